This design comes from an exercise in tuning for small area, a short achievable clock period and few clock cycles on the open sky130 flow, not from production work.
Function was checked by simulation only, so behaviour that the tests miss may differ from the original.
The runs stand in the order in which they began. Some may have run side by side, so a run need not build on the results above it, and the first need not be the original design.
Some runs may be left out. An edit can pass the tests and still lose a function that they never use.

==> design.v <==
module ssdv_huff_dtab (
    input  wire        ac,
    input  wire        chroma,
    input  wire [4:0]  len,
    output reg         has,
    output reg  [15:0] mincode,
    output reg  [15:0] maxcode,
    output reg  [7:0]  valptr
);
    always @(*) begin
        has = 1'b0; mincode = 16'd0; maxcode = 16'd0; valptr = 8'd0;
        case ({ac, chroma, len})
            7'h02: begin has = 1'b1; mincode = 16'h0000; maxcode = 16'h0000; valptr = 8'd0; end
            7'h03: begin has = 1'b1; mincode = 16'h0002; maxcode = 16'h0006; valptr = 8'd1; end
            7'h04: begin has = 1'b1; mincode = 16'h000e; maxcode = 16'h000e; valptr = 8'd6; end
            7'h05: begin has = 1'b1; mincode = 16'h001e; maxcode = 16'h001e; valptr = 8'd7; end
            7'h06: begin has = 1'b1; mincode = 16'h003e; maxcode = 16'h003e; valptr = 8'd8; end
            7'h07: begin has = 1'b1; mincode = 16'h007e; maxcode = 16'h007e; valptr = 8'd9; end
            7'h08: begin has = 1'b1; mincode = 16'h00fe; maxcode = 16'h00fe; valptr = 8'd10; end
            7'h09: begin has = 1'b1; mincode = 16'h01fe; maxcode = 16'h01fe; valptr = 8'd11; end
            7'h22: begin has = 1'b1; mincode = 16'h0000; maxcode = 16'h0002; valptr = 8'd0; end
            7'h23: begin has = 1'b1; mincode = 16'h0006; maxcode = 16'h0006; valptr = 8'd3; end
            7'h24: begin has = 1'b1; mincode = 16'h000e; maxcode = 16'h000e; valptr = 8'd4; end
            7'h25: begin has = 1'b1; mincode = 16'h001e; maxcode = 16'h001e; valptr = 8'd5; end
            7'h26: begin has = 1'b1; mincode = 16'h003e; maxcode = 16'h003e; valptr = 8'd6; end
            7'h27: begin has = 1'b1; mincode = 16'h007e; maxcode = 16'h007e; valptr = 8'd7; end
            7'h28: begin has = 1'b1; mincode = 16'h00fe; maxcode = 16'h00fe; valptr = 8'd8; end
            7'h29: begin has = 1'b1; mincode = 16'h01fe; maxcode = 16'h01fe; valptr = 8'd9; end
            7'h2a: begin has = 1'b1; mincode = 16'h03fe; maxcode = 16'h03fe; valptr = 8'd10; end
            7'h2b: begin has = 1'b1; mincode = 16'h07fe; maxcode = 16'h07fe; valptr = 8'd11; end
            7'h42: begin has = 1'b1; mincode = 16'h0000; maxcode = 16'h0001; valptr = 8'd0; end
            7'h43: begin has = 1'b1; mincode = 16'h0004; maxcode = 16'h0004; valptr = 8'd2; end
            7'h44: begin has = 1'b1; mincode = 16'h000a; maxcode = 16'h000c; valptr = 8'd3; end
            7'h45: begin has = 1'b1; mincode = 16'h001a; maxcode = 16'h001c; valptr = 8'd6; end
            7'h46: begin has = 1'b1; mincode = 16'h003a; maxcode = 16'h003b; valptr = 8'd9; end
            7'h47: begin has = 1'b1; mincode = 16'h0078; maxcode = 16'h007b; valptr = 8'd11; end
            7'h48: begin has = 1'b1; mincode = 16'h00f8; maxcode = 16'h00fa; valptr = 8'd15; end
            7'h49: begin has = 1'b1; mincode = 16'h01f6; maxcode = 16'h01fa; valptr = 8'd18; end
            7'h4a: begin has = 1'b1; mincode = 16'h03f6; maxcode = 16'h03fa; valptr = 8'd23; end
            7'h4b: begin has = 1'b1; mincode = 16'h07f6; maxcode = 16'h07f9; valptr = 8'd28; end
            7'h4c: begin has = 1'b1; mincode = 16'h0ff4; maxcode = 16'h0ff7; valptr = 8'd32; end
            7'h4f: begin has = 1'b1; mincode = 16'h7fc0; maxcode = 16'h7fc0; valptr = 8'd36; end
            7'h50: begin has = 1'b1; mincode = 16'hff82; maxcode = 16'hfffe; valptr = 8'd37; end
            7'h62: begin has = 1'b1; mincode = 16'h0000; maxcode = 16'h0001; valptr = 8'd0; end
            7'h63: begin has = 1'b1; mincode = 16'h0004; maxcode = 16'h0004; valptr = 8'd2; end
            7'h64: begin has = 1'b1; mincode = 16'h000a; maxcode = 16'h000b; valptr = 8'd3; end
            7'h65: begin has = 1'b1; mincode = 16'h0018; maxcode = 16'h001b; valptr = 8'd5; end
            7'h66: begin has = 1'b1; mincode = 16'h0038; maxcode = 16'h003b; valptr = 8'd9; end
            7'h67: begin has = 1'b1; mincode = 16'h0078; maxcode = 16'h007a; valptr = 8'd13; end
            7'h68: begin has = 1'b1; mincode = 16'h00f6; maxcode = 16'h00f9; valptr = 8'd16; end
            7'h69: begin has = 1'b1; mincode = 16'h01f4; maxcode = 16'h01fa; valptr = 8'd20; end
            7'h6a: begin has = 1'b1; mincode = 16'h03f6; maxcode = 16'h03fa; valptr = 8'd27; end
            7'h6b: begin has = 1'b1; mincode = 16'h07f6; maxcode = 16'h07f9; valptr = 8'd32; end
            7'h6c: begin has = 1'b1; mincode = 16'h0ff4; maxcode = 16'h0ff7; valptr = 8'd36; end
            7'h6e: begin has = 1'b1; mincode = 16'h3fe0; maxcode = 16'h3fe0; valptr = 8'd40; end
            7'h6f: begin has = 1'b1; mincode = 16'h7fc2; maxcode = 16'h7fc3; valptr = 8'd41; end
            7'h70: begin has = 1'b1; mincode = 16'hff88; maxcode = 16'hfffe; valptr = 8'd43; end
            default: ;
        endcase
    end
endmodule
module ssdv_huff_vals (
    input  wire        ac,
    input  wire        chroma,
    input  wire [7:0]  idx,
    output reg  [7:0]  sym
);
    always @(*) begin
        case ({ac, chroma, idx})
            10'h000: sym = 8'h00;
            10'h001: sym = 8'h01;
            10'h002: sym = 8'h02;
            10'h003: sym = 8'h03;
            10'h004: sym = 8'h04;
            10'h005: sym = 8'h05;
            10'h006: sym = 8'h06;
            10'h007: sym = 8'h07;
            10'h008: sym = 8'h08;
            10'h009: sym = 8'h09;
            10'h00a: sym = 8'h0a;
            10'h00b: sym = 8'h0b;
            10'h100: sym = 8'h00;
            10'h101: sym = 8'h01;
            10'h102: sym = 8'h02;
            10'h103: sym = 8'h03;
            10'h104: sym = 8'h04;
            10'h105: sym = 8'h05;
            10'h106: sym = 8'h06;
            10'h107: sym = 8'h07;
            10'h108: sym = 8'h08;
            10'h109: sym = 8'h09;
            10'h10a: sym = 8'h0a;
            10'h10b: sym = 8'h0b;
            10'h200: sym = 8'h01;
            10'h201: sym = 8'h02;
            10'h202: sym = 8'h03;
            10'h203: sym = 8'h00;
            10'h204: sym = 8'h04;
            10'h205: sym = 8'h11;
            10'h206: sym = 8'h05;
            10'h207: sym = 8'h12;
            10'h208: sym = 8'h21;
            10'h209: sym = 8'h31;
            10'h20a: sym = 8'h41;
            10'h20b: sym = 8'h06;
            10'h20c: sym = 8'h13;
            10'h20d: sym = 8'h51;
            10'h20e: sym = 8'h61;
            10'h20f: sym = 8'h07;
            10'h210: sym = 8'h22;
            10'h211: sym = 8'h71;
            10'h212: sym = 8'h14;
            10'h213: sym = 8'h32;
            10'h214: sym = 8'h81;
            10'h215: sym = 8'h91;
            10'h216: sym = 8'ha1;
            10'h217: sym = 8'h08;
            10'h218: sym = 8'h23;
            10'h219: sym = 8'h42;
            10'h21a: sym = 8'hb1;
            10'h21b: sym = 8'hc1;
            10'h21c: sym = 8'h15;
            10'h21d: sym = 8'h52;
            10'h21e: sym = 8'hd1;
            10'h21f: sym = 8'hf0;
            10'h220: sym = 8'h24;
            10'h221: sym = 8'h33;
            10'h222: sym = 8'h62;
            10'h223: sym = 8'h72;
            10'h224: sym = 8'h82;
            10'h225: sym = 8'h09;
            10'h226: sym = 8'h0a;
            10'h227: sym = 8'h16;
            10'h228: sym = 8'h17;
            10'h229: sym = 8'h18;
            10'h22a: sym = 8'h19;
            10'h22b: sym = 8'h1a;
            10'h22c: sym = 8'h25;
            10'h22d: sym = 8'h26;
            10'h22e: sym = 8'h27;
            10'h22f: sym = 8'h28;
            10'h230: sym = 8'h29;
            10'h231: sym = 8'h2a;
            10'h232: sym = 8'h34;
            10'h233: sym = 8'h35;
            10'h234: sym = 8'h36;
            10'h235: sym = 8'h37;
            10'h236: sym = 8'h38;
            10'h237: sym = 8'h39;
            10'h238: sym = 8'h3a;
            10'h239: sym = 8'h43;
            10'h23a: sym = 8'h44;
            10'h23b: sym = 8'h45;
            10'h23c: sym = 8'h46;
            10'h23d: sym = 8'h47;
            10'h23e: sym = 8'h48;
            10'h23f: sym = 8'h49;
            10'h240: sym = 8'h4a;
            10'h241: sym = 8'h53;
            10'h242: sym = 8'h54;
            10'h243: sym = 8'h55;
            10'h244: sym = 8'h56;
            10'h245: sym = 8'h57;
            10'h246: sym = 8'h58;
            10'h247: sym = 8'h59;
            10'h248: sym = 8'h5a;
            10'h249: sym = 8'h63;
            10'h24a: sym = 8'h64;
            10'h24b: sym = 8'h65;
            10'h24c: sym = 8'h66;
            10'h24d: sym = 8'h67;
            10'h24e: sym = 8'h68;
            10'h24f: sym = 8'h69;
            10'h250: sym = 8'h6a;
            10'h251: sym = 8'h73;
            10'h252: sym = 8'h74;
            10'h253: sym = 8'h75;
            10'h254: sym = 8'h76;
            10'h255: sym = 8'h77;
            10'h256: sym = 8'h78;
            10'h257: sym = 8'h79;
            10'h258: sym = 8'h7a;
            10'h259: sym = 8'h83;
            10'h25a: sym = 8'h84;
            10'h25b: sym = 8'h85;
            10'h25c: sym = 8'h86;
            10'h25d: sym = 8'h87;
            10'h25e: sym = 8'h88;
            10'h25f: sym = 8'h89;
            10'h260: sym = 8'h8a;
            10'h261: sym = 8'h92;
            10'h262: sym = 8'h93;
            10'h263: sym = 8'h94;
            10'h264: sym = 8'h95;
            10'h265: sym = 8'h96;
            10'h266: sym = 8'h97;
            10'h267: sym = 8'h98;
            10'h268: sym = 8'h99;
            10'h269: sym = 8'h9a;
            10'h26a: sym = 8'ha2;
            10'h26b: sym = 8'ha3;
            10'h26c: sym = 8'ha4;
            10'h26d: sym = 8'ha5;
            10'h26e: sym = 8'ha6;
            10'h26f: sym = 8'ha7;
            10'h270: sym = 8'ha8;
            10'h271: sym = 8'ha9;
            10'h272: sym = 8'haa;
            10'h273: sym = 8'hb2;
            10'h274: sym = 8'hb3;
            10'h275: sym = 8'hb4;
            10'h276: sym = 8'hb5;
            10'h277: sym = 8'hb6;
            10'h278: sym = 8'hb7;
            10'h279: sym = 8'hb8;
            10'h27a: sym = 8'hb9;
            10'h27b: sym = 8'hba;
            10'h27c: sym = 8'hc2;
            10'h27d: sym = 8'hc3;
            10'h27e: sym = 8'hc4;
            10'h27f: sym = 8'hc5;
            10'h280: sym = 8'hc6;
            10'h281: sym = 8'hc7;
            10'h282: sym = 8'hc8;
            10'h283: sym = 8'hc9;
            10'h284: sym = 8'hca;
            10'h285: sym = 8'hd2;
            10'h286: sym = 8'hd3;
            10'h287: sym = 8'hd4;
            10'h288: sym = 8'hd5;
            10'h289: sym = 8'hd6;
            10'h28a: sym = 8'hd7;
            10'h28b: sym = 8'hd8;
            10'h28c: sym = 8'hd9;
            10'h28d: sym = 8'hda;
            10'h28e: sym = 8'he1;
            10'h28f: sym = 8'he2;
            10'h290: sym = 8'he3;
            10'h291: sym = 8'he4;
            10'h292: sym = 8'he5;
            10'h293: sym = 8'he6;
            10'h294: sym = 8'he7;
            10'h295: sym = 8'he8;
            10'h296: sym = 8'he9;
            10'h297: sym = 8'hea;
            10'h298: sym = 8'hf1;
            10'h299: sym = 8'hf2;
            10'h29a: sym = 8'hf3;
            10'h29b: sym = 8'hf4;
            10'h29c: sym = 8'hf5;
            10'h29d: sym = 8'hf6;
            10'h29e: sym = 8'hf7;
            10'h29f: sym = 8'hf8;
            10'h2a0: sym = 8'hf9;
            10'h2a1: sym = 8'hfa;
            10'h300: sym = 8'h00;
            10'h301: sym = 8'h01;
            10'h302: sym = 8'h02;
            10'h303: sym = 8'h03;
            10'h304: sym = 8'h11;
            10'h305: sym = 8'h04;
            10'h306: sym = 8'h05;
            10'h307: sym = 8'h21;
            10'h308: sym = 8'h31;
            10'h309: sym = 8'h06;
            10'h30a: sym = 8'h12;
            10'h30b: sym = 8'h41;
            10'h30c: sym = 8'h51;
            10'h30d: sym = 8'h07;
            10'h30e: sym = 8'h61;
            10'h30f: sym = 8'h71;
            10'h310: sym = 8'h13;
            10'h311: sym = 8'h22;
            10'h312: sym = 8'h32;
            10'h313: sym = 8'h81;
            10'h314: sym = 8'h08;
            10'h315: sym = 8'h14;
            10'h316: sym = 8'h42;
            10'h317: sym = 8'h91;
            10'h318: sym = 8'ha1;
            10'h319: sym = 8'hb1;
            10'h31a: sym = 8'hc1;
            10'h31b: sym = 8'h09;
            10'h31c: sym = 8'h23;
            10'h31d: sym = 8'h33;
            10'h31e: sym = 8'h52;
            10'h31f: sym = 8'hf0;
            10'h320: sym = 8'h15;
            10'h321: sym = 8'h62;
            10'h322: sym = 8'h72;
            10'h323: sym = 8'hd1;
            10'h324: sym = 8'h0a;
            10'h325: sym = 8'h16;
            10'h326: sym = 8'h24;
            10'h327: sym = 8'h34;
            10'h328: sym = 8'he1;
            10'h329: sym = 8'h25;
            10'h32a: sym = 8'hf1;
            10'h32b: sym = 8'h17;
            10'h32c: sym = 8'h18;
            10'h32d: sym = 8'h19;
            10'h32e: sym = 8'h1a;
            10'h32f: sym = 8'h26;
            10'h330: sym = 8'h27;
            10'h331: sym = 8'h28;
            10'h332: sym = 8'h29;
            10'h333: sym = 8'h2a;
            10'h334: sym = 8'h35;
            10'h335: sym = 8'h36;
            10'h336: sym = 8'h37;
            10'h337: sym = 8'h38;
            10'h338: sym = 8'h39;
            10'h339: sym = 8'h3a;
            10'h33a: sym = 8'h43;
            10'h33b: sym = 8'h44;
            10'h33c: sym = 8'h45;
            10'h33d: sym = 8'h46;
            10'h33e: sym = 8'h47;
            10'h33f: sym = 8'h48;
            10'h340: sym = 8'h49;
            10'h341: sym = 8'h4a;
            10'h342: sym = 8'h53;
            10'h343: sym = 8'h54;
            10'h344: sym = 8'h55;
            10'h345: sym = 8'h56;
            10'h346: sym = 8'h57;
            10'h347: sym = 8'h58;
            10'h348: sym = 8'h59;
            10'h349: sym = 8'h5a;
            10'h34a: sym = 8'h63;
            10'h34b: sym = 8'h64;
            10'h34c: sym = 8'h65;
            10'h34d: sym = 8'h66;
            10'h34e: sym = 8'h67;
            10'h34f: sym = 8'h68;
            10'h350: sym = 8'h69;
            10'h351: sym = 8'h6a;
            10'h352: sym = 8'h73;
            10'h353: sym = 8'h74;
            10'h354: sym = 8'h75;
            10'h355: sym = 8'h76;
            10'h356: sym = 8'h77;
            10'h357: sym = 8'h78;
            10'h358: sym = 8'h79;
            10'h359: sym = 8'h7a;
            10'h35a: sym = 8'h82;
            10'h35b: sym = 8'h83;
            10'h35c: sym = 8'h84;
            10'h35d: sym = 8'h85;
            10'h35e: sym = 8'h86;
            10'h35f: sym = 8'h87;
            10'h360: sym = 8'h88;
            10'h361: sym = 8'h89;
            10'h362: sym = 8'h8a;
            10'h363: sym = 8'h92;
            10'h364: sym = 8'h93;
            10'h365: sym = 8'h94;
            10'h366: sym = 8'h95;
            10'h367: sym = 8'h96;
            10'h368: sym = 8'h97;
            10'h369: sym = 8'h98;
            10'h36a: sym = 8'h99;
            10'h36b: sym = 8'h9a;
            10'h36c: sym = 8'ha2;
            10'h36d: sym = 8'ha3;
            10'h36e: sym = 8'ha4;
            10'h36f: sym = 8'ha5;
            10'h370: sym = 8'ha6;
            10'h371: sym = 8'ha7;
            10'h372: sym = 8'ha8;
            10'h373: sym = 8'ha9;
            10'h374: sym = 8'haa;
            10'h375: sym = 8'hb2;
            10'h376: sym = 8'hb3;
            10'h377: sym = 8'hb4;
            10'h378: sym = 8'hb5;
            10'h379: sym = 8'hb6;
            10'h37a: sym = 8'hb7;
            10'h37b: sym = 8'hb8;
            10'h37c: sym = 8'hb9;
            10'h37d: sym = 8'hba;
            10'h37e: sym = 8'hc2;
            10'h37f: sym = 8'hc3;
            10'h380: sym = 8'hc4;
            10'h381: sym = 8'hc5;
            10'h382: sym = 8'hc6;
            10'h383: sym = 8'hc7;
            10'h384: sym = 8'hc8;
            10'h385: sym = 8'hc9;
            10'h386: sym = 8'hca;
            10'h387: sym = 8'hd2;
            10'h388: sym = 8'hd3;
            10'h389: sym = 8'hd4;
            10'h38a: sym = 8'hd5;
            10'h38b: sym = 8'hd6;
            10'h38c: sym = 8'hd7;
            10'h38d: sym = 8'hd8;
            10'h38e: sym = 8'hd9;
            10'h38f: sym = 8'hda;
            10'h390: sym = 8'he2;
            10'h391: sym = 8'he3;
            10'h392: sym = 8'he4;
            10'h393: sym = 8'he5;
            10'h394: sym = 8'he6;
            10'h395: sym = 8'he7;
            10'h396: sym = 8'he8;
            10'h397: sym = 8'he9;
            10'h398: sym = 8'hea;
            10'h399: sym = 8'hf2;
            10'h39a: sym = 8'hf3;
            10'h39b: sym = 8'hf4;
            10'h39c: sym = 8'hf5;
            10'h39d: sym = 8'hf6;
            10'h39e: sym = 8'hf7;
            10'h39f: sym = 8'hf8;
            10'h3a0: sym = 8'hf9;
            10'h3a1: sym = 8'hfa;
            default: sym = 8'h00;
        endcase
    end
endmodule
module ssdv_huffdec (
    input  wire        clk,
    input  wire        rst,
    input  wire        in_valid,
    output wire        in_ready,
    input  wire        in_start,
    input  wire [7:0]  in_byte,
    output reg         out_valid,
    input  wire        out_ready,
    output reg  [1:0]  out_kind,
    output reg  [1:0]  out_comp,
    output reg  [5:0]  out_k,
    output reg  [11:0] out_val
);
    localparam ST_HUFF = 2'd0, ST_INT = 2'd1, ST_OUT = 2'd2, ST_END = 2'd3;
    localparam K_DC = 2'd0, K_AC = 2'd1, K_END = 2'd2;
    reg  [1:0]  state;
    reg  [7:0]  bbuf;
    reg  [3:0]  bcnt;
    reg  [2:0]  ycparts;
    reg  [2:0]  mcupart;
    reg  [6:0]  k;
    reg  [15:0] hcode;
    reg  [4:0]  hlen;
    reg  [3:0]  iw;
    reg  [10:0] ibits;
    reg  [3:0]  ilen;
    reg         end_after;    
    wire [1:0]  comp   = (mcupart < ycparts) ? 2'd0 : (mcupart - ycparts + 3'd1);
    wire        chroma = (comp != 2'd0);
    wire        is_ac  = (k != 7'd0);
    wire        need_bit = (state == ST_HUFF || state == ST_INT);
    assign in_ready = need_bit && (bcnt == 4'd0);
    wire        take     = in_valid && in_ready;
    wire        have_bit = need_bit && (bcnt != 4'd0);
    wire        nbit      = bbuf[bcnt - 4'd1];
    wire [15:0] code_nx = {hcode[14:0], nbit};
    wire [4:0]  len_nx  = hlen + 5'd1;
    wire        t_has;
    wire [15:0] t_min, t_max;
    wire [7:0]  t_ptr;
    ssdv_huff_dtab u_dtab (.ac(is_ac), .chroma(chroma), .len(len_nx),
                           .has(t_has), .mincode(t_min), .maxcode(t_max), .valptr(t_ptr));
    wire        hit     = t_has && (code_nx <= t_max);
    wire [7:0]  idx     = t_ptr + (code_nx[7:0] - t_min[7:0]);
    wire [7:0]  sym;
    ssdv_huff_vals u_vals (.ac(is_ac), .chroma(chroma), .idx(idx), .sym(sym));
    wire [3:0]  run     = sym[7:4];
    wire [3:0]  ssz     = sym[3:0];
    wire [10:0] ibits_nx = {ibits[9:0], nbit};
    function [11:0] extend;
        input [10:0] b;
        input [3:0]  s;
        reg   [11:0] one;
        begin
            one = 12'd1 << s;
            if (s == 4'd0)
                extend = 12'd0;
            else if (b[s - 4'd1])
                extend = {1'b0, b};
            else
                extend = {1'b0, b} - one + 12'd1;
        end
    endfunction
    task next_block;
        begin
            k <= 7'd0;
            if (mcupart + 3'd1 == ycparts + 3'd2) mcupart <= 3'd0;
            else                                  mcupart <= mcupart + 3'd1;
        end
    endtask
    always @(posedge clk) begin
        if (rst) begin
            state     <= ST_HUFF;
            bbuf      <= 8'd0;
            bcnt      <= 4'd0;
            ycparts   <= 3'd4;
            mcupart   <= 3'd0;
            k         <= 7'd0;
            hcode     <= 16'd0;
            hlen      <= 5'd0;
            iw        <= 4'd0;
            ibits     <= 11'd0;
            ilen      <= 4'd0;
            end_after <= 1'b0;
            out_valid <= 1'b0;
            out_kind  <= 2'd0;
            out_comp  <= 2'd0;
            out_k     <= 6'd0;
            out_val   <= 12'd0;
        end else begin
            if (take) begin
                if (in_start) begin
                    case (in_byte[1:0])
                        2'd0:    ycparts <= 3'd4;
                        2'd3:    ycparts <= 3'd1;
                        default: ycparts <= 3'd2;
                    endcase
                    mcupart <= 3'd0;
                    k       <= 7'd0;
                    hcode   <= 16'd0;
                    hlen    <= 5'd0;
                    state   <= ST_HUFF;
                end else begin
                    bbuf <= in_byte;
                    bcnt <= 4'd8;
                end
            end
            case (state)
                ST_HUFF: if (have_bit) begin
                    bcnt <= bcnt - 4'd1;
                    if (!hit) begin
                        hcode <= code_nx;
                        hlen  <= len_nx;
                    end else begin
                        hcode <= 16'd0;
                        hlen  <= 5'd0;
                        ibits <= 11'd0;
                        ilen  <= 4'd0;
                        if (!is_ac) begin
                            iw <= sym[3:0];
                            if (sym[3:0] == 4'd0) begin
                                out_valid <= 1'b1;
                                out_kind  <= K_DC;
                                out_comp  <= comp;
                                out_k     <= 6'd0;
                                out_val   <= 12'd0;
                                end_after <= 1'b0;
                                k         <= 7'd1;
                                state     <= ST_OUT;
                            end else begin
                                state <= ST_INT;
                            end
                        end else if (sym == 8'h00) begin
                            out_valid <= 1'b1;
                            out_kind  <= K_END;
                            out_comp  <= comp;
                            out_k     <= 6'd0;
                            out_val   <= 12'd0;
                            end_after <= 1'b0;
                            state     <= ST_OUT;
                            next_block();
                        end else if (sym == 8'hF0) begin
                            if (k + 7'd16 == 7'd64) begin
                                out_valid <= 1'b1;
                                out_kind  <= K_END;
                                out_comp  <= comp;
                                out_k     <= 6'd0;
                                out_val   <= 12'd0;
                                end_after <= 1'b0;
                                state     <= ST_OUT;
                                next_block();
                            end else begin
                                k <= k + 7'd16;
                            end
                        end else begin
                            k     <= k + {3'd0, run};
                            iw    <= ssz;
                            state <= ST_INT;
                        end
                    end
                end
                ST_INT: if (have_bit) begin
                    bcnt  <= bcnt - 4'd1;
                    ibits <= ibits_nx;
                    ilen  <= ilen + 4'd1;
                    if (ilen + 4'd1 == iw) begin
                        out_valid <= 1'b1;
                        out_kind  <= is_ac ? K_AC : K_DC;
                        out_comp  <= comp;
                        out_k     <= k[5:0];
                        out_val   <= extend(ibits_nx, iw);
                        end_after <= (k == 7'd63);
                        state     <= ST_OUT;
                        if (k == 7'd63) next_block();
                        else            k <= k + 7'd1;
                    end
                end
                ST_OUT: if (out_ready) begin
                    if (end_after) begin
                        out_kind  <= K_END;
                        out_k     <= 6'd0;
                        out_val   <= 12'd0;
                        end_after <= 1'b0;
                        state     <= ST_END;
                    end else begin
                        out_valid <= 1'b0;
                        state     <= ST_HUFF;
                    end
                end
                default: if (out_ready) begin  
                    out_valid <= 1'b0;
                    state     <= ST_HUFF;
                end
            endcase
        end
    end
endmodule
==> run.sh <==
#!/bin/bash
# synth_recipe.tcl (not shown) runs the flow's synth.tcl, then flattens the netlist and writes it again
# the make line also repeats each setting of config.mk as NAME=value (left out here)
make -C /OpenROAD-flow-scripts/flow DESIGN_CONFIG=/design/flow/config.mk WORK_HOME=/design/flow/orfs CLKGATE_MAP_FILE= SYNTH_SCRIPT=/design/flow/synth_recipe.tcl finish
==> config.mk <==
export PLATFORM = sky130hd
export DESIGN_NAME = ssdv_huffdec
export DESIGN_NICKNAME = ssdv_huffdec
export VERILOG_FILES = /design/flow/design.v
export SDC_FILE = /design/flow/constraint.sdc
export NUM_CORES = 4
export LEC_CHECK = 0
export CAP_MARGIN = 20
export CORE_MARGIN = 2
export CORE_UTILIZATION = 40
export PLACE_DENSITY = 0.6
export SLEW_MARGIN = 20
export SYNTH_MEMORY_MAX_BITS = 65536
==> constraint.sdc <==
create_clock -name core_clock -period 8.0 [get_ports {clk}]
set_input_delay 1.6000 -clock core_clock [delete_from_list [all_inputs] [get_ports {clk}]]
set_output_delay 1.6000 -clock core_clock [all_outputs]
set_load 0.01 [all_outputs]
==> run notes, run 1 <==
- Overflow after GRT: 0
- Count of final max-slew check failures: 0
- Total GRT Usage: 28.92%
- Synth Area per Inst: about 7.3 sq um
- Antenna-violating nets left: 0
- Multi-input logic area: around 8700 sq um
- Die Ht: 171.3 microns
- Diodes inserted: 0
- M1 GR Usage: between 40% and 50%
- Setup WS pre-CTS: around 0.48 ns
- DRT iter0 DRCs: 1,452
- Slew @ Worst Pin: 1.008 ns
- First-pass detailed-route iteration total: 6
- M3 GR Usage: under 10%
- CTS tree: done
- Number of enable flip-flop cells after synthesis: 0
- Initial antenna violation count: 0
- Vias per std cell: between 6 and 7
- Crit end category: register
- Global placer's final weighted congestion: 1.024
- Synth warn: 3
- Max-Cap Viols: 0
- Total I/O pin count: 37
- Mapped Cells: 1,528
- Sequential fraction of the synthesis area: around 16%
- First-pass GRT wire length: 66,920 microns
- Hold path cells: 2
- Commonest cells after routing, fill and taps aside: 143 x nor2_1, 141 x nand2_1, 141 x a21oi_1
- Latest clock arrival within the worst-skew pair: 0.35 ns
- Primary FF master, synth: dfxtp_1
- Flops & latches, synth: 89
- H-Tree Depth: 3
- CP Max Fanout: 14
- RSZ-0062 raised after global routing: false
- Setup slack after layout: 0.3876 ns
- CTS Buf Count: 9
- Inst Count DP: 1,906
- WHS Endpoint: out_k[3]$_SDFFE_PP0P_
- Status: no timing/DRC/antenna violations
- Critical Path RT: 8.29 ns
- Largest delay share family, worst path: compound AO/OA/AOI/OAI gates
- Grt peak-use layer: met2
- Post-DP HPWL: 31,590 microns
- M2 GR Usage: 44.30%
- Reg clk slew, reported paths: 0.07 ns
- Final wirelength: 42,800 microns
- Unique cell type count in the Yosys netlist: approximately 100
- Hold Startpoint: out_k[3]$_SDFFE_PP0P_
- Worst flop-to-flop path startpoint: mcupart[1]$_SDFF_PP0_
- Setup violations, final: 0
- Die span in x: 171.3 microns
- Final Hold Fails: 0
- Post-route minimum period: 7.612 ns
- Reg2reg path depth: 25
- Slowest Stage Delay on Critical Path: 0.65 ns
- Layout area overhead: 11.74%
- Vias in the first global route: between 10,000 and 15,000
- Most common cell after layout, fill and taps aside: nor2_1
- FF-to-FF setup slack: 0.39 ns
- Via Count: 12,510
- Die area: around 30,000 sq um
- Worst hold-check path type: register to register
- Utilization after layout: 45.17%
- Type of the worst setup path: register to register
- Most frequent CP cell: o21ai_0
- Critical path arrival: 7.91 ns
- Fin crit share: between 90% and 100%
- Relative slew slack: 32.58%
- Setup TNS: 0 ns
- DR WL/cell: 22.20 microns
- Layout Nets: 1,671
- Fmax: about 130 MHz
- Std-Cell Rows: 61
- Largest net degree at the start of global routing: 71
- DRC: 0
- WP buf/inv: 4
- Buffers on Ports: 36
- Fillers: 2,807
- Mapped Area: 11,200 sq um
- FF+latch area: between 1500 and 2000 sq um
- Initial Util: 40.43%
- Core ar.: 27,710 sq um
- Clk sink count: 89
- Fraction of layout cells with a size suffix above 1: 10.58%
- CTS Hold Buffers Added: 0
- Slowest CP cell: o211ai_1
- Reg2reg end: k[4]$_SDFF_PP0_
- Final setup skew: 0.01024 ns
- Final Non-Filler Cells: 1,928
- Async SR Flop Fraction: 0%
- Syn Nets: between 1,500 and 2,000
- Clock Tree Buf Depth: 2
- CTS Root Cell: clkbuf_16
- Startpoint types: register
-- layer usage --
| layer | routed length, microns | part of all wire, % | up-vias |
|---|---|---|---|
| met2 | 18500 | 43 | 709 |
| met4 | 1808 | 4.2 | 0 |
| met1 | 18800 | 44 | 5889 |
| li1 | - | - | 5783 |
| met3 | 3683 | 8.6 | 133 |
| met5 | 0 | 0 | - |
-- cells in the mapped netlist (all sizes together) (15+ instances only) --
library cell / n / area share, %
clkbuf: 74 / 2.5
nand3: 53 / 2.5
o21ai: 96 / 4.3
a22oi: 22 / 1.5
nor3: 48 / 2.4
inv: 60 / 2.0
o31ai: 18 / 1.2
nor4: 20 / 1.2
dfxtp: 89 / 16
a21oi: 143 / 6.5
ha: 105 / 12
nand2b: 19 / 1.1
nand4: 21 / 1.2
a21o: 15 / 1.0
o211ai: 43 / 2.9
a31oi: 23 / 1.3
mux2i: 27 / 2.4
a211oi: 26 / 1.8
buf: 43 / 2.2
nand2: 143 / 4.8
xnor2: 32 / 2.6
nor2: 147 / 5.0
-- registers in the layout, indices dropped and copies added, names as in the netlist --
| register | count |
|---|---|
| bbuf | 8 |
| hlen | 5 |
| out_valid | 1 |
| end_after | 1 |
| iw | 4 |
| k | 7 |
| out_k | 6 |
| state | 2 |
| bcnt | 4 |
| out_kind | 2 |
| hcode | 15 |
| out_val | 12 |
| ycparts | 3 |
| out_comp | 2 |
| ibits | 10 |
| ilen | 4 |
| mcupart | 3 |
-- through the flow --
| step | hold slack (ns) | cell area (sq um) |
|---|---|---|
| finish | 0.4737 | 12520 |
| global route | 0.5003 | 12520 |
| CTS | 0.4760 | 12460 |
| detailed placement | 0.4680 | 12180 |
| global placement | 0.4592 | 12180 |
| floorplan | 0.4492 | 11200 |
-- worst max path at each step --
stage,to,slack [ns],startpoint,cells after the start
global placement,k[4]$_SDFF_PP0_,0.32,ycparts[1]$_SDFFE_PP0P_,26
floorplan,out_val[11]$_SDFFE_PP0P_,0.56,ycparts[1]$_SDFFE_PP0P_,31
finish,k[4]$_SDFF_PP0_,0.39,mcupart[1]$_SDFF_PP0_,25
CTS,out_val[11]$_SDFFE_PP0P_,0.46,ycparts[1]$_SDFFE_PP0P_,25
detailed placement,out_val[11]$_SDFFE_PP0P_,0.48,ycparts[1]$_SDFFE_PP0P_,27
global route,k[4]$_SDFF_PP0_,0.01,ycparts[1]$_SDFFE_PP0P_,26
-- repair_timing --
action / CTS / global route
endpoints found under the setup margin: 0 / 5
setup buffers: 0 / 5
hold endpoints to repair: 0 / 0
resized for setup: 0 / 2
-- cell families after synthesis --
family / Yosys count / share of synthesized area (%)
buffers and inverters: 180 / 6.814
muxes: 45 / 5.261
and+or+nand+nor: 516 / 22.35
AOI/OAI and AO/OA: 548 / 33.31
DFF: 89 / 15.91
xor gates and xnor gates: 37 / 3.195
adders and majority gates: 113 / 13.16
-- layout make-up --
cell class                      instances  area share, %
Multi-Input combinational cell       1259          69.45
Sequential cell                        89          14.24
Timing Repair Buffer                  123          8.357
Tap cell                              378          3.779
Inverter                               63          1.919
Clock buffer                           10          1.909
Clock inverter                          6         0.3499
-- worst register-to-register path, stage by stage (launching register included) --
cell,delay [ns]
dfxtp_1,0.44
ha_1,0.30
or2_2,0.30
o21ai_0,0.14
buf_4,0.15
a21o_1,0.42
buf_4,0.25
a21oi_1,0.05
o21ai_0,0.14
o21ai_0,0.13
fa_1,0.51
inv_1,0.05
ha_1,0.58
nor2_1,0.13
a21boi_2,0.21
nor2_4,0.18
clkinvlp_4,0.34
o21ai_1,0.60
o32ai_1,0.26
o22ai_1,0.21
nor3_1,0.08
o211ai_1,0.65
nand4_1,0.50
nor4_1,0.61
or3_1,0.19
a32o_1,0.15
Testbench counts, summed over its fixed seeds: cycles 109,347.
Power of run 1 is left out: the tool's default activity adds up to more than one toggle a clock period on the data nets, which glitch-free logic cannot reach.
==> inputs of run 2 (changes only) <==
==> design.v (replaced) <==
module ssdv_huff_dec (
    input  wire [1:0]  tsel,
    input  wire [15:0] w,
    output wire [4:0]  n,
    output wire [3:0]  run,
    output wire [3:0]  size
);
    wire [99:0] m;
    assign m[0] = (tsel == 2'd0) && (w[15:14] == 2'b00);
    assign m[1] = (tsel == 2'd0) && (w[15:13] == 3'b010);
    assign m[2] = (tsel == 2'd0) && (w[15:13] == 3'b011);
    assign m[3] = (tsel == 2'd0) && (w[15:13] == 3'b100);
    assign m[4] = (tsel == 2'd0) && (w[15:13] == 3'b101);
    assign m[5] = (tsel == 2'd0) && (w[15:13] == 3'b110);
    assign m[6] = (tsel == 2'd0) && (w[15:12] == 4'b1110);
    assign m[7] = (tsel == 2'd0) && (w[15:11] == 5'b11110);
    assign m[8] = (tsel == 2'd0) && (w[15:10] == 6'b111110);
    assign m[9] = (tsel == 2'd0) && (w[15:9] == 7'b1111110);
    assign m[10] = (tsel == 2'd0) && (w[15:8] == 8'b11111110);
    assign m[11] = (tsel == 2'd0) && (w[15:7] == 9'b111111110);
    assign m[12] = (tsel == 2'd1) && (w[15:14] == 2'b00);
    assign m[13] = (tsel == 2'd1) && (w[15:14] == 2'b01);
    assign m[14] = (tsel == 2'd1) && (w[15:14] == 2'b10);
    assign m[15] = (tsel == 2'd1) && (w[15:13] == 3'b110);
    assign m[16] = (tsel == 2'd1) && (w[15:12] == 4'b1110);
    assign m[17] = (tsel == 2'd1) && (w[15:11] == 5'b11110);
    assign m[18] = (tsel == 2'd1) && (w[15:10] == 6'b111110);
    assign m[19] = (tsel == 2'd1) && (w[15:9] == 7'b1111110);
    assign m[20] = (tsel == 2'd1) && (w[15:8] == 8'b11111110);
    assign m[21] = (tsel == 2'd1) && (w[15:7] == 9'b111111110);
    assign m[22] = (tsel == 2'd1) && (w[15:6] == 10'b1111111110);
    assign m[23] = (tsel == 2'd1) && (w[15:5] == 11'b11111111110);
    assign m[24] = (tsel == 2'd2) && (w[15:14] == 2'b00);
    assign m[25] = (tsel == 2'd2) && (w[15:14] == 2'b01);
    assign m[26] = (tsel == 2'd2) && (w[15:13] == 3'b100);
    assign m[27] = (tsel == 2'd2) && (w[15:12] == 4'b1010);
    assign m[28] = (tsel == 2'd2) && (w[15:12] == 4'b1011);
    assign m[29] = (tsel == 2'd2) && (w[15:12] == 4'b1100);
    assign m[30] = (tsel == 2'd2) && (w[15:11] == 5'b11010);
    assign m[31] = (tsel == 2'd2) && (w[15:11] == 5'b11011);
    assign m[32] = (tsel == 2'd2) && (w[15:11] == 5'b11100);
    assign m[33] = (tsel == 2'd2) && (w[15:10] == 6'b111010);
    assign m[34] = (tsel == 2'd2) && (w[15:10] == 6'b111011);
    assign m[35] = (tsel == 2'd2) && (w[15:9] == 7'b1111000);
    assign m[36] = (tsel == 2'd2) && (w[15:9] == 7'b1111001);
    assign m[37] = (tsel == 2'd2) && (w[15:9] == 7'b1111010);
    assign m[38] = (tsel == 2'd2) && (w[15:9] == 7'b1111011);
    assign m[39] = (tsel == 2'd2) && (w[15:8] == 8'b11111000);
    assign m[40] = (tsel == 2'd2) && (w[15:8] == 8'b11111001);
    assign m[41] = (tsel == 2'd2) && (w[15:8] == 8'b11111010);
    assign m[42] = (tsel == 2'd2) && (w[15:7] == 9'b111110110);
    assign m[43] = (tsel == 2'd2) && (w[15:7] == 9'b111110111);
    assign m[44] = (tsel == 2'd2) && (w[15:7] == 9'b111111000);
    assign m[45] = (tsel == 2'd2) && (w[15:7] == 9'b111111001);
    assign m[46] = (tsel == 2'd2) && (w[15:7] == 9'b111111010);
    assign m[47] = (tsel == 2'd2) && (w[15:6] == 10'b1111110110);
    assign m[48] = (tsel == 2'd2) && (w[15:6] == 10'b1111110111);
    assign m[49] = (tsel == 2'd2) && (w[15:6] == 10'b1111111000);
    assign m[50] = (tsel == 2'd2) && (w[15:6] == 10'b1111111001);
    assign m[51] = (tsel == 2'd2) && (w[15:6] == 10'b1111111010);
    assign m[52] = (tsel == 2'd2) && (w[15:5] == 11'b11111110110);
    assign m[53] = (tsel == 2'd2) && (w[15:5] == 11'b11111110111);
    assign m[54] = (tsel == 2'd2) && (w[15:5] == 11'b11111111000);
    assign m[55] = (tsel == 2'd2) && (w[15:5] == 11'b11111111001);
    assign m[56] = (tsel == 2'd2) && (w[15:4] == 12'b111111110100);
    assign m[57] = (tsel == 2'd2) && (w[15:4] == 12'b111111110101);
    assign m[58] = (tsel == 2'd2) && (w[15:4] == 12'b111111110110);
    assign m[59] = (tsel == 2'd2) && (w[15:4] == 12'b111111110111);
    assign m[60] = (tsel == 2'd3) && (w[15:14] == 2'b00);
    assign m[61] = (tsel == 2'd3) && (w[15:14] == 2'b01);
    assign m[62] = (tsel == 2'd3) && (w[15:13] == 3'b100);
    assign m[63] = (tsel == 2'd3) && (w[15:12] == 4'b1010);
    assign m[64] = (tsel == 2'd3) && (w[15:12] == 4'b1011);
    assign m[65] = (tsel == 2'd3) && (w[15:11] == 5'b11000);
    assign m[66] = (tsel == 2'd3) && (w[15:11] == 5'b11001);
    assign m[67] = (tsel == 2'd3) && (w[15:11] == 5'b11010);
    assign m[68] = (tsel == 2'd3) && (w[15:11] == 5'b11011);
    assign m[69] = (tsel == 2'd3) && (w[15:10] == 6'b111000);
    assign m[70] = (tsel == 2'd3) && (w[15:10] == 6'b111001);
    assign m[71] = (tsel == 2'd3) && (w[15:10] == 6'b111010);
    assign m[72] = (tsel == 2'd3) && (w[15:10] == 6'b111011);
    assign m[73] = (tsel == 2'd3) && (w[15:9] == 7'b1111000);
    assign m[74] = (tsel == 2'd3) && (w[15:9] == 7'b1111001);
    assign m[75] = (tsel == 2'd3) && (w[15:9] == 7'b1111010);
    assign m[76] = (tsel == 2'd3) && (w[15:8] == 8'b11110110);
    assign m[77] = (tsel == 2'd3) && (w[15:8] == 8'b11110111);
    assign m[78] = (tsel == 2'd3) && (w[15:8] == 8'b11111000);
    assign m[79] = (tsel == 2'd3) && (w[15:8] == 8'b11111001);
    assign m[80] = (tsel == 2'd3) && (w[15:7] == 9'b111110100);
    assign m[81] = (tsel == 2'd3) && (w[15:7] == 9'b111110101);
    assign m[82] = (tsel == 2'd3) && (w[15:7] == 9'b111110110);
    assign m[83] = (tsel == 2'd3) && (w[15:7] == 9'b111110111);
    assign m[84] = (tsel == 2'd3) && (w[15:7] == 9'b111111000);
    assign m[85] = (tsel == 2'd3) && (w[15:7] == 9'b111111001);
    assign m[86] = (tsel == 2'd3) && (w[15:7] == 9'b111111010);
    assign m[87] = (tsel == 2'd3) && (w[15:6] == 10'b1111110110);
    assign m[88] = (tsel == 2'd3) && (w[15:6] == 10'b1111110111);
    assign m[89] = (tsel == 2'd3) && (w[15:6] == 10'b1111111000);
    assign m[90] = (tsel == 2'd3) && (w[15:6] == 10'b1111111001);
    assign m[91] = (tsel == 2'd3) && (w[15:6] == 10'b1111111010);
    assign m[92] = (tsel == 2'd3) && (w[15:5] == 11'b11111110110);
    assign m[93] = (tsel == 2'd3) && (w[15:5] == 11'b11111110111);
    assign m[94] = (tsel == 2'd3) && (w[15:5] == 11'b11111111000);
    assign m[95] = (tsel == 2'd3) && (w[15:5] == 11'b11111111001);
    assign m[96] = (tsel == 2'd3) && (w[15:4] == 12'b111111110100);
    assign m[97] = (tsel == 2'd3) && (w[15:4] == 12'b111111110101);
    assign m[98] = (tsel == 2'd3) && (w[15:4] == 12'b111111110110);
    assign m[99] = (tsel == 2'd3) && (w[15:4] == 12'b111111110111);
    wire any = |m;
    wire [12:0] sh;    
    wire [4:0] sh_n = sh[12:8];
    assign sh[0] = m[1] | m[3] | m[5] | m[7] | m[9] | m[11] | m[13] | m[15] | m[17] | m[19] | m[21] | m[23] | m[24] | m[26] | m[29] | m[30] | m[32] | m[33] | m[34] | m[36] | m[37] | m[38] | m[39] | m[41] | m[44] | m[45] | m[46] | m[48] | m[50] | m[51] | m[52] | m[54] | m[57] | m[61] | m[63] | m[64] | m[66] | m[67] | m[68] | m[71] | m[72] | m[73] | m[74] | m[75] | m[76] | m[79] | m[83] | m[84] | m[85] | m[86] | m[87] | m[88] | m[89] | m[92] | m[95];
    assign sh[1] = m[2] | m[3] | m[6] | m[7] | m[10] | m[11] | m[14] | m[15] | m[18] | m[19] | m[22] | m[23] | m[25] | m[26] | m[31] | m[35] | m[36] | m[39] | m[40] | m[43] | m[48] | m[49] | m[53] | m[57] | m[58] | m[59] | m[62] | m[63] | m[69] | m[70] | m[73] | m[76] | m[77] | m[78] | m[82] | m[88] | m[89] | m[90] | m[93] | m[94] | m[96] | m[97];
    assign sh[2] = m[4] | m[5] | m[6] | m[7] | m[16] | m[17] | m[18] | m[19] | m[28] | m[30] | m[35] | m[39] | m[42] | m[52] | m[56] | m[65] | m[66] | m[69] | m[73] | m[81] | m[92] | m[97] | m[98] | m[99];
    assign sh[3] = m[8] | m[9] | m[10] | m[11] | m[20] | m[21] | m[22] | m[23] | m[47] | m[80] | m[87] | m[96];
    assign sh[4] = m[29] | m[31] | m[33] | m[36] | m[37] | m[41] | m[42] | m[43] | m[45] | m[50] | m[52] | m[53] | m[54] | m[55] | m[57] | m[59] | m[64] | m[68] | m[70] | m[72] | m[75] | m[76] | m[78] | m[81] | m[83] | m[85] | m[89] | m[90] | m[91] | m[92] | m[94] | m[95] | m[97] | m[99];
    assign sh[5] = m[32] | m[33] | m[38] | m[40] | m[41] | m[43] | m[46] | m[48] | m[50] | m[55] | m[56] | m[57] | m[58] | m[59] | m[67] | m[68] | m[74] | m[75] | m[77] | m[78] | m[84] | m[85] | m[88] | m[89] | m[91] | m[93] | m[94] | m[98] | m[99];
    assign sh[6] = m[34] | m[37] | m[38] | m[41] | m[49] | m[51] | m[53] | m[54] | m[55] | m[58] | m[59] | m[71] | m[72] | m[74] | m[75] | m[82] | m[86] | m[90] | m[91] | m[93] | m[94] | m[95];
    assign sh[7] = m[44] | m[45] | m[46] | m[50] | m[51] | m[54] | m[55] | m[79] | m[83] | m[84] | m[85] | m[86] | m[91] | m[95];
    assign sh[8] = m[2] | m[4] | m[13] | m[24] | m[29] | m[31] | m[33] | m[34] | m[35] | m[39] | m[41] | m[42] | m[43] | m[48] | m[50] | m[51] | m[53] | m[55] | m[57] | m[61] | m[62] | m[63] | m[64] | m[65] | m[71] | m[72] | m[76] | m[79] | m[80] | m[81] | m[82] | m[87] | m[88] | m[89] | m[93] | m[94];
    assign sh[9] = m[0] | m[3] | m[4] | m[6] | m[8] | m[10] | m[12] | m[13] | m[15] | m[17] | m[19] | m[21] | m[23] | m[24] | m[26] | m[30] | m[31] | m[32] | m[33] | m[34] | m[36] | m[39] | m[40] | m[43] | m[44] | m[45] | m[46] | m[47] | m[50] | m[51] | m[55] | m[57] | m[58] | m[59] | m[60] | m[61] | m[63] | m[66] | m[67] | m[68] | m[71] | m[72] | m[73] | m[76] | m[77] | m[78] | m[82] | m[83] | m[84] | m[85] | m[86] | m[87] | m[91] | m[96] | m[97];
    assign sh[10] = m[1] | m[2] | m[3] | m[4] | m[7] | m[8] | m[11] | m[14] | m[15] | m[18] | m[19] | m[22] | m[23] | m[25] | m[26] | m[27] | m[29] | m[31] | m[32] | m[33] | m[34] | m[35] | m[39] | m[42] | m[48] | m[49] | m[53] | m[54] | m[57] | m[58] | m[59] | m[62] | m[63] | m[64] | m[67] | m[68] | m[69] | m[71] | m[72] | m[73] | m[81] | m[88] | m[89] | m[90] | m[93] | m[94] | m[95] | m[96];
    assign sh[11] = m[5] | m[6] | m[7] | m[8] | m[16] | m[17] | m[18] | m[19] | m[28] | m[30] | m[35] | m[36] | m[37] | m[38] | m[39] | m[40] | m[41] | m[42] | m[43] | m[44] | m[45] | m[46] | m[48] | m[49] | m[50] | m[51] | m[53] | m[54] | m[55] | m[57] | m[58] | m[59] | m[65] | m[66] | m[69] | m[70] | m[73] | m[74] | m[75] | m[76] | m[77] | m[78] | m[79] | m[81] | m[82] | m[83] | m[84] | m[85] | m[86] | m[88] | m[89] | m[90] | m[91] | m[93] | m[94] | m[95];
    assign sh[12] = m[9] | m[10] | m[11] | m[20] | m[21] | m[22] | m[23] | m[47] | m[52] | m[56] | m[80] | m[87] | m[92] | m[96] | m[97] | m[98] | m[99];
    reg  [12:0] lg;
    always @(*) begin
        case ({tsel[0], w[6:0]})
            8'h00: lg = 13'h1182;
            8'h01: lg = 13'h1182;
            8'h02: lg = 13'h1909;
            8'h03: lg = 13'h1a0a;
            8'h04: lg = 13'h1616;
            8'h05: lg = 13'h1717;
            8'h06: lg = 13'h1818;
            8'h07: lg = 13'h1919;
            8'h08: lg = 13'h1a1a;
            8'h09: lg = 13'h1525;
            8'h0a: lg = 13'h1626;
            8'h0b: lg = 13'h1727;
            8'h0c: lg = 13'h1828;
            8'h0d: lg = 13'h1929;
            8'h0e: lg = 13'h1a2a;
            8'h0f: lg = 13'h1434;
            8'h10: lg = 13'h1535;
            8'h11: lg = 13'h1636;
            8'h12: lg = 13'h1737;
            8'h13: lg = 13'h1838;
            8'h14: lg = 13'h1939;
            8'h15: lg = 13'h1a3a;
            8'h16: lg = 13'h1343;
            8'h17: lg = 13'h1444;
            8'h18: lg = 13'h1545;
            8'h19: lg = 13'h1646;
            8'h1a: lg = 13'h1747;
            8'h1b: lg = 13'h1848;
            8'h1c: lg = 13'h1949;
            8'h1d: lg = 13'h1a4a;
            8'h1e: lg = 13'h1353;
            8'h1f: lg = 13'h1454;
            8'h20: lg = 13'h1555;
            8'h21: lg = 13'h1656;
            8'h22: lg = 13'h1757;
            8'h23: lg = 13'h1858;
            8'h24: lg = 13'h1959;
            8'h25: lg = 13'h1a5a;
            8'h26: lg = 13'h1363;
            8'h27: lg = 13'h1464;
            8'h28: lg = 13'h1565;
            8'h29: lg = 13'h1666;
            8'h2a: lg = 13'h1767;
            8'h2b: lg = 13'h1868;
            8'h2c: lg = 13'h1969;
            8'h2d: lg = 13'h1a6a;
            8'h2e: lg = 13'h1373;
            8'h2f: lg = 13'h1474;
            8'h30: lg = 13'h1575;
            8'h31: lg = 13'h1676;
            8'h32: lg = 13'h1777;
            8'h33: lg = 13'h1878;
            8'h34: lg = 13'h1979;
            8'h35: lg = 13'h1a7a;
            8'h36: lg = 13'h1383;
            8'h37: lg = 13'h1484;
            8'h38: lg = 13'h1585;
            8'h39: lg = 13'h1686;
            8'h3a: lg = 13'h1787;
            8'h3b: lg = 13'h1888;
            8'h3c: lg = 13'h1989;
            8'h3d: lg = 13'h1a8a;
            8'h3e: lg = 13'h1292;
            8'h3f: lg = 13'h1393;
            8'h40: lg = 13'h1494;
            8'h41: lg = 13'h1595;
            8'h42: lg = 13'h1696;
            8'h43: lg = 13'h1797;
            8'h44: lg = 13'h1898;
            8'h45: lg = 13'h1999;
            8'h46: lg = 13'h1a9a;
            8'h47: lg = 13'h12a2;
            8'h48: lg = 13'h13a3;
            8'h49: lg = 13'h14a4;
            8'h4a: lg = 13'h15a5;
            8'h4b: lg = 13'h16a6;
            8'h4c: lg = 13'h17a7;
            8'h4d: lg = 13'h18a8;
            8'h4e: lg = 13'h19a9;
            8'h4f: lg = 13'h1aaa;
            8'h50: lg = 13'h12b2;
            8'h51: lg = 13'h13b3;
            8'h52: lg = 13'h14b4;
            8'h53: lg = 13'h15b5;
            8'h54: lg = 13'h16b6;
            8'h55: lg = 13'h17b7;
            8'h56: lg = 13'h18b8;
            8'h57: lg = 13'h19b9;
            8'h58: lg = 13'h1aba;
            8'h59: lg = 13'h12c2;
            8'h5a: lg = 13'h13c3;
            8'h5b: lg = 13'h14c4;
            8'h5c: lg = 13'h15c5;
            8'h5d: lg = 13'h16c6;
            8'h5e: lg = 13'h17c7;
            8'h5f: lg = 13'h18c8;
            8'h60: lg = 13'h19c9;
            8'h61: lg = 13'h1aca;
            8'h62: lg = 13'h12d2;
            8'h63: lg = 13'h13d3;
            8'h64: lg = 13'h14d4;
            8'h65: lg = 13'h15d5;
            8'h66: lg = 13'h16d6;
            8'h67: lg = 13'h17d7;
            8'h68: lg = 13'h18d8;
            8'h69: lg = 13'h19d9;
            8'h6a: lg = 13'h1ada;
            8'h6b: lg = 13'h11e1;
            8'h6c: lg = 13'h12e2;
            8'h6d: lg = 13'h13e3;
            8'h6e: lg = 13'h14e4;
            8'h6f: lg = 13'h15e5;
            8'h70: lg = 13'h16e6;
            8'h71: lg = 13'h17e7;
            8'h72: lg = 13'h18e8;
            8'h73: lg = 13'h19e9;
            8'h74: lg = 13'h1aea;
            8'h75: lg = 13'h11f1;
            8'h76: lg = 13'h12f2;
            8'h77: lg = 13'h13f3;
            8'h78: lg = 13'h14f4;
            8'h79: lg = 13'h15f5;
            8'h7a: lg = 13'h16f6;
            8'h7b: lg = 13'h17f7;
            8'h7c: lg = 13'h18f8;
            8'h7d: lg = 13'h19f9;
            8'h7e: lg = 13'h1afa;
            8'h80: lg = 13'h0fe1;
            8'h81: lg = 13'h0fe1;
            8'h82: lg = 13'h0fe1;
            8'h83: lg = 13'h0fe1;
            8'h84: lg = 13'h1425;
            8'h85: lg = 13'h1425;
            8'h86: lg = 13'h10f1;
            8'h87: lg = 13'h10f1;
            8'h88: lg = 13'h1717;
            8'h89: lg = 13'h1818;
            8'h8a: lg = 13'h1919;
            8'h8b: lg = 13'h1a1a;
            8'h8c: lg = 13'h1626;
            8'h8d: lg = 13'h1727;
            8'h8e: lg = 13'h1828;
            8'h8f: lg = 13'h1929;
            8'h90: lg = 13'h1a2a;
            8'h91: lg = 13'h1535;
            8'h92: lg = 13'h1636;
            8'h93: lg = 13'h1737;
            8'h94: lg = 13'h1838;
            8'h95: lg = 13'h1939;
            8'h96: lg = 13'h1a3a;
            8'h97: lg = 13'h1343;
            8'h98: lg = 13'h1444;
            8'h99: lg = 13'h1545;
            8'h9a: lg = 13'h1646;
            8'h9b: lg = 13'h1747;
            8'h9c: lg = 13'h1848;
            8'h9d: lg = 13'h1949;
            8'h9e: lg = 13'h1a4a;
            8'h9f: lg = 13'h1353;
            8'ha0: lg = 13'h1454;
            8'ha1: lg = 13'h1555;
            8'ha2: lg = 13'h1656;
            8'ha3: lg = 13'h1757;
            8'ha4: lg = 13'h1858;
            8'ha5: lg = 13'h1959;
            8'ha6: lg = 13'h1a5a;
            8'ha7: lg = 13'h1363;
            8'ha8: lg = 13'h1464;
            8'ha9: lg = 13'h1565;
            8'haa: lg = 13'h1666;
            8'hab: lg = 13'h1767;
            8'hac: lg = 13'h1868;
            8'had: lg = 13'h1969;
            8'hae: lg = 13'h1a6a;
            8'haf: lg = 13'h1373;
            8'hb0: lg = 13'h1474;
            8'hb1: lg = 13'h1575;
            8'hb2: lg = 13'h1676;
            8'hb3: lg = 13'h1777;
            8'hb4: lg = 13'h1878;
            8'hb5: lg = 13'h1979;
            8'hb6: lg = 13'h1a7a;
            8'hb7: lg = 13'h1282;
            8'hb8: lg = 13'h1383;
            8'hb9: lg = 13'h1484;
            8'hba: lg = 13'h1585;
            8'hbb: lg = 13'h1686;
            8'hbc: lg = 13'h1787;
            8'hbd: lg = 13'h1888;
            8'hbe: lg = 13'h1989;
            8'hbf: lg = 13'h1a8a;
            8'hc0: lg = 13'h1292;
            8'hc1: lg = 13'h1393;
            8'hc2: lg = 13'h1494;
            8'hc3: lg = 13'h1595;
            8'hc4: lg = 13'h1696;
            8'hc5: lg = 13'h1797;
            8'hc6: lg = 13'h1898;
            8'hc7: lg = 13'h1999;
            8'hc8: lg = 13'h1a9a;
            8'hc9: lg = 13'h12a2;
            8'hca: lg = 13'h13a3;
            8'hcb: lg = 13'h14a4;
            8'hcc: lg = 13'h15a5;
            8'hcd: lg = 13'h16a6;
            8'hce: lg = 13'h17a7;
            8'hcf: lg = 13'h18a8;
            8'hd0: lg = 13'h19a9;
            8'hd1: lg = 13'h1aaa;
            8'hd2: lg = 13'h12b2;
            8'hd3: lg = 13'h13b3;
            8'hd4: lg = 13'h14b4;
            8'hd5: lg = 13'h15b5;
            8'hd6: lg = 13'h16b6;
            8'hd7: lg = 13'h17b7;
            8'hd8: lg = 13'h18b8;
            8'hd9: lg = 13'h19b9;
            8'hda: lg = 13'h1aba;
            8'hdb: lg = 13'h12c2;
            8'hdc: lg = 13'h13c3;
            8'hdd: lg = 13'h14c4;
            8'hde: lg = 13'h15c5;
            8'hdf: lg = 13'h16c6;
            8'he0: lg = 13'h17c7;
            8'he1: lg = 13'h18c8;
            8'he2: lg = 13'h19c9;
            8'he3: lg = 13'h1aca;
            8'he4: lg = 13'h12d2;
            8'he5: lg = 13'h13d3;
            8'he6: lg = 13'h14d4;
            8'he7: lg = 13'h15d5;
            8'he8: lg = 13'h16d6;
            8'he9: lg = 13'h17d7;
            8'hea: lg = 13'h18d8;
            8'heb: lg = 13'h19d9;
            8'hec: lg = 13'h1ada;
            8'hed: lg = 13'h12e2;
            8'hee: lg = 13'h13e3;
            8'hef: lg = 13'h14e4;
            8'hf0: lg = 13'h15e5;
            8'hf1: lg = 13'h16e6;
            8'hf2: lg = 13'h17e7;
            8'hf3: lg = 13'h18e8;
            8'hf4: lg = 13'h19e9;
            8'hf5: lg = 13'h1aea;
            8'hf6: lg = 13'h12f2;
            8'hf7: lg = 13'h13f3;
            8'hf8: lg = 13'h14f4;
            8'hf9: lg = 13'h15f5;
            8'hfa: lg = 13'h16f6;
            8'hfb: lg = 13'h17f7;
            8'hfc: lg = 13'h18f8;
            8'hfd: lg = 13'h19f9;
            8'hfe: lg = 13'h1afa;
            default: lg = 13'h1f00;
        endcase
    end
    wire is_long = tsel[1] && (w[15:7] == 9'h1ff);
    assign n    = is_long ? lg[12:8] : any ? sh_n : 5'd31;
    assign run  = is_long ? lg[7:4] : sh[7:4];
    assign size = is_long ? lg[3:0] : sh[3:0];
endmodule
module ssdv_huffdec (
    input  wire        clk,
    input  wire        rst,
    input  wire        in_valid,
    output wire        in_ready,
    input  wire        in_start,
    input  wire [7:0]  in_byte,
    output reg         out_valid,
    input  wire        out_ready,
    output reg  [1:0]  out_kind,
    output reg  [1:0]  out_comp,
    output reg  [5:0]  out_k,
    output reg  [11:0] out_val
);
    localparam K_DC = 2'd0, K_AC = 2'd1, K_END = 2'd2;
    reg  [32:0] acc;
    reg  [5:0]  cnt;         
    reg         pend;        
    reg  [1:0]  pmode;
    reg  [1:0]  mode;        
    reg  [1:0]  comp;        
    reg  [1:0]  ycnt;        
    reg         dc;          
    reg  [5:0]  k;           
    reg         endq;        
    assign in_ready = !pend && (cnt <= 6'd25);
    wire take = in_valid && in_ready;
    wire [58:0] ext = {acc, 26'd0};
    wire [25:0] win = ext[cnt +: 26];
    wire [4:0]  n;
    wire [3:0]  run, size;
    ssdv_huff_dec u_dec (.tsel({!dc, comp != 2'd0}), .w(win[25:10]),
                         .n(n), .run(run), .size(size));
    wire        have    = ({1'b0, n} <= cnt);
    wire        out_free = !out_valid || out_ready;
    wire        fire    = have && out_free && !endq;
    wire        apply_start = pend && !have && !endq;
    wire [25:0] mshift = win >> (5'd26 - n);
    wire [10:0] mask   = ~(11'h7ff << size);
    wire [10:0] mb     = mshift[10:0] & mask;
    wire        mpos   = |(mb & ~(mask >> 1));    
    wire [11:0] mval   = (size == 4'd0) ? 12'd0 :
                         mpos ? {1'b0, mb} : ({1'b1, mb | ~mask} + 12'd1);
    wire        is_eob = !dc && (size == 4'd0) && (run == 4'd0);
    wire        is_zrl = !dc && (size == 4'd0) && (run == 4'd15);
    wire [5:0]  pos    = k + {2'd0, run};
    wire [6:0]  k16    = {1'b0, k} + 7'd16;
    wire        last_y = (mode == 2'd0) ? (ycnt == 2'd3) :
                         (mode == 2'd3) ? 1'b1 : (ycnt == 2'd1);
    wire [1:0]  comp_nb = (comp == 2'd0) ? (last_y ? 2'd1 : 2'd0) :
                          (comp == 2'd1) ? 2'd2 : 2'd0;
    wire [1:0]  ycnt_nb = (comp == 2'd0) ? ycnt + 2'd1 : 2'd0;
    wire [5:0]  cnt_dec = fire ? cnt - {1'b0, n} : cnt;
    always @(posedge clk) begin
        if (rst) begin
            cnt       <= 6'd0;
            pend      <= 1'b0;
            mode      <= 2'd0;
            comp      <= 2'd0;
            ycnt      <= 2'd0;
            dc        <= 1'b1;
            k         <= 6'd1;
            endq      <= 1'b0;
            out_valid <= 1'b0;
        end else begin
            if (take) begin
                if (in_start) begin
                    pend  <= 1'b1;
                    pmode <= in_byte[1:0];
                end else begin
                    acc <= {acc[24:0], in_byte};
                end
            end
            if (apply_start) begin
                cnt  <= take && !in_start ? 6'd8 : 6'd0;
                pend <= 1'b0;
                mode <= pmode;
                comp <= 2'd0;
                ycnt <= 2'd0;
                dc   <= 1'b1;
                k    <= 6'd1;
            end else begin
                cnt <= cnt_dec + ((take && !in_start) ? 6'd8 : 6'd0);
            end
            if (out_valid && out_ready) out_valid <= 1'b0;
            if (endq && out_free) begin
                out_valid <= 1'b1;
                out_kind  <= K_END;
                out_k     <= 6'd0;
                out_val   <= 12'd0;
                endq      <= 1'b0;
            end
            if (fire) begin
                if (dc) begin
                    out_valid <= 1'b1;
                    out_kind  <= K_DC;
                    out_comp  <= comp;
                    out_k     <= 6'd0;
                    out_val   <= mval;
                    dc        <= 1'b0;
                    k         <= 6'd1;
                end else if (is_eob || (is_zrl && k16[6])) begin
                    out_valid <= 1'b1;
                    out_kind  <= K_END;
                    out_comp  <= comp;
                    out_k     <= 6'd0;
                    out_val   <= 12'd0;
                    dc        <= 1'b1;
                    comp      <= comp_nb;
                    ycnt      <= ycnt_nb;
                end else if (is_zrl) begin
                    k <= k16[5:0];
                end else begin
                    out_valid <= 1'b1;
                    out_kind  <= K_AC;
                    out_comp  <= comp;
                    out_k     <= pos;
                    out_val   <= mval;
                    k         <= pos + 6'd1;
                    if (pos == 6'd63) begin
                        endq <= 1'b1;
                        dc   <= 1'b1;
                        comp <= comp_nb;
                        ycnt <= ycnt_nb;
                    end
                end
            end
        end
    end
endmodule
==> run 2 against run 1 <==
Register-to-register slack worse by 0.08 ns; clock skew is essentially flat; synthesized area up 23%; critical path type unchanged; count of clock-buffer cells in the layout is 1 higher; worst hold slack gained 0.0093 ns; synthesized cell count is 19% higher; sequential share of layout area fell by 1.0 points; routed wire length is 65% higher.
==> run notes, run 2 <==
- Status: no timing/DRC/antenna violations (unchanged)
- Fin crit share: 96.15% (was 95.15%)
- Die span in x: 189.8 microns (was 171.3 microns)
- Startpoint types: register (unchanged)
- Sequential fraction of the synthesis area: 15.59% (was 15.91%)
- DRC: 0 (unchanged)
- H-Tree Depth: 3 (unchanged)
- Buffers on Ports: 36 (unchanged)
- Diodes inserted: 0 (unchanged)
- Synth Area per Inst: 7.623 sq um (was 7.330 sq um)
- Final wirelength: 70,770 microns (was 42,800 microns)
- First-pass GRT wire length: 105,600 microns (was 66,920 microns)
- Slew @ Worst Pin: 0.9953 ns (was 1.008 ns)
- Total GRT Usage: 38.82% (was 28.92%)
- FF-to-FF setup slack: 0.31 ns (was 0.39 ns)
- Reg2reg path depth: 27 (was 25)
- Initial Util: 40.26% (was 40.43%)
- Final Hold Fails: 0 (unchanged)
- Via Count: 16,870 (was 12,510)
- CP Max Fanout: 21 (was 14)
- Largest reg by FF count: acc (was hcode)
- Largest net degree at the start of global routing: 34 (was 71)
- Type of the worst setup path: register to register (unchanged)
- Syn Nets: 1,861 (was 1,654)
- Async SR Flop Fraction: 0% (unchanged)
- Commonest cells in the netlist: 183 x nand2_1, 159 x nor2_1, 112 x a21oi_1 (was 144 x nor2_1, 142 x a21oi_1, 141 x nand2_1)
- Fraction of layout cells with a size suffix above 1: 20.87% (was 10.58%)
- Initial antenna violation count: 3 (was 0)
- Total I/O pin count: 37 (unchanged)
- DRT iter0 DRCs: 2,329 (was 1,452)
- Final setup skew: 0.01073 ns (was 0.01024 ns)
- WHS Endpoint: mode[0]$_SDFFE_PP0P_ (was out_k[3]$_SDFFE_PP0P_)
- Final Non-Filler Cells: 2,415 (was 1,928)
- Design Area, Final: 16,400 sq um (was 12,520 sq um)
- Std-Cell Rows: 68 (was 61)
- Commonest cells after routing, fill and taps aside: 243 x buf_4, 183 x nand2_1, 157 x nor2_1 (was 143 x nor2_1, 141 x nand2_1, 141 x a21oi_1)
- Post-route minimum period: 7.692 ns (was 7.612 ns)
- Critical path arrival: 7.79 ns (was 7.91 ns)
- Flops & latches, synth: 79 (was 89)
- Number of enable flip-flop cells after synthesis: 57 (was 0)
- Reg2reg end: out_val[10]$_DFFE_PN_ (was k[4]$_SDFF_PP0_)
- Fmax: 130.0 MHz (was 131.4 MHz)
- Max-Cap Viols: 0 (unchanged)
- First-pass detailed-route iteration total: 8 (was 6)
- Crit end category: register (unchanged)
- Global placer's final weighted congestion: 1.035 (was 1.024)
- Setup TNS: 0 ns (unchanged)
- Placed cell areas: 16,070 sq um (was 12,180 sq um)
- Layout area overhead: 18.81% (was 11.74%)
- Fillers: 3,417 (was 2,807)
- Biggest registers after layout: acc (33), out_val (12) (was hcode (15), out_val (12), ibits (10))
- Hold Startpoint: pmode[0]$_DFFE_PP_ (was out_k[3]$_SDFFE_PP0P_)
- Core ar.: 34,290 sq um (was 27,710 sq um)
- DR WL/cell: 29.31 microns (was 22.20 microns)
- Slowest CP cell: mux4_2 (was o211ai_1)
- Post-DP HPWL: 54,870 microns (was 31,590 microns)
- Slowest Stage Delay on Critical Path: 0.51 ns (was 0.65 ns)
- Synth warn: 2 (was 3)
- Primary FF master, synth: edfxtp_1 (was dfxtp_1)
- Largest area contributor in the netlist: edfxtp_1 (was dfxtp_1)
- CTS Buf Count: 9 (unchanged)
- Die area: 36,020 sq um (was 29,360 sq um)
- Area share of the largest cell type after synthesis: 12.40% (was 15.91%)
- Critical Path RT: 8.10 ns (was 8.29 ns)
- Overflow after GRT: 0 (unchanged)
- Die Ht: 189.8 microns (was 171.3 microns)
- Largest cells by area after synthesis: edfxtp_1 12%, mux4_2 5.5%, mux2i_1 5.4%, nand2_1 5.0%, nor2_1 4.3% (was dfxtp_1 16%, ha_1 12%, a21oi_1 6.3%, nor2_1 4.8%, nand2_1 4.7%)
- Largest register FFs: 33 (was 15)
- Clock Tree Buf Depth: 2 (unchanged)
- Mapped Cells: 1,811 (was 1,528)
- RSZ-0062 raised after global routing: false (unchanged)
- Clk sink count: 79 (was 89)
- Latest clock arrival within the worst-skew pair: 0.34 ns (was 0.35 ns)
- Vias in the first global route: 16,260 (was 11,510)
- Antenna-violating nets left: 0 (unchanged)
- Count of final max-slew check failures: 0 (unchanged)
- Vias per std cell: 6.986 (was 6.491)
- Mapped Area: 13,810 sq um (was 11,200 sq um)
- Setup violations, final: 0 (unchanged)
- Unique cell type count in the Yosys netlist: 119 (was 103)
- Count leader, synth: nand2_1 (was nor2_1)
- Relative slew slack: 33.08% (was 32.58%)
- CTS Hold Buffers Added: 0 (unchanged)
- Most common cell after layout, fill and taps aside: buf_4 (was nor2_1)
- Hold path cells: 2 (unchanged)
- Reg clk slew, reported paths: 0.06 ns (was 0.07 ns)
- CTS Root Cell: clkbuf_16 (unchanged)
- Inst Count DP: 2,396 (was 1,906)
- Layout Nets: 2,005 (was 1,671)
- CTS tree: done (unchanged)
- Worst hold-check path type: register to register (unchanged)
run 2: cell type report:
class	instances	area (sq um)	area share [%]
clock inverters	5	33.78	0.2060
clock buffers	11	232.7	1.419
well taps	455	569.3	3.471
multi-input cells	1532	10850	66.14
flip-flops and latches	79	2165	13.20
inverters	43	163.9	0.9993
repair buffers	290	2390	14.57
run 2: repair_timing:
item                       in CTS  in global routing
resized for setup               0                 10
setup endpoints to repair       0                 15
hold endpoints to repair        0                  0
setup buffers                   0                  3
run 2: metrics by stage:
step | setup slack [ns] | util, % | hold WS, ns
global route | 0.04386 | 47.84 | 0.5212
detailed placement | 0.2264 | 46.87 | 0.4739
CTS | 0.1609 | 47.65 | 0.4884
global placement | 0.2541 | 46.87 | 0.4680
floorplan | 0.1375 | - | 0.4524
finish | 0.3077 | 47.84 | 0.4830
run 2: routing by layer:
| layer | GRT usage, % | vias to the layer above | routed length, microns |
|---|---|---|---|
| li1 | - | 7364 | - |
| met1 | 47.65 | 8094 | 27440 |
| met2 | 62.47 | 1110 | 31690 |
| met3 | 9.906 | 296 | 7043 |
| met4 | 20.93 | 6 | 4560 |
| met5 | 0 | - | 40 |
run 2: critical path, delay by kind of cell, from the launching register on:
family	cells	cell delay, ns
buffers and inverters	3	0.66
AO/OA/AOI/OAI	7	2.30
adder cells (fa/ha/maj)	1	0.28
flip-flops	1	0.48
multiplexers	5	1.61
AND/OR/NAND/NOR	11	2.11
run 2: worst max path at each step:
stage / start / end / slack (ns) / depth (start not counted)
2_1_floorplan: register / out_val[2]$_DFFE_PN_ / 0.14 / 36
3_3_place_gp: register / out_val[2]$_DFFE_PN_ / 0.25 / 28
3_5_place_dp: register / out_val[4]$_DFFE_PN_ / 0.23 / 28
4_1_cts: register / out_val[4]$_DFFE_PN_ / 0.16 / 28
5_1_grt: register / out_val[2]$_DFFE_PN_ / 0.04 / 32
6_report: register / out_val[10]$_DFFE_PN_ / 0.31 / 27
run 2: cells by family (layout without fill, tap and decap cells):
family                     count (synthesis)  count (layout)  share of synthesized area [%]
buffers and inverters                    200             349                          6.371
muxes                                    151             151                          14.49
adders and majority gates                 37              37                          3.462
DFF                                       79              79                          15.59
xor gates and xnor gates                  26              26                          1.840
AOI/OAI and AO/OA                        611             611                          32.06
and+or+nand+nor                          707             707                          26.19
Testbench counts for the RTL of run 2, summed over its fixed seeds: cycles 11,704.
Power of run 2 is left out for the same reason.
==> inputs of run 3 (changes only) <==
==> design.v (replaced) <==
module ssdv_huff_dec(tsel, w, n, run, size);
  input [1:0] tsel;
  wire [1:0] tsel;
  input [15:0] w;
  wire [15:0] w;
  output [4:0] n;
  wire [4:0] n;
  output [3:0] run;
  wire [3:0] run;
  output [3:0] size;
  wire [3:0] size;
  wire _0000_;
  wire _0001_;
  wire _0002_;
  wire _0003_;
  wire _0004_;
  wire _0005_;
  wire _0006_;
  wire _0007_;
  wire _0008_;
  wire _0009_;
  wire _0010_;
  wire _0011_;
  wire _0012_;
  wire _0013_;
  wire _0014_;
  wire _0015_;
  wire _0016_;
  wire _0017_;
  wire _0018_;
  wire _0019_;
  wire _0020_;
  wire _0021_;
  wire _0022_;
  wire _0023_;
  wire _0024_;
  wire _0025_;
  wire _0026_;
  wire _0027_;
  wire _0028_;
  wire _0029_;
  wire _0030_;
  wire _0031_;
  wire _0032_;
  wire _0033_;
  wire _0034_;
  wire _0035_;
  wire _0036_;
  wire _0037_;
  wire _0038_;
  wire _0039_;
  wire _0040_;
  wire _0041_;
  wire _0042_;
  wire _0043_;
  wire _0044_;
  wire _0045_;
  wire _0046_;
  wire _0047_;
  wire _0048_;
  wire _0049_;
  wire _0050_;
  wire _0051_;
  wire _0052_;
  wire _0053_;
  wire _0054_;
  wire _0055_;
  wire _0056_;
  wire _0057_;
  wire _0058_;
  wire _0059_;
  wire _0060_;
  wire _0061_;
  wire _0062_;
  wire _0063_;
  wire _0064_;
  wire _0065_;
  wire _0066_;
  wire _0067_;
  wire _0068_;
  wire _0069_;
  wire _0070_;
  wire _0071_;
  wire _0072_;
  wire _0073_;
  wire _0074_;
  wire _0075_;
  wire _0076_;
  wire _0077_;
  wire _0078_;
  wire _0079_;
  wire _0080_;
  wire _0081_;
  wire _0082_;
  wire _0083_;
  wire _0084_;
  wire _0085_;
  wire _0086_;
  wire _0087_;
  wire _0088_;
  wire _0089_;
  wire _0090_;
  wire _0091_;
  wire _0092_;
  wire _0093_;
  wire _0094_;
  wire _0095_;
  wire _0096_;
  wire _0097_;
  wire _0098_;
  wire _0099_;
  wire _0100_;
  wire _0101_;
  wire _0102_;
  wire _0103_;
  wire _0104_;
  wire _0105_;
  wire _0106_;
  wire _0107_;
  wire _0108_;
  wire _0109_;
  wire _0110_;
  wire _0111_;
  wire _0112_;
  wire _0113_;
  wire _0114_;
  wire _0115_;
  wire _0116_;
  wire _0117_;
  wire _0118_;
  wire _0119_;
  wire _0120_;
  wire _0121_;
  wire _0122_;
  wire _0123_;
  wire _0124_;
  wire _0125_;
  wire _0126_;
  wire _0127_;
  wire _0128_;
  wire _0129_;
  wire _0130_;
  wire _0131_;
  wire _0132_;
  wire _0133_;
  wire _0134_;
  wire _0135_;
  wire _0136_;
  wire _0137_;
  wire _0138_;
  wire _0139_;
  wire _0140_;
  wire _0141_;
  wire _0142_;
  wire _0143_;
  wire _0144_;
  wire _0145_;
  wire _0146_;
  wire _0147_;
  wire _0148_;
  wire _0149_;
  wire _0150_;
  wire _0151_;
  wire _0152_;
  wire _0153_;
  wire _0154_;
  wire _0155_;
  wire _0156_;
  wire _0157_;
  wire _0158_;
  wire _0159_;
  wire _0160_;
  wire _0161_;
  wire _0162_;
  wire _0163_;
  wire _0164_;
  wire _0165_;
  wire _0166_;
  wire _0167_;
  wire _0168_;
  wire _0169_;
  wire _0170_;
  wire _0171_;
  wire _0172_;
  wire _0173_;
  wire _0174_;
  wire _0175_;
  wire _0176_;
  wire _0177_;
  wire _0178_;
  wire _0179_;
  wire _0180_;
  wire _0181_;
  wire _0182_;
  wire _0183_;
  wire _0184_;
  wire _0185_;
  wire _0186_;
  wire _0187_;
  wire _0188_;
  wire _0189_;
  wire _0190_;
  wire _0191_;
  wire _0192_;
  wire _0193_;
  wire _0194_;
  wire _0195_;
  wire _0196_;
  wire _0197_;
  wire _0198_;
  wire _0199_;
  wire _0200_;
  wire _0201_;
  wire _0202_;
  wire _0203_;
  wire _0204_;
  wire _0205_;
  wire _0206_;
  wire _0207_;
  wire _0208_;
  wire _0209_;
  wire _0210_;
  wire _0211_;
  wire _0212_;
  wire _0213_;
  wire _0214_;
  wire _0215_;
  wire _0216_;
  wire _0217_;
  wire _0218_;
  wire _0219_;
  wire _0220_;
  wire _0221_;
  wire _0222_;
  wire _0223_;
  wire _0224_;
  wire _0225_;
  wire _0226_;
  wire _0227_;
  wire _0228_;
  wire _0229_;
  wire _0230_;
  wire _0231_;
  wire _0232_;
  wire _0233_;
  wire _0234_;
  wire _0235_;
  wire _0236_;
  wire _0237_;
  wire _0238_;
  wire _0239_;
  wire _0240_;
  wire _0241_;
  wire _0242_;
  wire _0243_;
  wire _0244_;
  wire _0245_;
  wire _0246_;
  wire _0247_;
  wire _0248_;
  wire _0249_;
  wire _0250_;
  wire _0251_;
  wire _0252_;
  wire _0253_;
  wire _0254_;
  wire _0255_;
  wire _0256_;
  wire _0257_;
  wire _0258_;
  wire _0259_;
  wire _0260_;
  wire _0261_;
  wire _0262_;
  wire _0263_;
  wire _0264_;
  wire _0265_;
  wire _0266_;
  wire _0267_;
  wire _0268_;
  wire _0269_;
  wire _0270_;
  wire _0271_;
  wire _0272_;
  wire _0273_;
  wire _0274_;
  wire _0275_;
  wire _0276_;
  wire _0277_;
  wire _0278_;
  wire _0279_;
  wire _0280_;
  wire _0281_;
  wire _0282_;
  wire _0283_;
  wire _0284_;
  wire _0285_;
  wire _0286_;
  wire _0287_;
  wire _0288_;
  wire _0289_;
  wire _0290_;
  wire _0291_;
  wire _0292_;
  wire _0293_;
  wire _0294_;
  wire _0295_;
  wire _0296_;
  wire _0297_;
  wire _0298_;
  wire _0299_;
  wire _0300_;
  wire _0301_;
  wire _0302_;
  wire _0303_;
  wire _0304_;
  wire _0305_;
  wire _0306_;
  wire _0307_;
  wire _0308_;
  wire _0309_;
  wire _0310_;
  wire _0311_;
  wire _0312_;
  wire _0313_;
  wire _0314_;
  wire _0315_;
  wire _0316_;
  wire _0317_;
  wire _0318_;
  wire _0319_;
  wire _0320_;
  wire _0321_;
  wire _0322_;
  wire _0323_;
  wire _0324_;
  wire _0325_;
  wire _0326_;
  wire _0327_;
  wire _0328_;
  wire _0329_;
  wire _0330_;
  wire _0331_;
  wire _0332_;
  wire _0333_;
  wire _0334_;
  wire _0335_;
  wire _0336_;
  wire _0337_;
  wire _0338_;
  wire _0339_;
  wire _0340_;
  wire _0341_;
  wire _0342_;
  wire _0343_;
  wire _0344_;
  wire _0345_;
  wire _0346_;
  wire _0347_;
  wire _0348_;
  wire _0349_;
  wire _0350_;
  wire _0351_;
  wire _0352_;
  wire _0353_;
  wire _0354_;
  wire _0355_;
  wire _0356_;
  wire _0357_;
  wire _0358_;
  wire _0359_;
  wire _0360_;
  wire _0361_;
  wire _0362_;
  wire _0363_;
  wire _0364_;
  wire _0365_;
  wire _0366_;
  wire _0367_;
  wire _0368_;
  wire _0369_;
  wire _0370_;
  wire _0371_;
  wire _0372_;
  wire _0373_;
  wire _0374_;
  wire _0375_;
  wire _0376_;
  wire _0377_;
  wire _0378_;
  wire _0379_;
  wire _0380_;
  wire _0381_;
  wire _0382_;
  wire _0383_;
  wire _0384_;
  wire _0385_;
  wire _0386_;
  wire _0387_;
  wire _0388_;
  wire _0389_;
  wire _0390_;
  wire _0391_;
  wire _0392_;
  wire _0393_;
  wire _0394_;
  wire _0395_;
  wire _0396_;
  wire _0397_;
  wire _0398_;
  wire _0399_;
  wire _0400_;
  wire _0401_;
  wire _0402_;
  wire _0403_;
  wire _0404_;
  wire _0405_;
  wire _0406_;
  wire _0407_;
  wire _0408_;
  wire _0409_;
  wire _0410_;
  wire _0411_;
  wire _0412_;
  wire _0413_;
  wire _0414_;
  wire _0415_;
  wire _0416_;
  wire _0417_;
  wire _0418_;
  wire _0419_;
  wire _0420_;
  wire _0421_;
  wire _0422_;
  wire _0423_;
  wire _0424_;
  wire _0425_;
  wire _0426_;
  wire _0427_;
  wire _0428_;
  wire _0429_;
  wire _0430_;
  wire _0431_;
  wire _0432_;
  wire _0433_;
  wire _0434_;
  wire _0435_;
  wire _0436_;
  wire _0437_;
  wire _0438_;
  wire _0439_;
  wire _0440_;
  wire _0441_;
  wire _0442_;
  wire _0443_;
  wire _0444_;
  wire _0445_;
  wire _0446_;
  wire _0447_;
  wire _0448_;
  wire _0449_;
  wire _0450_;
  wire _0451_;
  wire _0452_;
  wire _0453_;
  wire _0454_;
  wire _0455_;
  wire _0456_;
  wire _0457_;
  wire _0458_;
  wire _0459_;
  wire _0460_;
  wire _0461_;
  wire _0462_;
  wire _0463_;
  wire _0464_;
  wire _0465_;
  wire _0466_;
  wire _0467_;
  wire _0468_;
  wire _0469_;
  wire _0470_;
  wire _0471_;
  wire _0472_;
  wire _0473_;
  wire _0474_;
  wire _0475_;
  wire _0476_;
  wire _0477_;
  wire _0478_;
  wire _0479_;
  wire _0480_;
  wire _0481_;
  wire _0482_;
  wire _0483_;
  wire _0484_;
  wire _0485_;
  wire _0486_;
  wire _0487_;
  wire _0488_;
  wire _0489_;
  wire _0490_;
  wire _0491_;
  wire _0492_;
  wire _0493_;
  wire _0494_;
  wire _0495_;
  wire _0496_;
  wire _0497_;
  wire _0498_;
  wire _0499_;
  wire _0500_;
  wire _0501_;
  wire _0502_;
  wire _0503_;
  wire _0504_;
  wire _0505_;
  wire _0506_;
  wire _0507_;
  wire _0508_;
  wire _0509_;
  wire _0510_;
  wire _0511_;
  wire _0512_;
  wire _0513_;
  wire _0514_;
  wire _0515_;
  wire _0516_;
  wire _0517_;
  wire _0518_;
  wire _0519_;
  wire _0520_;
  wire _0521_;
  wire _0522_;
  wire _0523_;
  wire _0524_;
  wire _0525_;
  wire _0526_;
  wire _0527_;
  wire _0528_;
  wire _0529_;
  wire _0530_;
  wire _0531_;
  wire _0532_;
  wire _0533_;
  wire _0534_;
  wire _0535_;
  wire _0536_;
  wire _0537_;
  wire _0538_;
  wire _0539_;
  wire _0540_;
  wire _0541_;
  wire _0542_;
  wire _0543_;
  wire _0544_;
  wire _0545_;
  wire _0546_;
  wire _0547_;
  wire _0548_;
  wire _0549_;
  wire _0550_;
  wire _0551_;
  wire _0552_;
  wire _0553_;
  wire _0554_;
  wire _0555_;
  wire _0556_;
  wire _0557_;
  wire _0558_;
  wire _0559_;
  wire _0560_;
  wire _0561_;
  wire _0562_;
  wire _0563_;
  wire _0564_;
  wire _0565_;
  wire _0566_;
  wire _0567_;
  wire _0568_;
  wire _0569_;
  wire _0570_;
  wire _0571_;
  wire _0572_;
  wire _0573_;
  wire _0574_;
  wire _0575_;
  wire _0576_;
  wire _0577_;
  wire _0578_;
  wire _0579_;
  wire _0580_;
  wire _0581_;
  wire _0582_;
  wire _0583_;
  wire _0584_;
  wire _0585_;
  wire _0586_;
  wire _0587_;
  wire _0588_;
  wire _0589_;
  wire _0590_;
  wire _0591_;
  wire _0592_;
  wire _0593_;
  wire _0594_;
  wire _0595_;
  wire _0596_;
  wire _0597_;
  wire _0598_;
  wire _0599_;
  wire _0600_;
  wire _0601_;
  wire _0602_;
  wire _0603_;
  wire _0604_;
  wire _0605_;
  wire _0606_;
  wire _0607_;
  wire _0608_;
  wire _0609_;
  wire _0610_;
  wire _0611_;
  wire _0612_;
  wire _0613_;
  wire _0614_;
  wire _0615_;
  wire _0616_;
  wire _0617_;
  wire _0618_;
  wire _0619_;
  wire _0620_;
  wire _0621_;
  wire _0622_;
  wire _0623_;
  wire _0624_;
  wire _0625_;
  wire _0626_;
  wire _0627_;
  wire _0628_;
  wire _0629_;
  wire _0630_;
  wire _0631_;
  wire _0632_;
  wire _0633_;
  wire _0634_;
  wire _0635_;
  wire _0636_;
  wire _0637_;
  wire _0638_;
  wire _0639_;
  wire _0640_;
  wire _0641_;
  wire _0642_;
  wire _0643_;
  wire _0644_;
  wire _0645_;
  wire _0646_;
  wire _0647_;
  wire _0648_;
  wire _0649_;
  assign _0219_ = w[9] & w[10];
  assign _0230_ = ~_0219_;
  assign _0241_ = ~w[11];
  assign _0251_ = ~w[12];
  assign _0262_ = w[13] & ~(w[14]);
  assign _0273_ = _0262_ | ~(w[15]);
  assign _0284_ = w[13] & ~(_0273_);
  assign _0295_ = _0284_ & ~(_0251_);
  assign _0306_ = _0295_ & ~(_0241_);
  assign _0317_ = w[7] & w[8];
  assign _0328_ = ~(_0317_ & _0306_);
  assign _0339_ = ~(_0328_ | _0230_);
  assign _0349_ = ~_0339_;
  assign _0360_ = ~(w[5] & w[6]);
  assign _0371_ = ~(_0360_ & _0339_);
  assign _0381_ = w[15] & ~(w[14]);
  assign _0392_ = _0381_ & ~(w[12]);
  assign _0402_ = _0371_ & ~(_0392_);
  assign _0413_ = tsel[0] & ~(_0402_);
  assign _0424_ = ~(_0413_ | _0349_);
  assign _0435_ = ~w[9];
  assign _0446_ = ~tsel[1];
  assign _0456_ = _0306_ & ~(_0446_);
  assign _0467_ = _0456_ & ~(_0435_);
  assign _0478_ = ~w[10];
  assign _0489_ = _0478_ & ~(_0317_);
  assign _0499_ = _0489_ & _0467_;
  assign _0510_ = _0456_ & ~(_0230_);
  assign _0521_ = ~w[7];
  assign _0532_ = _0521_ ? w[6] : _0360_;
  assign _0543_ = _0532_ | w[8];
  assign _0554_ = ~w[5];
  assign _0565_ = w[6] | w[7];
  assign _0575_ = _0554_ & ~(_0565_);
  assign _0585_ = _0543_ & ~(_0575_);
  assign _0596_ = ~tsel[0];
  assign _0606_ = ~(w[7] | w[8]);
  assign _0616_ = w[6] & ~(_0606_);
  assign _0620_ = _0596_ & ~(_0616_);
  assign _0621_ = ~(_0620_ & _0585_);
  assign _0622_ = _0510_ & ~(_0621_);
  assign _0623_ = tsel[0] | ~(w[8]);
  assign _0624_ = w[6] & ~(_0623_);
  assign _0625_ = w[5] | ~(w[4]);
  assign _0626_ = _0625_ | ~(_0624_);
  assign _0627_ = _0510_ & ~(_0626_);
  assign _0628_ = _0627_ | _0622_;
  assign _0629_ = _0628_ | _0499_;
  assign _0630_ = ~(tsel[0] & w[8]);
  assign _0631_ = ~(w[9] | w[10]);
  assign _0632_ = ~(_0631_ & _0456_);
  assign _0633_ = ~(_0632_ | _0630_);
  assign _0634_ = w[10] & ~(_0317_);
  assign _0635_ = w[10] | ~(tsel[0]);
  assign _0636_ = ~(_0635_ & _0623_);
  assign _0637_ = _0636_ | _0634_;
  assign _0638_ = _0456_ & ~(_0637_);
  assign _0639_ = _0638_ | _0633_;
  assign _0640_ = tsel[0] & tsel[1];
  assign _0641_ = ~(_0640_ & _0219_);
  assign _0642_ = _0641_ | ~(_0306_);
  assign _0643_ = ~(_0642_ | _0585_);
  assign _0644_ = w[15] & ~(w[13]);
  assign _0645_ = tsel[1] & ~(w[12]);
  assign _0646_ = tsel[0] & ~(_0645_);
  assign _0647_ = _0644_ & ~(_0646_);
  assign _0648_ = tsel[0] & ~(w[11]);
  assign _0649_ = ~_0648_;
  assign _0000_ = _0647_ & ~(_0649_);
  assign _0001_ = w[6] & w[10];
  assign _0002_ = ~(_0001_ & _0317_);
  assign _0003_ = _0456_ & ~(_0002_);
  assign _0004_ = _0003_ | _0000_;
  assign _0005_ = _0004_ | _0643_;
  assign _0006_ = _0005_ | _0639_;
  assign _0007_ = _0006_ | _0629_;
  assign _0008_ = ~(_0007_ | _0424_);
  assign _0009_ = tsel[1] & ~(tsel[0]);
  assign _0010_ = _0295_ & ~(_0446_);
  assign _0011_ = _0010_ & ~(_0631_);
  assign _0012_ = w[12] & ~(w[11]);
  assign _0013_ = ~(_0012_ & _0284_);
  assign _0014_ = ~(_0013_ | _0011_);
  assign _0015_ = ~(_0014_ & _0009_);
  assign _0016_ = ~(tsel[0] | w[10]);
  assign _0017_ = ~_0016_;
  assign _0018_ = ~(_0645_ & w[11]);
  assign _0019_ = _0018_ | ~(_0284_);
  assign _0020_ = _0017_ & ~(_0019_);
  assign _0021_ = _0640_ & _0381_;
  assign _0022_ = ~(w[14] | w[15]);
  assign _0023_ = _0022_ & _0009_;
  assign _0024_ = _0023_ | _0021_;
  assign _0025_ = w[15] | ~(w[14]);
  assign _0026_ = tsel[0] & ~(_0025_);
  assign _0027_ = _0026_ | _0024_;
  assign _0028_ = _0596_ & ~(_0025_);
  assign _0029_ = _0644_ | _0381_;
  assign _0030_ = _0029_ | _0028_;
  assign _0031_ = tsel[0] | tsel[1];
  assign _0032_ = _0031_ | ~(w[13]);
  assign _0033_ = _0030_ & ~(_0032_);
  assign _0034_ = _0033_ | _0027_;
  assign _0035_ = _0034_ | _0020_;
  assign _0036_ = _0015_ & ~(_0035_);
  assign _0037_ = ~(tsel[0] | w[8]);
  assign _0038_ = _0037_ & ~(_0360_);
  assign _0039_ = _0017_ & ~(_0038_);
  assign _0040_ = _0467_ & ~(_0039_);
  assign _0041_ = ~w[14];
  assign _0042_ = _0647_ & ~(_0041_);
  assign _0043_ = _0009_ & ~(_0012_);
  assign _0044_ = _0043_ | ~(_0042_);
  assign _0045_ = ~(w[12] & w[13]);
  assign _0046_ = _0381_ & ~(_0045_);
  assign _0047_ = _0046_ & _0009_;
  assign _0048_ = _0047_ | ~(_0044_);
  assign _0049_ = _0030_ & ~(_0048_);
  assign _0050_ = _0049_ & _0042_;
  assign _0051_ = w[14] & ~(_0645_);
  assign _0052_ = _0051_ | tsel[0];
  assign _0053_ = _0052_ | ~(_0284_);
  assign _0054_ = ~(_0053_ | _0020_);
  assign _0055_ = _0054_ & ~(_0241_);
  assign _0056_ = ~(_0013_ | _0641_);
  assign _0057_ = _0056_ & ~(w[8]);
  assign _0058_ = _0057_ | _0055_;
  assign _0059_ = _0058_ | _0050_;
  assign _0060_ = _0059_ | _0040_;
  assign _0061_ = _0036_ & ~(_0060_);
  assign _0062_ = ~(_0061_ & _0008_);
  assign _0063_ = ~w[2];
  assign _0064_ = ~(w[4] | w[5]);
  assign _0065_ = _0064_ & ~(w[3]);
  assign _0066_ = tsel[0] & ~(w[6]);
  assign _0067_ = _0066_ & _0065_;
  assign _0068_ = ~_0317_;
  assign _0069_ = _0510_ & ~(_0068_);
  assign _0070_ = _0069_ & _0067_;
  assign _0071_ = _0070_ & ~(_0063_);
  assign _0072_ = _0065_ & ~(w[1]);
  assign _0073_ = w[2] | w[6];
  assign _0074_ = _0072_ & ~(_0073_);
  assign _0075_ = _0069_ & ~(_0596_);
  assign _0076_ = ~w[6];
  assign _0077_ = ~(w[3] & w[0]);
  assign _0078_ = ~(w[4] & w[5]);
  assign _0079_ = w[3] & ~(_0078_);
  assign _0080_ = ~(w[2] & w[3]);
  assign _0081_ = _0080_ & _0064_;
  assign _0082_ = ~(_0081_ | _0079_);
  assign _0083_ = _0082_ | _0077_;
  assign _0084_ = _0082_ & ~(w[0]);
  assign _0085_ = ~w[3];
  assign _0086_ = ~(w[2] & w[1]);
  assign _0087_ = _0085_ & ~(_0086_);
  assign _0088_ = _0087_ & ~(_0078_);
  assign _0089_ = _0088_ | _0084_;
  assign _0090_ = _0089_ | ~(_0083_);
  assign _0091_ = w[4] & ~(w[1]);
  assign _0092_ = w[3] & ~(w[0]);
  assign _0093_ = _0092_ | _0091_;
  assign _0094_ = w[1] & ~(w[4]);
  assign _0095_ = _0094_ | w[2];
  assign _0096_ = _0093_ & ~(_0095_);
  assign _0097_ = _0096_ | w[5];
  assign _0098_ = _0093_ & ~(_0094_);
  assign _0099_ = w[2] & ~(_0098_);
  assign _0100_ = _0097_ & ~(_0099_);
  assign _0101_ = w[3] | w[0];
  assign _0102_ = _0101_ & _0077_;
  assign _0103_ = ~(_0102_ | _0079_);
  assign _0104_ = _0100_ ? _0102_ : _0103_;
  assign _0105_ = _0076_ ? _0090_ : _0104_;
  assign _0106_ = _0105_ & _0075_;
  assign _0107_ = ~(w[2] | w[4]);
  assign _0108_ = _0107_ & ~(w[1]);
  assign _0109_ = w[2] | w[0];
  assign _0110_ = _0091_ & ~(_0109_);
  assign _0111_ = _0101_ & ~(_0110_);
  assign _0112_ = ~(_0111_ | _0108_);
  assign _0113_ = w[6] & ~(w[5]);
  assign _0114_ = ~w[4];
  assign _0115_ = _0114_ & ~(_0086_);
  assign _0116_ = _0115_ & ~(_0092_);
  assign _0117_ = _0113_ & ~(_0116_);
  assign _0118_ = ~(_0117_ & _0102_);
  assign _0119_ = ~_0092_;
  assign _0120_ = w[3] | ~(w[0]);
  assign _0121_ = ~(_0120_ | _0091_);
  assign _0122_ = _0121_ | _0095_;
  assign _0123_ = _0122_ & ~(_0116_);
  assign _0124_ = ~(_0123_ | _0360_);
  assign _0125_ = w[1] & ~(_0092_);
  assign _0126_ = _0107_ & ~(_0125_);
  assign _0127_ = _0126_ | _0360_;
  assign _0128_ = _0127_ & ~(_0124_);
  assign _0129_ = _0119_ & ~(_0128_);
  assign _0130_ = _0118_ & ~(_0129_);
  assign _0131_ = ~(_0130_ | _0112_);
  assign _0132_ = ~w[0];
  assign _0133_ = _0086_ | ~(_0079_);
  assign _0134_ = w[2] | w[3];
  assign _0135_ = w[1] & ~(_0134_);
  assign _0136_ = _0064_ & ~(_0135_);
  assign _0137_ = _0133_ & ~(_0136_);
  assign _0138_ = _0132_ & ~(_0137_);
  assign _0139_ = w[5] | ~(w[3]);
  assign _0140_ = _0094_ & ~(_0139_);
  assign _0141_ = _0140_ | _0063_;
  assign _0142_ = _0141_ | _0137_;
  assign _0143_ = _0107_ & ~(_0139_);
  assign _0144_ = _0143_ | _0132_;
  assign _0145_ = _0142_ & ~(_0144_);
  assign _0146_ = _0145_ | w[6];
  assign _0147_ = ~(_0146_ | _0138_);
  assign _0148_ = _0069_ & ~(tsel[0]);
  assign _0149_ = _0148_ & ~(_0147_);
  assign _0150_ = _0149_ & ~(_0131_);
  assign _0151_ = _0150_ | _0106_;
  assign _0152_ = _0151_ & ~(_0074_);
  assign _0153_ = _0152_ | _0071_;
  assign n[0] = _0062_ & ~(_0153_);
  assign _0154_ = ~_0064_;
  assign _0155_ = _0132_ & ~(_0086_);
  assign _0156_ = _0133_ & ~(_0155_);
  assign _0157_ = _0154_ & ~(_0156_);
  assign _0158_ = _0091_ & ~(_0101_);
  assign _0159_ = _0083_ & ~(_0158_);
  assign _0160_ = _0554_ & ~(_0159_);
  assign _0161_ = _0140_ | w[6];
  assign _0162_ = _0161_ | _0160_;
  assign _0163_ = ~(_0094_ | _0091_);
  assign _0164_ = ~w[1];
  assign _0165_ = _0164_ & ~(_0092_);
  assign _0166_ = _0165_ | _0554_;
  assign _0167_ = _0166_ | _0163_;
  assign _0168_ = w[1] | ~(w[2]);
  assign _0169_ = _0168_ | _0064_;
  assign _0170_ = _0167_ & ~(_0169_);
  assign _0171_ = _0170_ | _0162_;
  assign _0172_ = _0171_ | _0157_;
  assign _0173_ = _0091_ | _0063_;
  assign _0174_ = _0117_ & ~(_0173_);
  assign _0175_ = _0124_ | _0596_;
  assign _0176_ = ~(_0175_ | _0174_);
  assign _0177_ = _0080_ & ~(_0135_);
  assign _0178_ = w[4] & ~(_0177_);
  assign _0179_ = _0158_ & ~(_0063_);
  assign _0180_ = _0179_ | _0127_;
  assign _0181_ = _0180_ | _0178_;
  assign _0182_ = ~_0181_;
  assign _0183_ = w[6] & ~(_0097_);
  assign _0184_ = _0099_ ? _0182_ : _0183_;
  assign _0185_ = _0184_ | ~(_0176_);
  assign _0186_ = _0172_ & ~(_0185_);
  assign _0187_ = w[0] & ~(_0094_);
  assign _0188_ = _0187_ | _0104_;
  assign _0189_ = _0091_ ? _0109_ : _0063_;
  assign _0190_ = _0188_ & ~(_0189_);
  assign _0191_ = ~(_0115_ & _0132_);
  assign _0192_ = ~(_0191_ & _0113_);
  assign _0193_ = _0192_ | _0190_;
  assign _0194_ = _0140_ & ~(_0155_);
  assign _0195_ = w[1] | ~(w[0]);
  assign _0196_ = _0063_ & ~(_0195_);
  assign _0197_ = ~(_0196_ | _0194_);
  assign _0198_ = _0109_ & _0086_;
  assign _0199_ = _0154_ & ~(_0198_);
  assign _0200_ = _0199_ | _0072_;
  assign _0201_ = _0197_ & ~(_0200_);
  assign _0202_ = _0201_ | w[6];
  assign _0203_ = ~(_0181_ & _0596_);
  assign _0204_ = _0203_ | ~(_0202_);
  assign _0205_ = _0193_ & ~(_0204_);
  assign _0206_ = _0205_ | _0186_;
  assign _0207_ = ~_0069_;
  assign _0208_ = _0070_ & ~(w[2]);
  assign _0209_ = _0208_ | _0207_;
  assign _0210_ = _0209_ | _0206_;
  assign _0211_ = _0624_ & ~(_0064_);
  assign _0212_ = _0543_ & ~(_0211_);
  assign _0213_ = _0510_ & ~(_0212_);
  assign _0214_ = tsel[0] & ~(tsel[1]);
  assign _0215_ = _0219_ | ~(_0214_);
  assign _0216_ = _0306_ & ~(_0215_);
  assign _0217_ = _0216_ | _0069_;
  assign _0218_ = _0217_ | _0003_;
  assign _0220_ = ~(_0218_ | _0213_);
  assign _0221_ = tsel[0] & ~(w[7]);
  assign _0222_ = _0221_ & ~(w[8]);
  assign _0223_ = _0222_ & _0499_;
  assign _0224_ = _0284_ & ~(tsel[1]);
  assign _0225_ = _0224_ & ~(_0306_);
  assign _0226_ = ~(_0225_ | _0048_);
  assign _0227_ = w[10] & w[11];
  assign _0228_ = _0295_ & ~(_0227_);
  assign _0229_ = _0284_ & ~(_0649_);
  assign _0231_ = _0229_ | _0228_;
  assign _0232_ = _0231_ | ~(_0226_);
  assign _0233_ = _0232_ & ~(_0223_);
  assign _0234_ = _0616_ & _0510_;
  assign _0235_ = _0435_ & ~(_0328_);
  assign _0236_ = _0317_ ? _0635_ : _0478_;
  assign _0237_ = _0236_ | ~(_0456_);
  assign _0238_ = ~(_0237_ | _0235_);
  assign _0239_ = _0238_ & ~(_0234_);
  assign _0240_ = _0239_ | _0233_;
  assign _0242_ = _0240_ | _0424_;
  assign _0243_ = _0220_ & ~(_0242_);
  assign n[3] = _0210_ & ~(_0243_);
  assign _0244_ = _0115_ & ~(_0192_);
  assign _0245_ = _0171_ | ~(_0143_);
  assign _0246_ = _0085_ & ~(_0115_);
  assign _0247_ = _0111_ & ~(_0246_);
  assign _0248_ = _0113_ & ~(_0247_);
  assign _0249_ = _0086_ & ~(_0094_);
  assign _0250_ = _0249_ | _0077_;
  assign _0252_ = _0158_ | _0360_;
  assign _0253_ = _0114_ & ~(_0080_);
  assign _0254_ = ~(_0134_ | _0094_);
  assign _0255_ = _0254_ | _0253_;
  assign _0256_ = _0255_ | _0252_;
  assign _0257_ = _0250_ & ~(_0256_);
  assign _0258_ = _0257_ | _0248_;
  assign _0259_ = _0245_ & ~(_0258_);
  assign _0260_ = _0087_ | _0154_;
  assign _0261_ = _0260_ | _0190_;
  assign _0263_ = _0087_ & ~(_0064_);
  assign _0264_ = _0086_ & ~(_0085_);
  assign _0265_ = _0264_ | w[6];
  assign _0266_ = _0265_ | _0263_;
  assign _0267_ = _0261_ & ~(_0266_);
  assign _0268_ = _0259_ & ~(_0267_);
  assign _0269_ = _0268_ | _0155_;
  assign _0270_ = _0087_ & ~(w[0]);
  assign _0271_ = _0270_ | _0162_;
  assign _0272_ = _0269_ & ~(_0271_);
  assign _0274_ = _0156_ & ~(_0202_);
  assign _0275_ = w[4] | ~(w[2]);
  assign _0276_ = _0275_ & ~(_0110_);
  assign _0277_ = _0554_ & ~(_0276_);
  assign _0278_ = ~_0100_;
  assign _0279_ = _0100_ & ~(_0076_);
  assign _0280_ = w[3] ? _0278_ : _0279_;
  assign _0281_ = _0274_ ? _0277_ : _0280_;
  assign _0282_ = _0281_ | _0272_;
  assign _0283_ = _0282_ | ~(_0186_);
  assign _0285_ = _0086_ & ~(w[3]);
  assign _0286_ = _0259_ & ~(_0285_);
  assign _0287_ = ~(_0286_ & w[4]);
  assign _0288_ = _0287_ | ~(_0283_);
  assign _0289_ = _0114_ & ~(_0286_);
  assign _0290_ = _0289_ | _0065_;
  assign _0291_ = _0288_ & ~(_0290_);
  assign _0292_ = _0291_ | _0244_;
  assign _0293_ = _0114_ & ~(_0283_);
  assign _0294_ = _0293_ | _0207_;
  assign _0296_ = _0292_ & ~(_0294_);
  assign _0297_ = w[9] & ~(_0317_);
  assign _0298_ = _0037_ ? _0435_ : _0297_;
  assign _0299_ = _0298_ | _0241_;
  assign _0300_ = _0596_ & ~(_0299_);
  assign _0301_ = _0230_ & ~(_0300_);
  assign _0302_ = tsel[0] & ~(w[8]);
  assign _0303_ = tsel[0] & ~(w[5]);
  assign _0304_ = w[6] & ~(_0303_);
  assign _0305_ = w[9] & ~(_0304_);
  assign _0307_ = _0305_ | w[7];
  assign _0308_ = w[8] & ~(w[7]);
  assign _0309_ = tsel[0] | ~(w[5]);
  assign _0310_ = _0308_ & ~(_0309_);
  assign _0311_ = _0310_ | ~(_0227_);
  assign _0312_ = _0307_ & ~(_0311_);
  assign _0313_ = _0312_ | _0302_;
  assign _0314_ = _0313_ | _0301_;
  assign _0315_ = ~(_0227_ & _0010_);
  assign _0316_ = _0076_ & ~(_0315_);
  assign _0318_ = _0316_ | _0435_;
  assign _0319_ = _0002_ & ~(_0302_);
  assign _0320_ = _0319_ | _0241_;
  assign _0321_ = _0318_ & ~(_0320_);
  assign _0322_ = _0314_ & ~(_0321_);
  assign _0323_ = _0010_ & ~(_0322_);
  assign _0324_ = _0054_ | _0643_;
  assign _0325_ = _0324_ | _0070_;
  assign _0326_ = _0219_ & ~(_0596_);
  assign _0327_ = _0016_ | w[11];
  assign _0329_ = _0521_ & ~(_0630_);
  assign _0330_ = _0329_ | ~(_0327_);
  assign _0331_ = ~(_0330_ & _0011_);
  assign _0332_ = ~(_0331_ | _0326_);
  assign _0333_ = _0332_ & ~(_0649_);
  assign _0334_ = ~_0640_;
  assign _0335_ = _0049_ & ~(_0041_);
  assign _0336_ = _0335_ & ~(_0334_);
  assign _0337_ = _0336_ | _0333_;
  assign _0338_ = _0337_ | _0325_;
  assign _0340_ = _0338_ | _0323_;
  assign run[1] = _0340_ | _0296_;
  assign _0341_ = tsel[0] & ~(_0282_);
  assign _0342_ = _0596_ & ~(_0268_);
  assign _0343_ = _0342_ | _0349_;
  assign _0344_ = _0343_ | _0341_;
  assign _0345_ = ~(_0632_ | w[8]);
  assign _0346_ = _0219_ & ~(w[8]);
  assign _0347_ = _0346_ | _0251_;
  assign _0348_ = _0347_ & ~(_0012_);
  assign _0350_ = _0031_ | ~(_0284_);
  assign _0351_ = _0348_ & ~(_0350_);
  assign _0352_ = ~(_0351_ | _0345_);
  assign _0353_ = w[12] | ~(w[10]);
  assign _0354_ = _0284_ & ~(_0353_);
  assign _0355_ = _0354_ | _0046_;
  assign _0356_ = _0352_ & ~(_0355_);
  assign _0357_ = _0356_ | _0334_;
  assign _0358_ = _0336_ & ~(_0241_);
  assign _0359_ = w[9] & ~(_0489_);
  assign _0361_ = w[11] & ~(_0359_);
  assign _0362_ = w[7] & ~(w[8]);
  assign _0363_ = _0361_ & ~(_0362_);
  assign _0364_ = w[7] & ~(_0360_);
  assign _0365_ = _0001_ & ~(_0364_);
  assign _0366_ = _0346_ & ~(_0066_);
  assign _0367_ = _0366_ & ~(_0365_);
  assign _0368_ = ~(_0001_ & _0114_);
  assign _0369_ = _0308_ & ~(_0368_);
  assign _0370_ = _0327_ & ~(_0369_);
  assign _0372_ = w[9] & ~(_0370_);
  assign _0373_ = _0372_ | _0367_;
  assign _0374_ = _0373_ | _0363_;
  assign _0375_ = _0011_ & ~(_0374_);
  assign _0376_ = _0375_ | _0060_;
  assign _0377_ = _0376_ | _0358_;
  assign _0378_ = _0357_ & ~(_0377_);
  assign run[0] = _0344_ & ~(_0378_);
  assign _0379_ = _0168_ & _0067_;
  assign _0380_ = _0379_ | w[5];
  assign _0382_ = _0380_ ^ _0288_;
  assign _0383_ = _0069_ & ~(_0382_);
  assign _0384_ = _0362_ | _0308_;
  assign _0385_ = ~(_0384_ & _0316_);
  assign _0386_ = _0585_ & ~(_0222_);
  assign _0387_ = _0001_ & ~(_0386_);
  assign _0388_ = _0037_ & ~(_0365_);
  assign _0389_ = w[6] | ~(w[7]);
  assign _0390_ = _0389_ & ~(_0310_);
  assign _0391_ = _0634_ & ~(_0390_);
  assign _0393_ = _0391_ | _0388_;
  assign _0394_ = _0393_ | _0387_;
  assign _0395_ = _0385_ & ~(_0394_);
  assign _0396_ = _0467_ & ~(_0395_);
  assign _0397_ = _0332_ | _0020_;
  assign _0398_ = _0397_ | _0396_;
  assign run[2] = _0398_ | _0383_;
  assign _0399_ = ~_0360_;
  assign _0400_ = _0510_ & ~(_0521_);
  assign _0401_ = ~(_0400_ & _0399_);
  assign _0403_ = _0401_ | _0288_;
  assign _0404_ = _0510_ & ~(_0565_);
  assign _0405_ = _0404_ | _0326_;
  assign _0406_ = _0239_ & ~(_0405_);
  assign _0407_ = ~(_0113_ & _0339_);
  assign _0408_ = w[12] & ~(w[13]);
  assign _0409_ = _0018_ & ~(_0408_);
  assign _0410_ = w[14] & ~(_0409_);
  assign _0411_ = _0410_ | _0014_;
  assign _0412_ = _0407_ & ~(_0411_);
  assign _0414_ = tsel[0] & ~(_0412_);
  assign _0415_ = _0009_ & ~(w[13]);
  assign _0416_ = _0415_ & ~(_0335_);
  assign _0417_ = _0416_ | _0627_;
  assign _0418_ = ~(_0417_ | _0414_);
  assign _0419_ = _0418_ & ~(_0406_);
  assign _0420_ = ~(_0306_ & _0446_);
  assign _0421_ = _0420_ | _0317_;
  assign _0422_ = _0421_ & ~(_0235_);
  assign _0423_ = _0422_ | _0478_;
  assign _0425_ = _0346_ | tsel[1];
  assign _0426_ = ~(_0425_ | _0423_);
  assign _0427_ = ~(tsel[1] | w[13]);
  assign _0428_ = _0427_ & ~(_0041_);
  assign _0429_ = _0428_ | _0026_;
  assign _0430_ = ~(_0429_ | _0426_);
  assign _0431_ = _0630_ | ~(_0219_);
  assign _0432_ = _0013_ | ~(_0431_);
  assign _0433_ = _0036_ & ~(_0432_);
  assign _0434_ = ~(_0052_ | _0273_);
  assign _0436_ = w[13] & ~(_0214_);
  assign _0437_ = _0381_ & ~(_0436_);
  assign _0438_ = _0024_ & ~(_0437_);
  assign _0439_ = _0438_ | _0434_;
  assign _0440_ = _0439_ | _0003_;
  assign _0441_ = _0440_ | _0639_;
  assign _0442_ = _0400_ & ~(_0394_);
  assign _0443_ = ~_0221_;
  assign _0444_ = _0606_ | w[5];
  assign _0445_ = _0317_ | tsel[0];
  assign _0447_ = _0444_ ? _0443_ : _0445_;
  assign _0448_ = _0316_ & ~(_0447_);
  assign _0449_ = _0448_ | _0442_;
  assign _0450_ = _0449_ | _0441_;
  assign _0451_ = ~(_0450_ | _0433_);
  assign _0452_ = ~(_0451_ & _0430_);
  assign _0453_ = _0419_ & ~(_0452_);
  assign _0454_ = _0453_ | _0151_;
  assign size[0] = _0403_ & ~(_0454_);
  assign _0455_ = _0413_ | ~(_0220_);
  assign _0457_ = _0234_ & ~(_0455_);
  assign _0458_ = ~(_0431_ | _0154_);
  assign _0459_ = _0457_ & ~(_0458_);
  assign _0460_ = ~(_0298_ & _0443_);
  assign _0461_ = _0456_ & ~(_0460_);
  assign _0462_ = _0229_ & ~(_0446_);
  assign _0463_ = _0462_ & ~(_0011_);
  assign _0464_ = _0463_ | _0461_;
  assign _0465_ = _0015_ & ~(_0464_);
  assign _0466_ = _0478_ & ~(_0465_);
  assign _0468_ = _0032_ | ~(_0381_);
  assign _0469_ = ~(_0468_ & _0226_);
  assign _0470_ = _0469_ | _0217_;
  assign _0471_ = _0470_ & ~(_0208_);
  assign _0472_ = _0471_ | _0466_;
  assign _0473_ = ~(_0110_ & _0079_);
  assign _0474_ = ~(_0473_ & _0086_);
  assign _0475_ = ~(_0474_ | _0171_);
  assign _0476_ = _0176_ & ~(_0475_);
  assign _0477_ = _0114_ & ~(_0264_);
  assign _0479_ = _0477_ | _0063_;
  assign _0480_ = _0107_ | _0360_;
  assign _0481_ = _0135_ | _0480_;
  assign _0482_ = _0481_ | ~(_0479_);
  assign _0483_ = _0482_ & ~(_0274_);
  assign _0484_ = _0483_ | _0074_;
  assign _0485_ = _0183_ & ~(_0099_);
  assign _0486_ = _0485_ | tsel[0];
  assign _0487_ = _0484_ & ~(_0486_);
  assign _0488_ = _0487_ | _0476_;
  assign _0490_ = _0100_ ? _0120_ : _0119_;
  assign _0491_ = ~(_0490_ ^ _0163_);
  assign _0492_ = _0491_ | ~(_0485_);
  assign _0493_ = ~(_0492_ & _0069_);
  assign _0494_ = _0488_ & ~(_0493_);
  assign _0495_ = _0472_ & ~(_0494_);
  assign size[2] = _0495_ | _0459_;
  assign _0496_ = _0606_ & ~(_0642_);
  assign _0497_ = _0031_ | ~(_0295_);
  assign _0498_ = _0497_ | _0361_;
  assign _0500_ = _0299_ & ~(_0498_);
  assign _0501_ = _0500_ | _0496_;
  assign _0502_ = _0501_ | _0455_;
  assign _0503_ = _0331_ | w[10];
  assign _0504_ = _0016_ & ~(_0297_);
  assign _0505_ = _0113_ & ~(_0431_);
  assign _0506_ = _0505_ | _0504_;
  assign _0507_ = _0503_ & ~(_0506_);
  assign _0508_ = _0456_ & ~(_0507_);
  assign _0509_ = _0214_ & _0335_;
  assign _0511_ = _0645_ | ~(_0647_);
  assign _0512_ = _0044_ & ~(_0511_);
  assign _0513_ = ~(_0512_ | _0056_);
  assign _0514_ = ~(_0513_ & _0352_);
  assign _0515_ = _0514_ | _0509_;
  assign _0516_ = _0515_ | _0508_;
  assign _0517_ = ~(_0221_ & _0554_);
  assign _0518_ = _0510_ & ~(_0517_);
  assign _0519_ = _0016_ & ~(_0013_);
  assign _0520_ = _0028_ & ~(_0427_);
  assign _0522_ = _0520_ | _0437_;
  assign _0523_ = _0522_ | _0519_;
  assign _0524_ = _0523_ | _0463_;
  assign _0525_ = _0524_ | _0518_;
  assign _0526_ = _0525_ | _0516_;
  assign _0527_ = _0526_ | _0502_;
  assign _0528_ = ~(_0491_ & w[6]);
  assign _0529_ = _0086_ | _0077_;
  assign _0530_ = ~(_0529_ | _0360_);
  assign _0531_ = _0530_ | _0528_;
  assign _0533_ = _0264_ & ~(_0154_);
  assign _0534_ = ~(_0533_ & _0197_);
  assign _0535_ = _0125_ & ~(_0477_);
  assign _0536_ = ~(_0101_ & _0164_);
  assign _0537_ = _0625_ | ~(_0168_);
  assign _0538_ = _0537_ | ~(_0536_);
  assign _0539_ = ~(_0538_ & _0167_);
  assign _0540_ = _0539_ | _0535_;
  assign _0541_ = _0534_ & ~(_0540_);
  assign _0542_ = _0541_ | w[6];
  assign _0544_ = ~(_0542_ & _0075_);
  assign _0545_ = _0531_ & ~(_0544_);
  assign _0546_ = ~(_0528_ | _0139_);
  assign _0547_ = ~(_0146_ ^ _0065_);
  assign _0548_ = ~(_0547_ | _0257_);
  assign _0549_ = _0114_ & ~(_0109_);
  assign _0550_ = _0164_ & ~(_0549_);
  assign _0551_ = ~(_0550_ & _0548_);
  assign _0552_ = ~(_0551_ | _0546_);
  assign _0553_ = w[1] & ~(_0548_);
  assign _0555_ = _0623_ | ~(_0400_);
  assign _0556_ = _0163_ | w[0];
  assign _0557_ = w[2] & ~(w[6]);
  assign _0558_ = _0557_ | _0139_;
  assign _0559_ = _0558_ | _0187_;
  assign _0560_ = _0556_ & ~(_0559_);
  assign _0561_ = _0560_ | _0555_;
  assign _0562_ = _0561_ | _0553_;
  assign _0563_ = ~(_0562_ | _0552_);
  assign _0564_ = _0563_ & ~(_0074_);
  assign _0566_ = _0564_ | _0545_;
  assign size[1] = _0527_ & ~(_0566_);
  assign _0567_ = _0016_ & ~(_0420_);
  assign _0568_ = ~(_0458_ & _0456_);
  assign _0569_ = _0568_ & ~(_0339_);
  assign _0570_ = _0008_ & ~(_0569_);
  assign _0571_ = _0570_ | _0567_;
  assign _0572_ = _0424_ | ~(_0053_);
  assign _0573_ = _0019_ & ~(_0404_);
  assign _0574_ = _0309_ & ~(_0573_);
  assign _0576_ = _0466_ | _0049_;
  assign _0577_ = _0576_ | _0574_;
  assign _0578_ = _0577_ | _0572_;
  assign _0579_ = _0578_ | _0502_;
  assign _0580_ = _0579_ | _0571_;
  assign _0581_ = _0494_ & ~(_0530_);
  assign n[2] = _0580_ & ~(_0581_);
  assign _0582_ = _0544_ & ~(_0563_);
  assign _0583_ = _0544_ & ~(_0530_);
  assign _0584_ = ~(_0583_ | _0528_);
  assign _0586_ = _0584_ | _0208_;
  assign _0587_ = _0586_ | _0582_;
  assign _0588_ = ~(_0390_ | _0315_);
  assign _0589_ = _0519_ & _0011_;
  assign _0590_ = _0262_ & ~(_0009_);
  assign _0591_ = _0590_ & ~(_0646_);
  assign _0592_ = _0591_ | _0022_;
  assign _0593_ = _0592_ | _0567_;
  assign _0594_ = _0593_ | _0589_;
  assign _0595_ = _0594_ | _0588_;
  assign _0597_ = _0419_ & ~(_0595_);
  assign _0598_ = tsel[0] & ~(_0430_);
  assign _0599_ = _0572_ | _0516_;
  assign _0600_ = _0599_ | _0598_;
  assign _0601_ = _0597_ & ~(_0600_);
  assign n[1] = _0587_ & ~(_0601_);
  assign _0602_ = _0530_ | ~(_0069_);
  assign _0603_ = _0206_ & ~(_0602_);
  assign _0604_ = ~(_0423_ | _0218_);
  assign _0605_ = _0604_ | _0223_;
  assign _0607_ = _0605_ | _0603_;
  assign size[3] = _0607_ | _0571_;
  assign _0608_ = ~(_0303_ & _0094_);
  assign _0609_ = _0608_ & _0078_;
  assign _0610_ = _0609_ & ~(_0074_);
  assign _0611_ = _0610_ | _0291_;
  assign _0612_ = _0611_ ? _0076_ : _0399_;
  assign _0613_ = _0069_ & ~(_0612_);
  assign _0614_ = _0406_ | ~(_0385_);
  assign _0615_ = _0614_ & ~(_0518_);
  assign _0617_ = _0615_ | _0633_;
  assign run[3] = _0617_ | _0613_;
  assign _0618_ = _0605_ | _0339_;
  assign _0619_ = _0618_ | _0457_;
  assign n[4] = _0619_ & ~(_0208_);
endmodule
module ssdv_huffdec (
    input  wire        clk,
    input  wire        rst,
    input  wire        in_valid,
    output wire        in_ready,
    input  wire        in_start,
    input  wire [7:0]  in_byte,
    output reg         out_valid,
    input  wire        out_ready,
    output reg  [1:0]  out_kind,
    output reg  [1:0]  out_comp,
    output reg  [5:0]  out_k,
    output reg  [11:0] out_val
);
    localparam K_DC = 2'd0, K_AC = 2'd1, K_END = 2'd2;
    reg  [36:0] acc;
    reg  [5:0]  cnt;         
    reg         pend;        
    reg  [1:0]  pmode;
    reg  [1:0]  mode;        
    reg  [1:0]  comp;        
    reg  [1:0]  ycnt;        
    reg         dc;          
    reg  [5:0]  k;           
    reg         endq;        
    assign in_ready = !pend && (cnt <= 6'd29);
    wire take = in_valid && in_ready;
    wire [62:0] ext = {acc, 26'd0};
    wire [25:0] win = ext[cnt +: 26];
    wire [4:0]  n;
    wire [3:0]  run, size;
    ssdv_huff_dec u_dec (.tsel({!dc, comp != 2'd0}), .w(win[25:10]),
                         .n(n), .run(run), .size(size));
    wire        have    = ({1'b0, n} <= cnt);
    wire        out_free = !out_valid || out_ready;
    wire        fire    = have && out_free && !endq;
    wire        apply_start = pend && !have && !endq;
    wire [25:0] mshift = win >> (5'd26 - n);
    wire [10:0] mask   = ~(11'h7ff << size);
    wire [10:0] mb     = mshift[10:0] & mask;
    wire        mpos   = |(mb & ~(mask >> 1));    
    wire [11:0] mval   = (size == 4'd0) ? 12'd0 :
                         mpos ? {1'b0, mb} : ({1'b1, mb | ~mask} + 12'd1);
    wire        is_eob = !dc && (size == 4'd0) && (run == 4'd0);
    wire        is_zrl = !dc && (size == 4'd0) && (run == 4'd15);
    wire [5:0]  pos    = k + {2'd0, run};
    wire [6:0]  k16    = {1'b0, k} + 7'd16;
    wire        last_y = (mode == 2'd0) ? (ycnt == 2'd3) :
                         (mode == 2'd3) ? 1'b1 : (ycnt == 2'd1);
    wire [1:0]  comp_nb = (comp == 2'd0) ? (last_y ? 2'd1 : 2'd0) :
                          (comp == 2'd1) ? 2'd2 : 2'd0;
    wire [1:0]  ycnt_nb = (comp == 2'd0) ? ycnt + 2'd1 : 2'd0;
    wire [5:0]  cnt_dec = fire ? cnt - {1'b0, n} : cnt;
    always @(posedge clk) begin
        if (rst) begin
            cnt       <= 6'd0;
            pend      <= 1'b0;
            mode      <= 2'd0;
            comp      <= 2'd0;
            ycnt      <= 2'd0;
            dc        <= 1'b1;
            k         <= 6'd1;
            endq      <= 1'b0;
            out_valid <= 1'b0;
        end else begin
            if (take) begin
                if (in_start) begin
                    pend  <= 1'b1;
                    pmode <= in_byte[1:0];
                end else begin
                    acc <= {acc[28:0], in_byte};
                end
            end
            if (apply_start) begin
                cnt  <= take && !in_start ? 6'd8 : 6'd0;
                pend <= 1'b0;
                mode <= pmode;
                comp <= 2'd0;
                ycnt <= 2'd0;
                dc   <= 1'b1;
                k    <= 6'd1;
            end else begin
                cnt <= cnt_dec + ((take && !in_start) ? 6'd8 : 6'd0);
            end
            if (out_valid && out_ready) out_valid <= 1'b0;
            if (endq && out_free) begin
                out_valid <= 1'b1;
                out_kind  <= K_END;
                out_k     <= 6'd0;
                out_val   <= 12'd0;
                endq      <= 1'b0;
            end
            if (fire) begin
                if (dc) begin
                    out_valid <= 1'b1;
                    out_kind  <= K_DC;
                    out_comp  <= comp;
                    out_k     <= 6'd0;
                    out_val   <= mval;
                    dc        <= 1'b0;
                    k         <= 6'd1;
                end else if (is_eob || (is_zrl && k16[6])) begin
                    out_valid <= 1'b1;
                    out_kind  <= K_END;
                    out_comp  <= comp;
                    out_k     <= 6'd0;
                    out_val   <= 12'd0;
                    dc        <= 1'b1;
                    comp      <= comp_nb;
                    ycnt      <= ycnt_nb;
                end else if (is_zrl) begin
                    k <= k16[5:0];
                end else begin
                    out_valid <= 1'b1;
                    out_kind  <= K_AC;
                    out_comp  <= comp;
                    out_k     <= pos;
                    out_val   <= mval;
                    k         <= pos + 6'd1;
                    if (pos == 6'd63) begin
                        endq <= 1'b1;
                        dc   <= 1'b1;
                        comp <= comp_nb;
                        ycnt <= ycnt_nb;
                    end
                end
            end
        end
    end
endmodule
--- a/config.mk
+++ b/config.mk
@@ -7,2 +7,3 @@
 export LEC_CHECK = 0
+export ABC_AREA = 1
 export CAP_MARGIN = 20
==> run 3 against run 2 <==
Final cell count down 4.1%; via count fell by 20%; non-clock buffer count fell by 235; critical path depth is 10 higher; synthesized cell count up 7.8%; count of clock-buffer cells in the layout is 2 lower; die area decreased by 17%; register-to-register slack improved by 0.50 ns; core utilization decreased by 4.1 points; fmax increased by 7.0%; synthesized area down 17%; sequential share of layout area up 5.4 points; critical path type unchanged; highest routed layer is now met4.
==> run notes, run 3 <==
- Fin crit share: 89.90% (was 96.15%)
- Met1 Wirelength: 19,310 microns (was 27,440 microns)
- Clock Tree Buf Depth: 2 (unchanged)
- Final setup skew: 0.01399 ns (was 0.01073 ns)
- Mapped Area: 11,400 sq um (was 13,810 sq um)
- CTS tree: done (unchanged)
- Die span in x: 172.8 microns (was 189.8 microns)
- CTS Hold Buffers Added: 0 (unchanged)
- Die Ht: 172.8 microns (was 189.8 microns)
- Critical Path RT: 8.13 ns (was 8.10 ns)
- DR WL/cell: 18.75 microns (was 29.31 microns)
- Max-Cap Viols: 0 (unchanged)
- Setup TNS: 0 ns (unchanged)
- Reg2reg path depth: 37 (was 27)
- Largest reg by FF count: acc (unchanged)
- Std-Cell Rows: 61 (was 68)
- Latest clock arrival within the worst-skew pair: 0.36 ns (was 0.34 ns)
- First-pass GRT wire length: 69,730 microns (was 105,600 microns)
- Top Metal Used: met4 (was met5)
- RSZ-0062 raised after global routing: false (unchanged)
- CTS Buf Count: 9 (unchanged)
- Crit end category: register (unchanged)
- Initial antenna violation count: 0 (was 3)
- Synth Area per Inst: 5.836 sq um (was 7.623 sq um)
- Type of the worst setup path: register to register (unchanged)
- Count leader, synth: nand2_1 (unchanged)
- Final wirelength: 43,400 microns (was 70,770 microns)
- Vias in the first global route: 12,710 (was 16,260)
- Setup violations, final: 0 (unchanged)
- Critical path endpoint: out_val[8]$_DFFE_PN_ (was out_val[10]$_DFFE_PN_)
- DRT iter0 DRCs: 1,661 (was 2,329)
- Unique cell type count in the Yosys netlist: 58 (was 119)
- CP Max Fanout: 20 (was 21)
- Most common cell after layout, fill and taps aside: nand2_1 (was buf_4)
- Total GRT Usage: 28.89% (was 38.82%)
- Largest cells by area after synthesis: nand2_1 21%, nand3_1 20%, edfxtp_1 16%, nor2_1 5.3%, inv_1 3.9% (was edfxtp_1 12%, mux4_2 5.5%, mux2i_1 5.4%, nand2_1 5.0%, nor2_1 4.3%)
- Metal2 WL: 19,380 microns (was 31,690 microns)
- DRC: 0 (unchanged)
- Slowest Stage Delay on Critical Path: 0.70 ns (was 0.51 ns)
- Fillers: 3,060 (was 3,417)
- Layout area overhead: 7.202% (was 18.81%)
- Flops & latches, synth: 83 (was 79)
- Post-CTS Setup Inserts: 0 (unchanged)
- Largest net degree at the start of global routing: 45 (was 34)
- Async SR Flop Fraction: 0% (unchanged)
- Sequential fraction of the synthesis area: 19.94% (was 15.59%)
- Global placer's final weighted congestion: 1.044 (was 1.035)
- Antenna-violating nets left: 0 (unchanged)
- H-Tree Depth: 3 (unchanged)
- First-pass detailed-route iteration total: 7 (was 8)
- Count of final max-slew check failures: 0 (unchanged)
- Most frequent CP cell: nand2_1
- Primary FF master, synth: edfxtp_1 (unchanged)
- Diodes inserted: 0 (unchanged)
- Synth warn: 1 (was 2)
- Number of enable flip-flop cells after synthesis: 61 (was 57)
- Largest register FFs: 37 (was 33)
- CTS Root Cell: clkbuf_16 (unchanged)
- Total I/O pin count: 37 (unchanged)
- Post-route minimum period: 7.192 ns (was 7.692 ns)
- Commonest cells after routing, fill and taps aside: 623 x nand2_1, 456 x nand3_1, 160 x nor2_1 (was 243 x buf_4, 183 x nand2_1, 157 x nor2_1)
- Post_cts resized: 0 (unchanged)
- Fraction of layout cells with a size suffix above 1: 7.434% (was 20.87%)
- Fmax: 139.0 MHz (was 130.0 MHz)
- FF-to-FF setup slack: 0.81 ns (was 0.31 ns)
- Status: no timing/DRC/antenna violations (unchanged)
- Worst hold-check path type: register to register (unchanged)
- Relative slew slack: 38.81% (was 33.08%)
- Slew @ Worst Pin: 0.9064 ns (was 0.9953 ns)
- Detailed-routed wire length on met3: 3159 microns (was 7043 microns)
- Commonest cells in the netlist: 623 x nand2_1, 456 x nand3_1, 161 x nor2_1 (was 183 x nand2_1, 159 x nor2_1, 112 x a21oi_1)
- Post-DP HPWL: 33,950 microns (was 54,870 microns)
- Biggest registers after layout: acc (37), out_val (12) (was acc (33), out_val (12))
- Largest area contributor in the netlist: nand2_1 (was edfxtp_1)
- Area share of the largest cell type after synthesis: 20.52% (was 12.40%)
- Slowest CP cell: dfxtp_1 (was mux4_2)
- Final Hold Fails: 0 (unchanged)
- Syn Nets: 1,995 (was 1,861)
- Core ar.: 27,930 sq um (was 34,290 sq um)
- Layout Nets: 1,974 (was 2,005)
- Crit path from: cnt[3]$_SDFF_PP0_
- Startpoint types: register (unchanged)
- Reg clk slew, reported paths: 0.08 ns (was 0.06 ns)
- Vias per std cell: 5.847 (was 6.986)
- Buffers on Ports: 36 (unchanged)
- Worst flop-to-flop path startpoint: cnt[3]$_SDFF_PP0_
- Mapped Cells: 1,953 (was 1,811)
- Initial Util: 40.80% (was 40.26%)
- Overflow after GRT: 0 (unchanged)
- Reg2reg end: out_val[8]$_DFFE_PN_ (was out_val[10]$_DFFE_PN_)
- Clk sink count: 83 (was 79)
- Critical path arrival: 7.32 ns (was 7.79 ns)
- Via Count: 13,540 (was 16,870)
- Die area: 29,860 sq um (was 36,020 sq um)
[run 3: layer usage]
metal / vias up / GRT usage (%)
met3: 104 / 3.804
met1: 6252 / 40.04
met4: 0 / 11.02
li1: 6576 / -
met5: - / 0
met2: 603 / 45.68
[run 3: worst min path at each step]
stage,to,depth (start not counted),from
after floorplan,out_comp[1]$_DFFE_PP_,0,comp[1]$_SDFF_PP0_
after CTS,mode[0]$_SDFFE_PP0P_,2,pmode[0]$_DFFE_PP_
after global placement,mode[0]$_SDFFE_PP0P_,2,pmode[0]$_DFFE_PP_
final,mode[0]$_SDFFE_PP0P_,2,pmode[0]$_DFFE_PP_
after detailed placement,mode[0]$_SDFFE_PP0P_,2,pmode[0]$_DFFE_PP_
after global routing,mode[1]$_SDFFE_PP0P_,2,pmode[1]$_DFFE_PP_
[run 3: cell families (layout without fill, tap and decap cells)]
kind of cell	count (synthesis)	after routing	share of synthesized area [%]
fa+ha+maj	29	29	3.315
xor+xnor	19	19	1.526
flops	83	83	19.94
simple gates	1387	1387	56.02
buf+inv	240	224	9.386
compound gates	195	195	9.815
[run 3: critical path: cells and delay by family (launching register included)]
kind            cells  cell delay, ns
xor+xnor            2            0.62
flops               1            0.70
compound gates      3            0.82
simple gates       24            3.09
buf+inv             5            0.89
fa+ha+maj           3            0.83
[run 3: layout make-up]
cell class | instances | area [sq um] | area share (%)
multi-input combinational | 1630 | 8063 | 65.99
sequential | 83 | 2272 | 18.60
inverter | 153 | 580.6 | 4.752
timing repair buffer | 55 | 523.0 | 4.281
tap | 378 | 473.0 | 3.871
clock buffer | 9 | 225.2 | 1.843
clock inverter | 7 | 81.33 | 0.6656
[run 3: metrics by stage]
stage               setup slack (ns)  instance area, sq um  hold WS (ns)  cells  utilization [%]
finish                        0.8080                 12220        0.4834   2315            43.74
global route                 0.02459                 12220        0.5141   2315            43.74
CTS                           0.9176                 12190        0.4831   2314            43.63
detailed placement            0.9153                 11880        0.4716   2298            42.53
global placement               1.021                 11880        0.4579   2298            42.53
floorplan                      2.327                 11400        0.4447   1953                -
Testbench counts for the RTL of run 3, summed over its fixed seeds: cycles 11,360.
Power of run 3 is left out for the same reason.
==> inputs of run 4 (changes only) <==
--- a/config.mk
+++ b/config.mk
@@ -12,2 +12,3 @@
 export PLACE_DENSITY = 0.6
+export SETUP_SLACK_MARGIN = 2.5
 export SLEW_MARGIN = 20
==> run 4 against run 3 <==
Critical path depth increased by 2; core utilization increased by 11 points; largest cell class unchanged; still clean; global-route usage increased by 1.4 points; routed wire length increased by 16%; final cell count increased by 6.5%; critical endpoint is now k[5]$_SDFF_PP0_; worst hold slack improved by 0.0079 ns; die area unchanged; synthesized area unchanged.
==> run notes, run 4 <==
- Hold path cells: 2 (unchanged)
- Largest net degree at the start of global routing: 45 (unchanged)
- CP Max Fanout: 5 (was 20)
- Flops & latches, synth: 83 (unchanged)
- FF-to-FF setup slack: 2.40 ns (was 0.81 ns)
- Largest reg by FF count: acc (unchanged)
- Die area: 29,860 sq um (unchanged)
- Final Non-Filler Cells: 2,466 (was 2,315)
- H-Tree Depth: 3 (unchanged)
- Most frequent CP cell: nand2_2 (was nand2_1)
- Latest clock arrival within the worst-skew pair: 0.36 ns (about the same)
- Critical Path RT: 8.23 ns (was 8.13 ns)
- First-pass GRT wire length: 73,170 microns (was 69,730 microns)
- Diodes inserted: 0 (unchanged)
- Setup slack after layout: 2.405 ns (was 0.8080 ns)
- Global placer's final weighted congestion: 1.008 (was 1.044)
- FF+latch area: 2286 sq um (was 2272 sq um)
- Slowest CP cell: dfxtp_4 (was dfxtp_1)
- Count leader, synth: nand2_1 (unchanged)
- Reg2reg end: k[5]$_SDFF_PP0_ (was out_val[8]$_DFFE_PN_)
- Core ar.: 27,930 sq um (unchanged)
- Commonest cells in the netlist: 623 x nand2_1, 456 x nand3_1, 161 x nor2_1 (unchanged)
- Die Ht: 172.8 microns (unchanged)
- Setup TNS: 0 ns (unchanged)
- Layout area overhead: 35.06% (was 7.202%)
- Hold Startpoint: k[4]$_SDFF_PP0_ (was pmode[0]$_DFFE_PP_)
- Sequential fraction of the synthesis area: 19.94% (unchanged)
- Fraction of layout cells with a size suffix above 1: 27.54% (was 7.434%)
- WHS Endpoint: k[4]$_SDFF_PP0_ (was mode[0]$_SDFFE_PP0P_)
- Slew @ Worst Pin: 0.7728 ns (was 0.9064 ns)
- Total I/O pin count: 37 (unchanged)
- Primary FF master, synth: edfxtp_1 (unchanged)
- Worst hold-check path type: register to register (unchanged)
- Number of enable flip-flop cells after synthesis: 61 (unchanged)
- Slowest Stage Delay on Critical Path: 0.39 ns (was 0.70 ns)
- DR WL/cell: 20.50 microns (was 18.75 microns)
- Initial antenna violation count: 0 (unchanged)
- First-pass detailed-route iteration total: 8 (was 7)
- CTS tree: done (unchanged)
- Count of final max-slew check failures: 0 (unchanged)
- Post-DP HPWL: 33,850 microns (was 33,950 microns)
- Synth Area per Inst: 5.836 sq um (unchanged)
- Most common cell after layout, fill and taps aside: nand2_1 (unchanged)
- Fin crit share: 69.94% (was 89.90%)
- Via Count: 15,060 (was 13,540)
- Largest delay share family, worst path: simple AND/OR/NAND/NOR gates (unchanged)
- Mapped Area: 11,400 sq um (unchanged)
- DRC: 0 (unchanged)
- Layout Nets: 2,125 (was 1,974)
- Final setup skew: 0.01599 ns (was 0.01399 ns)
- Unique cell type count in the Yosys netlist: 58 (unchanged)
- Biggest registers after layout: acc (37), out_val (12) (unchanged)
- CTS Buf Count: 9 (unchanged)
- Setup violations, final: 0 (unchanged)
- Std-Cell Rows: 61 (unchanged)
- WP buf/inv: 6 (was 5)
- Antenna-violating nets left: 0 (unchanged)
- DRT iter0 DRCs: 2,140 (was 1,661)
- Relative slew slack: 48.01% (was 38.81%)
- Fillers: 2,746 (was 3,060)
- Synth warn: 1 (unchanged)
- Clk sink count: 83 (unchanged)
- Largest area contributor in the netlist: nand2_1 (unchanged)
- Reg clk slew, reported paths: 0.08 ns (about the same)
- Mapped Cells: 1,953 (unchanged)
- Initial Util: 40.80% (unchanged)
- Largest register FFs: 37 (unchanged)
- Max-Cap Viols: 0 (unchanged)
- Final Hold Fails: 0 (unchanged)
- Die span in x: 172.8 microns (unchanged)
- Post-route minimum period: 5.595 ns (was 7.192 ns)
- Syn Nets: 1,995 (unchanged)
- RSZ-0062 raised after global routing: true (was false)
- Startpoint types: register (unchanged)
- Status: no timing/DRC/antenna violations (unchanged)
- Type of the worst setup path: register to register (unchanged)
- Buffers on Ports: 36 (unchanged)
- Vias per std cell: 6.107 (was 5.847)
- Final wirelength: 50,540 microns (was 43,400 microns)
- Inst Count DP: 2,299 (was 2,298)
- Largest cells by area after synthesis: nand2_1 21%, nand3_1 20%, edfxtp_1 16%, nor2_1 5.3%, inv_1 3.9% (unchanged)
- CTS Hold Buffers Added: 0 (unchanged)
- CTS Root Cell: clkbuf_16 (unchanged)
- Crit end category: register (unchanged)
- Clock Tree Buf Depth: 2 (unchanged)
- Fmax: 178.7 MHz (was 139.0 MHz)
- Commonest cells after routing, fill and taps aside: 541 x nand2_1, 342 x nand3_1, 136 x nor2_1 (was 623 x nand2_1, 456 x nand3_1, 160 x nor2_1)
- Vias in the first global route: 13,350 (was 12,710)
- Reg2reg path depth: 39 (was 37)
- Critical path arrival: 5.82 ns (was 7.32 ns)
- Overflow after GRT: 0 (unchanged)
- Setup WS pre-CTS: 1.091 ns (was 0.9153 ns)
- Total GRT Usage: 30.30% (was 28.89%)
- Multi-input logic area: 9625 sq um (was 8063 sq um)
- Async SR Flop Fraction: 0% (unchanged)
- Area share of the largest cell type after synthesis: 20.52% (unchanged)
-- run 4: cell types whose count changed in the layout (fill, tap and decap cells not counted), moves of 24 or more --
cell	change
nand3_1	-114
buf_4	+113
nand3_2	+99
nand2_1	-82
nand2_2	+61
nor2_1	-24
-- run 4: worst min-delay path, delay by kind of cell, from the launching register on --
family / cells / cell delay, ns
simple gates: 1 / 0.06
flops: 1 / 0.33
compound gates: 1 / 0.05
-- run 4: metal layers --
metal  GRT usage [%]  part of all wire, %  vias up
met3           4.683                  9.8      231
met1           40.87                   40     6964
met5               0                    0        -
li1                -                    -     6893
met4           12.68                  5.3        0
met2           48.27                   45      973
-- run 4: stage by stage --
step / util, % / instance area, sq um / hold WS (ns)
final: 55.11 / 15390 / 0.4914
after global routing: 55.11 / 15390 / 0.5128
after CTS: 48.11 / 13440 / 0.4854
after detailed placement: 42.58 / 11890 / 0.4637
after global placement: 42.58 / 11890 / 0.4565
after floorplan: - / 11410 / 0.4447
-- run 4: kinds of logic after synthesis --
logic type,count (synthesis),synth area share [%]
AO/OA/AOI/OAI,195,9.815
XOR/XNOR,19,1.526
flip-flops,83,19.94
buffers and inverters,240,9.386
AND/OR/NAND/NOR,1387,56.02
adder cells (fa/ha/maj),29,3.315
-- run 4: timing repair --
action | in CTS | in global routing
gates cloned | 6 | 15
gates resized for setup | 148 | 290
setup buffers | 59 | 70
endpoints found under the setup margin | 44 | 44
pin swaps | 39 | 82
-- run 4: cell type report --
cell class	instances	area share, %
clock buffers	9	1.463
flip-flops and latches	83	14.85
repair inverters	3	0.2357
well taps	378	3.072
multi-input cells	1635	62.53
inverters	153	4.503
clock inverters	7	0.5283
repair buffers	198	12.82
-- run 4: how the worst max path moves through the flow --
| stage | to | slack (ns) | cells after the start |
|---|---|---|---|
| 5_1_grt | out_val[3]$_DFFE_PN_ | 2.14 | 46 |
| 2_1_floorplan | out_val[8]$_DFFE_PN_ | 2.54 | 51 |
| 6_report | k[5]$_SDFF_PP0_ | 2.40 | 39 |
| 4_1_cts | out_val[8]$_DFFE_PN_ | 2.44 | 42 |
| 3_3_place_gp | out_val[8]$_DFFE_PN_ | 1.13 | 43 |
| 3_5_place_dp | out_val[8]$_DFFE_PN_ | 1.09 | 48 |
Power of run 4 is left out for the same reason.
==> inputs of run 5 (changes only) <==
==> design.v (replaced) <==
module ssdv_huff_dec(tsel, w, m, run, size);
  input [1:0] tsel;
  wire [1:0] tsel;
  input [15:0] w;
  wire [15:0] w;
  output [4:0] m;
  wire [4:0] m;
  output [3:0] run;
  wire [3:0] run;
  output [3:0] size;
  wire [3:0] size;
  wire _0000_;
  wire _0001_;
  wire _0002_;
  wire _0003_;
  wire _0004_;
  wire _0005_;
  wire _0006_;
  wire _0007_;
  wire _0008_;
  wire _0009_;
  wire _0010_;
  wire _0011_;
  wire _0012_;
  wire _0013_;
  wire _0014_;
  wire _0015_;
  wire _0016_;
  wire _0017_;
  wire _0018_;
  wire _0019_;
  wire _0020_;
  wire _0021_;
  wire _0022_;
  wire _0023_;
  wire _0024_;
  wire _0025_;
  wire _0026_;
  wire _0027_;
  wire _0028_;
  wire _0029_;
  wire _0030_;
  wire _0031_;
  wire _0032_;
  wire _0033_;
  wire _0034_;
  wire _0035_;
  wire _0036_;
  wire _0037_;
  wire _0038_;
  wire _0039_;
  wire _0040_;
  wire _0041_;
  wire _0042_;
  wire _0043_;
  wire _0044_;
  wire _0045_;
  wire _0046_;
  wire _0047_;
  wire _0048_;
  wire _0049_;
  wire _0050_;
  wire _0051_;
  wire _0052_;
  wire _0053_;
  wire _0054_;
  wire _0055_;
  wire _0056_;
  wire _0057_;
  wire _0058_;
  wire _0059_;
  wire _0060_;
  wire _0061_;
  wire _0062_;
  wire _0063_;
  wire _0064_;
  wire _0065_;
  wire _0066_;
  wire _0067_;
  wire _0068_;
  wire _0069_;
  wire _0070_;
  wire _0071_;
  wire _0072_;
  wire _0073_;
  wire _0074_;
  wire _0075_;
  wire _0076_;
  wire _0077_;
  wire _0078_;
  wire _0079_;
  wire _0080_;
  wire _0081_;
  wire _0082_;
  wire _0083_;
  wire _0084_;
  wire _0085_;
  wire _0086_;
  wire _0087_;
  wire _0088_;
  wire _0089_;
  wire _0090_;
  wire _0091_;
  wire _0092_;
  wire _0093_;
  wire _0094_;
  wire _0095_;
  wire _0096_;
  wire _0097_;
  wire _0098_;
  wire _0099_;
  wire _0100_;
  wire _0101_;
  wire _0102_;
  wire _0103_;
  wire _0104_;
  wire _0105_;
  wire _0106_;
  wire _0107_;
  wire _0108_;
  wire _0109_;
  wire _0110_;
  wire _0111_;
  wire _0112_;
  wire _0113_;
  wire _0114_;
  wire _0115_;
  wire _0116_;
  wire _0117_;
  wire _0118_;
  wire _0119_;
  wire _0120_;
  wire _0121_;
  wire _0122_;
  wire _0123_;
  wire _0124_;
  wire _0125_;
  wire _0126_;
  wire _0127_;
  wire _0128_;
  wire _0129_;
  wire _0130_;
  wire _0131_;
  wire _0132_;
  wire _0133_;
  wire _0134_;
  wire _0135_;
  wire _0136_;
  wire _0137_;
  wire _0138_;
  wire _0139_;
  wire _0140_;
  wire _0141_;
  wire _0142_;
  wire _0143_;
  wire _0144_;
  wire _0145_;
  wire _0146_;
  wire _0147_;
  wire _0148_;
  wire _0149_;
  wire _0150_;
  wire _0151_;
  wire _0152_;
  wire _0153_;
  wire _0154_;
  wire _0155_;
  wire _0156_;
  wire _0157_;
  wire _0158_;
  wire _0159_;
  wire _0160_;
  wire _0161_;
  wire _0162_;
  wire _0163_;
  wire _0164_;
  wire _0165_;
  wire _0166_;
  wire _0167_;
  wire _0168_;
  wire _0169_;
  wire _0170_;
  wire _0171_;
  wire _0172_;
  wire _0173_;
  wire _0174_;
  wire _0175_;
  wire _0176_;
  wire _0177_;
  wire _0178_;
  wire _0179_;
  wire _0180_;
  wire _0181_;
  wire _0182_;
  wire _0183_;
  wire _0184_;
  wire _0185_;
  wire _0186_;
  wire _0187_;
  wire _0188_;
  wire _0189_;
  wire _0190_;
  wire _0191_;
  wire _0192_;
  wire _0193_;
  wire _0194_;
  wire _0195_;
  wire _0196_;
  wire _0197_;
  wire _0198_;
  wire _0199_;
  wire _0200_;
  wire _0201_;
  wire _0202_;
  wire _0203_;
  wire _0204_;
  wire _0205_;
  wire _0206_;
  wire _0207_;
  wire _0208_;
  wire _0209_;
  wire _0210_;
  wire _0211_;
  wire _0212_;
  wire _0213_;
  wire _0214_;
  wire _0215_;
  wire _0216_;
  wire _0217_;
  wire _0218_;
  wire _0219_;
  wire _0220_;
  wire _0221_;
  wire _0222_;
  wire _0223_;
  wire _0224_;
  wire _0225_;
  wire _0226_;
  wire _0227_;
  wire _0228_;
  wire _0229_;
  wire _0230_;
  wire _0231_;
  wire _0232_;
  wire _0233_;
  wire _0234_;
  wire _0235_;
  wire _0236_;
  wire _0237_;
  wire _0238_;
  wire _0239_;
  wire _0240_;
  wire _0241_;
  wire _0242_;
  wire _0243_;
  wire _0244_;
  wire _0245_;
  wire _0246_;
  wire _0247_;
  wire _0248_;
  wire _0249_;
  wire _0250_;
  wire _0251_;
  wire _0252_;
  wire _0253_;
  wire _0254_;
  wire _0255_;
  wire _0256_;
  wire _0257_;
  wire _0258_;
  wire _0259_;
  wire _0260_;
  wire _0261_;
  wire _0262_;
  wire _0263_;
  wire _0264_;
  wire _0265_;
  wire _0266_;
  wire _0267_;
  wire _0268_;
  wire _0269_;
  wire _0270_;
  wire _0271_;
  wire _0272_;
  wire _0273_;
  wire _0274_;
  wire _0275_;
  wire _0276_;
  wire _0277_;
  wire _0278_;
  wire _0279_;
  wire _0280_;
  wire _0281_;
  wire _0282_;
  wire _0283_;
  wire _0284_;
  wire _0285_;
  wire _0286_;
  wire _0287_;
  wire _0288_;
  wire _0289_;
  wire _0290_;
  wire _0291_;
  wire _0292_;
  wire _0293_;
  wire _0294_;
  wire _0295_;
  wire _0296_;
  wire _0297_;
  wire _0298_;
  wire _0299_;
  wire _0300_;
  wire _0301_;
  wire _0302_;
  wire _0303_;
  wire _0304_;
  wire _0305_;
  wire _0306_;
  wire _0307_;
  wire _0308_;
  wire _0309_;
  wire _0310_;
  wire _0311_;
  wire _0312_;
  wire _0313_;
  wire _0314_;
  wire _0315_;
  wire _0316_;
  wire _0317_;
  wire _0318_;
  wire _0319_;
  wire _0320_;
  wire _0321_;
  wire _0322_;
  wire _0323_;
  wire _0324_;
  wire _0325_;
  wire _0326_;
  wire _0327_;
  wire _0328_;
  wire _0329_;
  wire _0330_;
  wire _0331_;
  wire _0332_;
  wire _0333_;
  wire _0334_;
  wire _0335_;
  wire _0336_;
  wire _0337_;
  wire _0338_;
  wire _0339_;
  wire _0340_;
  wire _0341_;
  wire _0342_;
  wire _0343_;
  wire _0344_;
  wire _0345_;
  wire _0346_;
  wire _0347_;
  wire _0348_;
  wire _0349_;
  wire _0350_;
  wire _0351_;
  wire _0352_;
  wire _0353_;
  wire _0354_;
  wire _0355_;
  wire _0356_;
  wire _0357_;
  wire _0358_;
  wire _0359_;
  wire _0360_;
  wire _0361_;
  wire _0362_;
  wire _0363_;
  wire _0364_;
  wire _0365_;
  wire _0366_;
  wire _0367_;
  wire _0368_;
  wire _0369_;
  wire _0370_;
  wire _0371_;
  wire _0372_;
  wire _0373_;
  wire _0374_;
  wire _0375_;
  wire _0376_;
  wire _0377_;
  wire _0378_;
  wire _0379_;
  wire _0380_;
  wire _0381_;
  wire _0382_;
  wire _0383_;
  wire _0384_;
  wire _0385_;
  wire _0386_;
  wire _0387_;
  wire _0388_;
  wire _0389_;
  wire _0390_;
  wire _0391_;
  wire _0392_;
  wire _0393_;
  wire _0394_;
  wire _0395_;
  wire _0396_;
  wire _0397_;
  wire _0398_;
  wire _0399_;
  wire _0400_;
  wire _0401_;
  wire _0402_;
  wire _0403_;
  wire _0404_;
  wire _0405_;
  wire _0406_;
  wire _0407_;
  wire _0408_;
  wire _0409_;
  wire _0410_;
  wire _0411_;
  wire _0412_;
  wire _0413_;
  wire _0414_;
  wire _0415_;
  wire _0416_;
  wire _0417_;
  wire _0418_;
  wire _0419_;
  wire _0420_;
  wire _0421_;
  wire _0422_;
  wire _0423_;
  wire _0424_;
  wire _0425_;
  wire _0426_;
  wire _0427_;
  wire _0428_;
  wire _0429_;
  wire _0430_;
  wire _0431_;
  wire _0432_;
  wire _0433_;
  wire _0434_;
  wire _0435_;
  wire _0436_;
  wire _0437_;
  wire _0438_;
  wire _0439_;
  wire _0440_;
  wire _0441_;
  wire _0442_;
  wire _0443_;
  wire _0444_;
  wire _0445_;
  wire _0446_;
  wire _0447_;
  wire _0448_;
  wire _0449_;
  wire _0450_;
  wire _0451_;
  wire _0452_;
  wire _0453_;
  wire _0454_;
  wire _0455_;
  wire _0456_;
  wire _0457_;
  wire _0458_;
  wire _0459_;
  wire _0460_;
  wire _0461_;
  wire _0462_;
  wire _0463_;
  wire _0464_;
  wire _0465_;
  wire _0466_;
  wire _0467_;
  wire _0468_;
  wire _0469_;
  wire _0470_;
  wire _0471_;
  wire _0472_;
  wire _0473_;
  wire _0474_;
  wire _0475_;
  wire _0476_;
  wire _0477_;
  wire _0478_;
  wire _0479_;
  wire _0480_;
  wire _0481_;
  wire _0482_;
  wire _0483_;
  wire _0484_;
  wire _0485_;
  wire _0486_;
  wire _0487_;
  wire _0488_;
  wire _0489_;
  wire _0490_;
  wire _0491_;
  wire _0492_;
  wire _0493_;
  wire _0494_;
  wire _0495_;
  wire _0496_;
  wire _0497_;
  wire _0498_;
  wire _0499_;
  wire _0500_;
  wire _0501_;
  wire _0502_;
  wire _0503_;
  wire _0504_;
  wire _0505_;
  wire _0506_;
  wire _0507_;
  wire _0508_;
  wire _0509_;
  wire _0510_;
  wire _0511_;
  wire _0512_;
  wire _0513_;
  wire _0514_;
  wire _0515_;
  wire _0516_;
  wire _0517_;
  wire _0518_;
  wire _0519_;
  wire _0520_;
  wire _0521_;
  wire _0522_;
  wire _0523_;
  wire _0524_;
  wire _0525_;
  wire _0526_;
  wire _0527_;
  wire _0528_;
  wire _0529_;
  wire _0530_;
  wire _0531_;
  wire _0532_;
  wire _0533_;
  wire _0534_;
  wire _0535_;
  wire _0536_;
  wire _0537_;
  wire _0538_;
  wire _0539_;
  wire _0540_;
  wire _0541_;
  wire _0542_;
  wire _0543_;
  wire _0544_;
  wire _0545_;
  wire _0546_;
  wire _0547_;
  wire _0548_;
  wire _0549_;
  wire _0550_;
  wire _0551_;
  wire _0552_;
  wire _0553_;
  wire _0554_;
  wire _0555_;
  wire _0556_;
  wire _0557_;
  wire _0558_;
  wire _0559_;
  wire _0560_;
  wire _0561_;
  wire _0562_;
  wire _0563_;
  wire _0564_;
  wire _0565_;
  wire _0566_;
  wire _0567_;
  wire _0568_;
  wire _0569_;
  wire _0570_;
  wire _0571_;
  wire _0572_;
  wire _0573_;
  wire _0574_;
  wire _0575_;
  wire _0576_;
  wire _0577_;
  wire _0578_;
  wire _0579_;
  wire _0580_;
  wire _0581_;
  wire _0582_;
  wire _0583_;
  wire _0584_;
  wire _0585_;
  wire _0586_;
  wire _0587_;
  wire _0588_;
  wire _0589_;
  wire _0590_;
  wire _0591_;
  wire _0592_;
  wire _0593_;
  wire _0594_;
  wire _0595_;
  wire _0596_;
  wire _0597_;
  wire _0598_;
  wire _0599_;
  wire _0600_;
  wire _0601_;
  wire _0602_;
  wire _0603_;
  wire _0604_;
  wire _0605_;
  wire _0606_;
  wire _0607_;
  wire _0608_;
  wire _0609_;
  wire _0610_;
  wire _0611_;
  wire _0612_;
  wire _0613_;
  wire _0614_;
  wire _0615_;
  wire _0616_;
  wire _0617_;
  wire _0618_;
  wire _0619_;
  wire _0620_;
  wire _0621_;
  wire _0622_;
  wire _0623_;
  wire _0624_;
  wire _0625_;
  wire _0626_;
  wire _0627_;
  wire _0628_;
  wire _0629_;
  wire _0630_;
  wire _0631_;
  wire _0632_;
  wire _0633_;
  wire _0634_;
  wire _0635_;
  wire _0636_;
  wire _0637_;
  wire _0638_;
  wire _0639_;
  wire _0640_;
  wire _0641_;
  wire _0642_;
  wire _0643_;
  wire _0644_;
  wire _0645_;
  wire _0646_;
  wire _0647_;
  wire _0648_;
  wire _0649_;
  wire _0650_;
  wire _0651_;
  wire _0652_;
  wire _0653_;
  wire _0654_;
  wire _0655_;
  wire _0656_;
  wire _0657_;
  wire _0658_;
  wire _0659_;
  wire _0660_;
  wire _0661_;
  wire _0662_;
  wire _0663_;
  wire _0664_;
  wire _0665_;
  wire _0666_;
  wire _0667_;
  wire _0668_;
  wire _0669_;
  wire _0670_;
  wire _0671_;
  wire _0672_;
  wire _0673_;
  wire _0674_;
  wire _0675_;
  wire _0676_;
  wire _0677_;
  wire _0678_;
  wire _0679_;
  wire _0680_;
  wire _0681_;
  wire _0682_;
  wire _0683_;
  wire _0684_;
  wire _0685_;
  wire _0686_;
  wire _0687_;
  wire _0688_;
  wire _0689_;
  wire _0690_;
  wire _0691_;
  wire _0692_;
  wire _0693_;
  wire _0694_;
  wire _0695_;
  wire _0696_;
  wire _0697_;
  wire _0698_;
  wire _0699_;
  wire _0700_;
  wire _0701_;
  wire _0702_;
  wire _0703_;
  wire _0704_;
  wire _0705_;
  wire _0706_;
  wire _0707_;
  wire _0708_;
  wire _0709_;
  wire _0710_;
  wire _0711_;
  wire _0712_;
  wire _0713_;
  wire _0714_;
  wire _0715_;
  wire _0716_;
  wire _0717_;
  wire _0718_;
  wire _0719_;
  wire _0720_;
  wire _0721_;
  wire _0722_;
  wire _0723_;
  wire _0724_;
  wire _0725_;
  wire _0726_;
  wire _0727_;
  wire _0728_;
  wire _0729_;
  wire _0730_;
  wire _0731_;
  wire _0732_;
  wire _0733_;
  wire _0734_;
  wire _0735_;
  wire _0736_;
  wire _0737_;
  wire _0738_;
  wire _0739_;
  wire _0740_;
  wire _0741_;
  wire _0742_;
  wire _0743_;
  wire _0744_;
  wire _0745_;
  wire _0746_;
  wire _0747_;
  wire _0748_;
  wire _0749_;
  wire _0750_;
  wire _0751_;
  wire _0752_;
  wire _0753_;
  wire _0754_;
  wire _0755_;
  wire _0756_;
  wire _0757_;
  wire _0758_;
  wire _0759_;
  wire _0760_;
  wire _0761_;
  wire _0762_;
  wire _0763_;
  wire _0764_;
  wire _0765_;
  wire _0766_;
  wire _0767_;
  wire _0768_;
  wire _0769_;
  wire _0770_;
  wire _0771_;
  wire _0772_;
  wire _0773_;
  wire _0774_;
  wire _0775_;
  wire _0776_;
  wire _0777_;
  wire _0778_;
  wire _0779_;
  wire _0780_;
  wire _0781_;
  wire _0782_;
  wire _0783_;
  wire _0784_;
  wire _0785_;
  wire _0786_;
  wire _0787_;
  wire [12:0] lg;
  assign _0219_ = ~(w[2] & w[1]);
  assign _0230_ = w[0] & ~(_0219_);
  assign _0241_ = ~w[3];
  assign _0252_ = w[4] & w[5];
  assign _0263_ = _0252_ & ~(_0241_);
  assign _0274_ = _0263_ & _0230_;
  assign _0285_ = _0274_ | w[6];
  assign _0296_ = ~w[0];
  assign _0307_ = w[3] & w[4];
  assign _0318_ = ~w[5];
  assign _0329_ = _0219_ | _0318_;
  assign _0340_ = _0307_ & ~(_0329_);
  assign _0351_ = _0296_ & ~(_0340_);
  assign _0362_ = ~(w[4] | w[5]);
  assign _0372_ = ~w[2];
  assign _0383_ = w[1] & ~(w[4]);
  assign _0394_ = w[1] | ~(w[4]);
  assign _0405_ = _0394_ & ~(_0383_);
  assign _0416_ = _0372_ & ~(_0405_);
  assign _0427_ = _0329_ & ~(_0416_);
  assign _0438_ = _0241_ & ~(_0427_);
  assign _0449_ = _0438_ | ~(_0362_);
  assign _0460_ = _0241_ ? w[2] : _0219_;
  assign _0470_ = _0460_ & ~(_0449_);
  assign _0481_ = _0470_ | _0351_;
  assign _0491_ = _0351_ & ~(_0449_);
  assign _0502_ = _0491_ | tsel[0];
  assign _0513_ = _0481_ & ~(_0502_);
  assign _0524_ = ~(_0513_ | _0285_);
  assign _0535_ = w[4] & ~(w[1]);
  assign _0545_ = w[5] | ~(w[2]);
  assign _0556_ = _0535_ & ~(_0545_);
  assign _0567_ = _0556_ | ~(_0427_);
  assign _0577_ = w[3] | ~(w[0]);
  assign _0588_ = _0577_ | _0405_;
  assign _0598_ = _0588_ | _0567_;
  assign _0609_ = w[2] & ~(_0577_);
  assign _0620_ = _0609_ | _0383_;
  assign _0630_ = _0620_ | _0318_;
  assign _0641_ = w[3] | w[0];
  assign _0652_ = w[3] & w[0];
  assign _0663_ = _0641_ & ~(_0652_);
  assign _0673_ = w[5] & ~(w[2]);
  assign _0684_ = _0394_ & ~(_0673_);
  assign _0695_ = _0545_ & ~(_0684_);
  assign _0706_ = _0663_ | ~(_0695_);
  assign _0717_ = _0630_ & ~(_0706_);
  assign _0728_ = ~(w[2] & w[3]);
  assign _0738_ = w[1] | w[4];
  assign _0749_ = _0738_ | _0728_;
  assign _0759_ = _0749_ | _0318_;
  assign _0769_ = _0296_ & ~(_0759_);
  assign _0772_ = ~w[6];
  assign _0773_ = _0641_ | _0219_;
  assign _0774_ = _0252_ & ~(_0773_);
  assign _0775_ = _0774_ | _0772_;
  assign _0776_ = _0775_ | _0769_;
  assign _0777_ = _0776_ | _0717_;
  assign _0778_ = _0777_ | ~(_0598_);
  assign _0779_ = _0778_ & ~(tsel[0]);
  assign _0780_ = _0545_ & ~(_0673_);
  assign _0781_ = _0535_ | _0383_;
  assign _0782_ = ~_0577_;
  assign _0783_ = _0782_ | _0781_;
  assign _0784_ = _0535_ | _0307_;
  assign _0785_ = _0783_ & ~(_0784_);
  assign _0786_ = _0785_ | ~(_0780_);
  assign _0787_ = w[3] & ~(w[0]);
  assign _0000_ = _0787_ & ~(_0786_);
  assign _0001_ = _0695_ ^ _0241_;
  assign _0002_ = ~(_0001_ | _0000_);
  assign _0003_ = _0002_ | _0779_;
  assign _0004_ = ~tsel[0];
  assign _0005_ = ~_0362_;
  assign _0006_ = ~w[4];
  assign _0007_ = w[3] ? _0006_ : _0738_;
  assign _0008_ = ~(_0007_ & _0005_);
  assign _0009_ = _0004_ & ~(_0008_);
  assign _0010_ = _0003_ & ~(_0009_);
  assign _0011_ = _0010_ ^ _0296_;
  assign _0012_ = ~(w[6] | tsel[0]);
  assign _0013_ = _0318_ & ~(_0535_);
  assign _0014_ = ~(_0787_ & _0004_);
  assign _0015_ = _0013_ & ~(_0014_);
  assign _0016_ = _0015_ | _0012_;
  assign _0017_ = _0011_ & ~(_0016_);
  assign _0018_ = ~(_0017_ | _0524_);
  assign _0019_ = ~_0252_;
  assign _0020_ = _0017_ | _0019_;
  assign _0021_ = _0362_ & ~(w[3]);
  assign _0022_ = ~_0021_;
  assign _0023_ = _0362_ & ~(w[2]);
  assign _0024_ = ~(_0023_ | _0263_);
  assign _0025_ = ~(_0024_ & _0022_);
  assign _0026_ = _0025_ | w[0];
  assign _0027_ = tsel[0] & ~(w[6]);
  assign _0028_ = ~_0027_;
  assign _0029_ = _0652_ & ~(_0024_);
  assign _0030_ = ~(_0029_ | _0028_);
  assign _0031_ = ~(_0030_ & _0026_);
  assign _0032_ = _0020_ & ~(_0031_);
  assign _0033_ = _0032_ | _0018_;
  assign _0034_ = w[1] & ~(_0787_);
  assign _0035_ = ~(_0034_ | _0460_);
  assign _0036_ = _0035_ & ~(_0002_);
  assign _0037_ = w[5] | w[6];
  assign _0038_ = _0036_ & ~(_0037_);
  assign _0039_ = _0038_ | _0033_;
  assign _0040_ = ~tsel[1];
  assign _0041_ = ~w[15];
  assign _0042_ = ~(w[13] & w[14]);
  assign _0043_ = _0042_ | _0041_;
  assign _0044_ = ~(w[11] & w[12]);
  assign _0045_ = _0044_ | _0043_;
  assign _0046_ = _0045_ | _0040_;
  assign _0047_ = ~(w[9] & w[10]);
  assign _0048_ = ~(_0047_ | _0046_);
  assign _0049_ = ~(w[7] & w[8]);
  assign _0050_ = _0048_ & ~(_0049_);
  assign _0051_ = ~_0050_;
  assign _0052_ = ~(w[3] | w[4]);
  assign _0053_ = _0052_ & ~(_0545_);
  assign _0054_ = _0053_ & _0524_;
  assign _0055_ = _0054_ | _0051_;
  assign _0056_ = _0039_ & ~(_0055_);
  assign _0057_ = _0047_ | _0046_;
  assign _0058_ = _0057_ | w[7];
  assign _0059_ = w[8] & ~(w[7]);
  assign _0060_ = _0772_ & ~(_0059_);
  assign _0061_ = _0058_ | ~(_0060_);
  assign _0062_ = w[8] | ~(w[7]);
  assign _0063_ = _0062_ | _0057_;
  assign _0064_ = w[5] & w[6];
  assign _0065_ = _0064_ & ~(_0063_);
  assign _0066_ = ~w[9];
  assign _0067_ = w[10] | ~(w[12]);
  assign _0068_ = _0067_ | _0066_;
  assign _0069_ = _0068_ | _0046_;
  assign _0070_ = _0059_ & ~(_0069_);
  assign _0071_ = _0070_ | _0065_;
  assign _0072_ = _0061_ & ~(_0071_);
  assign _0073_ = tsel[0] & ~(_0072_);
  assign _0074_ = w[6] & ~(tsel[0]);
  assign _0075_ = ~_0074_;
  assign _0076_ = _0075_ | _0058_;
  assign _0077_ = w[8] & ~(w[5]);
  assign _0078_ = w[6] & ~(w[4]);
  assign _0079_ = w[7] | tsel[0];
  assign _0080_ = _0079_ | _0078_;
  assign _0081_ = _0077_ & ~(_0080_);
  assign _0082_ = _0081_ & ~(_0076_);
  assign _0083_ = w[9] | ~(tsel[1]);
  assign _0084_ = _0083_ | _0045_;
  assign _0085_ = w[10] & ~(_0049_);
  assign _0086_ = ~_0085_;
  assign _0087_ = _0086_ | _0084_;
  assign _0088_ = w[6] & ~(_0087_);
  assign _0089_ = ~w[8];
  assign _0090_ = ~(w[8] & tsel[0]);
  assign _0091_ = _0090_ & ~(w[10]);
  assign _0092_ = ~_0091_;
  assign _0093_ = _0089_ ? _0004_ : _0092_;
  assign _0094_ = _0093_ | _0069_;
  assign _0095_ = ~(_0094_ | _0049_);
  assign _0096_ = _0095_ | _0088_;
  assign _0097_ = _0096_ | _0082_;
  assign _0098_ = ~w[10];
  assign _0099_ = _0098_ & ~(_0043_);
  assign _0100_ = w[11] | ~(w[12]);
  assign _0101_ = ~(_0100_ | _0083_);
  assign _0102_ = _0101_ & _0099_;
  assign _0103_ = ~(_0102_ | _0065_);
  assign _0104_ = _0004_ & ~(_0103_);
  assign _0105_ = ~(w[8] | tsel[0]);
  assign _0106_ = _0092_ | _0084_;
  assign _0107_ = _0105_ & ~(_0106_);
  assign _0108_ = _0107_ | _0104_;
  assign _0109_ = _0108_ | _0097_;
  assign _0110_ = _0109_ | _0073_;
  assign _0111_ = tsel[1] & ~(tsel[0]);
  assign _0112_ = _0318_ & ~(_0057_);
  assign _0113_ = _0112_ ? _0027_ : _0111_;
  assign _0114_ = w[10] & ~(_0045_);
  assign _0115_ = ~(_0114_ & _0059_);
  assign _0116_ = _0115_ | _0066_;
  assign _0117_ = _0113_ & ~(_0116_);
  assign _0118_ = _0117_ & ~(w[6]);
  assign _0119_ = _0105_ & ~(_0069_);
  assign _0120_ = tsel[1] & w[14];
  assign _0121_ = _0120_ & w[11];
  assign _0122_ = w[15] & ~(w[12]);
  assign _0123_ = ~(tsel[0] & w[13]);
  assign _0124_ = _0122_ & ~(_0123_);
  assign _0125_ = _0124_ & _0121_;
  assign _0126_ = _0125_ | _0119_;
  assign _0127_ = w[15] & ~(_0042_);
  assign _0128_ = _0127_ & ~(_0044_);
  assign _0129_ = _0128_ & ~(_0083_);
  assign _0130_ = _0129_ & ~(_0090_);
  assign _0131_ = _0130_ & _0115_;
  assign _0132_ = w[11] & tsel[0];
  assign _0133_ = w[15] & ~(w[13]);
  assign _0134_ = _0133_ & _0120_;
  assign _0135_ = _0134_ & _0100_;
  assign _0136_ = _0135_ & ~(_0132_);
  assign _0137_ = ~_0111_;
  assign _0138_ = _0127_ & ~(_0137_);
  assign _0139_ = w[12] | ~(w[11]);
  assign _0140_ = _0138_ & ~(_0139_);
  assign _0141_ = ~(_0140_ | _0136_);
  assign _0142_ = _0042_ | w[15];
  assign _0143_ = w[15] & ~(tsel[0]);
  assign _0144_ = w[14] | ~(w[13]);
  assign _0145_ = _0143_ & ~(_0144_);
  assign _0146_ = _0142_ & ~(_0145_);
  assign _0147_ = _0040_ & ~(_0146_);
  assign _0148_ = _0111_ | w[14];
  assign _0149_ = w[14] & ~(tsel[0]);
  assign _0150_ = _0149_ | w[15];
  assign _0151_ = _0148_ & ~(_0150_);
  assign _0152_ = w[15] & ~(w[14]);
  assign _0153_ = tsel[1] & tsel[0];
  assign _0154_ = _0153_ & _0152_;
  assign _0155_ = _0154_ | _0151_;
  assign _0156_ = _0155_ | _0147_;
  assign _0157_ = _0141_ & ~(_0156_);
  assign _0158_ = ~(_0157_ & _0094_);
  assign _0159_ = _0158_ | _0131_;
  assign _0160_ = _0159_ | _0126_;
  assign _0161_ = ~_0153_;
  assign _0162_ = _0100_ | _0043_;
  assign _0163_ = _0162_ | _0161_;
  assign _0164_ = _0163_ | _0047_;
  assign _0165_ = _0089_ & ~(_0164_);
  assign _0166_ = _0027_ & ~(w[5]);
  assign _0167_ = _0166_ & ~(_0058_);
  assign _0168_ = _0167_ | _0165_;
  assign _0169_ = _0168_ | _0160_;
  assign _0170_ = _0169_ | _0118_;
  assign _0171_ = _0004_ & ~(_0057_);
  assign _0172_ = _0076_ | w[8];
  assign _0173_ = ~w[7];
  assign _0174_ = _0046_ | _0173_;
  assign _0175_ = _0090_ | _0174_;
  assign _0176_ = w[10] & ~(_0084_);
  assign _0177_ = _0130_ | _0176_;
  assign _0178_ = _0175_ & ~(_0177_);
  assign _0179_ = _0086_ & ~(_0178_);
  assign _0180_ = _0772_ & ~(_0063_);
  assign _0181_ = _0180_ | _0179_;
  assign _0182_ = _0172_ & ~(_0181_);
  assign _0183_ = _0171_ & ~(_0182_);
  assign _0184_ = _0183_ | _0170_;
  assign _0185_ = _0184_ | _0110_;
  assign m[0] = _0185_ | _0056_;
  assign _0186_ = _0183_ | _0088_;
  assign _0187_ = tsel[0] & ~(w[8]);
  assign _0188_ = w[5] & ~(w[6]);
  assign _0189_ = _0188_ | _0187_;
  assign _0190_ = _0189_ | _0012_;
  assign _0191_ = _0190_ & ~(_0058_);
  assign _0192_ = _0191_ | _0073_;
  assign _0193_ = _0192_ | _0186_;
  assign _0194_ = tsel[0] & ~(tsel[1]);
  assign _0195_ = ~_0194_;
  assign _0196_ = _0128_ & ~(_0195_);
  assign _0197_ = _0196_ | _0171_;
  assign _0198_ = _0094_ & ~(_0197_);
  assign _0199_ = _0086_ & ~(_0198_);
  assign _0200_ = _0196_ & ~(w[9]);
  assign _0201_ = _0200_ | _0168_;
  assign _0202_ = _0107_ | _0050_;
  assign _0203_ = tsel[1] & ~(_0085_);
  assign _0204_ = w[8] & ~(_0047_);
  assign _0205_ = _0204_ | tsel[0];
  assign _0206_ = _0205_ | _0203_;
  assign _0207_ = _0128_ & ~(_0206_);
  assign _0208_ = _0041_ & ~(_0148_);
  assign _0209_ = _0208_ | _0207_;
  assign _0210_ = _0209_ | _0202_;
  assign _0211_ = _0210_ | _0201_;
  assign _0212_ = _0211_ | _0199_;
  assign _0213_ = ~(_0212_ | _0193_);
  assign _0214_ = _0058_ | _0362_;
  assign _0215_ = _0213_ & ~(_0214_);
  assign _0216_ = ~(tsel[1] | tsel[0]);
  assign _0217_ = _0216_ & ~(_0162_);
  assign _0218_ = w[6] & ~(w[5]);
  assign _0220_ = _0218_ & ~(_0063_);
  assign _0221_ = _0220_ | _0217_;
  assign _0222_ = _0153_ & _0122_;
  assign _0223_ = _0121_ | ~(_0222_);
  assign _0224_ = _0099_ & ~(_0223_);
  assign _0225_ = _0224_ | _0102_;
  assign _0226_ = _0225_ | _0221_;
  assign _0227_ = _0226_ | _0215_;
  assign _0228_ = _0227_ | ~(_0213_);
  assign _0229_ = _0196_ & ~(_0064_);
  assign _0231_ = _0058_ & ~(_0229_);
  assign _0232_ = ~(_0231_ | _0228_);
  assign _0233_ = tsel[1] & ~(_0064_);
  assign _0234_ = ~(_0233_ | _0116_);
  assign _0235_ = _0142_ & ~(_0234_);
  assign _0236_ = _0004_ & ~(_0235_);
  assign _0237_ = _0152_ & ~(w[13]);
  assign _0238_ = _0237_ | _0217_;
  assign _0239_ = _0238_ | _0050_;
  assign _0240_ = _0239_ | _0201_;
  assign _0242_ = _0240_ | _0236_;
  assign _0243_ = ~(_0242_ | _0232_);
  assign _0244_ = _0787_ & ~(_0545_);
  assign _0245_ = _0244_ & ~(_0781_);
  assign _0246_ = ~(_0695_ | _0405_);
  assign _0247_ = _0577_ ? _0245_ : _0246_;
  assign _0248_ = _0034_ & ~(_0019_);
  assign _0249_ = _0577_ | w[1];
  assign _0250_ = _0673_ & ~(_0249_);
  assign _0251_ = _0250_ | _0248_;
  assign _0253_ = _0251_ | _0247_;
  assign _0254_ = _0253_ | _0778_;
  assign _0255_ = ~w[1];
  assign _0256_ = _0362_ & ~(_0652_);
  assign _0257_ = _0256_ | _0255_;
  assign _0258_ = _0257_ | _0036_;
  assign _0259_ = _0023_ & ~(_0002_);
  assign _0260_ = _0259_ | w[6];
  assign _0261_ = ~_0641_;
  assign _0262_ = ~_0652_;
  assign _0264_ = _0005_ ? w[0] : _0262_;
  assign _0265_ = _0255_ ? _0022_ : _0264_;
  assign _0266_ = _0261_ & ~(_0265_);
  assign _0267_ = w[2] & ~(_0266_);
  assign _0268_ = _0267_ | _0260_;
  assign _0269_ = _0252_ & ~(_0577_);
  assign _0270_ = w[6] & ~(_0269_);
  assign _0271_ = w[2] & ~(_0270_);
  assign _0272_ = ~_0271_;
  assign _0273_ = _0258_ ? _0268_ : _0272_;
  assign _0275_ = _0273_ & _0254_;
  assign _0276_ = w[2] | w[5];
  assign _0277_ = _0787_ ^ _0781_;
  assign _0278_ = _0277_ & ~(_0034_);
  assign _0279_ = _0394_ & ~(_0278_);
  assign _0280_ = _0276_ | ~(_0279_);
  assign _0281_ = w[2] & ~(_0252_);
  assign _0282_ = _0281_ & ~(_0013_);
  assign _0283_ = _0282_ | _0245_;
  assign _0284_ = _0280_ & ~(_0283_);
  assign _0286_ = _0278_ | ~(_0588_);
  assign _0287_ = _0284_ & ~(_0286_);
  assign _0288_ = _0218_ & ~(_0287_);
  assign _0289_ = _0772_ & ~(_0265_);
  assign _0290_ = w[2] ^ w[4];
  assign _0291_ = _0290_ | _0609_;
  assign _0292_ = ~(_0291_ | _0034_);
  assign _0293_ = _0064_ & ~(_0292_);
  assign _0294_ = _0293_ | _0289_;
  assign _0295_ = _0294_ | _0288_;
  assign _0297_ = _0273_ & ~(_0295_);
  assign _0298_ = _0297_ | tsel[0];
  assign _0299_ = _0298_ | _0275_;
  assign _0300_ = ~(_0787_ & _0673_);
  assign _0301_ = _0300_ & _0545_;
  assign _0302_ = ~(_0301_ | _0620_);
  assign _0303_ = _0780_ ? _0785_ : _0535_;
  assign _0304_ = ~(_0303_ | _0302_);
  assign _0305_ = w[1] & w[0];
  assign _0306_ = ~(_0362_ | _0305_);
  assign _0308_ = _0255_ & ~(_0264_);
  assign _0309_ = _0276_ & ~(_0308_);
  assign _0310_ = _0309_ | _0306_;
  assign _0311_ = w[1] ? w[0] : _0362_;
  assign _0312_ = _0311_ & ~(_0252_);
  assign _0313_ = w[2] & ~(_0312_);
  assign _0314_ = _0276_ | w[1];
  assign _0315_ = _0261_ & ~(_0314_);
  assign _0316_ = _0315_ | _0004_;
  assign _0317_ = _0316_ | _0313_;
  assign _0319_ = _0310_ & ~(_0317_);
  assign _0320_ = ~(w[6] & tsel[0]);
  assign _0321_ = _0320_ & ~(_0319_);
  assign _0322_ = ~(_0321_ | _0304_);
  assign _0323_ = ~(w[2] | w[3]);
  assign _0324_ = w[4] & ~(_0323_);
  assign _0325_ = _0305_ & ~(_0324_);
  assign _0326_ = _0325_ | w[6];
  assign _0327_ = _0319_ & ~(_0326_);
  assign _0328_ = _0327_ | _0051_;
  assign _0330_ = _0328_ | _0322_;
  assign _0331_ = _0330_ | ~(_0299_);
  assign _0332_ = _0331_ & ~(_0243_);
  assign _0333_ = _0149_ & ~(w[11]);
  assign _0334_ = w[14] & ~(w[13]);
  assign _0335_ = _0334_ | _0333_;
  assign _0336_ = _0335_ | ~(_0087_);
  assign _0337_ = tsel[1] & ~(w[12]);
  assign _0338_ = _0143_ & ~(_0337_);
  assign _0339_ = _0338_ | _0222_;
  assign _0341_ = _0336_ & ~(_0339_);
  assign _0342_ = ~(_0105_ & w[5]);
  assign _0343_ = ~(_0342_ | _0057_);
  assign _0344_ = _0343_ | _0102_;
  assign _0345_ = _0344_ | _0341_;
  assign _0346_ = _0174_ & ~(_0138_);
  assign _0347_ = ~(_0346_ | _0094_);
  assign _0348_ = ~(_0087_ | _0028_);
  assign _0349_ = ~w[12];
  assign _0350_ = _0349_ & ~(_0144_);
  assign _0352_ = w[15] & ~(_0350_);
  assign _0353_ = _0111_ & ~(_0352_);
  assign _0354_ = _0194_ & _0152_;
  assign _0355_ = w[15] | ~(w[14]);
  assign _0356_ = tsel[0] & ~(_0355_);
  assign _0357_ = _0356_ | _0354_;
  assign _0358_ = _0357_ | _0224_;
  assign _0359_ = _0358_ | _0353_;
  assign _0360_ = _0359_ | _0348_;
  assign _0361_ = w[12] & tsel[0];
  assign _0363_ = _0361_ & _0152_;
  assign _0364_ = w[10] | tsel[1];
  assign _0365_ = _0128_ & ~(_0364_);
  assign _0366_ = _0365_ | _0363_;
  assign _0367_ = _0366_ | _0360_;
  assign _0368_ = _0367_ | _0347_;
  assign _0369_ = _0368_ | _0345_;
  assign _0370_ = _0369_ | _0193_;
  assign m[2] = _0370_ | _0332_;
  assign _0371_ = _0027_ & ~(_0318_);
  assign _0373_ = _0033_ & ~(_0296_);
  assign _0374_ = _0373_ ^ w[1];
  assign _0375_ = ~(_0374_ & _0371_);
  assign _0376_ = ~(_0738_ | _0545_);
  assign _0377_ = _0376_ & _0663_;
  assign _0378_ = ~(_0012_ & _0773_);
  assign _0379_ = _0378_ | _0377_;
  assign _0380_ = _0258_ & ~(_0379_);
  assign _0381_ = ~(_0787_ & w[5]);
  assign _0382_ = w[2] & ~(_0405_);
  assign _0384_ = w[0] ? _0405_ : _0382_;
  assign _0385_ = _0787_ & ~(w[1]);
  assign _0386_ = _0385_ & ~(w[2]);
  assign _0387_ = _0386_ | _0052_;
  assign _0388_ = ~(_0387_ | _0384_);
  assign _0389_ = _0388_ | _0381_;
  assign _0390_ = _0567_ & ~(_0577_);
  assign _0391_ = _0663_ | _0781_;
  assign _0392_ = _0291_ & ~(_0391_);
  assign _0393_ = _0318_ & ~(_0783_);
  assign _0395_ = _0393_ | _0075_;
  assign _0396_ = _0395_ | _0392_;
  assign _0397_ = _0396_ | _0390_;
  assign _0398_ = _0389_ & ~(_0397_);
  assign _0399_ = _0388_ & _0166_;
  assign _0400_ = ~_0673_;
  assign _0401_ = _0400_ & ~(_0663_);
  assign _0402_ = _0401_ | _0277_;
  assign _0403_ = _0246_ & _0577_;
  assign _0404_ = _0403_ | _0320_;
  assign _0406_ = _0402_ & ~(_0404_);
  assign _0407_ = _0406_ | _0399_;
  assign _0408_ = _0407_ | _0398_;
  assign _0409_ = _0408_ | _0380_;
  assign _0410_ = _0375_ & ~(_0409_);
  assign _0411_ = _0410_ | _0051_;
  assign _0412_ = _0191_ ^ _0073_;
  assign _0413_ = ~(_0412_ & _0173_);
  assign _0414_ = _0114_ & ~(w[9]);
  assign _0415_ = _0115_ & ~(_0414_);
  assign _0417_ = _0216_ & ~(_0415_);
  assign _0418_ = w[10] & ~(_0043_);
  assign _0419_ = _0139_ & _0100_;
  assign _0420_ = _0419_ | _0137_;
  assign _0421_ = _0418_ & ~(_0420_);
  assign _0422_ = _0421_ | _0417_;
  assign _0423_ = _0422_ | _0221_;
  assign _0424_ = _0423_ | _0360_;
  assign _0425_ = _0413_ & ~(_0424_);
  assign _0426_ = w[8] & ~(_0060_);
  assign _0428_ = w[9] & ~(_0426_);
  assign _0429_ = ~(_0428_ & _0197_);
  assign _0430_ = _0334_ & _0216_;
  assign _0431_ = _0145_ | _0124_;
  assign _0432_ = ~(_0431_ | _0430_);
  assign _0433_ = _0095_ | ~(_0432_);
  assign _0434_ = _0433_ | ~(_0429_);
  assign _0435_ = _0434_ & ~(_0104_);
  assign _0436_ = _0127_ & ~(_0195_);
  assign _0437_ = _0134_ & ~(tsel[0]);
  assign _0439_ = _0437_ | _0436_;
  assign _0440_ = _0418_ | _0044_;
  assign _0441_ = _0439_ & ~(_0440_);
  assign _0442_ = ~(_0194_ & w[15]);
  assign _0443_ = _0042_ & ~(_0442_);
  assign _0444_ = _0111_ & ~(_0355_);
  assign _0445_ = _0444_ | _0443_;
  assign _0446_ = ~(_0445_ | _0102_);
  assign _0447_ = ~(_0446_ & _0164_);
  assign _0448_ = _0447_ | _0441_;
  assign _0450_ = ~(_0448_ | _0163_);
  assign _0451_ = _0234_ & ~(_0161_);
  assign _0452_ = _0451_ | _0450_;
  assign _0453_ = _0441_ | _0202_;
  assign _0454_ = _0112_ & ~(tsel[0]);
  assign _0455_ = _0454_ | _0453_;
  assign _0456_ = _0187_ & ~(_0162_);
  assign _0457_ = _0154_ & w[13];
  assign _0458_ = _0457_ | _0151_;
  assign _0459_ = ~(_0458_ | _0456_);
  assign _0461_ = tsel[1] & ~(_0459_);
  assign _0462_ = _0222_ | _0101_;
  assign _0463_ = _0462_ | _0461_;
  assign _0464_ = _0418_ ? _0463_ : _0140_;
  assign _0465_ = _0464_ | _0455_;
  assign _0466_ = _0465_ | _0452_;
  assign _0467_ = _0466_ | _0435_;
  assign _0468_ = _0425_ & ~(_0467_);
  assign m[1] = _0411_ & ~(_0468_);
  assign _0469_ = _0772_ & ~(_0036_);
  assign _0471_ = _0779_ & ~(_0469_);
  assign _0472_ = _0230_ & ~(_0019_);
  assign _0473_ = _0362_ & ~(_0376_);
  assign _0474_ = ~(_0473_ | _0472_);
  assign _0475_ = ~(_0027_ & _0241_);
  assign _0476_ = ~(_0475_ | _0474_);
  assign _0477_ = _0785_ & _0673_;
  assign _0478_ = _0787_ & ~(_0673_);
  assign _0479_ = _0383_ & ~(_0478_);
  assign _0480_ = _0479_ & ~(_0545_);
  assign _0482_ = _0480_ | _0320_;
  assign _0483_ = ~(_0482_ | _0477_);
  assign _0484_ = _0780_ & ~(_0279_);
  assign _0485_ = _0483_ & ~(_0484_);
  assign _0486_ = _0786_ | _0230_;
  assign _0487_ = _0485_ & ~(_0486_);
  assign _0488_ = _0487_ | _0476_;
  assign _0489_ = ~(_0488_ | _0471_);
  assign _0490_ = _0489_ & ~(_0051_);
  assign m[3] = _0228_ & ~(_0490_);
  assign _0492_ = _0695_ | _0241_;
  assign _0493_ = ~(_0492_ & _0728_);
  assign _0494_ = _0493_ | _0778_;
  assign _0495_ = _0323_ & ~(_0013_);
  assign _0496_ = _0495_ | _0252_;
  assign _0497_ = _0494_ & ~(_0496_);
  assign _0498_ = _0497_ | _0075_;
  assign _0499_ = _0498_ & _0320_;
  assign _0500_ = _0499_ | _0002_;
  assign _0501_ = _0219_ ^ _0241_;
  assign _0503_ = ~(_0501_ | _0362_);
  assign _0504_ = _0385_ & _0023_;
  assign _0505_ = _0504_ | _0053_;
  assign _0506_ = ~(_0505_ | _0480_);
  assign _0507_ = _0506_ & ~(_0503_);
  assign _0508_ = _0012_ & ~(_0507_);
  assign _0509_ = tsel[0] & ~(w[0]);
  assign _0510_ = _0509_ | _0219_;
  assign _0511_ = _0166_ ^ _0241_;
  assign _0512_ = ~(_0511_ & _0510_);
  assign _0514_ = _0512_ & ~(_0508_);
  assign _0515_ = _0728_ & ~(_0514_);
  assign _0516_ = _0500_ & ~(_0515_);
  assign _0517_ = _0516_ | w[4];
  assign _0518_ = _0510_ & ~(w[3]);
  assign _0519_ = _0518_ | _0006_;
  assign _0520_ = _0500_ & ~(_0519_);
  assign _0521_ = _0520_ | _0051_;
  assign _0522_ = _0517_ & ~(_0521_);
  assign _0523_ = _0361_ & _0134_;
  assign _0525_ = w[9] & ~(w[11]);
  assign _0526_ = _0525_ & _0421_;
  assign _0527_ = _0526_ | _0523_;
  assign _0528_ = _0527_ | _0119_;
  assign _0529_ = ~_0164_;
  assign _0530_ = _0093_ ? _0529_ : _0129_;
  assign _0531_ = ~(_0530_ | _0528_);
  assign _0532_ = ~(_0531_ & _0076_);
  assign _0533_ = _0532_ | _0097_;
  assign _0534_ = _0349_ & ~(_0043_);
  assign _0536_ = _0115_ & ~(_0534_);
  assign _0537_ = _0536_ | _0421_;
  assign _0538_ = _0113_ & ~(_0537_);
  assign _0539_ = _0538_ | _0452_;
  assign _0540_ = _0539_ | _0533_;
  assign _0541_ = _0540_ | _0522_;
  assign _0542_ = ~(_0187_ & _0048_);
  assign _0543_ = _0425_ & ~(_0542_);
  assign run[1] = _0543_ | _0541_;
  assign _0544_ = _0630_ & ~(_0498_);
  assign _0546_ = _0025_ | _0296_;
  assign _0547_ = _0546_ & ~(_0219_);
  assign _0548_ = _0503_ & ~(_0547_);
  assign _0549_ = _0728_ & _0362_;
  assign _0550_ = _0549_ | _0261_;
  assign _0551_ = _0021_ & _0219_;
  assign _0552_ = _0550_ & ~(_0551_);
  assign _0553_ = ~(_0552_ | _0548_);
  assign _0554_ = _0027_ & ~(_0315_);
  assign _0555_ = _0554_ & ~(_0553_);
  assign _0557_ = _0555_ | _0508_;
  assign _0558_ = _0557_ | _0544_;
  assign _0559_ = _0500_ & ~(_0558_);
  assign _0560_ = w[9] & ~(_0559_);
  assign _0561_ = _0560_ | _0089_;
  assign _0562_ = _0174_ | _0098_;
  assign _0563_ = _0562_ | _0193_;
  assign _0564_ = _0561_ & ~(_0563_);
  assign _0565_ = _0135_ & ~(_0222_);
  assign _0566_ = _0565_ | _0464_;
  assign _0568_ = _0089_ ? _0012_ : _0078_;
  assign _0569_ = ~(_0568_ | _0058_);
  assign _0570_ = ~(_0346_ | _0068_);
  assign _0571_ = _0106_ & ~(_0457_);
  assign _0572_ = _0361_ & ~(_0571_);
  assign _0573_ = _0572_ | _0570_;
  assign _0574_ = _0573_ | _0569_;
  assign _0575_ = _0574_ | _0566_;
  assign run[0] = _0575_ | _0564_;
  assign _0576_ = ~(_0520_ | _0476_);
  assign _0578_ = _0576_ ^ w[5];
  assign _0579_ = _0050_ & ~(_0578_);
  assign _0580_ = _0115_ | _0083_;
  assign _0581_ = _0580_ & ~(_0180_);
  assign _0582_ = tsel[0] & ~(_0581_);
  assign _0583_ = _0582_ | _0421_;
  assign _0584_ = _0450_ | _0126_;
  assign _0585_ = _0004_ & ~(_0218_);
  assign _0586_ = _0585_ & ~(_0063_);
  assign _0587_ = _0586_ | _0584_;
  assign _0589_ = _0587_ | _0117_;
  assign _0590_ = _0589_ | _0583_;
  assign _0591_ = _0590_ | _0412_;
  assign run[2] = _0591_ | _0579_;
  assign _0592_ = _0033_ & ~(_0051_);
  assign _0593_ = _0004_ & ~(_0133_);
  assign _0594_ = _0345_ & ~(_0593_);
  assign _0595_ = _0100_ & ~(_0414_);
  assign _0596_ = _0439_ & ~(_0595_);
  assign _0597_ = _0596_ | _0107_;
  assign _0599_ = _0115_ & ~(_0334_);
  assign _0600_ = _0040_ & ~(_0599_);
  assign _0601_ = ~(_0194_ & w[8]);
  assign _0602_ = _0218_ & ~(_0601_);
  assign _0603_ = w[7] | ~(tsel[1]);
  assign _0604_ = _0603_ | ~(_0027_);
  assign _0605_ = _0077_ ? _0080_ : _0604_;
  assign _0606_ = _0605_ & ~(_0602_);
  assign _0607_ = _0606_ | ~(_0114_);
  assign _0608_ = ~(_0607_ & _0459_);
  assign _0610_ = _0194_ | ~(_0133_);
  assign _0611_ = _0157_ & ~(_0610_);
  assign _0612_ = _0611_ | _0608_;
  assign _0613_ = _0612_ | _0600_;
  assign _0614_ = _0613_ | _0597_;
  assign _0615_ = _0614_ | _0594_;
  assign _0616_ = w[12] & ~(_0525_);
  assign _0617_ = _0138_ & ~(_0616_);
  assign _0618_ = _0617_ | _0179_;
  assign _0619_ = _0618_ | _0584_;
  assign _0621_ = _0619_ | _0423_;
  assign _0622_ = _0621_ | _0615_;
  assign _0623_ = _0622_ | _0186_;
  assign size[0] = _0623_ | _0592_;
  assign _0624_ = _0784_ & ~(_0400_);
  assign _0625_ = _0260_ & ~(_0624_);
  assign _0626_ = _0625_ | _0547_;
  assign _0627_ = _0626_ | _0298_;
  assign _0628_ = _0386_ & ~(_0019_);
  assign _0629_ = ~(_0787_ & _0252_);
  assign _0631_ = _0362_ | _0372_;
  assign _0632_ = _0629_ & ~(_0631_);
  assign _0633_ = w[2] ? w[1] : _0362_;
  assign _0634_ = _0633_ & ~(_0385_);
  assign _0635_ = _0634_ | _0632_;
  assign _0636_ = ~(_0635_ | _0628_);
  assign _0637_ = ~(_0636_ & _0554_);
  assign _0638_ = _0780_ | ~(_0483_);
  assign _0639_ = ~(_0759_ & w[6]);
  assign _0640_ = _0483_ & ~(_0277_);
  assign _0642_ = _0640_ | _0639_;
  assign _0643_ = _0284_ ? _0638_ : _0642_;
  assign _0644_ = ~(_0643_ & _0637_);
  assign _0645_ = _0627_ & ~(_0644_);
  assign _0646_ = _0050_ & ~(_0645_);
  assign _0647_ = ~(_0454_ & _0078_);
  assign _0648_ = ~(_0647_ & _0094_);
  assign _0649_ = _0062_ & ~(_0059_);
  assign _0650_ = _0648_ & ~(_0649_);
  assign _0651_ = _0338_ & ~(_0432_);
  assign _0653_ = _0099_ & ~(_0195_);
  assign _0654_ = _0334_ & _0222_;
  assign _0655_ = w[12] | tsel[1];
  assign _0656_ = _0127_ & ~(_0655_);
  assign _0657_ = _0656_ | _0654_;
  assign _0658_ = _0657_ | _0653_;
  assign _0659_ = _0658_ | _0651_;
  assign _0660_ = _0659_ | _0597_;
  assign _0661_ = _0660_ | _0650_;
  assign _0662_ = _0661_ | _0227_;
  assign size[2] = _0662_ | _0646_;
  assign _0664_ = ~(_0254_ | _0577_);
  assign _0665_ = ~(_0246_ | _0577_);
  assign _0666_ = _0244_ | _0394_;
  assign _0667_ = _0666_ | _0665_;
  assign _0668_ = _0245_ | _0782_;
  assign _0669_ = _0535_ | _0230_;
  assign _0670_ = _0668_ & ~(_0669_);
  assign _0671_ = _0479_ | _0274_;
  assign _0672_ = _0671_ | _0670_;
  assign _0674_ = _0667_ & ~(_0672_);
  assign _0675_ = _0674_ | _0320_;
  assign _0676_ = _0675_ | _0664_;
  assign _0677_ = _0383_ & ~(_0641_);
  assign _0678_ = _0749_ & ~(_0677_);
  assign _0679_ = _0678_ | w[5];
  assign _0680_ = _0305_ & ~(_0023_);
  assign _0681_ = _0680_ | _0308_;
  assign _0682_ = _0679_ & ~(_0681_);
  assign _0683_ = _0682_ | _0285_;
  assign _0685_ = ~(_0639_ | _0438_);
  assign _0686_ = _0300_ & ~(_0624_);
  assign _0687_ = w[1] & ~(_0686_);
  assign _0688_ = _0277_ & ~(w[5]);
  assign _0689_ = w[1] ? _0006_ : _0276_;
  assign _0690_ = _0787_ & ~(_0689_);
  assign _0691_ = _0535_ & ~(_0641_);
  assign _0692_ = _0691_ | _0250_;
  assign _0693_ = _0692_ | _0690_;
  assign _0694_ = _0693_ | _0688_;
  assign _0696_ = _0694_ | _0687_;
  assign _0697_ = _0685_ & ~(_0696_);
  assign _0698_ = _0683_ & ~(_0697_);
  assign _0699_ = _0004_ & ~(_0698_);
  assign _0700_ = ~(_0652_ & w[1]);
  assign _0701_ = _0700_ & ~(_0691_);
  assign _0702_ = _0701_ | w[2];
  assign _0703_ = ~(w[1] & w[4]);
  assign _0704_ = ~(_0703_ & _0166_);
  assign _0705_ = _0738_ | ~(_0787_);
  assign _0707_ = ~(_0705_ & _0749_);
  assign _0708_ = _0707_ | _0704_;
  assign _0709_ = _0702_ & ~(_0708_);
  assign _0710_ = ~(_0787_ & _0781_);
  assign _0711_ = _0034_ | ~(_0371_);
  assign _0712_ = _0710_ & ~(_0711_);
  assign _0713_ = _0712_ | _0709_;
  assign _0714_ = _0713_ | _0699_;
  assign _0715_ = _0676_ & ~(_0714_);
  assign _0716_ = _0715_ | _0051_;
  assign _0718_ = _0089_ & ~(_0074_);
  assign _0719_ = _0718_ & ~(_0058_);
  assign _0720_ = _0112_ & ~(_0090_);
  assign _0721_ = _0720_ | _0719_;
  assign _0722_ = _0098_ & ~(_0100_);
  assign _0723_ = _0655_ & ~(_0722_);
  assign _0724_ = _0149_ & ~(_0723_);
  assign _0725_ = _0223_ & ~(_0724_);
  assign _0726_ = w[13] & ~(_0725_);
  assign _0727_ = tsel[1] | ~(w[9]);
  assign _0729_ = _0727_ | ~(_0105_);
  assign _0730_ = _0729_ | ~(_0418_);
  assign _0731_ = ~(_0730_ & _0106_);
  assign _0732_ = _0731_ | _0726_;
  assign _0733_ = _0732_ | _0448_;
  assign _0734_ = _0733_ | _0721_;
  assign _0735_ = _0734_ | _0110_;
  assign _0736_ = _0243_ & ~(_0735_);
  assign size[1] = _0716_ & ~(_0736_);
  assign _0737_ = _0685_ & _0495_;
  assign _0739_ = _0737_ | _0298_;
  assign _0740_ = _0030_ & ~(_0691_);
  assign _0741_ = _0740_ | _0371_;
  assign _0742_ = _0241_ & ~(_0306_);
  assign _0743_ = ~(_0742_ | _0636_);
  assign _0744_ = _0743_ & ~(_0322_);
  assign _0745_ = _0741_ & ~(_0744_);
  assign _0746_ = _0485_ | _0051_;
  assign _0747_ = _0746_ | _0745_;
  assign _0748_ = _0739_ & ~(_0747_);
  assign _0750_ = _0094_ & ~(_0207_);
  assign _0751_ = _0346_ & ~(_0750_);
  assign _0752_ = _0083_ | w[6];
  assign _0753_ = _0049_ ? _0727_ : _0752_;
  assign _0754_ = _0114_ & ~(_0753_);
  assign _0755_ = _0754_ | _0751_;
  assign _0756_ = _0755_ | _0748_;
  assign size[3] = _0756_ | _0232_;
  assign _0757_ = w[6] & ~(_0274_);
  assign _0758_ = _0188_ & ~(_0519_);
  assign _0760_ = _0758_ | _0757_;
  assign _0761_ = _0489_ & ~(_0760_);
  assign _0762_ = _0050_ & ~(_0761_);
  assign _0763_ = ~(_0191_ & w[8]);
  assign _0764_ = ~(_0763_ & _0182_);
  assign run[3] = _0764_ | _0762_;
  assign _0765_ = _0043_ | _0349_;
  assign _0766_ = _0439_ | _0765_;
  assign _0767_ = _0224_ | _0128_;
  assign _0768_ = _0766_ & ~(_0767_);
  assign _0770_ = _0768_ | _0530_;
  assign _0771_ = _0770_ | _0583_;
  assign m[4] = _0771_ | _0619_;
  assign lg[12] = 1'h0;
endmodule
module ssdv_huffdec (
    input  wire        clk,
    input  wire        rst,
    input  wire        in_valid,
    output wire        in_ready,
    input  wire        in_start,
    input  wire [7:0]  in_byte,
    output reg         out_valid,
    input  wire        out_ready,
    output reg  [1:0]  out_kind,
    output reg  [1:0]  out_comp,
    output reg  [5:0]  out_k,
    output wire [11:0] out_val
);
    localparam K_DC = 2'd0, K_AC = 2'd1, K_END = 2'd2;
    reg  [36:0] acc;
    reg  [5:0]  cnt;         
    reg  [6:0]  cm;          
    reg         pend;        
    reg  [1:0]  pmode;
    reg  [1:0]  mode;        
    reg  [1:0]  comp;        
    reg  [1:0]  ycnt;        
    reg         dc;          
    reg  [5:0]  k;           
    reg         endq;        
    assign in_ready = !pend && (cnt <= 6'd29);
    wire take = in_valid && in_ready;
    wire [62:0] ext = {acc, 26'd0};
    wire [25:0] win = ext[cnt +: 26];
    wire [4:0]  m;
    wire [3:0]  run, size;
    ssdv_huff_dec u_dec (.tsel({!dc, comp != 2'd0}), .w(win[25:10]),
                         .m(m), .run(run), .size(size));
    wire [6:0]  csum    = cm + {2'd0, m};
    wire        have    = !csum[6];
    wire        out_free = !out_valid || out_ready;
    wire        fire    = have && out_free && !endq;
    wire        apply_start = pend && !have && !endq;
    wire [25:0] mshift = win >> m;
    wire [10:0] mask   = ~(11'h7ff << size);
    wire [10:0] mb     = mshift[10:0] & mask;
    wire        mneg   = (size != 4'd0) && !(|(mb & ~(mask >> 1)));
    wire [11:0] mraw   = mneg ? {1'b1, mb | ~mask} : {1'b0, mb};
    reg  [11:0] out_raw;
    reg         out_neg;
    assign out_val = out_raw + {11'd0, out_neg};
    wire        is_eob = !dc && (size == 4'd0) && (run == 4'd0);
    wire        is_zrl = !dc && (size == 4'd0) && (run == 4'd15);
    wire [5:0]  pos    = k + {2'd0, run};
    wire [6:0]  k16    = {1'b0, k} + 7'd16;
    wire        last_y = (mode == 2'd0) ? (ycnt == 2'd3) :
                         (mode == 2'd3) ? 1'b1 : (ycnt == 2'd1);
    wire [1:0]  comp_nb = (comp == 2'd0) ? (last_y ? 2'd1 : 2'd0) :
                          (comp == 2'd1) ? 2'd2 : 2'd0;
    wire [1:0]  ycnt_nb = (comp == 2'd0) ? ycnt + 2'd1 : 2'd0;
    wire        tbyte   = take && !in_start;
    wire [6:0]  cnt_b   = {1'b0, cnt} + (tbyte ? 7'd8 : 7'd0);
    wire [6:0]  cm_b    = cm + (tbyte ? 7'd8 : 7'd0);
    wire [6:0]  cnt_nx  = fire ? cm_b + {2'd0, m} : cnt_b;
    wire [6:0]  cm_nx   = fire ? cm_b - 7'd26 + {2'd0, m} : cm_b;
    always @(posedge clk) begin
        if (rst) begin
            cnt       <= 6'd0;
            cm        <= -7'd26;
            pend      <= 1'b0;
            mode      <= 2'd0;
            comp      <= 2'd0;
            ycnt      <= 2'd0;
            dc        <= 1'b1;
            k         <= 6'd1;
            endq      <= 1'b0;
            out_valid <= 1'b0;
        end else begin
            if (take) begin
                if (in_start) begin
                    pend  <= 1'b1;
                    pmode <= in_byte[1:0];
                end else begin
                    acc <= {acc[28:0], in_byte};
                end
            end
            if (apply_start) begin
                cnt  <= 6'd0;
                cm   <= -7'd26;
                pend <= 1'b0;
                mode <= pmode;
                comp <= 2'd0;
                ycnt <= 2'd0;
                dc   <= 1'b1;
                k    <= 6'd1;
            end else begin
                cnt <= cnt_nx[5:0];
                cm  <= cm_nx;
            end
            if (out_valid && out_ready) out_valid <= 1'b0;
            if (endq && out_free) begin
                out_valid <= 1'b1;
                out_kind  <= K_END;
                out_k     <= 6'd0;
                out_raw   <= 12'd0;
                out_neg   <= 1'b0;
                endq      <= 1'b0;
            end
            if (fire) begin
                if (dc) begin
                    out_valid <= 1'b1;
                    out_kind  <= K_DC;
                    out_comp  <= comp;
                    out_k     <= 6'd0;
                    out_raw   <= mraw;
                    out_neg   <= mneg;
                    dc        <= 1'b0;
                    k         <= 6'd1;
                end else if (is_eob || (is_zrl && k16[6])) begin
                    out_valid <= 1'b1;
                    out_kind  <= K_END;
                    out_comp  <= comp;
                    out_k     <= 6'd0;
                    out_raw   <= 12'd0;
                out_neg   <= 1'b0;
                    dc        <= 1'b1;
                    comp      <= comp_nb;
                    ycnt      <= ycnt_nb;
                end else if (is_zrl) begin
                    k <= k16[5:0];
                end else begin
                    out_valid <= 1'b1;
                    out_kind  <= K_AC;
                    out_comp  <= comp;
                    out_k     <= pos;
                    out_raw   <= mraw;
                    out_neg   <= mneg;
                    k         <= pos + 6'd1;
                    if (pos == 6'd63) begin
                        endq <= 1'b1;
                        dc   <= 1'b1;
                        comp <= comp_nb;
                        ycnt <= ycnt_nb;
                    end
                end
            end
        end
    end
endmodule
--- a/config.mk
+++ b/config.mk
@@ -10,5 +10,4 @@
 export CORE_MARGIN = 2
-export CORE_UTILIZATION = 40
-export PLACE_DENSITY = 0.6
-export SETUP_SLACK_MARGIN = 2.5
+export CORE_UTILIZATION = 60
+export PLACE_DENSITY = 0.75
 export SLEW_MARGIN = 20
==> run 5 against run 4 <==
Synthesized cell count is 2.0% higher; critical path depth stayed put; largest cell class unchanged; setup slack worse by 1.9 ns; non-clock buffer count is 131 lower; routed wire length is 11% lower; register-to-register slack worse by 1.9 ns; via count is 0.80% lower; clock skew is 0.0036 ns lower; still clean on timing, DRC and antenna; count of clock-buffer cells in the layout is 1 higher.
==> run notes, run 5 <==
- Final wirelength: 44,970 microns (was 50,540 microns)
- Slowest CP cell: dfxtp_1 (was dfxtp_4)
- Mapped Cells: 1,992 (was 1,953)
- Setup TNS: 0 ns (unchanged)
- Via Count: 14,940 (was 15,060)
- Primary FF master, synth: edfxtp_1 (unchanged)
- Largest register FFs: 37 (unchanged)
- Die area: 21,040 sq um (was 29,860 sq um)
- First-pass detailed-route iteration total: 10 (was 8)
- DR WL/cell: 20.00 microns (was 20.50 microns)
- Commonest cells in the netlist: 557 x nand2_1, 363 x nand3_1, 178 x inv_1 (was 623 x nand2_1, 456 x nand3_1, 161 x nor2_1)
- Largest net degree at the start of global routing: 47 (was 45)
- Mapped Area: 11,940 sq um (was 11,400 sq um)
- Post-DP HPWL: 32,680 microns (was 33,850 microns)
- Antenna-violating nets left: 0 (unchanged)
- WP buf/inv: 6 (unchanged)
- Area share of the largest cell type after synthesis: 17.52% (was 20.52%)
- Max-Cap Viols: 0 (unchanged)
- Initial antenna violation count: 0 (unchanged)
- Vias per std cell: 6.646 (was 6.107)
- Reg clk slew, reported paths: 0.07 ns (was 0.08 ns)
- Final Hold Fails: 0 (unchanged)
- First-pass GRT wire length: 70,770 microns (was 73,170 microns)
- Async SR Flop Fraction: 0% (unchanged)
- Relative slew slack: 27.85% (was 48.01%)
- Most common cell after layout, fill and taps aside: nand2_1 (unchanged)
- Clk sink count: 90 (was 83)
- Vias in the first global route: 13,620 (was 13,350)
- CTS tree: done (unchanged)
- Die Ht: 145.0 microns (was 172.8 microns)
- Largest reg by FF count: acc (unchanged)
- Die span in x: 145.0 microns (was 172.8 microns)
- CTS Buf Count: 9 (unchanged)
- Initial Util: 61.33% (was 40.80%)
- Layout area overhead: 5.902% (was 35.06%)
- Number of enable flip-flop cells after synthesis: 62 (was 61)
- Slew @ Worst Pin: 1.081 ns (was 0.7728 ns)
- Startpoint types: register (unchanged)
- Unique cell type count in the Yosys netlist: 65 (was 58)
- Clock Tree Buf Depth: 2 (unchanged)
- Layout Nets: 2,045 (was 2,125)
- Commonest cells after routing, fill and taps aside: 556 x nand2_1, 363 x nand3_1, 177 x inv_1 (was 541 x nand2_1, 342 x nand3_1, 136 x nor2_1)
- Latest clock arrival within the worst-skew pair: 0.35 ns (was 0.36 ns)
- RSZ-0062 raised after global routing: false (was true)
- Post-route minimum period: 7.472 ns (was 5.595 ns)
- Slowest Stage Delay on Critical Path: 0.40 ns (was 0.39 ns)
- Diodes inserted: 0 (unchanged)
- CTS Root Cell: clkbuf_16 (unchanged)
- Status: no timing/DRC/antenna violations (unchanged)
- Critical path arrival: 7.74 ns (was 5.82 ns)
- Type of the worst setup path: register to register (unchanged)
- Largest delay share family, worst path: simple AND/OR/NAND/NOR gates (unchanged)
- Overflow after GRT: 0 (unchanged)
- CTS Hold Buffers Added: 0 (unchanged)
- H-Tree Depth: 3 (unchanged)
- Setup violations, final: 0 (unchanged)
- Largest cells by area after synthesis: nand2_1 18%, edfxtp_1 16%, nand3_1 15%, inv_1 5.6%, ha_1 5.1% (was nand2_1 21%, nand3_1 20%, edfxtp_1 16%, nor2_1 5.3%, inv_1 3.9%)
- Total I/O pin count: 37 (unchanged)
- CP Max Fanout: 38 (was 5)
- Fraction of layout cells with a size suffix above 1: 7.211% (was 27.54%)
- Critical Path RT: 8.27 ns (was 8.23 ns)
- Global placer's final weighted congestion: 1.093 (was 1.008)
- Buffers on Ports: 36 (unchanged)
- Synth Area per Inst: 5.992 sq um (was 5.836 sq um)
- Largest area contributor in the netlist: nand2_1 (unchanged)
- Count leader, synth: nand2_1 (unchanged)
- Sequential fraction of the synthesis area: 20.29% (was 19.94%)
- Syn Nets: 2,059 (was 1,995)
- Biggest registers after layout: acc (37), out_raw (12), cm (7) (was acc (37), out_val (12))
- Crit end category: register (unchanged)
- FF+latch area: 2422 sq um (was 2286 sq um)
- Fillers: 1,758 (was 2,746)
- Total GRT Usage: 40.92% (was 30.30%)
- Flops & latches, synth: 90 (was 83)
- Most frequent CP cell: nand2_1 (was nand2_2)
- Multi-input logic area: 8213 sq um (was 9625 sq um)
- Core ar.: 19,460 sq um (was 27,930 sq um)
- Final setup skew: 0.01242 ns (was 0.01599 ns)
- DRC: 0 (unchanged)
- Std-Cell Rows: 51 (was 61)
- Count of final max-slew check failures: 0 (unchanged)
- Synth warn: 1 (unchanged)
- DRT iter0 DRCs: 2,613 (was 2,140)
- Fin crit share: 93.39% (was 69.94%)
- Fmax: 133.8 MHz (was 178.7 MHz)
- Worst hold-check path type: register to register (unchanged)
run 5: stage by stage:
| stage | setup WS (ns) | hold WS [ns] | instance area, sq um | utilization (%) | cells |
|---|---|---|---|---|---|
| floorplan | 1.681 | 0.4474 | 11940 | - | 1992 |
| global placement | 0.6492 | 0.4582 | 12290 | 63.15 | 2226 |
| detailed placement | 0.4622 | 0.4788 | 12290 | 63.15 | 2226 |
| CTS | 0.3224 | 0.4882 | 12570 | 64.58 | 2242 |
| global route | 0.06640 | 0.5089 | 12640 | 64.95 | 2248 |
| finish | 0.5285 | 0.4888 | 12640 | 64.95 | 2248 |
run 5: final timing paths:
kind | depth (start not counted) | slack [ns] | end | from
worst max-delay path | 39 | 0.53 | comp[0]$_SDFF_PP0_ | cm[0]$_SDFFE_PP0P_
worst min register to register | 0 | 0.49 | acc[23]$_DFFE_PP_ | acc[15]$_DFFE_PP_
worst min-delay path | 0 | 0.49 | acc[23]$_DFFE_PP_ | acc[15]$_DFFE_PP_
worst max register to register | 39 | 0.53 | comp[0]$_SDFF_PP0_ | cm[0]$_SDFFE_PP0P_
run 5: logic make-up after synthesis:
group           after synthesis  synth area share [%]
compound gates              327                 16.21
xor+xnor                     25                 1.834
fa+ha+maj                    54                 5.975
buf+inv                     303                 11.09
flops                        90                 20.29
simple gates               1193                 44.60
run 5: repair_timing:
item / CTS / global route
setup buffers: 0 / 6
gates resized for setup: 0 / 11
setup endpoints to repair: 0 / 37
run 5: metal layers:
layer / routed length [microns] / GRT usage [%]
met1: 16300 / 53.40
met2: 19560 / 64.88
met3: 6107 / 7.421
met4: 3007 / 21.04
met5: 0 / 0
run 5: final cells by class:
| class | instances | area share (%) |
|---|---|---|
| clock buffer | 10 | 1.811 |
| clock inverter | 6 | 0.3959 |
| inverter | 211 | 6.345 |
| multi-input combinational | 1599 | 64.97 |
| sequential | 90 | 19.16 |
| tap | 265 | 2.623 |
| timing repair buffer | 67 | 4.692 |
Testbench counts for the RTL of run 5, summed over its fixed seeds: cycles 11,360.
Power of run 5 is not shown: the default activity estimate is doubtful for this run.
==> inputs of run 6 (changes only) <==
==> design.v: back to that of run 3 <==
--- a/config.mk
+++ b/config.mk
@@ -11,2 +11,3 @@
 export CORE_UTILIZATION = 60
+export CTS_BUF_LIST = sky130_fd_sc_hd__clkbuf_4 sky130_fd_sc_hd__clkbuf_8
 export PLACE_DENSITY = 0.75
==> run 6 against run 5 <==
Synthesized cell count fell by 2.0%; critical path depth up 2; core utilization down 1.2 points; final cell count decreased by 3.5%; still clean on timing, DRC and antenna; synthesized area fell by 4.5%; global-route usage rose by 0.33 points.
==> run notes, run 6 <==
- Std-Cell Rows: 50 (was 51)
- Synth Area per Inst: 5.836 sq um (was 5.992 sq um)
- Reg2reg path depth: 41 (was 39)
- Setup violations, final: 0 (unchanged)
- Post-synthesis mux area share: 0% (unchanged)
- Clock Tree Buf Depth: 2 (unchanged)
- Post_cts resized: 0 (unchanged)
- Worst hold-check path type: register to register (unchanged)
- Adder-cell share of the synthesized area: 3.315% (was 5.975%)
- Slowest CP cell: inv_2 (was dfxtp_1)
- Setup TNS: 0 ns (unchanged)
- Latest clock arrival within the worst-skew pair: 0.39 ns (was 0.35 ns)
- Initial antenna violation count: 0 (unchanged)
- Die Ht: 141.8 microns (was 145.0 microns)
- Reg2reg end: out_val[8]$_DFFE_PN_ (was comp[0]$_SDFF_PP0_)
- Clk sink count: 83 (was 90)
- Max-Cap Viols: 0 (unchanged)
- Layout Nets: 1,972 (was 2,045)
- First-pass detailed-route iteration total: 12 (was 10)
- Die area: 20,110 sq um (was 21,040 sq um)
- FF-to-FF setup slack: 0.73 ns (was 0.53 ns)
- DR WL/cell: 19.25 microns (was 20.00 microns)
- Slew @ Worst Pin: 1.023 ns (was 1.081 ns)
- DRC: 0 (unchanged)
- Vias per std cell: 6.476 (was 6.646)
- Commonest cells in the netlist: 623 x nand2_1, 456 x nand3_1, 161 x nor2_1 (was 557 x nand2_1, 363 x nand3_1, 178 x inv_1)
- Type of the worst setup path: register to register (unchanged)
- Sequential fraction of the synthesis area: 19.94% (was 20.29%)
- First-pass GRT wire length: 66,100 microns (was 70,770 microns)
- Fmax: 137.5 MHz (was 133.8 MHz)
- Primary FF master, synth: edfxtp_1 (unchanged)
- Status: no timing/DRC/antenna violations (unchanged)
- Initial Util: 61.13% (was 61.33%)
- Via Count: 14,050 (was 14,940)
- Final Hold Fails: 0 (unchanged)
- Buffers on Ports: 36 (unchanged)
- Async SR Flop Fraction: 0% (unchanged)
- Diodes inserted: 0 (unchanged)
- Antenna-violating nets left: 0 (unchanged)
- Critical path endpoint: out_val[8]$_DFFE_PN_ (was comp[0]$_SDFF_PP0_)
- Mapped Cells: 1,953 (was 1,992)
- Largest reg by FF count: acc (unchanged)
- Syn Nets: 1,995 (was 2,059)
- Area share of the largest cell type after synthesis: 20.52% (was 17.52%)
- Global placer's final weighted congestion: 1.033 (was 1.093)
- Compound-gate portion of the synthesized area: 9.814% (was 16.21%)
- Total GRT Usage: 41.25% (was 40.92%)
- Post-route minimum period: 7.275 ns (was 7.472 ns)
- Flops & latches, synth: 83 (was 90)
- Mapped Area: 11,400 sq um (was 11,940 sq um)
- Number of enable flip-flop cells after synthesis: 61 (was 62)
- CTS Root Cell: clkbuf_8 (was clkbuf_16)
- RSZ-0062 raised after global routing: false (unchanged)
- Final setup skew: 0.02179 ns (was 0.01242 ns)
- Reg clk slew, reported paths: 0.12 ns (was 0.07 ns)
- Slowest Stage Delay on Critical Path: 0.57 ns (was 0.40 ns)
- Largest net degree at the start of global routing: 45 (was 47)
- Largest cells by area after synthesis: nand2_1 21%, nand3_1 20%, edfxtp_1 16%, nor2_1 5.3%, inv_1 3.9% (was nand2_1 18%, edfxtp_1 16%, nand3_1 15%, inv_1 5.6%, ha_1 5.1%)
- Biggest registers after layout: acc (37), out_val (12) (was acc (37), out_raw (12), cm (7))
- Count leader, synth: nand2_1 (unchanged)
- Hold Slack: 0.4997 ns (was 0.4888 ns)
- Die span in x: 141.8 microns (was 145.0 microns)
- Startpoint types: register (unchanged)
- Final wirelength: 41,760 microns (was 44,970 microns)
- DRT iter0 DRCs: 2,075 (was 2,613)
- Most common cell after layout, fill and taps aside: nand2_1 (unchanged)
- CP Max Fanout: 41 (was 38)
- Post-DP HPWL: 31,840 microns (was 32,680 microns)
- Count of final max-slew check failures: 0 (unchanged)
- Largest register FFs: 37 (unchanged)
- Post-CTS Setup Inserts: 0 (unchanged)
- CTS tree: done (unchanged)
- Most frequent CP cell: nand2_1 (unchanged)
- H-Tree Depth: 3 (unchanged)
- Main combinational cell family by area after synthesis: simple AND/OR/NAND/NOR gates (unchanged)
- XOR/XNOR Fraction of Synth Area: 1.526% (was 1.834%)
- Synth warn: 1 (unchanged)
- CTS Buf Count: 9 (unchanged)
- Relative slew slack: 31.40% (was 27.85%)
- Critical path arrival: 7.44 ns (was 7.74 ns)
- Overflow after GRT: 0 (unchanged)
- Vias in the first global route: 12,600 (was 13,620)
- Fraction of layout cells with a size suffix above 1: 7.287% (was 7.211%)
- Unique cell type count in the Yosys netlist: 58 (was 65)
- Critical Path RT: 8.16 ns (was 8.27 ns)
- Simple-gate share of the synthesized area: 56.02% (was 44.60%)
- CTS Hold Buffers Added: 0 (unchanged)
- Core ar.: 18,640 sq um (was 19,460 sq um)
- Layout area overhead: 4.326% (was 5.902%)
- Total I/O pin count: 37 (unchanged)
- Commonest cells after routing, fill and taps aside: 623 x nand2_1, 456 x nand3_1, 161 x nor2_1 (was 556 x nand2_1, 363 x nand3_1, 177 x inv_1)
- Crit end category: register (unchanged)
- Largest area contributor in the netlist: nand2_1 (unchanged)
- Fin crit share: 90.93% (was 93.39%)
[run 6: cell types whose count changed after synthesis, sizes merged, moves of 7 or more]
cell,delta
o22ai,-7
o221ai,-7
ha,-22
nor3,-21
a21oi,-41
a31oi,-13
or2,-12
nor2,+14
nand2,+75
nand3,+105
inv,-57
nand4,+31
o21ai,-36
[run 6: kinds of logic after synthesis]
kind of cell,after synthesis
AO/OA/AOI/OAI,195
XOR/XNOR,19
adder cells (fa/ha/maj),29
buffers and inverters,240
flip-flops,83
AND/OR/NAND/NOR,1387
[run 6: layout make-up]
cell class / count / area, sq um
clock buffers: 9 / 123.9
clock inverters: 7 / 76.32
fillers: 1792 / 6753
inverters: 153 / 576.8
multi-input cells: 1630 / 8060
flip-flops and latches: 83 / 2272
well taps: 234 / 292.8
repair buffers: 53 / 488.0
[run 6: through the flow]
stage | setup slack, ns | utilization [%] | cell area (sq um) | instances
2_1_floorplan | 2.327 | - | 11400 | 1953
3_3_place_gp | 1.188 | 62.70 | 11690 | 2153
3_5_place_dp | 0.9961 | 62.70 | 11690 | 2153
4_1_cts | 0.9745 | 63.78 | 11890 | 2169
5_1_grt | 0.1209 | 63.78 | 11890 | 2169
6_report | 0.7253 | 63.78 | 11890 | 2169
[run 6: worst min path at each step]
stage	startpoint	end	slack, ns	depth (start not counted)
floorplan	comp[1]$_SDFF_PP0_	out_comp[1]$_DFFE_PP_	0.44	0
global placement	comp[1]$_SDFF_PP0_	out_comp[1]$_DFFE_PP_	0.47	0
detailed placement	acc[2]$_DFFE_PP_	acc[10]$_DFFE_PP_	0.48	0
CTS	k[2]$_SDFFE_PP0P_	k[2]$_SDFFE_PP0P_	0.50	2
global route	k[4]$_SDFF_PP0_	k[4]$_SDFF_PP0_	0.52	2
finish	k[4]$_SDFF_PP0_	k[4]$_SDFF_PP0_	0.50	2
[run 6: layer usage]
| metal | track usage [%] | vias up | routed length (microns) |
|---|---|---|---|
| met5 | 0 | - | 0 |
| met2 | 62.90 | 1096 | 18050 |
| met3 | 7.087 | 191 | 5145 |
| met1 | 57.17 | 6200 | 16510 |
| li1 | - | 6560 | - |
| met4 | 19.05 | 0 | 2064 |
[run 6: critical path, delay by kind of cell (launching register included)]
kind / cells / cell delay (ns)
DFF: 1 / 0.34
buffers and inverters: 6 / 1.55
xor gates and xnor gates: 1 / 0.14
adders and majority gates: 3 / 0.86
and+or+nand+nor: 28 / 3.40
AOI/OAI and AO/OA: 3 / 0.74
Testbench counts for the RTL of run 6, summed over its fixed seeds: cycles 11,360.
Power of run 6 is left out: the tool's default activity adds up to more than one toggle a clock period on the data nets, which glitch-free logic cannot reach.
==> inputs of run 7 (changes only) <==
--- a/design.v
+++ b/design.v
@@ -1337,3 +1337,3 @@
     output reg  [5:0]  out_k,
-    output reg  [11:0] out_val
+    output wire [11:0] out_val
 );
@@ -1362,8 +1362,10 @@
     wire        apply_start = pend && !have && !endq;
-    wire [25:0] mshift = win >> (5'd26 - n);
+    wire [36:0] mshift = {11'd0, win} << n;
     wire [10:0] mask   = ~(11'h7ff << size);
-    wire [10:0] mb     = mshift[10:0] & mask;
-    wire        mpos   = |(mb & ~(mask >> 1));    
-    wire [11:0] mval   = (size == 4'd0) ? 12'd0 :
-                         mpos ? {1'b0, mb} : ({1'b1, mb | ~mask} + 12'd1);
+    wire [10:0] mb     = mshift[36:26] & mask;
+    wire        mneg   = (size != 4'd0) && !(|(mb & ~(mask >> 1)));
+    wire [11:0] mraw   = mneg ? {1'b1, mb | ~mask} : {1'b0, mb};
+    reg  [11:0] out_raw;
+    reg         out_neg;
+    assign out_val = out_raw + {11'd0, out_neg};
     wire        is_eob = !dc && (size == 4'd0) && (run == 4'd0);
@@ -1377,3 +1379,4 @@
     wire [1:0]  ycnt_nb = (comp == 2'd0) ? ycnt + 2'd1 : 2'd0;
-    wire [5:0]  cnt_dec = fire ? cnt - {1'b0, n} : cnt;
+    wire [5:0]  cnt_b   = cnt + ((take && !in_start) ? 6'd8 : 6'd0);
+    wire [5:0]  cnt_nx  = fire ? cnt_b - {1'b0, n} : cnt_b;
     always @(posedge clk) begin
@@ -1407,3 +1410,3 @@
             end else begin
-                cnt <= cnt_dec + ((take && !in_start) ? 6'd8 : 6'd0);
+                cnt <= cnt_nx;
             end
@@ -1414,3 +1417,4 @@
                 out_k     <= 6'd0;
-                out_val   <= 12'd0;
+                out_raw   <= 12'd0;
+                out_neg   <= 1'b0;
                 endq      <= 1'b0;
@@ -1423,3 +1427,4 @@
                     out_k     <= 6'd0;
-                    out_val   <= mval;
+                    out_raw   <= mraw;
+                    out_neg   <= mneg;
                     dc        <= 1'b0;
@@ -1431,3 +1436,4 @@
                     out_k     <= 6'd0;
-                    out_val   <= 12'd0;
+                    out_raw   <= 12'd0;
+                out_neg   <= 1'b0;
                     dc        <= 1'b1;
@@ -1442,3 +1448,4 @@
                     out_k     <= pos;
-                    out_val   <= mval;
+                    out_raw   <= mraw;
+                    out_neg   <= mneg;
                     k         <= pos + 6'd1;
--- a/config.mk
+++ b/config.mk
@@ -10,5 +10,5 @@
 export CORE_MARGIN = 2
-export CORE_UTILIZATION = 60
+export CORE_UTILIZATION = 45
 export CTS_BUF_LIST = sky130_fd_sc_hd__clkbuf_4 sky130_fd_sc_hd__clkbuf_8
-export PLACE_DENSITY = 0.75
+export PLACE_DENSITY = 0.6
 export SLEW_MARGIN = 20
==> run 7 against run 6 <==
Cell area is 2.8% higher; setup slack better by 0.30 ns; synthesized area is 1.5% higher; sequential cell count is 1 higher; highest routed layer unchanged; worst hold slack worse by 0.016 ns; count of clock-buffer cells in the layout stayed put; still clean; final cell count is 6.8% higher.
==> run notes, run 7 <==
- Setup WS pre-CTS: 1.326 ns (was 0.9961 ns)
- Slowest Stage Delay on Critical Path: 0.75 ns (was 0.57 ns)
- Layout Nets: 2,028 (was 1,972)
- Die area: 27,010 sq um (was 20,110 sq um)
- Fraction of layout cells with a size suffix above 1: 6.495% (was 7.287%)
- Overflow after GRT: 0 (unchanged)
- Inst Count DP: 2,300 (was 2,153)
- Mapped Cells: 2,002 (was 1,953)
- Sequential fraction of the synthesis area: 19.90% (was 19.94%)
- XOR/XNOR Fraction of Synth Area: 1.514% (was 1.526%)
- Adder-cell share of the synthesized area: 3.807% (was 3.315%)
- Final setup skew: 0.007860 ns (was 0.02179 ns)
- Global placer's final weighted congestion: 0.9780 (was 1.033)
- Mapped Area: 11,570 sq um (was 11,400 sq um)
- Core ar.: 25,180 sq um (was 18,640 sq um)
- Most common cell after layout, fill and taps aside: nand2_1 (unchanged)
- Post-DP HPWL: 34,210 microns (was 31,840 microns)
- Total I/O pin count: 37 (unchanged)
- Vias per std cell: 5.973 (was 6.476)
- Largest delay share family, worst path: simple AND/OR/NAND/NOR gates (unchanged)
- CTS tree: done (unchanged)
- Diodes inserted: 0 (unchanged)
- Flops & latches, synth: 84 (was 83)
- DRT iter0 DRCs: 1,748 (was 2,075)
- Die Ht: 164.3 microns (was 141.8 microns)
- Async SR Flop Fraction: 0% (unchanged)
- Crit path from: cnt[3]$_SDFF_PP0_
- Vias in the first global route: 12,830 (was 12,600)
- Grt peak-use layer: met2 (unchanged)
- Synth Area per Inst: 5.779 sq um (was 5.836 sq um)
- First-pass GRT wire length: 69,970 microns (was 66,100 microns)
- Count leader, synth: nand2_1 (unchanged)
- WP buf/inv: 8 (was 6)
- M3 GR Usage: 4.217% (was 7.087%)
- Post-route minimum period: 6.970 ns (was 7.275 ns)
- Fmax: 143.5 MHz (was 137.5 MHz)
- DRC: 0 (unchanged)
- Via Count: 13,830 (was 14,050)
- Largest area contributor in the netlist: nand2_1 (unchanged)
- Crit end category: register (unchanged)
- Main combinational cell family by area after synthesis: simple AND/OR/NAND/NOR gates (unchanged)
- H-Tree Depth: 3 (unchanged)
- Total GRT Usage: 33.10% (was 41.25%)
- Std-Cell Rows: 58 (was 50)
- Post-synthesis mux area share: 0% (unchanged)
- Hold path cells: 0 (was 2)
- M1 GR Usage: 44.11% (was 57.17%)
- Clk sink count: 84 (was 83)
- Slew @ Worst Pin: 1.022 ns (was 1.023 ns)
- Commonest cells in the netlist: 658 x nand2_1, 462 x nand3_1, 154 x nor2_1 (was 623 x nand2_1, 456 x nand3_1, 161 x nor2_1)
- Initial antenna violation count: 0 (unchanged)
- M2 GR Usage: 53.29% (was 62.90%)
- Area share of the largest cell type after synthesis: 21.35% (was 20.52%)
- First-pass detailed-route iteration total: 8 (was 12)
- Critical path arrival: 7.20 ns (was 7.44 ns)
- Buffers on Ports: 36 (unchanged)
- Multi-input logic area: 8083 sq um (was 8060 sq um)
- Relative slew slack: 31.80% (was 31.40%)
- Setup slack after layout: 1.030 ns (was 0.7253 ns)
- Final Non-Filler Cells: 2,316 (was 2,169)
- Fin crit share: 87.13% (was 90.93%)
- Commonest cells after routing, fill and taps aside: 658 x nand2_1, 462 x nand3_1, 154 x nor2_1 (was 623 x nand2_1, 456 x nand3_1, 161 x nor2_1)
- CP Max Fanout: 35 (was 41)
- CTS Hold Buffers Added: 0 (unchanged)
- Antenna-violating nets left: 0 (unchanged)
- Startpoint types: register (unchanged)
- Reg clk slew, reported paths: 0.10 ns (was 0.12 ns)
- Fillers: 2,725 (was 1,792)
- Number of enable flip-flop cells after synthesis: 62 (was 61)
- Critical Path RT: 8.23 ns (was 8.16 ns)
- Worst hold-check path type: register to register (unchanged)
- Clock Tree Buf Depth: 2 (unchanged)
- Type of the worst setup path: register to register (unchanged)
- Final Hold Fails: 0 (unchanged)
- Largest cells by area after synthesis: nand2_1 21%, nand3_1 20%, edfxtp_1 16%, nor2_1 5.0%, inv_1 4.9% (was nand2_1 21%, nand3_1 20%, edfxtp_1 16%, nor2_1 5.3%, inv_1 3.9%)
- Biggest registers after layout: acc (37), out_raw (12) (was acc (37), out_val (12))
- Setup TNS: 0 ns (unchanged)
- Initial Util: 45.95% (was 61.13%)
- Die span in x: 164.3 microns (was 141.8 microns)
- Count of final max-slew check failures: 0 (unchanged)
- Largest register FFs: 37 (unchanged)
- Layout area overhead: 5.689% (was 4.326%)
- Synth warn: 1 (unchanged)
- Most frequent CP cell: nand2_1 (unchanged)
- Reg2reg end: k[5]$_SDFF_PP0_ (was out_val[8]$_DFFE_PN_)
- Post_cts resized: 0 (unchanged)
- Primary FF master, synth: edfxtp_1 (unchanged)
- FF-to-FF setup slack: 1.03 ns (was 0.73 ns)
- DR WL/cell: 19.08 microns (was 19.25 microns)
- Final wirelength: 44,190 microns (was 41,760 microns)
- Syn Nets: 2,049 (was 1,995)
- CTS Buf Count: 9 (unchanged)
- WHS Endpoint: acc[28]$_DFFE_PP_ (was k[4]$_SDFF_PP0_)
- Hold Startpoint: acc[20]$_DFFE_PP_ (was k[4]$_SDFF_PP0_)
- Setup violations, final: 0 (unchanged)
- CTS Root Cell: clkbuf_8 (unchanged)
- Post-CTS Setup Inserts: 0 (unchanged)
- Max-Cap Viols: 0 (unchanged)
- Compound-gate portion of the synthesized area: 8.197% (was 9.814%)
- Reg2reg path depth: 40 (was 41)
- FF+latch area: 2302 sq um (was 2272 sq um)
- Slowest CP cell: dfxtp_1 (was inv_2)
- Latest clock arrival within the worst-skew pair: 0.36 ns (was 0.39 ns)
- Worst flop-to-flop path startpoint: cnt[3]$_SDFF_PP0_
- Simple-gate share of the synthesized area: 56.27% (was 56.02%)
- Status: no timing/DRC/antenna violations (unchanged)
- Largest net degree at the start of global routing: 45 (unchanged)
- RSZ-0062 raised after global routing: false (unchanged)
- Unique cell type count in the Yosys netlist: 57 (was 58)
- Largest reg by FF count: acc (unchanged)
-- run 7: worst max-delay path by stage --
stage                       endpoint  slack, ns  cells past startpoint
2_1_floorplan     out_k[0]$_DFFE_PN_       2.70                     39
3_3_place_gp       cnt[3]$_SDFF_PP0_       1.33                     36
3_5_place_dp   out_comp[1]$_DFFE_PP_       1.33                     38
4_1_cts        out_comp[0]$_DFFE_PP_       1.30                     36
5_1_grt        out_comp[1]$_DFFE_PP_       0.51                     31
6_report             k[5]$_SDFF_PP0_       1.03                     40
-- run 7: per-layer routing --
layer	up-vias	part of all wire [%]
met5	-	0
met3	138	7.5
met4	0	4.7
li1	6681	-
met2	691	46
met1	6324	42
-- run 7: final cells by class --
cell class	count	share of cell area, %
Clock buffer	9	1.013
Clock inverter	7	0.7981
Inverter	172	5.280
Multi-Input combinational cell	1651	66.10
Sequential cell	84	18.83
Tap cell	330	3.377
Timing Repair Buffer	63	4.605
-- run 7: kinds of logic (layout without fill, tap and decap cells) --
| group | Yosys count | in the layout |
|---|---|---|
| simple gates | 1436 | 1436 |
| xor+xnor | 20 | 20 |
| buf+inv | 267 | 251 |
| fa+ha+maj | 34 | 34 |
| compound gates | 161 | 161 |
| flops | 84 | 84 |
-- run 7: metrics by stage --
step,hold slack [ns],util (%),instance area [sq um]
6_report,0.4835,48.56,12230
5_1_grt,0.5046,48.56,12230
4_1_cts,0.4856,48.56,12230
3_5_place_dp,0.4687,47.68,12010
3_3_place_gp,0.4601,47.68,12010
2_1_floorplan,0.4475,-,11570
-- run 7: worst register-to-register path: cells and delay by family (launching register included) --
family          cells  cell delay, ns
compound gates      4            0.71
fa+ha+maj           3            1.00
xor+xnor            2            0.48
flops               1            0.75
simple gates       23            2.93
buf+inv             8            0.95
Testbench counts for the RTL of run 7, summed over its fixed seeds: cycles 11,360.
Power of run 7 is left out for the same reason.
==> run 8: too many edits to list; what changed since run 7 <==
design.v: 1462 -> 3045 lines; modules unchanged: 0
  ssdv_huffdec: edited, 137 -> 3045 lines, shown in part
  removed: ssdv_huff_dec
==> module ssdv_huffdec as of run 8, first 105 of 3045 lines <==
module ssdv_huffdec(clk, rst, in_valid, in_ready, in_start, in_byte, out_valid, out_ready, out_kind, out_comp, out_k, out_val);
  input clk;
  wire clk;
  input rst;
  wire rst;
  input in_valid;
  wire in_valid;
  output in_ready;
  wire in_ready;
  input in_start;
  wire in_start;
  input [7:0] in_byte;
  wire [7:0] in_byte;
  output out_valid;
  reg out_valid;
  input out_ready;
  wire out_ready;
  output [1:0] out_kind;
  reg [1:0] out_kind;
  output [1:0] out_comp;
  reg [1:0] out_comp;
  output [5:0] out_k;
  reg [5:0] out_k;
  output [11:0] out_val;
  wire [11:0] out_val;
  wire _0000_;
  wire _0001_;
  wire _0002_;
  wire _0003_;
  wire _0004_;
  wire _0005_;
  wire _0006_;
  wire _0007_;
  wire _0008_;
  wire _0009_;
  wire _0010_;
  wire _0011_;
  wire _0012_;
  wire _0013_;
  wire _0014_;
  wire _0015_;
  wire _0016_;
  wire _0017_;
  wire _0018_;
  wire _0019_;
  wire _0020_;
  wire _0021_;
  wire _0022_;
  wire _0023_;
  wire _0024_;
  wire _0025_;
  wire _0026_;
  wire _0027_;
  wire _0028_;
  wire _0029_;
  wire _0030_;
  wire _0031_;
  wire _0032_;
  wire _0033_;
  wire _0034_;
  wire _0035_;
  wire _0036_;
  wire _0037_;
  wire _0038_;
  wire _0039_;
  wire _0040_;
  wire _0041_;
  wire _0042_;
  wire _0043_;
  wire _0044_;
  wire _0045_;
  wire _0046_;
  wire _0047_;
  wire _0048_;
  wire _0049_;
  wire _0050_;
  wire _0051_;
  wire _0052_;
  wire _0053_;
  wire _0054_;
  wire _0055_;
  wire _0056_;
  wire _0057_;
  wire _0058_;
  wire _0059_;
  wire _0060_;
  wire _0061_;
  wire _0062_;
  wire _0063_;
  wire _0064_;
  wire _0065_;
  wire _0066_;
  wire _0067_;
  wire _0068_;
  wire _0069_;
  wire _0070_;
  wire _0071_;
  wire _0072_;
  wire _0073_;
  wire _0074_;
  wire _0075_;
  wire _0076_;
  wire _0077_;
  wire _0078_;
  wire _0079_;
==> run 8 against run 7 <==
Still clean; worst hold slack worse by 0.0031 ns; cell area shrank 14%; fmax is 2.6% lower; first-iteration DRC count is 30% lower; die area decreased by 15%; final cell count fell by 22%; core utilization is 0.88 points higher; routed wire length down 21%; clock skew increased by 0.010 ns; register-to-register slack got worse by 0.19 ns; via count shrank 24%; largest cell class unchanged.
==> run notes, run 8 <==
- Startpoint types: register (unchanged)
- Max-Cap Viols: 0 (unchanged)
- Largest register FFs: 37 (unchanged)
- FF-to-FF setup slack: 0.84 ns (was 1.03 ns)
- Commonest cells after routing, fill and taps aside: 439 x nand2_1, 190 x nand3_1, 130 x inv_1 (was 658 x nand2_1, 462 x nand3_1, 154 x nor2_1)
- WHS Endpoint: out_comp[1]$_DFFE_PP_ (was acc[28]$_DFFE_PP_)
- CTS tree: done (unchanged)
- Unique cell type count in the Yosys netlist: 71 (was 57)
- Final setup skew: 0.01814 ns (was 0.007860 ns)
- Hold path cells: 0 (unchanged)
- Initial Util: 46.02% (was 45.95%)
- DR WL/cell: 19.24 microns (was 19.08 microns)
- Clk sink count: 84 (unchanged)
- Relative slew slack: 41.33% (was 31.80%)
- Post-route minimum period: 7.158 ns (was 6.970 ns)
- Reg clk slew, reported paths: 0.10 ns (about the same)
- First-pass GRT wire length: 55,110 microns (was 69,970 microns)
- Vias in the first global route: 9,798 (was 12,830)
- Primary FF master, synth: edfxtp_1 (unchanged)
- DRT iter0 DRCs: 1,217 (was 1,748)
- Crit end category: register (unchanged)
- CTS Buf Count: 9 (unchanged)
- DRC: 0 (unchanged)
- Setup violations, final: 0 (unchanged)
- Largest area contributor in the netlist: edfxtp_1 (was nand2_1)
- Overflow after GRT: 0 (unchanged)
- Fillers: 2,256 (was 2,725)
- Fmax: 139.7 MHz (was 143.5 MHz)
- Clock Tree Buf Depth: 2 (unchanged)
- Crit path from: cnt[0]$_SDFFE_PP0P_ (was cnt[3]$_SDFF_PP0_)
- Layout area overhead: 7.442% (was 5.689%)
- Status: no timing/DRC/antenna violations (unchanged)
- WP buf/inv: 7 (was 8)
- Buffers on Ports: 36 (unchanged)
- Die area: 22,820 sq um (was 27,010 sq um)
- Fin crit share: 89.47% (was 87.13%)
- RSZ-0062 raised after global routing: false (unchanged)
- Syn Nets: 1,571 (was 2,049)
- Largest delay share family, worst path: simple AND/OR/NAND/NOR gates (unchanged)
- Async SR Flop Fraction: 0% (unchanged)
- Std-Cell Rows: 53 (was 58)
- Largest cells by area after synthesis: edfxtp_1 19%, nand2_1 17%, nand3_1 9.8%, inv_1 5.0%, nor2_1 4.8% (was nand2_1 21%, nand3_1 20%, edfxtp_1 16%, nor2_1 5.0%, inv_1 4.9%)
- Mapped Area: 9734 sq um (was 11,570 sq um)
- Commonest cells in the netlist: 439 x nand2_1, 190 x nand3_1, 130 x inv_1 (was 658 x nand2_1, 462 x nand3_1, 154 x nor2_1)
- Post-CTS Setup Inserts: 0 (unchanged)
- Most common cell after layout, fill and taps aside: nand2_1 (unchanged)
- Synth warn: 1 (unchanged)
- Largest net degree at the start of global routing: 43 (was 45)
- Die span in x: 151.1 microns (was 164.3 microns)
- CTS Hold Buffers Added: 0 (unchanged)
- Synth Area per Inst: 6.413 sq um (was 5.779 sq um)
- Total GRT Usage: 31.26% (was 33.10%)
- Critical path arrival: 7.41 ns (was 7.20 ns)
- Latest clock arrival within the worst-skew pair: 0.39 ns (was 0.36 ns)
- H-Tree Depth: 3 (unchanged)
- Die Ht: 151.1 microns (was 164.3 microns)
- Count leader, synth: nand2_1 (unchanged)
- Post-DP HPWL: 27,730 microns (was 34,210 microns)
- Type of the worst setup path: register to register (unchanged)
- CTS Root Cell: clkbuf_8 (unchanged)
- Via Count: 10,510 (was 13,830)
- Sequential fraction of the synthesis area: 23.65% (was 19.90%)
- Count of final max-slew check failures: 0 (unchanged)
- Worst hold-check path type: register to register (unchanged)
- Critical Path RT: 8.25 ns (was 8.23 ns)
- Hold Startpoint: comp[1]$_SDFF_PP0_ (was acc[20]$_DFFE_PP_)
- Global placer's final weighted congestion: 0.9787 (was 0.9780)
- Initial antenna violation count: 0 (unchanged)
- Core ar.: 21,150 sq um (was 25,180 sq um)
- Mapped Cells: 1,518 (was 2,002)
- Diodes inserted: 0 (unchanged)
- Post_cts resized: 0 (unchanged)
- Slowest CP cell: dfxtp_1 (unchanged)
- Slowest Stage Delay on Critical Path: 0.76 ns (was 0.75 ns)
- Slew @ Worst Pin: 0.8746 ns (was 1.022 ns)
- Most frequent CP cell: nand2_1 (unchanged)
- Total I/O pin count: 37 (unchanged)
- Fraction of layout cells with a size suffix above 1: 11.36% (was 6.495%)
- Reg2reg end: out_raw[10]$_DFFE_PN_ (was k[5]$_SDFF_PP0_)
- Area share of the largest cell type after synthesis: 19.13% (was 21.35%)
- Setup TNS: 0 ns (unchanged)
- Final Hold Fails: 0 (unchanged)
- Antenna-violating nets left: 0 (unchanged)
- Vias per std cell: 5.789 (was 5.973)
- CP Max Fanout: 37 (was 35)
- Biggest registers after layout: acc (37), out_raw (12) (unchanged)
- First-pass detailed-route iteration total: 6 (was 8)
- Final wirelength: 34,920 microns (was 44,190 microns)
- Flops & latches, synth: 84 (unchanged)
- Reg2reg path depth: 45 (was 40)
- Largest reg by FF count: acc (unchanged)
- Layout Nets: 1,588 (was 2,028)
- Number of enable flip-flop cells after synthesis: 62 (unchanged)
- Worst flop-to-flop path startpoint: cnt[0]$_SDFFE_PP0P_ (was cnt[3]$_SDFF_PP0_)
[run 8: cell count changes after synthesis, moves of 10 or more]
cell      change
nand2_4      +15
o211ai_1     +14
o21ai_1      +24
inv_1        -20
nand2_1     -219
nand3_1     -272
buf_2        -14
clkbuf_1     -10
nor2_1       -29
nand4_1      -55
xor2_1       -11
o21ai_0      +38
[run 8: through the flow]
stage | cells | utilization, % | hold WS [ns] | cell area, sq um | setup WS, ns
final | 1815 | 49.44 | 0.4804 | 10460 | 0.8424
after global routing | 1815 | 49.44 | 0.5007 | 10460 | 0.1009
after CTS | 1815 | 49.44 | 0.4739 | 10460 | 0.9510
after detailed placement | 1799 | 48.58 | 0.4502 | 10280 | 0.9835
after global placement | 1799 | 48.58 | 0.4542 | 10280 | 1.126
after floorplan | 1518 | - | 0.4308 | 9734 | 1.986
[run 8: worst max-delay path by stage]
stage,end,slack [ns],cells past startpoint
2_1_floorplan,out_raw[2]$_DFFE_PN_,1.99,51
3_3_place_gp,out_raw[10]$_DFFE_PN_,1.13,40
3_5_place_dp,out_raw[10]$_DFFE_PN_,0.98,52
4_1_cts,out_raw[10]$_DFFE_PN_,0.95,52
5_1_grt,out_raw[2]$_DFFE_PN_,0.10,52
6_report,out_raw[10]$_DFFE_PN_,0.84,45
[run 8: area by class of cell]
class	count	area [sq um]	area share (%)
multi-input cells	1210	6421	61.39
clock inverters	7	58.81	0.5623
well taps	275	344.1	3.290
clock buffers	9	123.9	1.184
repair buffers	66	585.6	5.599
inverters	164	623.1	5.958
flip-flops and latches	84	2302	22.01
[run 8: cell families after synthesis]
kind of cell	after synthesis	share of synthesized area [%]
AO/OA/AOI/OAI	276	17.44
XOR/XNOR	6	0.5398
adder cells (fa/ha/maj)	40	5.527
buffers and inverters	224	10.44
flip-flops	84	23.65
AND/OR/NAND/NOR	888	42.40
[run 8: layer usage]
| layer | wire [microns] | part of all wire (%) | GRT usage [%] | up-vias |
|---|---|---|---|---|
| li1 | - | - | - | 5136 |
| met1 | 16050 | 46 | 43.42 | 4861 |
| met2 | 15750 | 45 | 50.91 | 438 |
| met3 | 2196 | 6.3 | 4.578 | 72 |
| met4 | 928 | 2.7 | 8.178 | 0 |
| met5 | 0 | 0 | 0 | - |
Testbench counts for the RTL of run 8, summed over its fixed seeds: cycles 11,360.
Power of run 8 is not shown: the default activity estimate is doubtful for this run.
==> inputs of run 9 (changes only) <==
==> design.v (replaced) <==
module ssdv_huff_dec(tsel, w, n, run, size);
  input [1:0] tsel;
  wire [1:0] tsel;
  input [15:0] w;
  wire [15:0] w;
  output [4:0] n;
  wire [4:0] n;
  output [3:0] run;
  wire [3:0] run;
  output [3:0] size;
  wire [3:0] size;
  wire _0000_;
  wire _0001_;
  wire _0002_;
  wire _0003_;
  wire _0004_;
  wire _0005_;
  wire _0006_;
  wire _0007_;
  wire _0008_;
  wire _0009_;
  wire _0010_;
  wire _0011_;
  wire _0012_;
  wire _0013_;
  wire _0014_;
  wire _0015_;
  wire _0016_;
  wire _0017_;
  wire _0018_;
  wire _0019_;
  wire _0020_;
  wire _0021_;
  wire _0022_;
  wire _0023_;
  wire _0024_;
  wire _0025_;
  wire _0026_;
  wire _0027_;
  wire _0028_;
  wire _0029_;
  wire _0030_;
  wire _0031_;
  wire _0032_;
  wire _0033_;
  wire _0034_;
  wire _0035_;
  wire _0036_;
  wire _0037_;
  wire _0038_;
  wire _0039_;
  wire _0040_;
  wire _0041_;
  wire _0042_;
  wire _0043_;
  wire _0044_;
  wire _0045_;
  wire _0046_;
  wire _0047_;
  wire _0048_;
  wire _0049_;
  wire _0050_;
  wire _0051_;
  wire _0052_;
  wire _0053_;
  wire _0054_;
  wire _0055_;
  wire _0056_;
  wire _0057_;
  wire _0058_;
  wire _0059_;
  wire _0060_;
  wire _0061_;
  wire _0062_;
  wire _0063_;
  wire _0064_;
  wire _0065_;
  wire _0066_;
  wire _0067_;
  wire _0068_;
  wire _0069_;
  wire _0070_;
  wire _0071_;
  wire _0072_;
  wire _0073_;
  wire _0074_;
  wire _0075_;
  wire _0076_;
  wire _0077_;
  wire _0078_;
  wire _0079_;
  wire _0080_;
  wire _0081_;
  wire _0082_;
  wire _0083_;
  wire _0084_;
  wire _0085_;
  wire _0086_;
  wire _0087_;
  wire _0088_;
  wire _0089_;
  wire _0090_;
  wire _0091_;
  wire _0092_;
  wire _0093_;
  wire _0094_;
  wire _0095_;
  wire _0096_;
  wire _0097_;
  wire _0098_;
  wire _0099_;
  wire _0100_;
  wire _0101_;
  wire _0102_;
  wire _0103_;
  wire _0104_;
  wire _0105_;
  wire _0106_;
  wire _0107_;
  wire _0108_;
  wire _0109_;
  wire _0110_;
  wire _0111_;
  wire _0112_;
  wire _0113_;
  wire _0114_;
  wire _0115_;
  wire _0116_;
  wire _0117_;
  wire _0118_;
  wire _0119_;
  wire _0120_;
  wire _0121_;
  wire _0122_;
  wire _0123_;
  wire _0124_;
  wire _0125_;
  wire _0126_;
  wire _0127_;
  wire _0128_;
  wire _0129_;
  wire _0130_;
  wire _0131_;
  wire _0132_;
  wire _0133_;
  wire _0134_;
  wire _0135_;
  wire _0136_;
  wire _0137_;
  wire _0138_;
  wire _0139_;
  wire _0140_;
  wire _0141_;
  wire _0142_;
  wire _0143_;
  wire _0144_;
  wire _0145_;
  wire _0146_;
  wire _0147_;
  wire _0148_;
  wire _0149_;
  wire _0150_;
  wire _0151_;
  wire _0152_;
  wire _0153_;
  wire _0154_;
  wire _0155_;
  wire _0156_;
  wire _0157_;
  wire _0158_;
  wire _0159_;
  wire _0160_;
  wire _0161_;
  wire _0162_;
  wire _0163_;
  wire _0164_;
  wire _0165_;
  wire _0166_;
  wire _0167_;
  wire _0168_;
  wire _0169_;
  wire _0170_;
  wire _0171_;
  wire _0172_;
  wire _0173_;
  wire _0174_;
  wire _0175_;
  wire _0176_;
  wire _0177_;
  wire _0178_;
  wire _0179_;
  wire _0180_;
  wire _0181_;
  wire _0182_;
  wire _0183_;
  wire _0184_;
  wire _0185_;
  wire _0186_;
  wire _0187_;
  wire _0188_;
  wire _0189_;
  wire _0190_;
  wire _0191_;
  wire _0192_;
  wire _0193_;
  wire _0194_;
  wire _0195_;
  wire _0196_;
  wire _0197_;
  wire _0198_;
  wire _0199_;
  wire _0200_;
  wire _0201_;
  wire _0202_;
  wire _0203_;
  wire _0204_;
  wire _0205_;
  wire _0206_;
  wire _0207_;
  wire _0208_;
  wire _0209_;
  wire _0210_;
  wire _0211_;
  wire _0212_;
  wire _0213_;
  wire _0214_;
  wire _0215_;
  wire _0216_;
  wire _0217_;
  wire _0218_;
  wire _0219_;
  wire _0220_;
  wire _0221_;
  wire _0222_;
  wire _0223_;
  wire _0224_;
  wire _0225_;
  wire _0226_;
  wire _0227_;
  wire _0228_;
  wire _0229_;
  wire _0230_;
  wire _0231_;
  wire _0232_;
  wire _0233_;
  wire _0234_;
  wire _0235_;
  wire _0236_;
  wire _0237_;
  wire _0238_;
  wire _0239_;
  wire _0240_;
  wire _0241_;
  wire _0242_;
  wire _0243_;
  wire _0244_;
  wire _0245_;
  wire _0246_;
  wire _0247_;
  wire _0248_;
  wire _0249_;
  wire _0250_;
  wire _0251_;
  wire _0252_;
  wire _0253_;
  wire _0254_;
  wire _0255_;
  wire _0256_;
  wire _0257_;
  wire _0258_;
  wire _0259_;
  wire _0260_;
  wire _0261_;
  wire _0262_;
  wire _0263_;
  wire _0264_;
  wire _0265_;
  wire _0266_;
  wire _0267_;
  wire _0268_;
  wire _0269_;
  wire _0270_;
  wire _0271_;
  wire _0272_;
  wire _0273_;
  wire _0274_;
  wire _0275_;
  wire _0276_;
  wire _0277_;
  wire _0278_;
  wire _0279_;
  wire _0280_;
  wire _0281_;
  wire _0282_;
  wire _0283_;
  wire _0284_;
  wire _0285_;
  wire _0286_;
  wire _0287_;
  wire _0288_;
  wire _0289_;
  wire _0290_;
  wire _0291_;
  wire _0292_;
  wire _0293_;
  wire _0294_;
  wire _0295_;
  wire _0296_;
  wire _0297_;
  wire _0298_;
  wire _0299_;
  wire _0300_;
  wire _0301_;
  wire _0302_;
  wire _0303_;
  wire _0304_;
  wire _0305_;
  wire _0306_;
  wire _0307_;
  wire _0308_;
  wire _0309_;
  wire _0310_;
  wire _0311_;
  wire _0312_;
  wire _0313_;
  wire _0314_;
  wire _0315_;
  wire _0316_;
  wire _0317_;
  wire _0318_;
  wire _0319_;
  wire _0320_;
  wire _0321_;
  wire _0322_;
  wire _0323_;
  wire _0324_;
  wire _0325_;
  wire _0326_;
  wire _0327_;
  wire _0328_;
  wire _0329_;
  wire _0330_;
  wire _0331_;
  wire _0332_;
  wire _0333_;
  wire _0334_;
  wire _0335_;
  wire _0336_;
  wire _0337_;
  wire _0338_;
  wire _0339_;
  wire _0340_;
  wire _0341_;
  wire _0342_;
  wire _0343_;
  wire _0344_;
  wire _0345_;
  wire _0346_;
  wire _0347_;
  wire _0348_;
  wire _0349_;
  wire _0350_;
  wire _0351_;
  wire _0352_;
  wire _0353_;
  wire _0354_;
  wire _0355_;
  wire _0356_;
  wire _0357_;
  wire _0358_;
  wire _0359_;
  wire _0360_;
  wire _0361_;
  wire _0362_;
  wire _0363_;
  wire _0364_;
  wire _0365_;
  wire _0366_;
  wire _0367_;
  wire _0368_;
  wire _0369_;
  wire _0370_;
  wire _0371_;
  wire _0372_;
  wire _0373_;
  wire _0374_;
  wire _0375_;
  wire _0376_;
  wire _0377_;
  wire _0378_;
  wire _0379_;
  wire _0380_;
  wire _0381_;
  wire _0382_;
  wire _0383_;
  wire _0384_;
  wire _0385_;
  wire _0386_;
  wire _0387_;
  wire _0388_;
  wire _0389_;
  wire _0390_;
  wire _0391_;
  wire _0392_;
  wire _0393_;
  wire _0394_;
  wire _0395_;
  wire _0396_;
  wire _0397_;
  wire _0398_;
  wire _0399_;
  wire _0400_;
  wire _0401_;
  wire _0402_;
  wire _0403_;
  wire _0404_;
  wire _0405_;
  wire _0406_;
  wire _0407_;
  wire _0408_;
  wire _0409_;
  wire _0410_;
  wire _0411_;
  wire _0412_;
  wire _0413_;
  wire _0414_;
  wire _0415_;
  wire _0416_;
  wire _0417_;
  wire _0418_;
  wire _0419_;
  wire _0420_;
  wire _0421_;
  wire _0422_;
  wire _0423_;
  wire _0424_;
  wire _0425_;
  wire _0426_;
  wire _0427_;
  wire _0428_;
  wire _0429_;
  wire _0430_;
  wire _0431_;
  wire _0432_;
  wire _0433_;
  wire _0434_;
  wire _0435_;
  wire _0436_;
  wire _0437_;
  wire _0438_;
  wire _0439_;
  wire _0440_;
  wire _0441_;
  wire _0442_;
  wire _0443_;
  wire _0444_;
  wire _0445_;
  wire _0446_;
  wire _0447_;
  wire _0448_;
  wire _0449_;
  wire _0450_;
  wire _0451_;
  wire _0452_;
  wire _0453_;
  wire _0454_;
  wire _0455_;
  wire _0456_;
  wire _0457_;
  wire _0458_;
  wire _0459_;
  wire _0460_;
  wire _0461_;
  wire _0462_;
  wire _0463_;
  wire _0464_;
  wire _0465_;
  wire _0466_;
  wire _0467_;
  wire _0468_;
  wire _0469_;
  wire _0470_;
  wire _0471_;
  wire _0472_;
  wire _0473_;
  wire _0474_;
  wire _0475_;
  wire _0476_;
  wire _0477_;
  wire _0478_;
  wire _0479_;
  wire _0480_;
  wire _0481_;
  wire _0482_;
  wire _0483_;
  wire _0484_;
  wire _0485_;
  wire _0486_;
  wire _0487_;
  wire _0488_;
  wire _0489_;
  wire _0490_;
  wire _0491_;
  wire _0492_;
  wire _0493_;
  wire _0494_;
  wire _0495_;
  wire _0496_;
  wire _0497_;
  wire _0498_;
  wire _0499_;
  wire _0500_;
  wire _0501_;
  wire _0502_;
  wire _0503_;
  wire _0504_;
  wire _0505_;
  wire _0506_;
  wire _0507_;
  wire _0508_;
  wire _0509_;
  wire _0510_;
  wire _0511_;
  wire _0512_;
  wire _0513_;
  wire _0514_;
  wire _0515_;
  wire _0516_;
  wire _0517_;
  wire _0518_;
  wire _0519_;
  wire _0520_;
  wire _0521_;
  wire _0522_;
  wire _0523_;
  wire _0524_;
  wire _0525_;
  wire _0526_;
  wire _0527_;
  wire _0528_;
  wire _0529_;
  wire _0530_;
  wire _0531_;
  wire _0532_;
  wire _0533_;
  wire _0534_;
  wire _0535_;
  wire _0536_;
  wire _0537_;
  wire _0538_;
  wire _0539_;
  wire _0540_;
  wire _0541_;
  wire _0542_;
  wire _0543_;
  wire _0544_;
  wire _0545_;
  wire _0546_;
  wire _0547_;
  wire _0548_;
  wire _0549_;
  wire _0550_;
  wire _0551_;
  wire _0552_;
  wire _0553_;
  wire _0554_;
  wire _0555_;
  wire _0556_;
  wire _0557_;
  wire _0558_;
  wire _0559_;
  wire _0560_;
  wire _0561_;
  wire _0562_;
  wire _0563_;
  wire _0564_;
  wire _0565_;
  wire _0566_;
  wire _0567_;
  wire _0568_;
  wire _0569_;
  wire _0570_;
  wire _0571_;
  wire _0572_;
  wire _0573_;
  wire _0574_;
  wire _0575_;
  wire _0576_;
  wire _0577_;
  wire _0578_;
  wire _0579_;
  wire _0580_;
  wire _0581_;
  wire _0582_;
  wire _0583_;
  wire _0584_;
  wire _0585_;
  wire _0586_;
  wire _0587_;
  wire _0588_;
  wire _0589_;
  wire _0590_;
  wire _0591_;
  wire _0592_;
  wire _0593_;
  wire _0594_;
  wire _0595_;
  wire _0596_;
  wire _0597_;
  wire _0598_;
  wire _0599_;
  wire _0600_;
  wire _0601_;
  wire _0602_;
  wire _0603_;
  wire _0604_;
  wire _0605_;
  wire _0606_;
  wire _0607_;
  wire _0608_;
  wire _0609_;
  wire _0610_;
  wire _0611_;
  wire _0612_;
  wire _0613_;
  wire _0614_;
  wire _0615_;
  wire _0616_;
  wire _0617_;
  wire _0618_;
  wire _0619_;
  wire _0620_;
  wire _0621_;
  wire _0622_;
  wire _0623_;
  wire _0624_;
  wire _0625_;
  wire _0626_;
  wire _0627_;
  wire _0628_;
  wire _0629_;
  wire _0630_;
  wire _0631_;
  wire _0632_;
  wire _0633_;
  wire _0634_;
  wire _0635_;
  wire _0636_;
  wire _0637_;
  wire _0638_;
  wire _0639_;
  wire _0640_;
  wire _0641_;
  wire _0642_;
  wire _0643_;
  wire _0644_;
  wire _0645_;
  wire _0646_;
  wire _0647_;
  wire _0648_;
  wire _0649_;
  assign _0219_ = w[9] & w[10];
  assign _0230_ = ~_0219_;
  assign _0241_ = ~w[11];
  assign _0251_ = ~w[12];
  assign _0262_ = w[13] & ~(w[14]);
  assign _0273_ = _0262_ | ~(w[15]);
  assign _0284_ = w[13] & ~(_0273_);
  assign _0295_ = _0284_ & ~(_0251_);
  assign _0306_ = _0295_ & ~(_0241_);
  assign _0317_ = w[7] & w[8];
  assign _0328_ = ~(_0317_ & _0306_);
  assign _0339_ = ~(_0328_ | _0230_);
  assign _0349_ = ~_0339_;
  assign _0360_ = ~(w[5] & w[6]);
  assign _0371_ = ~(_0360_ & _0339_);
  assign _0381_ = w[15] & ~(w[14]);
  assign _0392_ = _0381_ & ~(w[12]);
  assign _0402_ = _0371_ & ~(_0392_);
  assign _0413_ = tsel[0] & ~(_0402_);
  assign _0424_ = ~(_0413_ | _0349_);
  assign _0435_ = ~w[9];
  assign _0446_ = ~tsel[1];
  assign _0456_ = _0306_ & ~(_0446_);
  assign _0467_ = _0456_ & ~(_0435_);
  assign _0478_ = ~w[10];
  assign _0489_ = _0478_ & ~(_0317_);
  assign _0499_ = _0489_ & _0467_;
  assign _0510_ = _0456_ & ~(_0230_);
  assign _0521_ = ~w[7];
  assign _0532_ = _0521_ ? w[6] : _0360_;
  assign _0543_ = _0532_ | w[8];
  assign _0554_ = ~w[5];
  assign _0565_ = w[6] | w[7];
  assign _0575_ = _0554_ & ~(_0565_);
  assign _0585_ = _0543_ & ~(_0575_);
  assign _0596_ = ~tsel[0];
  assign _0606_ = ~(w[7] | w[8]);
  assign _0616_ = w[6] & ~(_0606_);
  assign _0620_ = _0596_ & ~(_0616_);
  assign _0621_ = ~(_0620_ & _0585_);
  assign _0622_ = _0510_ & ~(_0621_);
  assign _0623_ = tsel[0] | ~(w[8]);
  assign _0624_ = w[6] & ~(_0623_);
  assign _0625_ = w[5] | ~(w[4]);
  assign _0626_ = _0625_ | ~(_0624_);
  assign _0627_ = _0510_ & ~(_0626_);
  assign _0628_ = _0627_ | _0622_;
  assign _0629_ = _0628_ | _0499_;
  assign _0630_ = ~(tsel[0] & w[8]);
  assign _0631_ = ~(w[9] | w[10]);
  assign _0632_ = ~(_0631_ & _0456_);
  assign _0633_ = ~(_0632_ | _0630_);
  assign _0634_ = w[10] & ~(_0317_);
  assign _0635_ = w[10] | ~(tsel[0]);
  assign _0636_ = ~(_0635_ & _0623_);
  assign _0637_ = _0636_ | _0634_;
  assign _0638_ = _0456_ & ~(_0637_);
  assign _0639_ = _0638_ | _0633_;
  assign _0640_ = tsel[0] & tsel[1];
  assign _0641_ = ~(_0640_ & _0219_);
  assign _0642_ = _0641_ | ~(_0306_);
  assign _0643_ = ~(_0642_ | _0585_);
  assign _0644_ = w[15] & ~(w[13]);
  assign _0645_ = tsel[1] & ~(w[12]);
  assign _0646_ = tsel[0] & ~(_0645_);
  assign _0647_ = _0644_ & ~(_0646_);
  assign _0648_ = tsel[0] & ~(w[11]);
  assign _0649_ = ~_0648_;
  assign _0000_ = _0647_ & ~(_0649_);
  assign _0001_ = w[6] & w[10];
  assign _0002_ = ~(_0001_ & _0317_);
  assign _0003_ = _0456_ & ~(_0002_);
  assign _0004_ = _0003_ | _0000_;
  assign _0005_ = _0004_ | _0643_;
  assign _0006_ = _0005_ | _0639_;
  assign _0007_ = _0006_ | _0629_;
  assign _0008_ = ~(_0007_ | _0424_);
  assign _0009_ = tsel[1] & ~(tsel[0]);
  assign _0010_ = _0295_ & ~(_0446_);
  assign _0011_ = _0010_ & ~(_0631_);
  assign _0012_ = w[12] & ~(w[11]);
  assign _0013_ = ~(_0012_ & _0284_);
  assign _0014_ = ~(_0013_ | _0011_);
  assign _0015_ = ~(_0014_ & _0009_);
  assign _0016_ = ~(tsel[0] | w[10]);
  assign _0017_ = ~_0016_;
  assign _0018_ = ~(_0645_ & w[11]);
  assign _0019_ = _0018_ | ~(_0284_);
  assign _0020_ = _0017_ & ~(_0019_);
  assign _0021_ = _0640_ & _0381_;
  assign _0022_ = ~(w[14] | w[15]);
  assign _0023_ = _0022_ & _0009_;
  assign _0024_ = _0023_ | _0021_;
  assign _0025_ = w[15] | ~(w[14]);
  assign _0026_ = tsel[0] & ~(_0025_);
  assign _0027_ = _0026_ | _0024_;
  assign _0028_ = _0596_ & ~(_0025_);
  assign _0029_ = _0644_ | _0381_;
  assign _0030_ = _0029_ | _0028_;
  assign _0031_ = tsel[0] | tsel[1];
  assign _0032_ = _0031_ | ~(w[13]);
  assign _0033_ = _0030_ & ~(_0032_);
  assign _0034_ = _0033_ | _0027_;
  assign _0035_ = _0034_ | _0020_;
  assign _0036_ = _0015_ & ~(_0035_);
  assign _0037_ = ~(tsel[0] | w[8]);
  assign _0038_ = _0037_ & ~(_0360_);
  assign _0039_ = _0017_ & ~(_0038_);
  assign _0040_ = _0467_ & ~(_0039_);
  assign _0041_ = ~w[14];
  assign _0042_ = _0647_ & ~(_0041_);
  assign _0043_ = _0009_ & ~(_0012_);
  assign _0044_ = _0043_ | ~(_0042_);
  assign _0045_ = ~(w[12] & w[13]);
  assign _0046_ = _0381_ & ~(_0045_);
  assign _0047_ = _0046_ & _0009_;
  assign _0048_ = _0047_ | ~(_0044_);
  assign _0049_ = _0030_ & ~(_0048_);
  assign _0050_ = _0049_ & _0042_;
  assign _0051_ = w[14] & ~(_0645_);
  assign _0052_ = _0051_ | tsel[0];
  assign _0053_ = _0052_ | ~(_0284_);
  assign _0054_ = ~(_0053_ | _0020_);
  assign _0055_ = _0054_ & ~(_0241_);
  assign _0056_ = ~(_0013_ | _0641_);
  assign _0057_ = _0056_ & ~(w[8]);
  assign _0058_ = _0057_ | _0055_;
  assign _0059_ = _0058_ | _0050_;
  assign _0060_ = _0059_ | _0040_;
  assign _0061_ = _0036_ & ~(_0060_);
  assign _0062_ = ~(_0061_ & _0008_);
  assign _0063_ = ~w[2];
  assign _0064_ = ~(w[4] | w[5]);
  assign _0065_ = _0064_ & ~(w[3]);
  assign _0066_ = tsel[0] & ~(w[6]);
  assign _0067_ = _0066_ & _0065_;
  assign _0068_ = ~_0317_;
  assign _0069_ = _0510_ & ~(_0068_);
  assign _0070_ = _0069_ & _0067_;
  assign _0071_ = _0070_ & ~(_0063_);
  assign _0072_ = _0065_ & ~(w[1]);
  assign _0073_ = w[2] | w[6];
  assign _0074_ = _0072_ & ~(_0073_);
  assign _0075_ = _0069_ & ~(_0596_);
  assign _0076_ = ~w[6];
  assign _0077_ = ~(w[3] & w[0]);
  assign _0078_ = ~(w[4] & w[5]);
  assign _0079_ = w[3] & ~(_0078_);
  assign _0080_ = ~(w[2] & w[3]);
  assign _0081_ = _0080_ & _0064_;
  assign _0082_ = ~(_0081_ | _0079_);
  assign _0083_ = _0082_ | _0077_;
  assign _0084_ = _0082_ & ~(w[0]);
  assign _0085_ = ~w[3];
  assign _0086_ = ~(w[2] & w[1]);
  assign _0087_ = _0085_ & ~(_0086_);
  assign _0088_ = _0087_ & ~(_0078_);
  assign _0089_ = _0088_ | _0084_;
  assign _0090_ = _0089_ | ~(_0083_);
  assign _0091_ = w[4] & ~(w[1]);
  assign _0092_ = w[3] & ~(w[0]);
  assign _0093_ = _0092_ | _0091_;
  assign _0094_ = w[1] & ~(w[4]);
  assign _0095_ = _0094_ | w[2];
  assign _0096_ = _0093_ & ~(_0095_);
  assign _0097_ = _0096_ | w[5];
  assign _0098_ = _0093_ & ~(_0094_);
  assign _0099_ = w[2] & ~(_0098_);
  assign _0100_ = _0097_ & ~(_0099_);
  assign _0101_ = w[3] | w[0];
  assign _0102_ = _0101_ & _0077_;
  assign _0103_ = ~(_0102_ | _0079_);
  assign _0104_ = _0100_ ? _0102_ : _0103_;
  assign _0105_ = _0076_ ? _0090_ : _0104_;
  assign _0106_ = _0105_ & _0075_;
  assign _0107_ = ~(w[2] | w[4]);
  assign _0108_ = _0107_ & ~(w[1]);
  assign _0109_ = w[2] | w[0];
  assign _0110_ = _0091_ & ~(_0109_);
  assign _0111_ = _0101_ & ~(_0110_);
  assign _0112_ = ~(_0111_ | _0108_);
  assign _0113_ = w[6] & ~(w[5]);
  assign _0114_ = ~w[4];
  assign _0115_ = _0114_ & ~(_0086_);
  assign _0116_ = _0115_ & ~(_0092_);
  assign _0117_ = _0113_ & ~(_0116_);
  assign _0118_ = ~(_0117_ & _0102_);
  assign _0119_ = ~_0092_;
  assign _0120_ = w[3] | ~(w[0]);
  assign _0121_ = ~(_0120_ | _0091_);
  assign _0122_ = _0121_ | _0095_;
  assign _0123_ = _0122_ & ~(_0116_);
  assign _0124_ = ~(_0123_ | _0360_);
  assign _0125_ = w[1] & ~(_0092_);
  assign _0126_ = _0107_ & ~(_0125_);
  assign _0127_ = _0126_ | _0360_;
  assign _0128_ = _0127_ & ~(_0124_);
  assign _0129_ = _0119_ & ~(_0128_);
  assign _0130_ = _0118_ & ~(_0129_);
  assign _0131_ = ~(_0130_ | _0112_);
  assign _0132_ = ~w[0];
  assign _0133_ = _0086_ | ~(_0079_);
  assign _0134_ = w[2] | w[3];
  assign _0135_ = w[1] & ~(_0134_);
  assign _0136_ = _0064_ & ~(_0135_);
  assign _0137_ = _0133_ & ~(_0136_);
  assign _0138_ = _0132_ & ~(_0137_);
  assign _0139_ = w[5] | ~(w[3]);
  assign _0140_ = _0094_ & ~(_0139_);
  assign _0141_ = _0140_ | _0063_;
  assign _0142_ = _0141_ | _0137_;
  assign _0143_ = _0107_ & ~(_0139_);
  assign _0144_ = _0143_ | _0132_;
  assign _0145_ = _0142_ & ~(_0144_);
  assign _0146_ = _0145_ | w[6];
  assign _0147_ = ~(_0146_ | _0138_);
  assign _0148_ = _0069_ & ~(tsel[0]);
  assign _0149_ = _0148_ & ~(_0147_);
  assign _0150_ = _0149_ & ~(_0131_);
  assign _0151_ = _0150_ | _0106_;
  assign _0152_ = _0151_ & ~(_0074_);
  assign _0153_ = _0152_ | _0071_;
  assign n[0] = _0062_ & ~(_0153_);
  assign _0154_ = ~_0064_;
  assign _0155_ = _0132_ & ~(_0086_);
  assign _0156_ = _0133_ & ~(_0155_);
  assign _0157_ = _0154_ & ~(_0156_);
  assign _0158_ = _0091_ & ~(_0101_);
  assign _0159_ = _0083_ & ~(_0158_);
  assign _0160_ = _0554_ & ~(_0159_);
  assign _0161_ = _0140_ | w[6];
  assign _0162_ = _0161_ | _0160_;
  assign _0163_ = ~(_0094_ | _0091_);
  assign _0164_ = ~w[1];
  assign _0165_ = _0164_ & ~(_0092_);
  assign _0166_ = _0165_ | _0554_;
  assign _0167_ = _0166_ | _0163_;
  assign _0168_ = w[1] | ~(w[2]);
  assign _0169_ = _0168_ | _0064_;
  assign _0170_ = _0167_ & ~(_0169_);
  assign _0171_ = _0170_ | _0162_;
  assign _0172_ = _0171_ | _0157_;
  assign _0173_ = _0091_ | _0063_;
  assign _0174_ = _0117_ & ~(_0173_);
  assign _0175_ = _0124_ | _0596_;
  assign _0176_ = ~(_0175_ | _0174_);
  assign _0177_ = _0080_ & ~(_0135_);
  assign _0178_ = w[4] & ~(_0177_);
  assign _0179_ = _0158_ & ~(_0063_);
  assign _0180_ = _0179_ | _0127_;
  assign _0181_ = _0180_ | _0178_;
  assign _0182_ = ~_0181_;
  assign _0183_ = w[6] & ~(_0097_);
  assign _0184_ = _0099_ ? _0182_ : _0183_;
  assign _0185_ = _0184_ | ~(_0176_);
  assign _0186_ = _0172_ & ~(_0185_);
  assign _0187_ = w[0] & ~(_0094_);
  assign _0188_ = _0187_ | _0104_;
  assign _0189_ = _0091_ ? _0109_ : _0063_;
  assign _0190_ = _0188_ & ~(_0189_);
  assign _0191_ = ~(_0115_ & _0132_);
  assign _0192_ = ~(_0191_ & _0113_);
  assign _0193_ = _0192_ | _0190_;
  assign _0194_ = _0140_ & ~(_0155_);
  assign _0195_ = w[1] | ~(w[0]);
  assign _0196_ = _0063_ & ~(_0195_);
  assign _0197_ = ~(_0196_ | _0194_);
  assign _0198_ = _0109_ & _0086_;
  assign _0199_ = _0154_ & ~(_0198_);
  assign _0200_ = _0199_ | _0072_;
  assign _0201_ = _0197_ & ~(_0200_);
  assign _0202_ = _0201_ | w[6];
  assign _0203_ = ~(_0181_ & _0596_);
  assign _0204_ = _0203_ | ~(_0202_);
  assign _0205_ = _0193_ & ~(_0204_);
  assign _0206_ = _0205_ | _0186_;
  assign _0207_ = ~_0069_;
  assign _0208_ = _0070_ & ~(w[2]);
  assign _0209_ = _0208_ | _0207_;
  assign _0210_ = _0209_ | _0206_;
  assign _0211_ = _0624_ & ~(_0064_);
  assign _0212_ = _0543_ & ~(_0211_);
  assign _0213_ = _0510_ & ~(_0212_);
  assign _0214_ = tsel[0] & ~(tsel[1]);
  assign _0215_ = _0219_ | ~(_0214_);
  assign _0216_ = _0306_ & ~(_0215_);
  assign _0217_ = _0216_ | _0069_;
  assign _0218_ = _0217_ | _0003_;
  assign _0220_ = ~(_0218_ | _0213_);
  assign _0221_ = tsel[0] & ~(w[7]);
  assign _0222_ = _0221_ & ~(w[8]);
  assign _0223_ = _0222_ & _0499_;
  assign _0224_ = _0284_ & ~(tsel[1]);
  assign _0225_ = _0224_ & ~(_0306_);
  assign _0226_ = ~(_0225_ | _0048_);
  assign _0227_ = w[10] & w[11];
  assign _0228_ = _0295_ & ~(_0227_);
  assign _0229_ = _0284_ & ~(_0649_);
  assign _0231_ = _0229_ | _0228_;
  assign _0232_ = _0231_ | ~(_0226_);
  assign _0233_ = _0232_ & ~(_0223_);
  assign _0234_ = _0616_ & _0510_;
  assign _0235_ = _0435_ & ~(_0328_);
  assign _0236_ = _0317_ ? _0635_ : _0478_;
  assign _0237_ = _0236_ | ~(_0456_);
  assign _0238_ = ~(_0237_ | _0235_);
  assign _0239_ = _0238_ & ~(_0234_);
  assign _0240_ = _0239_ | _0233_;
  assign _0242_ = _0240_ | _0424_;
  assign _0243_ = _0220_ & ~(_0242_);
  assign n[3] = _0210_ & ~(_0243_);
  assign _0244_ = _0115_ & ~(_0192_);
  assign _0245_ = _0171_ | ~(_0143_);
  assign _0246_ = _0085_ & ~(_0115_);
  assign _0247_ = _0111_ & ~(_0246_);
  assign _0248_ = _0113_ & ~(_0247_);
  assign _0249_ = _0086_ & ~(_0094_);
  assign _0250_ = _0249_ | _0077_;
  assign _0252_ = _0158_ | _0360_;
  assign _0253_ = _0114_ & ~(_0080_);
  assign _0254_ = ~(_0134_ | _0094_);
  assign _0255_ = _0254_ | _0253_;
  assign _0256_ = _0255_ | _0252_;
  assign _0257_ = _0250_ & ~(_0256_);
  assign _0258_ = _0257_ | _0248_;
  assign _0259_ = _0245_ & ~(_0258_);
  assign _0260_ = _0087_ | _0154_;
  assign _0261_ = _0260_ | _0190_;
  assign _0263_ = _0087_ & ~(_0064_);
  assign _0264_ = _0086_ & ~(_0085_);
  assign _0265_ = _0264_ | w[6];
  assign _0266_ = _0265_ | _0263_;
  assign _0267_ = _0261_ & ~(_0266_);
  assign _0268_ = _0259_ & ~(_0267_);
  assign _0269_ = _0268_ | _0155_;
  assign _0270_ = _0087_ & ~(w[0]);
  assign _0271_ = _0270_ | _0162_;
  assign _0272_ = _0269_ & ~(_0271_);
  assign _0274_ = _0156_ & ~(_0202_);
  assign _0275_ = w[4] | ~(w[2]);
  assign _0276_ = _0275_ & ~(_0110_);
  assign _0277_ = _0554_ & ~(_0276_);
  assign _0278_ = ~_0100_;
  assign _0279_ = _0100_ & ~(_0076_);
  assign _0280_ = w[3] ? _0278_ : _0279_;
  assign _0281_ = _0274_ ? _0277_ : _0280_;
  assign _0282_ = _0281_ | _0272_;
  assign _0283_ = _0282_ | ~(_0186_);
  assign _0285_ = _0086_ & ~(w[3]);
  assign _0286_ = _0259_ & ~(_0285_);
  assign _0287_ = ~(_0286_ & w[4]);
  assign _0288_ = _0287_ | ~(_0283_);
  assign _0289_ = _0114_ & ~(_0286_);
  assign _0290_ = _0289_ | _0065_;
  assign _0291_ = _0288_ & ~(_0290_);
  assign _0292_ = _0291_ | _0244_;
  assign _0293_ = _0114_ & ~(_0283_);
  assign _0294_ = _0293_ | _0207_;
  assign _0296_ = _0292_ & ~(_0294_);
  assign _0297_ = w[9] & ~(_0317_);
  assign _0298_ = _0037_ ? _0435_ : _0297_;
  assign _0299_ = _0298_ | _0241_;
  assign _0300_ = _0596_ & ~(_0299_);
  assign _0301_ = _0230_ & ~(_0300_);
  assign _0302_ = tsel[0] & ~(w[8]);
  assign _0303_ = tsel[0] & ~(w[5]);
  assign _0304_ = w[6] & ~(_0303_);
  assign _0305_ = w[9] & ~(_0304_);
  assign _0307_ = _0305_ | w[7];
  assign _0308_ = w[8] & ~(w[7]);
  assign _0309_ = tsel[0] | ~(w[5]);
  assign _0310_ = _0308_ & ~(_0309_);
  assign _0311_ = _0310_ | ~(_0227_);
  assign _0312_ = _0307_ & ~(_0311_);
  assign _0313_ = _0312_ | _0302_;
  assign _0314_ = _0313_ | _0301_;
  assign _0315_ = ~(_0227_ & _0010_);
  assign _0316_ = _0076_ & ~(_0315_);
  assign _0318_ = _0316_ | _0435_;
  assign _0319_ = _0002_ & ~(_0302_);
  assign _0320_ = _0319_ | _0241_;
  assign _0321_ = _0318_ & ~(_0320_);
  assign _0322_ = _0314_ & ~(_0321_);
  assign _0323_ = _0010_ & ~(_0322_);
  assign _0324_ = _0054_ | _0643_;
  assign _0325_ = _0324_ | _0070_;
  assign _0326_ = _0219_ & ~(_0596_);
  assign _0327_ = _0016_ | w[11];
  assign _0329_ = _0521_ & ~(_0630_);
  assign _0330_ = _0329_ | ~(_0327_);
  assign _0331_ = ~(_0330_ & _0011_);
  assign _0332_ = ~(_0331_ | _0326_);
  assign _0333_ = _0332_ & ~(_0649_);
  assign _0334_ = ~_0640_;
  assign _0335_ = _0049_ & ~(_0041_);
  assign _0336_ = _0335_ & ~(_0334_);
  assign _0337_ = _0336_ | _0333_;
  assign _0338_ = _0337_ | _0325_;
  assign _0340_ = _0338_ | _0323_;
  assign run[1] = _0340_ | _0296_;
  assign _0341_ = tsel[0] & ~(_0282_);
  assign _0342_ = _0596_ & ~(_0268_);
  assign _0343_ = _0342_ | _0349_;
  assign _0344_ = _0343_ | _0341_;
  assign _0345_ = ~(_0632_ | w[8]);
  assign _0346_ = _0219_ & ~(w[8]);
  assign _0347_ = _0346_ | _0251_;
  assign _0348_ = _0347_ & ~(_0012_);
  assign _0350_ = _0031_ | ~(_0284_);
  assign _0351_ = _0348_ & ~(_0350_);
  assign _0352_ = ~(_0351_ | _0345_);
  assign _0353_ = w[12] | ~(w[10]);
  assign _0354_ = _0284_ & ~(_0353_);
  assign _0355_ = _0354_ | _0046_;
  assign _0356_ = _0352_ & ~(_0355_);
  assign _0357_ = _0356_ | _0334_;
  assign _0358_ = _0336_ & ~(_0241_);
  assign _0359_ = w[9] & ~(_0489_);
  assign _0361_ = w[11] & ~(_0359_);
  assign _0362_ = w[7] & ~(w[8]);
  assign _0363_ = _0361_ & ~(_0362_);
  assign _0364_ = w[7] & ~(_0360_);
  assign _0365_ = _0001_ & ~(_0364_);
  assign _0366_ = _0346_ & ~(_0066_);
  assign _0367_ = _0366_ & ~(_0365_);
  assign _0368_ = ~(_0001_ & _0114_);
  assign _0369_ = _0308_ & ~(_0368_);
  assign _0370_ = _0327_ & ~(_0369_);
  assign _0372_ = w[9] & ~(_0370_);
  assign _0373_ = _0372_ | _0367_;
  assign _0374_ = _0373_ | _0363_;
  assign _0375_ = _0011_ & ~(_0374_);
  assign _0376_ = _0375_ | _0060_;
  assign _0377_ = _0376_ | _0358_;
  assign _0378_ = _0357_ & ~(_0377_);
  assign run[0] = _0344_ & ~(_0378_);
  assign _0379_ = _0168_ & _0067_;
  assign _0380_ = _0379_ | w[5];
  assign _0382_ = _0380_ ^ _0288_;
  assign _0383_ = _0069_ & ~(_0382_);
  assign _0384_ = _0362_ | _0308_;
  assign _0385_ = ~(_0384_ & _0316_);
  assign _0386_ = _0585_ & ~(_0222_);
  assign _0387_ = _0001_ & ~(_0386_);
  assign _0388_ = _0037_ & ~(_0365_);
  assign _0389_ = w[6] | ~(w[7]);
  assign _0390_ = _0389_ & ~(_0310_);
  assign _0391_ = _0634_ & ~(_0390_);
  assign _0393_ = _0391_ | _0388_;
  assign _0394_ = _0393_ | _0387_;
  assign _0395_ = _0385_ & ~(_0394_);
  assign _0396_ = _0467_ & ~(_0395_);
  assign _0397_ = _0332_ | _0020_;
  assign _0398_ = _0397_ | _0396_;
  assign run[2] = _0398_ | _0383_;
  assign _0399_ = ~_0360_;
  assign _0400_ = _0510_ & ~(_0521_);
  assign _0401_ = ~(_0400_ & _0399_);
  assign _0403_ = _0401_ | _0288_;
  assign _0404_ = _0510_ & ~(_0565_);
  assign _0405_ = _0404_ | _0326_;
  assign _0406_ = _0239_ & ~(_0405_);
  assign _0407_ = ~(_0113_ & _0339_);
  assign _0408_ = w[12] & ~(w[13]);
  assign _0409_ = _0018_ & ~(_0408_);
  assign _0410_ = w[14] & ~(_0409_);
  assign _0411_ = _0410_ | _0014_;
  assign _0412_ = _0407_ & ~(_0411_);
  assign _0414_ = tsel[0] & ~(_0412_);
  assign _0415_ = _0009_ & ~(w[13]);
  assign _0416_ = _0415_ & ~(_0335_);
  assign _0417_ = _0416_ | _0627_;
  assign _0418_ = ~(_0417_ | _0414_);
  assign _0419_ = _0418_ & ~(_0406_);
  assign _0420_ = ~(_0306_ & _0446_);
  assign _0421_ = _0420_ | _0317_;
  assign _0422_ = _0421_ & ~(_0235_);
  assign _0423_ = _0422_ | _0478_;
  assign _0425_ = _0346_ | tsel[1];
  assign _0426_ = ~(_0425_ | _0423_);
  assign _0427_ = ~(tsel[1] | w[13]);
  assign _0428_ = _0427_ & ~(_0041_);
  assign _0429_ = _0428_ | _0026_;
  assign _0430_ = ~(_0429_ | _0426_);
  assign _0431_ = _0630_ | ~(_0219_);
  assign _0432_ = _0013_ | ~(_0431_);
  assign _0433_ = _0036_ & ~(_0432_);
  assign _0434_ = ~(_0052_ | _0273_);
  assign _0436_ = w[13] & ~(_0214_);
  assign _0437_ = _0381_ & ~(_0436_);
  assign _0438_ = _0024_ & ~(_0437_);
  assign _0439_ = _0438_ | _0434_;
  assign _0440_ = _0439_ | _0003_;
  assign _0441_ = _0440_ | _0639_;
  assign _0442_ = _0400_ & ~(_0394_);
  assign _0443_ = ~_0221_;
  assign _0444_ = _0606_ | w[5];
  assign _0445_ = _0317_ | tsel[0];
  assign _0447_ = _0444_ ? _0443_ : _0445_;
  assign _0448_ = _0316_ & ~(_0447_);
  assign _0449_ = _0448_ | _0442_;
  assign _0450_ = _0449_ | _0441_;
  assign _0451_ = ~(_0450_ | _0433_);
  assign _0452_ = ~(_0451_ & _0430_);
  assign _0453_ = _0419_ & ~(_0452_);
  assign _0454_ = _0453_ | _0151_;
  assign size[0] = _0403_ & ~(_0454_);
  assign _0455_ = _0413_ | ~(_0220_);
  assign _0457_ = _0234_ & ~(_0455_);
  assign _0458_ = ~(_0431_ | _0154_);
  assign _0459_ = _0457_ & ~(_0458_);
  assign _0460_ = ~(_0298_ & _0443_);
  assign _0461_ = _0456_ & ~(_0460_);
  assign _0462_ = _0229_ & ~(_0446_);
  assign _0463_ = _0462_ & ~(_0011_);
  assign _0464_ = _0463_ | _0461_;
  assign _0465_ = _0015_ & ~(_0464_);
  assign _0466_ = _0478_ & ~(_0465_);
  assign _0468_ = _0032_ | ~(_0381_);
  assign _0469_ = ~(_0468_ & _0226_);
  assign _0470_ = _0469_ | _0217_;
  assign _0471_ = _0470_ & ~(_0208_);
  assign _0472_ = _0471_ | _0466_;
  assign _0473_ = ~(_0110_ & _0079_);
  assign _0474_ = ~(_0473_ & _0086_);
  assign _0475_ = ~(_0474_ | _0171_);
  assign _0476_ = _0176_ & ~(_0475_);
  assign _0477_ = _0114_ & ~(_0264_);
  assign _0479_ = _0477_ | _0063_;
  assign _0480_ = _0107_ | _0360_;
  assign _0481_ = _0135_ | _0480_;
  assign _0482_ = _0481_ | ~(_0479_);
  assign _0483_ = _0482_ & ~(_0274_);
  assign _0484_ = _0483_ | _0074_;
  assign _0485_ = _0183_ & ~(_0099_);
  assign _0486_ = _0485_ | tsel[0];
  assign _0487_ = _0484_ & ~(_0486_);
  assign _0488_ = _0487_ | _0476_;
  assign _0490_ = _0100_ ? _0120_ : _0119_;
  assign _0491_ = ~(_0490_ ^ _0163_);
  assign _0492_ = _0491_ | ~(_0485_);
  assign _0493_ = ~(_0492_ & _0069_);
  assign _0494_ = _0488_ & ~(_0493_);
  assign _0495_ = _0472_ & ~(_0494_);
  assign size[2] = _0495_ | _0459_;
  assign _0496_ = _0606_ & ~(_0642_);
  assign _0497_ = _0031_ | ~(_0295_);
  assign _0498_ = _0497_ | _0361_;
  assign _0500_ = _0299_ & ~(_0498_);
  assign _0501_ = _0500_ | _0496_;
  assign _0502_ = _0501_ | _0455_;
  assign _0503_ = _0331_ | w[10];
  assign _0504_ = _0016_ & ~(_0297_);
  assign _0505_ = _0113_ & ~(_0431_);
  assign _0506_ = _0505_ | _0504_;
  assign _0507_ = _0503_ & ~(_0506_);
  assign _0508_ = _0456_ & ~(_0507_);
  assign _0509_ = _0214_ & _0335_;
  assign _0511_ = _0645_ | ~(_0647_);
  assign _0512_ = _0044_ & ~(_0511_);
  assign _0513_ = ~(_0512_ | _0056_);
  assign _0514_ = ~(_0513_ & _0352_);
  assign _0515_ = _0514_ | _0509_;
  assign _0516_ = _0515_ | _0508_;
  assign _0517_ = ~(_0221_ & _0554_);
  assign _0518_ = _0510_ & ~(_0517_);
  assign _0519_ = _0016_ & ~(_0013_);
  assign _0520_ = _0028_ & ~(_0427_);
  assign _0522_ = _0520_ | _0437_;
  assign _0523_ = _0522_ | _0519_;
  assign _0524_ = _0523_ | _0463_;
  assign _0525_ = _0524_ | _0518_;
  assign _0526_ = _0525_ | _0516_;
  assign _0527_ = _0526_ | _0502_;
  assign _0528_ = ~(_0491_ & w[6]);
  assign _0529_ = _0086_ | _0077_;
  assign _0530_ = ~(_0529_ | _0360_);
  assign _0531_ = _0530_ | _0528_;
  assign _0533_ = _0264_ & ~(_0154_);
  assign _0534_ = ~(_0533_ & _0197_);
  assign _0535_ = _0125_ & ~(_0477_);
  assign _0536_ = ~(_0101_ & _0164_);
  assign _0537_ = _0625_ | ~(_0168_);
  assign _0538_ = _0537_ | ~(_0536_);
  assign _0539_ = ~(_0538_ & _0167_);
  assign _0540_ = _0539_ | _0535_;
  assign _0541_ = _0534_ & ~(_0540_);
  assign _0542_ = _0541_ | w[6];
  assign _0544_ = ~(_0542_ & _0075_);
  assign _0545_ = _0531_ & ~(_0544_);
  assign _0546_ = ~(_0528_ | _0139_);
  assign _0547_ = ~(_0146_ ^ _0065_);
  assign _0548_ = ~(_0547_ | _0257_);
  assign _0549_ = _0114_ & ~(_0109_);
  assign _0550_ = _0164_ & ~(_0549_);
  assign _0551_ = ~(_0550_ & _0548_);
  assign _0552_ = ~(_0551_ | _0546_);
  assign _0553_ = w[1] & ~(_0548_);
  assign _0555_ = _0623_ | ~(_0400_);
  assign _0556_ = _0163_ | w[0];
  assign _0557_ = w[2] & ~(w[6]);
  assign _0558_ = _0557_ | _0139_;
  assign _0559_ = _0558_ | _0187_;
  assign _0560_ = _0556_ & ~(_0559_);
  assign _0561_ = _0560_ | _0555_;
  assign _0562_ = _0561_ | _0553_;
  assign _0563_ = ~(_0562_ | _0552_);
  assign _0564_ = _0563_ & ~(_0074_);
  assign _0566_ = _0564_ | _0545_;
  assign size[1] = _0527_ & ~(_0566_);
  assign _0567_ = _0016_ & ~(_0420_);
  assign _0568_ = ~(_0458_ & _0456_);
  assign _0569_ = _0568_ & ~(_0339_);
  assign _0570_ = _0008_ & ~(_0569_);
  assign _0571_ = _0570_ | _0567_;
  assign _0572_ = _0424_ | ~(_0053_);
  assign _0573_ = _0019_ & ~(_0404_);
  assign _0574_ = _0309_ & ~(_0573_);
  assign _0576_ = _0466_ | _0049_;
  assign _0577_ = _0576_ | _0574_;
  assign _0578_ = _0577_ | _0572_;
  assign _0579_ = _0578_ | _0502_;
  assign _0580_ = _0579_ | _0571_;
  assign _0581_ = _0494_ & ~(_0530_);
  assign n[2] = _0580_ & ~(_0581_);
  assign _0582_ = _0544_ & ~(_0563_);
  assign _0583_ = _0544_ & ~(_0530_);
  assign _0584_ = ~(_0583_ | _0528_);
  assign _0586_ = _0584_ | _0208_;
  assign _0587_ = _0586_ | _0582_;
  assign _0588_ = ~(_0390_ | _0315_);
  assign _0589_ = _0519_ & _0011_;
  assign _0590_ = _0262_ & ~(_0009_);
  assign _0591_ = _0590_ & ~(_0646_);
  assign _0592_ = _0591_ | _0022_;
  assign _0593_ = _0592_ | _0567_;
  assign _0594_ = _0593_ | _0589_;
  assign _0595_ = _0594_ | _0588_;
  assign _0597_ = _0419_ & ~(_0595_);
  assign _0598_ = tsel[0] & ~(_0430_);
  assign _0599_ = _0572_ | _0516_;
  assign _0600_ = _0599_ | _0598_;
  assign _0601_ = _0597_ & ~(_0600_);
  assign n[1] = _0587_ & ~(_0601_);
  assign _0602_ = _0530_ | ~(_0069_);
  assign _0603_ = _0206_ & ~(_0602_);
  assign _0604_ = ~(_0423_ | _0218_);
  assign _0605_ = _0604_ | _0223_;
  assign _0607_ = _0605_ | _0603_;
  assign size[3] = _0607_ | _0571_;
  assign _0608_ = ~(_0303_ & _0094_);
  assign _0609_ = _0608_ & _0078_;
  assign _0610_ = _0609_ & ~(_0074_);
  assign _0611_ = _0610_ | _0291_;
  assign _0612_ = _0611_ ? _0076_ : _0399_;
  assign _0613_ = _0069_ & ~(_0612_);
  assign _0614_ = _0406_ | ~(_0385_);
  assign _0615_ = _0614_ & ~(_0518_);
  assign _0617_ = _0615_ | _0633_;
  assign run[3] = _0617_ | _0613_;
  assign _0618_ = _0605_ | _0339_;
  assign _0619_ = _0618_ | _0457_;
  assign n[4] = _0619_ & ~(_0208_);
endmodule
module ssdv_huffdec (
    input  wire        clk,
    input  wire        rst,
    input  wire        in_valid,
    output wire        in_ready,
    input  wire        in_start,
    input  wire [7:0]  in_byte,
    output reg         out_valid,
    input  wire        out_ready,
    output reg  [1:0]  out_kind,
    output reg  [1:0]  out_comp,
    output reg  [5:0]  out_k,
    output wire [11:0] out_val
);
    localparam K_DC = 2'd0, K_AC = 2'd1, K_END = 2'd2;
    reg  [36:0] acc;
    reg  [5:0]  cnt;         
    reg         pend;        
    reg  [1:0]  pmode;
    reg  [1:0]  mode;        
    reg  [1:0]  comp;        
    reg  [1:0]  ycnt;        
    reg         dc;          
    reg  [5:0]  k;           
    reg         endq;        
    assign in_ready = !pend && (cnt <= 6'd29);
    wire take = in_valid && in_ready;
    wire [62:0] ext = {acc, 26'd0};
    wire [25:0] win = ext[cnt +: 26];
    wire [4:0]  n;
    wire [3:0]  run, size;
    ssdv_huff_dec u_dec (.tsel({!dc, comp != 2'd0}), .w(win[25:10]),
                         .n(n), .run(run), .size(size));
    wire        have    = ({1'b0, n} <= cnt);
    wire        out_free = !out_valid || out_ready;
    wire        fire    = have && out_free && !endq;
    wire        apply_start = pend && !have && !endq;
    wire [36:0] mshift = {11'd0, win} << n;
    wire [10:0] mask   = ~(11'h7ff << size);
    wire [10:0] mb     = mshift[36:26] & mask;
    wire        mneg   = (size != 4'd0) && !(|(mb & ~(mask >> 1)));
    wire [11:0] mraw   = mneg ? {1'b1, mb | ~mask} : {1'b0, mb};
    reg  [11:0] out_raw;
    reg         out_neg;
    assign out_val = out_raw + {11'd0, out_neg};
    wire        is_eob = !dc && (size == 4'd0) && (run == 4'd0);
    wire        is_zrl = !dc && (size == 4'd0) && (run == 4'd15);
    wire [5:0]  pos    = k + {2'd0, run};
    wire [5:0]  kp1    = k + 6'd1;
    wire [5:0]  pos1   = kp1 + {2'd0, run};              
    wire        pos63  = (k[5:4] == 2'b11) && (run == ~k[3:0]);    
    wire [6:0]  k16    = {1'b0, k} + 7'd16;
    wire        last_y = (mode == 2'd0) ? (ycnt == 2'd3) :
                         (mode == 2'd3) ? 1'b1 : (ycnt == 2'd1);
    wire [1:0]  comp_nb = (comp == 2'd0) ? (last_y ? 2'd1 : 2'd0) :
                          (comp == 2'd1) ? 2'd2 : 2'd0;
    wire [1:0]  ycnt_nb = (comp == 2'd0) ? ycnt + 2'd1 : 2'd0;
    wire [5:0]  cnt_b   = cnt + ((take && !in_start) ? 6'd8 : 6'd0);
    wire [5:0]  cnt_nx  = fire ? cnt_b - {1'b0, n} : cnt_b;
    always @(posedge clk) begin
        if (rst) begin
            cnt       <= 6'd0;
            pend      <= 1'b0;
            mode      <= 2'd0;
            comp      <= 2'd0;
            ycnt      <= 2'd0;
            dc        <= 1'b1;
            k         <= 6'd1;
            endq      <= 1'b0;
            out_valid <= 1'b0;
        end else begin
            if (take) begin
                if (in_start) begin
                    pend  <= 1'b1;
                    pmode <= in_byte[1:0];
                end else begin
                    acc <= {acc[28:0], in_byte};
                end
            end
            if (apply_start) begin
                cnt  <= take && !in_start ? 6'd8 : 6'd0;
                pend <= 1'b0;
                mode <= pmode;
                comp <= 2'd0;
                ycnt <= 2'd0;
                dc   <= 1'b1;
                k    <= 6'd1;
            end else begin
                cnt <= cnt_nx;
            end
            if (out_valid && out_ready) out_valid <= 1'b0;
            if (endq && out_free) begin
                out_valid <= 1'b1;
                out_kind  <= K_END;
                out_k     <= 6'd0;
                out_raw   <= 12'd0;
                out_neg   <= 1'b0;
                endq      <= 1'b0;
            end
            if (fire) begin
                if (dc) begin
                    out_valid <= 1'b1;
                    out_kind  <= K_DC;
                    out_comp  <= comp;
                    out_k     <= 6'd0;
                    out_raw   <= mraw;
                    out_neg   <= mneg;
                    dc        <= 1'b0;
                    k         <= 6'd1;
                end else if (is_eob || (is_zrl && k16[6])) begin
                    out_valid <= 1'b1;
                    out_kind  <= K_END;
                    out_comp  <= comp;
                    out_k     <= 6'd0;
                    out_raw   <= 12'd0;
                out_neg   <= 1'b0;
                    dc        <= 1'b1;
                    comp      <= comp_nb;
                    ycnt      <= ycnt_nb;
                end else if (is_zrl) begin
                    k <= k16[5:0];
                end else begin
                    out_valid <= 1'b1;
                    out_kind  <= K_AC;
                    out_comp  <= comp;
                    out_k     <= pos;
                    out_raw   <= mraw;
                    out_neg   <= mneg;
                    k         <= pos1;
                    if (pos63) begin
                        endq <= 1'b1;
                        dc   <= 1'b1;
                        comp <= comp_nb;
                        ycnt <= ycnt_nb;
                    end
                end
            end
        end
    end
endmodule
==> run 9 against run 8 <==
Setup slack better by 0.36 ns; die area grew 21%; non-clock buffer count decreased by 11; clock skew down 0.0033 ns; routed wire length grew 29%; sequential share of layout area down 3.5 points; sequential cell count unchanged; core utilization is 1.7 points lower; first-iteration DRC count up 45%.
==> run notes, run 9 <==
- Status: no timing/DRC/antenna violations (unchanged)
- Slew @ Worst Pin: 1.075 ns (was 0.8746 ns)
- Syn Nets: 2,069 (was 1,571)
- WHS Endpoint: mode[1]$_SDFFE_PP0P_ (was out_comp[1]$_DFFE_PP_)
- DRC: 0 (unchanged)
- Post-CTS Setup Inserts: 0 (unchanged)
- Synth warn: 1 (unchanged)
- FF-to-FF setup slack: 1.20 ns (was 0.84 ns)
- Antenna-violating nets left: 0 (unchanged)
- Largest reg by FF count: acc (unchanged)
- Critical path arrival: 7.11 ns (was 7.41 ns)
- Std-Cell Rows: 59 (was 53)
- Area share of the largest cell type after synthesis: 20.27% (was 19.13%)
- Vias in the first global route: 12,720 (was 9,798)
- Largest register FFs: 37 (unchanged)
- Hold Startpoint: pmode[1]$_DFFE_PP_ (was comp[1]$_SDFF_PP0_)
- CP Max Fanout: 38 (was 37)
- Post-DP HPWL: 34,910 microns (was 27,730 microns)
- Global placer's final weighted congestion: 1.001 (was 0.9787)
- Latest clock arrival within the worst-skew pair: 0.39 ns (about the same)
- CTS tree: done (unchanged)
- First-pass GRT wire length: 71,440 microns (was 55,110 microns)
- Die span in x: 166.3 microns (was 151.1 microns)
- CTS Hold Buffers Added: 0 (unchanged)
- Buffers on Ports: 36 (unchanged)
- Final Hold Fails: 0 (unchanged)
- Slowest CP cell: nor2_1 (was dfxtp_1)
- Crit end category: register (unchanged)
- Setup violations, final: 0 (unchanged)
- Mapped Area: 11,850 sq um (was 9734 sq um)
- Async SR Flop Fraction: 0% (unchanged)
- Total I/O pin count: 37 (unchanged)
- Reg clk slew, reported paths: 0.09 ns (was 0.10 ns)
- Slowest Stage Delay on Critical Path: 0.59 ns (was 0.76 ns)
- Startpoint types: register (unchanged)
- Count of final max-slew check failures: 0 (unchanged)
- Worst hold-check path type: register to register (unchanged)
- Core ar.: 25,980 sq um (was 21,150 sq um)
- CTS Root Cell: clkbuf_8 (unchanged)
- DR WL/cell: 19.38 microns (was 19.24 microns)
- Post-route minimum period: 6.801 ns (was 7.158 ns)
- Primary FF master, synth: edfxtp_1 (unchanged)
- Final wirelength: 45,180 microns (was 34,920 microns)
- Unique cell type count in the Yosys netlist: 56 (was 71)
- Critical Path RT: 8.31 ns (was 8.25 ns)
- Sequential fraction of the synthesis area: 19.43% (was 23.65%)
- Clk sink count: 84 (unchanged)
- Commonest cells after routing, fill and taps aside: 640 x nand2_1, 449 x nand3_1, 169 x nor2_1 (was 439 x nand2_1, 190 x nand3_1, 130 x inv_1)
- Post_cts resized: 0 (unchanged)
- Relative slew slack: 28.15% (was 41.33%)
- First-pass detailed-route iteration total: 8 (was 6)
- DRT iter0 DRCs: 1,766 (was 1,217)
- H-Tree Depth: 3 (unchanged)
- Fin crit share: 85.01% (was 89.47%)
- Mapped Cells: 2,018 (was 1,518)
- Type of the worst setup path: register to register (unchanged)
- Diodes inserted: 0 (unchanged)
- Via Count: 14,000 (was 10,510)
- Reg2reg end: ycnt[0]$_SDFF_PP0_ (was out_raw[10]$_DFFE_PN_)
- Layout area overhead: 4.805% (was 7.442%)
- Die area: 27,640 sq um (was 22,820 sq um)
- Setup TNS: 0 ns (unchanged)
- Final setup skew: 0.01482 ns (was 0.01814 ns)
- Total GRT Usage: 32.11% (was 31.26%)
- Flops & latches, synth: 84 (unchanged)
- Initial antenna violation count: 0 (unchanged)
- CTS Buf Count: 9 (unchanged)
- Layout Nets: 2,042 (was 1,588)
- Count leader, synth: nand2_1 (unchanged)
- Largest area contributor in the netlist: nand2_1 (was edfxtp_1)
- RSZ-0062 raised after global routing: false (unchanged)
- Largest cells by area after synthesis: nand2_1 20%, nand3_1 19%, edfxtp_1 16%, nor2_1 5.4%, inv_1 4.1% (was edfxtp_1 19%, nand2_1 17%, nand3_1 9.8%, inv_1 5.0%, nor2_1 4.8%)
- Biggest registers after layout: acc (37), out_raw (12) (unchanged)
- Overflow after GRT: 0 (unchanged)
- Initial Util: 45.60% (was 46.02%)
- Synth Area per Inst: 5.872 sq um (was 6.413 sq um)
- Largest net degree at the start of global routing: 44 (was 43)
- Reg2reg path depth: 32 (was 45)
- Fraction of layout cells with a size suffix above 1: 7.766% (was 11.36%)
- Most common cell after layout, fill and taps aside: nand2_1 (unchanged)
- Hold path cells: 2 (was 0)
- Commonest cells in the netlist: 640 x nand2_1, 449 x nand3_1, 169 x nor2_1 (was 439 x nand2_1, 190 x nand3_1, 130 x inv_1)
- Worst flop-to-flop path startpoint: cnt[1]$_SDFFE_PP0P_ (was cnt[0]$_SDFFE_PP0P_)
- Clock Tree Buf Depth: 2 (unchanged)
- Vias per std cell: 6.006 (was 5.789)
- Die Ht: 166.3 microns (was 151.1 microns)
- Number of enable flip-flop cells after synthesis: 62 (unchanged)
- Fmax: 147.0 MHz (was 139.7 MHz)
- Max-Cap Viols: 0 (unchanged)
run 9: final cells by class:
type | count | area (sq um)
sequential | 84 | 2302
multi-input combinational | 1668 | 8333
clock inverter | 7 | 81.33
inverter | 173 | 655.6
fill | 2847 | 13570
clock buffer | 9 | 123.9
tap | 335 | 419.2
timing repair buffer | 55 | 503.0
run 9: stage by stage:
step	std cells	area (sq um)	setup slack, ns	hold slack, ns	util (%)
final	2331	12420	1.199	0.4897	47.79
after global routing	2331	12420	0.5305	0.5175	47.79
after CTS	2331	12420	1.331	0.4967	47.79
after detailed placement	2315	12210	1.375	0.4714	47.00
after global placement	2315	12210	1.492	0.4713	47.00
after floorplan	2018	11850	3.045	0.4475	-
run 9: worst max-delay path: cells and delay by family, from the launching register on:
kind	cells	cell delay, ns
buffers and inverters	7	1.53
AO/OA/AOI/OAI	4	0.63
adder cells (fa/ha/maj)	2	0.62
AND/OR/NAND/NOR	19	3.55
flip-flops	1	0.36
run 9: layer usage:
metal	global-route usage, %	wire [microns]	vias to the layer above
met1	43.96	19570	6396
met3	3.837	3281	132
li1	-	-	6741
met4	13.23	1872	0
met5	0	0	-
met2	51.47	20450	731
run 9: cells by family (layout without fill, tap and decap cells):
kind of cell | count (synthesis) | after routing | share of synthesized area (%)
and+or+nand+nor | 1430 | 1430 | 55.72
buffers and inverters | 266 | 244 | 10.29
AOI/OAI and AO/OA | 178 | 178 | 8.733
DFF | 84 | 84 | 19.43
adders and majority gates | 38 | 38 | 4.203
xor gates and xnor gates | 22 | 22 | 1.626
run 9: worst max-delay path by stage:
stage	from	end	slack (ns)	depth (start not counted)
6_report	cnt[1]$_SDFFE_PP0P_	ycnt[0]$_SDFF_PP0_	1.20	32
5_1_grt	cnt[1]$_SDFFE_PP0P_	k[4]$_SDFF_PP0_	0.53	32
4_1_cts	cnt[1]$_SDFFE_PP0P_	ycnt[0]$_SDFF_PP0_	1.33	32
3_5_place_dp	cnt[1]$_SDFFE_PP0P_	comp[1]$_SDFF_PP0_	1.37	31
3_3_place_gp	cnt[1]$_SDFFE_PP0P_	ycnt[0]$_SDFF_PP0_	1.49	32
2_1_floorplan	cnt[0]$_SDFFE_PP0P_	out_kind[0]$_DFFE_PN_	3.05	38
Testbench counts for the RTL of run 9, summed over its fixed seeds: cycles 11,360.
Power of run 9 is left out: the tool's default activity adds up to more than one toggle a clock period on the data nets, which glitch-free logic cannot reach.
## Run 10: large edit since run 9, in outline
design.v: 1465 -> 3131 lines; modules unchanged: 0
  ssdv_huffdec: edited, 140 -> 3131 lines, shown in part
  removed: ssdv_huff_dec
==> module ssdv_huffdec as of run 10, first 105 of 3131 lines <==
module ssdv_huffdec(clk, rst, in_valid, in_ready, in_start, in_byte, out_valid, out_ready, out_kind, out_comp, out_k, out_val);
  input clk;
  wire clk;
  input rst;
  wire rst;
  input in_valid;
  wire in_valid;
  output in_ready;
  wire in_ready;
  input in_start;
  wire in_start;
  input [7:0] in_byte;
  wire [7:0] in_byte;
  output out_valid;
  reg out_valid;
  input out_ready;
  wire out_ready;
  output [1:0] out_kind;
  reg [1:0] out_kind;
  output [1:0] out_comp;
  reg [1:0] out_comp;
  output [5:0] out_k;
  reg [5:0] out_k;
  output [11:0] out_val;
  wire [11:0] out_val;
  wire _0000_;
  wire _0001_;
  wire _0002_;
  wire _0003_;
  wire _0004_;
  wire _0005_;
  wire _0006_;
  wire _0007_;
  wire _0008_;
  wire _0009_;
  wire _0010_;
  wire _0011_;
  wire _0012_;
  wire _0013_;
  wire _0014_;
  wire _0015_;
  wire _0016_;
  wire _0017_;
  wire _0018_;
  wire _0019_;
  wire _0020_;
  wire _0021_;
  wire _0022_;
  wire _0023_;
  wire _0024_;
  wire _0025_;
  wire _0026_;
  wire _0027_;
  wire _0028_;
  wire _0029_;
  wire _0030_;
  wire _0031_;
  wire _0032_;
  wire _0033_;
  wire _0034_;
  wire _0035_;
  wire _0036_;
  wire _0037_;
  wire _0038_;
  wire _0039_;
  wire _0040_;
  wire _0041_;
  wire _0042_;
  wire _0043_;
  wire _0044_;
  wire _0045_;
  wire _0046_;
  wire _0047_;
  wire _0048_;
  wire _0049_;
  wire _0050_;
  wire _0051_;
  wire _0052_;
  wire _0053_;
  wire _0054_;
  wire _0055_;
  wire _0056_;
  wire _0057_;
  wire _0058_;
  wire _0059_;
  wire _0060_;
  wire _0061_;
  wire _0062_;
  wire _0063_;
  wire _0064_;
  wire _0065_;
  wire _0066_;
  wire _0067_;
  wire _0068_;
  wire _0069_;
  wire _0070_;
  wire _0071_;
  wire _0072_;
  wire _0073_;
  wire _0074_;
  wire _0075_;
  wire _0076_;
  wire _0077_;
  wire _0078_;
  wire _0079_;
==> run 10 against run 9 <==
Still clean; final cell count down 19%; clock skew up 0.0086 ns; global-route usage down 0.80 points; synthesized cell count down 21%; core utilization up 1.4 points; setup slack worse by 0.63 ns; count of clock-buffer cells in the layout unchanged; largest cell class unchanged.
==> run notes, run 10 <==
- Met1 Wirelength: 15,620 microns (was 19,570 microns)
- Final wirelength: 37,290 microns (was 45,180 microns)
- Unique cell type count in the Yosys netlist: 66 (was 56)
- Slowest CP cell: dfxtp_1 (was nor2_1)
- First-pass GRT wire length: 59,050 microns (was 71,440 microns)
- Detailed-routed wire length on met3: 2889 microns (was 3281 microns)
- Area share of the largest cell type after synthesis: 18.68% (was 20.27%)
- Fillers: 2,289 (was 2,847)
- Die area: 23,360 sq um (was 27,640 sq um)
- Initial Util: 45.81% (was 45.60%)
- Global placer's final weighted congestion: 1.044 (was 1.001)
- Setup TNS: 0 ns (unchanged)
- Die span in x: 152.8 microns (was 166.3 microns)
- Post-DP HPWL: 28,750 microns (was 34,910 microns)
- Max-Cap Viols: 0 (unchanged)
- Commonest cells after routing, fill and taps aside: 470 x nand2_1, 252 x nand3_1, 156 x inv_1 (was 640 x nand2_1, 449 x nand3_1, 169 x nor2_1)
- Initial antenna violation count: 0 (unchanged)
- Sequential fraction of the synthesis area: 23.10% (was 19.43%)
- DRC: 0 (unchanged)
- Largest net degree at the start of global routing: 47 (was 44)
- Total I/O pin count: 37 (unchanged)
- Synth Area per Inst: 6.237 sq um (was 5.872 sq um)
- Layout Nets: 1,663 (was 2,042)
- DR WL/cell: 19.65 microns (was 19.38 microns)
- Syn Nets: 1,649 (was 2,069)
- Count of final max-slew check failures: 0 (unchanged)
- CTS Buf Count: 9 (unchanged)
- Commonest cells in the netlist: 470 x nand2_1, 252 x nand3_1, 156 x inv_1 (was 640 x nand2_1, 449 x nand3_1, 169 x nor2_1)
- Post-CTS Setup Inserts: 0 (unchanged)
- Layout area overhead: 7.332% (was 4.805%)
- Std-Cell Rows: 54 (was 59)
- Clock Tree Buf Depth: 2 (unchanged)
- Type of the worst setup path: register to register (unchanged)
- Number of enable flip-flop cells after synthesis: 62 (unchanged)
- Inst Count DP: 1,881 (was 2,315)
- Async SR Flop Fraction: 0% (unchanged)
- Setup violations, final: 0 (unchanged)
- Via Count: 11,210 (was 14,000)
- Total GRT Usage: 31.31% (was 32.11%)
- Final setup skew: 0.02340 ns (was 0.01482 ns)
- Largest reg by FF count: acc (unchanged)
- Buffers on Ports: 36 (unchanged)
- Count leader, synth: nand2_1 (unchanged)
- Mapped Cells: 1,598 (was 2,018)
- CTS Root Cell: clkbuf_8 (unchanged)
- Antenna-violating nets left: 0 (unchanged)
- Relative slew slack: 51.74% (was 28.15%)
- Worst hold-check path type: register to register (unchanged)
- Diodes inserted: 0 (unchanged)
- CTS Hold Buffers Added: 0 (unchanged)
- Hold path cells: 2 (unchanged)
- Mapped Area: 9967 sq um (was 11,850 sq um)
- Vias in the first global route: 10,730 (was 12,720)
- Metal2 WL: 16,930 microns (was 20,450 microns)
- Slowest Stage Delay on Critical Path: 0.70 ns (was 0.59 ns)
- Post-route minimum period: 7.433 ns (was 6.801 ns)
- Fin crit share: 92.91% (was 85.01%)
- Latest clock arrival within the worst-skew pair: 0.38 ns (was 0.39 ns)
- Biggest registers after layout: acc (37), out_raw (12) (unchanged)
- Top Metal Used: met4 (unchanged)
- Synth warn: 1 (unchanged)
- Crit end category: register (unchanged)
- Flops & latches, synth: 84 (unchanged)
- Largest area contributor in the netlist: edfxtp_1 (was nand2_1)
- CTS tree: done (unchanged)
- Startpoint types: register (unchanged)
- Slew @ Worst Pin: 0.7230 ns (was 1.075 ns)
- Largest register FFs: 37 (unchanged)
- FF-to-FF setup slack: 0.57 ns (was 1.20 ns)
- Reg clk slew, reported paths: 0.10 ns (was 0.09 ns)
- Overflow after GRT: 0 (unchanged)
- Reg2reg path depth: 36 (was 32)
- Most common cell after layout, fill and taps aside: nand2_1 (unchanged)
- Post_cts resized: 0 (unchanged)
- Core ar.: 21,760 sq um (was 25,980 sq um)
- CP Max Fanout: 27 (was 38)
- Critical path arrival: 7.64 ns (was 7.11 ns)
- RSZ-0062 raised after global routing: false (unchanged)
- Primary FF master, synth: edfxtp_1 (unchanged)
- Largest cells by area after synthesis: edfxtp_1 19%, nand2_1 18%, nand3_1 13%, inv_1 5.9%, nor2_1 4.9% (was nand2_1 20%, nand3_1 19%, edfxtp_1 16%, nor2_1 5.4%, inv_1 4.1%)
- Die Ht: 152.8 microns (was 166.3 microns)
- Clk sink count: 84 (unchanged)
- Status: no timing/DRC/antenna violations (unchanged)
- Critical Path RT: 8.20 ns (was 8.31 ns)
- Vias per std cell: 5.911 (was 6.006)
- Fraction of layout cells with a size suffix above 1: 9.462% (was 7.766%)
- DRT iter0 DRCs: 1,099 (was 1,766)
- First-pass detailed-route iteration total: 6 (was 8)
- H-Tree Depth: 3 (unchanged)
- Final Non-Filler Cells: 1,897 (was 2,331)
- Final Hold Fails: 0 (unchanged)
- Fmax: 134.5 MHz (was 147.0 MHz)
[run 10: cell types whose count changed after synthesis, moves of 21 or more]
cell / change
inv_1: +28
nand3_1: -197
nand4_1: -33
buf_2: -21
nand2_1: -170
o21ai_0: +24
nor2_1: -40
[run 10: per-stage QoR]
step	instance area [sq um]	utilization, %	setup WS, ns	hold WS, ns
2_1_floorplan	9967	-	2.375	0.4461
3_3_place_gp	10510	48.29	0.7561	0.4626
3_5_place_dp	10510	48.29	0.7392	0.4709
4_1_cts	10690	49.15	0.6948	0.4847
5_1_grt	10700	49.17	0.04020	0.5114
6_report	10700	49.17	0.5674	0.4830
[run 10: final timing paths]
| check | start | endpoint |
|---|---|---|
| worst min register to register | mode[1]$_SDFFE_PP0P_ | mode[1]$_SDFFE_PP0P_ |
| worst min-delay path | mode[1]$_SDFFE_PP0P_ | mode[1]$_SDFFE_PP0P_ |
| worst max register to register | cnt[4]$_SDFF_PP0_ | out_k[3]$_DFFE_PN_ |
| worst max-delay path | cnt[4]$_SDFF_PP0_ | out_k[3]$_DFFE_PN_ |
[run 10: critical path: cells and delay by family, from the launching register on]
family | cells | cell delay [ns]
AO/OA/AOI/OAI | 5 | 0.90
adder cells (fa/ha/maj) | 4 | 1.25
buffers and inverters | 9 | 1.50
flip-flops | 1 | 0.70
AND/OR/NAND/NOR | 18 | 2.88
[run 10: layout make-up]
type / count / area [sq um] / share of cell area (%)
multi-input combinational: 1262 / 6549 / 61.22
sequential: 84 / 2302 / 21.52
inverter: 189 / 723.2 / 6.760
timing repair buffer: 66 / 585.6 / 5.474
tap: 280 / 350.3 / 3.275
clock buffer: 9 / 123.9 / 1.158
clock inverter: 7 / 63.81 / 0.5965
[run 10: per-layer routing]
metal / up-vias / global-route usage, %
li1: 5393 / -
met1: 5081 / 41.25
met2: 590 / 50.99
met3: 150 / 4.253
met4: 0 / 14.68
met5: - / 0
[run 10: kinds of logic (layout without fill, tap and decap cells)]
logic type	after synthesis	count (layout)	share of synthesized area, %
and+or+nand+nor	987	987	45.64
buffers and inverters	252	271	11.25
AOI/OAI and AO/OA	231	231	14.26
DFF	84	84	23.10
adders and majority gates	38	38	5.222
xor gates and xnor gates	6	6	0.5272
Testbench counts for the RTL of run 10, summed over its fixed seeds: cycles 11,360.
Power of run 10 is not shown: the default activity estimate is doubtful for this run.
==> inputs of run 11 (changes only) <==
--- a/config.mk
+++ b/config.mk
@@ -13,2 +13,3 @@
 export PLACE_DENSITY = 0.6
+export SETUP_SLACK_MARGIN = 1.0
 export SLEW_MARGIN = 20
==> run 11 against run 10 <==
Still clean; routed wire length grew 1.6%; first-iteration DRC count shrank 1.5%; synthesized area did not move; critical path type unchanged; critical endpoint is now out_raw[6]$_DFFE_PN_.
==> run notes, run 11 <==
- Max-Cap Viols: 0 (unchanged)
- Largest area contributor in the netlist: edfxtp_1 (unchanged)
- Flops & latches, synth: 84 (unchanged)
- Die span in x: 152.8 microns (unchanged)
- Synth Area per Inst: 6.237 sq um (unchanged)
- CP Max Fanout: 15 (was 27)
- DRT iter0 DRCs: 1,082 (was 1,099)
- Worst flop-to-flop path startpoint: cnt[4]$_SDFF_PP0_ (unchanged)
- Worst hold-check path type: register to register (unchanged)
- CTS Buf Count: 9 (unchanged)
- Count leader, synth: nand2_1 (unchanged)
- Final Hold Fails: 0 (unchanged)
- Utilization after layout: 50.17% (was 49.17%)
- First-pass GRT wire length: 59,150 microns (was 59,050 microns)
- Reg clk slew, reported paths: 0.10 ns (about the same)
- RSZ-0062 raised after global routing: false (unchanged)
- Sequential fraction of the synthesis area: 23.10% (unchanged)
- Overflow after GRT: 0 (unchanged)
- Post-route minimum period: 6.623 ns (was 7.433 ns)
- Reg2reg end: out_raw[6]$_DFFE_PN_ (was out_k[3]$_DFFE_PN_)
- Adder-cell share of the synthesized area: 5.222% (unchanged)
- Startpoint types: register (unchanged)
- Post-DP HPWL: 28,750 microns (unchanged)
- Largest register FFs: 37 (unchanged)
- Initial Util: 45.81% (unchanged)
- Critical path arrival: 6.75 ns (was 7.64 ns)
- Biggest registers after layout: acc (37), out_raw (12) (unchanged)
- Hold path cells: 2 (unchanged)
- Mapped Area: 9967 sq um (unchanged)
- Vias in the first global route: 10,750 (was 10,730)
- Final setup skew: 0.02524 ns (was 0.02340 ns)
- Type of the worst setup path: register to register (unchanged)
- Setup TNS: 0 ns (unchanged)
- XOR/XNOR Fraction of Synth Area: 0.5272% (unchanged)
- Relative slew slack: 49.69% (was 51.74%)
- Area share of the largest cell type after synthesis: 18.68% (unchanged)
- Design Area, Final: 10,920 sq um (was 10,700 sq um)
- Core ar.: 21,760 sq um (unchanged)
- Std-Cell Rows: 54 (unchanged)
- Latest clock arrival within the worst-skew pair: 0.38 ns (about the same)
- Largest net degree at the start of global routing: 47 (unchanged)
- Fraction of layout cells with a size suffix above 1: 10.94% (was 9.462%)
- Simple-gate share of the synthesized area: 45.64% (unchanged)
- Primary FF master, synth: edfxtp_1 (unchanged)
- Slowest Stage Delay on Critical Path: 0.46 ns (was 0.70 ns)
- Via Count: 11,370 (was 11,210)
- Hold Startpoint: ycnt[1]$_SDFF_PP0_ (was mode[1]$_SDFFE_PP0P_)
- Number of enable flip-flop cells after synthesis: 62 (unchanged)
- Setup violations, final: 0 (unchanged)
- Hold Slack: 0.4861 ns (was 0.4830 ns)
- Syn Nets: 1,649 (unchanged)
- Most frequent CP cell: nand2_1
- Commonest cells after routing, fill and taps aside: 469 x nand2_1, 252 x nand3_1, 153 x inv_1 (was 470 x nand2_1, 252 x nand3_1, 156 x inv_1)
- First-pass detailed-route iteration total: 6 (unchanged)
- Clock Tree Buf Depth: 2 (unchanged)
- Largest reg by FF count: acc (unchanged)
- Compound-gate portion of the synthesized area: 14.26% (unchanged)
- Final wirelength: 37,900 microns (was 37,290 microns)
- Layout area overhead: 9.516% (was 7.332%)
- Fin crit share: 82.79% (was 92.91%)
- Status: no timing/DRC/antenna violations (unchanged)
- H-Tree Depth: 3 (unchanged)
- Commonest cells in the netlist: 470 x nand2_1, 252 x nand3_1, 156 x inv_1 (unchanged)
- Die Ht: 152.8 microns (unchanged)
- Synth warn: 1 (unchanged)
- Count of final max-slew check failures: 0 (unchanged)
- CTS tree: done (unchanged)
- Clk sink count: 84 (unchanged)
- Global placer's final weighted congestion: 1.044 (unchanged)
- FF-to-FF setup slack: 1.38 ns (was 0.57 ns)
- Layout Nets: 1,673 (was 1,663)
- Die area: 23,360 sq um (unchanged)
- Largest cells by area after synthesis: edfxtp_1 19%, nand2_1 18%, nand3_1 13%, inv_1 5.9%, nor2_1 4.9% (unchanged)
- CTS Root Cell: clkbuf_8 (unchanged)
- Fillers: 2,283 (was 2,289)
- DRC: 0 (unchanged)
- WHS Endpoint: ycnt[1]$_SDFF_PP0_ (was mode[1]$_SDFFE_PP0P_)
- Post-synthesis mux area share: 0% (unchanged)
- Initial antenna violation count: 0 (unchanged)
- Slowest CP cell: dfxtp_4 (was dfxtp_1)
- Crit end category: register (unchanged)
- Placed cell areas: 10,510 sq um (unchanged)
- Most common cell after layout, fill and taps aside: nand2_1 (unchanged)
- Antenna-violating nets left: 0 (unchanged)
- Fmax: 151.0 MHz (was 134.5 MHz)
- Slew @ Worst Pin: 0.7537 ns (was 0.7230 ns)
- Diodes inserted: 0 (unchanged)
- Mapped Cells: 1,598 (unchanged)
- Main combinational cell family by area after synthesis: simple AND/OR/NAND/NOR gates (unchanged)
- Reg2reg path depth: 37 (was 36)
- Total GRT Usage: 31.32% (was 31.31%)
- Buffers on Ports: 36 (unchanged)
- Unique cell type count in the Yosys netlist: 66 (unchanged)
- Vias per std cell: 5.962 (was 5.911)
- Async SR Flop Fraction: 0% (unchanged)
- Total I/O pin count: 37 (unchanged)
- Critical Path RT: 8.13 ns (was 8.20 ns)
- DR WL/cell: 19.87 microns (was 19.65 microns)
## run 11: changes by cell type in the layout (fill, tap and decap cells not counted), moves of 3 or more
| cell | change |
|---|---|
| dfxtp_1 | -5 |
| buf_4 | +3 |
| clkinvlp_4 | +3 |
| dfxtp_4 | +3 |
| inv_1 | -3 |
## run 11: how the worst max path moves through the flow
stage | from | end | slack [ns] | cells past startpoint
2_1_floorplan | cnt[2]$_SDFFE_PP0P_ | out_k[3]$_DFFE_PN_ | 2.37 | 39
3_3_place_gp | cnt[4]$_SDFF_PP0_ | out_raw[6]$_DFFE_PN_ | 0.76 | 37
3_5_place_dp | cnt[4]$_SDFF_PP0_ | out_raw[6]$_DFFE_PN_ | 0.74 | 37
4_1_cts | cnt[0]$_SDFFE_PP0P_ | out_k[3]$_DFFE_PN_ | 1.01 | 35
5_1_grt | cnt[2]$_SDFFE_PP0P_ | out_raw[6]$_DFFE_PN_ | 0.99 | 39
6_report | cnt[4]$_SDFF_PP0_ | out_raw[6]$_DFFE_PN_ | 1.38 | 37
## run 11: layout make-up
cell class              instances  area, sq um  share of cell area, %
clock buffers                   9        123.9                  1.135
clock inverters                 7        63.81                 0.5846
inverters                     189        742.0                  6.797
multi-input cells            1263         6606                  60.52
flip-flops and latches         84         2316                  21.22
well taps                     280        350.3                  3.210
repair buffers                 73        698.2                  6.396
repair inverters                2        15.01                 0.1376
## run 11: cell families after synthesis
| family | count (synthesis) |
|---|---|
| AOI/OAI and AO/OA | 231 |
| xor gates and xnor gates | 6 |
| adders and majority gates | 38 |
| buffers and inverters | 252 |
| DFF | 84 |
| and+or+nand+nor | 987 |
## run 11: layer usage
layer  vias up  track usage, %  routed length, microns
met2       619           50.93                   17340
met3       146           3.969                    3109
li1       5425               -                       -
met1      5179           41.35                   15670
met4         0           15.08                    1780
met5         -               0                       0
## run 11: metrics by stage
step,setup WS (ns),instances
2_1_floorplan,2.375,1598
3_3_place_gp,0.7561,1881
3_5_place_dp,0.7392,1881
4_1_cts,1.006,1897
5_1_grt,0.9896,1907
6_report,1.377,1907
## run 11: what timing repair did
action,CTS,global route
endpoints found under the setup margin,26,32
cloned,0,5
hold buffers,0,0
setup buffers,0,5
resized for setup,6,34
## run 11: worst max-delay path: cells and delay by family (launching register included)
family          cells  cell delay [ns]
simple gates       18             2.36
buf+inv            10             1.38
fa+ha+maj           4             1.23
compound gates      5             0.95
flops               1             0.46
Power of run 11 is not shown: the default activity estimate is doubtful for this run.
==> inputs of run 12 (changes only) <==
--- a/config.mk
+++ b/config.mk
@@ -13,3 +13,3 @@
 export PLACE_DENSITY = 0.6
-export SETUP_SLACK_MARGIN = 1.0
+export SETUP_SLACK_MARGIN = 2.0
 export SLEW_MARGIN = 20
==> run 12 against run 11 <==
Via count is 4.3% higher; cell area grew 11%; synthesized cell count stayed put; sequential cell count stayed put; fmax rose by 10%; count of clock-buffer cells in the layout stayed put; still clean on timing, DRC and antenna; worst hold slack got worse by 0.00071 ns; core utilization rose by 5.3 points; critical path type unchanged; critical endpoint is now comp[1]$_SDFF_PP0_; critical path depth rose by 10; non-clock buffer count is 79 higher; sequential share of layout area is 2.0 points lower.
==> run notes, run 12 <==
- Syn Nets: 1,649 (unchanged)
- Status: no timing/DRC/antenna violations (unchanged)
- Final wirelength: 39,710 microns (was 37,900 microns)
- Detailed-routed wire length on met3: 3034 microns (was 3109 microns)
- Met1 Wirelength: 16,280 microns (was 15,670 microns)
- DRC: 0 (unchanged)
- XOR/XNOR Fraction of Synth Area: 0.5272% (unchanged)
- Hold Slack: 0.4854 ns (was 0.4861 ns)
- Die area: 23,360 sq um (unchanged)
- Startpoint types: register (unchanged)
- Async SR Flop Fraction: 0% (unchanged)
- First-pass detailed-route iteration total: 6 (unchanged)
- Sequential fraction of the synthesis area: 23.10% (unchanged)
- Count of final max-slew check failures: 0 (unchanged)
- Largest net degree at the start of global routing: 41 (was 47)
- Critical Path RT: 8.29 ns (was 8.13 ns)
- Commonest cells after routing, fill and taps aside: 444 x nand2_1, 240 x nand3_1, 144 x inv_1 (was 469 x nand2_1, 252 x nand3_1, 153 x inv_1)
- DRT iter0 DRCs: 1,106 (was 1,082)
- Area share of the largest cell type after synthesis: 18.68% (unchanged)
- Biggest registers after layout: acc (37), out_raw (12) (unchanged)
- Critical path arrival: 6.31 ns (was 6.75 ns)
- Largest register FFs: 37 (unchanged)
- CTS Root Cell: clkbuf_8 (unchanged)
- Count leader, synth: nand2_1 (unchanged)
- Vias per std cell: 5.970 (was 5.962)
- Worst hold-check path type: register to register (unchanged)
- Initial Util: 45.81% (unchanged)
- Reg clk slew, reported paths: 0.10 ns (about the same)
- Fin crit share: 75.22% (was 82.79%)
- Setup TNS: 0 ns (unchanged)
- CP Max Fanout: 11 (was 15)
- First-pass GRT wire length: 62,430 microns (was 59,150 microns)
- Metal2 WL: 18,200 microns (was 17,340 microns)
- DR WL/cell: 19.98 microns (was 19.87 microns)
- Post-synthesis mux area share: 0% (unchanged)
- Type of the worst setup path: register to register (unchanged)
- Vias in the first global route: 11,270 (was 10,750)
- Most frequent CP cell: buf_4 (was nand2_1)
- Post-DP HPWL: 28,750 microns (unchanged)
- Most common cell after layout, fill and taps aside: nand2_1 (unchanged)
- Std-Cell Rows: 54 (unchanged)
- Synth Area per Inst: 6.237 sq um (unchanged)
- Crit end category: register (unchanged)
- Top Metal Used: met4 (unchanged)
- Synth warn: 1 (unchanged)
- Setup violations, final: 0 (unchanged)
- Via Count: 11,860 (was 11,370)
- Diodes inserted: 0 (unchanged)
- Layout area overhead: 21.03% (was 9.516%)
- Slowest CP cell: dfxtp_4 (unchanged)
- Core ar.: 21,760 sq um (unchanged)
- Total GRT Usage: 33.14% (was 31.32%)
- Largest reg by FF count: acc (unchanged)
- CTS tree: done (unchanged)
- Layout Nets: 1,753 (was 1,673)
- Clk sink count: 84 (unchanged)
- Mapped Area: 9967 sq um (unchanged)
- Final Non-Filler Cells: 1,987 (was 1,907)
- Main combinational cell family by area after synthesis: simple AND/OR/NAND/NOR gates (unchanged)
- Relative slew slack: 46.21% (was 49.69%)
- CTS Buf Count: 9 (unchanged)
- Commonest cells in the netlist: 470 x nand2_1, 252 x nand3_1, 156 x inv_1 (unchanged)
- Simple-gate share of the synthesized area: 45.64% (unchanged)
- Fraction of layout cells with a size suffix above 1: 20.50% (was 10.94%)
- Mapped Cells: 1,598 (unchanged)
- Flops & latches, synth: 84 (unchanged)
- Design Area, Final: 12,060 sq um (was 10,920 sq um)
- RSZ-0062 raised after global routing: true (was false)
- Clock Tree Buf Depth: 2 (unchanged)
- Overflow after GRT: 0 (unchanged)
- Initial antenna violation count: 0 (unchanged)
- Largest area contributor in the netlist: edfxtp_1 (unchanged)
- H-Tree Depth: 3 (unchanged)
- Latest clock arrival within the worst-skew pair: 0.38 ns (about the same)
- Global placer's final weighted congestion: 1.044 (unchanged)
- Die Ht: 152.8 microns (unchanged)
- Primary FF master, synth: edfxtp_1 (unchanged)
- Post-route minimum period: 6.018 ns (was 6.623 ns)
- Slew @ Worst Pin: 0.8058 ns (was 0.7537 ns)
- Slowest Stage Delay on Critical Path: 0.47 ns (was 0.46 ns)
- Buffers on Ports: 36 (unchanged)
- Placed cell areas: 10,510 sq um (unchanged)
- Final Hold Fails: 0 (unchanged)
- Antenna-violating nets left: 0 (unchanged)
- Fmax: 166.2 MHz (was 151.0 MHz)
- Max-Cap Viols: 0 (unchanged)
- Die span in x: 152.8 microns (unchanged)
- Final setup skew: 0.02581 ns (was 0.02524 ns)
- Compound-gate portion of the synthesized area: 14.26% (unchanged)
- Number of enable flip-flop cells after synthesis: 62 (unchanged)
- Inst Count DP: 1,881 (unchanged)
- Adder-cell share of the synthesized area: 5.222% (unchanged)
- Total I/O pin count: 37 (unchanged)
- Unique cell type count in the Yosys netlist: 66 (unchanged)
- Largest cells by area after synthesis: edfxtp_1 19%, nand2_1 18%, nand3_1 13%, inv_1 5.9%, nor2_1 4.9% (unchanged)
run 12: cell types whose count changed in the layout (fill, tap and decap cells not counted), sizes merged:
cell and change:
clkbuf -1, clkinvlp +1, clkinv -2, inv +2
buf +78, bufbuf +2
run 12: kinds of logic after synthesis:
family / after synthesis
XOR/XNOR: 6
AND/OR/NAND/NOR: 987
adder cells (fa/ha/maj): 38
buffers and inverters: 252
AO/OA/AOI/OAI: 231
flip-flops: 84
run 12: final cells by class:
type,count,area [sq um]
clock buffer,9,123.9
clock inverter,7,63.81
fill,2193,9693
inverter,189,769.5
multi-input combinational,1263,6998
sequential,84,2318
tap,280,350.3
timing repair buffer,152,1416
timing repair inverter,3,22.52
run 12: repair_timing:
item                       in CTS  in global routing
setup endpoints to repair      45                 43
pin swaps                      25                 35
resized for setup              87                 98
hold buffers                    0                  0
gates cloned                    6                  2
setup buffers                  54                 28
run 12: worst paths after layout:
check | from | end | slack, ns | cells past startpoint
max | cnt[1]$_SDFFE_PP0P_ | comp[1]$_SDFF_PP0_ | 1.98 | 47
min | ycnt[1]$_SDFF_PP0_ | ycnt[1]$_SDFF_PP0_ | 0.49 | 2
max reg2reg | cnt[1]$_SDFFE_PP0P_ | comp[1]$_SDFF_PP0_ | 1.98 | 47
min reg2reg | ycnt[1]$_SDFF_PP0_ | ycnt[1]$_SDFF_PP0_ | 0.49 | 2
run 12: routing by layer:
layer / track usage [%] / vias to the layer above
met2: 54.47 / 687
met4: 15.43 / 0
met3: 4.310 / 179
li1: - / 5598
met5: 0 / -
met1: 43.40 / 5399
run 12: worst max-delay path, delay by kind of cell (launching register included):
family / cells / cell delay, ns
compound gates: 4 / 0.44
simple gates: 21 / 2.30
flops: 1 / 0.47
buf+inv: 22 / 2.72
run 12: through the flow:
| step | util, % | worst slack (ns) |
|---|---|---|
| 3_5_place_dp | 48.29 | 0.7392 |
| 5_1_grt | 55.45 | 1.716 |
| 2_1_floorplan | - | 2.375 |
| 3_3_place_gp | 48.29 | 0.7561 |
| 6_report | 55.45 | 1.982 |
| 4_1_cts | 52.88 | 2.003 |
Power of run 12 is not shown: the default activity estimate is doubtful for this run.
==> run 13: too many edits to list; what changed since run 12 <==
design.v: 3131 -> 3037 lines; modules unchanged: 0
  ssdv_huffdec: edited, 3131 -> 3037 lines, shown in part
==> module ssdv_huffdec as of run 13, first 105 of 3037 lines <==
module ssdv_huffdec(clk, rst, in_valid, in_ready, in_start, in_byte, out_valid, out_ready, out_kind, out_comp, out_k, out_val);
  input clk;
  wire clk;
  input rst;
  wire rst;
  input in_valid;
  wire in_valid;
  output in_ready;
  wire in_ready;
  input in_start;
  wire in_start;
  input [7:0] in_byte;
  wire [7:0] in_byte;
  output out_valid;
  reg out_valid;
  input out_ready;
  wire out_ready;
  output [1:0] out_kind;
  reg [1:0] out_kind;
  output [1:0] out_comp;
  reg [1:0] out_comp;
  output [5:0] out_k;
  reg [5:0] out_k;
  output [11:0] out_val;
  wire [11:0] out_val;
  wire _0000_;
  wire _0001_;
  wire _0002_;
  wire _0003_;
  wire _0004_;
  wire _0005_;
  wire _0006_;
  wire _0007_;
  wire _0008_;
  wire _0009_;
  wire _0010_;
  wire _0011_;
  wire _0012_;
  wire _0013_;
  wire _0014_;
  wire _0015_;
  wire _0016_;
  wire _0017_;
  wire _0018_;
  wire _0019_;
  wire _0020_;
  wire _0021_;
  wire _0022_;
  wire _0023_;
  wire _0024_;
  wire _0025_;
  wire _0026_;
  wire _0027_;
  wire _0028_;
  wire _0029_;
  wire _0030_;
  wire _0031_;
  wire _0032_;
  wire _0033_;
  wire _0034_;
  wire _0035_;
  wire _0036_;
  wire _0037_;
  wire _0038_;
  wire _0039_;
  wire _0040_;
  wire _0041_;
  wire _0042_;
  wire _0043_;
  wire _0044_;
  wire _0045_;
  wire _0046_;
  wire _0047_;
  wire _0048_;
  wire _0049_;
  wire _0050_;
  wire _0051_;
  wire _0052_;
  wire _0053_;
  wire _0054_;
  wire _0055_;
  wire _0056_;
  wire _0057_;
  wire _0058_;
  wire _0059_;
  wire _0060_;
  wire _0061_;
  wire _0062_;
  wire _0063_;
  wire _0064_;
  wire _0065_;
  wire _0066_;
  wire _0067_;
  wire _0068_;
  wire _0069_;
  wire _0070_;
  wire _0071_;
  wire _0072_;
  wire _0073_;
  wire _0074_;
  wire _0075_;
  wire _0076_;
  wire _0077_;
  wire _0078_;
  wire _0079_;
--- a/config.mk
+++ b/config.mk
@@ -13,3 +13,3 @@
 export PLACE_DENSITY = 0.6
-export SETUP_SLACK_MARGIN = 2.0
+export SETUP_SLACK_MARGIN = 1.0
 export SLEW_MARGIN = 20
==> run 13 against run 12 <==
Routed wire length shrank 11%; setup slack got worse by 0.46 ns; critical path depth shrank 5; synthesized area down 5.5%; fmax fell by 7.1%; clock skew fell by 0.0083 ns; core utilization down 2.9 points; via count fell by 7.8%; count of clock-buffer cells in the layout did not move; sequential share of layout area rose by 2.4 points; die area down 5.3%; critical path type unchanged; largest cell class unchanged.
==> run notes, run 13 <==
- Count of final max-slew check failures: 0 (unchanged)
- H-Tree Depth: 3 (unchanged)
- Hold Startpoint: mode[0]$_SDFFE_PP0P_ (was ycnt[1]$_SDFF_PP0_)
- Critical Path RT: 8.32 ns (was 8.29 ns)
- Setup WS pre-CTS: 0.4222 ns (was 0.7392 ns)
- Initial antenna violation count: 0 (unchanged)
- Vias per std cell: 5.876 (was 5.970)
- Setup TNS: 0 ns (unchanged)
- Vias in the first global route: 9,719 (was 11,270)
- Final Hold Fails: 0 (unchanged)
- Placed cell areas: 9935 sq um (was 10,510 sq um)
- Final setup skew: 0.01756 ns (was 0.02581 ns)
- Unique cell type count in the Yosys netlist: 66 (unchanged)
- Diodes inserted: 0 (unchanged)
- Largest register FFs: 37 (unchanged)
- Total GRT Usage: 30.79% (was 33.14%)
- First-pass GRT wire length: 53,210 microns (was 62,430 microns)
- Design Area, Final: 10,690 sq um (was 12,060 sq um)
- DRC: 0 (unchanged)
- Fin crit share: 80.99% (was 75.22%)
- Largest net degree at the start of global routing: 44 (was 41)
- Most frequent CP cell: nand2_1 (was buf_4)
- Commonest cells after routing, fill and taps aside: 491 x nand2_1, 214 x nand3_1, 149 x inv_1 (was 444 x nand2_1, 240 x nand3_1, 144 x inv_1)
- Fmax: 154.3 MHz (was 166.2 MHz)
- Clk sink count: 84 (unchanged)
- Die Ht: 148.7 microns (was 152.8 microns)
- Slowest CP cell: dfxtp_4 (unchanged)
- Reg2reg end: k[1]$_SDFFE_PP0N_ (was comp[1]$_SDFF_PP0_)
- Async SR Flop Fraction: 0% (unchanged)
- Setup violations, final: 0 (unchanged)
- Largest area contributor in the netlist: nand2_1 (was edfxtp_1)
- Buffers on Ports: 36 (unchanged)
- Status: no timing/DRC/antenna violations (unchanged)
- CP Max Fanout: 18 (was 11)
- Post-route minimum period: 6.479 ns (was 6.018 ns)
- Layout Nets: 1,635 (was 1,753)
- RSZ-0062 raised after global routing: false (was true)
- Initial Util: 46.26% (was 45.81%)
- First-pass detailed-route iteration total: 8 (was 6)
- Fraction of layout cells with a size suffix above 1: 11.38% (was 20.50%)
- Type of the worst setup path: register to register (unchanged)
- Slew @ Worst Pin: 1.015 ns (was 0.8058 ns)
- Setup slack after layout: 1.521 ns (was 1.982 ns)
- Flops & latches, synth: 84 (unchanged)
- Slowest Stage Delay on Critical Path: 0.42 ns (was 0.47 ns)
- Die span in x: 148.7 microns (was 152.8 microns)
- Startpoint types: register (unchanged)
- Via Count: 10,940 (was 11,860)
- CTS Root Cell: clkbuf_8 (unchanged)
- Mapped Cells: 1,539 (was 1,598)
- Critical path arrival: 6.80 ns (was 6.31 ns)
- Reg2reg path depth: 42 (was 47)
- DRT iter0 DRCs: 1,474 (was 1,106)
- Overflow after GRT: 0 (unchanged)
- Largest reg by FF count: acc (unchanged)
- Hold path cells: 2 (unchanged)
- Core ar.: 20,360 sq um (was 21,760 sq um)
- Primary FF master, synth: edfxtp_1 (unchanged)
- Crit end category: register (unchanged)
- WHS Endpoint: mode[0]$_SDFFE_PP0P_ (was ycnt[1]$_SDFF_PP0_)
- Commonest cells in the netlist: 498 x nand2_1, 219 x nand3_1, 153 x inv_1 (was 470 x nand2_1, 252 x nand3_1, 156 x inv_1)
- Most common cell after layout, fill and taps aside: nand2_1 (unchanged)
- Number of enable flip-flop cells after synthesis: 62 (unchanged)
- Final wirelength: 35,300 microns (was 39,710 microns)
- FF-to-FF setup slack: 1.52 ns (was 1.98 ns)
- Layout area overhead: 13.52% (was 21.03%)
- DR WL/cell: 18.97 microns (was 19.98 microns)
- Mapped Area: 9420 sq um (was 9967 sq um)
- Sequential fraction of the synthesis area: 24.44% (was 23.10%)
- CTS Hold Buffers Added: 0 (unchanged)
- Synth warn: 1 (unchanged)
- Die area: 22,110 sq um (was 23,360 sq um)
- Worst flop-to-flop path startpoint: cnt[1]$_SDFFE_PP0P_ (unchanged)
- Std-Cell Rows: 52 (was 54)
- Relative slew slack: 32.23% (was 46.21%)
- Reg clk slew, reported paths: 0.11 ns (was 0.10 ns)
- Synth Area per Inst: 6.121 sq um (was 6.237 sq um)
- Count leader, synth: nand2_1 (unchanged)
- Syn Nets: 1,588 (was 1,649)
- Area share of the largest cell type after synthesis: 19.84% (was 18.68%)
- Worst hold-check path type: register to register (unchanged)
- Total I/O pin count: 37 (unchanged)
- Biggest registers after layout: acc (37), out_raw (12) (unchanged)
- Clock Tree Buf Depth: 2 (unchanged)
- Latest clock arrival within the worst-skew pair: 0.40 ns (was 0.38 ns)
- CTS Buf Count: 9 (unchanged)
- Antenna-violating nets left: 0 (unchanged)
- Max-Cap Viols: 0 (unchanged)
- Global placer's final weighted congestion: 0.9644 (was 1.044)
- Post-DP HPWL: 26,700 microns (was 28,750 microns)
- CTS tree: done (unchanged)
- Largest cells by area after synthesis: nand2_1 20%, edfxtp_1 20%, nand3_1 12%, inv_1 6.1%, nor2_1 5.4% (was edfxtp_1 19%, nand2_1 18%, nand3_1 13%, inv_1 5.9%, nor2_1 4.9%)
-- run 13: changes by cell type after synthesis, sizes merged, moves of 5 or more --
cell / before / now
a21oi: 54 / 65
buf: 54 / 49
clkinv: 8 / 2
inv: 181 / 170
nand2: 490 / 514
nand3: 263 / 226
nand4: 38 / 13
nor2: 159 / 150
nor3: 21 / 16
o21ai: 95 / 102
-- run 13: cell type report --
type	count	area, sq um
Clock buffer	9	123.9
Clock inverter	7	76.32
Fill cell	2115	9671
Inverter	172	690.7
Multi-Input combinational cell	1226	6282
Sequential cell	84	2315
Tap cell	270	337.8
Timing Repair Buffer	90	842.1
Timing Repair inverter	3	26.28
-- run 13: how the worst max path moves through the flow --
| stage | startpoint | end | slack, ns | cells past startpoint |
|---|---|---|---|---|
| after detailed placement | cnt[4]$_SDFF_PP0_ | out_raw[2]$_DFFE_PN_ | 0.42 | 40 |
| after global routing | cnt[1]$_SDFFE_PP0P_ | k[1]$_SDFFE_PP0N_ | 0.99 | 51 |
| after floorplan | cnt[1]$_SDFFE_PP0P_ | k[1]$_SDFFE_PP0N_ | 1.61 | 45 |
| after CTS | cnt[1]$_SDFFE_PP0P_ | k[1]$_SDFFE_PP0N_ | 1.01 | 39 |
| final | cnt[1]$_SDFFE_PP0P_ | k[1]$_SDFFE_PP0N_ | 1.52 | 42 |
| after global placement | cnt[4]$_SDFF_PP0_ | out_raw[2]$_DFFE_PN_ | 0.62 | 42 |
-- run 13: kinds of logic (layout without fill, tap and decap cells) --
| logic type | count (synthesis) | after routing | share of synthesized area, % |
|---|---|---|---|
| AO/OA/AOI/OAI | 249 | 249 | 16.11 |
| XOR/XNOR | 6 | 6 | 0.5578 |
| flip-flops | 84 | 84 | 24.44 |
| adder cells (fa/ha/maj) | 36 | 36 | 5.100 |
| buffers and inverters | 231 | 281 | 10.75 |
| AND/OR/NAND/NOR | 933 | 935 | 43.05 |
-- run 13: what timing repair did --
action	4_1_cts	5_1_grt
gates cloned	2	5
endpoints found under the hold margin	0	0
setup buffers	5	24
setup endpoints to repair	34	41
resized for setup	15	56
pin swaps	1	10
-- run 13: worst max-delay path, delay by kind of cell (launching register included) --
| kind | cells | cell delay (ns) |
|---|---|---|
| AOI/OAI and AO/OA | 6 | 0.99 |
| and+or+nand+nor | 20 | 2.40 |
| adders and majority gates | 6 | 1.58 |
| buffers and inverters | 10 | 0.98 |
| DFF | 1 | 0.42 |
-- run 13: layer usage --
layer	global-route usage [%]	vias to the layer above	wire length (microns)
li1	-	5242	-
met4	8.333	0	867
met5	0	-	0
met3	6.933	93	3540
met2	47.96	608	15420
met1	43.11	4993	15470
-- run 13: metrics by stage --
stage,util (%),hold WS [ns],instances
4_1_cts,50.24,0.4808,1832
2_1_floorplan,-,0.4308,1539
3_5_place_dp,48.78,0.4468,1809
5_1_grt,52.51,0.5055,1861
3_3_place_gp,48.78,0.4533,1809
6_report,52.51,0.4806,1861
Testbench counts for the RTL of run 13, summed over its fixed seeds: cycles 11,360.
Power of run 13 is not shown: default switching activity piles up to over one toggle a cycle in this logic, so the estimate is an artifact.
==> inputs of run 14 (changes only) <==
--- a/config.mk
+++ b/config.mk
@@ -13,3 +13,3 @@
 export PLACE_DENSITY = 0.6
-export SETUP_SLACK_MARGIN = 1.0
+export SETUP_SLACK_MARGIN = 1.5
 export SLEW_MARGIN = 20
==> run 14 against run 13 <==
Sequential share of layout area is 1.2 points lower; fmax is 5.6% higher; global-route usage is 0.60 points higher; critical path depth is 6 lower; cell area is 5.6% higher; count of clock-buffer cells in the layout stayed put; routed wire length is 2.7% higher; final cell count is 2.0% higher.
==> run notes, run 14 <==
- Status: no timing/DRC/antenna violations (unchanged)
- Via Count: 11,240 (was 10,940)
- FF-to-FF setup slack: 1.87 ns (was 1.52 ns)
- Most common cell after layout, fill and taps aside: nand2_1 (unchanged)
- Commonest cells after routing, fill and taps aside: 474 x nand2_1, 203 x nand3_1, 146 x inv_1 (was 491 x nand2_1, 214 x nand3_1, 149 x inv_1)
- Biggest registers after layout: acc (37), out_raw (12) (unchanged)
- DRC: 0 (unchanged)
- Die span in x: 148.7 microns (unchanged)
- Reg clk slew, reported paths: 0.11 ns (about the same)
- Largest cells by area after synthesis: nand2_1 20%, edfxtp_1 20%, nand3_1 12%, inv_1 6.1%, nor2_1 5.4% (unchanged)
- Fin crit share: 76.67% (was 80.99%)
- Type of the worst setup path: register to register (unchanged)
- Post-DP HPWL: 26,700 microns (unchanged)
- Largest reg by FF count: acc (unchanged)
- Syn Nets: 1,588 (unchanged)
- Largest net degree at the start of global routing: 42 (was 44)
- Multi-input logic area: 6543 sq um (was 6282 sq um)
- Slowest CP cell: fa_2 (was dfxtp_4)
- Count of final max-slew check failures: 0 (unchanged)
- Die area: 22,110 sq um (unchanged)
- Reg2reg end: out_k[4]$_DFFE_PN_ (was k[1]$_SDFFE_PP0N_)
- WHS Endpoint: mode[0]$_SDFFE_PP0P_ (unchanged)
- H-Tree Depth: 3 (unchanged)
- Largest register FFs: 37 (unchanged)
- Final wirelength: 36,250 microns (was 35,300 microns)
- Overflow after GRT: 0 (unchanged)
- Critical Path RT: 8.16 ns (was 8.32 ns)
- First-pass GRT wire length: 54,150 microns (was 53,210 microns)
- Area share of the largest cell type after synthesis: 19.84% (unchanged)
- Final Hold Fails: 0 (unchanged)
- DR WL/cell: 19.10 microns (was 18.97 microns)
- Total I/O pin count: 37 (unchanged)
- Count leader, synth: nand2_1 (unchanged)
- CTS Hold Buffers Added: 0 (unchanged)
- Worst flop-to-flop path startpoint: cnt[1]$_SDFFE_PP0P_ (unchanged)
- Clock Tree Buf Depth: 2 (unchanged)
- Vias in the first global route: 9,898 (was 9,719)
- Unique cell type count in the Yosys netlist: 66 (unchanged)
- Synth warn: 1 (unchanged)
- Sequential fraction of the synthesis area: 24.44% (unchanged)
- RSZ-0062 raised after global routing: false (unchanged)
- Mapped Area: 9420 sq um (unchanged)
- Die Ht: 148.7 microns (unchanged)
- Latest clock arrival within the worst-skew pair: 0.40 ns (about the same)
- Global placer's final weighted congestion: 0.9644 (unchanged)
- Diodes inserted: 0 (unchanged)
- WP buf/inv: 11 (was 10)
- Mapped Cells: 1,539 (unchanged)
- Core ar.: 20,360 sq um (unchanged)
- Slew @ Worst Pin: 1.017 ns (was 1.015 ns)
- Hold path cells: 2 (unchanged)
- Hold Startpoint: mode[0]$_SDFFE_PP0P_ (unchanged)
- Relative slew slack: 32.10% (was 32.23%)
- Final setup skew: 0.01512 ns (was 0.01756 ns)
- Clk sink count: 84 (unchanged)
- CTS Buf Count: 9 (unchanged)
- Crit end category: register (unchanged)
- Layout Nets: 1,672 (was 1,635)
- Reg2reg path depth: 36 (was 42)
- Flops & latches, synth: 84 (unchanged)
- Largest delay share family, worst path: adder cells (was simple AND/OR/NAND/NOR gates)
- Buffers on Ports: 36 (unchanged)
- Fillers: 2,066 (was 2,115)
- Antenna-violating nets left: 0 (unchanged)
- Setup TNS: 0 ns (unchanged)
- Setup WS pre-CTS: 0.4222 ns (unchanged)
- Initial Util: 46.26% (unchanged)
- DRT iter0 DRCs: 1,275 (was 1,474)
- CP Max Fanout: 14 (was 18)
- Synth Area per Inst: 6.121 sq um (unchanged)
- Primary FF master, synth: edfxtp_1 (unchanged)
- Stages on worst setup path: 36 (was 42)
- Crit path from: cnt[1]$_SDFFE_PP0P_ (unchanged)
- Post-route minimum period: 6.134 ns (was 6.479 ns)
- Fraction of layout cells with a size suffix above 1: 16.15% (was 11.38%)
- Commonest cells in the netlist: 498 x nand2_1, 219 x nand3_1, 153 x inv_1 (unchanged)
- CTS Root Cell: clkbuf_8 (unchanged)
- Number of enable flip-flop cells after synthesis: 62 (unchanged)
- Std-Cell Rows: 52 (unchanged)
- Slowest Stage Delay on Critical Path: 0.62 ns (was 0.42 ns)
- Total GRT Usage: 31.39% (was 30.79%)
- Worst hold-check path type: register to register (unchanged)
- Layout area overhead: 19.91% (was 13.52%)
- Setup violations, final: 0 (unchanged)
- Startpoint types: register (unchanged)
- First-pass detailed-route iteration total: 9 (was 8)
- Critical path arrival: 6.29 ns (was 6.80 ns)
- Largest area contributor in the netlist: nand2_1 (unchanged)
- Setup slack after layout: 1.866 ns (was 1.521 ns)
- Max-Cap Viols: 0 (unchanged)
- Initial antenna violation count: 0 (unchanged)
- CTS tree: done (unchanged)
- Fmax: 163.0 MHz (was 154.3 MHz)
- Vias per std cell: 5.920 (was 5.876)
- FF+latch area: 2315 sq um (unchanged)
- Async SR Flop Fraction: 0% (unchanged)
## run 14: cell type report
type | instances | share of cell area [%]
clock buffer | 9 | 1.097
timing repair inverter | 3 | 0.2769
tap | 270 | 2.991
sequential | 84 | 20.49
inverter | 172 | 6.125
clock inverter | 7 | 0.6757
timing repair buffer | 125 | 10.42
multi-input combinational | 1228 | 57.92
## run 14: how the worst max path moves through the flow
stage | to | slack, ns
CTS | k[1]$_SDFFE_PP0N_ | 1.51
global route | out_raw[4]$_DFFE_PN_ | 1.44
floorplan | k[1]$_SDFFE_PP0N_ | 1.61
finish | out_k[4]$_DFFE_PN_ | 1.87
detailed placement | out_raw[2]$_DFFE_PN_ | 0.42
global placement | out_raw[2]$_DFFE_PN_ | 0.62
## run 14: repair_timing
item,CTS,global route
cloned,5,5
setup endpoints to repair,46,42
gates resized for setup,41,98
setup buffers,11,52
pin swaps,8,34
## run 14: cells by family (layout without fill, tap and decap cells)
group                      count (synthesis)  after routing  share of synthesized area (%)
AOI/OAI and AO/OA                        249            249                          16.11
buffers and inverters                    231            316                          10.75
xor gates and xnor gates                   6              6                         0.5578
DFF                                       84             84                          24.44
adders and majority gates                 36             36                          5.100
and+or+nand+nor                          933            937                          43.05
## run 14: stage by stage
stage / instances / area (sq um) / hold slack [ns] / util (%)
3_3_place_gp: 1809 / 9935 / 0.4533 / 48.78
5_1_grt: 1898 / 11300 / 0.5055 / 55.47
4_1_cts: 1841 / 10420 / 0.4808 / 51.14
2_1_floorplan: 1539 / 9420 / 0.4308 / -
3_5_place_dp: 1809 / 9935 / 0.4468 / 48.78
6_report: 1898 / 11300 / 0.4807 / 55.47
## run 14: per-layer routing
layer  share of wire, %  global-route usage [%]  up-vias
met5                  0                       0        -
met4                2.7                   9.667        0
met3                 10                   7.270       92
met2                 44                   48.61      619
met1                 43                   43.59     5203
li1                   -                       -     5322
## run 14: worst reg2reg max path: cells and delay by family (launching register included)
kind	cells	cell delay [ns]
flops	1	0.43
compound gates	3	0.76
simple gates	15	1.66
fa+ha+maj	7	2.05
buf+inv	11	0.96
Power of run 14 is left out for the same reason.
==> inputs of run 15 (changes only) <==
--- a/config.mk
+++ b/config.mk
@@ -10,6 +10,6 @@
 export CORE_MARGIN = 2
-export CORE_UTILIZATION = 45
+export CORE_UTILIZATION = 50
 export CTS_BUF_LIST = sky130_fd_sc_hd__clkbuf_4 sky130_fd_sc_hd__clkbuf_8
-export PLACE_DENSITY = 0.6
-export SETUP_SLACK_MARGIN = 1.5
+export PLACE_DENSITY = 0.65
+export SETUP_SLACK_MARGIN = 1.2
 export SLEW_MARGIN = 20
==> run 15 against run 14 <==
Critical path depth is 2 higher; routed wire length is 2.0% lower; worst hold slack better by 0.00096 ns; die area is 9.7% lower; via count hardly changed; still clean; cell area is 4.6% lower; highest routed layer unchanged; global-route usage is 2.7 points higher.
==> run notes, run 15 <==
- Reg clk slew, reported paths: 0.11 ns (about the same)
- Commonest cells in the netlist: 498 x nand2_1, 219 x nand3_1, 153 x inv_1 (unchanged)
- Initial Util: 50.70% (was 46.26%)
- Design Area, Final: 10,780 sq um (was 11,300 sq um)
- Multi-input logic area: 6321 sq um (was 6543 sq um)
- Status: no timing/DRC/antenna violations (unchanged)
- RSZ-0062 raised after global routing: false (unchanged)
- Largest register FFs: 37 (unchanged)
- Final Non-Filler Cells: 1,836 (was 1,898)
- Synth Area per Inst: 6.121 sq um (unchanged)
- CP Max Fanout: 11 (was 14)
- Fraction of layout cells with a size suffix above 1: 12.42% (was 16.15%)
- Largest net degree at the start of global routing: 44 (was 42)
- Async SR Flop Fraction: 0% (unchanged)
- M2 GR Usage: 53.65% (was 48.61%)
- Clock Tree Buf Depth: 2 (unchanged)
- Slowest CP cell: dfxtp_4 (was fa_2)
- Die Ht: 141.3 microns (was 148.7 microns)
- Buffers on Ports: 36 (unchanged)
- Mapped Area: 9420 sq um (unchanged)
- Sequential fraction of the synthesis area: 24.44% (unchanged)
- Syn Nets: 1,588 (unchanged)
- Final setup skew: 0.02499 ns (was 0.01512 ns)
- Synth warn: 1 (unchanged)
- Vias per std cell: 6.119 (was 5.920)
- Unique cell type count in the Yosys netlist: 66 (unchanged)
- Largest area contributor in the netlist: nand2_1 (unchanged)
- Post-route minimum period: 6.479 ns (was 6.134 ns)
- Count leader, synth: nand2_1 (unchanged)
- Reg2reg path depth: 38 (was 36)
- CTS tree: done (unchanged)
- Latest clock arrival within the worst-skew pair: 0.40 ns (about the same)
- H-Tree Depth: 3 (unchanged)
- Layout Nets: 1,646 (was 1,672)
- WP buf/inv: 7 (was 11)
- Vias in the first global route: 10,040 (was 9,898)
- Post-DP HPWL: 26,130 microns (was 26,700 microns)
- DRC: 0 (unchanged)
- Hold path cells: 2 (unchanged)
- Layout area overhead: 14.44% (was 19.91%)
- Final wirelength: 35,540 microns (was 36,250 microns)
- Overflow after GRT: 0 (unchanged)
- Flops & latches, synth: 84 (unchanged)
- CTS Hold Buffers Added: 0 (unchanged)
- Relative slew slack: 28.10% (was 32.10%)
- Inst Count DP: 1,776 (was 1,809)
- Commonest cells after routing, fill and taps aside: 485 x nand2_1, 214 x nand3_1, 147 x inv_1 (was 474 x nand2_1, 203 x nand3_1, 146 x inv_1)
- Setup TNS: 0 ns (unchanged)
- Die span in x: 141.3 microns (was 148.7 microns)
- Type of the worst setup path: register to register (unchanged)
- Crit end category: register (unchanged)
- CTS Buf Count: 9 (unchanged)
- Primary FF master, synth: edfxtp_1 (unchanged)
- Largest cells by area after synthesis: nand2_1 20%, edfxtp_1 20%, nand3_1 12%, inv_1 6.1%, nor2_1 5.4% (unchanged)
- Critical Path RT: 8.16 ns (about the same)
- Clk sink count: 84 (unchanged)
- Total GRT Usage: 34.09% (was 31.39%)
- Core ar.: 18,580 sq um (was 20,360 sq um)
- Area share of the largest cell type after synthesis: 19.84% (unchanged)
- Initial antenna violation count: 0 (unchanged)
- Biggest registers after layout: acc (37), out_raw (12) (unchanged)
- Most common cell after layout, fill and taps aside: nand2_1 (unchanged)
- Stages on worst setup path: 38 (was 36)
- Placed cell areas: 9912 sq um (was 9935 sq um)
- Final Hold Fails: 0 (unchanged)
- Utilization after layout: 58.02% (was 55.47%)
- Via Count: 11,230 (was 11,240)
- Worst hold-check path type: register to register (unchanged)
- Startpoint types: register (unchanged)
- Largest delay share family, worst path: simple AND/OR/NAND/NOR gates (was adder cells)
- DR WL/cell: 19.36 microns (was 19.10 microns)
- FF+latch area: 2310 sq um (was 2315 sq um)
- Setup violations, final: 0 (unchanged)
- Max-Cap Viols: 0 (unchanged)
- Std-Cell Rows: 50 (was 52)
- Count of final max-slew check failures: 0 (unchanged)
- Global placer's final weighted congestion: 1.052 (was 0.9644)
- Critical path arrival: 6.64 ns (was 6.29 ns)
- Fillers: 1,892 (was 2,066)
- First-pass detailed-route iteration total: 8 (was 9)
- Fmax: 154.3 MHz (was 163.0 MHz)
- M1 GR Usage: 48.00% (was 43.59%)
- Die area: 19,950 sq um (was 22,110 sq um)
- Number of enable flip-flop cells after synthesis: 62 (unchanged)
- Antenna-violating nets left: 0 (unchanged)
- Grt peak-use layer: met2 (unchanged)
- Slew @ Worst Pin: 1.077 ns (was 1.017 ns)
- Mapped Cells: 1,539 (unchanged)
- Slowest Stage Delay on Critical Path: 0.56 ns (was 0.62 ns)
- M3 GR Usage: 5.299% (was 7.270%)
- DRT iter0 DRCs: 1,503 (was 1,275)
- Diodes inserted: 0 (unchanged)
- First-pass GRT wire length: 53,910 microns (was 54,150 microns)
- Most frequent CP cell: nand2_1
- Largest reg by FF count: acc (unchanged)
- Fin crit share: 80.99% (was 76.67%)
- Total I/O pin count: 37 (unchanged)
- CTS Root Cell: clkbuf_8 (unchanged)
-- run 15: layout make-up --
type | instances | share of cell area, %
clock buffer | 9 | 1.149
clock inverter | 7 | 0.7544
inverter | 172 | 6.395
multi-input combinational | 1227 | 58.64
sequential | 84 | 21.43
tap | 234 | 2.716
timing repair buffer | 98 | 8.542
timing repair inverter | 5 | 0.3830
-- run 15: final timing paths --
kind,slack [ns],from,endpoint
worst min register to register,0.48,mode[0]$_SDFFE_PP0P_,mode[0]$_SDFFE_PP0P_
worst max register to register,1.52,cnt[1]$_SDFFE_PP0P_,out_raw[8]$_DFFE_PN_
worst max-delay path,1.52,cnt[1]$_SDFFE_PP0P_,out_raw[8]$_DFFE_PN_
worst min-delay path,0.48,mode[0]$_SDFFE_PP0P_,mode[0]$_SDFFE_PP0P_
-- run 15: timing repair --
item | CTS | global route
setup endpoints to repair | 32 | 41
setup buffers | 7 | 26
pin swaps | 1 | 17
gates resized for setup | 17 | 63
cloned | 1 | 10
-- run 15: stage by stage --
step	setup WS [ns]	hold slack, ns
floorplan	1.605	0.4308
global placement	0.7987	0.4451
detailed placement	0.6436	0.4541
CTS	1.203	0.4839
global route	1.141	0.5096
finish	1.521	0.4816
-- run 15: kinds of logic after synthesis --
group | share of synthesized area [%]
AND/OR/NAND/NOR | 43.05
AO/OA/AOI/OAI | 16.11
buffers and inverters | 10.75
flip-flops | 24.44
adder cells (fa/ha/maj) | 5.100
XOR/XNOR | 0.5578
-- run 15: worst reg2reg max path, delay by kind of cell, from the launching register on --
family                   cells  cell delay, ns
flip-flops                   1            0.56
AND/OR/NAND/NOR             21            2.80
buffers and inverters        7            0.88
AO/OA/AOI/OAI                7            1.10
adder cells (fa/ha/maj)      3            0.87
-- run 15: metal layers --
| layer | vias up | share of wire [%] |
|---|---|---|
| li1 | 5261 | - |
| met1 | 5150 | 43 |
| met2 | 724 | 44 |
| met3 | 99 | 10 |
| met4 | 0 | 3.0 |
| met5 | - | 0 |
Power of run 15 is left out for the same reason.
==> inputs of run 16 (changes only) <==
--- a/config.mk
+++ b/config.mk
@@ -10,5 +10,6 @@
 export CORE_MARGIN = 2
-export CORE_UTILIZATION = 50
+export CORE_UTILIZATION = 45
 export CTS_BUF_LIST = sky130_fd_sc_hd__clkbuf_4 sky130_fd_sc_hd__clkbuf_8
-export PLACE_DENSITY = 0.65
+export GPL_TIMING_DRIVEN = 0
+export PLACE_DENSITY = 0.6
 export SETUP_SLACK_MARGIN = 1.2
==> run 16 against run 15 <==
Synthesized area stayed put; non-clock buffer count is 31 higher; die area is 11% higher; cell area is 3.2% higher; final cell count is 3.3% higher; still clean; register-to-register slack worse by 0.06 ns.
==> run notes, run 16 <==
- Status: no timing/DRC/antenna violations (unchanged)
- Die area: 22,110 sq um (was 19,950 sq um)
- Flops & latches, synth: 84 (unchanged)
- Worst flop-to-flop path startpoint: cnt[1]$_SDFFE_PP0P_ (unchanged)
- Setup violations, final: 0 (unchanged)
- Post-route minimum period: 6.536 ns (was 6.479 ns)
- CTS Hold Buffers Added: 0 (unchanged)
- Max-Cap Viols: 0 (unchanged)
- Total GRT Usage: 31.98% (was 34.09%)
- M1 GR Usage: 47.32% (was 48.00%)
- DRC: 0 (unchanged)
- Antenna-violating nets left: 0 (unchanged)
- Utilization after layout: 54.63% (was 58.02%)
- Type of the worst setup path: register to register (unchanged)
- DRT iter0 DRCs: 1,688 (was 1,503)
- Clk sink count: 84 (unchanged)
- Global placer's final weighted congestion: 0.9869 (was 1.052)
- Buffers on Ports: 36 (unchanged)
- Vias in the first global route: 9,861 (was 10,040)
- Worst hold-check path type: register to register (unchanged)
- Core ar.: 20,360 sq um (was 18,580 sq um)
- Slowest Stage Delay on Critical Path: 0.36 ns (was 0.56 ns)
- RSZ-0062 raised after global routing: false (unchanged)
- Sequential fraction of the synthesis area: 24.44% (unchanged)
- Clock Tree Buf Depth: 2 (unchanged)
- Layout area overhead: 18.10% (was 14.44%)
- CTS tree: done (unchanged)
- Slowest CP cell: dfxtp_2 (was dfxtp_4)
- Fmax: 153.0 MHz (was 154.3 MHz)
- Total I/O pin count: 37 (unchanged)
- Overflow after GRT: 0 (unchanged)
- First-pass GRT wire length: 54,880 microns (was 53,910 microns)
- Inst Count DP: 1,848 (was 1,776)
- Mapped Area: 9420 sq um (unchanged)
- Initial Util: 46.26% (was 50.70%)
- Largest area contributor in the netlist: nand2_1 (unchanged)
- CTS Root Cell: clkbuf_8 (unchanged)
- Slew @ Worst Pin: 1.016 ns (was 1.077 ns)
- Fin crit share: 81.70% (was 80.99%)
- Final setup skew: 0.01642 ns (was 0.02499 ns)
- Vias per std cell: 5.912 (was 6.119)
- Area share of the largest cell type after synthesis: 19.84% (unchanged)
- Syn Nets: 1,588 (unchanged)
- Largest reg by FF count: acc (unchanged)
- Die Ht: 148.7 microns (was 141.3 microns)
- Count of final max-slew check failures: 0 (unchanged)
- Most frequent CP cell: nand2_1 (unchanged)
- Std-Cell Rows: 52 (was 50)
- Reg2reg path depth: 42 (was 38)
- M2 GR Usage: 47.92% (was 53.65%)
- Unique cell type count in the Yosys netlist: 66 (unchanged)
- Commonest cells after routing, fill and taps aside: 473 x nand2_1, 196 x nand3_1, 148 x inv_1 (was 485 x nand2_1, 214 x nand3_1, 147 x inv_1)
- Latest clock arrival within the worst-skew pair: 0.40 ns (about the same)
- Via Count: 11,220 (was 11,230)
- Post-DP HPWL: 28,230 microns (was 26,130 microns)
- Mapped Cells: 1,539 (unchanged)
- Reg clk slew, reported paths: 0.12 ns (was 0.11 ns)
- Fraction of layout cells with a size suffix above 1: 15.30% (was 12.42%)
- Critical path endpoint: k[1]$_SDFFE_PP0N_ (was out_raw[8]$_DFFE_PN_)
- Crit path from: cnt[1]$_SDFFE_PP0P_ (unchanged)
- Initial antenna violation count: 0 (unchanged)
- Diodes inserted: 0 (unchanged)
- Die span in x: 148.7 microns (was 141.3 microns)
- CP Max Fanout: 10 (was 11)
- Most common cell after layout, fill and taps aside: nand2_1 (unchanged)
- Relative slew slack: 32.21% (was 28.10%)
- Commonest cells in the netlist: 498 x nand2_1, 219 x nand3_1, 153 x inv_1 (unchanged)
- Startpoint types: register (unchanged)
- Critical Path RT: 8.32 ns (was 8.16 ns)
- Grt peak-use layer: met2 (unchanged)
- Reg2reg end: k[1]$_SDFFE_PP0N_ (was out_raw[8]$_DFFE_PN_)
- Largest register FFs: 37 (unchanged)
- DR WL/cell: 19.10 microns (was 19.36 microns)
- Primary FF master, synth: edfxtp_1 (unchanged)
- Final Non-Filler Cells: 1,897 (was 1,836)
- Count leader, synth: nand2_1 (unchanged)
- Layout Nets: 1,671 (was 1,646)
- Largest net degree at the start of global routing: 28 (was 44)
- Number of enable flip-flop cells after synthesis: 62 (unchanged)
- Largest cells by area after synthesis: nand2_1 20%, edfxtp_1 20%, nand3_1 12%, inv_1 6.1%, nor2_1 5.4% (unchanged)
- FF-to-FF setup slack: 1.46 ns (was 1.52 ns)
- CTS Buf Count: 9 (unchanged)
- Crit end category: register (unchanged)
- Critical path arrival: 6.85 ns (was 6.64 ns)
- Async SR Flop Fraction: 0% (unchanged)
- Final Hold Fails: 0 (unchanged)
- Synth Area per Inst: 6.121 sq um (unchanged)
- Fillers: 2,074 (was 1,892)
- First-pass detailed-route iteration total: 6 (was 8)
- M3 GR Usage: 5.215% (was 5.299%)
- H-Tree Depth: 3 (unchanged)
- Final wirelength: 36,230 microns (was 35,540 microns)
- Synth warn: 1 (unchanged)
- Biggest registers after layout: acc (37), out_raw (12) (unchanged)
## run 16: cell counts after synthesis
No cell type changed its count.
## run 16: final cells by class
class | count | area, sq um | share of cell area (%)
tap | 270 | 337.8 | 3.036
timing repair inverter | 1 | 8.758 | 0.07872
inverter | 172 | 685.7 | 6.163
sequential | 84 | 2305 | 20.72
multi-input combinational | 1225 | 6455 | 58.02
buffer | 59 | 475.5 | 4.273
timing repair buffer | 70 | 658.1 | 5.915
clock buffer | 9 | 123.9 | 1.113
clock inverter | 7 | 76.32 | 0.6860
## run 16: worst min-delay path by stage
| stage | startpoint | end | slack [ns] | depth (start not counted) |
|---|---|---|---|---|
| after floorplan | comp[1]$_SDFF_PP0_ | out_comp[1]$_DFFE_PP_ | 0.43 | 0 |
| after global placement | mode[1]$_SDFFE_PP0P_ | mode[1]$_SDFFE_PP0P_ | 0.46 | 2 |
| after detailed placement | comp[1]$_SDFF_PP0_ | out_comp[1]$_DFFE_PP_ | 0.46 | 0 |
| after CTS | comp[1]$_SDFF_PP0_ | out_comp[1]$_DFFE_PP_ | 0.48 | 0 |
| after global routing | comp[1]$_SDFF_PP0_ | out_comp[1]$_DFFE_PP_ | 0.49 | 0 |
| final | mode[0]$_SDFFE_PP0P_ | mode[0]$_SDFFE_PP0P_ | 0.47 | 2 |
## run 16: worst max-delay path, delay by kind of cell, from the launching register on
kind	cells	cell delay, ns
AOI/OAI and AO/OA	8	1.19
adders and majority gates	3	0.81
buffers and inverters	9	1.03
DFF	1	0.36
and+or+nand+nor	22	3.04
## run 16: kinds of logic (layout without fill, tap and decap cells)
family / count (synthesis) / in the layout / share of synthesized area [%]
xor gates and xnor gates: 6 / 6 / 0.5578
buffers and inverters: 231 / 318 / 10.75
and+or+nand+nor: 933 / 934 / 43.05
adders and majority gates: 36 / 36 / 5.100
AOI/OAI and AO/OA: 249 / 249 / 16.11
DFF: 84 / 84 / 24.44
## run 16: stage by stage
step	hold WS (ns)	setup WS [ns]	cell area (sq um)	setup TNS [ns]
2_1_floorplan	0.4308	1.605	9420	0
3_3_place_gp	0.4560	-0.4361	10120	-1.919
3_5_place_dp	0.4566	-0.4133	10150	-1.764
4_1_cts	0.4784	1.205	10500	0
5_1_grt	0.4934	1.100	11130	0
6_report	0.4741	1.464	11130	0
## run 16: what timing repair did
action | in CTS | in global routing
gates resized for setup | 27 | 126
hold endpoints to repair | 0 | 0
endpoints found under the setup margin | 46 | 44
cloned | 1 | 3
setup buffers | 7 | 22
pin swaps | 8 | 31
## run 16: per-layer routing
metal  vias up  share of wire [%]
met5         -                  0
met4         0                2.8
met3        79                 11
met2       654                 42
met1      5173                 45
li1       5310                  -
Power of run 16 is left out for the same reason.
==> inputs of run 17 (changes only) <==
==> design.v: back to that of run 8 <==
--- a/config.mk
+++ b/config.mk
@@ -12,5 +12,4 @@
 export CTS_BUF_LIST = sky130_fd_sc_hd__clkbuf_4 sky130_fd_sc_hd__clkbuf_8
-export GPL_TIMING_DRIVEN = 0
 export PLACE_DENSITY = 0.6
-export SETUP_SLACK_MARGIN = 1.2
+export SETUP_SLACK_MARGIN = 1.0
 export SLEW_MARGIN = 20
==> run 17 against run 16 <==
Cell area decreased by 4.4%; still clean on timing, DRC and antenna; highest routed layer unchanged; critical path depth decreased by 1; global-route usage decreased by 0.73 points; register-to-register slack got worse by 0.02 ns.
==> run notes, run 17 <==
- Antenna-violating nets left: 0 (unchanged)
- Post-route minimum period: 6.559 ns (was 6.536 ns)
- Sequential fraction of the synthesis area: 23.65% (was 24.44%)
- Largest area contributor in the netlist: edfxtp_1 (was nand2_1)
- Critical Path RT: 8.25 ns (was 8.32 ns)
- CP Max Fanout: 15 (was 10)
- Fraction of layout cells with a size suffix above 1: 13.14% (was 15.30%)
- First-pass detailed-route iteration total: 6 (unchanged)
- Startpoint types: register (unchanged)
- CTS Root Cell: clkbuf_8 (unchanged)
- Fin crit share: 81.99% (was 81.70%)
- Relative slew slack: 41.11% (was 32.21%)
- Die area: 22,820 sq um (was 22,110 sq um)
- Vias in the first global route: 9,798 (was 9,861)
- Area share of the largest cell type after synthesis: 19.13% (was 19.84%)
- Setup violations, final: 0 (unchanged)
- Final wirelength: 34,990 microns (was 36,230 microns)
- DR WL/cell: 19.14 microns (was 19.10 microns)
- Most frequent CP cell: nand2_4 (was nand2_1)
- First-pass GRT wire length: 55,110 microns (was 54,880 microns)
- Syn Nets: 1,571 (was 1,588)
- Largest reg by FF count: acc (unchanged)
- Synth Area per Inst: 6.413 sq um (was 6.121 sq um)
- Layout area overhead: 9.294% (was 18.10%)
- Total I/O pin count: 37 (unchanged)
- Commonest cells after routing, fill and taps aside: 436 x nand2_1, 189 x nand3_1, 127 x inv_1 (was 473 x nand2_1, 196 x nand3_1, 148 x inv_1)
- Crit end category: register (unchanged)
- Unique cell type count in the Yosys netlist: 71 (was 66)
- CTS Buf Count: 9 (unchanged)
- Clock Tree Buf Depth: 2 (unchanged)
- Slowest Stage Delay on Critical Path: 0.40 ns (was 0.36 ns)
- DRC: 0 (unchanged)
- Setup TNS: 0 ns (unchanged)
- Critical path arrival: 6.81 ns (was 6.85 ns)
- Type of the worst setup path: register to register (unchanged)
- Async SR Flop Fraction: 0% (unchanged)
- Post-DP HPWL: 27,730 microns (was 28,230 microns)
- Biggest registers after layout: acc (37), out_raw (12) (unchanged)
- Flops & latches, synth: 84 (unchanged)
- CTS Hold Buffers Added: 0 (unchanged)
- Count leader, synth: nand2_1 (unchanged)
- Die Ht: 151.1 microns (was 148.7 microns)
- Worst hold-check path type: register to register (unchanged)
- Die span in x: 151.1 microns (was 148.7 microns)
- Commonest cells in the netlist: 439 x nand2_1, 190 x nand3_1, 130 x inv_1 (was 498 x nand2_1, 219 x nand3_1, 153 x inv_1)
- Reg clk slew, reported paths: 0.10 ns (was 0.12 ns)
- DRT iter0 DRCs: 1,265 (was 1,688)
- Via Count: 10,500 (was 11,220)
- RSZ-0062 raised after global routing: true (was false)
- Slew @ Worst Pin: 0.8779 ns (was 1.016 ns)
- Placed cell areas: 10,280 sq um (was 10,150 sq um)
- Diodes inserted: 0 (unchanged)
- Synth warn: 1 (unchanged)
- Largest cells by area after synthesis: edfxtp_1 19%, nand2_1 17%, nand3_1 9.8%, inv_1 5.0%, nor2_1 4.8% (was nand2_1 20%, edfxtp_1 20%, nand3_1 12%, inv_1 6.1%, nor2_1 5.4%)
- Buffers on Ports: 36 (unchanged)
- Primary FF master, synth: edfxtp_1 (unchanged)
- Total GRT Usage: 31.26% (was 31.98%)
- Largest net degree at the start of global routing: 43 (was 28)
- H-Tree Depth: 3 (unchanged)
- Final setup skew: 0.01702 ns (was 0.01642 ns)
- Fmax: 152.5 MHz (was 153.0 MHz)
- Utilization after layout: 50.29% (was 54.63%)
- Number of enable flip-flop cells after synthesis: 62 (unchanged)
- Max-Cap Viols: 0 (unchanged)
- Most common cell after layout, fill and taps aside: nand2_1 (unchanged)
- Overflow after GRT: 0 (unchanged)
- Status: no timing/DRC/antenna violations (unchanged)
- CTS tree: done (unchanged)
- Layout Nets: 1,601 (was 1,671)
- Std-Cell Rows: 53 (was 52)
- Count of final max-slew check failures: 0 (unchanged)
- Core ar.: 21,150 sq um (was 20,360 sq um)
- Largest register FFs: 37 (unchanged)
- Mapped Cells: 1,518 (was 1,539)
- Mapped Area: 9734 sq um (was 9420 sq um)
- Clk sink count: 84 (unchanged)
- Final Hold Fails: 0 (unchanged)
- Slowest CP cell: fa_1 (was dfxtp_2)
- Vias per std cell: 5.743 (was 5.912)
- Design Area, Final: 10,640 sq um (was 11,130 sq um)
- Global placer's final weighted congestion: 0.9787 (was 0.9869)
- Fillers: 2,241 (was 2,074)
- Initial Util: 46.02% (was 46.26%)
- Latest clock arrival within the worst-skew pair: 0.39 ns (was 0.40 ns)
- Initial antenna violation count: 0 (unchanged)
## run 17: changes by cell type after synthesis, sizes merged, moves of 4 or more
cell / before / now
inv: 170 / 157
o21ai: 102 / 128
nand2: 514 / 487
clkinv: 2 / 7
nor2: 150 / 143
nor3: 16 / 20
o21a: 2 / 6
a31oi: 10 / 5
nand3: 226 / 204
## run 17: worst max-delay path, delay by kind of cell (launching register included)
kind                       cells  cell delay [ns]
AOI/OAI and AO/OA             10             1.37
and+or+nand+nor               22             2.76
buffers and inverters          7             1.36
DFF                            1             0.31
adders and majority gates      2             0.61
## run 17: final timing paths
| kind | startpoint | end | slack (ns) | cells after the start |
|---|---|---|---|---|
| max reg2reg | cnt[3]$_SDFF_PP0_ | out_raw[0]$_DFFE_PN_ | 1.44 | 41 |
| min reg2reg | comp[1]$_SDFF_PP0_ | out_comp[1]$_DFFE_PP_ | 0.48 | 0 |
| max | cnt[3]$_SDFF_PP0_ | out_raw[0]$_DFFE_PN_ | 1.44 | 41 |
| min | comp[1]$_SDFF_PP0_ | out_comp[1]$_DFFE_PP_ | 0.48 | 0 |
## run 17: final cells by class
type	instances	area (sq um)	area share, %
timing repair buffer	79	699.4	6.574
inverter	164	644.4	6.057
multi-input combinational	1210	6460	60.72
tap	275	344.1	3.234
clock buffer	9	123.9	1.164
sequential	84	2308	21.70
clock inverter	7	58.81	0.5527
## run 17: kinds of logic (layout without fill, tap and decap cells)
family,Yosys count,in the layout,synth area share (%)
and+or+nand+nor,888,888,42.40
buffers and inverters,224,259,10.44
AOI/OAI and AO/OA,276,276,17.44
adders and majority gates,40,40,5.527
xor gates and xnor gates,6,6,0.5398
DFF,84,84,23.65
## run 17: routing by layer
metal  global-route usage, %  vias up  share of wire (%)  routed length, microns
met5                       0        -                  0                       0
li1                        -     5165                  -                       -
met4                   8.178        0                2.3                     791
met1                   43.42     4850                 46                   15980
met2                   50.91      425                 46                   16030
met3                   4.578       58                6.3                    2188
## run 17: repair_timing
| item | CTS | global route |
|---|---|---|
| setup buffers | 0 | 12 |
| setup endpoints to repair | 1 | 45 |
| resized for setup | 1 | 31 |
| gates cloned | 0 | 1 |
| pin swaps | 0 | 3 |
## run 17: stage by stage
| step | hold WS (ns) | instances | setup WS [ns] |
|---|---|---|---|
| after floorplan | 0.4308 | 1518 | 1.986 |
| final | 0.4768 | 1828 | 1.441 |
| after detailed placement | 0.4502 | 1799 | 0.9835 |
| after global placement | 0.4542 | 1799 | 1.126 |
| after CTS | 0.4739 | 1815 | 1.069 |
| after global routing | 0.5007 | 1828 | 0.9763 |
Testbench counts for the RTL of run 17, summed over its fixed seeds: cycles 11,360.
Power of run 17 is not shown: the default activity estimate is doubtful for this run.
==> run 18: too many edits to list; what changed since run 17 <==
design.v: 3045 -> 3173 lines; modules unchanged: 0
  ssdv_huffdec: edited, 3045 -> 3173 lines, shown in part
==> module ssdv_huffdec, changes in run 18, first 83 of 3117 lines <==
@@ -1418,2 +1418,57 @@
   wire _1392_;
+  wire _1393_;
+  wire _1394_;
+  wire _1395_;
+  wire _1396_;
+  wire _1397_;
+  wire _1398_;
+  wire _1399_;
+  wire _1400_;
+  wire _1401_;
+  wire _1402_;
+  wire _1403_;
+  wire _1404_;
+  wire _1405_;
+  wire _1406_;
+  wire _1407_;
+  wire _1408_;
+  wire _1409_;
+  wire _1410_;
+  wire _1411_;
+  wire _1412_;
+  wire _1413_;
+  wire _1414_;
+  wire _1415_;
+  wire _1416_;
+  wire _1417_;
+  wire _1418_;
+  wire _1419_;
+  wire _1420_;
+  wire _1421_;
+  wire _1422_;
+  wire _1423_;
+  wire _1424_;
+  wire _1425_;
+  wire _1426_;
+  wire _1427_;
+  wire _1428_;
+  wire _1429_;
+  wire _1430_;
+  wire _1431_;
+  wire _1432_;
+  wire _1433_;
+  wire _1434_;
+  wire _1435_;
+  wire _1436_;
+  wire _1437_;
+  wire _1438_;
+  wire _1439_;
+  wire _1440_;
+  wire _1441_;
+  wire _1442_;
+  wire _1443_;
+  wire _1444_;
+  wire _1445_;
+  wire _1446_;
+  wire _1447_;
   reg [36:0] acc;
@@ -1423,2 +1478,3 @@
   wire [5:0] cnt_nx;
+  reg [5:0] cnt_wn;
   reg [1:0] comp;
@@ -1427,3 +1483,2 @@
   wire [62:0] ext;
-  wire fire;
   reg [5:0] k;
@@ -1437,1493 +1492,1530 @@
   reg [1:0] ycnt;
-  assign _0482_ = out_neg & out_raw[0];
-  assign _0491_ = _0482_ & out_raw[1];
-  assign _0500_ = _0491_ & out_raw[2];
-  assign _0509_ = _0500_ & out_raw[3];
-  assign _0518_ = _0509_ & out_raw[4];
-  assign _0527_ = _0518_ & out_raw[5];
-  assign out_val[6] = _0527_ ^ out_raw[6];
-  assign _0536_ = _0527_ & out_raw[6];
-  assign _0544_ = _0536_ & out_raw[7];
-  assign _0551_ = _0544_ & out_raw[8];
-  assign _0557_ = _0551_ & out_raw[9];
-  assign _0558_ = _0557_ & out_raw[10];
-  assign out_val[11] = _0558_ ^ out_raw[11];
-  assign out_val[5] = _0518_ ^ out_raw[5];
-  assign out_val[4] = _0509_ ^ out_raw[4];
==> run 18 against run 17 <==
Still clean on timing, DRC and antenna; cell area is 3.8% higher; register-to-register slack better by 0.21 ns; global-route usage is 0.82 points lower; critical endpoint is now out_raw[9]$_DFFE_PN_; largest cell class unchanged.
==> run notes, run 18 <==
- Setup slack after layout: 1.651 ns (was 1.441 ns)
- Buffers on Ports: 36 (unchanged)
- Mapped Cells: 1,693 (was 1,518)
- Type of the worst setup path: register to register (unchanged)
- Initial antenna violation count: 0 (unchanged)
- Area share of the largest cell type after synthesis: 20.27% (was 19.13%)
- Die span in x: 155.1 microns (was 151.1 microns)
- Die area: 24,070 sq um (was 22,820 sq um)
- CTS tree: done (unchanged)
- First-pass detailed-route iteration total: 8 (was 6)
- CTS Buf Count: 9 (unchanged)
- Most frequent CP cell: nand2_1 (was nand2_4)
- Diodes inserted: 0 (unchanged)
- Fin crit share: 79.36% (was 81.99%)
- Layout area overhead: 7.438% (was 9.294%)
- Mapped Area: 10,280 sq um (was 9734 sq um)
- Latest clock arrival within the worst-skew pair: 0.37 ns (was 0.39 ns)
- Async SR Flop Fraction: 0% (unchanged)
- Fraction of layout cells with a size suffix above 1: 9.918% (was 13.14%)
- RSZ-0062 raised after global routing: false (was true)
- Largest cells by area after synthesis: nand2_1 20%, edfxtp_1 18%, nand3_1 15%, dfxtp_1 5.5%, inv_1 5.4% (was edfxtp_1 19%, nand2_1 17%, nand3_1 9.8%, inv_1 5.0%, nor2_1 4.8%)
- Hold Startpoint: mode[1]$_SDFFE_PP0P_ (was comp[1]$_SDFF_PP0_)
- Layout Nets: 1,748 (was 1,601)
- Overflow after GRT: 0 (unchanged)
- Setup WS pre-CTS: 1.106 ns (was 0.9835 ns)
- Fillers: 2,352 (was 2,241)
- WHS Endpoint: mode[1]$_SDFFE_PP0P_ (was out_comp[1]$_DFFE_PP_)
- First-pass GRT wire length: 58,300 microns (was 55,110 microns)
- DRT iter0 DRCs: 1,008 (was 1,265)
- Flops & latches, synth: 90 (was 84)
- Syn Nets: 1,742 (was 1,571)
- Setup violations, final: 0 (unchanged)
- Fmax: 157.5 MHz (was 152.5 MHz)
- Count of final max-slew check failures: 0 (unchanged)
- Reg2reg end: out_raw[9]$_DFFE_PN_ (was out_raw[0]$_DFFE_PN_)
- Number of enable flip-flop cells after synthesis: 62 (unchanged)
- Final setup skew: 0.008489 ns (was 0.01702 ns)
- Core ar.: 22,500 sq um (was 21,150 sq um)
- Primary FF master, synth: edfxtp_1 (unchanged)
- Std-Cell Rows: 55 (was 53)
- Sequential fraction of the synthesis area: 23.57% (was 23.65%)
- Largest net degree at the start of global routing: 40 (was 43)
- Crit end category: register (unchanged)
- Unique cell type count in the Yosys netlist: 65 (was 71)
- Biggest registers after layout: acc (37), out_raw (12) (unchanged)
- Worst flop-to-flop path startpoint: cnt_wn[0]$_SDFF_PP1_ (was cnt[3]$_SDFF_PP0_)
- Post-route minimum period: 6.349 ns (was 6.559 ns)
- Commonest cells after routing, fill and taps aside: 551 x nand2_1, 299 x nand3_1, 147 x inv_1 (was 436 x nand2_1, 189 x nand3_1, 127 x inv_1)
- Critical Path RT: 8.13 ns (was 8.25 ns)
- Initial Util: 45.68% (was 46.02%)
- Clock Tree Buf Depth: 2 (unchanged)
- Reg2reg path depth: 48 (was 41)
- Global placer's final weighted congestion: 1.029 (was 0.9787)
- Relative slew slack: 28.88% (was 41.11%)
- Startpoint types: register (unchanged)
- Largest area contributor in the netlist: nand2_1 (was edfxtp_1)
- Count leader, synth: nand2_1 (unchanged)
- Synth warn: 1 (unchanged)
- Status: no timing/DRC/antenna violations (unchanged)
- Commonest cells in the netlist: 555 x nand2_1, 299 x nand3_1, 149 x inv_1 (was 439 x nand2_1, 190 x nand3_1, 130 x inv_1)
- Slew @ Worst Pin: 1.059 ns (was 0.8779 ns)
- Worst hold-check path type: register to register (unchanged)
- Setup TNS: 0 ns (unchanged)
- Max-Cap Viols: 0 (unchanged)
- Synth Area per Inst: 6.071 sq um (was 6.413 sq um)
- Slowest CP cell: dfxtp_2 (was fa_1)
- CP Max Fanout: 38 (was 15)
- Vias per std cell: 5.869 (was 5.743)
- Reg clk slew, reported paths: 0.09 ns (was 0.10 ns)
- DRC: 0 (unchanged)
- Slowest Stage Delay on Critical Path: 0.40 ns (about the same)
- Via Count: 11,670 (was 10,500)
- Final Hold Fails: 0 (unchanged)
- Die Ht: 155.1 microns (was 151.1 microns)
- Largest reg by FF count: acc (unchanged)
- DR WL/cell: 18.33 microns (was 19.14 microns)
- Total I/O pin count: 37 (unchanged)
- Antenna-violating nets left: 0 (unchanged)
- Post-DP HPWL: 28,110 microns (was 27,730 microns)
- Critical path arrival: 6.48 ns (was 6.81 ns)
- Total GRT Usage: 30.44% (was 31.26%)
- FF-to-FF setup slack: 1.65 ns (was 1.44 ns)
- Most common cell after layout, fill and taps aside: nand2_1 (unchanged)
- H-Tree Depth: 3 (unchanged)
- Final wirelength: 36,460 microns (was 34,990 microns)
- Hold path cells: 2 (was 0)
- CTS Root Cell: clkbuf_8 (unchanged)
- Clk sink count: 90 (was 84)
- Vias in the first global route: 10,830 (was 9,798)
- Largest register FFs: 37 (unchanged)
run 18: changes by cell type after synthesis, moves of 7 or more:
| cell | delta |
|---|---|
| nand2_1 | +116 |
| nand3_2 | -7 |
| nand2_4 | -12 |
| inv_2 | +8 |
| o21ai_0 | -38 |
| nand2_2 | -13 |
| o21ai_1 | -13 |
| nand3_1 | +109 |
| nor2_2 | +11 |
| nand4_1 | +25 |
| inv_1 | +19 |
run 18: through the flow:
step | instances | hold WS [ns] | area [sq um] | utilization, %
2_1_floorplan | 1693 | 0.4353 | 10280 | -
3_3_place_gp | 1965 | 0.4530 | 10700 | 47.56
3_5_place_dp | 1965 | 0.4541 | 10700 | 47.56
4_1_cts | 1981 | 0.4675 | 10880 | 48.37
5_1_grt | 1989 | 0.4994 | 11040 | 49.07
6_report | 1989 | 0.4667 | 11040 | 49.07
run 18: routing by layer:
metal,part of all wire (%),vias up,global-route usage [%],routed length (microns)
met5,0,-,0,0
met4,4.0,0,12.52,1461
met3,6.9,100,3.398,2533
met2,46,509,49.69,16790
met1,43,5404,41.12,15680
li1,-,5660,-,-
run 18: cell families after synthesis:
family,count (synthesis),share of synthesized area [%]
simple gates,1110,48.97
buf+inv,261,11.47
compound gates,193,11.14
flops,90,23.57
fa+ha+maj,36,4.601
xor+xnor,3,0.2557
run 18: final cells by class:
type | instances | area [sq um] | share of cell area [%]
clock buffers | 10 | 131.4 | 1.190
well taps | 285 | 356.6 | 3.229
multi-input cells | 1343 | 6728 | 60.92
inverters | 194 | 763.2 | 6.911
flip-flops and latches | 90 | 2430 | 22.00
clock inverters | 6 | 50.05 | 0.4532
repair buffers | 61 | 584.3 | 5.291
run 18: worst max-delay path: cells and delay by family, from the launching register on:
family                   cells  cell delay, ns
adder cells (fa/ha/maj)      3            0.73
AND/OR/NAND/NOR             31            3.42
flip-flops                   1            0.40
AO/OA/AOI/OAI                3            0.49
buffers and inverters       11            1.06
run 18: timing repair:
action	in CTS	in global routing
resized for setup	0	36
hold buffers	0	0
endpoints found under the setup margin	0	51
setup buffers	0	7
run 18: how the worst max path moves through the flow:
stage                          from                   end  slack, ns
3_5_place_dp   cnt_wn[3]$_SDFF_PP1_  out_raw[1]$_DFFE_PN_       1.11
2_1_floorplan  cnt_wn[0]$_SDFF_PP1_  out_raw[9]$_DFFE_PN_       2.49
3_3_place_gp   cnt_wn[3]$_SDFF_PP1_  out_raw[2]$_DFFE_PN_       1.31
6_report       cnt_wn[0]$_SDFF_PP1_  out_raw[9]$_DFFE_PN_       1.65
5_1_grt        cnt_wn[3]$_SDFF_PP1_  out_raw[2]$_DFFE_PN_       1.01
4_1_cts        cnt_wn[3]$_SDFF_PP1_  out_raw[1]$_DFFE_PN_       1.08
Testbench counts for the RTL of run 18, summed over its fixed seeds: cycles 11,360.
Power of run 18 is not shown: the default activity estimate is doubtful for this run.

-- re-timing with driven ports --
In the flow no input, the clock included, has a driving cell. The finished layouts below were timed again as built, in two steps. Step 1, drivers: a clkbuf_16 drives clk and a buf_2 each remaining input, both assumed. Step 2 moves the port delays by t, midway between the first and last clock arrival at a register: inputs arrive t later, outputs are due t later. That takes back most of the time a late clock gives input paths. Three values: no drivers, after step 1, after step 2; two values: the first two.
run | t, ns | slack for setup (ns) | worst setup path at the end | worst register clock-pin slew, ns
run 1 | 0.389 | 0.388 / 0.388 / 0.388 | register to register | 0.07 / 0.07
run 2 | 0.390 | 0.308 / 0.308 / 0.308 | register to register | 0.06 / 0.06
run 3 | 0.405 | 0.808 / 0.808 / 0.808 | register to register | 0.08 / 0.08
run 4 | 0.411 | 2.405 / 2.405 / 2.405 | register to register | 0.08 / 0.08
run 5 | 0.386 | 0.528 / 0.528 / 0.528 | register to register | 0.07 / 0.07
run 6 | 0.426 | 0.725 / 0.725 / 0.725 | register to register | 0.12 / 0.12
run 7 | 0.400 | 1.030 / 1.030 / 1.030 | register to register | 0.10 / 0.10
run 8 | 0.429 | 0.842 / 0.842 / 0.842 | register to register | 0.11 / 0.11
run 9 | 0.423 | 1.199 / 1.199 / 1.199 | register to register | 0.10 / 0.10
run 10 | 0.405 | 0.567 / 0.567 / 0.567 | register to register | 0.12 / 0.12
run 11 | 0.405 | 1.377 / 1.377 / 1.377 | register to register | 0.12 / 0.12
run 12 | 0.405 | 1.982 / 1.982 / 1.982 | register to register | 0.12 / 0.12
run 13 | 0.433 | 1.521 / 1.521 / 1.521 | register to register | 0.11 / 0.11
run 14 | 0.441 | 1.866 / 1.866 / 1.866 | register to register | 0.11 / 0.11
run 15 | 0.435 | 1.521 / 1.521 / 1.521 | register to register | 0.12 / 0.12
run 16 | 0.429 | 1.464 / 1.464 / 1.464 | register to register | 0.12 / 0.12
run 17 | 0.424 | 1.441 / 1.441 / 1.441 | register to register | 0.11 / 0.11
run 18 | 0.407 | 1.651 / 1.651 / 1.651 | register to register | 0.10 / 0.10
After both steps setup and hold are still met in every run listed.
